This is an optimization exercise on Yosys and OpenROAD, whose aim is small area, a short achievable clock period and few clock cycles per item, not a production implementation.
RTL that was checked went through simulation tests only; none was proved equivalent to the original.
Runs are listed by start time; runs that overlapped did not see each other's results, and the first one shown may already differ from the original design.
The series may have gaps, and a smaller design here may also do less where the tests do not look.
For runs 3 to 6, 9 to 15, 22 and 24 to 26, only the layout was checked, not whether the RTL still works.
No activity file was given, so power comes from the tool's default toggle rates.

==> design/flow/design.v <==
module mag_preamble (
    input  wire        clk,
    input  wire        rst,           
    input  wire        in_valid,
    output wire        in_ready,
    input  wire [7:0]  in_i,
    input  wire [7:0]  in_q,
    output wire        out_valid,
    input  wire        out_ready,
    output wire [15:0] out_mag,
    output wire [3:0]  out_verdict
);
    localparam [1:0] S_IDLE = 2'd0,
                     S_CALC = 2'd1,
                     S_OUT  = 2'd2;
    reg [1:0]  state;
    reg [4:0]  step;        
    reg [33:0] rad;         
    reg [19:0] rem;         
    reg [16:0] root;        
    reg [15:0] win [0:15];
    wire [7:0]  dev_i = (in_i > 8'd127) ? (in_i - 8'd127) : (8'd127 - in_i);
    wire [7:0]  dev_q = (in_q > 8'd127) ? (in_q - 8'd127) : (8'd127 - in_q);
    wire [15:0] dist2 = dev_i * dev_i + dev_q * dev_q;        
    wire [33:0] rad_in = dist2 * 34'd518400;
    wire [19:0] rem_sh   = {rem[17:0], rad[33:32]};
    wire [19:0] trial    = {1'b0, root, 2'b01};
    wire        take     = rem_sh >= trial;
    wire [19:0] rem_nx   = take ? (rem_sh - trial) : rem_sh;
    wire [16:0] root_nx  = {root[15:0], take};
    wire [16:0] root_rnd = root_nx + 17'd1;
    wire [15:0] mag_nx   = root_rnd[16:1];
    assign in_ready  = (state == S_IDLE);
    assign out_valid = (state == S_OUT);
    integer k;
    always @(posedge clk) begin
        if (rst) begin
            state <= S_IDLE;
            step  <= 5'd0;
            rad   <= 34'd0;
            rem   <= 20'd0;
            root  <= 17'd0;
            for (k = 0; k < 16; k = k + 1)
                win[k] <= 16'd0;
        end else begin
            case (state)
                S_IDLE: begin
                    if (in_valid) begin
                        rad   <= rad_in;
                        rem   <= 20'd0;
                        root  <= 17'd0;
                        step  <= 5'd16;
                        state <= S_CALC;
                    end
                end
                S_CALC: begin
                    rad  <= {rad[31:0], 2'b00};
                    rem  <= rem_nx;
                    root <= root_nx;
                    step <= step - 5'd1;
                    if (step == 5'd0) begin
                        for (k = 0; k < 15; k = k + 1)
                            win[k] <= win[k+1];
                        win[15] <= mag_nx;
                        state   <= S_OUT;
                    end
                end
                S_OUT: begin
                    if (out_ready)
                        state <= S_IDLE;
                end
                default: state <= S_IDLE;
            endcase
        end
    end
    wire [15:0] s0  = win[0],  s1  = win[1],  s2  = win[2],  s3  = win[3];
    wire [15:0] s4  = win[4],  s5  = win[5],  s6  = win[6],  s7  = win[7];
    wire [15:0] s8  = win[8],  s9  = win[9],  s10 = win[10], s11 = win[11];
    wire [15:0] s12 = win[12], s13 = win[13], s14 = win[14], s15 = win[15];
    wire [17:0] peak_sum  = s0 + s2 + s7 + s9;
    wire [15:0] mean_high = peak_sum[17:2];
    wire [17:0] mean3     = 3 * mean_high;
    wire fail1 = s0 <= s1;
    wire fail2 = s1 >= s2;
    wire fail3 = (s2 <= s3) || (s2 <= s4) || (s2 <= s5) || (s2 <= s6);
    wire fail4 = s6 >= s7;
    wire fail5 = s7 <= s8;
    wire fail6 = s8 >= s9;
    wire fail7 = (s9 <= s10) || (s9 <= s11) || (s9 <= s12) ||
                 (s9 <= s13) || (s9 <= s14) || (s9 <= s15);
    wire noisy = (mean_high == 16'd0) ||
                 ({2'b00, s0} >= mean3) || ({2'b00, s2} >= mean3) ||
                 ({2'b00, s7} >= mean3) || ({2'b00, s9} >= mean3);
    reg [3:0] verdict;
    always @(*) begin
        if      (fail1) verdict = 4'd1;
        else if (fail2) verdict = 4'd2;
        else if (fail3) verdict = 4'd3;
        else if (fail4) verdict = 4'd4;
        else if (fail5) verdict = 4'd5;
        else if (fail6) verdict = 4'd6;
        else if (fail7) verdict = 4'd7;
        else if (noisy) verdict = 4'd8;
        else            verdict = 4'd0;
    end
    assign out_mag     = s15;
    assign out_verdict = verdict;
endmodule
==> design/flow/run.sh <==
#!/bin/bash
# synth_recipe.tcl (not shown) runs the flow's synth.tcl, then flattens the netlist and writes it again
# the make line also repeats each setting of config.mk as NAME=value (left out here)
make -C /OpenROAD-flow-scripts/flow DESIGN_CONFIG=/design/flow/config.mk WORK_HOME=/design/flow/orfs CLKGATE_MAP_FILE= SYNTH_SCRIPT=/design/flow/synth_recipe.tcl finish
==> design/flow/config.mk <==
export PLATFORM = sky130hd
export DESIGN_NAME = mag_preamble
export DESIGN_NICKNAME = mag_preamble
export VERILOG_FILES = /design/flow/design.v
export SDC_FILE = /design/flow/constraint.sdc
export NUM_CORES = 4
export LEC_CHECK = 0
export CAP_MARGIN = 20
export CORE_MARGIN = 2
export CORE_UTILIZATION = 40
export SLEW_MARGIN = 20
==> design/flow/constraint.sdc <==
create_clock -name core_clock -period 12.0 [get_ports {clk}]
set_input_delay 2.4000 -clock core_clock [delete_from_list [all_inputs] [get_ports {clk}]]
set_output_delay 2.4000 -clock core_clock [all_outputs]
set_load 0.01 [all_outputs]
==> out/metrics.yaml, run 1 <==
setup_path:
  r2r_start: "root[0]"
  cp_top_family: "adder cells"
  critical_path_class: "in2reg"
  cp_max_fo: 4
  critPathCaptureType: "flip-flop"
  critPathSlowestCell: "fa_1"
  crit_required_ns: 12.44
  crit_path_frequent_cell: "fa_1"
  startpoint: "in_i[5]"
  startpoint_type: "primary input"
  cp_slowest_stage_delay_ns: 0.56
  cp_data_arrival_time_ns: 12.02
  cp_num_buf_inv: 10
finish:
  fin_nets: 4358
  drive_gt1_share_pct: 9.385
  num_antenna_cells: 0
  fin_area_sq_mm: 0.03309
  fin_util_pct: 46.45
  layout.cells.non_filler: 4658
  area_growth_pct: 15.40
sta:
  fmax_mhz: 86.32
  relSlewSlack_pct: 28.98
  worst_slew_pin_slew_ns: 1.038
  finalCriticalPeriod_ns: 11.58
  post-route-period-util_pct: 96.54
  fin_skew_ns: 0.02108
  drv_slew: 0
  hold_violations: 0
  whs_ns: 0.4608
  setup_viol: 0
job:
  cap_violations: 0
placed_design:
  finalWeightedCongestion: 0.8743
  placed_area_sq_mm: 0.03127
  portBuffers: 41
  dp_cells: 4579
  dpl.hpwl_um: 56310
synthesis:
  syn_area_sq_mm: 0.02868
  async_flop_share_pct: 0
  seq_area_frac_synth_pct: 22.62
  synth-edff-count: 0
  synth.avg_cell_area_sq_um: 8.166
  ys_types: 81
  ys_seq_elements: 324
  syn-instance-count: 3512
  synth-main-ff-cell: "dfxtp_1"
  yosys_warnings: 2
grt:
  first_global_vias: 23130
  grt_max_degree: 91
  grt_overflow: 0
  gr-usage-all-layers_pct: 19.73
  antenna_found_initial: 0
  grt_pass1_wl_um: 119800
clock_tree:
  cts_tree: "built"
  cts_htree_levels: 2
  clock_latency_ns: 0.57
  cts_sinks: 324
  cts_max_path_buffers: 3
  cts_buffers: 40
  cts.clk_slew.worst_paths_ns: 0.07
  postCtsHoldBufs: 0
  cts_root_buf: "clkbuf_16"
hold_path:
  hp-start: "win[11][9]"
  hold_path_class: "reg2reg"
detailed_routing:
  first_iter_violations: 1258
  drtPass1Iterations: 9
  routed_wl_um: 73080
  routedWlPerCell_um: 15.69
  ant_nets: 0
  viasPerCell: 5.105
  vias: 23780
  drc: 0
floorplan:
  ios: 42
  dieWidth_um: 271.8
  std_cell_rows: 98
  core_area_sq_mm: 0.07124
  die_h_um: 271.8
  fp.dieArea_sq_mm: 0.07385
  start_util_pct: 40.25
outcome:
  status: "timing/DRC/antenna clean"
[cells in the final DEF (no fill, tap or decap), drive strengths merged, types with 86 or more instances in the layout]
master,netlist,routed
buf,7,192
ha,502,502
nand2,594,594
dfxtp,324,324
inv,476,478
fa,155,155
nor2,157,157
a21oi,383,383
a21o,86,86
o21ai,99,99
[repair_timing]
item | CTS | global route
endpoints found under the setup margin | 4 | 11
setup buffers | 0 | 10
resized for setup | 4 | 80
pin swaps | 1 | 38
[final cells by class]
class / count / area [sq um]
clock buffers: 55 / 1117
clock inverters: 14 / 201.4
fillers: 7031 / 38150
inverters: 478 / 1794
multi-input cells: 2605 / 20410
flip-flops and latches: 324 / 6486
well taps: 950 / 1189
repair buffers: 232 / 1897
[state kept, by name, summed over array words and instances, names as in the netlist]
register / flops
rad: 26
rem: 18
root: 17
state: 2
step: 5
win: 256
[worst paths after layout]
path                      end  slack [ns]  depth (start not counted)
setup / recovery      rad[28]        0.42                         42
hold / removal     win[10][9]        0.46                          2
hold reg to reg    win[10][9]        0.46                          2
setup reg to reg  win[15][15]        7.41                         18
[synthesized netlist by cell type, types with 17 or more instances]
cell,n,share of area (%)
ha_1,502,22
xor2_1,46,1.4
nor3_1,19,0.33
a21o_1,86,2.3
nand3_1,45,0.79
xnor2_1,81,2.5
nor2_1,156,2.0
nor2b_1,38,0.83
clkbuf_1,108,1.4
a211oi_1,32,0.84
nand2b_1,29,0.63
o21ai_0,94,1.6
a22oi_1,25,0.65
and2_1,18,0.39
a21oi_1,380,6.6
inv_1,475,6.2
o21a_1,18,0.47
nand2_1,594,7.8
dfxtp_1,324,23
fa_1,155,11
nand4_1,54,1.2
a222oi_1,17,0.59
[routing by layer]
metal | track usage (%) | wire length [um] | vias up
met1 | 26.09 | 34360 | 11260
met2 | 34.29 | 35030 | 271
met4 | 4.569 | 1534 | 0
li1 | - | - | 12170
met3 | 2.309 | 2147 | 87
met5 | 0 | 0 | -
[per-stage QoR]
step	setup slack [ns]	TNS, ns
final	0.4157	0
after global routing	-0.03587	-0.07078
after CTS	0.01993	0
after detailed placement	-0.6702	-5.209
after global placement	-0.6016	-4.315
after floorplan	-0.02101	-0.02101
[kinds of logic (layout without fill, tap and decap cells)]
kind of cell / count (synthesis) / count (layout) / share of synthesized area [%]
simple gates: 1016 / 1016 / 15.47
other cells: 2 / 12 / 0.02619
compound gates: 776 / 776 / 16.80
flops: 324 / 324 / 22.62
xor+xnor: 131 / 131 / 4.106
buf+inv: 593 / 779 / 7.805
mux: 12 / 12 / 0.4232
fa+ha+maj: 658 / 658 / 32.76
[worst min-delay path, stage by stage (launching register included)]
cell     delay, ns
dfxtp_1       0.32
nand2_1       0.06
a21oi_1       0.05
Testbench counts, summed over its fixed seeds: cycles 114,000, items 6,000.
Power of run 1 is left out: the tool's default activity adds up to more than one toggle a clock period on the data nets, which glitch-free logic cannot reach.
==> run 2: changes to the inputs <==
==> design/flow/design.v (replaced) <==
module mag_preamble (
    input  wire        clk,
    input  wire        rst,           
    input  wire        in_valid,
    output wire        in_ready,
    input  wire [7:0]  in_i,
    input  wire [7:0]  in_q,
    output wire        out_valid,
    input  wire        out_ready,
    output wire [15:0] out_mag,
    output wire [3:0]  out_verdict
);
    reg run;                  
    assign in_ready = run;
    reg [7:0] a_i, a_q;
    reg       a_v;
    always @(posedge clk) begin
        if (rst)      a_v <= 1'b0;
        else if (run) a_v <= in_valid;
        if (run) begin
            a_i <= in_i;
            a_q <= in_q;
        end
    end
    wire [7:0]  dev_i = a_i[7] ? {1'b0, a_i[6:0]} + 8'd1 : {1'b0, ~a_i[6:0]};
    wire [7:0]  dev_q = a_q[7] ? {1'b0, a_q[6:0]} + 8'd1 : {1'b0, ~a_q[6:0]};
    wire [15:0] dist2 = dev_i * dev_i + dev_q * dev_q;       
    reg  [15:0] b_n;
    reg         b_v;
    always @(posedge clk) begin
        if (rst)      b_v <= 1'b0;
        else if (run) b_v <= a_v;
        if (run) b_n <= dist2;
    end
    wire [25:0] xval = b_n * 26'd2025;
    reg  [25:0] c_x;
    reg         c_v;
    always @(posedge clk) begin
        if (rst)      c_v <= 1'b0;
        else if (run) c_v <= b_v;
        if (run) c_x <= xval;
    end
    wire [2:0] sh1 = {1'b0, c_x[25:24]};
    wire [1:0] tr1 = 2'b01;
    wire [2:0] df1 = sh1 - tr1;
    wire tk1 = ~df1[2];
    wire [1:0] rm1 = tk1 ? df1[1:0] : sh1[1:0];
    wire [0:0] rt1 = tk1;
    wire [23:0] xr1 = c_x[23:0];
    wire [3:0] sh2 = {rm1, xr1[23:22]};
    wire [2:0] tr2 = {rt1, 2'b01};
    wire [3:0] df2 = sh2 - tr2;
    wire tk2 = ~df2[3];
    wire [2:0] rm2 = tk2 ? df2[2:0] : sh2[2:0];
    wire [1:0] rt2 = {rt1, tk2};
    wire [21:0] xr2 = xr1[21:0];
    reg [2:0] s1_rem;
    reg [1:0] s1_root;
    reg [21:0] s1_x;
    reg s1_v;
    always @(posedge clk) begin
        if (rst)      s1_v <= 1'b0;
        else if (run) s1_v <= c_v;
        if (run) begin
            s1_rem  <= rm2;
            s1_root <= rt2;
            s1_x    <= xr2;
        end
    end
    wire [4:0] sh3 = {s1_rem, s1_x[21:20]};
    wire [3:0] tr3 = {s1_root, 2'b01};
    wire [4:0] df3 = sh3 - tr3;
    wire tk3 = ~df3[4];
    wire [3:0] rm3 = tk3 ? df3[3:0] : sh3[3:0];
    wire [2:0] rt3 = {s1_root, tk3};
    wire [19:0] xr3 = s1_x[19:0];
    wire [5:0] sh4 = {rm3, xr3[19:18]};
    wire [4:0] tr4 = {rt3, 2'b01};
    wire [5:0] df4 = sh4 - tr4;
    wire tk4 = ~df4[5];
    wire [4:0] rm4 = tk4 ? df4[4:0] : sh4[4:0];
    wire [3:0] rt4 = {rt3, tk4};
    wire [17:0] xr4 = xr3[17:0];
    reg [4:0] s2_rem;
    reg [3:0] s2_root;
    reg [17:0] s2_x;
    reg s2_v;
    always @(posedge clk) begin
        if (rst)      s2_v <= 1'b0;
        else if (run) s2_v <= s1_v;
        if (run) begin
            s2_rem  <= rm4;
            s2_root <= rt4;
            s2_x    <= xr4;
        end
    end
    wire [6:0] sh5 = {s2_rem, s2_x[17:16]};
    wire [5:0] tr5 = {s2_root, 2'b01};
    wire [6:0] df5 = sh5 - tr5;
    wire tk5 = ~df5[6];
    wire [5:0] rm5 = tk5 ? df5[5:0] : sh5[5:0];
    wire [4:0] rt5 = {s2_root, tk5};
    wire [15:0] xr5 = s2_x[15:0];
    wire [7:0] sh6 = {rm5, xr5[15:14]};
    wire [6:0] tr6 = {rt5, 2'b01};
    wire [7:0] df6 = sh6 - tr6;
    wire tk6 = ~df6[7];
    wire [6:0] rm6 = tk6 ? df6[6:0] : sh6[6:0];
    wire [5:0] rt6 = {rt5, tk6};
    wire [13:0] xr6 = xr5[13:0];
    reg [6:0] s3_rem;
    reg [5:0] s3_root;
    reg [13:0] s3_x;
    reg s3_v;
    always @(posedge clk) begin
        if (rst)      s3_v <= 1'b0;
        else if (run) s3_v <= s2_v;
        if (run) begin
            s3_rem  <= rm6;
            s3_root <= rt6;
            s3_x    <= xr6;
        end
    end
    wire [8:0] sh7 = {s3_rem, s3_x[13:12]};
    wire [7:0] tr7 = {s3_root, 2'b01};
    wire [8:0] df7 = sh7 - tr7;
    wire tk7 = ~df7[8];
    wire [7:0] rm7 = tk7 ? df7[7:0] : sh7[7:0];
    wire [6:0] rt7 = {s3_root, tk7};
    wire [11:0] xr7 = s3_x[11:0];
    wire [9:0] sh8 = {rm7, xr7[11:10]};
    wire [8:0] tr8 = {rt7, 2'b01};
    wire [9:0] df8 = sh8 - tr8;
    wire tk8 = ~df8[9];
    wire [8:0] rm8 = tk8 ? df8[8:0] : sh8[8:0];
    wire [7:0] rt8 = {rt7, tk8};
    wire [9:0] xr8 = xr7[9:0];
    reg [8:0] s4_rem;
    reg [7:0] s4_root;
    reg [9:0] s4_x;
    reg s4_v;
    always @(posedge clk) begin
        if (rst)      s4_v <= 1'b0;
        else if (run) s4_v <= s3_v;
        if (run) begin
            s4_rem  <= rm8;
            s4_root <= rt8;
            s4_x    <= xr8;
        end
    end
    wire [10:0] sh9 = {s4_rem, s4_x[9:8]};
    wire [9:0] tr9 = {s4_root, 2'b01};
    wire [10:0] df9 = sh9 - tr9;
    wire tk9 = ~df9[10];
    wire [9:0] rm9 = tk9 ? df9[9:0] : sh9[9:0];
    wire [8:0] rt9 = {s4_root, tk9};
    wire [7:0] xr9 = s4_x[7:0];
    wire [11:0] sh10 = {rm9, xr9[7:6]};
    wire [10:0] tr10 = {rt9, 2'b01};
    wire [11:0] df10 = sh10 - tr10;
    wire tk10 = ~df10[11];
    wire [10:0] rm10 = tk10 ? df10[10:0] : sh10[10:0];
    wire [9:0] rt10 = {rt9, tk10};
    wire [5:0] xr10 = xr9[5:0];
    reg [10:0] s5_rem;
    reg [9:0] s5_root;
    reg [5:0] s5_x;
    reg s5_v;
    always @(posedge clk) begin
        if (rst)      s5_v <= 1'b0;
        else if (run) s5_v <= s4_v;
        if (run) begin
            s5_rem  <= rm10;
            s5_root <= rt10;
            s5_x    <= xr10;
        end
    end
    wire [12:0] sh11 = {s5_rem, s5_x[5:4]};
    wire [11:0] tr11 = {s5_root, 2'b01};
    wire [12:0] df11 = sh11 - tr11;
    wire tk11 = ~df11[12];
    wire [11:0] rm11 = tk11 ? df11[11:0] : sh11[11:0];
    wire [10:0] rt11 = {s5_root, tk11};
    wire [3:0] xr11 = s5_x[3:0];
    wire [13:0] sh12 = {rm11, xr11[3:2]};
    wire [12:0] tr12 = {rt11, 2'b01};
    wire [13:0] df12 = sh12 - tr12;
    wire tk12 = ~df12[13];
    wire [12:0] rm12 = tk12 ? df12[12:0] : sh12[12:0];
    wire [11:0] rt12 = {rt11, tk12};
    wire [1:0] xr12 = xr11[1:0];
    reg [12:0] s6_rem;
    reg [11:0] s6_root;
    reg [1:0] s6_x;
    reg s6_v;
    always @(posedge clk) begin
        if (rst)      s6_v <= 1'b0;
        else if (run) s6_v <= s5_v;
        if (run) begin
            s6_rem  <= rm12;
            s6_root <= rt12;
            s6_x    <= xr12;
        end
    end
    wire [14:0] sh13 = {s6_rem, s6_x[1:0]};
    wire [13:0] tr13 = {s6_root, 2'b01};
    wire [14:0] df13 = sh13 - tr13;
    wire tk13 = ~df13[14];
    wire [13:0] rm13 = tk13 ? df13[13:0] : sh13[13:0];
    wire [12:0] rt13 = {s6_root, tk13};
    wire [15:0] sh14 = {rm13, 2'b00};
    wire [14:0] tr14 = {rt13, 2'b01};
    wire [15:0] df14 = sh14 - tr14;
    wire tk14 = ~df14[15];
    wire [14:0] rm14 = tk14 ? df14[14:0] : sh14[14:0];
    wire [13:0] rt14 = {rt13, tk14};
    reg [14:0] s7_rem;
    reg [13:0] s7_root;
    reg s7_v;
    always @(posedge clk) begin
        if (rst)      s7_v <= 1'b0;
        else if (run) s7_v <= s6_v;
        if (run) begin
            s7_rem  <= rm14;
            s7_root <= rt14;
        end
    end
    wire [16:0] sh15 = {s7_rem, 2'b00};
    wire [15:0] tr15 = {s7_root, 2'b01};
    wire [16:0] df15 = sh15 - tr15;
    wire tk15 = ~df15[16];
    wire [15:0] rm15 = tk15 ? df15[15:0] : sh15[15:0];
    wire [14:0] rt15 = {s7_root, tk15};
    wire [17:0] sh16 = {rm15, 2'b00};
    wire [16:0] tr16 = {rt15, 2'b01};
    wire [17:0] df16 = sh16 - tr16;
    wire tk16 = ~df16[17];
    wire [16:0] rm16 = tk16 ? df16[16:0] : sh16[16:0];
    wire [15:0] rt16 = {rt15, tk16};
    reg [16:0] s8_rem;
    reg [15:0] s8_root;
    reg s8_v;
    always @(posedge clk) begin
        if (rst)      s8_v <= 1'b0;
        else if (run) s8_v <= s7_v;
        if (run) begin
            s8_rem  <= rm16;
            s8_root <= rt16;
        end
    end
    wire [18:0] sh17 = {s8_rem, 2'b00};
    wire [18:0] tr17 = {1'b0, s8_root, 2'b01};
    wire        tk17 = sh17 >= tr17;
    wire [15:0] mag_nx = s8_root + {15'd0, tk17};
    reg  [15:0] m_mag;
    reg         m_v;
    always @(posedge clk) begin
        if (rst)      m_v <= 1'b0;
        else if (run) m_v <= s8_v;
        if (run) m_mag <= mag_nx;
    end
    wire        arrive = run & m_v;
    wire [15:0] x = m_mag;
    reg  [15:0] h1, h2, h3, h4, h5, h6, h7, h8, h9;
    reg  [17:0] psum;         
    reg  [14:1] g1h;
    reg  [13:1] l1h;
    reg  [9:1]  p4h;
    reg  [6:1]  nzh;
    reg  [5:1]  p;            
    wire g1 = h1 > x;
    wire l1 = h1 < x;
    wire g2 = h2 > x;
    wire g3 = h3 > x;
    wire g4 = h4 > x;
    wire g5 = h5 > x;
    wire g6 = h6 > x;
    wire p1n = g1;
    wire p2n = p[1] & g2;
    wire p3n = p[2] & g3;
    wire p4n = p[3] & g4;
    wire p5n = p[4] & g5;
    wire p6n = p[5] & g6;
    wire [17:0] nsum = psum + {2'b00, x};
    wire [15:0] mean = nsum[17:2];
    wire [17:0] mean3 = {2'b00, mean} + {1'b0, mean, 1'b0};
    wire nz = (mean == 16'd0) ||
              ({2'b00, h9} >= mean3) || ({2'b00, h7} >= mean3) ||
              ({2'b00, h2} >= mean3) || ({2'b00, x} >= mean3);
    reg [3:0] verdict;
    always @(*) begin
        if      (!g1h[14])  verdict = 4'd1;
        else if (!l1h[13])  verdict = 4'd2;
        else if (!p4h[9])   verdict = 4'd3;
        else if (!l1h[8])   verdict = 4'd4;
        else if (!g1h[7])   verdict = 4'd5;
        else if (!l1h[6])   verdict = 4'd6;
        else if (!p6n)      verdict = 4'd7;
        else if (nzh[6])    verdict = 4'd8;
        else                verdict = 4'd0;
    end
    always @(posedge clk) begin
        if (rst) begin
            h1 <= 16'd0; h2 <= 16'd0; h3 <= 16'd0; h4 <= 16'd0; h5 <= 16'd0;
            h6 <= 16'd0; h7 <= 16'd0; h8 <= 16'd0; h9 <= 16'd0;
            psum <= 18'd0;
            g1h <= 14'd0;
            l1h <= 13'd0;
            p4h <= 9'd0;
            nzh <= 6'h3f;
            p   <= 5'd0;
        end else if (arrive) begin
            h1 <= x;  h2 <= h1; h3 <= h2; h4 <= h3; h5 <= h4;
            h6 <= h5; h7 <= h6; h8 <= h7; h9 <= h8;
            psum <= {2'b00, h8} + {2'b00, h6} + {2'b00, h1};
            g1h <= {g1h[13:1], g1};
            l1h <= {l1h[12:1], l1};
            p4h <= {p4h[8:1], p4n};
            nzh <= {nzh[5:1], nz};
            p   <= {p5n, p4n, p3n, p2n, p1n};
        end
    end
    reg [15:0] o_mag;
    reg [3:0]  o_ver;
    reg        o_v;
    reg [15:0] k_mag;
    reg [3:0]  k_ver;
    reg        k_v;
    wire       o_free = ~o_v | out_ready;
    always @(posedge clk) begin
        if (rst) begin
            o_v <= 1'b0;
            k_v <= 1'b0;
            run <= 1'b1;
        end else begin
            if (k_v) begin
                if (o_free) begin
                    o_v <= 1'b1;
                    k_v <= 1'b0;
                    run <= 1'b1;
                end
            end else if (arrive) begin
                if (o_free) begin
                    o_v <= 1'b1;
                end else begin
                    k_v <= 1'b1;
                    run <= 1'b0;
                end
            end else if (out_ready) begin
                o_v <= 1'b0;
            end
        end
        if (o_free) begin
            if (k_v) begin
                o_mag <= k_mag;
                o_ver <= k_ver;
            end else begin
                o_mag <= x;
                o_ver <= verdict;
            end
        end
        if (!k_v) begin
            k_mag <= x;
            k_ver <= verdict;
        end
    end
    assign out_valid   = o_v;
    assign out_mag     = o_mag;
    assign out_verdict = o_ver;
endmodule
==> run 2 against run 1 <==
Critical path depth down 16; non-clock buffer count shrank 176; global-route usage is 3.0 points lower; fmax up 65%; synthesized area is 33% higher; critical path type is now reg2reg; highest routed layer unchanged.
==> out/metrics.yaml, run 2 <==
floorplan:
  start_util_pct: 40.23  # about the same
  core_area_sq_mm: 0.09473  # +33%
  std_cell_rows: 113  # +15%
  dieWidth_um: 312.7  # +15%
  die_h_um: 312.7  # +15%
  ios: 42  # unchanged
  fp.dieArea_sq_mm: 0.09776  # +32%
finish:
  regMostFlops: "c_x"
  largest_reg_flops: 26  # -90%
  drive_gt1_share_pct: 5.106  # -4.3 points
  multiInputGateArea_sq_mm: 0.02204  # +8.0%
  final_cell_mix: "563 x nand2_1, 483 x ha_1, 376 x inv_1, 363 x a21oi_1, 316 x edfxtp_1"
  nFillCells: 9139  # +30%
  fin_nets: 4587  # +5.3%
  layout_commonest_cell: "nand2_1"
  area_growth_pct: 10.60
  num_antenna_cells: 0  # unchanged
  seq_area_sq_mm: 0.01434  # +120%
  largestRegisters: "c_x x26, s1_x x22"
setup_path:
  cp_slowest_stage_delay_ns: 0.55  # about the same
  critPathCaptureType: "flip-flop"
  critical_path_class: "reg2reg"
  cp_data_arrival_time_ns: 7.37  # -4.65 ns
  cp_max_fo: 10  # +6
  worstReg2RegEnd: "b_n[15]"
  cp_num_cells: 26  # -38%
  r2r_start: "a_q[0]"
  critPathSlowestCell: "edfxtp_1"
  startpoint_type: "flip-flop"
  ff2ff_path_depth: 26  # +8
  startpoint: "a_q[0]"
  cp_top_family: "adder cells"
  cp_num_buf_inv: 5  # -5
  rrSetupSlack_ns: 4.97  # -2.44 ns
  crit_required_ns: 12.34  # -0.10 ns
synthesis:
  ys_types: 84  # +3.7%
  async_flop_share_pct: 0  # unchanged
  synth-edff-count: 316  # +316
  synth.avg_cell_area_sq_um: 9.812  # +20%
  synth_top_cell_by_area: "edfxtp_1"
  yosys_warnings: 1  # -1
  ys_seq_elements: 558  # +72%
  synth_most_common_cell: "nand2_1"
  syn_area_sq_mm: 0.03811  # +33%
  seq_area_frac_synth_pct: 37.61  # +15 points
  ys_top_cells_by_area: "edfxtp_1 25%, ha_1 16%, dfxtp_1 13%"
  synth-main-ff-cell: "edfxtp_1"
  synth_common_cells: "564 x nand2_1, 483 x ha_1, 376 x inv_1"
  syn-instance-count: 3884  # +11%
  synth_top_area_share_pct: 24.90  # +2.3 points
sta:
  post-route-period-util_pct: 58.60  # -38 points
  tns_ns: 0  # unchanged
  worst_slew_pin_slew_ns: 0.9591  # -0.07942 ns
  rsz0062_at_grt: "no"
  finalCriticalPeriod_ns: 7.032  # -4.553 ns
  hold_violations: 0  # unchanged
  fin_skew_ns: 0.03571  # +0.01463 ns
  setup_viol: 0  # unchanged
  fmax_mhz: 142.2  # +65%
  relSlewSlack_pct: 36.06  # +7.1 points
  drv_slew: 0  # unchanged
clock_tree:
  cts_resized: 0  # -4
  cts_buffers: 66  # +65%
  cts_htree_levels: 3  # +1
  cts_tree: "built"
  postCtsHoldBufs: 0  # unchanged
  cts_max_path_buffers: 3  # unchanged
  clock_latency_ns: 0.61  # +0.04 ns
  cts_root_buf: "clkbuf_16"
  cts_sinks: 558  # +72%
  cts.clk_slew.worst_paths_ns: 0.06  # about the same
  cts_setup_buffers: 0  # unchanged
placed_design:
  dpl.hpwl_um: 61720  # +9.6%
  finalWeightedCongestion: 0.8321  # -4.8%
  portBuffers: 41  # unchanged
detailed_routing:
  top_layer_used: "met4"
  drtPass1Iterations: 7  # -2
  wl_met1_um: 39540  # +15%
  viasPerCell: 5.108  # about the same
  vias: 26770  # +13%
  wl_met2_um: 38230  # +9.1%
  met3WireLength_um: 2489  # +16%
  routed_wl_um: 81940  # +12%
  drc: 0  # unchanged
  routedWlPerCell_um: 15.63  # -0.35%
  first_iter_violations: 1506  # +20%
  ant_nets: 0  # unchanged
hold_path:
  worstHoldEndpoint: "s4_x[4]"
  hold_path_class: "reg2reg"
  holdPathStages: 0  # -2
  hp-start: "s3_x[4]"
job:
  cap_violations: 0  # unchanged
grt:
  first_global_vias: 25780  # +11%
  grt_pass1_wl_um: 134500  # +12%
  gr-usage-all-layers_pct: 16.74  # -3.0 points
  grt_overflow: 0  # unchanged
  antenna_found_initial: 0  # unchanged
  grt_max_degree: 156  # +71%
outcome:
  status: "timing/DRC/antenna clean"
-- run 2: changes by cell type after synthesis, moves of 19 or more --
cell	change
mux2_2	+51
nand2_1	-30
o31ai_1	+23
a22oi_1	-22
edfxtp_1	+316
mux2i_1	+22
xnor2_1	+65
o21ai_0	+50
o21a_1	+47
clkbuf_1	-25
inv_1	-99
ha_1	-19
dfxtp_1	-82
nor3_1	+53
-- run 2: logic make-up (layout without fill, tap and decap cells) --
| family | Yosys count | after routing | share of synthesized area (%) |
|---|---|---|---|
| simple gates | 1074 | 1074 | 12.56 |
| buf+inv | 474 | 556 | 4.701 |
| xor+xnor | 210 | 210 | 4.885 |
| other cells | 2 | 12 | 0.01971 |
| fa+ha+maj | 644 | 644 | 24.31 |
| compound gates | 835 | 835 | 13.43 |
| flops | 558 | 558 | 37.61 |
| mux | 87 | 87 | 2.479 |
-- run 2: worst register-to-register path: stages, from the launching register on --
cell and delay [ns]:
edfxtp_1 0.55, ha_1 0.29, nand2b_1 0.16, xnor2_1 0.55
inv_1 0.30, nand2_1 0.19, inv_1 0.07, fa_1 0.45
xor2_1 0.18, xnor2_1 0.15, fa_1 0.51, fa_1 0.51
fa_1 0.55, inv_1 0.05, fa_1 0.52, inv_1 0.04
ha_1 0.32, inv_1 0.07, o21bai_1 0.07, a21oi_1 0.22
nor2b_1 0.09, o21a_1 0.18, o21ai_0 0.14, nand2b_1 0.08
a21oi_1 0.21, o21ai_0 0.15, xnor2_1 0.14
-- run 2: how the worst max path moves through the flow --
stage	to	slack [ns]
final	b_n[15]	4.97
after global placement	b_n[15]	5.10
after CTS	b_n[15]	4.98
after detailed placement	b_n[15]	4.98
after floorplan	in_ready	2.76
after global routing	b_n[15]	4.57
-- run 2: cell type report --
class | instances | share of cell area [%]
multi-input combinational | 2862 | 52.30
sequential | 558 | 34.01
clock buffer | 94 | 4.536
tap | 1265 | 3.755
inverter | 379 | 3.375
timing repair buffer | 56 | 1.273
clock inverter | 27 | 0.7510
-- run 2: layer usage --
metal,GRT usage (%),vias up
met5,0,-
met2,27.47,364
met1,23.47,12650
li1,-,13660
met3,2.091,101
met4,4.121,0
-- run 2: metrics by stage --
stage	utilization (%)	hold slack [ns]	instances	instance area, sq um	setup slack (ns)
after floorplan	-	0.4003	3894	38150	2.758
after global placement	42.13	0.4009	5120	39910	5.098
after detailed placement	42.14	0.4045	5120	39920	4.978
after CTS	44.49	0.4063	5241	42150	4.976
after global routing	44.50	0.4164	5241	42150	4.569
final	44.50	0.4021	5241	42150	4.968
Testbench counts for the RTL of run 2, summed over its fixed seeds: cycles 6,052, items 6,000.
Power of run 2 is left out for the same reason.
## Run 3: large edit since run 2, in outline
design/flow/design.v: 370 -> 1835 lines; modules unchanged: 0
  mag_preamble: edited, 370 -> 1835 lines, shown in part
==> module mag_preamble, changes in run 3, first 34 of 2048 lines <==
@@ -11,263 +11,1123 @@
     output wire [3:0]  out_verdict
 );
     reg run;                  
-    assign in_ready = run;
-    reg [7:0] a_i, a_q;
-    reg       a_v;
+    reg run_n;                
+    assign in_ready = ~run_n;
+    reg rst_w;
+    always @(posedge clk) rst_w <= rst;
+    wire [7:0] dev_i = in_i[7] ? {1'b0, in_i[6:0]} + 8'd1 : {1'b0, ~in_i[6:0]};
+    wire [7:0] dev_q = in_q[7] ? {1'b0, in_q[6:0]} + 8'd1 : {1'b0, ~in_q[6:0]};
+    reg  [7:0] a_di, a_dq;
+    reg        a_v;
     always @(posedge clk) begin
         if (rst)      a_v <= 1'b0;
         else if (run) a_v <= in_valid;
         if (run) begin
-            a_i <= in_i;
-            a_q <= in_q;
+            a_di <= dev_i;
+            a_dq <= dev_q;
         end
     end
-    wire [7:0]  dev_i = a_i[7] ? {1'b0, a_i[6:0]} + 8'd1 : {1'b0, ~a_i[6:0]};
-    wire [7:0]  dev_q = a_q[7] ? {1'b0, a_q[6:0]} + 8'd1 : {1'b0, ~a_q[6:0]};
-    wire [15:0] dist2 = dev_i * dev_i + dev_q * dev_q;       
-    reg  [15:0] b_n;
+    wire nq_f1_s = (a_di[0] & a_di[5]) ^ (a_di[1] & a_di[4]) ^ (a_di[2] & a_di[3]);
+    wire nq_f1_c = ((a_di[0] & a_di[5]) & (a_di[1] & a_di[4])) | ((a_di[0] & a_di[5]) & (a_di[2] & a_di[3])) | ((a_di[1] & a_di[4]) & (a_di[2] & a_di[3]));
+    wire nq_h2_s = (a_di[0] & a_di[6]) ^ (a_di[1] & a_di[5]);
+    wire nq_h2_c = (a_di[0] & a_di[6]) & (a_di[1] & a_di[5]);
+    wire nq_f3_s = (a_di[1] & a_di[6]) ^ (a_di[2] & a_di[5]) ^ (a_di[3] & a_di[4]);
removed: design/flow/run.sh
==> design/flow/flow/run.sh (new file) <==
#!/bin/bash
bash standard.sh SETUP_SLACK_MARGIN=8.2 finish > standard.log 2>&1
==> design/flow/standard.sh (new file) <==
#!/bin/bash
# synth_recipe.tcl (not shown) runs the flow's synth.tcl, then flattens the netlist and writes it again
# the make line also repeats each setting of config.mk as NAME=value (left out here)
make -C /OpenROAD-flow-scripts/flow DESIGN_CONFIG=/design/flow/config.mk WORK_HOME=/design/flow/orfs CLKGATE_MAP_FILE= SYNTH_SCRIPT=/design/flow/synth_recipe.tcl "${@:-finish}"
==> run 3 against run 2 <==
Routed wire length is 1.0% lower; worst hold slack got worse by 0.0089 ns; clock skew is 0.0062 ns higher; sequential share of layout area is 10 points higher; fmax increased by 84%; critical path depth down 10; synthesized cell count decreased by 13%; cell area grew 15%; via count fell by 8.9%; sequential cell count rose by 238; setup slack improved by 3.2 ns; global-route usage decreased by 1.6 points; critical endpoint is now c_x[25].
==> out/metrics.yaml, run 3 <==
outcome:
  status: "timing/DRC/antenna clean"
finish:
  nFillCells: 9444  # +3.3%
  num_antenna_cells: 0  # unchanged
  largest_reg_flops: 26  # unchanged
  largestRegisters: "c_x x26, s1_x x22, s2_x x18"
  multiInputGateArea_sq_mm: 0.01968  # -11%
  fin_nets: 4184  # -8.8%
  area_growth_pct: 13.37
  final_cell_mix: "537 x edfxtp_1, 504 x ha_1, 401 x inv_1, 325 x xnor2_1, 254 x dfxtp_1"
  seq_area_sq_mm: 0.02132  # +49%
  layout.cells.non_filler: 4952  # -5.5%
  drive_gt1_share_pct: 7.975  # +2.9 points
  layout_commonest_cell: "edfxtp_1"
  regMostFlops: "c_x"
setup_path:
  critPathCaptureType: "flip-flop"
  critPathSlowestCell: "fa_1"
  startpoint_type: "flip-flop"
  crit_end: "c_x[25]"
  cp_num_cells: 16  # -38%
  worstReg2RegEnd: "c_x[25]"
  cp_max_fo: 4  # -6
  critical_path_class: "reg2reg"
  r2r_start: "b_n[2]"
  crit_path_frequent_cell: "fa_1"
  crit_required_ns: 12.40  # +0.06 ns
  cp_top_family: "adder cells"
  path_cells: "fa_1 -> inv_1 -> fa_1 -> inv_2 -> ha_4 -> a41oi_1 -> o21ai_1 -> a21oi_1 -> o21ai_2 -> nand2_2 -> o21ai_4 -> a31oi_2 -> o21a_1 -> fa_2 -> xnor2_2 -> xnor2_1"
  cp_slowest_stage_delay_ns: 0.54  # about the same
  cp_num_buf_inv: 2  # -3
  rrSetupSlack_ns: 8.18  # +3.21 ns
  ff2ff_path_depth: 16  # -38%
  cp_data_arrival_time_ns: 4.22  # -3.15 ns
  startpoint: "b_n[2]"
clock_tree:
  postCtsHoldBufs: 0  # unchanged
  cts_tree: "built"
  cts_htree_levels: 3  # unchanged
  cts_buffers: 88  # +33%
  clock_latency_ns: 0.68  # +0.07 ns
  cts_root_buf: "clkbuf_16"
  cts.clk_slew.worst_paths_ns: 0.06  # about the same
  cts_sinks: 796  # +43%
  cts_max_path_buffers: 3  # unchanged
placed_design:
  dpl.hpwl_um: 56620  # -8.3%
  portBuffers: 41  # unchanged
  finalWeightedCongestion: 0.8110  # -2.5%
  dp_cells: 4742  # -7.4%
synthesis:
  synth-main-ff-cell: "edfxtp_1"
  synth-edff-count: 537  # +70%
  ys_types: 65  # -23%
  synth_top_area_share_pct: 37.83  # +13 points
  synth.avg_cell_area_sq_um: 12.63  # +29%
  yosys_warnings: 1  # unchanged
  synth_most_common_cell: "edfxtp_1"
  syn-instance-count: 3375  # -13%
  synth_common_cells: "537 x edfxtp_1, 511 x ha_1, 405 x inv_1"
  async_flop_share_pct: 0  # unchanged
  synth_top_cell_by_area: "edfxtp_1"
  ys_top_cells_by_area: "edfxtp_1 38%, ha_1 15%, dfxtp_1 12%"
  syn_area_sq_mm: 0.04263  # +12%
  ys_seq_elements: 796  # +43%
  seq_area_frac_synth_pct: 49.99  # +12 points
grt:
  first_global_vias: 24470  # -5.1%
  grt_max_degree: 175  # +12%
  antenna_found_initial: 2  # +2
  grt_overflow: 0  # unchanged
  gr-usage-all-layers_pct: 15.18  # -1.6 points
  grt_pass1_wl_um: 131700  # -2.1%
sta:
  rsz0062_at_grt: "yes"
  relSlewSlack_pct: 28.92  # -7.1 points
  fin_skew_ns: 0.04196  # +0.006244 ns
  finalCriticalPeriod_ns: 3.820  # -3.211 ns
  drv_slew: 0  # unchanged
  setup_viol: 0  # unchanged
  fmax_mhz: 261.7  # +84%
  post-route-period-util_pct: 31.84  # -27 points
  worst_slew_pin_slew_ns: 1.066  # +0.1072 ns
  hold_violations: 0  # unchanged
  whs_ns: 0.3932  # -0.008873 ns
  tns_ns: 0  # unchanged
floorplan:
  std_cell_rows: 119  # +5.3%
  core_area_sq_mm: 0.1056  # +11%
  die_h_um: 330.5  # +5.7%
  ios: 42  # unchanged
  fp.dieArea_sq_mm: 0.1092  # +12%
  dieWidth_um: 330.5  # +5.7%
  start_util_pct: 40.38  # +0.15 points
detailed_routing:
  first_iter_violations: 1378  # -8.5%
  routedWlPerCell_um: 16.38  # +4.8%
  ant_nets: 0  # unchanged
  viasPerCell: 4.924  # -3.6%
  vias: 24380  # -8.9%
  drc: 0  # unchanged
  routed_wl_um: 81120  # -1.0%
  drtPass1Iterations: 5  # -2
hold_path:
  hold_path_class: "reg2reg"
  hp-start: "c_x[16]"
job:
  cap_violations: 0  # unchanged
run 3: cell count changes after synthesis, sizes merged, moves of 28 or more:
cell | previous run | this run
a22o | 3 | 155
nand2 | 565 | 130
ha | 483 | 511
edfxtp | 316 | 537
o21a | 65 | 13
mux2 | 53 | 2
a21o | 68 | 112
inv | 377 | 418
a21oi | 364 | 108
xor2 | 62 | 33
nor3 | 72 | 22
nor2 | 165 | 66
xnor2 | 147 | 327
o21ai | 145 | 109
run 3: area by class of cell:
type,instances,share of cell area (%)
clock buffer,117,5.144
tap,1391,3.601
sequential,796,44.12
timing repair buffer,100,1.882
multi-input combinational,2082,40.72
inverter,418,3.254
clock inverter,48,1.274
run 3: routing by layer:
| layer | share of wire (%) | up-vias | track usage (%) |
|---|---|---|---|
| li1 | - | 12130 | - |
| met1 | 47 | 11840 | 20.64 |
| met2 | 47 | 312 | 24.75 |
| met3 | 4.1 | 107 | 2.743 |
| met4 | 2.3 | 0 | 4.584 |
| met5 | 0 | - | 0 |
run 3: worst min path at each step:
stage / endpoint / cells past startpoint
floorplan: b_r0[14] / 0
detailed placement: s1_x[15] / 0
finish: s1_x[16] / 0
global route: s1_x[16] / 0
CTS: s1_x[16] / 0
global placement: s5_x[11] / 0
run 3: cell families (layout without fill, tap and decap cells):
logic type | Yosys count | after routing | synth area share (%)
xor gates and xnor gates | 360 | 360 | 7.396
adders and majority gates | 678 | 678 | 22.84
muxes | 22 | 22 | 0.5224
DFF | 796 | 796 | 49.99
and+or+nand+nor | 405 | 405 | 4.673
AOI/OAI and AO/OA | 617 | 617 | 10.19
buffers and inverters | 497 | 683 | 4.394
run 3: stage by stage:
step | utilization (%) | setup slack [ns] | area, sq um
global placement | 42.28 | 7.703 | 44630
global route | 45.78 | 8.042 | 48330
CTS | 45.51 | 8.030 | 48040
finish | 45.78 | 8.180 | 48330
detailed placement | 42.28 | 7.628 | 44630
floorplan | - | 7.110 | 42820
run 3: what timing repair did:
item,CTS,global route
endpoints found under the setup margin,40,20
setup buffers,22,21
gates resized for setup,56,20
cloned,1,0
pin swaps,18,9
Power of run 3 is not shown: the default activity estimate is doubtful for this run.
==> run 4: changes to the inputs <==
==> design/flow/flow/run.sh (replaced) <==
#!/bin/bash
bash standard.sh SETUP_SLACK_MARGIN=8.5 finish > standard.log 2>&1
==> run 4 against run 3 <==
Critical path depth unchanged; clock skew about the same; sequential cell count unchanged; non-clock buffer count increased by 44; largest cell class unchanged; core utilization increased by 0.38 points; highest routed layer unchanged; synthesized cell count unchanged.
==> out/metrics.yaml, run 4 <==
finish:
  area_growth_pct: 14.32
  num_antenna_cells: 0  # unchanged
  final_cell_mix: "537 x edfxtp_1, 504 x ha_1, 398 x inv_1, 323 x xnor2_1, 252 x dfxtp_1"
  regMostFlops: "c_x"
  drive_gt1_share_pct: 10.26  # +2.3 points
  fin_util_pct: 46.17  # +0.38 points
  nFillCells: 9414  # -0.32%
  largestRegisters: "c_x x26, s1_x x22, s2_x x18"
  fin_nets: 4228  # +1.1%
  layout.cells.non_filler: 4996  # +0.89%
  layout_commonest_cell: "edfxtp_1"
  largest_reg_flops: 26  # unchanged
floorplan:
  dieWidth_um: 330.5  # unchanged
  start_util_pct: 40.38  # unchanged
  die_h_um: 330.5  # unchanged
  ios: 42  # unchanged
  fp.dieArea_sq_mm: 0.1092  # unchanged
  std_cell_rows: 119  # unchanged
  core_area_sq_mm: 0.1056  # unchanged
setup_path:
  cp_data_arrival_time_ns: 4.22  # about the same
  crit_end: "c_x[25]"
  rrSetupSlack_ns: 8.19  # about the same
  worstReg2RegEnd: "c_x[25]"
  cp_slowest_stage_delay_ns: 0.53  # about the same
  path_cells: "fa_1 -> inv_1 -> fa_1 -> inv_2 -> ha_4 -> a41oi_2 -> o21ai_1 -> a21oi_2 -> o21ai_2 -> nand2_2 -> o21ai_4 -> a31oi_4 -> o21a_1 -> fa_2 -> xnor2_2 -> xnor2_1"
  critPathCaptureType: "flip-flop"
  startpoint_type: "flip-flop"
  ff2ff_path_depth: 16  # unchanged
  critPathSlowestCell: "fa_1"
  r2r_start: "b_n[2]"
  critical_path_class: "reg2reg"
  crit_path_frequent_cell: "fa_1"
  startpoint: "b_n[2]"
  cp_max_fo: 4  # unchanged
  crit_required_ns: 12.41  # about the same
sta:
  tns_ns: 0  # unchanged
  post-route-period-util_pct: 31.77  # -0.065 points
  drv_slew: 0  # unchanged
  rsz0062_at_grt: "yes"
  hold_violations: 0  # unchanged
  setup_viol: 0  # unchanged
  relSlewSlack_pct: 28.97  # +0.050 points
  worst_slew_pin_slew_ns: 1.066  # -0.0007510 ns
  fin_skew_ns: 0.04218  # +0.0002230 ns
  fmax_mhz: 262.3  # +0.21%
  finalCriticalPeriod_ns: 3.813  # -0.007830 ns
  setup_slack_ns: 8.187  # +0.007830 ns
clock_tree:
  cts_tree: "built"
  cts_sinks: 796  # unchanged
  cts_root_buf: "clkbuf_16"
  cts_htree_levels: 3  # unchanged
  clock_latency_ns: 0.67  # about the same
  cts_max_path_buffers: 3  # unchanged
  cts_buffers: 88  # unchanged
  cts.clk_slew.worst_paths_ns: 0.06  # about the same
synthesis:
  synth_common_cells: "537 x edfxtp_1, 511 x ha_1, 405 x inv_1"
  synth_top_cell_by_area: "edfxtp_1"
  ys_top_cells_by_area: "edfxtp_1 38%, ha_1 15%, dfxtp_1 12%"
  async_flop_share_pct: 0  # unchanged
  synth.avg_cell_area_sq_um: 12.63  # unchanged
  yosys_warnings: 1  # unchanged
  synth-edff-count: 537  # unchanged
  synth-main-ff-cell: "edfxtp_1"
  ys_seq_elements: 796  # unchanged
  synth_top_area_share_pct: 37.83  # unchanged
  seq_area_frac_synth_pct: 49.99  # unchanged
  syn_area_sq_mm: 0.04263  # unchanged
  syn-instance-count: 3375  # unchanged
  synth_most_common_cell: "edfxtp_1"
  ys_types: 65  # unchanged
hold_path:
  hp-start: "c_x[16]"
  hold_path_class: "reg2reg"
grt:
  gr-usage-all-layers_pct: 15.25  # +0.074 points
  first_global_vias: 24560  # +0.36%
  antenna_found_initial: 1  # -1
  grt_pass1_wl_um: 132200  # +0.40%
  grt_overflow: 0  # unchanged
  grt_max_degree: 175  # unchanged
detailed_routing:
  ant_nets: 0  # unchanged
  routedWlPerCell_um: 16.41  # +0.17%
  first_iter_violations: 1445  # +4.9%
  vias: 24570  # +0.77%
  routed_wl_um: 81970  # +1.1%
  drtPass1Iterations: 5  # unchanged
  viasPerCell: 4.918  # -0.12%
  drc: 0  # unchanged
placed_design:
  pre_cts_ws_ns: 7.628  # unchanged
  dpl.hpwl_um: 56620  # unchanged
  finalWeightedCongestion: 0.8110  # unchanged
  portBuffers: 41  # unchanged
  dp_cells: 4742  # unchanged
job:
  cap_violations: 0  # unchanged
outcome:
  status: "timing/DRC/antenna clean"
run 4: cell counts after synthesis:
No cell type changed its count.
run 4: worst min path at each step:
stage | end | slack (ns) | depth (start not counted)
5_1_grt | s1_x[16] | 0.42 | 0
2_1_floorplan | b_r0[14] | 0.40 | 0
4_1_cts | s1_x[16] | 0.40 | 0
3_3_place_gp | s5_x[11] | 0.40 | 0
3_5_place_dp | s1_x[15] | 0.40 | 0
6_report | s1_x[16] | 0.39 | 0
run 4: final cells by class:
cell class                 count  area, sq um  share of cell area, %
sequential                   796        21330                  43.77
multi-input combinational   2082        19790                  40.60
clock buffer                 117         2486                  5.101
tap                         1391         1740                  3.571
inverter                     418         1594                  3.271
timing repair buffer         144         1180                  2.421
clock inverter                48        615.6                  1.263
run 4: what timing repair did:
action	CTS	global route
setup endpoints to repair	237	61
pin swaps	30	21
setup buffers	36	52
cloned	1	0
hold buffers	0	0
resized for setup	146	41
run 4: logic make-up after synthesis:
logic type,count (synthesis),synth area share [%]
flops,796,49.99
fa+ha+maj,678,22.84
compound gates,617,10.19
buf+inv,497,4.394
simple gates,405,4.673
xor+xnor,360,7.396
mux,22,0.5224
run 4: through the flow:
step	hold slack [ns]	area, sq um
after floorplan	0.4003	42820
after global placement	0.4004	44630
after detailed placement	0.4045	44630
after CTS	0.3950	48180
after global routing	0.4173	48740
final	0.3914	48740
run 4: worst max-delay path: cells and delay by family, from the launching register on:
family / cells / cell delay, ns
AO/OA/AOI/OAI: 7 / 0.93
AND/OR/NAND/NOR: 1 / 0.11
adder cells (fa/ha/maj): 4 / 1.65
buffers and inverters: 2 / 0.10
XOR/XNOR: 2 / 0.28
flip-flops: 1 / 0.48
run 4: per-layer routing:
layer  track usage [%]  vias to the layer above  part of all wire (%)
li1                  -                    12210                     -
met1             20.70                    11950                    47
met2             24.95                      300                    47
met3             2.707                      113                   4.0
met4             4.613                        0                   2.4
met5                 0                        -                     0
Power of run 4 is not shown: the default activity estimate is doubtful for this run.
==> run 5: changes to the inputs <==
==> design/flow/flow/run.sh (replaced) <==
#!/bin/bash
bash standard.sh SETUP_SLACK_MARGIN=8.9 finish > standard.log 2>&1
==> run 5 against run 4 <==
Still clean on timing, DRC and antenna; global-route usage rose by 0.36 points; first-iteration DRC count rose by 1.1%; clock-buffer cell count did not move; synthesized area did not move; final cell count rose by 0.76%; register-to-register slack barely moved; cell area rose by 2.5%; core utilization rose by 1.1 points; die area did not move; synthesized cell count did not move; clock skew rose by 0.0013 ns; setup slack got worse by 0.0021 ns; critical path type unchanged; critical endpoint unchanged; largest cell class unchanged; highest routed layer unchanged.
==> out/metrics.yaml, run 5 <==
grt:
  grt_overflow: 0  # unchanged
  grt_pass1_wl_um: 134700  # +1.9%
  first_global_vias: 24870  # +1.3%
  antenna_found_initial: 1  # unchanged
  grt_max_degree: 95  # -46%
  gr-usage-all-layers_pct: 15.61  # +0.36 points
clock_tree:
  cts_htree_levels: 3  # unchanged
  cts_tree: "built"
  clock_latency_ns: 0.68  # about the same
  cts_buffers: 88  # unchanged
  postCtsHoldBufs: 0  # unchanged
  cts_max_path_buffers: 3  # unchanged
  cts_root_buf: "clkbuf_16"
  cts_sinks: 796  # unchanged
  cts.clk_slew.worst_paths_ns: 0.06  # about the same
setup_path:
  cp_slowest_stage_delay_ns: 0.53  # about the same
  cp_data_arrival_time_ns: 4.22  # about the same
  critPathCaptureType: "flip-flop"
  cp_max_fo: 4  # unchanged
  startpoint_type: "flip-flop"
  r2r_start: "b_n[2]"
  path_cells: "fa_1 -> inv_1 -> fa_1 -> inv_2 -> ha_4 -> a41oi_2 -> o21ai_1 -> a21oi_2 -> o21ai_2 -> nand2_2 -> o21ai_4 -> a31oi_4 -> o21a_1 -> fa_2 -> xnor2_2 -> xnor2_1"
  rrSetupSlack_ns: 8.19  # about the same
  critPathSlowestCell: "fa_1"
  crit_path_frequent_cell: "fa_1"
  worstReg2RegEnd: "c_x[25]"
  crit_required_ns: 12.41  # about the same
  critical_path_class: "reg2reg"
  ff2ff_path_depth: 16  # unchanged
synthesis:
  synth_most_common_cell: "edfxtp_1"
  seq_area_frac_synth_pct: 49.99  # unchanged
  synth-edff-count: 537  # unchanged
  ys_top_cells_by_area: "edfxtp_1 38%, ha_1 15%, dfxtp_1 12%"
  async_flop_share_pct: 0  # unchanged
  syn-instance-count: 3375  # unchanged
  synth_common_cells: "537 x edfxtp_1, 511 x ha_1, 405 x inv_1"
  syn_area_sq_mm: 0.04263  # unchanged
  synth-main-ff-cell: "edfxtp_1"
  synth_top_area_share_pct: 37.83  # unchanged
  ys_types: 65  # unchanged
  synth.avg_cell_area_sq_um: 12.63  # unchanged
  ys_seq_elements: 796  # unchanged
  synth_top_cell_by_area: "edfxtp_1"
  yosys_warnings: 1  # unchanged
job:
  cap_violations: 0  # unchanged
floorplan:
  ios: 42  # unchanged
  die_h_um: 330.5  # unchanged
  core_area_sq_mm: 0.1056  # unchanged
  std_cell_rows: 119  # unchanged
  fp.dieArea_sq_mm: 0.1092  # unchanged
  start_util_pct: 40.38  # unchanged
  dieWidth_um: 330.5  # unchanged
detailed_routing:
  routed_wl_um: 84420  # +3.0%
  first_iter_violations: 1461  # +1.1%
  drtPass1Iterations: 5  # unchanged
  routedWlPerCell_um: 16.77  # +2.2%
  viasPerCell: 4.947  # +0.59%
  vias: 24900  # +1.4%
  drc: 0  # unchanged
  ant_nets: 0  # unchanged
finish:
  area_growth_pct: 17.12
  fin_nets: 4266  # +0.90%
  drive_gt1_share_pct: 14.30  # +4.0 points
  num_antenna_cells: 0  # unchanged
  multiInputGateArea_sq_mm: 0.02054  # +3.8%
  largestRegisters: "c_x x26, s1_x x22, s2_x x18"
  final_cell_mix: "537 x edfxtp_1, 480 x ha_1, 393 x inv_1, 299 x xnor2_1, 246 x dfxtp_1"
  largest_reg_flops: 26  # unchanged
  seq_area_sq_mm: 0.02134  # about the same
  layout_commonest_cell: "edfxtp_1"
  regMostFlops: "c_x"
  nFillCells: 9288  # -1.3%
sta:
  post-route-period-util_pct: 31.79  # about the same
  setup_viol: 0  # unchanged
  tns_ns: 0  # unchanged
  rsz0062_at_grt: "yes"
  hold_violations: 0  # unchanged
  setup_slack_ns: 8.185  # -0.002080 ns
  fin_skew_ns: 0.04351  # +0.001336 ns
  worst_slew_pin_slew_ns: 1.042  # -0.02311 ns
  relSlewSlack_pct: 30.51  # +1.5 points
  drv_slew: 0  # unchanged
  fmax_mhz: 262.1  # about the same
  finalCriticalPeriod_ns: 3.815  # +0.002080 ns
placed_design:
  pre_cts_ws_ns: 7.628  # unchanged
  finalWeightedCongestion: 0.8110  # unchanged
  portBuffers: 41  # unchanged
  dpl.hpwl_um: 56620  # unchanged
hold_path:
  worstHoldEndpoint: "s1_x[16]"
  holdPathStages: 0  # unchanged
  hp-start: "c_x[16]"
  hold_path_class: "reg2reg"
outcome:
  status: "timing/DRC/antenna clean"
run 5: kinds of logic (layout without fill, tap and decap cells):
kind of cell	Yosys count	after routing	synth area share [%]
xor gates and xnor gates	360	360	7.396
DFF	796	796	49.99
AOI/OAI and AO/OA	617	617	10.19
muxes	22	22	0.5224
buffers and inverters	497	765	4.394
and+or+nand+nor	405	405	4.673
adders and majority gates	678	678	22.84
run 5: worst max-delay path, delay by kind of cell, from the launching register on:
kind / cells / cell delay (ns)
xor+xnor: 2 / 0.28
flops: 1 / 0.48
fa+ha+maj: 4 / 1.65
buf+inv: 2 / 0.10
compound gates: 7 / 0.92
simple gates: 1 / 0.11
run 5: area by class of cell:
class | count | share of cell area, %
repair buffers | 182 | 3.120
multi-input cells | 2082 | 41.14
well taps | 1391 | 3.486
clock buffers | 117 | 4.979
clock inverters | 48 | 1.233
inverters | 418 | 3.293
flip-flops and latches | 796 | 42.75
run 5: metrics by stage:
| stage | area (sq um) | util, % | cells | hold slack, ns |
|---|---|---|---|---|
| 2_1_floorplan | 42820 | - | 3375 | 0.4003 |
| 3_3_place_gp | 44630 | 42.28 | 4742 | 0.4004 |
| 3_5_place_dp | 44630 | 42.28 | 4742 | 0.4045 |
| 4_1_cts | 48880 | 46.31 | 4983 | 0.3950 |
| 5_1_grt | 49930 | 47.30 | 5034 | 0.4173 |
| 6_report | 49930 | 47.30 | 5034 | 0.3919 |
run 5: layer usage:
layer / GRT usage, % / part of all wire [%]
met1: 20.98 / 46
met2: 25.67 / 47
met3: 2.767 / 4.4
met4: 4.958 / 2.5
met5: 0 / 0
run 5: how the worst max path moves through the flow:
stage                     slack, ns       end  startpoint  depth (start not counted)
after floorplan                7.11       run         run                          6
after global placement         7.70  nsum[15]       h2[1]                         16
after detailed placement       7.63  nsum[15]       h2[1]                         16
after CTS                      8.18  in_ready       run_n                          3
after global routing           8.06   c_x[25]      b_n[2]                         16
final                          8.19   c_x[25]      b_n[2]                         16
run 5: repair_timing:
item | CTS | global route
pin swaps | 66 | 69
cloned | 2 | 0
gates resized for setup | 227 | 136
endpoints found under the setup margin | 426 | 237
setup buffers | 74 | 51
Power of run 5 is not shown: the default activity estimate is doubtful for this run.
==> run 6: changes to the inputs <==
--- a/design/flow/design.v
+++ b/design/flow/design.v
@@ -10,9 +10,10 @@
     output wire [15:0] out_mag,
     output wire [3:0]  out_verdict
 );
-    reg run;                  
     reg run_n;                
-    assign in_ready = ~run_n;
+    wire run = ~run_n;        
+    reg rdy;                  
+    assign in_ready = rdy;
     reg rst_w;
     always @(posedge clk) rst_w <= rst;
     wire [7:0] dev_i = in_i[7] ? {1'b0, in_i[6:0]} + 8'd1 : {1'b0, ~in_i[6:0]};
@@ -233,77 +234,7 @@
     wire xq_h71_c = b_n[13] & 1'b1;
     wire xq_h72_s = b_n[14] ^ 1'b1;
     wire xq_h72_c = b_n[14] & 1'b1;
-    wire [25:0] xadd_a = {xq_h71_c, xq_h70_c, xq_h69_c, xq_h68_c, xq_h67_c, xq_f66_c, xq_f65_c, xq_f64_c, xq_f63_c, xq_f62_c, xq_f61_c, xq_f60_c, xq_f59_c, xq_f58_c, xq_f57_c, xq_f56_c, xq_f55_c, xq_f54_c, xq_f53_c, xq_h52_c, xq_h52_s, b_n[1], b_n[0], b_n[2], b_n[1], b_n[0]};
-    wire [25:0] xadd_b = {xq_h72_s, xq_h71_s, xq_h70_s, xq_h69_s, xq_h68_s, xq_h67_s, xq_f66_s, xq_f65_s, xq_f64_s, xq_f63_s, xq_f62_s, xq_f61_s, xq_f60_s, xq_f59_s, xq_f58_s, xq_f57_s, xq_f56_s, xq_f55_s, xq_f54_s, xq_f53_s, 1'b1, b_n[4], b_n[3], 1'b0, 1'b0, 1'b0};
-    wire [25:0] xadd_p = xadd_a ^ xadd_b;
-    wire [25:0] xadd_g = xadd_a & xadd_b;
-    wire xadd_g0c = xadd_g[0] | (xadd_p[0] & 1'b0);
-    wire xadd_G1 = xadd_g[1] | (xadd_p[1] & xadd_g0c);
-    wire xadd_G2 = xadd_g[3] | (xadd_p[3] & xadd_g[2]);
-    wire xadd_P2 = xadd_p[3] & xadd_p[2];
-    wire xadd_G3 = xadd_g[5] | (xadd_p[5] & xadd_g[4]);
-    wire xadd_P3 = xadd_p[5] & xadd_p[4];
-    wire xadd_G4 = xadd_g[7] | (xadd_p[7] & xadd_g[6]);
-    wire xadd_P4 = xadd_p[7] & xadd_p[6];
-    wire xadd_G5 = xadd_g[9] | (xadd_p[9] & xadd_g[8]);
-    wire xadd_P5 = xadd_p[9] & xadd_p[8];
-    wire xadd_G6 = xadd_g[11] | (xadd_p[11] & xadd_g[10]);
-    wire xadd_P6 = xadd_p[11] & xadd_p[10];
-    wire xadd_G7 = xadd_g[13] | (xadd_p[13] & xadd_g[12]);
-    wire xadd_P7 = xadd_p[13] & xadd_p[12];
-    wire xadd_G8 = xadd_g[15] | (xadd_p[15] & xadd_g[14]);
-    wire xadd_P8 = xadd_p[15] & xadd_p[14];
-    wire xadd_G9 = xadd_g[17] | (xadd_p[17] & xadd_g[16]);
-    wire xadd_P9 = xadd_p[17] & xadd_p[16];
-    wire xadd_G10 = xadd_g[19] | (xadd_p[19] & xadd_g[18]);
-    wire xadd_P10 = xadd_p[19] & xadd_p[18];
-    wire xadd_G11 = xadd_g[21] | (xadd_p[21] & xadd_g[20]);
-    wire xadd_P11 = xadd_p[21] & xadd_p[20];
-    wire xadd_G12 = xadd_g[23] | (xadd_p[23] & xadd_g[22]);
-    wire xadd_P12 = xadd_p[23] & xadd_p[22];
-    wire xadd_G13 = xadd_g[25] | (xadd_p[25] & xadd_g[24]);
-    wire xadd_P13 = xadd_p[25] & xadd_p[24];
-    wire xadd_G14 = xadd_G2 | (xadd_P2 & xadd_G1);
-    wire xadd_G15 = xadd_G4 | (xadd_P4 & xadd_G3);
-    wire xadd_P15 = xadd_P4 & xadd_P3;
-    wire xadd_G16 = xadd_G6 | (xadd_P6 & xadd_G5);
-    wire xadd_P16 = xadd_P6 & xadd_P5;
-    wire xadd_G17 = xadd_G8 | (xadd_P8 & xadd_G7);
-    wire xadd_P17 = xadd_P8 & xadd_P7;
-    wire xadd_G18 = xadd_G10 | (xadd_P10 & xadd_G9);
-    wire xadd_P18 = xadd_P10 & xadd_P9;
-    wire xadd_G19 = xadd_G12 | (xadd_P12 & xadd_G11);
-    wire xadd_P19 = xadd_P12 & xadd_P11;
-    wire xadd_G20 = xadd_G15 | (xadd_P15 & xadd_G14);
-    wire xadd_G21 = xadd_G17 | (xadd_P17 & xadd_G16);
-    wire xadd_P21 = xadd_P17 & xadd_P16;
-    wire xadd_G22 = xadd_G19 | (xadd_P19 & xadd_G18);
-    wire xadd_P22 = xadd_P19 & xadd_P18;
-    wire xadd_G23 = xadd_G21 | (xadd_P21 & xadd_G20);
-    wire xadd_G24 = xadd_G22 | (xadd_P22 & xadd_G23);
-    wire xadd_G25 = xadd_G16 | (xadd_P16 & xadd_G20);
-    wire xadd_G26 = xadd_G18 | (xadd_P18 & xadd_G23);
-    wire xadd_G27 = xadd_G3 | (xadd_P3 & xadd_G14);
-    wire xadd_G28 = xadd_G5 | (xadd_P5 & xadd_G20);
-    wire xadd_G29 = xadd_G7 | (xadd_P7 & xadd_G25);
-    wire xadd_G30 = xadd_G9 | (xadd_P9 & xadd_G23);
-    wire xadd_G31 = xadd_G11 | (xadd_P11 & xadd_G26);
-    wire xadd_G32 = xadd_G13 | (xadd_P13 & xadd_G24);
-    wire xadd_G33 = xadd_g[2] | (xadd_p[2] & xadd_G1);
-    wire xadd_G34 = xadd_g[4] | (xadd_p[4] & xadd_G14);
-    wire xadd_G35 = xadd_g[6] | (xadd_p[6] & xadd_G27);
-    wire xadd_G36 = xadd_g[8] | (xadd_p[8] & xadd_G20);
-    wire xadd_G37 = xadd_g[10] | (xadd_p[10] & xadd_G28);
-    wire xadd_G38 = xadd_g[12] | (xadd_p[12] & xadd_G25);
-    wire xadd_G39 = xadd_g[14] | (xadd_p[14] & xadd_G29);
-    wire xadd_G40 = xadd_g[16] | (xadd_p[16] & xadd_G23);
-    wire xadd_G41 = xadd_g[18] | (xadd_p[18] & xadd_G30);
-    wire xadd_G42 = xadd_g[20] | (xadd_p[20] & xadd_G26);
-    wire xadd_G43 = xadd_g[22] | (xadd_p[22] & xadd_G31);
-    wire xadd_G44 = xadd_g[24] | (xadd_p[24] & xadd_G24);
-    wire [25:0] xadd_c = {xadd_G44, xadd_G24, xadd_G43, xadd_G31, xadd_G42, xadd_G26, xadd_G41, xadd_G30, xadd_G40, xadd_G23, xadd_G39, xadd_G29, xadd_G38, xadd_G25, xadd_G37, xadd_G28, xadd_G36, xadd_G20, xadd_G35, xadd_G27, xadd_G34, xadd_G14, xadd_G33, xadd_G1, xadd_g0c, 1'b0};
-    wire [25:0] xadd_s = xadd_p ^ xadd_c;
-    wire xadd_co = xadd_G32;
+    wire [25:0] xadd_s = {xq_h71_c, xq_h70_c, xq_h69_c, xq_h68_c, xq_h67_c, xq_f66_c, xq_f65_c, xq_f64_c, xq_f63_c, xq_f62_c, xq_f61_c, xq_f60_c, xq_f59_c, xq_f58_c, xq_f57_c, xq_f56_c, xq_f55_c, xq_f54_c, xq_f53_c, xq_h52_c, xq_h52_s, b_n[1], b_n[0], b_n[2], b_n[1], b_n[0]} + {xq_h72_s, xq_h71_s, xq_h70_s, xq_h69_s, xq_h68_s, xq_h67_s, xq_f66_s, xq_f65_s, xq_f64_s, xq_f63_s, xq_f62_s, xq_f61_s, xq_f60_s, xq_f59_s, xq_f58_s, xq_f57_s, xq_f56_s, xq_f55_s, xq_f54_s, xq_f53_s, 1'b1, b_n[4], b_n[3], 1'b0, 1'b0, 1'b0} + 1'b0;
     reg  [25:0] c_x;
     reg         c_v;
     always @(posedge clk) begin
@@ -1122,6 +1053,7 @@
     wire        arrive = run & m_v & ~rst_w;
     wire [15:0] x = m_mag;
     reg  [15:0] h1, h2, h3, h4, h5, h6, h7, h8, h9, h10;
+    reg  [17:0] psum;         
     reg  [17:0] nsum;
     reg  [9:1]  g1h;
     reg  [8:1]  l1h;
@@ -1660,123 +1592,45 @@
         else if (e5 == 3'd7)          verdict = 4'd8;
         else                          verdict = 4'd0;
     end
-    wire sq_h221_s = h9[0] ^ h7[0];
-    wire sq_h221_c = h9[0] & h7[0];
-    wire sq_f222_s = h9[1] ^ h7[1] ^ h2[1];
-    wire sq_f222_c = (h9[1] & h7[1]) | (h9[1] & h2[1]) | (h7[1] & h2[1]);
-    wire sq_f223_s = h9[2] ^ h7[2] ^ h2[2];
-    wire sq_f223_c = (h9[2] & h7[2]) | (h9[2] & h2[2]) | (h7[2] & h2[2]);
-    wire sq_f224_s = h9[3] ^ h7[3] ^ h2[3];
-    wire sq_f224_c = (h9[3] & h7[3]) | (h9[3] & h2[3]) | (h7[3] & h2[3]);
-    wire sq_f225_s = h9[4] ^ h7[4] ^ h2[4];
-    wire sq_f225_c = (h9[4] & h7[4]) | (h9[4] & h2[4]) | (h7[4] & h2[4]);
-    wire sq_f226_s = h9[5] ^ h7[5] ^ h2[5];
-    wire sq_f226_c = (h9[5] & h7[5]) | (h9[5] & h2[5]) | (h7[5] & h2[5]);
-    wire sq_f227_s = h9[6] ^ h7[6] ^ h2[6];
-    wire sq_f227_c = (h9[6] & h7[6]) | (h9[6] & h2[6]) | (h7[6] & h2[6]);
-    wire sq_f228_s = h9[7] ^ h7[7] ^ h2[7];
-    wire sq_f228_c = (h9[7] & h7[7]) | (h9[7] & h2[7]) | (h7[7] & h2[7]);
-    wire sq_f229_s = h9[8] ^ h7[8] ^ h2[8];
-    wire sq_f229_c = (h9[8] & h7[8]) | (h9[8] & h2[8]) | (h7[8] & h2[8]);
-    wire sq_f230_s = h9[9] ^ h7[9] ^ h2[9];
-    wire sq_f230_c = (h9[9] & h7[9]) | (h9[9] & h2[9]) | (h7[9] & h2[9]);
-    wire sq_f231_s = h9[10] ^ h7[10] ^ h2[10];
-    wire sq_f231_c = (h9[10] & h7[10]) | (h9[10] & h2[10]) | (h7[10] & h2[10]);
-    wire sq_f232_s = h9[11] ^ h7[11] ^ h2[11];
-    wire sq_f232_c = (h9[11] & h7[11]) | (h9[11] & h2[11]) | (h7[11] & h2[11]);
-    wire sq_f233_s = h9[12] ^ h7[12] ^ h2[12];
-    wire sq_f233_c = (h9[12] & h7[12]) | (h9[12] & h2[12]) | (h7[12] & h2[12]);
-    wire sq_f234_s = h9[13] ^ h7[13] ^ h2[13];
-    wire sq_f234_c = (h9[13] & h7[13]) | (h9[13] & h2[13]) | (h7[13] & h2[13]);
-    wire sq_f235_s = h9[14] ^ h7[14] ^ h2[14];
-    wire sq_f235_c = (h9[14] & h7[14]) | (h9[14] & h2[14]) | (h7[14] & h2[14]);
-    wire sq_f236_s = h9[15] ^ h7[15] ^ h2[15];
-    wire sq_f236_c = (h9[15] & h7[15]) | (h9[15] & h2[15]) | (h7[15] & h2[15]);
-    wire sq_h237_s = sq_h221_s ^ h2[0];
-    wire sq_h237_c = sq_h221_s & h2[0];
-    wire sq_f238_s = sq_h221_c ^ sq_f222_s ^ x[1];
-    wire sq_f238_c = (sq_h221_c & sq_f222_s) | (sq_h221_c & x[1]) | (sq_f222_s & x[1]);
-    wire sq_f239_s = sq_f222_c ^ sq_f223_s ^ x[2];
-    wire sq_f239_c = (sq_f222_c & sq_f223_s) | (sq_f222_c & x[2]) | (sq_f223_s & x[2]);
-    wire sq_f240_s = sq_f223_c ^ sq_f224_s ^ x[3];
-    wire sq_f240_c = (sq_f223_c & sq_f224_s) | (sq_f223_c & x[3]) | (sq_f224_s & x[3]);
-    wire sq_f241_s = sq_f224_c ^ sq_f225_s ^ x[4];
-    wire sq_f241_c = (sq_f224_c & sq_f225_s) | (sq_f224_c & x[4]) | (sq_f225_s & x[4]);
-    wire sq_f242_s = sq_f225_c ^ sq_f226_s ^ x[5];
-    wire sq_f242_c = (sq_f225_c & sq_f226_s) | (sq_f225_c & x[5]) | (sq_f226_s & x[5]);
-    wire sq_f243_s = sq_f226_c ^ sq_f227_s ^ x[6];
-    wire sq_f243_c = (sq_f226_c & sq_f227_s) | (sq_f226_c & x[6]) | (sq_f227_s & x[6]);
-    wire sq_f244_s = sq_f227_c ^ sq_f228_s ^ x[7];
-    wire sq_f244_c = (sq_f227_c & sq_f228_s) | (sq_f227_c & x[7]) | (sq_f228_s & x[7]);
-    wire sq_f245_s = sq_f228_c ^ sq_f229_s ^ x[8];
-    wire sq_f245_c = (sq_f228_c & sq_f229_s) | (sq_f228_c & x[8]) | (sq_f229_s & x[8]);
-    wire sq_f246_s = sq_f229_c ^ sq_f230_s ^ x[9];
-    wire sq_f246_c = (sq_f229_c & sq_f230_s) | (sq_f229_c & x[9]) | (sq_f230_s & x[9]);
-    wire sq_f247_s = sq_f230_c ^ sq_f231_s ^ x[10];
-    wire sq_f247_c = (sq_f230_c & sq_f231_s) | (sq_f230_c & x[10]) | (sq_f231_s & x[10]);
-    wire sq_f248_s = sq_f231_c ^ sq_f232_s ^ x[11];
-    wire sq_f248_c = (sq_f231_c & sq_f232_s) | (sq_f231_c & x[11]) | (sq_f232_s & x[11]);
-    wire sq_f249_s = sq_f232_c ^ sq_f233_s ^ x[12];
-    wire sq_f249_c = (sq_f232_c & sq_f233_s) | (sq_f232_c & x[12]) | (sq_f233_s & x[12]);
-    wire sq_f250_s = sq_f233_c ^ sq_f234_s ^ x[13];
-    wire sq_f250_c = (sq_f233_c & sq_f234_s) | (sq_f233_c & x[13]) | (sq_f234_s & x[13]);
-    wire sq_f251_s = sq_f234_c ^ sq_f235_s ^ x[14];
-    wire sq_f251_c = (sq_f234_c & sq_f235_s) | (sq_f234_c & x[14]) | (sq_f235_s & x[14]);
-    wire sq_f252_s = sq_f235_c ^ sq_f236_s ^ x[15];
-    wire sq_f252_c = (sq_f235_c & sq_f236_s) | (sq_f235_c & x[15]) | (sq_f236_s & x[15]);
-    wire [17:0] sadd_a = {1'b0, sq_f252_c, sq_f251_c, sq_f250_c, sq_f249_c, sq_f248_c, sq_f247_c, sq_f246_c, sq_f245_c, sq_f244_c, sq_f243_c, sq_f242_c, sq_f241_c, sq_f240_c, sq_f239_c, sq_f238_c, sq_h237_c, sq_h237_s};
-    wire [17:0] sadd_b = {1'b0, sq_f236_c, sq_f252_s, sq_f251_s, sq_f250_s, sq_f249_s, sq_f248_s, sq_f247_s, sq_f246_s, sq_f245_s, sq_f244_s, sq_f243_s, sq_f242_s, sq_f241_s, sq_f240_s, sq_f239_s, sq_f238_s, x[0]};
-    wire [17:0] sadd_p = sadd_a ^ sadd_b;
-    wire [17:0] sadd_g = sadd_a & sadd_b;
-    wire sadd_g0c = sadd_g[0] | (sadd_p[0] & 1'b0);
-    wire sadd_G1 = sadd_g[1] | (sadd_p[1] & sadd_g0c);
-    wire sadd_G2 = sadd_g[3] | (sadd_p[3] & sadd_g[2]);
-    wire sadd_P2 = sadd_p[3] & sadd_p[2];
-    wire sadd_G3 = sadd_g[5] | (sadd_p[5] & sadd_g[4]);
-    wire sadd_P3 = sadd_p[5] & sadd_p[4];
-    wire sadd_G4 = sadd_g[7] | (sadd_p[7] & sadd_g[6]);
-    wire sadd_P4 = sadd_p[7] & sadd_p[6];
-    wire sadd_G5 = sadd_g[9] | (sadd_p[9] & sadd_g[8]);
-    wire sadd_P5 = sadd_p[9] & sadd_p[8];
-    wire sadd_G6 = sadd_g[11] | (sadd_p[11] & sadd_g[10]);
-    wire sadd_P6 = sadd_p[11] & sadd_p[10];
-    wire sadd_G7 = sadd_g[13] | (sadd_p[13] & sadd_g[12]);
-    wire sadd_P7 = sadd_p[13] & sadd_p[12];
-    wire sadd_G8 = sadd_g[15] | (sadd_p[15] & sadd_g[14]);
-    wire sadd_P8 = sadd_p[15] & sadd_p[14];
-    wire sadd_G9 = sadd_g[17] | (sadd_p[17] & sadd_g[16]);
-    wire sadd_P9 = sadd_p[17] & sadd_p[16];
-    wire sadd_G10 = sadd_G2 | (sadd_P2 & sadd_G1);
-    wire sadd_G11 = sadd_G4 | (sadd_P4 & sadd_G3);
-    wire sadd_P11 = sadd_P4 & sadd_P3;
-    wire sadd_G12 = sadd_G6 | (sadd_P6 & sadd_G5);
-    wire sadd_P12 = sadd_P6 & sadd_P5;
-    wire sadd_G13 = sadd_G8 | (sadd_P8 & sadd_G7);
-    wire sadd_P13 = sadd_P8 & sadd_P7;
-    wire sadd_G14 = sadd_G11 | (sadd_P11 & sadd_G10);
-    wire sadd_G15 = sadd_G13 | (sadd_P13 & sadd_G12);
-    wire sadd_P15 = sadd_P13 & sadd_P12;
-    wire sadd_G16 = sadd_G15 | (sadd_P15 & sadd_G14);
-    wire sadd_G17 = sadd_G12 | (sadd_P12 & sadd_G14);
-    wire sadd_G18 = sadd_G3 | (sadd_P3 & sadd_G10);
-    wire sadd_G19 = sadd_G5 | (sadd_P5 & sadd_G14);
-    wire sadd_G20 = sadd_G7 | (sadd_P7 & sadd_G17);
-    wire sadd_G21 = sadd_G9 | (sadd_P9 & sadd_G16);
-    wire sadd_G22 = sadd_g[2] | (sadd_p[2] & sadd_G1);
-    wire sadd_G23 = sadd_g[4] | (sadd_p[4] & sadd_G10);
-    wire sadd_G24 = sadd_g[6] | (sadd_p[6] & sadd_G18);
-    wire sadd_G25 = sadd_g[8] | (sadd_p[8] & sadd_G14);
-    wire sadd_G26 = sadd_g[10] | (sadd_p[10] & sadd_G19);
-    wire sadd_G27 = sadd_g[12] | (sadd_p[12] & sadd_G17);
-    wire sadd_G28 = sadd_g[14] | (sadd_p[14] & sadd_G20);
-    wire sadd_G29 = sadd_g[16] | (sadd_p[16] & sadd_G16);
-    wire [17:0] sadd_c = {sadd_G29, sadd_G16, sadd_G28, sadd_G20, sadd_G27, sadd_G17, sadd_G26, sadd_G19, sadd_G25, sadd_G14, sadd_G24, sadd_G18, sadd_G23, sadd_G10, sadd_G22, sadd_G1, sadd_g0c, 1'b0};
-    wire [17:0] sadd_s = sadd_p ^ sadd_c;
-    wire sadd_co = sadd_G21;
+    wire pq_h221_s = h8[0] ^ h6[0];
+    wire pq_h221_c = h8[0] & h6[0];
+    wire pq_f222_s = h8[1] ^ h6[1] ^ h1[1];
+    wire pq_f222_c = (h8[1] & h6[1]) | (h8[1] & h1[1]) | (h6[1] & h1[1]);
+    wire pq_f223_s = h8[2] ^ h6[2] ^ h1[2];
+    wire pq_f223_c = (h8[2] & h6[2]) | (h8[2] & h1[2]) | (h6[2] & h1[2]);
+    wire pq_f224_s = h8[3] ^ h6[3] ^ h1[3];
+    wire pq_f224_c = (h8[3] & h6[3]) | (h8[3] & h1[3]) | (h6[3] & h1[3]);
+    wire pq_f225_s = h8[4] ^ h6[4] ^ h1[4];
+    wire pq_f225_c = (h8[4] & h6[4]) | (h8[4] & h1[4]) | (h6[4] & h1[4]);
+    wire pq_f226_s = h8[5] ^ h6[5] ^ h1[5];
+    wire pq_f226_c = (h8[5] & h6[5]) | (h8[5] & h1[5]) | (h6[5] & h1[5]);
+    wire pq_f227_s = h8[6] ^ h6[6] ^ h1[6];
+    wire pq_f227_c = (h8[6] & h6[6]) | (h8[6] & h1[6]) | (h6[6] & h1[6]);
+    wire pq_f228_s = h8[7] ^ h6[7] ^ h1[7];
+    wire pq_f228_c = (h8[7] & h6[7]) | (h8[7] & h1[7]) | (h6[7] & h1[7]);
+    wire pq_f229_s = h8[8] ^ h6[8] ^ h1[8];
+    wire pq_f229_c = (h8[8] & h6[8]) | (h8[8] & h1[8]) | (h6[8] & h1[8]);
+    wire pq_f230_s = h8[9] ^ h6[9] ^ h1[9];
+    wire pq_f230_c = (h8[9] & h6[9]) | (h8[9] & h1[9]) | (h6[9] & h1[9]);
+    wire pq_f231_s = h8[10] ^ h6[10] ^ h1[10];
+    wire pq_f231_c = (h8[10] & h6[10]) | (h8[10] & h1[10]) | (h6[10] & h1[10]);
+    wire pq_f232_s = h8[11] ^ h6[11] ^ h1[11];
+    wire pq_f232_c = (h8[11] & h6[11]) | (h8[11] & h1[11]) | (h6[11] & h1[11]);
+    wire pq_f233_s = h8[12] ^ h6[12] ^ h1[12];
+    wire pq_f233_c = (h8[12] & h6[12]) | (h8[12] & h1[12]) | (h6[12] & h1[12]);
+    wire pq_f234_s = h8[13] ^ h6[13] ^ h1[13];
+    wire pq_f234_c = (h8[13] & h6[13]) | (h8[13] & h1[13]) | (h6[13] & h1[13]);
+    wire pq_f235_s = h8[14] ^ h6[14] ^ h1[14];
+    wire pq_f235_c = (h8[14] & h6[14]) | (h8[14] & h1[14]) | (h6[14] & h1[14]);
+    wire pq_f236_s = h8[15] ^ h6[15] ^ h1[15];
+    wire pq_f236_c = (h8[15] & h6[15]) | (h8[15] & h1[15]) | (h6[15] & h1[15]);
+    wire [17:0] padd_s = {1'b0, pq_f236_c, pq_f235_c, pq_f234_c, pq_f233_c, pq_f232_c, pq_f231_c, pq_f230_c, pq_f229_c, pq_f228_c, pq_f227_c, pq_f226_c, pq_f225_c, pq_f224_c, pq_f223_c, pq_f222_c, pq_h221_c, pq_h221_s} + {1'b0, 1'b0, pq_f236_s, pq_f235_s, pq_f234_s, pq_f233_s, pq_f232_s, pq_f231_s, pq_f230_s, pq_f229_s, pq_f228_s, pq_f227_s, pq_f226_s, pq_f225_s, pq_f224_s, pq_f223_s, pq_f222_s, h1[0]} + 1'b0;
+    wire [17:0] nadd2_s = psum + {2'b00, x} + 1'b0;
     always @(posedge clk) begin
         if (rst_w) begin
             h1 <= 16'd0; h2 <= 16'd0; h3 <= 16'd0; h4 <= 16'd0; h5 <= 16'd0;
             h6 <= 16'd0; h7 <= 16'd0; h8 <= 16'd0; h9 <= 16'd0; h10 <= 16'd0;
+            psum <= 18'd0;
             nsum <= 18'd0;
             g1h <= 9'd0;
             l1h <= 8'd0;
@@ -1786,7 +1640,8 @@
         end else if (arrive) begin
             h1 <= x;  h2 <= h1; h3 <= h2; h4 <= h3; h5 <= h4;
             h6 <= h5; h7 <= h6; h8 <= h7; h9 <= h8; h10 <= h9;
-            nsum <= sadd_s;
+            psum <= padd_s;
+            nsum <= nadd2_s;
             g1h <= {g1h[8:1], g1};
             l1h <= {l1h[7:1], l1};
             p4h <= {p4h[3:1], p4n};
@@ -1797,8 +1652,7 @@
     reg [15:0] o_mag;
     reg [3:0]  o_ver;
     reg        o_v;
-    reg [15:0] k_mag;
-    reg [3:0]  k_ver;
+    reg [3:0]  k_ver;         
     reg        k_v;
     wire       o_free = ~o_v | out_ready;
     wire       k_v_nx = k_v ? ~o_free : (arrive & ~o_free);
@@ -1806,28 +1660,26 @@
         if (rst) begin
             o_v   <= 1'b0;
             k_v   <= 1'b0;
-            run   <= 1'b1;
+            rdy   <= 1'b1;
             run_n <= 1'b0;
         end else begin
             k_v   <= k_v_nx;
-            run   <= ~k_v_nx;
+            rdy   <= ~k_v_nx;
             run_n <= k_v_nx;
             if (o_free)
                 o_v <= k_v | arrive;
         end
         if (o_free) begin
             if (k_v) begin
-                o_mag <= k_mag;
+                o_mag <= h1;
                 o_ver <= k_ver;
             end else begin
                 o_mag <= x;
                 o_ver <= verdict;
             end
         end
-        if (!k_v) begin
-            k_mag <= x;
+        if (!k_v)
             k_ver <= verdict;
-        end
     end
     assign out_valid   = o_v;
     assign out_mag     = o_mag;
==> design/flow/flow/run.sh (replaced) <==
#!/bin/bash
bash standard.sh SETUP_SLACK_MARGIN=8.6 finish > standard.log 2>&1
==> run 6 against run 5 <==
Setup slack better by 0.20 ns; synthesized cell count increased by 4.8%; critical path depth down 15; via count increased by 3.3%; global-route usage is 0.46 points lower; sequential cell count is 2 higher; routed wire length is 1.3% lower; first-iteration DRC count decreased by 12%; final cell count is 2.4% higher; worst hold slack improved by 0.020 ns; critical endpoint is now out_verdict[0].
==> out/metrics.yaml, run 6 <==
synthesis:
  synth.avg_cell_area_sq_um: 12.25  # -3.0%
  ys_top_cells_by_area: "edfxtp_1 37%, ha_1 15%, dfxtp_1 12%"
  synth_common_cells: "537 x edfxtp_1, 527 x ha_1, 391 x inv_1"
  ys_seq_elements: 798  # +0.25%
  synth_most_common_cell: "edfxtp_1"
  synth_top_cell_by_area: "edfxtp_1"
  synth-edff-count: 537  # unchanged
  ys_types: 72  # +11%
  async_flop_share_pct: 0  # unchanged
  synth-main-ff-cell: "edfxtp_1"
  synth_top_area_share_pct: 37.22  # -0.61 points
  syn_area_sq_mm: 0.04333  # +1.6%
  yosys_warnings: 1  # unchanged
  syn-instance-count: 3537  # +4.8%
  seq_area_frac_synth_pct: 49.27  # -0.71 points
floorplan:
  dieWidth_um: 333.1  # +0.81%
  fp.dieArea_sq_mm: 0.1110  # +1.6%
  start_util_pct: 40.42  # about the same
  ios: 42  # unchanged
  die_h_um: 333.1  # +0.81%
  std_cell_rows: 120  # +0.84%
  core_area_sq_mm: 0.1072  # +1.6%
setup_path:
  crit_required_ns: 9.60  # -2.81 ns
  cp_num_buf_inv: 1  # -1
  cp_top_family: "flip-flops"
  critPathCaptureType: "output pin"
  cp_data_arrival_time_ns: 1.21  # -3.01 ns
  worstReg2RegEnd: "c_x[24]"
  r2r_start: "b_n[11]"
  rrSetupSlack_ns: 8.55  # +0.36 ns
  cp_max_fo: 1  # -3
  ff2ff_path_depth: 13  # -3
  cp_slowest_stage_delay_ns: 0.41  # -0.12 ns
  cp_num_cells: 1  # -15
  critical_path_class: "reg2out"
  critPathSlowestCell: "edfxtp_1"
  path_cells: "buf_6"
  startpoint_type: "flip-flop"
finish:
  regMostFlops: "c_x"
  fin_nets: 4360  # +2.2%
  largestRegisters: "c_x x26, s1_x x22"
  num_antenna_cells: 0  # unchanged
  area_growth_pct: 13.91
  largest_reg_flops: 26  # unchanged
  final_cell_mix: "537 x edfxtp_1, 516 x ha_1, 385 x inv_1, 333 x xnor2_1, 231 x dfxtp_1"
  drive_gt1_share_pct: 10.29  # -4.0 points
  layout_commonest_cell: "edfxtp_1"
  fin_area_sq_mm: 0.04936  # -1.2%
  nFillCells: 9748  # +5.0%
sta:
  setup_viol: 0  # unchanged
  post-route-period-util_pct: 30.12  # -1.7 points
  tns_ns: 0  # unchanged
  fin_skew_ns: 0.03620  # -0.007309 ns
  relSlewSlack_pct: 28.96  # -1.5 points
  fmax_mhz: 276.7  # +5.5%
  finalCriticalPeriod_ns: 3.614  # -0.2005 ns
  whs_ns: 0.4114  # +0.01955 ns
  drv_slew: 0  # unchanged
  hold_violations: 0  # unchanged
  worst_slew_pin_slew_ns: 1.064  # +0.02199 ns
  rsz0062_at_grt: "yes"
job:
  cap_violations: 0  # unchanged
detailed_routing:
  ant_nets: 0  # unchanged
  viasPerCell: 4.993  # +0.93%
  drtPass1Iterations: 5  # unchanged
  drc: 0  # unchanged
  routedWlPerCell_um: 16.16  # -3.6%
  vias: 25730  # +3.3%
  routed_wl_um: 83300  # -1.3%
  first_iter_violations: 1292  # -12%
clock_tree:
  cts_htree_levels: 3  # unchanged
  clock_latency_ns: 0.67  # about the same
  postCtsHoldBufs: 0  # unchanged
  cts_tree: "built"
  cts.clk_slew.worst_paths_ns: 0.06  # about the same
  cts_root_buf: "clkbuf_16"
  cts_buffers: 87  # -1.1%
  cts_sinks: 798  # +0.25%
  cts_max_path_buffers: 3  # unchanged
grt:
  grt_pass1_wl_um: 135500  # +0.59%
  gr-usage-all-layers_pct: 15.15  # -0.46 points
  grt_overflow: 0  # unchanged
  first_global_vias: 26070  # +4.8%
  antenna_found_initial: 1  # unchanged
  grt_max_degree: 192  # +100%
placed_design:
  finalWeightedCongestion: 0.7884  # -2.8%
  portBuffers: 41  # unchanged
  dpl.hpwl_um: 57560  # +1.7%
  placed_area_sq_mm: 0.04535  # +1.6%
hold_path:
  worstHoldEndpoint: "s2_x[9]"
  holdPathStages: 0  # unchanged
  hold_path_class: "reg2reg"
  hp-start: "s1_x[9]"
outcome:
  status: "timing/DRC/antenna clean"
==> run 6: cell count changes after synthesis, moves of 12 or more <==
cell / before / now
xor2_1: 33 / 45
nand2_1: 130 / 145
nor2_1: 66 / 97
fa_1: 167 / 135
a21o_1: 112 / 124
ha_1: 511 / 527
o21ai_0: 107 / 142
o21a_1: 13 / 26
xnor2_1: 327 / 343
inv_1: 405 / 391
==> run 6: layout make-up <==
type	instances	area, sq um	share of cell area [%]
clock buffer	117	2436	4.936
multi-input combinational	2253	20650	41.83
timing repair buffer	132	1030	2.086
sequential	798	21400	43.35
inverter	406	1622	3.285
tap	1403	1755	3.557
clock inverter	45	469.2	0.9506
==> run 6: kinds of logic after synthesis <==
family / after synthesis / share of synthesized area [%]
DFF: 798 / 49.27
AOI/OAI and AO/OA: 699 / 11.19
adders and majority gates: 662 / 21.45
buffers and inverters: 488 / 4.251
and+or+nand+nor: 480 / 5.472
xor gates and xnor gates: 388 / 7.843
muxes: 22 / 0.5140
==> run 6: what timing repair did <==
action / 4_1_cts / 5_1_grt
pin swaps: 18 / 41
resized for setup: 138 / 103
cloned: 1 / 1
endpoints found under the setup margin: 121 / 51
setup buffers: 45 / 34
==> run 6: how the worst max path moves through the flow <==
stage	start	to	slack (ns)
floorplan	s11_R[14]	s12_R[14]	8.61
finish	o_ver[0]	out_verdict[0]	8.39
CTS	o_mag[1]	out_mag[1]	8.20
global route	o_mag[11]	out_mag[11]	8.35
detailed placement	out_ready	rdy	8.01
global placement	out_ready	rdy	8.02
==> run 6: metal layers <==
layer  GRT usage (%)  share of wire [%]  vias to the layer above
met5               0                  0                        -
li1                -                  -                    12810
met3           2.372                3.6                      108
met2           25.39                 48                      325
met1           20.14                 46                    12490
met4           4.669                2.3                        0
==> run 6: metrics by stage <==
stage | cells | util, % | setup slack (ns)
after floorplan | 3537 | - | 8.611
after global placement | 4911 | 42.30 | 8.020
after detailed placement | 4911 | 42.30 | 8.007
after CTS | 5119 | 45.46 | 8.196
after global routing | 5154 | 46.04 | 8.345
final | 5154 | 46.04 | 8.386
Power of run 6 is not shown: the default activity estimate is doubtful for this run.
==> run 7: changes to the inputs <==
--- a/design/flow/design.v
+++ b/design/flow/design.v
@@ -234,7 +234,103 @@
     wire xq_h71_c = b_n[13] & 1'b1;
     wire xq_h72_s = b_n[14] ^ 1'b1;
     wire xq_h72_c = b_n[14] & 1'b1;
-    wire [25:0] xadd_s = {xq_h71_c, xq_h70_c, xq_h69_c, xq_h68_c, xq_h67_c, xq_f66_c, xq_f65_c, xq_f64_c, xq_f63_c, xq_f62_c, xq_f61_c, xq_f60_c, xq_f59_c, xq_f58_c, xq_f57_c, xq_f56_c, xq_f55_c, xq_f54_c, xq_f53_c, xq_h52_c, xq_h52_s, b_n[1], b_n[0], b_n[2], b_n[1], b_n[0]} + {xq_h72_s, xq_h71_s, xq_h70_s, xq_h69_s, xq_h68_s, xq_h67_s, xq_f66_s, xq_f65_s, xq_f64_s, xq_f63_s, xq_f62_s, xq_f61_s, xq_f60_s, xq_f59_s, xq_f58_s, xq_f57_s, xq_f56_s, xq_f55_s, xq_f54_s, xq_f53_s, 1'b1, b_n[4], b_n[3], 1'b0, 1'b0, 1'b0} + 1'b0;
+    wire [25:0] xadd_a = {xq_h71_c, xq_h70_c, xq_h69_c, xq_h68_c, xq_h67_c, xq_f66_c, xq_f65_c, xq_f64_c, xq_f63_c, xq_f62_c, xq_f61_c, xq_f60_c, xq_f59_c, xq_f58_c, xq_f57_c, xq_f56_c, xq_f55_c, xq_f54_c, xq_f53_c, xq_h52_c, xq_h52_s, b_n[1], b_n[0], b_n[2], b_n[1], b_n[0]};
+    wire [25:0] xadd_b = {xq_h72_s, xq_h71_s, xq_h70_s, xq_h69_s, xq_h68_s, xq_h67_s, xq_f66_s, xq_f65_s, xq_f64_s, xq_f63_s, xq_f62_s, xq_f61_s, xq_f60_s, xq_f59_s, xq_f58_s, xq_f57_s, xq_f56_s, xq_f55_s, xq_f54_s, xq_f53_s, 1'b1, b_n[4], b_n[3], 1'b0, 1'b0, 1'b0};
+    wire [25:0] xadd_p = xadd_a ^ xadd_b;
+    wire [25:0] xadd_g = xadd_a & xadd_b;
+    wire xadd_g0c = xadd_g[0] | (xadd_p[0] & 1'b0);
+    wire xadd_G1 = xadd_g[1] | (xadd_p[1] & xadd_g0c);
+    wire xadd_G2 = xadd_g[3] | (xadd_p[3] & xadd_g[2]);
+    wire xadd_P2 = xadd_p[3] & xadd_p[2];
+    wire xadd_G3 = xadd_g[5] | (xadd_p[5] & xadd_g[4]);
+    wire xadd_P3 = xadd_p[5] & xadd_p[4];
+    wire xadd_G4 = xadd_g[7] | (xadd_p[7] & xadd_g[6]);
+    wire xadd_P4 = xadd_p[7] & xadd_p[6];
+    wire xadd_G5 = xadd_g[9] | (xadd_p[9] & xadd_g[8]);
+    wire xadd_P5 = xadd_p[9] & xadd_p[8];
+    wire xadd_G6 = xadd_g[11] | (xadd_p[11] & xadd_g[10]);
+    wire xadd_P6 = xadd_p[11] & xadd_p[10];
+    wire xadd_G7 = xadd_g[13] | (xadd_p[13] & xadd_g[12]);
+    wire xadd_P7 = xadd_p[13] & xadd_p[12];
+    wire xadd_G8 = xadd_g[15] | (xadd_p[15] & xadd_g[14]);
+    wire xadd_P8 = xadd_p[15] & xadd_p[14];
+    wire xadd_G9 = xadd_g[17] | (xadd_p[17] & xadd_g[16]);
+    wire xadd_P9 = xadd_p[17] & xadd_p[16];
+    wire xadd_G10 = xadd_g[19] | (xadd_p[19] & xadd_g[18]);
+    wire xadd_P10 = xadd_p[19] & xadd_p[18];
+    wire xadd_G11 = xadd_g[21] | (xadd_p[21] & xadd_g[20]);
+    wire xadd_P11 = xadd_p[21] & xadd_p[20];
+    wire xadd_G12 = xadd_g[23] | (xadd_p[23] & xadd_g[22]);
+    wire xadd_P12 = xadd_p[23] & xadd_p[22];
+    wire xadd_G13 = xadd_g[25] | (xadd_p[25] & xadd_g[24]);
+    wire xadd_P13 = xadd_p[25] & xadd_p[24];
+    wire xadd_G14 = xadd_g[2] | (xadd_p[2] & xadd_G1);
+    wire xadd_G15 = xadd_G2 | (xadd_P2 & xadd_G1);
+    wire xadd_G16 = xadd_g[6] | (xadd_p[6] & xadd_G3);
+    wire xadd_P16 = xadd_p[6] & xadd_P3;
+    wire xadd_G17 = xadd_G4 | (xadd_P4 & xadd_G3);
+    wire xadd_P17 = xadd_P4 & xadd_P3;
+    wire xadd_G18 = xadd_g[10] | (xadd_p[10] & xadd_G5);
+    wire xadd_P18 = xadd_p[10] & xadd_P5;
+    wire xadd_G19 = xadd_G6 | (xadd_P6 & xadd_G5);
+    wire xadd_P19 = xadd_P6 & xadd_P5;
+    wire xadd_G20 = xadd_g[14] | (xadd_p[14] & xadd_G7);
+    wire xadd_P20 = xadd_p[14] & xadd_P7;
+    wire xadd_G21 = xadd_G8 | (xadd_P8 & xadd_G7);
+    wire xadd_P21 = xadd_P8 & xadd_P7;
+    wire xadd_G22 = xadd_g[18] | (xadd_p[18] & xadd_G9);
+    wire xadd_P22 = xadd_p[18] & xadd_P9;
+    wire xadd_G23 = xadd_G10 | (xadd_P10 & xadd_G9);
+    wire xadd_P23 = xadd_P10 & xadd_P9;
+    wire xadd_G24 = xadd_g[22] | (xadd_p[22] & xadd_G11);
+    wire xadd_P24 = xadd_p[22] & xadd_P11;
+    wire xadd_G25 = xadd_G12 | (xadd_P12 & xadd_G11);
+    wire xadd_P25 = xadd_P12 & xadd_P11;
+    wire xadd_G26 = xadd_g[4] | (xadd_p[4] & xadd_G15);
+    wire xadd_G27 = xadd_G3 | (xadd_P3 & xadd_G15);
+    wire xadd_G28 = xadd_G16 | (xadd_P16 & xadd_G15);
+    wire xadd_G29 = xadd_G17 | (xadd_P17 & xadd_G15);
+    wire xadd_G30 = xadd_g[12] | (xadd_p[12] & xadd_G19);
+    wire xadd_P30 = xadd_p[12] & xadd_P19;
+    wire xadd_G31 = xadd_G7 | (xadd_P7 & xadd_G19);
+    wire xadd_P31 = xadd_P7 & xadd_P19;
+    wire xadd_G32 = xadd_G20 | (xadd_P20 & xadd_G19);
+    wire xadd_P32 = xadd_P20 & xadd_P19;
+    wire xadd_G33 = xadd_G21 | (xadd_P21 & xadd_G19);
+    wire xadd_P33 = xadd_P21 & xadd_P19;
+    wire xadd_G34 = xadd_g[20] | (xadd_p[20] & xadd_G23);
+    wire xadd_P34 = xadd_p[20] & xadd_P23;
+    wire xadd_G35 = xadd_G11 | (xadd_P11 & xadd_G23);
+    wire xadd_P35 = xadd_P11 & xadd_P23;
+    wire xadd_G36 = xadd_G24 | (xadd_P24 & xadd_G23);
+    wire xadd_P36 = xadd_P24 & xadd_P23;
+    wire xadd_G37 = xadd_G25 | (xadd_P25 & xadd_G23);
+    wire xadd_P37 = xadd_P25 & xadd_P23;
+    wire xadd_G38 = xadd_g[8] | (xadd_p[8] & xadd_G29);
+    wire xadd_G39 = xadd_G5 | (xadd_P5 & xadd_G29);
+    wire xadd_G40 = xadd_G18 | (xadd_P18 & xadd_G29);
+    wire xadd_G41 = xadd_G19 | (xadd_P19 & xadd_G29);
+    wire xadd_G42 = xadd_G30 | (xadd_P30 & xadd_G29);
+    wire xadd_G43 = xadd_G31 | (xadd_P31 & xadd_G29);
+    wire xadd_G44 = xadd_G32 | (xadd_P32 & xadd_G29);
+    wire xadd_G45 = xadd_G33 | (xadd_P33 & xadd_G29);
+    wire xadd_G46 = xadd_g[24] | (xadd_p[24] & xadd_G37);
+    wire xadd_P46 = xadd_p[24] & xadd_P37;
+    wire xadd_G47 = xadd_G13 | (xadd_P13 & xadd_G37);
+    wire xadd_P47 = xadd_P13 & xadd_P37;
+    wire xadd_G48 = xadd_g[16] | (xadd_p[16] & xadd_G45);
+    wire xadd_G49 = xadd_G9 | (xadd_P9 & xadd_G45);
+    wire xadd_G50 = xadd_G22 | (xadd_P22 & xadd_G45);
+    wire xadd_G51 = xadd_G23 | (xadd_P23 & xadd_G45);
+    wire xadd_G52 = xadd_G34 | (xadd_P34 & xadd_G45);
+    wire xadd_G53 = xadd_G35 | (xadd_P35 & xadd_G45);
+    wire xadd_G54 = xadd_G36 | (xadd_P36 & xadd_G45);
+    wire xadd_G55 = xadd_G37 | (xadd_P37 & xadd_G45);
+    wire xadd_G56 = xadd_G46 | (xadd_P46 & xadd_G45);
+    wire xadd_G57 = xadd_G47 | (xadd_P47 & xadd_G45);
+    wire [25:0] xadd_c = {xadd_G56, xadd_G55, xadd_G54, xadd_G53, xadd_G52, xadd_G51, xadd_G50, xadd_G49, xadd_G48, xadd_G45, xadd_G44, xadd_G43, xadd_G42, xadd_G41, xadd_G40, xadd_G39, xadd_G38, xadd_G29, xadd_G28, xadd_G27, xadd_G26, xadd_G15, xadd_G14, xadd_G1, xadd_g0c, 1'b0};
+    wire [25:0] xadd_s = xadd_p ^ xadd_c;
+    wire xadd_co = xadd_G57;
     reg  [25:0] c_x;
     reg         c_v;
     always @(posedge clk) begin
@@ -1624,8 +1720,128 @@
     wire pq_f235_c = (h8[14] & h6[14]) | (h8[14] & h1[14]) | (h6[14] & h1[14]);
     wire pq_f236_s = h8[15] ^ h6[15] ^ h1[15];
     wire pq_f236_c = (h8[15] & h6[15]) | (h8[15] & h1[15]) | (h6[15] & h1[15]);
-    wire [17:0] padd_s = {1'b0, pq_f236_c, pq_f235_c, pq_f234_c, pq_f233_c, pq_f232_c, pq_f231_c, pq_f230_c, pq_f229_c, pq_f228_c, pq_f227_c, pq_f226_c, pq_f225_c, pq_f224_c, pq_f223_c, pq_f222_c, pq_h221_c, pq_h221_s} + {1'b0, 1'b0, pq_f236_s, pq_f235_s, pq_f234_s, pq_f233_s, pq_f232_s, pq_f231_s, pq_f230_s, pq_f229_s, pq_f228_s, pq_f227_s, pq_f226_s, pq_f225_s, pq_f224_s, pq_f223_s, pq_f222_s, h1[0]} + 1'b0;
-    wire [17:0] nadd2_s = psum + {2'b00, x} + 1'b0;
+    wire [17:0] padd_a = {1'b0, pq_f236_c, pq_f235_c, pq_f234_c, pq_f233_c, pq_f232_c, pq_f231_c, pq_f230_c, pq_f229_c, pq_f228_c, pq_f227_c, pq_f226_c, pq_f225_c, pq_f224_c, pq_f223_c, pq_f222_c, pq_h221_c, pq_h221_s};
+    wire [17:0] padd_b = {1'b0, 1'b0, pq_f236_s, pq_f235_s, pq_f234_s, pq_f233_s, pq_f232_s, pq_f231_s, pq_f230_s, pq_f229_s, pq_f228_s, pq_f227_s, pq_f226_s, pq_f225_s, pq_f224_s, pq_f223_s, pq_f222_s, h1[0]};
+    wire [17:0] padd_p = padd_a ^ padd_b;
+    wire [17:0] padd_g = padd_a & padd_b;
+    wire padd_g0c = padd_g[0] | (padd_p[0] & 1'b0);
+    wire padd_G1 = padd_g[1] | (padd_p[1] & padd_g0c);
+    wire padd_G2 = padd_g[3] | (padd_p[3] & padd_g[2]);
+    wire padd_P2 = padd_p[3] & padd_p[2];
+    wire padd_G3 = padd_g[5] | (padd_p[5] & padd_g[4]);
+    wire padd_P3 = padd_p[5] & padd_p[4];
+    wire padd_G4 = padd_g[7] | (padd_p[7] & padd_g[6]);
+    wire padd_P4 = padd_p[7] & padd_p[6];
+    wire padd_G5 = padd_g[9] | (padd_p[9] & padd_g[8]);
+    wire padd_P5 = padd_p[9] & padd_p[8];
+    wire padd_G6 = padd_g[11] | (padd_p[11] & padd_g[10]);
+    wire padd_P6 = padd_p[11] & padd_p[10];
+    wire padd_G7 = padd_g[13] | (padd_p[13] & padd_g[12]);
+    wire padd_P7 = padd_p[13] & padd_p[12];
+    wire padd_G8 = padd_g[15] | (padd_p[15] & padd_g[14]);
+    wire padd_P8 = padd_p[15] & padd_p[14];
+    wire padd_G9 = padd_g[17] | (padd_p[17] & padd_g[16]);
+    wire padd_P9 = padd_p[17] & padd_p[16];
+    wire padd_G10 = padd_g[2] | (padd_p[2] & padd_G1);
+    wire padd_G11 = padd_G2 | (padd_P2 & padd_G1);
+    wire padd_G12 = padd_g[6] | (padd_p[6] & padd_G3);
+    wire padd_P12 = padd_p[6] & padd_P3;
+    wire padd_G13 = padd_G4 | (padd_P4 & padd_G3);
+    wire padd_P13 = padd_P4 & padd_P3;
+    wire padd_G14 = padd_g[10] | (padd_p[10] & padd_G5);
+    wire padd_P14 = padd_p[10] & padd_P5;
+    wire padd_G15 = padd_G6 | (padd_P6 & padd_G5);
+    wire padd_P15 = padd_P6 & padd_P5;
+    wire padd_G16 = padd_g[14] | (padd_p[14] & padd_G7);
+    wire padd_P16 = padd_p[14] & padd_P7;
+    wire padd_G17 = padd_G8 | (padd_P8 & padd_G7);
+    wire padd_P17 = padd_P8 & padd_P7;
+    wire padd_G18 = padd_g[4] | (padd_p[4] & padd_G11);
+    wire padd_G19 = padd_G3 | (padd_P3 & padd_G11);
+    wire padd_G20 = padd_G12 | (padd_P12 & padd_G11);
+    wire padd_G21 = padd_G13 | (padd_P13 & padd_G11);
+    wire padd_G22 = padd_g[12] | (padd_p[12] & padd_G15);
+    wire padd_P22 = padd_p[12] & padd_P15;
+    wire padd_G23 = padd_G7 | (padd_P7 & padd_G15);
+    wire padd_P23 = padd_P7 & padd_P15;
+    wire padd_G24 = padd_G16 | (padd_P16 & padd_G15);
+    wire padd_P24 = padd_P16 & padd_P15;
+    wire padd_G25 = padd_G17 | (padd_P17 & padd_G15);
+    wire padd_P25 = padd_P17 & padd_P15;
+    wire padd_G26 = padd_g[8] | (padd_p[8] & padd_G21);
+    wire padd_G27 = padd_G5 | (padd_P5 & padd_G21);
+    wire padd_G28 = padd_G14 | (padd_P14 & padd_G21);
+    wire padd_G29 = padd_G15 | (padd_P15 & padd_G21);
+    wire padd_G30 = padd_G22 | (padd_P22 & padd_G21);
+    wire padd_G31 = padd_G23 | (padd_P23 & padd_G21);
+    wire padd_G32 = padd_G24 | (padd_P24 & padd_G21);
+    wire padd_G33 = padd_G25 | (padd_P25 & padd_G21);
+    wire padd_G34 = padd_g[16] | (padd_p[16] & padd_G33);
+    wire padd_G35 = padd_G9 | (padd_P9 & padd_G33);
+    wire [17:0] padd_c = {padd_G34, padd_G33, padd_G32, padd_G31, padd_G30, padd_G29, padd_G28, padd_G27, padd_G26, padd_G21, padd_G20, padd_G19, padd_G18, padd_G11, padd_G10, padd_G1, padd_g0c, 1'b0};
+    wire [17:0] padd_s = padd_p ^ padd_c;
+    wire padd_co = padd_G35;
+    wire [17:0] nadd2_a = psum;
+    wire [17:0] nadd2_b = {2'b00, x};
+    wire [17:0] nadd2_p = nadd2_a ^ nadd2_b;
+    wire [17:0] nadd2_g = nadd2_a & nadd2_b;
+    wire nadd2_g0c = nadd2_g[0] | (nadd2_p[0] & 1'b0);
+    wire nadd2_G1 = nadd2_g[1] | (nadd2_p[1] & nadd2_g0c);
+    wire nadd2_G2 = nadd2_g[3] | (nadd2_p[3] & nadd2_g[2]);
+    wire nadd2_P2 = nadd2_p[3] & nadd2_p[2];
+    wire nadd2_G3 = nadd2_g[5] | (nadd2_p[5] & nadd2_g[4]);
+    wire nadd2_P3 = nadd2_p[5] & nadd2_p[4];
+    wire nadd2_G4 = nadd2_g[7] | (nadd2_p[7] & nadd2_g[6]);
+    wire nadd2_P4 = nadd2_p[7] & nadd2_p[6];
+    wire nadd2_G5 = nadd2_g[9] | (nadd2_p[9] & nadd2_g[8]);
+    wire nadd2_P5 = nadd2_p[9] & nadd2_p[8];
+    wire nadd2_G6 = nadd2_g[11] | (nadd2_p[11] & nadd2_g[10]);
+    wire nadd2_P6 = nadd2_p[11] & nadd2_p[10];
+    wire nadd2_G7 = nadd2_g[13] | (nadd2_p[13] & nadd2_g[12]);
+    wire nadd2_P7 = nadd2_p[13] & nadd2_p[12];
+    wire nadd2_G8 = nadd2_g[15] | (nadd2_p[15] & nadd2_g[14]);
+    wire nadd2_P8 = nadd2_p[15] & nadd2_p[14];
+    wire nadd2_G9 = nadd2_g[17] | (nadd2_p[17] & nadd2_g[16]);
+    wire nadd2_P9 = nadd2_p[17] & nadd2_p[16];
+    wire nadd2_G10 = nadd2_g[2] | (nadd2_p[2] & nadd2_G1);
+    wire nadd2_G11 = nadd2_G2 | (nadd2_P2 & nadd2_G1);
+    wire nadd2_G12 = nadd2_g[6] | (nadd2_p[6] & nadd2_G3);
+    wire nadd2_P12 = nadd2_p[6] & nadd2_P3;
+    wire nadd2_G13 = nadd2_G4 | (nadd2_P4 & nadd2_G3);
+    wire nadd2_P13 = nadd2_P4 & nadd2_P3;
+    wire nadd2_G14 = nadd2_g[10] | (nadd2_p[10] & nadd2_G5);
+    wire nadd2_P14 = nadd2_p[10] & nadd2_P5;
+    wire nadd2_G15 = nadd2_G6 | (nadd2_P6 & nadd2_G5);
+    wire nadd2_P15 = nadd2_P6 & nadd2_P5;
+    wire nadd2_G16 = nadd2_g[14] | (nadd2_p[14] & nadd2_G7);
+    wire nadd2_P16 = nadd2_p[14] & nadd2_P7;
+    wire nadd2_G17 = nadd2_G8 | (nadd2_P8 & nadd2_G7);
+    wire nadd2_P17 = nadd2_P8 & nadd2_P7;
+    wire nadd2_G18 = nadd2_g[4] | (nadd2_p[4] & nadd2_G11);
+    wire nadd2_G19 = nadd2_G3 | (nadd2_P3 & nadd2_G11);
+    wire nadd2_G20 = nadd2_G12 | (nadd2_P12 & nadd2_G11);
+    wire nadd2_G21 = nadd2_G13 | (nadd2_P13 & nadd2_G11);
+    wire nadd2_G22 = nadd2_g[12] | (nadd2_p[12] & nadd2_G15);
+    wire nadd2_P22 = nadd2_p[12] & nadd2_P15;
+    wire nadd2_G23 = nadd2_G7 | (nadd2_P7 & nadd2_G15);
+    wire nadd2_P23 = nadd2_P7 & nadd2_P15;
+    wire nadd2_G24 = nadd2_G16 | (nadd2_P16 & nadd2_G15);
+    wire nadd2_P24 = nadd2_P16 & nadd2_P15;
+    wire nadd2_G25 = nadd2_G17 | (nadd2_P17 & nadd2_G15);
+    wire nadd2_P25 = nadd2_P17 & nadd2_P15;
+    wire nadd2_G26 = nadd2_g[8] | (nadd2_p[8] & nadd2_G21);
+    wire nadd2_G27 = nadd2_G5 | (nadd2_P5 & nadd2_G21);
+    wire nadd2_G28 = nadd2_G14 | (nadd2_P14 & nadd2_G21);
+    wire nadd2_G29 = nadd2_G15 | (nadd2_P15 & nadd2_G21);
+    wire nadd2_G30 = nadd2_G22 | (nadd2_P22 & nadd2_G21);
+    wire nadd2_G31 = nadd2_G23 | (nadd2_P23 & nadd2_G21);
+    wire nadd2_G32 = nadd2_G24 | (nadd2_P24 & nadd2_G21);
+    wire nadd2_G33 = nadd2_G25 | (nadd2_P25 & nadd2_G21);
+    wire nadd2_G34 = nadd2_g[16] | (nadd2_p[16] & nadd2_G33);
+    wire nadd2_G35 = nadd2_G9 | (nadd2_P9 & nadd2_G33);
+    wire [17:0] nadd2_c = {nadd2_G34, nadd2_G33, nadd2_G32, nadd2_G31, nadd2_G30, nadd2_G29, nadd2_G28, nadd2_G27, nadd2_G26, nadd2_G21, nadd2_G20, nadd2_G19, nadd2_G18, nadd2_G11, nadd2_G10, nadd2_G1, nadd2_g0c, 1'b0};
+    wire [17:0] nadd2_s = nadd2_p ^ nadd2_c;
+    wire nadd2_co = nadd2_G35;
     always @(posedge clk) begin
         if (rst_w) begin
             h1 <= 16'd0; h2 <= 16'd0; h3 <= 16'd0; h4 <= 16'd0; h5 <= 16'd0;
==> run 7 against run 6 <==
Still clean on timing, DRC and antenna; cell area decreased by 0.97%; final cell count shrank 2.1%; first-iteration DRC count shrank 0.23%; setup slack improved by 0.011 ns; register-to-register slack better by 0.05 ns; largest cell class unchanged.
==> out/metrics.yaml, run 7 <==
grt:
  grt_max_degree: 178  # -7.3%
  first_global_vias: 25510  # -2.2%
  antenna_found_initial: 0  # -1
  gr-usage-all-layers_pct: 15.43  # +0.28 points
  grt_overflow: 0  # unchanged
  grt_pass1_wl_um: 135600  # about the same
sta:
  hold_violations: 0  # unchanged
  rsz0062_at_grt: "yes"
  drv_slew: 0  # unchanged
  fin_skew_ns: 0.03320  # -0.003005 ns
  worst_slew_pin_slew_ns: 1.055  # -0.009797 ns
  setup_viol: 0  # unchanged
  fmax_mhz: 277.5  # +0.31%
  tns_ns: 0  # unchanged
  relSlewSlack_pct: 29.69  # +0.73 points
  post-route-period-util_pct: 30.02  # -0.093 points
  finalCriticalPeriod_ns: 3.603  # -0.01122 ns
setup_path:
  critPathSlowestCell: "edfxtp_1"
  critPathCaptureType: "output pin"
  cp_num_buf_inv: 1  # unchanged
  crit_required_ns: 9.60  # about the same
  ff2ff_path_depth: 12  # -1
  startpoint_type: "flip-flop"
  cp_top_family: "flip-flops"
  critical_path_class: "reg2out"
  path_cells: "buf_2"
  cp_slowest_stage_delay_ns: 0.39  # -0.02 ns
  cp_num_cells: 1  # unchanged
  cp_data_arrival_time_ns: 1.20  # about the same
  cp_max_fo: 1  # unchanged
clock_tree:
  cts_buffers: 88  # +1.1%
  cts_sinks: 798  # unchanged
  cts_htree_levels: 3  # unchanged
  clock_latency_ns: 0.66  # about the same
  cts.clk_slew.worst_paths_ns: 0.06  # about the same
  cts_tree: "built"
  cts_root_buf: "clkbuf_16"
  cts_max_path_buffers: 3  # unchanged
  postCtsHoldBufs: 0  # unchanged
finish:
  layout.cells.non_filler: 5045  # -2.1%
  drive_gt1_share_pct: 9.665  # -0.63 points
  regMostFlops: "c_x"
  largestRegisters: "c_x x26, s1_x x22"
  fin_area_sq_mm: 0.04888  # -0.97%
  num_antenna_cells: 0  # unchanged
  layout_commonest_cell: "edfxtp_1"
  fin_nets: 4266  # -2.2%
  area_growth_pct: 13.96  # about the same
  final_cell_mix: "537 x edfxtp_1, 516 x ha_1, 368 x inv_1, 333 x xnor2_1, 244 x dfxtp_1"
  fin_util_pct: 45.79  # -0.25 points
  largest_reg_flops: 26  # unchanged
job:
  cap_violations: 0  # unchanged
synthesis:
  async_flop_share_pct: 0  # unchanged
  synth.avg_cell_area_sq_um: 12.45  # +1.7%
  ys_seq_elements: 798  # unchanged
  synth_common_cells: "537 x edfxtp_1, 528 x ha_1, 373 x inv_1"
  synth-main-ff-cell: "edfxtp_1"
  yosys_warnings: 1  # unchanged
  ys_types: 65  # -9.7%
  synth_top_area_share_pct: 37.60  # +0.38 points
  synth-edff-count: 537  # unchanged
  synth_most_common_cell: "edfxtp_1"
  syn-instance-count: 3444  # -2.6%
  seq_area_frac_synth_pct: 49.78  # +0.51 points
  syn_area_sq_mm: 0.04289  # -1.0%
  synth_top_cell_by_area: "edfxtp_1"
  ys_top_cells_by_area: "edfxtp_1 38%, ha_1 15%, dfxtp_1 12%"
placed_design:
  portBuffers: 41  # unchanged
  dpl.hpwl_um: 58020  # +0.81%
  finalWeightedCongestion: 0.8052  # +2.1%
  placed_area_sq_mm: 0.04488  # -1.0%
  dp_cells: 4819  # -1.9%
hold_path:
  holdPathStages: 0  # unchanged
  hold_path_class: "reg2reg"
outcome:
  status: "timing/DRC/antenna clean"
floorplan:
  core_area_sq_mm: 0.1068  # -0.42%
  die_h_um: 331.4  # -0.51%
  fp.dieArea_sq_mm: 0.1099  # -1.0%
  std_cell_rows: 120  # unchanged
  dieWidth_um: 331.4  # -0.51%
  start_util_pct: 40.18  # -0.24 points
  ios: 42  # unchanged
detailed_routing:
  routed_wl_um: 84230  # +1.1%
  ant_nets: 0  # unchanged
  drc: 0  # unchanged
  vias: 25140  # -2.3%
  first_iter_violations: 1289  # -0.23%
  drtPass1Iterations: 5  # unchanged
  routedWlPerCell_um: 16.70  # +3.3%
  viasPerCell: 4.983  # -0.20%
run 7: worst paths after layout:
kind                  start           to  slack (ns)
setup / recovery  o_mag[15]  out_mag[15]        8.40
setup reg to reg    b_n[10]      c_x[24]        8.60
hold / removal      s2_x[9]      s3_x[9]        0.41
hold reg to reg     s2_x[9]      s3_x[9]        0.41
run 7: what timing repair did:
item	in CTS	in global routing
gates cloned	2	0
setup buffers	42	25
pin swaps	38	41
setup endpoints to repair	238	132
gates resized for setup	149	78
run 7: cell type report:
type | instances | area, sq um
fill | 9614 | 57880
sequential | 798 | 21380
multi-input combinational | 2179 | 20300
clock buffer | 117 | 2435
tap | 1403 | 1755
inverter | 386 | 1498
timing repair buffer | 122 | 1025
clock inverter | 40 | 488.0
run 7: cells by family (layout without fill, tap and decap cells):
logic type | after synthesis | count (layout) | synth area share, %
AO/OA/AOI/OAI | 665 | 665 | 10.83
buffers and inverters | 468 | 665 | 4.116
multiplexers | 23 | 23 | 0.5426
adder cells (fa/ha/maj) | 671 | 671 | 22.08
flip-flops | 798 | 798 | 49.78
XOR/XNOR | 377 | 377 | 7.699
AND/OR/NAND/NOR | 442 | 443 | 4.957
run 7: metrics by stage:
stage	worst slack [ns]	hold WS [ns]
final	8.397	0.4123
after global routing	8.351	0.4201
after CTS	8.244	0.4149
after detailed placement	7.801	0.4045
after global placement	7.856	0.4004
after floorplan	2.663	0.4003
run 7: layer usage:
metal	wire [um]	GRT usage, %	vias to the layer above
li1	-	-	12460
met1	37840	20.06	12190
met2	40330	25.89	373
met3	3602	2.625	116
met4	2465	5.577	0
met5	0	0	-
Testbench counts for the RTL of run 7, summed over its fixed seeds: cycles 6,084, items 6,000.
Power of run 7 is not shown: the default activity estimate is doubtful for this run.
==> run 8: changes to the inputs <==
==> design/flow/flow/run.sh (replaced) <==
#!/bin/bash
bash standard.sh SETUP_SLACK_MARGIN=8.6 CTS_CLUSTER_SIZE=32 CTS_CLUSTER_DIAMETER=120 finish > standard.log 2>&1
==> run 8 against run 7 <==
Sequential share of layout area increased by 1.7 points; die area did not move; worst hold slack worse by 0.029 ns.
==> out/metrics.yaml, run 8 <==
synthesis:
  synth-edff-count: 537  # unchanged
  synth.avg_cell_area_sq_um: 12.45  # unchanged
  ys_top_cells_by_area: "edfxtp_1 38%, ha_1 15%, dfxtp_1 12%"
  synth_most_common_cell: "edfxtp_1"
  synth_top_area_share_pct: 37.60  # unchanged
  syn_area_sq_mm: 0.04289  # unchanged
  yosys.area_share.simple_pct: 4.957  # unchanged
  ys_seq_elements: 798  # unchanged
  synth_top_cell_by_area: "edfxtp_1"
  synthAdderAreaFrac_pct: 22.08  # unchanged
  yosys_warnings: 1  # unchanged
  synth-main-ff-cell: "edfxtp_1"
  synth_compound_area_share_pct: 10.83  # unchanged
  synth_comb_area_leader: "adder cells"
  syn-instance-count: 3444  # unchanged
  seq_area_frac_synth_pct: 49.78  # unchanged
  synth.area.mux_share_pct: 0.5426  # unchanged
  ys_types: 65  # unchanged
  async_flop_share_pct: 0  # unchanged
  synth_xor_area_share_pct: 7.699  # unchanged
  synth_common_cells: "537 x edfxtp_1, 528 x ha_1, 373 x inv_1"
finish:
  nFillCells: 9764  # +1.6%
  area_growth_pct: 9.858
  largest_reg_flops: 26  # unchanged
  layout_commonest_cell: "edfxtp_1"
  drive_gt1_share_pct: 7.666  # -2.0 points
  final_cell_mix: "537 x edfxtp_1, 519 x ha_1, 368 x inv_1, 333 x xnor2_1, 239 x dfxtp_1"
  layout.cells.non_filler: 4951  # -1.9%
  regMostFlops: "c_x"
  largestRegisters: "c_x x26, s1_x x22"
  fin_nets: 4214  # -1.2%
  num_antenna_cells: 0  # unchanged
sta:
  rsz0062_at_grt: "yes"
  worst_slew_pin_slew_ns: 1.102  # +0.04771 ns
  tns_ns: 0  # unchanged
  setup_viol: 0  # unchanged
  hold_violations: 0  # unchanged
  fmax_mhz: 275.4  # -0.76%
  drv_slew: 0  # unchanged
  finalCriticalPeriod_ns: 3.631  # +0.02772 ns
  relSlewSlack_pct: 26.51  # -3.2 points
  post-route-period-util_pct: 30.26  # +0.23 points
  fin_skew_ns: 0.07380  # +0.04060 ns
detailed_routing:
  drc: 0  # unchanged
  viasPerCell: 4.984  # about the same
  vias: 24670  # -1.8%
  ant_nets: 0  # unchanged
  routed_wl_um: 82840  # -1.7%
  first_iter_violations: 1255  # -2.6%
  routedWlPerCell_um: 16.73  # +0.21%
  drtPass1Iterations: 5  # unchanged
outcome:
  status: "timing/DRC/antenna clean"
grt:
  grt_pass1_wl_um: 133500  # -1.6%
  grt_overflow: 0  # unchanged
  grt_max_degree: 178  # unchanged
  antenna_found_initial: 0  # unchanged
  first_global_vias: 24970  # -2.1%
  gr-usage-all-layers_pct: 15.14  # -0.29 points
setup_path:
  worstReg2RegEnd: "c_x[14]"
  rrSetupSlack_ns: 8.56  # -0.04 ns
  cp_top_family: "flip-flops"
  path_cells: "buf_2"
  critical_path_class: "reg2out"
  critPathSlowestCell: "edfxtp_1"
  ff2ff_path_depth: 13  # +1
  cp_slowest_stage_delay_ns: 0.41  # +0.02 ns
  cp_data_arrival_time_ns: 1.23  # +0.03 ns
  cp_max_fo: 1  # unchanged
  startpoint_type: "flip-flop"
  critPathCaptureType: "output pin"
  r2r_start: "b_n[7]"
  cp_num_buf_inv: 1  # unchanged
  startpoint: "o_mag[15]"
  crit_required_ns: 9.60  # about the same
floorplan:
  dieWidth_um: 331.4  # unchanged
  start_util_pct: 40.18  # unchanged
  fp.dieArea_sq_mm: 0.1099  # unchanged
  die_h_um: 331.4  # unchanged
  ios: 42  # unchanged
  std_cell_rows: 120  # unchanged
  core_area_sq_mm: 0.1068  # unchanged
clock_tree:
  cts_sinks: 798  # unchanged
  cts_root_buf: "clkbuf_16"
  cts_tree: "built"
  clock_latency_ns: 0.66  # about the same
  postCtsHoldBufs: 0  # unchanged
  cts_buffers: 34  # -61%
  cts_htree_levels: 2  # -1
  cts_max_path_buffers: 3  # unchanged
  cts.clk_slew.worst_paths_ns: 0.12  # +0.06 ns
hold_path:
  holdPathStages: 0  # unchanged
  worstHoldEndpoint: "s1_x[21]"
  hp-start: "c_x[21]"
  hold_path_class: "reg2reg"
placed_design:
  finalWeightedCongestion: 0.8052  # unchanged
  dp_cells: 4819  # unchanged
  portBuffers: 41  # unchanged
  dpl.hpwl_um: 58020  # unchanged
job:
  cap_violations: 0  # unchanged
## run 8: metal layers
layer  wire, um  global-route usage [%]  part of all wire, %
met5          0                       0                    0
met4       2144                   4.634                  2.6
met3       2801                   1.842                  3.4
met2      39930                   25.95                   48
met1      37970                   20.01                   46
## run 8: worst max-delay path by stage
stage               depth (start not counted)  slack [ns]           to
finish                                      1        8.37  out_mag[15]
global route                                1        8.33  out_mag[15]
CTS                                         1        8.24   out_mag[0]
global placement                            4        7.86          rdy
detailed placement                          2        7.80     o_mag[8]
floorplan                                   6        2.66       h8[10]
## run 8: cell type report
type | count | area [sq um] | area share [%]
inverter | 386 | 1508 | 3.200
multi-input combinational | 2179 | 20270 | 43.02
sequential | 798 | 21390 | 45.39
tap | 1403 | 1755 | 3.726
clock buffer | 49 | 949.7 | 2.016
clock inverter | 12 | 207.7 | 0.4408
timing repair buffer | 124 | 1040 | 2.207
## run 8: what timing repair did
item,in CTS,in global routing
pin swaps,30,42
setup endpoints to repair,237,134
gates cloned,2,0
setup buffers,47,22
gates resized for setup,147,92
## run 8: per-stage QoR
stage | hold WS, ns | instance area [sq um] | setup slack [ns] | util (%)
after global placement | 0.4004 | 44880 | 7.856 | 42.05
after CTS | 0.3821 | 46640 | 8.243 | 43.69
after detailed placement | 0.4045 | 44880 | 7.801 | 42.05
after floorplan | 0.4003 | 42980 | 2.663 | -
final | 0.3835 | 47120 | 8.369 | 44.14
after global routing | 0.3811 | 47120 | 8.334 | 44.14
## run 8: kinds of logic after synthesis
group | Yosys count
flops | 798
fa+ha+maj | 671
compound gates | 665
buf+inv | 468
simple gates | 442
xor+xnor | 377
mux | 23
Power of run 8 is not shown: the default activity estimate is doubtful for this run.
## Run 9: large edit since run 8, in outline
design/flow/design.v: 1903 -> 1978 lines; modules unchanged: 0
  mag_preamble: edited, 1903 -> 1978 lines, not shown
==> design/flow/flow/run.sh (replaced) <==
#!/bin/bash
bash standard.sh SETUP_SLACK_MARGIN=8.6 CTS_CLUSTER_SIZE=24 CTS_CLUSTER_DIAMETER=100 finish > standard.log 2>&1
==> run 9 against run 8 <==
Final cell count up 2.7%; via count rose by 0.57%; clock-buffer cell count up 8; synthesized cell count increased by 4.8%; setup slack lost 0.60 ns.
==> out/metrics.yaml, run 9 <==
outcome:
  status: "timing/DRC/antenna clean"
synthesis:
  ys_top_cells_by_area: "edfxtp_1 39%, ha_1 13%, dfxtp_1 13%"
  syn-instance-count: 3610  # +4.8%
  synth_comb_area_leader: "adder cells"
  synthAdderAreaFrac_pct: 19.75  # -2.3 points
  ys_seq_elements: 800  # +0.25%
  synth_compound_area_share_pct: 9.207  # -1.6 points
  synth.avg_cell_area_sq_um: 11.49  # -7.7%
  syn_area_sq_mm: 0.04147  # -3.3%
  synth_top_area_share_pct: 38.88  # +1.3 points
  synth-main-ff-cell: "edfxtp_1"
  synth_most_common_cell: "edfxtp_1"
  seq_area_frac_synth_pct: 51.58  # +1.8 points
  yosys.area_share.simple_pct: 8.842  # +3.9 points
  yosys_warnings: 1  # unchanged
  ys_types: 69  # +6.2%
  synth.area.mux_share_pct: 0.5099  # -0.033 points
  async_flop_share_pct: 0  # unchanged
  synth_common_cells: "537 x edfxtp_1, 508 x nand2_1, 421 x ha_1"
  synth-edff-count: 537  # unchanged
  synth_top_cell_by_area: "edfxtp_1"
  synth_xor_area_share_pct: 5.596  # -2.1 points
finish:
  regMostFlops: "c_x"
  area_growth_pct: 9.998
  largestRegisters: "c_x x26, s1_x x22"
  final_cell_mix: "537 x edfxtp_1, 504 x nand2_1, 413 x ha_1, 387 x inv_1, 288 x a21oi_1"
  fin_nets: 4270  # +1.3%
  largest_reg_flops: 26  # unchanged
  drive_gt1_share_pct: 7.447  # -0.22 points
  layout_commonest_cell: "edfxtp_1"
placed_design:
  portBuffers: 41  # unchanged
  dpl.hpwl_um: 54360  # -6.3%
  pre_cts_ws_ns: 7.414  # -0.3866 ns
  finalWeightedCongestion: 0.8422  # +4.6%
sta:
  fmax_mhz: 236.5  # -14%
  rsz0062_at_grt: "yes"
  fin_skew_ns: 0.04361  # -0.03019 ns
  setup_viol: 0  # unchanged
  worst_slew_pin_slew_ns: 0.9427  # -0.1597 ns
  setup_slack_ns: 7.772  # -0.5971 ns
  hold_violations: 0  # unchanged
  finalCriticalPeriod_ns: 4.228  # +0.5971 ns
  relSlewSlack_pct: 37.16  # +11 points
  whs_ns: 0.4232  # +0.03970 ns
  post-route-period-util_pct: 35.23  # +5.0 points
  tns_ns: 0  # unchanged
  drv_slew: 0  # unchanged
clock_tree:
  clock_latency_ns: 0.64  # -0.02 ns
  cts_htree_levels: 2  # unchanged
  cts_tree: "built"
  cts_root_buf: "clkbuf_16"
  postCtsHoldBufs: 0  # unchanged
  cts.clk_slew.worst_paths_ns: 0.11  # about the same
  cts_sinks: 800  # +0.25%
  cts_max_path_buffers: 3  # unchanged
  cts_buffers: 40  # +18%
detailed_routing:
  routed_wl_um: 77700  # -6.2%
  ant_nets: 0  # unchanged
  drc: 0  # unchanged
  vias: 24820  # +0.57%
  viasPerCell: 4.878  # -2.1%
  routedWlPerCell_um: 15.27  # -8.7%
  drtPass1Iterations: 5  # unchanged
  first_iter_violations: 1484  # +18%
grt:
  gr-usage-all-layers_pct: 14.66  # -0.47 points
  busiest_layer: "met2"
  antenna_found_initial: 0  # unchanged
  use_met1_pct: 20.55  # +0.54 points
  grt_pass1_wl_um: 126900  # -4.9%
  met2_usage_pct: 24.01  # -1.9 points
  grt_util_met3_pct: 2.241  # +0.40 points
  grt_max_degree: 108  # -39%
  grt_overflow: 0  # unchanged
  first_global_vias: 24210  # -3.0%
setup_path:
  crit_path_frequent_cell: "o21a_1"
  cp_num_cells: 19  # +18
  rrSetupSlack_ns: 7.77  # -0.79 ns
  r2r_start: "m_mag[1]"
  critical_path_class: "reg2reg"
  crit_required_ns: 12.52  # +2.92 ns
  cp_slowest_stage_delay_ns: 0.41  # about the same
  path_cells: "ha_1 -> a31o_2 -> a21oi_2 -> o21a_1 -> o21ba_4 -> nor2b_2 -> o21a_1 -> nor2_2 -> fa_2 -> xnor2_2 -> ha_1 -> a21o_1 -> a221oi_4 -> o21ai_2 -> buf_4 -> buf_6 -> o21a_1 -> or3_1 -> a32o_1"
  critPathCaptureType: "flip-flop"
  worstReg2RegEnd: "m3[14]"
  cp_num_buf_inv: 2  # +1
  ff2ff_path_depth: 19  # +6
  startpoint: "m_mag[1]"
  cp_data_arrival_time_ns: 4.75  # +3.52 ns
  cp_max_fo: 3  # +2
  critPathSlowestCell: "edfxtp_1"
  cp_top_family: "compound AO/OA/AOI/OAI gates"
  startpoint_type: "flip-flop"
hold_path:
  holdPathStages: 0  # unchanged
  hp-start: "s8_x[2]"
  hold_path_class: "reg2reg"
  worstHoldEndpoint: "s9_x[2]"
floorplan:
  fp.dieArea_sq_mm: 0.1063  # -3.3%
  core_area_sq_mm: 0.1032  # -3.3%
  die_h_um: 326  # -1.6%
  dieWidth_um: 326  # -1.6%
  ios: 42  # unchanged
  std_cell_rows: 118  # -1.7%
  start_util_pct: 40.19  # about the same
job:
  cap_violations: 0  # unchanged
## run 9: cell count changes after synthesis, sizes merged, moves of 13 or more
| cell | previous run | this run |
|---|---|---|
| o21ai | 132 | 93 |
| a21oi | 110 | 306 |
| a21o | 127 | 82 |
| xnor2 | 343 | 229 |
| a22o | 167 | 4 |
| clkbuf | 73 | 91 |
| ha | 528 | 421 |
| nand2 | 138 | 508 |
| o22ai | 18 | 5 |
## run 9: cells by family (layout without fill, tap and decap cells)
family / Yosys count / count (layout)
flip-flops: 800 / 800
multiplexers: 21 / 21
XOR/XNOR: 265 / 265
AND/OR/NAND/NOR: 835 / 835
buffers and inverters: 497 / 593
adder cells (fa/ha/maj): 567 / 567
other: 0 / 1
AO/OA/AOI/OAI: 625 / 625
## run 9: cell type report
class	count	area (sq um)
Fill cell	9513	57580
Sequential cell	800	21410
Multi-Input combinational cell	2313	18670
Tap cell	1380	1727
Inverter	390	1468
Timing Repair Buffer	138	1146
Clock buffer	57	1095
Clock inverter	8	107.6
Antenna cell	1	2.502
## run 9: stage by stage
step	util, %	area (sq um)	std cells
2_1_floorplan	-	41480	3610
3_3_place_gp	42.01	43360	4942
3_5_place_dp	42.02	43370	4943
4_1_cts	43.79	45190	5068
5_1_grt	44.20	45620	5086
6_report	44.20	45620	5087
## run 9: worst reg2reg max path, cell delays in order, from the launching register on
cell and delay, ns:
edfxtp_1 0.41, ha_1 0.29, a31o_2 0.18, a21oi_2 0.06
o21a_1 0.20, o21ba_4 0.23, nor2b_2 0.12, o21a_1 0.15
nor2_2 0.05, fa_2 0.36, xnor2_2 0.20, ha_1 0.28
a21o_1 0.19, a221oi_4 0.33, o21ai_2 0.09, buf_4 0.14
buf_6 0.11, o21a_1 0.17, or3_1 0.30, a32o_1 0.26
## run 9: timing repair
| action | 4_1_cts | 5_1_grt |
|---|---|---|
| pin swaps | 49 | 68 |
| resized for setup | 144 | 67 |
| setup endpoints to repair | 250 | 77 |
| setup buffers | 60 | 16 |
## run 9: per-layer routing
metal  part of all wire, %  up-vias  wire length [um]
met5                     0        -                 0
met1                    48    11990             37250
met3                   3.8       71              2963
met4                   1.9        0              1446
li1                      -    12480                 -
met2                    46      269             36040
## run 9: worst max path at each step
stage | end | slack [ns]
after floorplan | h5[11] | 3.23
after global placement | m3[16] | 7.42
after detailed placement | m3[16] | 7.41
after CTS | m3[16] | 7.68
after global routing | m3[14] | 7.57
final | m3[14] | 7.77
Power of run 9 is not shown: the default activity estimate is doubtful for this run.
==> run 10: changes to the inputs <==
--- a/design/flow/design.v
+++ b/design/flow/design.v
@@ -1128,22 +1128,12 @@
     wire [19:0] ad17_s = ad17_p ^ ad17_c;
     wire ad17_co = ad17_G20;
     wire q17 = ~ad17_s[19];
-    reg [15:0] t_Q;
-    reg        t_q, t_v;
-    always @(posedge clk) begin
-        if (rst_w)    t_v <= 1'b0;
-        else if (run) t_v <= s14_v;
-        if (run) begin
-            t_Q <= s14_Q;
-            t_q <= q17;
-        end
-    end
-    wire [15:0] mag_nx = t_Q + {15'd0, t_q};
+    wire [15:0] mag_nx = s14_Q + {15'd0, q17};
     reg  [15:0] m_mag;
     reg         m_v;
     always @(posedge clk) begin
         if (rst_w)    m_v <= 1'b0;
-        else if (run) m_v <= t_v;
+        else if (run) m_v <= s14_v;
         if (run) m_mag <= mag_nx;
     end
     wire        arrive = run & m_v & ~rst_w;
==> run 10 against run 9 <==
Core utilization increased by 0.59 points; critical path depth decreased by 1; clock skew fell by 0.023 ns; sequential share of layout area is 1.1 points lower; fmax increased by 11%; sequential cell count shrank 18; cell area is 0.11% lower; global-route usage grew 0.42 points; via count increased by 1.0%; clock-buffer cell count unchanged; setup slack better by 0.43 ns; routed wire length is 2.1% higher; critical endpoint is now m3[16].
==> out/metrics.yaml, run 10 <==
detailed_routing:
  drtPass1Iterations: 7  # +2
  drc: 0  # unchanged
  viasPerCell: 4.921  # +0.89%
  first_iter_violations: 1733  # +17%
  routed_wl_um: 79340  # +2.1%
  vias: 25070  # +1.0%
  ant_nets: 0  # unchanged
  routedWlPerCell_um: 15.57  # +1.9%
grt:
  antenna_found_initial: 1  # +1
  first_global_vias: 24600  # +1.6%
  gr-usage-all-layers_pct: 15.08  # +0.42 points
  busiest_layer: "met2"
  grt_pass1_wl_um: 129800  # +2.3%
  grt_overflow: 0  # unchanged
  met2_usage_pct: 24.54  # +0.52 points
  use_met1_pct: 21.51  # +0.96 points
  grt_util_met3_pct: 1.960  # -0.28 points
  grt_max_degree: 182  # +69%
sta:
  rsz0062_at_grt: "yes"
  fmax_mhz: 263.6  # +11%
  hold_violations: 0  # unchanged
  tns_ns: 0  # unchanged
  setup_viol: 0  # unchanged
  relSlewSlack_pct: 28.65  # -8.5 points
  fin_skew_ns: 0.02078  # -0.02283 ns
  finalCriticalPeriod_ns: 3.793  # -0.4345 ns
  worst_slew_pin_slew_ns: 1.070  # +0.1276 ns
  drv_slew: 0  # unchanged
  post-route-period-util_pct: 31.61  # -3.6 points
synthesis:
  seq_area_frac_synth_pct: 50.80  # -0.78 points
  synth_most_common_cell: "nand2_1"
  synth_top_area_share_pct: 38.02  # -0.86 points
  syn_area_sq_mm: 0.04107  # -0.98%
  synth_top_cell_by_area: "edfxtp_1"
  synth.avg_cell_area_sq_um: 11.34  # -1.3%
  synth_common_cells: "521 x nand2_1, 520 x edfxtp_1, 421 x ha_1"
  synth-edff-count: 520  # -3.2%
  async_flop_share_pct: 0  # unchanged
  synth-main-ff-cell: "edfxtp_1"
  ys_top_cells_by_area: "edfxtp_1 38%, ha_1 13%, dfxtp_1 13%"
  ys_types: 74  # +7.2%
  yosys_warnings: 1  # unchanged
  syn-instance-count: 3622  # +0.33%
  ys_seq_elements: 782  # -2.3%
finish:
  largestRegisters: "c_x x26, s1_x x22"
  largest_reg_flops: 26  # unchanged
  regMostFlops: "c_x"
  layout_commonest_cell: "edfxtp_1"
  num_antenna_cells: 0  # -1
  drive_gt1_share_pct: 8.506  # +1.1 points
  fin_nets: 4291  # +0.49%
  area_growth_pct: 10.97
  final_cell_mix: "520 x edfxtp_1, 518 x nand2_1, 400 x ha_1, 373 x inv_1, 301 x a21oi_1"
clock_tree:
  cts_sinks: 782  # -2.3%
  cts.clk_slew.worst_paths_ns: 0.10  # about the same
  cts_tree: "built"
  cts_htree_levels: 2  # unchanged
  cts_max_path_buffers: 3  # unchanged
  cts_buffers: 39  # -2.5%
  clock_latency_ns: 0.63  # about the same
  cts_root_buf: "clkbuf_16"
outcome:
  status: "timing/DRC/antenna clean"
floorplan:
  fp.dieArea_sq_mm: 0.1052  # -0.97%
  std_cell_rows: 117  # -0.85%
  dieWidth_um: 324.4  # -0.49%
  ios: 42  # unchanged
  start_util_pct: 40.36  # +0.18 points
  die_h_um: 324.4  # -0.49%
  core_area_sq_mm: 0.1017  # -1.4%
hold_path:
  worstHoldEndpoint: "s9_x[0]"
  hold_path_class: "reg2reg"
  holdPathStages: 0  # unchanged
  hp-start: "s8_x[0]"
placed_design:
  finalWeightedCongestion: 0.8193  # -2.7%
  portBuffers: 41  # unchanged
  dpl.hpwl_um: 54990  # +1.2%
setup_path:
  critPathCaptureType: "flip-flop"
  worstReg2RegEnd: "m3[16]"
  cp_data_arrival_time_ns: 4.34  # -0.41 ns
  crit_required_ns: 12.54  # +0.02 ns
  ff2ff_path_depth: 18  # -1
  startpoint_type: "flip-flop"
  critical_path_class: "reg2reg"
  rrSetupSlack_ns: 8.21  # +0.43 ns
  r2r_start: "m_mag[1]"
  cp_max_fo: 3  # unchanged
job:
  cap_violations: 0  # unchanged
-- run 10: cell types whose count changed in the layout (fill, tap and decap cells not counted), moves of 9 or more --
cell and delta:
nor3_1 +9, ha_1 -13, o21ai_0 -10, buf_4 +14, inv_1 -14, o21a_1 -10, a21o_1 -27, a21boi_0 -9
nand2b_1 +9, ha_4 +9, nand2_1 +14, a21oi_1 +13, edfxtp_1 -17
-- run 10: what timing repair did --
item,in CTS,in global routing
pin swaps,49,69
hold buffers,0,0
cloned,2,0
resized for setup,166,81
setup buffers,50,41
endpoints found under the setup margin,309,70
-- run 10: worst max-delay path by stage --
stage,start,to,depth (start not counted)
2_1_floorplan,run_n,e2[2],6
3_3_place_gp,m_mag[2],m3[16],18
3_5_place_dp,m_mag[2],m3[16],18
4_1_cts,m_mag[1],m3[16],19
5_1_grt,m_mag[1],m3[16],19
6_report,m_mag[1],m3[16],18
-- run 10: metal layers --
metal	share of wire [%]	wire, um
met3	3.7	2953
met4	1.7	1375
met1	48	38400
met2	46	36610
met5	0	0
-- run 10: cells by family after synthesis --
kind of cell | synth area share [%]
AOI/OAI and AO/OA | 8.954
xor gates and xnor gates | 5.865
adders and majority gates | 19.94
buffers and inverters | 4.436
DFF | 50.80
muxes | 0.5667
and+or+nand+nor | 9.439
-- run 10: critical path, stage by stage (launching register included) --
cell      delay (ns)
edfxtp_1        0.45
ha_4            0.30
nand4_1         0.13
nand2_1         0.13
a21oi_2         0.08
fa_2            0.59
inv_4           0.05
ha_4            0.22
a211oi_4        0.22
o21ai_2         0.12
a311oi_4        0.26
o21ai_2         0.13
a31oi_4         0.21
o21bai_4        0.09
a21oi_2         0.12
o21bai_1        0.08
ha_2            0.31
nand2_1         0.05
a21oi_1         0.16
-- run 10: stage by stage --
stage | std cells | instance area [sq um] | worst slack [ns] | hold slack (ns) | utilization (%)
CTS | 5054 | 44850 | 8.246 | 0.4261 | 44.08
detailed placement | 4938 | 42940 | 7.684 | 0.4045 | 42.21
global placement | 4938 | 42940 | 7.673 | 0.4000 | 42.21
global route | 5095 | 45570 | 8.054 | 0.4308 | 44.79
floorplan | 3622 | 41070 | 3.237 | 0.4003 | -
finish | 5095 | 45570 | 8.207 | 0.4200 | 44.79
-- run 10: area by class of cell --
class / count / area [sq um]
clock buffers: 57 / 1096
clock inverters: 7 / 77.57
fillers: 9426 / 56170
inverters: 378 / 1425
multi-input cells: 2355 / 19120
flip-flops and latches: 782 / 20890
well taps: 1368 / 1712
repair buffers: 147 / 1249
repair inverters: 1 / 5.005
Power of run 10 is not shown: the default activity estimate is doubtful for this run.
==> run 11: changes to the inputs <==
--- a/design/flow/design.v
+++ b/design/flow/design.v
@@ -1785,69 +1785,95 @@
     wire [17:0] padd_c = {padd_G34, padd_G33, padd_G32, padd_G31, padd_G30, padd_G29, padd_G28, padd_G27, padd_G26, padd_G21, padd_G20, padd_G19, padd_G18, padd_G11, padd_G10, padd_G1, padd_g0c, 1'b0};
     wire [17:0] padd_s = padd_p ^ padd_c;
     wire padd_co = padd_G35;
-    wire [17:0] nadd2_a = psum;
-    wire [17:0] nadd2_b = {2'b00, x};
-    wire [17:0] nadd2_p = nadd2_a ^ nadd2_b;
-    wire [17:0] nadd2_g = nadd2_a & nadd2_b;
-    wire nadd2_g0c = nadd2_g[0] | (nadd2_p[0] & 1'b0);
-    wire nadd2_G1 = nadd2_g[1] | (nadd2_p[1] & nadd2_g0c);
-    wire nadd2_G2 = nadd2_g[3] | (nadd2_p[3] & nadd2_g[2]);
-    wire nadd2_P2 = nadd2_p[3] & nadd2_p[2];
-    wire nadd2_G3 = nadd2_g[5] | (nadd2_p[5] & nadd2_g[4]);
-    wire nadd2_P3 = nadd2_p[5] & nadd2_p[4];
-    wire nadd2_G4 = nadd2_g[7] | (nadd2_p[7] & nadd2_g[6]);
-    wire nadd2_P4 = nadd2_p[7] & nadd2_p[6];
-    wire nadd2_G5 = nadd2_g[9] | (nadd2_p[9] & nadd2_g[8]);
-    wire nadd2_P5 = nadd2_p[9] & nadd2_p[8];
-    wire nadd2_G6 = nadd2_g[11] | (nadd2_p[11] & nadd2_g[10]);
-    wire nadd2_P6 = nadd2_p[11] & nadd2_p[10];
-    wire nadd2_G7 = nadd2_g[13] | (nadd2_p[13] & nadd2_g[12]);
-    wire nadd2_P7 = nadd2_p[13] & nadd2_p[12];
-    wire nadd2_G8 = nadd2_g[15] | (nadd2_p[15] & nadd2_g[14]);
-    wire nadd2_P8 = nadd2_p[15] & nadd2_p[14];
-    wire nadd2_G9 = nadd2_g[17] | (nadd2_p[17] & nadd2_g[16]);
-    wire nadd2_P9 = nadd2_p[17] & nadd2_p[16];
-    wire nadd2_G10 = nadd2_g[2] | (nadd2_p[2] & nadd2_G1);
-    wire nadd2_G11 = nadd2_G2 | (nadd2_P2 & nadd2_G1);
-    wire nadd2_G12 = nadd2_g[6] | (nadd2_p[6] & nadd2_G3);
-    wire nadd2_P12 = nadd2_p[6] & nadd2_P3;
-    wire nadd2_G13 = nadd2_G4 | (nadd2_P4 & nadd2_G3);
-    wire nadd2_P13 = nadd2_P4 & nadd2_P3;
-    wire nadd2_G14 = nadd2_g[10] | (nadd2_p[10] & nadd2_G5);
-    wire nadd2_P14 = nadd2_p[10] & nadd2_P5;
-    wire nadd2_G15 = nadd2_G6 | (nadd2_P6 & nadd2_G5);
-    wire nadd2_P15 = nadd2_P6 & nadd2_P5;
-    wire nadd2_G16 = nadd2_g[14] | (nadd2_p[14] & nadd2_G7);
-    wire nadd2_P16 = nadd2_p[14] & nadd2_P7;
-    wire nadd2_G17 = nadd2_G8 | (nadd2_P8 & nadd2_G7);
-    wire nadd2_P17 = nadd2_P8 & nadd2_P7;
-    wire nadd2_G18 = nadd2_g[4] | (nadd2_p[4] & nadd2_G11);
-    wire nadd2_G19 = nadd2_G3 | (nadd2_P3 & nadd2_G11);
-    wire nadd2_G20 = nadd2_G12 | (nadd2_P12 & nadd2_G11);
-    wire nadd2_G21 = nadd2_G13 | (nadd2_P13 & nadd2_G11);
-    wire nadd2_G22 = nadd2_g[12] | (nadd2_p[12] & nadd2_G15);
-    wire nadd2_P22 = nadd2_p[12] & nadd2_P15;
-    wire nadd2_G23 = nadd2_G7 | (nadd2_P7 & nadd2_G15);
-    wire nadd2_P23 = nadd2_P7 & nadd2_P15;
-    wire nadd2_G24 = nadd2_G16 | (nadd2_P16 & nadd2_G15);
-    wire nadd2_P24 = nadd2_P16 & nadd2_P15;
-    wire nadd2_G25 = nadd2_G17 | (nadd2_P17 & nadd2_G15);
-    wire nadd2_P25 = nadd2_P17 & nadd2_P15;
-    wire nadd2_G26 = nadd2_g[8] | (nadd2_p[8] & nadd2_G21);
-    wire nadd2_G27 = nadd2_G5 | (nadd2_P5 & nadd2_G21);
-    wire nadd2_G28 = nadd2_G14 | (nadd2_P14 & nadd2_G21);
-    wire nadd2_G29 = nadd2_G15 | (nadd2_P15 & nadd2_G21);
-    wire nadd2_G30 = nadd2_G22 | (nadd2_P22 & nadd2_G21);
-    wire nadd2_G31 = nadd2_G23 | (nadd2_P23 & nadd2_G21);
-    wire nadd2_G32 = nadd2_G24 | (nadd2_P24 & nadd2_G21);
-    wire nadd2_G33 = nadd2_G25 | (nadd2_P25 & nadd2_G21);
-    wire nadd2_G34 = nadd2_g[16] | (nadd2_p[16] & nadd2_G33);
-    wire nadd2_G35 = nadd2_G9 | (nadd2_P9 & nadd2_G33);
-    wire [17:0] nadd2_c = {nadd2_G34, nadd2_G33, nadd2_G32, nadd2_G31, nadd2_G30, nadd2_G29, nadd2_G28, nadd2_G27, nadd2_G26, nadd2_G21, nadd2_G20, nadd2_G19, nadd2_G18, nadd2_G11, nadd2_G10, nadd2_G1, nadd2_g0c, 1'b0};
-    wire [17:0] nadd2_s = nadd2_p ^ nadd2_c;
-    wire nadd2_co = nadd2_G35;
-    wire [17:0] m3add_a = {2'b00, nadd2_s[17:2]};
-    wire [17:0] m3add_b = {1'b0, nadd2_s[17:2], 1'b0};
+    wire c2 = (psum[1] & x[1]) | ((psum[1] ^ x[1]) & psum[0] & x[0]);
+    wire mq_h89_s = psum[2] ^ x[2];
+    wire mq_h89_c = psum[2] & x[2];
+    wire mq_h90_s = psum[3] ^ x[3];
+    wire mq_h90_c = psum[3] & x[3];
+    wire mq_h91_s = psum[4] ^ x[4];
+    wire mq_h91_c = psum[4] & x[4];
+    wire mq_h92_s = psum[5] ^ x[5];
+    wire mq_h92_c = psum[5] & x[5];
+    wire mq_h93_s = psum[6] ^ x[6];
+    wire mq_h93_c = psum[6] & x[6];
+    wire mq_h94_s = psum[7] ^ x[7];
+    wire mq_h94_c = psum[7] & x[7];
+    wire mq_h95_s = psum[8] ^ x[8];
+    wire mq_h95_c = psum[8] & x[8];
+    wire mq_h96_s = psum[9] ^ x[9];
+    wire mq_h96_c = psum[9] & x[9];
+    wire mq_h97_s = psum[10] ^ x[10];
+    wire mq_h97_c = psum[10] & x[10];
+    wire mq_h98_s = psum[11] ^ x[11];
+    wire mq_h98_c = psum[11] & x[11];
+    wire mq_h99_s = psum[12] ^ x[12];
+    wire mq_h99_c = psum[12] & x[12];
+    wire mq_h100_s = psum[13] ^ x[13];
+    wire mq_h100_c = psum[13] & x[13];
+    wire mq_h101_s = psum[14] ^ x[14];
+    wire mq_h101_c = psum[14] & x[14];
+    wire mq_h102_s = mq_h89_s ^ psum[3];
+    wire mq_h102_c = mq_h89_s & psum[3];
+    wire mq_f103_s = mq_h89_c ^ mq_h90_s ^ psum[4];
+    wire mq_f103_c = (mq_h89_c & mq_h90_s) | (mq_h89_c & psum[4]) | (mq_h90_s & psum[4]);
+    wire mq_f104_s = mq_h90_c ^ mq_h91_s ^ psum[5];
+    wire mq_f104_c = (mq_h90_c & mq_h91_s) | (mq_h90_c & psum[5]) | (mq_h91_s & psum[5]);
+    wire mq_f105_s = mq_h91_c ^ mq_h92_s ^ psum[6];
+    wire mq_f105_c = (mq_h91_c & mq_h92_s) | (mq_h91_c & psum[6]) | (mq_h92_s & psum[6]);
+    wire mq_f106_s = mq_h92_c ^ mq_h93_s ^ psum[7];
+    wire mq_f106_c = (mq_h92_c & mq_h93_s) | (mq_h92_c & psum[7]) | (mq_h93_s & psum[7]);
+    wire mq_f107_s = mq_h93_c ^ mq_h94_s ^ psum[8];
+    wire mq_f107_c = (mq_h93_c & mq_h94_s) | (mq_h93_c & psum[8]) | (mq_h94_s & psum[8]);
+    wire mq_f108_s = mq_h94_c ^ mq_h95_s ^ psum[9];
+    wire mq_f108_c = (mq_h94_c & mq_h95_s) | (mq_h94_c & psum[9]) | (mq_h95_s & psum[9]);
+    wire mq_f109_s = mq_h95_c ^ mq_h96_s ^ psum[10];
+    wire mq_f109_c = (mq_h95_c & mq_h96_s) | (mq_h95_c & psum[10]) | (mq_h96_s & psum[10]);
+    wire mq_f110_s = mq_h96_c ^ mq_h97_s ^ psum[11];
+    wire mq_f110_c = (mq_h96_c & mq_h97_s) | (mq_h96_c & psum[11]) | (mq_h97_s & psum[11]);
+    wire mq_f111_s = mq_h97_c ^ mq_h98_s ^ psum[12];
+    wire mq_f111_c = (mq_h97_c & mq_h98_s) | (mq_h97_c & psum[12]) | (mq_h98_s & psum[12]);
+    wire mq_f112_s = mq_h98_c ^ mq_h99_s ^ psum[13];
+    wire mq_f112_c = (mq_h98_c & mq_h99_s) | (mq_h98_c & psum[13]) | (mq_h99_s & psum[13]);
+    wire mq_f113_s = mq_h99_c ^ mq_h100_s ^ psum[14];
+    wire mq_f113_c = (mq_h99_c & mq_h100_s) | (mq_h99_c & psum[14]) | (mq_h100_s & psum[14]);
+    wire mq_f114_s = mq_h100_c ^ mq_h101_s ^ psum[15];
+    wire mq_f114_c = (mq_h100_c & mq_h101_s) | (mq_h100_c & psum[15]) | (mq_h101_s & psum[15]);
+    wire mq_f115_s = mq_h101_c ^ psum[15] ^ x[15];
+    wire mq_f115_c = (mq_h101_c & psum[15]) | (mq_h101_c & x[15]) | (psum[15] & x[15]);
+    wire mq_h116_s = psum[2] ^ x[2];
+    wire mq_h116_c = psum[2] & x[2];
+    wire mq_f117_s = mq_h102_s ^ x[3] ^ c2;
+    wire mq_f117_c = (mq_h102_s & x[3]) | (mq_h102_s & c2) | (x[3] & c2);
+    wire mq_f118_s = mq_h102_c ^ mq_f103_s ^ x[4];
+    wire mq_f118_c = (mq_h102_c & mq_f103_s) | (mq_h102_c & x[4]) | (mq_f103_s & x[4]);
+    wire mq_f119_s = mq_f103_c ^ mq_f104_s ^ x[5];
+    wire mq_f119_c = (mq_f103_c & mq_f104_s) | (mq_f103_c & x[5]) | (mq_f104_s & x[5]);
+    wire mq_f120_s = mq_f104_c ^ mq_f105_s ^ x[6];
+    wire mq_f120_c = (mq_f104_c & mq_f105_s) | (mq_f104_c & x[6]) | (mq_f105_s & x[6]);
+    wire mq_f121_s = mq_f105_c ^ mq_f106_s ^ x[7];
+    wire mq_f121_c = (mq_f105_c & mq_f106_s) | (mq_f105_c & x[7]) | (mq_f106_s & x[7]);
+    wire mq_f122_s = mq_f106_c ^ mq_f107_s ^ x[8];
+    wire mq_f122_c = (mq_f106_c & mq_f107_s) | (mq_f106_c & x[8]) | (mq_f107_s & x[8]);
+    wire mq_f123_s = mq_f107_c ^ mq_f108_s ^ x[9];
+    wire mq_f123_c = (mq_f107_c & mq_f108_s) | (mq_f107_c & x[9]) | (mq_f108_s & x[9]);
+    wire mq_f124_s = mq_f108_c ^ mq_f109_s ^ x[10];
+    wire mq_f124_c = (mq_f108_c & mq_f109_s) | (mq_f108_c & x[10]) | (mq_f109_s & x[10]);
+    wire mq_f125_s = mq_f109_c ^ mq_f110_s ^ x[11];
+    wire mq_f125_c = (mq_f109_c & mq_f110_s) | (mq_f109_c & x[11]) | (mq_f110_s & x[11]);
+    wire mq_f126_s = mq_f110_c ^ mq_f111_s ^ x[12];
+    wire mq_f126_c = (mq_f110_c & mq_f111_s) | (mq_f110_c & x[12]) | (mq_f111_s & x[12]);
+    wire mq_f127_s = mq_f111_c ^ mq_f112_s ^ x[13];
+    wire mq_f127_c = (mq_f111_c & mq_f112_s) | (mq_f111_c & x[13]) | (mq_f112_s & x[13]);
+    wire mq_f128_s = mq_f112_c ^ mq_f113_s ^ x[14];
+    wire mq_f128_c = (mq_f112_c & mq_f113_s) | (mq_f112_c & x[14]) | (mq_f113_s & x[14]);
+    wire mq_f129_s = mq_f113_c ^ mq_f114_s ^ x[15];
+    wire mq_f129_c = (mq_f113_c & mq_f114_s) | (mq_f113_c & x[15]) | (mq_f114_s & x[15]);
+    wire mq_f130_s = mq_f114_c ^ mq_f115_s ^ psum[16];
+    wire mq_f130_c = (mq_f114_c & mq_f115_s) | (mq_f114_c & psum[16]) | (mq_f115_s & psum[16]);
+    wire mq_f131_s = mq_f115_c ^ psum[16] ^ psum[17];
+    wire mq_f131_c = (mq_f115_c & psum[16]) | (mq_f115_c & psum[17]) | (psum[16] & psum[17]);
+    wire [17:0] m3add_a = {1'b0, mq_f131_c, mq_f130_c, mq_f129_c, mq_f128_c, mq_f127_c, mq_f126_c, mq_f125_c, mq_f124_c, mq_f123_c, mq_f122_c, mq_f121_c, mq_f120_c, mq_f119_c, mq_f118_c, mq_f117_c, mq_h116_c, mq_h116_s};
+    wire [17:0] m3add_b = {1'b0, psum[17], mq_f131_s, mq_f130_s, mq_f129_s, mq_f128_s, mq_f127_s, mq_f126_s, mq_f125_s, mq_f124_s, mq_f123_s, mq_f122_s, mq_f121_s, mq_f120_s, mq_f119_s, mq_f118_s, mq_f117_s, c2};
     wire [17:0] m3add_p = m3add_a ^ m3add_b;
     wire [17:0] m3add_g = m3add_a & m3add_b;
     wire m3add_g0c = m3add_g[0] | (m3add_p[0] & 1'b0);
==> run 11 against run 10 <==
First-iteration DRC count shrank 16%; routed wire length shrank 3.3%; clock skew shrank 0.0018 ns; non-clock buffer count is the same; die area grew 0.84%; sequential cell count is the same; clock-buffer cell count shrank 7; synthesized area grew 0.85%; register-to-register slack lost 0.40 ns; setup slack lost 0.40 ns; fmax shrank 9.4%; critical path type unchanged; largest cell class unchanged.
==> out/metrics.yaml, run 11 <==
placed_design:
  finalWeightedCongestion: 0.8027  # -2.0%
  portBuffers: 41  # unchanged
  pre_cts_ws_ns: 7.127  # -0.5571 ns
  dpl.hpwl_um: 53350  # -3.0%
finish:
  fin_util_pct: 44.48  # -0.31 points
  nFillCells: 9656  # +2.4%
  area_growth_pct: 10.67
  num_antenna_cells: 0  # unchanged
  largestRegisters: "c_x x26, s1_x x22"
  layout_commonest_cell: "edfxtp_1"
  final_cell_mix: "520 x edfxtp_1, 502 x nand2_1, 418 x inv_1, 408 x ha_1, 290 x a21oi_1"
  seq_area_sq_mm: 0.02088  # about the same
  drive_gt1_share_pct: 8.177  # -0.33 points
  regMostFlops: "c_x"
  fin_nets: 4322  # +0.72%
  multiInputGateArea_sq_mm: 0.01919  # +0.39%
  largest_reg_flops: 26  # unchanged
clock_tree:
  cts_tree: "built"
  cts_root_buf: "clkbuf_16"
  cts_max_path_buffers: 3  # unchanged
  postCtsHoldBufs: 0  # unchanged
  cts_buffers: 41  # +5.1%
  cts_htree_levels: 2  # unchanged
  cts.clk_slew.worst_paths_ns: 0.10  # about the same
  cts_sinks: 782  # unchanged
  clock_latency_ns: 0.63  # about the same
synthesis:
  ys_types: 67  # -9.5%
  synth_top_area_share_pct: 37.70  # -0.32 points
  synth_most_common_cell: "edfxtp_1"
  synth_compound_area_share_pct: 8.640  # -0.31 points
  synth.avg_cell_area_sq_um: 11.41  # +0.63%
  syn-instance-count: 3630  # +0.22%
  synth.area.mux_share_pct: 0.5377  # -0.029 points
  synth_common_cells: "520 x edfxtp_1, 505 x nand2_1, 420 x inv_1"
  ys_seq_elements: 782  # unchanged
  async_flop_share_pct: 0  # unchanged
  yosys.area_share.simple_pct: 9.108  # -0.33 points
  synth_top_cell_by_area: "edfxtp_1"
  seq_area_frac_synth_pct: 50.37  # -0.43 points
  synth-main-ff-cell: "edfxtp_1"
  ys_top_cells_by_area: "edfxtp_1 38%, dfxtp_1 13%, ha_1 13%"
  synth-edff-count: 520  # unchanged
  synthAdderAreaFrac_pct: 21.02  # +1.1 points
  synth_xor_area_share_pct: 5.519  # -0.35 points
  synth_comb_area_leader: "adder cells"
  yosys_warnings: 1  # unchanged
  syn_area_sq_mm: 0.04142  # +0.85%
setup_path:
  cp_max_fo: 2  # -1
  cp_data_arrival_time_ns: 4.75  # +0.41 ns
  cp_num_buf_inv: 2  # +1
  rrSetupSlack_ns: 7.81  # -0.40 ns
  critPathSlowestCell: "fa_1"
  crit_path_frequent_cell: "fa_1"
  startpoint_type: "flip-flop"
  critPathCaptureType: "flip-flop"
  cp_top_family: "adder cells"
  path_cells: "ha_1 -> inv_1 -> fa_1 -> fa_1 -> inv_2 -> ha_4 -> nor2b_4 -> o31a_1 -> o211a_4 -> o31ai_4 -> a211oi_2 -> o21ai_2 -> nand2b_1 -> a21o_1 -> fa_1 -> nand2_1 -> a21oi_1"
  crit_required_ns: 12.56  # +0.02 ns
  worstReg2RegEnd: "m3[16]"
  r2r_start: "m_mag[3]"
  ff2ff_path_depth: 17  # -1
  cp_slowest_stage_delay_ns: 0.56  # -0.03 ns
  critical_path_class: "reg2reg"
hold_path:
  holdPathStages: 0  # unchanged
  hold_path_class: "reg2reg"
  hp-start: "s2_x[6]"
  worstHoldEndpoint: "s3_x[6]"
sta:
  rsz0062_at_grt: "yes"
  setup_viol: 0  # unchanged
  setup_slack_ns: 7.811  # -0.3956 ns
  fmax_mhz: 238.7  # -9.4%
  worst_slew_pin_slew_ns: 0.9957  # -0.07455 ns
  finalCriticalPeriod_ns: 4.189  # +0.3956 ns
  tns_ns: 0  # unchanged
  fin_skew_ns: 0.01898  # -0.001805 ns
  hold_violations: 0  # unchanged
  post-route-period-util_pct: 34.91  # +3.3 points
  relSlewSlack_pct: 33.01  # +4.4 points
  drv_slew: 0  # unchanged
grt:
  grt_overflow: 0  # unchanged
  grt_pass1_wl_um: 126400  # -2.6%
  grt_max_degree: 181  # -0.55%
  first_global_vias: 24530  # -0.28%
  antenna_found_initial: 0  # -1
  gr-usage-all-layers_pct: 14.52  # -0.56 points
floorplan:
  fp.dieArea_sq_mm: 0.1061  # +0.84%
  die_h_um: 325.8  # +0.42%
  std_cell_rows: 118  # +0.85%
  ios: 42  # unchanged
  start_util_pct: 40.19  # -0.18 points
  dieWidth_um: 325.8  # +0.42%
  core_area_sq_mm: 0.1031  # +1.3%
detailed_routing:
  first_iter_violations: 1461  # -16%
  wl_met2_um: 36780  # +0.47%
  routedWlPerCell_um: 15.02  # -3.5%
  ant_nets: 0  # unchanged
  drc: 0  # unchanged
  met3WireLength_um: 2697  # -8.7%
  routed_wl_um: 76750  # -3.3%
  viasPerCell: 4.893  # -0.58%
  top_layer_used: "met4"
  vias: 25000  # -0.29%
  wl_met1_um: 35990  # -6.3%
  drtPass1Iterations: 5  # -2
job:
  cap_violations: 0  # unchanged
outcome:
  status: "timing/DRC/antenna clean"
## run 11: changes by cell type after synthesis, moves of 16 or more
cell and change:
o21ai_0 +16, a21oi_1 -21, o21ai_1 -25, nand2_1 -16, xnor2_1 -16, fa_1 +27
inv_1 +43
## run 11: stage by stage
stage | hold WS [ns] | std cells | area, sq um
global route | 0.4231 | 5110 | 45840
global placement | 0.4006 | 4956 | 43330
floorplan | 0.4003 | 3630 | 41470
detailed placement | 0.4045 | 4956 | 43330
CTS | 0.4216 | 5061 | 45060
finish | 0.4157 | 5110 | 45840
## run 11: worst max-delay path by stage
stage	start	cells after the start	to
5_1_grt	m_mag[5]	16	m3[16]
3_5_place_dp	m_mag[3]	17	m3[16]
2_1_floorplan	run_n	2	a_di[0]
4_1_cts	m_mag[3]	17	m3[16]
6_report	m_mag[3]	17	m3[16]
3_3_place_gp	m_mag[3]	17	m3[16]
## run 11: area by class of cell
class                   instances  share of cell area (%)
clock buffers                  50                   2.356
clock inverters                13                  0.3985
inverters                     420                   3.448
multi-input cells            2318                   41.87
flip-flops and latches        782                   45.56
well taps                    1380                   3.767
repair buffers                147                   2.604
## run 11: metal layers
| metal | global-route usage [%] | up-vias |
|---|---|---|
| met5 | 0 | - |
| met4 | 3.005 | 0 |
| met3 | 1.888 | 74 |
| met2 | 24.67 | 286 |
| met1 | 19.90 | 12130 |
| li1 | - | 12510 |
## run 11: logic make-up (layout without fill, tap and decap cells)
logic type	Yosys count	count (layout)
AOI/OAI and AO/OA	591	591
and+or+nand+nor	852	852
xor gates and xnor gates	261	261
buffers and inverters	530	630
DFF	782	782
adders and majority gates	592	592
muxes	22	22
## run 11: repair_timing
action / CTS / global route
pin swaps: 35 / 50
setup buffers: 42 / 48
endpoints found under the setup margin: 196 / 99
gates resized for setup: 150 / 77
gates cloned: 0 / 0
Power of run 11 is not shown: the default activity estimate is doubtful for this run.
==> run 12: changes to the inputs <==
--- a/design/flow/design.v
+++ b/design/flow/design.v
@@ -1959,7 +1959,7 @@
     reg [15:0] o_mag;
     reg [3:0]  o_ver;
     reg        o_v;
-    reg [3:0]  k_ver;         
+    reg [3:0]  v1, v2;        
     reg        k_v;
     wire       o_free = ~o_v | out_ready;
     wire       k_v_nx = k_v ? ~o_free : (arrive & ~o_free);
@@ -1976,17 +1976,17 @@
             if (o_free)
                 o_v <= k_v | arrive;
         end
+        if (arrive) begin
+            v1 <= verdict;
+            v2 <= v1;
+        end
         if (o_free) begin
-            if (k_v) begin
-                o_mag <= h1;
-                o_ver <= k_ver;
-            end else begin
-                o_mag <= x;
-                o_ver <= verdict;
-            end
+            o_mag <= k_v ? h1 : x;
+            o_ver <= k_v ? v1 : verdict;
+        end else begin
+            o_mag <= k_v ? h2 : h1;
+            o_ver <= k_v ? v2 : v1;
         end
-        if (!k_v)
-            k_ver <= verdict;
     end
     assign out_valid   = o_v;
     assign out_mag     = o_mag;
==> run 12 against run 11 <==
Final cell count increased by 1.4%; critical path depth is the same; first-iteration DRC count rose by 1.3%; register-to-register slack worse by 0.27 ns; fmax down 6.0%.
==> out/metrics.yaml, run 12 <==
setup_path:
  cp_num_cells: 17  # unchanged
  crit_end: "m3[16]"
  cp_slowest_stage_delay_ns: 0.54  # -0.02 ns
  path_cells: "ha_1 -> inv_1 -> fa_1 -> fa_1 -> inv_1 -> ha_1 -> nor2b_4 -> o31a_1 -> o211a_1 -> o31a_1 -> o221a_4 -> a31oi_4 -> a21oi_2 -> or2_4 -> fa_1 -> nand2_1 -> a21oi_1"
  r2r_start: "m_mag[3]"
  critPathSlowestCell: "fa_1"
  cp_num_buf_inv: 2  # unchanged
  startpoint: "m_mag[3]"
  startpoint_type: "flip-flop"
  cp_top_family: "adder cells"
  cp_data_arrival_time_ns: 5.03  # +0.28 ns
  ff2ff_path_depth: 17  # unchanged
  critical_path_class: "reg2reg"
  crit_path_frequent_cell: "fa_1"
  worstReg2RegEnd: "m3[16]"
  crit_required_ns: 12.57  # about the same
  cp_max_fo: 2  # unchanged
  rrSetupSlack_ns: 7.55  # -0.27 ns
  critPathCaptureType: "flip-flop"
placed_design:
  dpl.hpwl_um: 54140  # +1.5%
  portBuffers: 41  # unchanged
  dp_cells: 5031  # +1.5%
  pre_cts_ws_ns: 7.114  # -0.01236 ns
  finalWeightedCongestion: 0.8093  # +0.82%
finish:
  num_antenna_cells: 0  # unchanged
  fin_nets: 4392  # +1.6%
  largestRegisters: "c_x x26, s1_x x22"
  multiInputGateArea_sq_mm: 0.01939  # +1.1%
  drive_gt1_share_pct: 7.787  # -0.39 points
  seq_area_sq_mm: 0.02088  # about the same
  nFillCells: 9642  # -0.14%
  largest_reg_flops: 26  # unchanged
  layout_commonest_cell: "nand2_1"
  final_cell_mix: "532 x nand2_1, 508 x edfxtp_1, 422 x inv_1, 411 x ha_1, 288 x a21oi_1"
  layout.cells.non_filler: 5181  # +1.4%
  fin_util_pct: 44.50  # about the same
  area_growth_pct: 10.35
  regMostFlops: "c_x"
synthesis:
  ys_top_cells_by_area: "edfxtp_1 37%, dfxtp_1 13%, ha_1 13%"
  ys_types: 66  # -1.5%
  yosys_warnings: 1  # unchanged
  yosys.area_share.simple_pct: 9.472  # +0.36 points
  syn_area_sq_mm: 0.04179  # +0.91%
  synth_top_cell_by_area: "edfxtp_1"
  synth-main-ff-cell: "edfxtp_1"
  synth.area.mux_share_pct: 0.5299  # -0.0078 points
  synth_common_cells: "534 x nand2_1, 508 x edfxtp_1, 424 x inv_1"
  synth-edff-count: 508  # -2.3%
  synth_comb_area_leader: "adder cells"
  synth_most_common_cell: "nand2_1"
  synth_compound_area_share_pct: 8.993  # +0.35 points
  syn-instance-count: 3711  # +2.2%
  async_flop_share_pct: 0  # unchanged
  synth.avg_cell_area_sq_um: 11.26  # -1.3%
  ys_seq_elements: 786  # +0.51%
  synth_top_area_share_pct: 36.50  # -1.2 points
  seq_area_frac_synth_pct: 49.82  # -0.55 points
  synth_xor_area_share_pct: 5.491  # -0.029 points
  synthAdderAreaFrac_pct: 20.83  # -0.19 points
clock_tree:
  cts_root_buf: "clkbuf_16"
  cts_tree: "built"
  cts_sinks: 786  # +0.51%
  cts_max_path_buffers: 3  # unchanged
  cts.clk_slew.worst_paths_ns: 0.10  # about the same
  clock_latency_ns: 0.64  # about the same
  cts_htree_levels: 2  # unchanged
  cts_buffers: 40  # -2.4%
detailed_routing:
  drtPass1Iterations: 7  # +2
  first_iter_violations: 1480  # +1.3%
  ant_nets: 0  # unchanged
  routedWlPerCell_um: 15.43  # +2.7%
  vias: 25550  # +2.2%
  drc: 0  # unchanged
  viasPerCell: 4.932  # +0.80%
  routed_wl_um: 79940  # +4.2%
sta:
  post-route-period-util_pct: 37.12  # +2.2 points
  rsz0062_at_grt: "yes"
  fmax_mhz: 224.5  # -6.0%
  finalCriticalPeriod_ns: 4.454  # +0.2656 ns
  relSlewSlack_pct: 38.47  # +5.5 points
  worst_slew_pin_slew_ns: 0.9229  # -0.07281 ns
  drv_slew: 0  # unchanged
  fin_skew_ns: 0.04237  # +0.02339 ns
  setup_viol: 0  # unchanged
  tns_ns: 0  # unchanged
  hold_violations: 0  # unchanged
  setup_slack_ns: 7.546  # -0.2656 ns
grt:
  gr-usage-all-layers_pct: 15.14  # +0.62 points
  antenna_found_initial: 0  # unchanged
  grt_pass1_wl_um: 132100  # +4.4%
  first_global_vias: 25410  # +3.6%
  grt_overflow: 0  # unchanged
  grt_max_degree: 153  # -15%
floorplan:
  fp.dieArea_sq_mm: 0.1071  # +0.90%
  start_util_pct: 40.32  # +0.13 points
  std_cell_rows: 118  # unchanged
  ios: 42  # unchanged
  die_h_um: 327.2  # +0.45%
  core_area_sq_mm: 0.1036  # +0.57%
  dieWidth_um: 327.2  # +0.45%
outcome:
  status: "timing/DRC/antenna clean"
hold_path:
  hold_path_class: "reg2reg"
job:
  cap_violations: 0  # unchanged
-- run 12: changes by cell type in the layout (fill, tap and decap cells not counted), sizes merged, moves of 13 or more --
| cell | before | now |
|---|---|---|
| nand2 | 505 | 534 |
| a31oi | 6 | 26 |
| nor2 | 89 | 102 |
| nand3 | 49 | 34 |
| dfxtp | 262 | 278 |
| a211oi | 17 | 37 |
-- run 12: logic make-up after synthesis --
family | Yosys count
adders and majority gates | 592
buffers and inverters | 541
and+or+nand+nor | 893
muxes | 22
xor gates and xnor gates | 262
AOI/OAI and AO/OA | 615
DFF | 786
-- run 12: worst min path at each step --
stage          slack, ns  depth (start not counted)  endpoint     start
6_report            0.42                          0   s6_x[4]   s5_x[4]
5_1_grt             0.43                          0  s3_x[12]  s2_x[12]
4_1_cts             0.42                          0   s5_x[0]   s4_x[0]
3_5_place_dp        0.40                          0   s2_x[1]   s1_x[1]
3_3_place_gp        0.40                          0   s5_x[1]   s4_x[1]
2_1_floorplan       0.40                          0  b_r0[14]   a_di[7]
-- run 12: final cells by class --
| class | instances | area share, % |
|---|---|---|
| Sequential cell | 786 | 45.28 |
| Multi-Input combinational cell | 2388 | 42.05 |
| Tap cell | 1380 | 3.744 |
| Inverter | 425 | 3.467 |
| Timing Repair Buffer | 139 | 2.873 |
| Clock buffer | 56 | 2.415 |
| Clock inverter | 7 | 0.1709 |
-- run 12: repair_timing --
action,4_1_cts,5_1_grt
setup buffers,48,33
gates cloned,5,1
gates resized for setup,181,74
hold buffers,0,0
pin swaps,25,51
endpoints found under the setup margin,568,376
-- run 12: through the flow --
step	area, sq um	hold slack [ns]
after floorplan	41800	0.4003
after global placement	43660	0.4007
after detailed placement	43660	0.4045
after CTS	45550	0.4214
after global routing	46120	0.4268
final	46120	0.4166
-- run 12: metal layers --
layer	vias to the layer above	routed length (um)	GRT usage [%]
li1	12770	-	-
met1	12380	36700	19.74
met2	299	38790	26.34
met3	105	2259	1.786
met4	0	2181	4.637
met5	-	0	0
Power of run 12 is not shown: the default activity estimate is doubtful for this run.
## Run 13: large edit since run 12, in outline
design/flow/design.v: 1994 -> 2088 lines; modules unchanged: 0
  mag_preamble: edited, 1994 -> 2088 lines, shown in part
==> module mag_preamble, changes in run 13, first 32 of 999 lines <==
@@ -132,31 +132,43 @@
     wire nadd_P7 = nadd_p[13] & nadd_p[12];
     wire nadd_G8 = nadd_g[15] | (nadd_p[15] & nadd_g[14]);
     wire nadd_P8 = nadd_p[15] & nadd_p[14];
-    wire nadd_G9 = nadd_G2 | (nadd_P2 & nadd_G1);
-    wire nadd_G10 = nadd_G4 | (nadd_P4 & nadd_G3);
-    wire nadd_P10 = nadd_P4 & nadd_P3;
-    wire nadd_G11 = nadd_G6 | (nadd_P6 & nadd_G5);
-    wire nadd_P11 = nadd_P6 & nadd_P5;
-    wire nadd_G12 = nadd_G8 | (nadd_P8 & nadd_G7);
-    wire nadd_P12 = nadd_P8 & nadd_P7;
-    wire nadd_G13 = nadd_G10 | (nadd_P10 & nadd_G9);
-    wire nadd_G14 = nadd_G12 | (nadd_P12 & nadd_G11);
-    wire nadd_P14 = nadd_P12 & nadd_P11;
-    wire nadd_G15 = nadd_G14 | (nadd_P14 & nadd_G13);
-    wire nadd_G16 = nadd_G11 | (nadd_P11 & nadd_G13);
-    wire nadd_G17 = nadd_G3 | (nadd_P3 & nadd_G9);
-    wire nadd_G18 = nadd_G5 | (nadd_P5 & nadd_G13);
-    wire nadd_G19 = nadd_G7 | (nadd_P7 & nadd_G16);
-    wire nadd_G20 = nadd_g[2] | (nadd_p[2] & nadd_G1);
-    wire nadd_G21 = nadd_g[4] | (nadd_p[4] & nadd_G9);
-    wire nadd_G22 = nadd_g[6] | (nadd_p[6] & nadd_G17);
-    wire nadd_G23 = nadd_g[8] | (nadd_p[8] & nadd_G13);
-    wire nadd_G24 = nadd_g[10] | (nadd_p[10] & nadd_G18);
-    wire nadd_G25 = nadd_g[12] | (nadd_p[12] & nadd_G16);
-    wire nadd_G26 = nadd_g[14] | (nadd_p[14] & nadd_G19);
-    wire [15:0] nadd_c = {nadd_G26, nadd_G19, nadd_G25, nadd_G16, nadd_G24, nadd_G18, nadd_G23, nadd_G13, nadd_G22, nadd_G17, nadd_G21, nadd_G9, nadd_G20, nadd_G1, nadd_g0c, 1'b0};
+    wire nadd_G9 = nadd_g[2] | (nadd_p[2] & nadd_G1);
+    wire nadd_G10 = nadd_G2 | (nadd_P2 & nadd_G1);
+    wire nadd_G11 = nadd_g[6] | (nadd_p[6] & nadd_G3);
+    wire nadd_P11 = nadd_p[6] & nadd_P3;
+    wire nadd_G12 = nadd_G4 | (nadd_P4 & nadd_G3);
==> run 13 against run 12 <==
Worst hold slack improved by 0.0038 ns; cell area is 1.6% lower; register-to-register slack improved by 0.55 ns; synthesized cell count fell by 1.3%; first-iteration DRC count rose by 1.7%; final cell count is 1.3% lower; synthesized area is 1.6% lower; still clean on timing, DRC and antenna; via count is 1.0% lower; clock-buffer cell count decreased by 3; non-clock buffer count increased by 1; critical path depth is 3 lower.
==> out/metrics.yaml, run 13 <==
synthesis:
  synth-main-ff-cell: "edfxtp_1"
  synth_most_common_cell: "nand2_1"
  synth-edff-count: 508  # unchanged
  synth_common_cells: "552 x nand2_1, 508 x edfxtp_1, 412 x ha_1"
  synth_top_area_share_pct: 37.08  # +0.58 points
  syn-instance-count: 3664  # -1.3%
  syn_area_sq_mm: 0.04114  # -1.6%
  yosys_warnings: 1  # unchanged
  seq_area_frac_synth_pct: 50.61  # +0.80 points
  ys_types: 61  # -7.6%
  async_flop_share_pct: 0  # unchanged
  ys_top_cells_by_area: "edfxtp_1 37%, dfxtp_1 14%, ha_1 13%"
  synth_top_cell_by_area: "edfxtp_1"
  synth.avg_cell_area_sq_um: 11.23  # -0.31%
  ys_seq_elements: 786  # unchanged
setup_path:
  ff2ff_path_depth: 14  # -3
  cp_top_family: "adder cells"
  cp_slowest_stage_delay_ns: 0.52  # -0.02 ns
  cp_num_cells: 14  # -3
  startpoint_type: "flip-flop"
  crit_required_ns: 12.53  # -0.04 ns
  worstReg2RegEnd: "m3[16]"
  path_cells: "fa_1 -> fa_1 -> ha_1 -> nor2b_4 -> o21ai_2 -> a21boi_2 -> o41a_1 -> o221a_4 -> a41o_1 -> o21ai_1 -> nand2b_1 -> fa_2 -> nand2_1 -> a21oi_1"
  cp_max_fo: 2  # unchanged
  startpoint: "m_mag[3]"
  crit_end: "m3[16]"
  critPathCaptureType: "flip-flop"
  critical_path_class: "reg2reg"
  r2r_start: "m_mag[3]"
  cp_data_arrival_time_ns: 4.44  # -0.59 ns
  cp_num_buf_inv: 0  # -2
  rrSetupSlack_ns: 8.10  # +0.55 ns
  crit_path_frequent_cell: "fa_1"
  critPathSlowestCell: "fa_1"
floorplan:
  std_cell_rows: 117  # -0.85%
  start_util_pct: 40.37  # +0.051 points
  die_h_um: 324.7  # -0.78%
  fp.dieArea_sq_mm: 0.1054  # -1.6%
  core_area_sq_mm: 0.1019  # -1.7%
  dieWidth_um: 324.7  # -0.78%
  ios: 42  # unchanged
clock_tree:
  cts_root_buf: "clkbuf_16"
  cts_buffers: 39  # -2.5%
  postCtsHoldBufs: 0  # unchanged
  cts_max_path_buffers: 3  # unchanged
  clock_latency_ns: 0.62  # -0.02 ns
  cts_sinks: 786  # unchanged
  cts_tree: "built"
  cts_htree_levels: 2  # unchanged
  cts.clk_slew.worst_paths_ns: 0.10  # about the same
sta:
  worst_slew_pin_slew_ns: 1.100  # +0.1770 ns
  tns_ns: 0  # unchanged
  relSlewSlack_pct: 26.67  # -12 points
  post-route-period-util_pct: 32.52  # -4.6 points
  fmax_mhz: 256.2  # +14%
  drv_slew: 0  # unchanged
  hold_violations: 0  # unchanged
  rsz0062_at_grt: "yes"
  setup_slack_ns: 8.097  # +0.5518 ns
  setup_viol: 0  # unchanged
  fin_skew_ns: 0.02548  # -0.01689 ns
  finalCriticalPeriod_ns: 3.903  # -0.5518 ns
outcome:
  status: "timing/DRC/antenna clean"
placed_design:
  finalWeightedCongestion: 0.7988  # -1.3%
  dp_cells: 4968  # -1.3%
  dpl.hpwl_um: 51480  # -4.9%
  pre_cts_ws_ns: 7.549  # +0.4343 ns
  portBuffers: 41  # unchanged
grt:
  first_global_vias: 25000  # -1.6%
  grt_overflow: 0  # unchanged
  antenna_found_initial: 0  # unchanged
  grt_max_degree: 216  # +41%
  gr-usage-all-layers_pct: 14.23  # -0.91 points
  grt_pass1_wl_um: 125400  # -5.1%
detailed_routing:
  drtPass1Iterations: 5  # -2
  routedWlPerCell_um: 14.85  # -3.7%
  first_iter_violations: 1505  # +1.7%
  viasPerCell: 4.943  # +0.23%
  vias: 25280  # -1.0%
  drc: 0  # unchanged
  routed_wl_um: 75960  # -5.0%
  ant_nets: 0  # unchanged
finish:
  final_cell_mix: "550 x nand2_1, 508 x edfxtp_1, 399 x ha_1, 296 x inv_1, 287 x a21oi_1"
  largest_reg_flops: 26  # unchanged
  nFillCells: 9575  # -0.69%
  drive_gt1_share_pct: 7.713  # -0.075 points
  regMostFlops: "c_x"
  layout.cells.non_filler: 5115  # -1.3%
  area_growth_pct: 10.36  # about the same
  num_antenna_cells: 0  # unchanged
  layout_commonest_cell: "nand2_1"
  largestRegisters: "c_x x26, s1_x x22"
  fin_nets: 4299  # -2.1%
hold_path:
  hold_path_class: "reg2reg"
job:
  cap_violations: 0  # unchanged
run 13: routing by layer:
metal  global-route usage (%)  wire, um  vias up
met5                        0         0        -
met4                    3.694      1637        0
met3                    1.374      1911       74
met2                    24.70     37150      254
met1                    19.04     35260    12190
li1                         -         -    12770
run 13: kinds of logic after synthesis:
logic type / synth area share, %
buffers and inverters: 3.842
DFF: 50.61
and+or+nand+nor: 10.24
AOI/OAI and AO/OA: 9.511
adders and majority gates: 19.30
xor gates and xnor gates: 5.983
muxes: 0.5140
run 13: area by class of cell:
| cell class | instances | area [sq um] | share of cell area, % |
|---|---|---|---|
| clock buffer | 53 | 1039 | 2.288 |
| clock inverter | 7 | 85.08 | 0.1874 |
| inverter | 301 | 1135 | 2.500 |
| multi-input combinational | 2460 | 19340 | 42.61 |
| sequential | 786 | 20850 | 45.93 |
| tap | 1368 | 1712 | 3.770 |
| timing repair buffer | 140 | 1234 | 2.718 |
run 13: what timing repair did:
item | in CTS | in global routing
cloned | 2 | 1
pin swaps | 34 | 67
resized for setup | 163 | 84
endpoints found under the setup margin | 91 | 65
setup buffers | 45 | 39
run 13: worst min-delay path by stage:
stage / cells past startpoint / to / start
detailed placement: 0 / s1_x[3] / c_x[3]
CTS: 0 / s3_x[15] / s2_x[15]
floorplan: 0 / b_r0[14] / a_di[7]
global route: 0 / s3_x[4] / s2_x[4]
finish: 0 / s4_x[0] / s3_x[0]
global placement: 0 / s2_x[4] / s1_x[4]
run 13: stage by stage:
stage	hold slack, ns	util, %	cell area [sq um]
floorplan	0.4003	-	41280
global placement	0.4002	42.17	42970
detailed placement	0.4045	42.17	42970
CTS	0.4222	43.86	44690
global route	0.4310	44.56	45400
finish	0.4203	44.56	45400
Power of run 13 is not shown: the default activity estimate is doubtful for this run.
==> run 14: changes to the inputs <==
--- a/design/flow/design.v
+++ b/design/flow/design.v
@@ -132,43 +132,31 @@
     wire nadd_P7 = nadd_p[13] & nadd_p[12];
     wire nadd_G8 = nadd_g[15] | (nadd_p[15] & nadd_g[14]);
     wire nadd_P8 = nadd_p[15] & nadd_p[14];
-    wire nadd_G9 = nadd_g[2] | (nadd_p[2] & nadd_G1);
-    wire nadd_G10 = nadd_G2 | (nadd_P2 & nadd_G1);
-    wire nadd_G11 = nadd_g[6] | (nadd_p[6] & nadd_G3);
-    wire nadd_P11 = nadd_p[6] & nadd_P3;
-    wire nadd_G12 = nadd_G4 | (nadd_P4 & nadd_G3);
-    wire nadd_P12 = nadd_P4 & nadd_P3;
-    wire nadd_G13 = nadd_g[10] | (nadd_p[10] & nadd_G5);
-    wire nadd_P13 = nadd_p[10] & nadd_P5;
-    wire nadd_G14 = nadd_G6 | (nadd_P6 & nadd_G5);
-    wire nadd_P14 = nadd_P6 & nadd_P5;
-    wire nadd_G15 = nadd_g[14] | (nadd_p[14] & nadd_G7);
-    wire nadd_P15 = nadd_p[14] & nadd_P7;
-    wire nadd_G16 = nadd_G8 | (nadd_P8 & nadd_G7);
-    wire nadd_P16 = nadd_P8 & nadd_P7;
-    wire nadd_G17 = nadd_g[4] | (nadd_p[4] & nadd_G10);
-    wire nadd_G18 = nadd_G3 | (nadd_P3 & nadd_G10);
-    wire nadd_G19 = nadd_G11 | (nadd_P11 & nadd_G10);
-    wire nadd_G20 = nadd_G12 | (nadd_P12 & nadd_G10);
-    wire nadd_G21 = nadd_g[12] | (nadd_p[12] & nadd_G14);
-    wire nadd_P21 = nadd_p[12] & nadd_P14;
-    wire nadd_G22 = nadd_G7 | (nadd_P7 & nadd_G14);
-    wire nadd_P22 = nadd_P7 & nadd_P14;
-    wire nadd_G23 = nadd_G15 | (nadd_P15 & nadd_G14);
-    wire nadd_P23 = nadd_P15 & nadd_P14;
-    wire nadd_G24 = nadd_G16 | (nadd_P16 & nadd_G14);
-    wire nadd_P24 = nadd_P16 & nadd_P14;
-    wire nadd_G25 = nadd_g[8] | (nadd_p[8] & nadd_G20);
-    wire nadd_G26 = nadd_G5 | (nadd_P5 & nadd_G20);
-    wire nadd_G27 = nadd_G13 | (nadd_P13 & nadd_G20);
-    wire nadd_G28 = nadd_G14 | (nadd_P14 & nadd_G20);
-    wire nadd_G29 = nadd_G21 | (nadd_P21 & nadd_G20);
-    wire nadd_G30 = nadd_G22 | (nadd_P22 & nadd_G20);
-    wire nadd_G31 = nadd_G23 | (nadd_P23 & nadd_G20);
-    wire nadd_G32 = nadd_G24 | (nadd_P24 & nadd_G20);
-    wire [15:0] nadd_c = {nadd_G31, nadd_G30, nadd_G29, nadd_G28, nadd_G27, nadd_G26, nadd_G25, nadd_G20, nadd_G19, nadd_G18, nadd_G17, nadd_G10, nadd_G9, nadd_G1, nadd_g0c, 1'b0};
+    wire nadd_G9 = nadd_G2 | (nadd_P2 & nadd_G1);
+    wire nadd_G10 = nadd_G4 | (nadd_P4 & nadd_G3);
+    wire nadd_P10 = nadd_P4 & nadd_P3;
+    wire nadd_G11 = nadd_G6 | (nadd_P6 & nadd_G5);
+    wire nadd_P11 = nadd_P6 & nadd_P5;
+    wire nadd_G12 = nadd_G8 | (nadd_P8 & nadd_G7);
+    wire nadd_P12 = nadd_P8 & nadd_P7;
+    wire nadd_G13 = nadd_G10 | (nadd_P10 & nadd_G9);
+    wire nadd_G14 = nadd_G12 | (nadd_P12 & nadd_G11);
+    wire nadd_P14 = nadd_P12 & nadd_P11;
+    wire nadd_G15 = nadd_G14 | (nadd_P14 & nadd_G13);
+    wire nadd_G16 = nadd_G11 | (nadd_P11 & nadd_G13);
+    wire nadd_G17 = nadd_G3 | (nadd_P3 & nadd_G9);
+    wire nadd_G18 = nadd_G5 | (nadd_P5 & nadd_G13);
+    wire nadd_G19 = nadd_G7 | (nadd_P7 & nadd_G16);
+    wire nadd_G20 = nadd_g[2] | (nadd_p[2] & nadd_G1);
+    wire nadd_G21 = nadd_g[4] | (nadd_p[4] & nadd_G9);
+    wire nadd_G22 = nadd_g[6] | (nadd_p[6] & nadd_G17);
+    wire nadd_G23 = nadd_g[8] | (nadd_p[8] & nadd_G13);
+    wire nadd_G24 = nadd_g[10] | (nadd_p[10] & nadd_G18);
+    wire nadd_G25 = nadd_g[12] | (nadd_p[12] & nadd_G16);
+    wire nadd_G26 = nadd_g[14] | (nadd_p[14] & nadd_G19);
+    wire [15:0] nadd_c = {nadd_G26, nadd_G19, nadd_G25, nadd_G16, nadd_G24, nadd_G18, nadd_G23, nadd_G13, nadd_G22, nadd_G17, nadd_G21, nadd_G9, nadd_G20, nadd_G1, nadd_g0c, 1'b0};
     wire [15:0] nadd_s = nadd_p ^ nadd_c;
-    wire nadd_co = nadd_G32;
+    wire nadd_co = nadd_G15;
     reg  [15:0] b_n;
     reg         b2_v;
     always @(posedge clk) begin
@@ -364,10 +352,10 @@
     wire ad2_G1 = ad2_g[1] | (ad2_p[1] & ad2_g0c);
     wire ad2_G2 = ad2_g[3] | (ad2_p[3] & ad2_g[2]);
     wire ad2_P2 = ad2_p[3] & ad2_p[2];
-    wire ad2_G3 = ad2_g[2] | (ad2_p[2] & ad2_G1);
-    wire ad2_G4 = ad2_G2 | (ad2_P2 & ad2_G1);
-    wire ad2_G5 = ad2_g[4] | (ad2_p[4] & ad2_G4);
-    wire [4:0] ad2_c = {ad2_G4, ad2_G3, ad2_G1, ad2_g0c, 1'b0};
+    wire ad2_G3 = ad2_G2 | (ad2_P2 & ad2_G1);
+    wire ad2_G4 = ad2_g[2] | (ad2_p[2] & ad2_G1);
+    wire ad2_G5 = ad2_g[4] | (ad2_p[4] & ad2_G3);
+    wire [4:0] ad2_c = {ad2_G3, ad2_G4, ad2_G1, ad2_g0c, 1'b0};
     wire [4:0] ad2_s = ad2_p ^ ad2_c;
     wire ad2_co = ad2_G5;
     wire [3:0] R2 = ad2_s[3:0];
@@ -398,13 +386,13 @@
     wire ad3_P2 = ad3_p[3] & ad3_p[2];
     wire ad3_G3 = ad3_g[5] | (ad3_p[5] & ad3_g[4]);
     wire ad3_P3 = ad3_p[5] & ad3_p[4];
-    wire ad3_G4 = ad3_g[2] | (ad3_p[2] & ad3_G1);
-    wire ad3_G5 = ad3_G2 | (ad3_P2 & ad3_G1);
-    wire ad3_G6 = ad3_g[4] | (ad3_p[4] & ad3_G5);
-    wire ad3_G7 = ad3_G3 | (ad3_P3 & ad3_G5);
-    wire [5:0] ad3_c = {ad3_G6, ad3_G5, ad3_G4, ad3_G1, ad3_g0c, 1'b0};
+    wire ad3_G4 = ad3_G2 | (ad3_P2 & ad3_G1);
+    wire ad3_G5 = ad3_G3 | (ad3_P3 & ad3_G4);
+    wire ad3_G6 = ad3_g[2] | (ad3_p[2] & ad3_G1);
+    wire ad3_G7 = ad3_g[4] | (ad3_p[4] & ad3_G4);
+    wire [5:0] ad3_c = {ad3_G7, ad3_G4, ad3_G6, ad3_G1, ad3_g0c, 1'b0};
     wire [5:0] ad3_s = ad3_p ^ ad3_c;
-    wire ad3_co = ad3_G7;
+    wire ad3_co = ad3_G5;
     wire [4:0] R3 = ad3_s[4:0];
     wire [2:0] Q3 = {s1_Q, ~ad3_s[5]};
     wire [19:0] xr3 = s1_x[19:0];
@@ -420,16 +408,14 @@
     wire ad4_P2 = ad4_p[3] & ad4_p[2];
     wire ad4_G3 = ad4_g[5] | (ad4_p[5] & ad4_g[4]);
     wire ad4_P3 = ad4_p[5] & ad4_p[4];
-    wire ad4_G4 = ad4_g[2] | (ad4_p[2] & ad4_G1);
-    wire ad4_G5 = ad4_G2 | (ad4_P2 & ad4_G1);
-    wire ad4_G6 = ad4_g[6] | (ad4_p[6] & ad4_G3);
-    wire ad4_P6 = ad4_p[6] & ad4_P3;
-    wire ad4_G7 = ad4_g[4] | (ad4_p[4] & ad4_G5);
-    wire ad4_G8 = ad4_G3 | (ad4_P3 & ad4_G5);
-    wire ad4_G9 = ad4_G6 | (ad4_P6 & ad4_G5);
-    wire [6:0] ad4_c = {ad4_G8, ad4_G7, ad4_G5, ad4_G4, ad4_G1, ad4_g0c, 1'b0};
+    wire ad4_G4 = ad4_G2 | (ad4_P2 & ad4_G1);
+    wire ad4_G5 = ad4_G3 | (ad4_P3 & ad4_G4);
+    wire ad4_G6 = ad4_g[2] | (ad4_p[2] & ad4_G1);
+    wire ad4_G7 = ad4_g[4] | (ad4_p[4] & ad4_G4);
+    wire ad4_G8 = ad4_g[6] | (ad4_p[6] & ad4_G5);
+    wire [6:0] ad4_c = {ad4_G5, ad4_G7, ad4_G4, ad4_G6, ad4_G1, ad4_g0c, 1'b0};
     wire [6:0] ad4_s = ad4_p ^ ad4_c;
-    wire ad4_co = ad4_G9;
+    wire ad4_co = ad4_G8;
     wire [5:0] R4 = ad4_s[5:0];
     wire [3:0] Q4 = {Q3, ~ad4_s[6]};
     wire [17:0] xr4 = xr3[17:0];
@@ -460,19 +446,17 @@
     wire ad5_P3 = ad5_p[5] & ad5_p[4];
     wire ad5_G4 = ad5_g[7] | (ad5_p[7] & ad5_g[6]);
     wire ad5_P4 = ad5_p[7] & ad5_p[6];
-    wire ad5_G5 = ad5_g[2] | (ad5_p[2] & ad5_G1);
-    wire ad5_G6 = ad5_G2 | (ad5_P2 & ad5_G1);
-    wire ad5_G7 = ad5_g[6] | (ad5_p[6] & ad5_G3);
-    wire ad5_P7 = ad5_p[6] & ad5_P3;
-    wire ad5_G8 = ad5_G4 | (ad5_P4 & ad5_G3);
-    wire ad5_P8 = ad5_P4 & ad5_P3;
-    wire ad5_G9 = ad5_g[4] | (ad5_p[4] & ad5_G6);
-    wire ad5_G10 = ad5_G3 | (ad5_P3 & ad5_G6);
-    wire ad5_G11 = ad5_G7 | (ad5_P7 & ad5_G6);
-    wire ad5_G12 = ad5_G8 | (ad5_P8 & ad5_G6);
-    wire [7:0] ad5_c = {ad5_G11, ad5_G10, ad5_G9, ad5_G6, ad5_G5, ad5_G1, ad5_g0c, 1'b0};
+    wire ad5_G5 = ad5_G2 | (ad5_P2 & ad5_G1);
+    wire ad5_G6 = ad5_G4 | (ad5_P4 & ad5_G3);
+    wire ad5_P6 = ad5_P4 & ad5_P3;
+    wire ad5_G7 = ad5_G6 | (ad5_P6 & ad5_G5);
+    wire ad5_G8 = ad5_G3 | (ad5_P3 & ad5_G5);
+    wire ad5_G9 = ad5_g[2] | (ad5_p[2] & ad5_G1);
+    wire ad5_G10 = ad5_g[4] | (ad5_p[4] & ad5_G5);
+    wire ad5_G11 = ad5_g[6] | (ad5_p[6] & ad5_G8);
+    wire [7:0] ad5_c = {ad5_G11, ad5_G8, ad5_G10, ad5_G5, ad5_G9, ad5_G1, ad5_g0c, 1'b0};
     wire [7:0] ad5_s = ad5_p ^ ad5_c;
-    wire ad5_co = ad5_G12;
+    wire ad5_co = ad5_G7;
     wire [6:0] R5 = ad5_s[6:0];
     wire [4:0] Q5 = {s2_Q, ~ad5_s[7]};
     wire [15:0] xr5 = s2_x[15:0];
@@ -503,20 +487,18 @@
     wire ad6_P3 = ad6_p[5] & ad6_p[4];
     wire ad6_G4 = ad6_g[7] | (ad6_p[7] & ad6_g[6]);
     wire ad6_P4 = ad6_p[7] & ad6_p[6];
-    wire ad6_G5 = ad6_g[2] | (ad6_p[2] & ad6_G1);
-    wire ad6_G6 = ad6_G2 | (ad6_P2 & ad6_G1);
-    wire ad6_G7 = ad6_g[6] | (ad6_p[6] & ad6_G3);
-    wire ad6_P7 = ad6_p[6] & ad6_P3;
-    wire ad6_G8 = ad6_G4 | (ad6_P4 & ad6_G3);
-    wire ad6_P8 = ad6_P4 & ad6_P3;
-    wire ad6_G9 = ad6_g[4] | (ad6_p[4] & ad6_G6);
-    wire ad6_G10 = ad6_G3 | (ad6_P3 & ad6_G6);
-    wire ad6_G11 = ad6_G7 | (ad6_P7 & ad6_G6);
-    wire ad6_G12 = ad6_G8 | (ad6_P8 & ad6_G6);
-    wire ad6_G13 = ad6_g[8] | (ad6_p[8] & ad6_G12);
-    wire [8:0] ad6_c = {ad6_G12, ad6_G11, ad6_G10, ad6_G9, ad6_G6, ad6_G5, ad6_G1, ad6_g0c, 1'b0};
+    wire ad6_G5 = ad6_G2 | (ad6_P2 & ad6_G1);
+    wire ad6_G6 = ad6_G4 | (ad6_P4 & ad6_G3);
+    wire ad6_P6 = ad6_P4 & ad6_P3;
+    wire ad6_G7 = ad6_G6 | (ad6_P6 & ad6_G5);
+    wire ad6_G8 = ad6_G3 | (ad6_P3 & ad6_G5);
+    wire ad6_G9 = ad6_g[2] | (ad6_p[2] & ad6_G1);
+    wire ad6_G10 = ad6_g[4] | (ad6_p[4] & ad6_G5);
+    wire ad6_G11 = ad6_g[6] | (ad6_p[6] & ad6_G8);
+    wire ad6_G12 = ad6_g[8] | (ad6_p[8] & ad6_G7);
+    wire [8:0] ad6_c = {ad6_G7, ad6_G11, ad6_G8, ad6_G10, ad6_G5, ad6_G9, ad6_G1, ad6_g0c, 1'b0};
     wire [8:0] ad6_s = ad6_p ^ ad6_c;
-    wire ad6_co = ad6_G13;
+    wire ad6_co = ad6_G12;
     wire [7:0] R6 = ad6_s[7:0];
     wire [5:0] Q6 = {s3_Q, ~ad6_s[8]};
     wire [13:0] xr6 = s3_x[13:0];
@@ -549,21 +531,19 @@
     wire ad7_P4 = ad7_p[7] & ad7_p[6];
     wire ad7_G5 = ad7_g[9] | (ad7_p[9] & ad7_g[8]);
     wire ad7_P5 = ad7_p[9] & ad7_p[8];
-    wire ad7_G6 = ad7_g[2] | (ad7_p[2] & ad7_G1);
-    wire ad7_G7 = ad7_G2 | (ad7_P2 & ad7_G1);
-    wire ad7_G8 = ad7_g[6] | (ad7_p[6] & ad7_G3);
-    wire ad7_P8 = ad7_p[6] & ad7_P3;
-    wire ad7_G9 = ad7_G4 | (ad7_P4 & ad7_G3);
-    wire ad7_P9 = ad7_P4 & ad7_P3;
-    wire ad7_G10 = ad7_g[4] | (ad7_p[4] & ad7_G7);
-    wire ad7_G11 = ad7_G3 | (ad7_P3 & ad7_G7);
-    wire ad7_G12 = ad7_G8 | (ad7_P8 & ad7_G7);
-    wire ad7_G13 = ad7_G9 | (ad7_P9 & ad7_G7);
-    wire ad7_G14 = ad7_g[8] | (ad7_p[8] & ad7_G13);
-    wire ad7_G15 = ad7_G5 | (ad7_P5 & ad7_G13);
-    wire [9:0] ad7_c = {ad7_G14, ad7_G13, ad7_G12, ad7_G11, ad7_G10, ad7_G7, ad7_G6, ad7_G1, ad7_g0c, 1'b0};
+    wire ad7_G6 = ad7_G2 | (ad7_P2 & ad7_G1);
+    wire ad7_G7 = ad7_G4 | (ad7_P4 & ad7_G3);
+    wire ad7_P7 = ad7_P4 & ad7_P3;
+    wire ad7_G8 = ad7_G7 | (ad7_P7 & ad7_G6);
+    wire ad7_G9 = ad7_G3 | (ad7_P3 & ad7_G6);
+    wire ad7_G10 = ad7_G5 | (ad7_P5 & ad7_G8);
+    wire ad7_G11 = ad7_g[2] | (ad7_p[2] & ad7_G1);
+    wire ad7_G12 = ad7_g[4] | (ad7_p[4] & ad7_G6);
+    wire ad7_G13 = ad7_g[6] | (ad7_p[6] & ad7_G9);
+    wire ad7_G14 = ad7_g[8] | (ad7_p[8] & ad7_G8);
+    wire [9:0] ad7_c = {ad7_G14, ad7_G8, ad7_G13, ad7_G9, ad7_G12, ad7_G6, ad7_G11, ad7_G1, ad7_g0c, 1'b0};
     wire [9:0] ad7_s = ad7_p ^ ad7_c;
-    wire ad7_co = ad7_G15;
+    wire ad7_co = ad7_G10;
     wire [8:0] R7 = ad7_s[8:0];
     wire [6:0] Q7 = {s4_Q, ~ad7_s[9]};
     wire [11:0] xr7 = s4_x[11:0];
@@ -596,24 +576,20 @@
     wire ad8_P4 = ad8_p[7] & ad8_p[6];
     wire ad8_G5 = ad8_g[9] | (ad8_p[9] & ad8_g[8]);
     wire ad8_P5 = ad8_p[9] & ad8_p[8];
-    wire ad8_G6 = ad8_g[2] | (ad8_p[2] & ad8_G1);
-    wire ad8_G7 = ad8_G2 | (ad8_P2 & ad8_G1);
-    wire ad8_G8 = ad8_g[6] | (ad8_p[6] & ad8_G3);
-    wire ad8_P8 = ad8_p[6] & ad8_P3;
-    wire ad8_G9 = ad8_G4 | (ad8_P4 & ad8_G3);
-    wire ad8_P9 = ad8_P4 & ad8_P3;
-    wire ad8_G10 = ad8_g[10] | (ad8_p[10] & ad8_G5);
-    wire ad8_P10 = ad8_p[10] & ad8_P5;
-    wire ad8_G11 = ad8_g[4] | (ad8_p[4] & ad8_G7);
-    wire ad8_G12 = ad8_G3 | (ad8_P3 & ad8_G7);
-    wire ad8_G13 = ad8_G8 | (ad8_P8 & ad8_G7);
-    wire ad8_G14 = ad8_G9 | (ad8_P9 & ad8_G7);
-    wire ad8_G15 = ad8_g[8] | (ad8_p[8] & ad8_G14);
-    wire ad8_G16 = ad8_G5 | (ad8_P5 & ad8_G14);
-    wire ad8_G17 = ad8_G10 | (ad8_P10 & ad8_G14);
-    wire [10:0] ad8_c = {ad8_G16, ad8_G15, ad8_G14, ad8_G13, ad8_G12, ad8_G11, ad8_G7, ad8_G6, ad8_G1, ad8_g0c, 1'b0};
+    wire ad8_G6 = ad8_G2 | (ad8_P2 & ad8_G1);
+    wire ad8_G7 = ad8_G4 | (ad8_P4 & ad8_G3);
+    wire ad8_P7 = ad8_P4 & ad8_P3;
+    wire ad8_G8 = ad8_G7 | (ad8_P7 & ad8_G6);
+    wire ad8_G9 = ad8_G3 | (ad8_P3 & ad8_G6);
+    wire ad8_G10 = ad8_G5 | (ad8_P5 & ad8_G8);
+    wire ad8_G11 = ad8_g[2] | (ad8_p[2] & ad8_G1);
+    wire ad8_G12 = ad8_g[4] | (ad8_p[4] & ad8_G6);
+    wire ad8_G13 = ad8_g[6] | (ad8_p[6] & ad8_G9);
+    wire ad8_G14 = ad8_g[8] | (ad8_p[8] & ad8_G8);
+    wire ad8_G15 = ad8_g[10] | (ad8_p[10] & ad8_G10);
+    wire [10:0] ad8_c = {ad8_G10, ad8_G14, ad8_G8, ad8_G13, ad8_G9, ad8_G12, ad8_G6, ad8_G11, ad8_G1, ad8_g0c, 1'b0};
     wire [10:0] ad8_s = ad8_p ^ ad8_c;
-    wire ad8_co = ad8_G17;
+    wire ad8_co = ad8_G15;
     wire [9:0] R8 = ad8_s[9:0];
     wire [7:0] Q8 = {s5_Q, ~ad8_s[10]};
     wire [9:0] xr8 = s5_x[9:0];
@@ -648,27 +624,23 @@
     wire ad9_P5 = ad9_p[9] & ad9_p[8];
     wire ad9_G6 = ad9_g[11] | (ad9_p[11] & ad9_g[10]);
     wire ad9_P6 = ad9_p[11] & ad9_p[10];
-    wire ad9_G7 = ad9_g[2] | (ad9_p[2] & ad9_G1);
-    wire ad9_G8 = ad9_G2 | (ad9_P2 & ad9_G1);
-    wire ad9_G9 = ad9_g[6] | (ad9_p[6] & ad9_G3);
-    wire ad9_P9 = ad9_p[6] & ad9_P3;
-    wire ad9_G10 = ad9_G4 | (ad9_P4 & ad9_G3);
-    wire ad9_P10 = ad9_P4 & ad9_P3;
-    wire ad9_G11 = ad9_g[10] | (ad9_p[10] & ad9_G5);
-    wire ad9_P11 = ad9_p[10] & ad9_P5;
-    wire ad9_G12 = ad9_G6 | (ad9_P6 & ad9_G5);
-    wire ad9_P12 = ad9_P6 & ad9_P5;
-    wire ad9_G13 = ad9_g[4] | (ad9_p[4] & ad9_G8);
-    wire ad9_G14 = ad9_G3 | (ad9_P3 & ad9_G8);
-    wire ad9_G15 = ad9_G9 | (ad9_P9 & ad9_G8);
-    wire ad9_G16 = ad9_G10 | (ad9_P10 & ad9_G8);
-    wire ad9_G17 = ad9_g[8] | (ad9_p[8] & ad9_G16);
-    wire ad9_G18 = ad9_G5 | (ad9_P5 & ad9_G16);
-    wire ad9_G19 = ad9_G11 | (ad9_P11 & ad9_G16);
-    wire ad9_G20 = ad9_G12 | (ad9_P12 & ad9_G16);
-    wire [11:0] ad9_c = {ad9_G19, ad9_G18, ad9_G17, ad9_G16, ad9_G15, ad9_G14, ad9_G13, ad9_G8, ad9_G7, ad9_G1, ad9_g0c, 1'b0};
+    wire ad9_G7 = ad9_G2 | (ad9_P2 & ad9_G1);
+    wire ad9_G8 = ad9_G4 | (ad9_P4 & ad9_G3);
+    wire ad9_P8 = ad9_P4 & ad9_P3;
+    wire ad9_G9 = ad9_G6 | (ad9_P6 & ad9_G5);
+    wire ad9_P9 = ad9_P6 & ad9_P5;
+    wire ad9_G10 = ad9_G8 | (ad9_P8 & ad9_G7);
+    wire ad9_G11 = ad9_G9 | (ad9_P9 & ad9_G10);
+    wire ad9_G12 = ad9_G3 | (ad9_P3 & ad9_G7);
+    wire ad9_G13 = ad9_G5 | (ad9_P5 & ad9_G10);
+    wire ad9_G14 = ad9_g[2] | (ad9_p[2] & ad9_G1);
+    wire ad9_G15 = ad9_g[4] | (ad9_p[4] & ad9_G7);
+    wire ad9_G16 = ad9_g[6] | (ad9_p[6] & ad9_G12);
+    wire ad9_G17 = ad9_g[8] | (ad9_p[8] & ad9_G10);
+    wire ad9_G18 = ad9_g[10] | (ad9_p[10] & ad9_G13);
+    wire [11:0] ad9_c = {ad9_G18, ad9_G13, ad9_G17, ad9_G10, ad9_G16, ad9_G12, ad9_G15, ad9_G7, ad9_G14, ad9_G1, ad9_g0c, 1'b0};
     wire [11:0] ad9_s = ad9_p ^ ad9_c;
-    wire ad9_co = ad9_G20;
+    wire ad9_co = ad9_G11;
     wire [10:0] R9 = ad9_s[10:0];
     wire [8:0] Q9 = {s6_Q, ~ad9_s[11]};
     wire [7:0] xr9 = s6_x[7:0];
@@ -703,30 +675,24 @@
     wire ad10_P5 = ad10_p[9] & ad10_p[8];
     wire ad10_G6 = ad10_g[11] | (ad10_p[11] & ad10_g[10]);
     wire ad10_P6 = ad10_p[11] & ad10_p[10];
-    wire ad10_G7 = ad10_g[2] | (ad10_p[2] & ad10_G1);
-    wire ad10_G8 = ad10_G2 | (ad10_P2 & ad10_G1);
-    wire ad10_G9 = ad10_g[6] | (ad10_p[6] & ad10_G3);
-    wire ad10_P9 = ad10_p[6] & ad10_P3;
-    wire ad10_G10 = ad10_G4 | (ad10_P4 & ad10_G3);
-    wire ad10_P10 = ad10_P4 & ad10_P3;
-    wire ad10_G11 = ad10_g[10] | (ad10_p[10] & ad10_G5);
-    wire ad10_P11 = ad10_p[10] & ad10_P5;
-    wire ad10_G12 = ad10_G6 | (ad10_P6 & ad10_G5);
-    wire ad10_P12 = ad10_P6 & ad10_P5;
-    wire ad10_G13 = ad10_g[4] | (ad10_p[4] & ad10_G8);
-    wire ad10_G14 = ad10_G3 | (ad10_P3 & ad10_G8);
-    wire ad10_G15 = ad10_G9 | (ad10_P9 & ad10_G8);
-    wire ad10_G16 = ad10_G10 | (ad10_P10 & ad10_G8);
-    wire ad10_G17 = ad10_g[12] | (ad10_p[12] & ad10_G12);
-    wire ad10_P17 = ad10_p[12] & ad10_P12;
-    wire ad10_G18 = ad10_g[8] | (ad10_p[8] & ad10_G16);
-    wire ad10_G19 = ad10_G5 | (ad10_P5 & ad10_G16);
-    wire ad10_G20 = ad10_G11 | (ad10_P11 & ad10_G16);
-    wire ad10_G21 = ad10_G12 | (ad10_P12 & ad10_G16);
-    wire ad10_G22 = ad10_G17 | (ad10_P17 & ad10_G16);
-    wire [12:0] ad10_c = {ad10_G21, ad10_G20, ad10_G19, ad10_G18, ad10_G16, ad10_G15, ad10_G14, ad10_G13, ad10_G8, ad10_G7, ad10_G1, ad10_g0c, 1'b0};
+    wire ad10_G7 = ad10_G2 | (ad10_P2 & ad10_G1);
+    wire ad10_G8 = ad10_G4 | (ad10_P4 & ad10_G3);
+    wire ad10_P8 = ad10_P4 & ad10_P3;
+    wire ad10_G9 = ad10_G6 | (ad10_P6 & ad10_G5);
+    wire ad10_P9 = ad10_P6 & ad10_P5;
+    wire ad10_G10 = ad10_G8 | (ad10_P8 & ad10_G7);
+    wire ad10_G11 = ad10_G9 | (ad10_P9 & ad10_G10);
+    wire ad10_G12 = ad10_G3 | (ad10_P3 & ad10_G7);
+    wire ad10_G13 = ad10_G5 | (ad10_P5 & ad10_G10);
+    wire ad10_G14 = ad10_g[2] | (ad10_p[2] & ad10_G1);
+    wire ad10_G15 = ad10_g[4] | (ad10_p[4] & ad10_G7);
+    wire ad10_G16 = ad10_g[6] | (ad10_p[6] & ad10_G12);
+    wire ad10_G17 = ad10_g[8] | (ad10_p[8] & ad10_G10);
+    wire ad10_G18 = ad10_g[10] | (ad10_p[10] & ad10_G13);
+    wire ad10_G19 = ad10_g[12] | (ad10_p[12] & ad10_G11);
+    wire [12:0] ad10_c = {ad10_G11, ad10_G18, ad10_G13, ad10_G17, ad10_G10, ad10_G16, ad10_G12, ad10_G15, ad10_G7, ad10_G14, ad10_G1, ad10_g0c, 1'b0};
     wire [12:0] ad10_s = ad10_p ^ ad10_c;
-    wire ad10_co = ad10_G22;
+    wire ad10_co = ad10_G19;
     wire [11:0] R10 = ad10_s[11:0];
     wire [9:0] Q10 = {s7_Q, ~ad10_s[12]};
     wire [5:0] xr10 = s7_x[5:0];
@@ -763,33 +729,25 @@
     wire ad11_P6 = ad11_p[11] & ad11_p[10];
     wire ad11_G7 = ad11_g[13] | (ad11_p[13] & ad11_g[12]);
     wire ad11_P7 = ad11_p[13] & ad11_p[12];
-    wire ad11_G8 = ad11_g[2] | (ad11_p[2] & ad11_G1);
-    wire ad11_G9 = ad11_G2 | (ad11_P2 & ad11_G1);
-    wire ad11_G10 = ad11_g[6] | (ad11_p[6] & ad11_G3);
-    wire ad11_P10 = ad11_p[6] & ad11_P3;
-    wire ad11_G11 = ad11_G4 | (ad11_P4 & ad11_G3);
-    wire ad11_P11 = ad11_P4 & ad11_P3;
-    wire ad11_G12 = ad11_g[10] | (ad11_p[10] & ad11_G5);
-    wire ad11_P12 = ad11_p[10] & ad11_P5;
-    wire ad11_G13 = ad11_G6 | (ad11_P6 & ad11_G5);
-    wire ad11_P13 = ad11_P6 & ad11_P5;
-    wire ad11_G14 = ad11_g[4] | (ad11_p[4] & ad11_G9);
-    wire ad11_G15 = ad11_G3 | (ad11_P3 & ad11_G9);
-    wire ad11_G16 = ad11_G10 | (ad11_P10 & ad11_G9);
-    wire ad11_G17 = ad11_G11 | (ad11_P11 & ad11_G9);
-    wire ad11_G18 = ad11_g[12] | (ad11_p[12] & ad11_G13);
-    wire ad11_P18 = ad11_p[12] & ad11_P13;
-    wire ad11_G19 = ad11_G7 | (ad11_P7 & ad11_G13);
-    wire ad11_P19 = ad11_P7 & ad11_P13;
-    wire ad11_G20 = ad11_g[8] | (ad11_p[8] & ad11_G17);
-    wire ad11_G21 = ad11_G5 | (ad11_P5 & ad11_G17);
-    wire ad11_G22 = ad11_G12 | (ad11_P12 & ad11_G17);
-    wire ad11_G23 = ad11_G13 | (ad11_P13 & ad11_G17);
-    wire ad11_G24 = ad11_G18 | (ad11_P18 & ad11_G17);
-    wire ad11_G25 = ad11_G19 | (ad11_P19 & ad11_G17);
-    wire [13:0] ad11_c = {ad11_G24, ad11_G23, ad11_G22, ad11_G21, ad11_G20, ad11_G17, ad11_G16, ad11_G15, ad11_G14, ad11_G9, ad11_G8, ad11_G1, ad11_g0c, 1'b0};
+    wire ad11_G8 = ad11_G2 | (ad11_P2 & ad11_G1);
+    wire ad11_G9 = ad11_G4 | (ad11_P4 & ad11_G3);
+    wire ad11_P9 = ad11_P4 & ad11_P3;
+    wire ad11_G10 = ad11_G6 | (ad11_P6 & ad11_G5);
+    wire ad11_P10 = ad11_P6 & ad11_P5;
+    wire ad11_G11 = ad11_G9 | (ad11_P9 & ad11_G8);
+    wire ad11_G12 = ad11_G10 | (ad11_P10 & ad11_G11);
+    wire ad11_G13 = ad11_G3 | (ad11_P3 & ad11_G8);
+    wire ad11_G14 = ad11_G5 | (ad11_P5 & ad11_G11);
+    wire ad11_G15 = ad11_G7 | (ad11_P7 & ad11_G12);
+    wire ad11_G16 = ad11_g[2] | (ad11_p[2] & ad11_G1);
+    wire ad11_G17 = ad11_g[4] | (ad11_p[4] & ad11_G8);
+    wire ad11_G18 = ad11_g[6] | (ad11_p[6] & ad11_G13);
+    wire ad11_G19 = ad11_g[8] | (ad11_p[8] & ad11_G11);
+    wire ad11_G20 = ad11_g[10] | (ad11_p[10] & ad11_G14);
+    wire ad11_G21 = ad11_g[12] | (ad11_p[12] & ad11_G12);
+    wire [13:0] ad11_c = {ad11_G21, ad11_G12, ad11_G20, ad11_G14, ad11_G19, ad11_G11, ad11_G18, ad11_G13, ad11_G17, ad11_G8, ad11_G16, ad11_G1, ad11_g0c, 1'b0};
     wire [13:0] ad11_s = ad11_p ^ ad11_c;
-    wire ad11_co = ad11_G25;
+    wire ad11_co = ad11_G15;
     wire [12:0] R11 = ad11_s[12:0];
     wire [10:0] Q11 = {s8_Q, ~ad11_s[13]};
     wire [3:0] xr11 = s8_x[3:0];
@@ -826,38 +784,26 @@
     wire ad12_P6 = ad12_p[11] & ad12_p[10];
     wire ad12_G7 = ad12_g[13] | (ad12_p[13] & ad12_g[12]);
     wire ad12_P7 = ad12_p[13] & ad12_p[12];
-    wire ad12_G8 = ad12_g[2] | (ad12_p[2] & ad12_G1);
-    wire ad12_G9 = ad12_G2 | (ad12_P2 & ad12_G1);
-    wire ad12_G10 = ad12_g[6] | (ad12_p[6] & ad12_G3);
-    wire ad12_P10 = ad12_p[6] & ad12_P3;
-    wire ad12_G11 = ad12_G4 | (ad12_P4 & ad12_G3);
-    wire ad12_P11 = ad12_P4 & ad12_P3;
-    wire ad12_G12 = ad12_g[10] | (ad12_p[10] & ad12_G5);
-    wire ad12_P12 = ad12_p[10] & ad12_P5;
-    wire ad12_G13 = ad12_G6 | (ad12_P6 & ad12_G5);
-    wire ad12_P13 = ad12_P6 & ad12_P5;
-    wire ad12_G14 = ad12_g[14] | (ad12_p[14] & ad12_G7);
-    wire ad12_P14 = ad12_p[14] & ad12_P7;
-    wire ad12_G15 = ad12_g[4] | (ad12_p[4] & ad12_G9);
-    wire ad12_G16 = ad12_G3 | (ad12_P3 & ad12_G9);
-    wire ad12_G17 = ad12_G10 | (ad12_P10 & ad12_G9);
-    wire ad12_G18 = ad12_G11 | (ad12_P11 & ad12_G9);
-    wire ad12_G19 = ad12_g[12] | (ad12_p[12] & ad12_G13);
-    wire ad12_P19 = ad12_p[12] & ad12_P13;
-    wire ad12_G20 = ad12_G7 | (ad12_P7 & ad12_G13);
-    wire ad12_P20 = ad12_P7 & ad12_P13;
-    wire ad12_G21 = ad12_G14 | (ad12_P14 & ad12_G13);
-    wire ad12_P21 = ad12_P14 & ad12_P13;
-    wire ad12_G22 = ad12_g[8] | (ad12_p[8] & ad12_G18);
-    wire ad12_G23 = ad12_G5 | (ad12_P5 & ad12_G18);
-    wire ad12_G24 = ad12_G12 | (ad12_P12 & ad12_G18);
-    wire ad12_G25 = ad12_G13 | (ad12_P13 & ad12_G18);
-    wire ad12_G26 = ad12_G19 | (ad12_P19 & ad12_G18);
-    wire ad12_G27 = ad12_G20 | (ad12_P20 & ad12_G18);
-    wire ad12_G28 = ad12_G21 | (ad12_P21 & ad12_G18);
-    wire [14:0] ad12_c = {ad12_G27, ad12_G26, ad12_G25, ad12_G24, ad12_G23, ad12_G22, ad12_G18, ad12_G17, ad12_G16, ad12_G15, ad12_G9, ad12_G8, ad12_G1, ad12_g0c, 1'b0};
+    wire ad12_G8 = ad12_G2 | (ad12_P2 & ad12_G1);
+    wire ad12_G9 = ad12_G4 | (ad12_P4 & ad12_G3);
+    wire ad12_P9 = ad12_P4 & ad12_P3;
+    wire ad12_G10 = ad12_G6 | (ad12_P6 & ad12_G5);
+    wire ad12_P10 = ad12_P6 & ad12_P5;
+    wire ad12_G11 = ad12_G9 | (ad12_P9 & ad12_G8);
+    wire ad12_G12 = ad12_G10 | (ad12_P10 & ad12_G11);
+    wire ad12_G13 = ad12_G3 | (ad12_P3 & ad12_G8);
+    wire ad12_G14 = ad12_G5 | (ad12_P5 & ad12_G11);
+    wire ad12_G15 = ad12_G7 | (ad12_P7 & ad12_G12);
+    wire ad12_G16 = ad12_g[2] | (ad12_p[2] & ad12_G1);
+    wire ad12_G17 = ad12_g[4] | (ad12_p[4] & ad12_G8);
+    wire ad12_G18 = ad12_g[6] | (ad12_p[6] & ad12_G13);
+    wire ad12_G19 = ad12_g[8] | (ad12_p[8] & ad12_G11);
+    wire ad12_G20 = ad12_g[10] | (ad12_p[10] & ad12_G14);
+    wire ad12_G21 = ad12_g[12] | (ad12_p[12] & ad12_G12);
+    wire ad12_G22 = ad12_g[14] | (ad12_p[14] & ad12_G15);
+    wire [14:0] ad12_c = {ad12_G15, ad12_G21, ad12_G12, ad12_G20, ad12_G14, ad12_G19, ad12_G11, ad12_G18, ad12_G13, ad12_G17, ad12_G8, ad12_G16, ad12_G1, ad12_g0c, 1'b0};
     wire [14:0] ad12_s = ad12_p ^ ad12_c;
-    wire ad12_co = ad12_G28;
+    wire ad12_co = ad12_G22;
     wire [13:0] R12 = ad12_s[13:0];
     wire [11:0] Q12 = {s9_Q, ~ad12_s[14]};
     wire [1:0] xr12 = s9_x[1:0];
@@ -896,43 +842,31 @@
     wire ad13_P7 = ad13_p[13] & ad13_p[12];
     wire ad13_G8 = ad13_g[15] | (ad13_p[15] & ad13_g[14]);
     wire ad13_P8 = ad13_p[15] & ad13_p[14];
-    wire ad13_G9 = ad13_g[2] | (ad13_p[2] & ad13_G1);
-    wire ad13_G10 = ad13_G2 | (ad13_P2 & ad13_G1);
-    wire ad13_G11 = ad13_g[6] | (ad13_p[6] & ad13_G3);
-    wire ad13_P11 = ad13_p[6] & ad13_P3;
-    wire ad13_G12 = ad13_G4 | (ad13_P4 & ad13_G3);
-    wire ad13_P12 = ad13_P4 & ad13_P3;
-    wire ad13_G13 = ad13_g[10] | (ad13_p[10] & ad13_G5);
-    wire ad13_P13 = ad13_p[10] & ad13_P5;
-    wire ad13_G14 = ad13_G6 | (ad13_P6 & ad13_G5);
-    wire ad13_P14 = ad13_P6 & ad13_P5;
-    wire ad13_G15 = ad13_g[14] | (ad13_p[14] & ad13_G7);
-    wire ad13_P15 = ad13_p[14] & ad13_P7;
-    wire ad13_G16 = ad13_G8 | (ad13_P8 & ad13_G7);
-    wire ad13_P16 = ad13_P8 & ad13_P7;
-    wire ad13_G17 = ad13_g[4] | (ad13_p[4] & ad13_G10);
-    wire ad13_G18 = ad13_G3 | (ad13_P3 & ad13_G10);
-    wire ad13_G19 = ad13_G11 | (ad13_P11 & ad13_G10);
-    wire ad13_G20 = ad13_G12 | (ad13_P12 & ad13_G10);
-    wire ad13_G21 = ad13_g[12] | (ad13_p[12] & ad13_G14);
-    wire ad13_P21 = ad13_p[12] & ad13_P14;
-    wire ad13_G22 = ad13_G7 | (ad13_P7 & ad13_G14);
-    wire ad13_P22 = ad13_P7 & ad13_P14;
-    wire ad13_G23 = ad13_G15 | (ad13_P15 & ad13_G14);
-    wire ad13_P23 = ad13_P15 & ad13_P14;
-    wire ad13_G24 = ad13_G16 | (ad13_P16 & ad13_G14);
-    wire ad13_P24 = ad13_P16 & ad13_P14;
-    wire ad13_G25 = ad13_g[8] | (ad13_p[8] & ad13_G20);
-    wire ad13_G26 = ad13_G5 | (ad13_P5 & ad13_G20);
-    wire ad13_G27 = ad13_G13 | (ad13_P13 & ad13_G20);
-    wire ad13_G28 = ad13_G14 | (ad13_P14 & ad13_G20);
-    wire ad13_G29 = ad13_G21 | (ad13_P21 & ad13_G20);
-    wire ad13_G30 = ad13_G22 | (ad13_P22 & ad13_G20);
-    wire ad13_G31 = ad13_G23 | (ad13_P23 & ad13_G20);
-    wire ad13_G32 = ad13_G24 | (ad13_P24 & ad13_G20);
-    wire [15:0] ad13_c = {ad13_G31, ad13_G30, ad13_G29, ad13_G28, ad13_G27, ad13_G26, ad13_G25, ad13_G20, ad13_G19, ad13_G18, ad13_G17, ad13_G10, ad13_G9, ad13_G1, ad13_g0c, 1'b0};
+    wire ad13_G9 = ad13_G2 | (ad13_P2 & ad13_G1);
+    wire ad13_G10 = ad13_G4 | (ad13_P4 & ad13_G3);
+    wire ad13_P10 = ad13_P4 & ad13_P3;
+    wire ad13_G11 = ad13_G6 | (ad13_P6 & ad13_G5);
+    wire ad13_P11 = ad13_P6 & ad13_P5;
+    wire ad13_G12 = ad13_G8 | (ad13_P8 & ad13_G7);
+    wire ad13_P12 = ad13_P8 & ad13_P7;
+    wire ad13_G13 = ad13_G10 | (ad13_P10 & ad13_G9);
+    wire ad13_G14 = ad13_G12 | (ad13_P12 & ad13_G11);
+    wire ad13_P14 = ad13_P12 & ad13_P11;
+    wire ad13_G15 = ad13_G14 | (ad13_P14 & ad13_G13);
+    wire ad13_G16 = ad13_G11 | (ad13_P11 & ad13_G13);
+    wire ad13_G17 = ad13_G3 | (ad13_P3 & ad13_G9);
+    wire ad13_G18 = ad13_G5 | (ad13_P5 & ad13_G13);
+    wire ad13_G19 = ad13_G7 | (ad13_P7 & ad13_G16);
+    wire ad13_G20 = ad13_g[2] | (ad13_p[2] & ad13_G1);
+    wire ad13_G21 = ad13_g[4] | (ad13_p[4] & ad13_G9);
+    wire ad13_G22 = ad13_g[6] | (ad13_p[6] & ad13_G17);
+    wire ad13_G23 = ad13_g[8] | (ad13_p[8] & ad13_G13);
+    wire ad13_G24 = ad13_g[10] | (ad13_p[10] & ad13_G18);
+    wire ad13_G25 = ad13_g[12] | (ad13_p[12] & ad13_G16);
+    wire ad13_G26 = ad13_g[14] | (ad13_p[14] & ad13_G19);
+    wire [15:0] ad13_c = {ad13_G26, ad13_G19, ad13_G25, ad13_G16, ad13_G24, ad13_G18, ad13_G23, ad13_G13, ad13_G22, ad13_G17, ad13_G21, ad13_G9, ad13_G20, ad13_G1, ad13_g0c, 1'b0};
     wire [15:0] ad13_s = ad13_p ^ ad13_c;
-    wire ad13_co = ad13_G32;
+    wire ad13_co = ad13_G15;
     wire [14:0] R13 = ad13_s[14:0];
     wire [12:0] Q13 = {s10_Q, ~ad13_s[15]};
     reg [14:0] s11_R;
@@ -968,44 +902,32 @@
     wire ad14_P7 = ad14_p[13] & ad14_p[12];
     wire ad14_G8 = ad14_g[15] | (ad14_p[15] & ad14_g[14]);
     wire ad14_P8 = ad14_p[15] & ad14_p[14];
-    wire ad14_G9 = ad14_g[2] | (ad14_p[2] & ad14_G1);
-    wire ad14_G10 = ad14_G2 | (ad14_P2 & ad14_G1);
-    wire ad14_G11 = ad14_g[6] | (ad14_p[6] & ad14_G3);
-    wire ad14_P11 = ad14_p[6] & ad14_P3;
-    wire ad14_G12 = ad14_G4 | (ad14_P4 & ad14_G3);
-    wire ad14_P12 = ad14_P4 & ad14_P3;
-    wire ad14_G13 = ad14_g[10] | (ad14_p[10] & ad14_G5);
-    wire ad14_P13 = ad14_p[10] & ad14_P5;
-    wire ad14_G14 = ad14_G6 | (ad14_P6 & ad14_G5);
-    wire ad14_P14 = ad14_P6 & ad14_P5;
-    wire ad14_G15 = ad14_g[14] | (ad14_p[14] & ad14_G7);
-    wire ad14_P15 = ad14_p[14] & ad14_P7;
-    wire ad14_G16 = ad14_G8 | (ad14_P8 & ad14_G7);
-    wire ad14_P16 = ad14_P8 & ad14_P7;
-    wire ad14_G17 = ad14_g[4] | (ad14_p[4] & ad14_G10);
-    wire ad14_G18 = ad14_G3 | (ad14_P3 & ad14_G10);
-    wire ad14_G19 = ad14_G11 | (ad14_P11 & ad14_G10);
-    wire ad14_G20 = ad14_G12 | (ad14_P12 & ad14_G10);
-    wire ad14_G21 = ad14_g[12] | (ad14_p[12] & ad14_G14);
-    wire ad14_P21 = ad14_p[12] & ad14_P14;
-    wire ad14_G22 = ad14_G7 | (ad14_P7 & ad14_G14);
-    wire ad14_P22 = ad14_P7 & ad14_P14;
-    wire ad14_G23 = ad14_G15 | (ad14_P15 & ad14_G14);
-    wire ad14_P23 = ad14_P15 & ad14_P14;
-    wire ad14_G24 = ad14_G16 | (ad14_P16 & ad14_G14);
-    wire ad14_P24 = ad14_P16 & ad14_P14;
-    wire ad14_G25 = ad14_g[8] | (ad14_p[8] & ad14_G20);
-    wire ad14_G26 = ad14_G5 | (ad14_P5 & ad14_G20);
-    wire ad14_G27 = ad14_G13 | (ad14_P13 & ad14_G20);
-    wire ad14_G28 = ad14_G14 | (ad14_P14 & ad14_G20);
-    wire ad14_G29 = ad14_G21 | (ad14_P21 & ad14_G20);
-    wire ad14_G30 = ad14_G22 | (ad14_P22 & ad14_G20);
-    wire ad14_G31 = ad14_G23 | (ad14_P23 & ad14_G20);
-    wire ad14_G32 = ad14_G24 | (ad14_P24 & ad14_G20);
-    wire ad14_G33 = ad14_g[16] | (ad14_p[16] & ad14_G32);
-    wire [16:0] ad14_c = {ad14_G32, ad14_G31, ad14_G30, ad14_G29, ad14_G28, ad14_G27, ad14_G26, ad14_G25, ad14_G20, ad14_G19, ad14_G18, ad14_G17, ad14_G10, ad14_G9, ad14_G1, ad14_g0c, 1'b0};
+    wire ad14_G9 = ad14_G2 | (ad14_P2 & ad14_G1);
+    wire ad14_G10 = ad14_G4 | (ad14_P4 & ad14_G3);
+    wire ad14_P10 = ad14_P4 & ad14_P3;
+    wire ad14_G11 = ad14_G6 | (ad14_P6 & ad14_G5);
+    wire ad14_P11 = ad14_P6 & ad14_P5;
+    wire ad14_G12 = ad14_G8 | (ad14_P8 & ad14_G7);
+    wire ad14_P12 = ad14_P8 & ad14_P7;
+    wire ad14_G13 = ad14_G10 | (ad14_P10 & ad14_G9);
+    wire ad14_G14 = ad14_G12 | (ad14_P12 & ad14_G11);
+    wire ad14_P14 = ad14_P12 & ad14_P11;
+    wire ad14_G15 = ad14_G14 | (ad14_P14 & ad14_G13);
+    wire ad14_G16 = ad14_G11 | (ad14_P11 & ad14_G13);
+    wire ad14_G17 = ad14_G3 | (ad14_P3 & ad14_G9);
+    wire ad14_G18 = ad14_G5 | (ad14_P5 & ad14_G13);
+    wire ad14_G19 = ad14_G7 | (ad14_P7 & ad14_G16);
+    wire ad14_G20 = ad14_g[2] | (ad14_p[2] & ad14_G1);
+    wire ad14_G21 = ad14_g[4] | (ad14_p[4] & ad14_G9);
+    wire ad14_G22 = ad14_g[6] | (ad14_p[6] & ad14_G17);
+    wire ad14_G23 = ad14_g[8] | (ad14_p[8] & ad14_G13);
+    wire ad14_G24 = ad14_g[10] | (ad14_p[10] & ad14_G18);
+    wire ad14_G25 = ad14_g[12] | (ad14_p[12] & ad14_G16);
+    wire ad14_G26 = ad14_g[14] | (ad14_p[14] & ad14_G19);
+    wire ad14_G27 = ad14_g[16] | (ad14_p[16] & ad14_G15);
+    wire [16:0] ad14_c = {ad14_G15, ad14_G26, ad14_G19, ad14_G25, ad14_G16, ad14_G24, ad14_G18, ad14_G23, ad14_G13, ad14_G22, ad14_G17, ad14_G21, ad14_G9, ad14_G20, ad14_G1, ad14_g0c, 1'b0};
     wire [16:0] ad14_s = ad14_p ^ ad14_c;
-    wire ad14_co = ad14_G33;
+    wire ad14_co = ad14_G27;
     wire [15:0] R14 = ad14_s[15:0];
     wire [13:0] Q14 = {s11_Q, ~ad14_s[16]};
     reg [15:0] s12_R;
@@ -1043,45 +965,33 @@
     wire ad15_P8 = ad15_p[15] & ad15_p[14];
     wire ad15_G9 = ad15_g[17] | (ad15_p[17] & ad15_g[16]);
     wire ad15_P9 = ad15_p[17] & ad15_p[16];
-    wire ad15_G10 = ad15_g[2] | (ad15_p[2] & ad15_G1);
-    wire ad15_G11 = ad15_G2 | (ad15_P2 & ad15_G1);
-    wire ad15_G12 = ad15_g[6] | (ad15_p[6] & ad15_G3);
-    wire ad15_P12 = ad15_p[6] & ad15_P3;
-    wire ad15_G13 = ad15_G4 | (ad15_P4 & ad15_G3);
-    wire ad15_P13 = ad15_P4 & ad15_P3;
-    wire ad15_G14 = ad15_g[10] | (ad15_p[10] & ad15_G5);
-    wire ad15_P14 = ad15_p[10] & ad15_P5;
-    wire ad15_G15 = ad15_G6 | (ad15_P6 & ad15_G5);
-    wire ad15_P15 = ad15_P6 & ad15_P5;
-    wire ad15_G16 = ad15_g[14] | (ad15_p[14] & ad15_G7);
-    wire ad15_P16 = ad15_p[14] & ad15_P7;
-    wire ad15_G17 = ad15_G8 | (ad15_P8 & ad15_G7);
-    wire ad15_P17 = ad15_P8 & ad15_P7;
-    wire ad15_G18 = ad15_g[4] | (ad15_p[4] & ad15_G11);
-    wire ad15_G19 = ad15_G3 | (ad15_P3 & ad15_G11);
-    wire ad15_G20 = ad15_G12 | (ad15_P12 & ad15_G11);
-    wire ad15_G21 = ad15_G13 | (ad15_P13 & ad15_G11);
-    wire ad15_G22 = ad15_g[12] | (ad15_p[12] & ad15_G15);
-    wire ad15_P22 = ad15_p[12] & ad15_P15;
-    wire ad15_G23 = ad15_G7 | (ad15_P7 & ad15_G15);
-    wire ad15_P23 = ad15_P7 & ad15_P15;
-    wire ad15_G24 = ad15_G16 | (ad15_P16 & ad15_G15);
-    wire ad15_P24 = ad15_P16 & ad15_P15;
-    wire ad15_G25 = ad15_G17 | (ad15_P17 & ad15_G15);
-    wire ad15_P25 = ad15_P17 & ad15_P15;
-    wire ad15_G26 = ad15_g[8] | (ad15_p[8] & ad15_G21);
-    wire ad15_G27 = ad15_G5 | (ad15_P5 & ad15_G21);
-    wire ad15_G28 = ad15_G14 | (ad15_P14 & ad15_G21);
-    wire ad15_G29 = ad15_G15 | (ad15_P15 & ad15_G21);
-    wire ad15_G30 = ad15_G22 | (ad15_P22 & ad15_G21);
-    wire ad15_G31 = ad15_G23 | (ad15_P23 & ad15_G21);
-    wire ad15_G32 = ad15_G24 | (ad15_P24 & ad15_G21);
-    wire ad15_G33 = ad15_G25 | (ad15_P25 & ad15_G21);
-    wire ad15_G34 = ad15_g[16] | (ad15_p[16] & ad15_G33);
-    wire ad15_G35 = ad15_G9 | (ad15_P9 & ad15_G33);
-    wire [17:0] ad15_c = {ad15_G34, ad15_G33, ad15_G32, ad15_G31, ad15_G30, ad15_G29, ad15_G28, ad15_G27, ad15_G26, ad15_G21, ad15_G20, ad15_G19, ad15_G18, ad15_G11, ad15_G10, ad15_G1, ad15_g0c, 1'b0};
+    wire ad15_G10 = ad15_G2 | (ad15_P2 & ad15_G1);
+    wire ad15_G11 = ad15_G4 | (ad15_P4 & ad15_G3);
+    wire ad15_P11 = ad15_P4 & ad15_P3;
+    wire ad15_G12 = ad15_G6 | (ad15_P6 & ad15_G5);
+    wire ad15_P12 = ad15_P6 & ad15_P5;
+    wire ad15_G13 = ad15_G8 | (ad15_P8 & ad15_G7);
+    wire ad15_P13 = ad15_P8 & ad15_P7;
+    wire ad15_G14 = ad15_G11 | (ad15_P11 & ad15_G10);
+    wire ad15_G15 = ad15_G13 | (ad15_P13 & ad15_G12);
+    wire ad15_P15 = ad15_P13 & ad15_P12;
+    wire ad15_G16 = ad15_G15 | (ad15_P15 & ad15_G14);
+    wire ad15_G17 = ad15_G12 | (ad15_P12 & ad15_G14);
+    wire ad15_G18 = ad15_G3 | (ad15_P3 & ad15_G10);
+    wire ad15_G19 = ad15_G5 | (ad15_P5 & ad15_G14);
+    wire ad15_G20 = ad15_G7 | (ad15_P7 & ad15_G17);
+    wire ad15_G21 = ad15_G9 | (ad15_P9 & ad15_G16);
+    wire ad15_G22 = ad15_g[2] | (ad15_p[2] & ad15_G1);
+    wire ad15_G23 = ad15_g[4] | (ad15_p[4] & ad15_G10);
+    wire ad15_G24 = ad15_g[6] | (ad15_p[6] & ad15_G18);
+    wire ad15_G25 = ad15_g[8] | (ad15_p[8] & ad15_G14);
+    wire ad15_G26 = ad15_g[10] | (ad15_p[10] & ad15_G19);
+    wire ad15_G27 = ad15_g[12] | (ad15_p[12] & ad15_G17);
+    wire ad15_G28 = ad15_g[14] | (ad15_p[14] & ad15_G20);
+    wire ad15_G29 = ad15_g[16] | (ad15_p[16] & ad15_G16);
+    wire [17:0] ad15_c = {ad15_G29, ad15_G16, ad15_G28, ad15_G20, ad15_G27, ad15_G17, ad15_G26, ad15_G19, ad15_G25, ad15_G14, ad15_G24, ad15_G18, ad15_G23, ad15_G10, ad15_G22, ad15_G1, ad15_g0c, 1'b0};
     wire [17:0] ad15_s = ad15_p ^ ad15_c;
-    wire ad15_co = ad15_G35;
+    wire ad15_co = ad15_G21;
     wire [16:0] R15 = ad15_s[16:0];
     wire [14:0] Q15 = {s12_Q, ~ad15_s[17]};
     reg [16:0] s13_R;
@@ -1119,48 +1029,34 @@
     wire ad16_P8 = ad16_p[15] & ad16_p[14];
     wire ad16_G9 = ad16_g[17] | (ad16_p[17] & ad16_g[16]);
     wire ad16_P9 = ad16_p[17] & ad16_p[16];
-    wire ad16_G10 = ad16_g[2] | (ad16_p[2] & ad16_G1);
-    wire ad16_G11 = ad16_G2 | (ad16_P2 & ad16_G1);
-    wire ad16_G12 = ad16_g[6] | (ad16_p[6] & ad16_G3);
-    wire ad16_P12 = ad16_p[6] & ad16_P3;
-    wire ad16_G13 = ad16_G4 | (ad16_P4 & ad16_G3);
-    wire ad16_P13 = ad16_P4 & ad16_P3;
-    wire ad16_G14 = ad16_g[10] | (ad16_p[10] & ad16_G5);
-    wire ad16_P14 = ad16_p[10] & ad16_P5;
-    wire ad16_G15 = ad16_G6 | (ad16_P6 & ad16_G5);
-    wire ad16_P15 = ad16_P6 & ad16_P5;
-    wire ad16_G16 = ad16_g[14] | (ad16_p[14] & ad16_G7);
-    wire ad16_P16 = ad16_p[14] & ad16_P7;
-    wire ad16_G17 = ad16_G8 | (ad16_P8 & ad16_G7);
-    wire ad16_P17 = ad16_P8 & ad16_P7;
-    wire ad16_G18 = ad16_g[18] | (ad16_p[18] & ad16_G9);
-    wire ad16_P18 = ad16_p[18] & ad16_P9;
-    wire ad16_G19 = ad16_g[4] | (ad16_p[4] & ad16_G11);
-    wire ad16_G20 = ad16_G3 | (ad16_P3 & ad16_G11);
-    wire ad16_G21 = ad16_G12 | (ad16_P12 & ad16_G11);
-    wire ad16_G22 = ad16_G13 | (ad16_P13 & ad16_G11);
-    wire ad16_G23 = ad16_g[12] | (ad16_p[12] & ad16_G15);
-    wire ad16_P23 = ad16_p[12] & ad16_P15;
-    wire ad16_G24 = ad16_G7 | (ad16_P7 & ad16_G15);
-    wire ad16_P24 = ad16_P7 & ad16_P15;
-    wire ad16_G25 = ad16_G16 | (ad16_P16 & ad16_G15);
-    wire ad16_P25 = ad16_P16 & ad16_P15;
-    wire ad16_G26 = ad16_G17 | (ad16_P17 & ad16_G15);
-    wire ad16_P26 = ad16_P17 & ad16_P15;
-    wire ad16_G27 = ad16_g[8] | (ad16_p[8] & ad16_G22);
-    wire ad16_G28 = ad16_G5 | (ad16_P5 & ad16_G22);
-    wire ad16_G29 = ad16_G14 | (ad16_P14 & ad16_G22);
-    wire ad16_G30 = ad16_G15 | (ad16_P15 & ad16_G22);
-    wire ad16_G31 = ad16_G23 | (ad16_P23 & ad16_G22);
-    wire ad16_G32 = ad16_G24 | (ad16_P24 & ad16_G22);
-    wire ad16_G33 = ad16_G25 | (ad16_P25 & ad16_G22);
-    wire ad16_G34 = ad16_G26 | (ad16_P26 & ad16_G22);
-    wire ad16_G35 = ad16_g[16] | (ad16_p[16] & ad16_G34);
-    wire ad16_G36 = ad16_G9 | (ad16_P9 & ad16_G34);
-    wire ad16_G37 = ad16_G18 | (ad16_P18 & ad16_G34);
-    wire [18:0] ad16_c = {ad16_G36, ad16_G35, ad16_G34, ad16_G33, ad16_G32, ad16_G31, ad16_G30, ad16_G29, ad16_G28, ad16_G27, ad16_G22, ad16_G21, ad16_G20, ad16_G19, ad16_G11, ad16_G10, ad16_G1, ad16_g0c, 1'b0};
+    wire ad16_G10 = ad16_G2 | (ad16_P2 & ad16_G1);
+    wire ad16_G11 = ad16_G4 | (ad16_P4 & ad16_G3);
+    wire ad16_P11 = ad16_P4 & ad16_P3;
+    wire ad16_G12 = ad16_G6 | (ad16_P6 & ad16_G5);
+    wire ad16_P12 = ad16_P6 & ad16_P5;
+    wire ad16_G13 = ad16_G8 | (ad16_P8 & ad16_G7);
+    wire ad16_P13 = ad16_P8 & ad16_P7;
+    wire ad16_G14 = ad16_G11 | (ad16_P11 & ad16_G10);
+    wire ad16_G15 = ad16_G13 | (ad16_P13 & ad16_G12);
+    wire ad16_P15 = ad16_P13 & ad16_P12;
+    wire ad16_G16 = ad16_G15 | (ad16_P15 & ad16_G14);
+    wire ad16_G17 = ad16_G12 | (ad16_P12 & ad16_G14);
+    wire ad16_G18 = ad16_G3 | (ad16_P3 & ad16_G10);
+    wire ad16_G19 = ad16_G5 | (ad16_P5 & ad16_G14);
+    wire ad16_G20 = ad16_G7 | (ad16_P7 & ad16_G17);
+    wire ad16_G21 = ad16_G9 | (ad16_P9 & ad16_G16);
+    wire ad16_G22 = ad16_g[2] | (ad16_p[2] & ad16_G1);
+    wire ad16_G23 = ad16_g[4] | (ad16_p[4] & ad16_G10);
+    wire ad16_G24 = ad16_g[6] | (ad16_p[6] & ad16_G18);
+    wire ad16_G25 = ad16_g[8] | (ad16_p[8] & ad16_G14);
+    wire ad16_G26 = ad16_g[10] | (ad16_p[10] & ad16_G19);
+    wire ad16_G27 = ad16_g[12] | (ad16_p[12] & ad16_G17);
+    wire ad16_G28 = ad16_g[14] | (ad16_p[14] & ad16_G20);
+    wire ad16_G29 = ad16_g[16] | (ad16_p[16] & ad16_G16);
+    wire ad16_G30 = ad16_g[18] | (ad16_p[18] & ad16_G21);
+    wire [18:0] ad16_c = {ad16_G21, ad16_G29, ad16_G16, ad16_G28, ad16_G20, ad16_G27, ad16_G17, ad16_G26, ad16_G19, ad16_G25, ad16_G14, ad16_G24, ad16_G18, ad16_G23, ad16_G10, ad16_G22, ad16_G1, ad16_g0c, 1'b0};
     wire [18:0] ad16_s = ad16_p ^ ad16_c;
-    wire ad16_co = ad16_G37;
+    wire ad16_co = ad16_G30;
     wire [17:0] R16 = ad16_s[17:0];
     wire [15:0] Q16 = {s13_Q, ~ad16_s[18]};
     reg [17:0] s14_R;
@@ -1200,51 +1096,37 @@
     wire ad17_P9 = ad17_p[17] & ad17_p[16];
     wire ad17_G10 = ad17_g[19] | (ad17_p[19] & ad17_g[18]);
     wire ad17_P10 = ad17_p[19] & ad17_p[18];
-    wire ad17_G11 = ad17_g[2] | (ad17_p[2] & ad17_G1);
-    wire ad17_G12 = ad17_G2 | (ad17_P2 & ad17_G1);
-    wire ad17_G13 = ad17_g[6] | (ad17_p[6] & ad17_G3);
-    wire ad17_P13 = ad17_p[6] & ad17_P3;
-    wire ad17_G14 = ad17_G4 | (ad17_P4 & ad17_G3);
-    wire ad17_P14 = ad17_P4 & ad17_P3;
-    wire ad17_G15 = ad17_g[10] | (ad17_p[10] & ad17_G5);
-    wire ad17_P15 = ad17_p[10] & ad17_P5;
-    wire ad17_G16 = ad17_G6 | (ad17_P6 & ad17_G5);
-    wire ad17_P16 = ad17_P6 & ad17_P5;
-    wire ad17_G17 = ad17_g[14] | (ad17_p[14] & ad17_G7);
-    wire ad17_P17 = ad17_p[14] & ad17_P7;
-    wire ad17_G18 = ad17_G8 | (ad17_P8 & ad17_G7);
-    wire ad17_P18 = ad17_P8 & ad17_P7;
-    wire ad17_G19 = ad17_g[18] | (ad17_p[18] & ad17_G9);
-    wire ad17_P19 = ad17_p[18] & ad17_P9;
-    wire ad17_G20 = ad17_G10 | (ad17_P10 & ad17_G9);
-    wire ad17_P20 = ad17_P10 & ad17_P9;
-    wire ad17_G21 = ad17_g[4] | (ad17_p[4] & ad17_G12);
-    wire ad17_G22 = ad17_G3 | (ad17_P3 & ad17_G12);
-    wire ad17_G23 = ad17_G13 | (ad17_P13 & ad17_G12);
-    wire ad17_G24 = ad17_G14 | (ad17_P14 & ad17_G12);
-    wire ad17_G25 = ad17_g[12] | (ad17_p[12] & ad17_G16);
-    wire ad17_P25 = ad17_p[12] & ad17_P16;
-    wire ad17_G26 = ad17_G7 | (ad17_P7 & ad17_G16);
-    wire ad17_P26 = ad17_P7 & ad17_P16;
-    wire ad17_G27 = ad17_G17 | (ad17_P17 & ad17_G16);
-    wire ad17_P27 = ad17_P17 & ad17_P16;
-    wire ad17_G28 = ad17_G18 | (ad17_P18 & ad17_G16);
-    wire ad17_P28 = ad17_P18 & ad17_P16;
-    wire ad17_G29 = ad17_g[8] | (ad17_p[8] & ad17_G24);
-    wire ad17_G30 = ad17_G5 | (ad17_P5 & ad17_G24);
-    wire ad17_G31 = ad17_G15 | (ad17_P15 & ad17_G24);
-    wire ad17_G32 = ad17_G16 | (ad17_P16 & ad17_G24);
-    wire ad17_G33 = ad17_G25 | (ad17_P25 & ad17_G24);
-    wire ad17_G34 = ad17_G26 | (ad17_P26 & ad17_G24);
-    wire ad17_G35 = ad17_G27 | (ad17_P27 & ad17_G24);
-    wire ad17_G36 = ad17_G28 | (ad17_P28 & ad17_G24);
-    wire ad17_G37 = ad17_g[16] | (ad17_p[16] & ad17_G36);
-    wire ad17_G38 = ad17_G9 | (ad17_P9 & ad17_G36);
-    wire ad17_G39 = ad17_G19 | (ad17_P19 & ad17_G36);
-    wire ad17_G40 = ad17_G20 | (ad17_P20 & ad17_G36);
-    wire [19:0] ad17_c = {ad17_G39, ad17_G38, ad17_G37, ad17_G36, ad17_G35, ad17_G34, ad17_G33, ad17_G32, ad17_G31, ad17_G30, ad17_G29, ad17_G24, ad17_G23, ad17_G22, ad17_G21, ad17_G12, ad17_G11, ad17_G1, ad17_g0c, 1'b0};
+    wire ad17_G11 = ad17_G2 | (ad17_P2 & ad17_G1);
+    wire ad17_G12 = ad17_G4 | (ad17_P4 & ad17_G3);
+    wire ad17_P12 = ad17_P4 & ad17_P3;
+    wire ad17_G13 = ad17_G6 | (ad17_P6 & ad17_G5);
+    wire ad17_P13 = ad17_P6 & ad17_P5;
+    wire ad17_G14 = ad17_G8 | (ad17_P8 & ad17_G7);
+    wire ad17_P14 = ad17_P8 & ad17_P7;
+    wire ad17_G15 = ad17_G10 | (ad17_P10 & ad17_G9);
+    wire ad17_P15 = ad17_P10 & ad17_P9;
+    wire ad17_G16 = ad17_G12 | (ad17_P12 & ad17_G11);
+    wire ad17_G17 = ad17_G14 | (ad17_P14 & ad17_G13);
+    wire ad17_P17 = ad17_P14 & ad17_P13;
+    wire ad17_G18 = ad17_G17 | (ad17_P17 & ad17_G16);
+    wire ad17_G19 = ad17_G13 | (ad17_P13 & ad17_G16);
+    wire ad17_G20 = ad17_G15 | (ad17_P15 & ad17_G18);
+    wire ad17_G21 = ad17_G3 | (ad17_P3 & ad17_G11);
+    wire ad17_G22 = ad17_G5 | (ad17_P5 & ad17_G16);
+    wire ad17_G23 = ad17_G7 | (ad17_P7 & ad17_G19);
+    wire ad17_G24 = ad17_G9 | (ad17_P9 & ad17_G18);
+    wire ad17_G25 = ad17_g[2] | (ad17_p[2] & ad17_G1);
+    wire ad17_G26 = ad17_g[4] | (ad17_p[4] & ad17_G11);
+    wire ad17_G27 = ad17_g[6] | (ad17_p[6] & ad17_G21);
+    wire ad17_G28 = ad17_g[8] | (ad17_p[8] & ad17_G16);
+    wire ad17_G29 = ad17_g[10] | (ad17_p[10] & ad17_G22);
+    wire ad17_G30 = ad17_g[12] | (ad17_p[12] & ad17_G19);
+    wire ad17_G31 = ad17_g[14] | (ad17_p[14] & ad17_G23);
+    wire ad17_G32 = ad17_g[16] | (ad17_p[16] & ad17_G18);
+    wire ad17_G33 = ad17_g[18] | (ad17_p[18] & ad17_G24);
+    wire [19:0] ad17_c = {ad17_G33, ad17_G24, ad17_G32, ad17_G18, ad17_G31, ad17_G23, ad17_G30, ad17_G19, ad17_G29, ad17_G22, ad17_G28, ad17_G16, ad17_G27, ad17_G21, ad17_G26, ad17_G11, ad17_G25, ad17_G1, ad17_g0c, 1'b0};
     wire [19:0] ad17_s = ad17_p ^ ad17_c;
-    wire ad17_co = ad17_G40;
+    wire ad17_co = ad17_G20;
     wire q17 = ~ad17_s[19];
     wire [15:0] mag_nx = s14_Q + {15'd0, q17};
     reg  [15:0] m_mag;
==> run 14 against run 13 <==
Sequential share of layout area fell by 0.18 points; critical path depth rose by 1; still clean; register-to-register slack got worse by 0.18 ns; largest cell class unchanged; die area rose by 0.85%; non-clock buffer count fell by 3; critical endpoint unchanged; setup slack got worse by 0.18 ns; cell area rose by 0.44%; sequential cell count did not move; clock-buffer cell count fell by 1.
==> out/metrics.yaml, run 14 <==
setup_path:
  cp_max_fo: 2  # unchanged
  cp_num_buf_inv: 1  # +1
  rrSetupSlack_ns: 7.91  # -0.18 ns
  worstReg2RegEnd: "m3[16]"
  cp_num_cells: 15  # +1
  ff2ff_path_depth: 15  # +1
  r2r_start: "m_mag[2]"
  cp_data_arrival_time_ns: 4.67  # +0.23 ns
  path_cells: "fa_2 -> fa_1 -> inv_2 -> fa_2 -> nor2b_4 -> o31a_1 -> o211a_1 -> o31a_1 -> o41a_1 -> a41o_1 -> o21ai_1 -> nand2b_1 -> fa_1 -> nand2_1 -> a21oi_1"
  critPathSlowestCell: "fa_2"
  cp_top_family: "adder cells"
  critical_path_class: "reg2reg"
  critPathCaptureType: "flip-flop"
  crit_required_ns: 12.58  # +0.05 ns
  startpoint_type: "flip-flop"
  cp_slowest_stage_delay_ns: 0.56  # +0.04 ns
sta:
  setup_slack_ns: 7.913  # -0.1845 ns
  relSlewSlack_pct: 24.36  # -2.3 points
  drv_slew: 0  # unchanged
  post-route-period-util_pct: 34.06  # +1.5 points
  setup_viol: 0  # unchanged
  hold_violations: 0  # unchanged
  worst_slew_pin_slew_ns: 1.135  # +0.03466 ns
  fin_skew_ns: 0.04447  # +0.01899 ns
  tns_ns: 0  # unchanged
  finalCriticalPeriod_ns: 4.087  # +0.1845 ns
  fmax_mhz: 244.7  # -4.5%
  rsz0062_at_grt: "yes"
clock_tree:
  postCtsHoldBufs: 0  # unchanged
  cts_root_buf: "clkbuf_16"
  clock_latency_ns: 0.65  # +0.03 ns
  cts_tree: "built"
  cts_max_path_buffers: 3  # unchanged
  cts.clk_slew.worst_paths_ns: 0.10  # about the same
  cts_htree_levels: 2  # unchanged
  cts_sinks: 786  # unchanged
  cts_buffers: 40  # +2.6%
hold_path:
  holdPathStages: 0  # unchanged
  worstHoldEndpoint: "s3_x[8]"
  hold_path_class: "reg2reg"
  hp-start: "s2_x[8]"
grt:
  antenna_found_initial: 1  # +1
  grt_pass1_wl_um: 131300  # +4.8%
  grt_max_degree: 190  # -12%
  met2_usage_pct: 27.24  # +2.5 points
  grt_util_met3_pct: 1.693  # +0.32 points
  first_global_vias: 25180  # +0.73%
  use_met1_pct: 19.19  # +0.15 points
  gr-usage-all-layers_pct: 15.15  # +0.91 points
  busiest_layer: "met2"
  grt_overflow: 0  # unchanged
placed_design:
  finalWeightedCongestion: 0.8104  # +1.5%
  dpl.hpwl_um: 54900  # +6.6%
  pre_cts_ws_ns: 7.612  # +0.06288 ns
  placed_area_sq_mm: 0.04336  # +0.91%
  portBuffers: 41  # unchanged
synthesis:
  synth-edff-count: 508  # unchanged
  synth_common_cells: "538 x nand2_1, 508 x edfxtp_1, 407 x ha_1"
  ys_top_cells_by_area: "edfxtp_1 37%, dfxtp_1 13%, ha_1 12%"
  ys_types: 72  # +18%
  synth_top_cell_by_area: "edfxtp_1"
  syn-instance-count: 3664  # unchanged
  synth_xor_area_share_pct: 5.531  # -0.45 points
  synth.area.mux_share_pct: 0.5338  # +0.020 points
  synth-main-ff-cell: "edfxtp_1"
  seq_area_frac_synth_pct: 50.18  # -0.43 points
  ys_seq_elements: 786  # unchanged
  syn_area_sq_mm: 0.04149  # +0.86%
  synth_most_common_cell: "nand2_1"
  synth.avg_cell_area_sq_um: 11.32  # +0.86%
  async_flop_share_pct: 0  # unchanged
  yosys.area_share.simple_pct: 9.424  # -0.82 points
  yosys_warnings: 1  # unchanged
  synth_comb_area_leader: "adder cells"
  synth_compound_area_share_pct: 9.177  # -0.33 points
  synthAdderAreaFrac_pct: 20.62  # +1.3 points
  synth_top_area_share_pct: 36.77  # -0.32 points
detailed_routing:
  ant_nets: 0  # unchanged
  vias: 25520  # +0.93%
  drc: 0  # unchanged
  first_iter_violations: 1769  # +18%
  routedWlPerCell_um: 15.65  # +5.4%
  drtPass1Iterations: 5  # unchanged
  viasPerCell: 4.974  # +0.63%
  routed_wl_um: 80290  # +5.7%
finish:
  seq_area_sq_mm: 0.02086  # about the same
  regMostFlops: "c_x"
  fin_util_pct: 44.18  # -0.37 points
  num_antenna_cells: 0  # unchanged
  fin_nets: 4329  # +0.70%
  multiInputGateArea_sq_mm: 0.01918  # -0.81%
  final_cell_mix: "534 x nand2_1, 508 x edfxtp_1, 397 x ha_1, 378 x inv_1, 286 x a21oi_1"
  area_growth_pct: 9.901
  nFillCells: 9611  # +0.38%
  layout_commonest_cell: "nand2_1"
  largestRegisters: "c_x x26, s1_x x22"
  fin_area_sq_mm: 0.04560  # +0.44%
  drive_gt1_share_pct: 7.493  # -0.22 points
  largest_reg_flops: 26  # unchanged
floorplan:
  core_area_sq_mm: 0.1032  # +1.3%
  dieWidth_um: 326.1  # +0.42%
  die_h_um: 326.1  # +0.42%
  std_cell_rows: 118  # +0.85%
  start_util_pct: 40.20  # -0.17 points
  ios: 42  # unchanged
  fp.dieArea_sq_mm: 0.1063  # +0.85%
outcome:
  status: "timing/DRC/antenna clean"
job:
  cap_violations: 0  # unchanged
-- run 14: timing repair --
action | CTS | global route
setup endpoints to repair | 85 | 157
gates cloned | 3 | 0
pin swaps | 22 | 47
gates resized for setup | 164 | 53
setup buffers | 37 | 45
-- run 14: stage by stage --
step                      hold WS (ns)  std cells
after floorplan                 0.4003       3664
after global placement          0.4015       4982
after detailed placement        0.4045       4982
after CTS                       0.4211       5085
after global routing            0.4257       5130
final                           0.4169       5130
-- run 14: area by class of cell --
type,count,share of cell area [%]
clock inverters,11,0.2470
multi-input cells,2381,42.07
flip-flops and latches,786,45.76
inverters,383,3.164
clock buffers,52,2.294
repair buffers,137,2.681
well taps,1380,3.787
-- run 14: per-layer routing --
| layer | vias up | wire length [um] |
|---|---|---|
| met4 | 2 | 1766 |
| li1 | 12660 | - |
| met3 | 88 | 2534 |
| met5 | - | 13 |
| met2 | 319 | 40950 |
| met1 | 12450 | 35030 |
-- run 14: logic make-up (layout without fill, tap and decap cells) --
logic type	after synthesis	in the layout
fa+ha+maj	580	580
mux	22	22
xor+xnor	262	262
simple gates	895	898
flops	786	786
buf+inv	500	583
compound gates	619	619
-- run 14: how the worst max path moves through the flow --
stage	start	endpoint
after floorplan	run_n	p[3]
after global placement	out_ready	o_mag[15]
after detailed placement	out_ready	o_mag[4]
after CTS	m_mag[2]	m3[16]
after global routing	m_mag[2]	m3[16]
final	m_mag[2]	m3[16]
-- run 14: worst register-to-register path: stages (launching register included) --
cell and delay (ns):
edfxtp_1 0.43, fa_2 0.56, fa_1 0.43, inv_2 0.08, fa_2 0.24, nor2b_4 0.05
o31a_1 0.26, o211a_1 0.26, o31a_1 0.28, o41a_1 0.35, a41o_1 0.22, o21ai_1 0.13
nand2b_1 0.08, fa_1 0.48, nand2_1 0.05, a21oi_1 0.14
Power of run 14 is not shown: the default activity estimate is doubtful for this run.
--- run 15: outline of the changes from run 14 ---
design/flow/design.v: 1970 -> 2326 lines; modules unchanged: 0
  mag_preamble: edited, 1970 -> 2326 lines, shown in part
==> module mag_preamble, changes in run 15, first 32 of 1833 lines <==
@@ -132,31 +132,43 @@
     wire nadd_P7 = nadd_p[13] & nadd_p[12];
     wire nadd_G8 = nadd_g[15] | (nadd_p[15] & nadd_g[14]);
     wire nadd_P8 = nadd_p[15] & nadd_p[14];
-    wire nadd_G9 = nadd_G2 | (nadd_P2 & nadd_G1);
-    wire nadd_G10 = nadd_G4 | (nadd_P4 & nadd_G3);
-    wire nadd_P10 = nadd_P4 & nadd_P3;
-    wire nadd_G11 = nadd_G6 | (nadd_P6 & nadd_G5);
-    wire nadd_P11 = nadd_P6 & nadd_P5;
-    wire nadd_G12 = nadd_G8 | (nadd_P8 & nadd_G7);
-    wire nadd_P12 = nadd_P8 & nadd_P7;
-    wire nadd_G13 = nadd_G10 | (nadd_P10 & nadd_G9);
-    wire nadd_G14 = nadd_G12 | (nadd_P12 & nadd_G11);
-    wire nadd_P14 = nadd_P12 & nadd_P11;
-    wire nadd_G15 = nadd_G14 | (nadd_P14 & nadd_G13);
-    wire nadd_G16 = nadd_G11 | (nadd_P11 & nadd_G13);
-    wire nadd_G17 = nadd_G3 | (nadd_P3 & nadd_G9);
-    wire nadd_G18 = nadd_G5 | (nadd_P5 & nadd_G13);
-    wire nadd_G19 = nadd_G7 | (nadd_P7 & nadd_G16);
-    wire nadd_G20 = nadd_g[2] | (nadd_p[2] & nadd_G1);
-    wire nadd_G21 = nadd_g[4] | (nadd_p[4] & nadd_G9);
-    wire nadd_G22 = nadd_g[6] | (nadd_p[6] & nadd_G17);
-    wire nadd_G23 = nadd_g[8] | (nadd_p[8] & nadd_G13);
-    wire nadd_G24 = nadd_g[10] | (nadd_p[10] & nadd_G18);
-    wire nadd_G25 = nadd_g[12] | (nadd_p[12] & nadd_G16);
-    wire nadd_G26 = nadd_g[14] | (nadd_p[14] & nadd_G19);
-    wire [15:0] nadd_c = {nadd_G26, nadd_G19, nadd_G25, nadd_G16, nadd_G24, nadd_G18, nadd_G23, nadd_G13, nadd_G22, nadd_G17, nadd_G21, nadd_G9, nadd_G20, nadd_G1, nadd_g0c, 1'b0};
+    wire nadd_G9 = nadd_g[2] | (nadd_p[2] & nadd_G1);
+    wire nadd_G10 = nadd_G2 | (nadd_P2 & nadd_G1);
+    wire nadd_G11 = nadd_g[6] | (nadd_p[6] & nadd_G3);
+    wire nadd_P11 = nadd_p[6] & nadd_P3;
+    wire nadd_G12 = nadd_G4 | (nadd_P4 & nadd_G3);
==> run 15 against run 14 <==
Still clean; clock-buffer cell count up 4; register-to-register slack gained 0.44 ns; first-iteration DRC count fell by 7.1%; die area is 5.2% higher; clock skew down 0.0088 ns; sequential share of layout area fell by 2.5 points; via count rose by 5.4%; critical endpoint is now c_x[22].
==> out/metrics.yaml, run 15 <==
floorplan:
  start_util_pct: 40.23  # about the same
  core_area_sq_mm: 0.1086  # +5.2%
  die_h_um: 334.4  # +2.6%
  dieWidth_um: 334.4  # +2.6%
  fp.dieArea_sq_mm: 0.1118  # +5.2%
  ios: 42  # unchanged
  std_cell_rows: 121  # +2.5%
clock_tree:
  clock_latency_ns: 0.62  # -0.03 ns
  cts_root_buf: "clkbuf_16"
  cts.clk_slew.worst_paths_ns: 0.10  # about the same
  cts_max_path_buffers: 3  # unchanged
  cts_sinks: 784  # -0.25%
  cts_buffers: 40  # unchanged
  cts_tree: "built"
  cts_htree_levels: 2  # unchanged
  postCtsHoldBufs: 0  # unchanged
finish:
  num_antenna_cells: 0  # unchanged
  area_growth_pct: 10.62
  final_cell_mix: "531 x nand2_1, 527 x ha_1, 508 x edfxtp_1, 334 x xnor2_1, 291 x inv_1"
  fin_util_pct: 44.50  # +0.32 points
  largest_reg_flops: 26  # unchanged
  largestRegisters: "c_x x26, s1_x x22"
  fin_nets: 4656  # +7.6%
  layout_commonest_cell: "nand2_1"
  regMostFlops: "c_x"
  drive_gt1_share_pct: 8.705  # +1.2 points
synthesis:
  synth_top_cell_by_area: "edfxtp_1"
  synth_common_cells: "542 x ha_1, 534 x nand2_1, 508 x edfxtp_1"
  syn-instance-count: 3922  # +7.0%
  ys_seq_elements: 784  # -0.25%
  synth_top_area_share_pct: 34.93  # -1.8 points
  syn_area_sq_mm: 0.04367  # +5.2%
  ys_top_cells_by_area: "edfxtp_1 35%, ha_1 16%, dfxtp_1 13%"
  synth.avg_cell_area_sq_um: 11.13  # -1.7%
  synth-main-ff-cell: "edfxtp_1"
  seq_area_frac_synth_pct: 47.59  # -2.6 points
  yosys_warnings: 1  # unchanged
  async_flop_share_pct: 0  # unchanged
  ys_types: 73  # +1.4%
  synth_most_common_cell: "ha_1"
  synth-edff-count: 508  # unchanged
setup_path:
  cp_num_cells: 13  # -2
  cp_num_buf_inv: 2  # +1
  path_cells: "fa_1 -> fa_1 -> ha_4 -> a21o_1 -> a21oi_2 -> o21bai_2 -> a31oi_4 -> a211oi_4 -> buf_4 -> buf_4 -> or3_4 -> a31oi_4 -> xnor2_1"
  cp_slowest_stage_delay_ns: 0.55  # about the same
  cp_max_fo: 3  # +1
  startpoint_type: "flip-flop"
  cp_data_arrival_time_ns: 4.03  # -0.64 ns
  crit_required_ns: 12.38  # -0.20 ns
  critPathSlowestCell: "fa_1"
  critPathCaptureType: "flip-flop"
  cp_top_family: "adder cells"
  critical_path_class: "reg2reg"
  ff2ff_path_depth: 13  # -2
detailed_routing:
  drtPass1Iterations: 5  # unchanged
  routedWlPerCell_um: 15.35  # -1.9%
  drc: 0  # unchanged
  ant_nets: 0  # unchanged
  routed_wl_um: 83220  # +3.7%
  first_iter_violations: 1643  # -7.1%
  vias: 26910  # +5.4%
  viasPerCell: 4.962  # -0.25%
placed_design:
  dpl.hpwl_um: 57910  # +5.5%
  finalWeightedCongestion: 0.8040  # -0.79%
  portBuffers: 41  # unchanged
sta:
  post-route-period-util_pct: 30.39  # -3.7 points
  drv_slew: 0  # unchanged
  fmax_mhz: 274.2  # +12%
  rsz0062_at_grt: "yes"
  tns_ns: 0  # unchanged
  finalCriticalPeriod_ns: 3.647  # -0.4399 ns
  hold_violations: 0  # unchanged
  relSlewSlack_pct: 30.85  # +6.5 points
  setup_viol: 0  # unchanged
  worst_slew_pin_slew_ns: 1.037  # -0.09742 ns
  fin_skew_ns: 0.03567  # -0.008809 ns
  whs_ns: 0.4218  # +0.004930 ns
power_and_ir_drop:
  p_leak_nw: 19.70
  power.density_mw_per_mm2: 280.6
  ir_drop_mv: 0.2021
  finalPower_w: 0.01355
grt:
  grt_max_degree: 204  # +7.4%
  met2_usage_pct: 24.96  # -2.3 points
  busiest_layer: "met2"
  use_met1_pct: 20.83  # +1.6 points
  grt_pass1_wl_um: 137000  # +4.3%
  antenna_found_initial: 0  # -1
  grt_overflow: 0  # unchanged
  grt_util_met3_pct: 1.972  # +0.28 points
  gr-usage-all-layers_pct: 14.98  # -0.17 points
  first_global_vias: 26260  # +4.3%
outcome:
  status: "timing/DRC/antenna clean"
job:
  cap_violations: 0  # unchanged
hold_path:
  holdPathStages: 0  # unchanged
  hold_path_class: "reg2reg"
==> run 15: path summary, 6_finish.rpt <==
kind                 from      end  slack, ns
hold reg to reg   s8_x[0]  s9_x[0]       0.42
hold / removal    s8_x[0]  s9_x[0]       0.42
setup reg to reg  b_n[10]  c_x[22]       8.35
setup / recovery  b_n[10]  c_x[22]       8.35
==> run 15: where the power goes <==
group	internal (W)	switching [W]
Sequential	0.00444	0.000586
Clock	0.000713	0.000895
Combinational	0.00345	0.00348
==> run 15: metrics by stage <==
step	cell area (sq um)	cells	setup slack (ns)
final	48310	5423	8.353
after global routing	48310	5423	8.261
after CTS	47530	5376	8.241
after detailed placement	45620	5272	7.574
after global placement	45620	5272	7.605
after floorplan	43740	3922	8.470
==> run 15: worst register-to-register path, delay by kind of cell, from the launching register on <==
kind                     cells  cell delay, ns
AO/OA/AOI/OAI                6            0.93
XOR/XNOR                     1            0.09
adder cells (fa/ha/maj)      3            1.28
buffers and inverters        2            0.27
flip-flops                   1            0.43
AND/OR/NAND/NOR              1            0.41
==> run 15: metal layers <==
layer / vias up / routed length, um
met1: 12790 / 39710
met3: 79 / 3122
met5: - / 0
met2: 296 / 38900
li1: 13740 / -
met4: 0 / 1492
==> run 15: final cells by class <==
type	instances	area (sq um)
clock buffers	56	1124
repair buffers	139	1257
flip-flops and latches	784	20900
fillers	10010	60240
clock inverters	10	138.9
multi-input cells	2712	21890
inverters	308	1231
well taps	1414	1769
==> run 15: logic make-up (layout without fill, tap and decap cells) <==
group | count (synthesis) | after routing | share of synthesized area (%)
compound gates | 709 | 709 | 10.32
xor+xnor | 390 | 390 | 7.822
fa+ha+maj | 651 | 651 | 20.53
buf+inv | 426 | 513 | 3.673
flops | 784 | 784 | 47.59
mux | 22 | 22 | 0.5072
simple gates | 940 | 940 | 9.565
==> run 15: what timing repair did <==
item                       4_1_cts  5_1_grt
gates cloned                     0        0
pin swaps                       23       50
gates resized for setup        224      106
setup endpoints to repair      255      278
setup buffers                   38       47
## Run 16: large edit since run 15, in outline
design/flow/design.v: 2326 -> 2091 lines; modules unchanged: 0
  mag_preamble: edited, 2326 -> 2091 lines, shown in part
==> module mag_preamble, changes in run 16, first 49 of 928 lines <==
@@ -1256,14 +1256,15 @@
     end
     wire        arrive = run & m_v & ~rst_w;
     wire [15:0] x = m_mag;
-    reg  [15:0] h1, h2, h3, h4, h5, h6, h7, h8, h9, h10;
+    reg  [15:0] h1, h2, h3, h4, h5, h6, h7, h8, h9, h10, h11;
     reg  [17:0] psum;         
     reg  [17:0] nsum;         
-    reg  [9:1]  g1h;
-    reg  [8:1]  l1h;
-    reg  [4:1]  p4h;
+    reg  [17:0] m3;           
+    reg  [10:1] g1h;
+    reg  [9:1]  l1h;
+    reg  [5:1]  p4h;
     reg  [5:1]  p;
-    reg  [2:0]  e1, e2, e3, e4, e5;
+    reg  [2:0]  e1, e2, e3, e4;
     wire [15:0] g1_a = h1;
     wire [15:0] g1_b = ~x;
     wire [15:0] g1_p = g1_a ^ g1_b;
@@ -1591,560 +1592,259 @@
     wire p4n = p[3] & g4;
     wire p5n = p[4] & g5;
     wire p6n = p[5] & g6;
-    wire [15:0] mean = nsum[17:2];
-    wire nh10_h73_s = h10[1] ^ ~mean[1];
-    wire nh10_h73_c = h10[1] & ~mean[1];
-    wire nh10_h74_s = h10[2] ^ ~mean[2];
-    wire nh10_h74_c = h10[2] & ~mean[2];
-    wire nh10_h75_s = h10[3] ^ ~mean[3];
-    wire nh10_h75_c = h10[3] & ~mean[3];
-    wire nh10_h76_s = h10[4] ^ ~mean[4];
-    wire nh10_h76_c = h10[4] & ~mean[4];
-    wire nh10_h77_s = h10[5] ^ ~mean[5];
-    wire nh10_h77_c = h10[5] & ~mean[5];
-    wire nh10_h78_s = h10[6] ^ ~mean[6];
-    wire nh10_h78_c = h10[6] & ~mean[6];
-    wire nh10_h79_s = h10[7] ^ ~mean[7];
-    wire nh10_h79_c = h10[7] & ~mean[7];
-    wire nh10_h80_s = h10[8] ^ ~mean[8];
-    wire nh10_h80_c = h10[8] & ~mean[8];
-    wire nh10_h81_s = h10[9] ^ ~mean[9];
-    wire nh10_h81_c = h10[9] & ~mean[9];
-    wire nh10_h82_s = h10[10] ^ ~mean[10];
-    wire nh10_h82_c = h10[10] & ~mean[10];
-    wire nh10_h83_s = h10[11] ^ ~mean[11];
-    wire nh10_h83_c = h10[11] & ~mean[11];
-    wire nh10_h84_s = h10[12] ^ ~mean[12];
==> design/flow/flow/run.sh (replaced) <==
#!/bin/bash
bash standard.sh SETUP_SLACK_MARGIN=8.45 CTS_CLUSTER_SIZE=24 CTS_CLUSTER_DIAMETER=100 finish > standard.log 2>&1
==> run 16 against run 15 <==
Still clean on timing, DRC and antenna; clock-buffer cell count is 7 lower; via count is 3.7% lower; first-iteration DRC count is 6.5% higher; non-clock buffer count decreased by 32; die area decreased by 3.8%; register-to-register slack better by 0.03 ns; sequential share of layout area grew 3.8 points; setup slack better by 0.026 ns; synthesized cell count fell by 3.7%; fmax is 0.72% higher; critical path depth decreased by 1; critical path type unchanged; highest routed layer unchanged.
==> out/metrics.yaml, run 16 <==
synthesis:
  synth_top_area_share_pct: 36.31  # +1.4 points
  synthAdderAreaFrac_pct: 18.03  # -2.5 points
  synth-main-ff-cell: "edfxtp_1"
  ys_seq_elements: 818  # +4.3%
  synth-edff-count: 508  # unchanged
  synth.area.mux_share_pct: 0.5510  # +0.044 points
  syn-instance-count: 3777  # -3.7%
  syn_area_sq_mm: 0.04201  # -3.8%
  yosys.area_share.simple_pct: 10.24  # +0.67 points
  synth_common_cells: "578 x nand2_1, 508 x edfxtp_1, 426 x ha_1"
  ys_types: 64  # -12%
  synth_compound_area_share_pct: 10.24  # -0.075 points
  synth_top_cell_by_area: "edfxtp_1"
  seq_area_frac_synth_pct: 51.09  # +3.5 points
  yosys_warnings: 1  # unchanged
  synth_most_common_cell: "nand2_1"
  ys_top_cells_by_area: "edfxtp_1 36%, dfxtp_1 15%, ha_1 13%"
  async_flop_share_pct: 0  # unchanged
  synth_comb_area_leader: "adder cells"
  synth.avg_cell_area_sq_um: 11.12  # -0.11%
  synth_xor_area_share_pct: 6.109  # -1.7 points
setup_path:
  critPathCaptureType: "flip-flop"
  startpoint: "b_n[4]"
  critical_path_class: "reg2reg"
  r2r_start: "b_n[4]"
  worstReg2RegEnd: "c_x[25]"
  startpoint_type: "flip-flop"
  ff2ff_path_depth: 12  # -1
  cp_data_arrival_time_ns: 3.98  # -0.05 ns
  crit_required_ns: 12.35  # -0.03 ns
  rrSetupSlack_ns: 8.38  # +0.03 ns
  crit_end: "c_x[25]"
  cp_max_fo: 3  # unchanged
finish:
  drive_gt1_share_pct: 6.026  # -2.7 points
  fin_nets: 4360  # -6.4%
  num_antenna_cells: 0  # unchanged
  area_growth_pct: 8.918
  layout_commonest_cell: "nand2_1"
  final_cell_mix: "577 x nand2_1, 508 x edfxtp_1, 415 x ha_1, 328 x a21oi_1, 293 x inv_1"
  largestRegisters: "c_x x26, s1_x x22"
  nFillCells: 9638  # -3.7%
  largest_reg_flops: 26  # unchanged
  regMostFlops: "c_x"
  layout.cells.non_filler: 5197  # -4.2%
grt:
  gr-usage-all-layers_pct: 15.13  # +0.15 points
  first_global_vias: 25250  # -3.9%
  grt_overflow: 0  # unchanged
  grt_pass1_wl_um: 133000  # -2.9%
  antenna_found_initial: 0  # unchanged
  grt_max_degree: 222  # +8.8%
floorplan:
  dieWidth_um: 328.1  # -1.9%
  die_h_um: 328.1  # -1.9%
  core_area_sq_mm: 0.1038  # -4.4%
  std_cell_rows: 118  # -2.5%
  start_util_pct: 40.47  # +0.25 points
  ios: 42  # unchanged
  fp.dieArea_sq_mm: 0.1076  # -3.8%
detailed_routing:
  routedWlPerCell_um: 15.63  # +1.8%
  routed_wl_um: 81230  # -2.4%
  viasPerCell: 4.983  # +0.44%
  drc: 0  # unchanged
  ant_nets: 0  # unchanged
  first_iter_violations: 1749  # +6.5%
  drtPass1Iterations: 5  # unchanged
  vias: 25900  # -3.7%
sta:
  rsz0062_at_grt: "yes"
  worst_slew_pin_slew_ns: 1.212  # +0.1743 ns
  relSlewSlack_pct: 19.23  # -12 points
  drv_slew: 0  # unchanged
  hold_violations: 0  # unchanged
  fmax_mhz: 276.1  # +0.72%
  fin_skew_ns: 0.04889  # +0.01323 ns
  finalCriticalPeriod_ns: 3.621  # -0.02603 ns
  setup_slack_ns: 8.379  # +0.02603 ns
  setup_viol: 0  # unchanged
  post-route-period-util_pct: 30.18  # -0.22 points
  tns_ns: 0  # unchanged
placed_design:
  portBuffers: 41  # unchanged
  dpl.hpwl_um: 56150  # -3.0%
  pre_cts_ws_ns: 7.880  # +0.3059 ns
  dp_cells: 5087  # -3.5%
  finalWeightedCongestion: 0.8063  # +0.29%
clock_tree:
  cts_htree_levels: 2  # unchanged
  cts_buffers: 41  # +2.5%
  cts.clk_slew.worst_paths_ns: 0.09  # about the same
  cts_tree: "built"
  cts_sinks: 818  # +4.3%
  clock_latency_ns: 0.62  # about the same
  cts_max_path_buffers: 3  # unchanged
  cts_root_buf: "clkbuf_16"
job:
  cap_violations: 0  # unchanged
outcome:
  status: "timing/DRC/antenna clean"
hold_path:
  hold_path_class: "reg2reg"
run 16: cell count changes after synthesis, sizes merged, moves of 14 or more:
cell and delta:
a211oi +15, a21o -71, a21oi +36, dfxtp +34, ha -116, inv -14, nand2 +44, o21a -15
o21ai +34, xnor2 -104
run 16: layout make-up:
type                       instances  area, sq um  share of cell area [%]
tap                             1380         1727                   3.774
clock buffer                      49         1056                   2.308
clock inverter                     9        81.33                  0.1778
inverter                         294         1130                   2.469
sequential                       818        21520                   47.03
multi-input combinational       2540        19290                   42.17
timing repair buffer             107        948.4                   2.073
run 16: worst max-delay path, cell delays in order, from the launching register on:
cell	delay [ns]
edfxtp_1	0.50
buf_6	0.18
fa_1	0.48
fa_1	0.53
ha_4	0.30
nand4_1	0.15
nor2_2	0.18
o31ai_2	0.07
o31a_1	0.14
o311a_1	0.35
o31ai_4	0.28
a21oi_2	0.09
xnor2_1	0.13
run 16: repair_timing:
action / in CTS / in global routing
pin swaps: 14 / 23
endpoints found under the setup margin: 286 / 146
hold buffers: 0 / 0
setup buffers: 28 / 24
gates resized for setup: 154 / 47
run 16: layer usage:
metal / global-route usage [%] / wire length, um / vias up
met4: 3.301 / 1606 / 0
met1: 21.35 / 39260 / 12430
li1: - / - / 13110
met2: 25.04 / 37910 / 265
met5: 0 / 0 / -
met3: 1.715 / 2446 / 89
run 16: logic make-up after synthesis:
logic type	Yosys count
mux	23
fa+ha+maj	538
buf+inv	419
simple gates	979
flops	818
compound gates	707
xor+xnor	293
run 16: worst min-delay path by stage:
stage                     depth (start not counted)  endpoint     from  slack (ns)
final                                             0   s6_x[1]  s5_x[1]        0.42
after global routing                              0   s2_x[7]  s1_x[7]        0.43
after CTS                                         0   s2_x[7]  s1_x[7]        0.43
after detailed placement                          0   s1_x[2]   c_x[2]        0.40
after global placement                            0   s9_x[3]  s8_x[3]        0.40
after floorplan                                   0  b_r0[14]  a_di[7]        0.40
run 16: per-stage QoR:
step	cell area [sq um]	hold slack (ns)	utilization, %
after floorplan	42020	0.4003	-
after detailed placement	43870	0.4045	42.26
after global routing	45750	0.4294	44.08
final	45750	0.4237	44.08
after CTS	45390	0.4262	43.73
after global placement	43860	0.4003	42.26
Testbench counts for the RTL of run 16, summed over its fixed seeds: cycles 6,080, items 6,000.
Power of run 16 is not shown: the default activity estimate is doubtful for this run.
==> run 17: changes to the inputs <==
==> design/flow/flow/run.sh (replaced) <==
#!/bin/bash
bash standard.sh SETUP_SLACK_MARGIN=8.6 CTS_CLUSTER_SIZE=24 CTS_CLUSTER_DIAMETER=100 finish > standard.log 2>&1
==> run 17 against run 16 <==
Still clean; register-to-register slack better by 0.09 ns; die area did not move; clock-buffer cell count is 1 higher; global-route usage is essentially flat; first-iteration DRC count is 7.7% lower; fmax up 2.5%; critical path type is now reg2out; highest routed layer unchanged.
==> out/metrics.yaml, run 17 <==
setup_path:
  critPathSlowestCell: "dfxtp_4"
  path_cells: "buf_6"
  cp_top_family: "flip-flops"
  startpoint_type: "flip-flop"
  crit_required_ns: 9.60  # -2.75 ns
  cp_num_buf_inv: 1  # unchanged
  cp_slowest_stage_delay_ns: 0.40  # -0.13 ns
  critical_path_class: "reg2out"
  cp_data_arrival_time_ns: 1.13  # -2.85 ns
  cp_max_fo: 1  # -2
  critPathCaptureType: "output pin"
finish:
  fin_nets: 4388  # +0.64%
  regMostFlops: "c_x"
  multiInputGateArea_sq_mm: 0.01941  # +0.58%
  largestRegisters: "c_x x26, s1_x x22"
  nFillCells: 9625  # -0.13%
  largest_reg_flops: 26  # unchanged
  seq_area_sq_mm: 0.02152  # about the same
  layout_commonest_cell: "nand2_1"
  drive_gt1_share_pct: 7.100  # +1.1 points
  final_cell_mix: "577 x nand2_1, 508 x edfxtp_1, 414 x ha_1, 325 x a21oi_1, 293 x inv_1"
  area_growth_pct: 9.877
  num_antenna_cells: 0  # unchanged
sta:
  relSlewSlack_pct: 29.39  # +10 points
  fmax_mhz: 283.0  # +2.5%
  rsz0062_at_grt: "yes"
  finalCriticalPeriod_ns: 3.534  # -0.08734 ns
  setup_slack_ns: 8.466  # +0.08734 ns
  worst_slew_pin_slew_ns: 1.059  # -0.1524 ns
  setup_viol: 0  # unchanged
  post-route-period-util_pct: 29.45  # -0.73 points
  fin_skew_ns: 0.03655  # -0.01235 ns
  drv_slew: 0  # unchanged
  tns_ns: 0  # unchanged
  hold_violations: 0  # unchanged
grt:
  busiest_layer: "met2"
  met2_usage_pct: 25.39  # +0.36 points
  grt_util_met3_pct: 1.721  # +0.0060 points
  grt_pass1_wl_um: 132900  # about the same
  use_met1_pct: 21.13  # -0.22 points
  grt_overflow: 0  # unchanged
  gr-usage-all-layers_pct: 15.13  # about the same
  antenna_found_initial: 0  # unchanged
  first_global_vias: 25450  # +0.82%
  grt_max_degree: 196  # -12%
placed_design:
  pre_cts_ws_ns: 7.894  # +0.01442 ns
  dpl.hpwl_um: 56120  # about the same
  finalWeightedCongestion: 0.8080  # +0.21%
  portBuffers: 41  # unchanged
synthesis:
  synth-main-ff-cell: "edfxtp_1"
  synth.avg_cell_area_sq_um: 11.12  # unchanged
  ys_types: 64  # unchanged
  synth_top_area_share_pct: 36.31  # unchanged
  ys_top_cells_by_area: "edfxtp_1 36%, dfxtp_1 15%, ha_1 13%"
  synth-edff-count: 508  # unchanged
  syn_area_sq_mm: 0.04201  # unchanged
  synth_most_common_cell: "nand2_1"
  synth_top_cell_by_area: "edfxtp_1"
  ys_seq_elements: 818  # unchanged
  async_flop_share_pct: 0  # unchanged
  syn-instance-count: 3777  # unchanged
  seq_area_frac_synth_pct: 51.09  # unchanged
  synth_common_cells: "578 x nand2_1, 508 x edfxtp_1, 426 x ha_1"
  yosys_warnings: 1  # unchanged
floorplan:
  core_area_sq_mm: 0.1038  # unchanged
  fp.dieArea_sq_mm: 0.1076  # unchanged
  die_h_um: 328.1  # unchanged
  ios: 42  # unchanged
  dieWidth_um: 328.1  # unchanged
  start_util_pct: 40.47  # unchanged
  std_cell_rows: 118  # unchanged
job:
  cap_violations: 0  # unchanged
clock_tree:
  clock_latency_ns: 0.62  # about the same
  cts_root_buf: "clkbuf_16"
  cts_buffers: 41  # unchanged
  cts_sinks: 818  # unchanged
  cts_max_path_buffers: 3  # unchanged
  cts_htree_levels: 2  # unchanged
  cts_tree: "built"
  cts.clk_slew.worst_paths_ns: 0.10  # about the same
detailed_routing:
  first_iter_violations: 1614  # -7.7%
  vias: 26070  # +0.65%
  routed_wl_um: 80670  # -0.69%
  ant_nets: 0  # unchanged
  drc: 0  # unchanged
  drtPass1Iterations: 5  # unchanged
  routedWlPerCell_um: 15.44  # -1.2%
  viasPerCell: 4.989  # +0.11%
outcome:
  status: "timing/DRC/antenna clean"
hold_path:
  hold_path_class: "reg2reg"
==> run 17: cell families (layout without fill, tap and decap cells) <==
logic type / Yosys count / count (layout) / synth area share (%)
adder cells (fa/ha/maj): 538 / 538 / 18.03
buffers and inverters: 419 / 487 / 3.747
AND/OR/NAND/NOR: 979 / 979 / 10.24
multiplexers: 23 / 23 / 0.5510
flip-flops: 818 / 818 / 51.09
XOR/XNOR: 293 / 293 / 6.109
AO/OA/AOI/OAI: 707 / 707 / 10.24
==> run 17: layout make-up <==
| cell class | instances | area share (%) |
|---|---|---|
| clock buffers | 50 | 2.318 |
| repair buffers | 135 | 2.619 |
| clock inverters | 8 | 0.2087 |
| well taps | 1380 | 3.741 |
| inverters | 294 | 2.448 |
| flip-flops and latches | 818 | 46.62 |
| multi-input cells | 2540 | 42.04 |
==> run 17: worst paths after layout <==
check | start | endpoint | slack (ns) | cells after the start
hold / removal | s2_x[1] | s3_x[1] | 0.42 | 0
setup / recovery | o_mag[7] | out_mag[7] | 8.47 | 1
hold reg to reg | s2_x[1] | s3_x[1] | 0.42 | 0
setup reg to reg | b_n[4] | c_x[25] | 8.47 | 12
==> run 17: metrics by stage <==
step / hold WS [ns] / util (%) / std cells / area (sq um)
after floorplan: 0.4003 / - / 3777 / 42070
after global placement: 0.4008 / 42.31 / 5089 / 43910
after detailed placement: 0.4045 / 42.31 / 5089 / 43910
after CTS: 0.4251 / 44.04 / 5192 / 45710
after global routing: 0.4301 / 44.47 / 5225 / 46160
final: 0.4236 / 44.47 / 5225 / 46160
==> run 17: metal layers <==
layer	share of wire [%]	vias to the layer above
met3	3.1	78
met4	1.6	0
met1	48	12540
met2	47	284
met5	0	-
li1	-	13170
==> run 17: repair_timing <==
| action | CTS | global route |
|---|---|---|
| setup buffers | 45 | 33 |
| hold buffers | 0 | 0 |
| pin swaps | 28 | 38 |
| gates resized for setup | 178 | 57 |
| endpoints found under the setup margin | 365 | 181 |
Power of run 17 is not shown: the default activity estimate is doubtful for this run.
==> run 18: changes to the inputs <==
--- a/design/flow/design.v
+++ b/design/flow/design.v
@@ -373,21 +373,8 @@
     wire [3:0] R2 = ad2_s[3:0];
     wire [1:0] Q2 = {Q1, ~ad2_s[4]};
     wire [21:0] xr2 = xr1[21:0];
-    reg [3:0] s1_R;
-    reg [1:0] s1_Q;
-    reg [21:0] s1_x;
-    reg s1_v;
-    always @(posedge clk) begin
-        if (rst_w)    s1_v <= 1'b0;
-        else if (run) s1_v <= c_v;
-        if (run) begin
-            s1_R <= R2;
-            s1_Q <= Q2;
-            s1_x <= xr2;
-        end
-    end
-    wire [5:0] sh3 = {s1_R, s1_x[21:20]};
-    wire [5:0] op3 = { {2{~s1_R[3]}}, s1_Q ^ {2{~s1_R[3]}}, 2'b11 };
+    wire [5:0] sh3 = {R2, xr2[21:20]};
+    wire [5:0] op3 = { {2{~R2[3]}}, Q2 ^ {2{~R2[3]}}, 2'b11 };
     wire [5:0] ad3_a = sh3;
     wire [5:0] ad3_b = op3;
     wire [5:0] ad3_p = ad3_a ^ ad3_b;
@@ -406,10 +393,23 @@
     wire [5:0] ad3_s = ad3_p ^ ad3_c;
     wire ad3_co = ad3_G7;
     wire [4:0] R3 = ad3_s[4:0];
-    wire [2:0] Q3 = {s1_Q, ~ad3_s[5]};
-    wire [19:0] xr3 = s1_x[19:0];
-    wire [6:0] sh4 = {R3, xr3[19:18]};
-    wire [6:0] op4 = { {2{~R3[4]}}, Q3 ^ {3{~R3[4]}}, 2'b11 };
+    wire [2:0] Q3 = {Q2, ~ad3_s[5]};
+    wire [19:0] xr3 = xr2[19:0];
+    reg [4:0] s1_R;
+    reg [2:0] s1_Q;
+    reg [19:0] s1_x;
+    reg s1_v;
+    always @(posedge clk) begin
+        if (rst_w)    s1_v <= 1'b0;
+        else if (run) s1_v <= c_v;
+        if (run) begin
+            s1_R <= R3;
+            s1_Q <= Q3;
+            s1_x <= xr3;
+        end
+    end
+    wire [6:0] sh4 = {s1_R, s1_x[19:18]};
+    wire [6:0] op4 = { {2{~s1_R[4]}}, s1_Q ^ {3{~s1_R[4]}}, 2'b11 };
     wire [6:0] ad4_a = sh4;
     wire [6:0] ad4_b = op4;
     wire [6:0] ad4_p = ad4_a ^ ad4_b;
@@ -431,23 +431,10 @@
     wire [6:0] ad4_s = ad4_p ^ ad4_c;
     wire ad4_co = ad4_G9;
     wire [5:0] R4 = ad4_s[5:0];
-    wire [3:0] Q4 = {Q3, ~ad4_s[6]};
-    wire [17:0] xr4 = xr3[17:0];
-    reg [5:0] s2_R;
-    reg [3:0] s2_Q;
-    reg [17:0] s2_x;
-    reg s2_v;
-    always @(posedge clk) begin
-        if (rst_w)    s2_v <= 1'b0;
-        else if (run) s2_v <= s1_v;
-        if (run) begin
-            s2_R <= R4;
-            s2_Q <= Q4;
-            s2_x <= xr4;
-        end
-    end
-    wire [7:0] sh5 = {s2_R, s2_x[17:16]};
-    wire [7:0] op5 = { {2{~s2_R[5]}}, s2_Q ^ {4{~s2_R[5]}}, 2'b11 };
+    wire [3:0] Q4 = {s1_Q, ~ad4_s[6]};
+    wire [17:0] xr4 = s1_x[17:0];
+    wire [7:0] sh5 = {R4, xr4[17:16]};
+    wire [7:0] op5 = { {2{~R4[5]}}, Q4 ^ {4{~R4[5]}}, 2'b11 };
     wire [7:0] ad5_a = sh5;
     wire [7:0] ad5_b = op5;
     wire [7:0] ad5_p = ad5_a ^ ad5_b;
@@ -474,23 +461,23 @@
     wire [7:0] ad5_s = ad5_p ^ ad5_c;
     wire ad5_co = ad5_G12;
     wire [6:0] R5 = ad5_s[6:0];
-    wire [4:0] Q5 = {s2_Q, ~ad5_s[7]};
-    wire [15:0] xr5 = s2_x[15:0];
-    reg [6:0] s3_R;
-    reg [4:0] s3_Q;
-    reg [15:0] s3_x;
-    reg s3_v;
+    wire [4:0] Q5 = {Q4, ~ad5_s[7]};
+    wire [15:0] xr5 = xr4[15:0];
+    reg [6:0] s2_R;
+    reg [4:0] s2_Q;
+    reg [15:0] s2_x;
+    reg s2_v;
     always @(posedge clk) begin
-        if (rst_w)    s3_v <= 1'b0;
-        else if (run) s3_v <= s2_v;
+        if (rst_w)    s2_v <= 1'b0;
+        else if (run) s2_v <= s1_v;
         if (run) begin
-            s3_R <= R5;
-            s3_Q <= Q5;
-            s3_x <= xr5;
+            s2_R <= R5;
+            s2_Q <= Q5;
+            s2_x <= xr5;
         end
     end
-    wire [8:0] sh6 = {s3_R, s3_x[15:14]};
-    wire [8:0] op6 = { {2{~s3_R[6]}}, s3_Q ^ {5{~s3_R[6]}}, 2'b11 };
+    wire [8:0] sh6 = {s2_R, s2_x[15:14]};
+    wire [8:0] op6 = { {2{~s2_R[6]}}, s2_Q ^ {5{~s2_R[6]}}, 2'b11 };
     wire [8:0] ad6_a = sh6;
     wire [8:0] ad6_b = op6;
     wire [8:0] ad6_p = ad6_a ^ ad6_b;
@@ -518,23 +505,23 @@
     wire [8:0] ad6_s = ad6_p ^ ad6_c;
     wire ad6_co = ad6_G13;
     wire [7:0] R6 = ad6_s[7:0];
-    wire [5:0] Q6 = {s3_Q, ~ad6_s[8]};
-    wire [13:0] xr6 = s3_x[13:0];
-    reg [7:0] s4_R;
-    reg [5:0] s4_Q;
-    reg [13:0] s4_x;
-    reg s4_v;
+    wire [5:0] Q6 = {s2_Q, ~ad6_s[8]};
+    wire [13:0] xr6 = s2_x[13:0];
+    reg [7:0] s3_R;
+    reg [5:0] s3_Q;
+    reg [13:0] s3_x;
+    reg s3_v;
     always @(posedge clk) begin
-        if (rst_w)    s4_v <= 1'b0;
-        else if (run) s4_v <= s3_v;
+        if (rst_w)    s3_v <= 1'b0;
+        else if (run) s3_v <= s2_v;
         if (run) begin
-            s4_R <= R6;
-            s4_Q <= Q6;
-            s4_x <= xr6;
+            s3_R <= R6;
+            s3_Q <= Q6;
+            s3_x <= xr6;
         end
     end
-    wire [9:0] sh7 = {s4_R, s4_x[13:12]};
-    wire [9:0] op7 = { {2{~s4_R[7]}}, s4_Q ^ {6{~s4_R[7]}}, 2'b11 };
+    wire [9:0] sh7 = {s3_R, s3_x[13:12]};
+    wire [9:0] op7 = { {2{~s3_R[7]}}, s3_Q ^ {6{~s3_R[7]}}, 2'b11 };
     wire [9:0] ad7_a = sh7;
     wire [9:0] ad7_b = op7;
     wire [9:0] ad7_p = ad7_a ^ ad7_b;
@@ -565,23 +552,23 @@
     wire [9:0] ad7_s = ad7_p ^ ad7_c;
     wire ad7_co = ad7_G15;
     wire [8:0] R7 = ad7_s[8:0];
-    wire [6:0] Q7 = {s4_Q, ~ad7_s[9]};
-    wire [11:0] xr7 = s4_x[11:0];
-    reg [8:0] s5_R;
-    reg [6:0] s5_Q;
-    reg [11:0] s5_x;
-    reg s5_v;
+    wire [6:0] Q7 = {s3_Q, ~ad7_s[9]};
+    wire [11:0] xr7 = s3_x[11:0];
+    reg [8:0] s4_R;
+    reg [6:0] s4_Q;
+    reg [11:0] s4_x;
+    reg s4_v;
     always @(posedge clk) begin
-        if (rst_w)    s5_v <= 1'b0;
-        else if (run) s5_v <= s4_v;
+        if (rst_w)    s4_v <= 1'b0;
+        else if (run) s4_v <= s3_v;
         if (run) begin
-            s5_R <= R7;
-            s5_Q <= Q7;
-            s5_x <= xr7;
+            s4_R <= R7;
+            s4_Q <= Q7;
+            s4_x <= xr7;
         end
     end
-    wire [10:0] sh8 = {s5_R, s5_x[11:10]};
-    wire [10:0] op8 = { {2{~s5_R[8]}}, s5_Q ^ {7{~s5_R[8]}}, 2'b11 };
+    wire [10:0] sh8 = {s4_R, s4_x[11:10]};
+    wire [10:0] op8 = { {2{~s4_R[8]}}, s4_Q ^ {7{~s4_R[8]}}, 2'b11 };
     wire [10:0] ad8_a = sh8;
     wire [10:0] ad8_b = op8;
     wire [10:0] ad8_p = ad8_a ^ ad8_b;
@@ -615,23 +602,23 @@
     wire [10:0] ad8_s = ad8_p ^ ad8_c;
     wire ad8_co = ad8_G17;
     wire [9:0] R8 = ad8_s[9:0];
-    wire [7:0] Q8 = {s5_Q, ~ad8_s[10]};
-    wire [9:0] xr8 = s5_x[9:0];
-    reg [9:0] s6_R;
-    reg [7:0] s6_Q;
-    reg [9:0] s6_x;
-    reg s6_v;
+    wire [7:0] Q8 = {s4_Q, ~ad8_s[10]};
+    wire [9:0] xr8 = s4_x[9:0];
+    reg [9:0] s5_R;
+    reg [7:0] s5_Q;
+    reg [9:0] s5_x;
+    reg s5_v;
     always @(posedge clk) begin
-        if (rst_w)    s6_v <= 1'b0;
-        else if (run) s6_v <= s5_v;
+        if (rst_w)    s5_v <= 1'b0;
+        else if (run) s5_v <= s4_v;
         if (run) begin
-            s6_R <= R8;
-            s6_Q <= Q8;
-            s6_x <= xr8;
+            s5_R <= R8;
+            s5_Q <= Q8;
+            s5_x <= xr8;
         end
     end
-    wire [11:0] sh9 = {s6_R, s6_x[9:8]};
-    wire [11:0] op9 = { {2{~s6_R[9]}}, s6_Q ^ {8{~s6_R[9]}}, 2'b11 };
+    wire [11:0] sh9 = {s5_R, s5_x[9:8]};
+    wire [11:0] op9 = { {2{~s5_R[9]}}, s5_Q ^ {8{~s5_R[9]}}, 2'b11 };
     wire [11:0] ad9_a = sh9;
     wire [11:0] ad9_b = op9;
     wire [11:0] ad9_p = ad9_a ^ ad9_b;
@@ -670,23 +657,23 @@
     wire [11:0] ad9_s = ad9_p ^ ad9_c;
     wire ad9_co = ad9_G20;
     wire [10:0] R9 = ad9_s[10:0];
-    wire [8:0] Q9 = {s6_Q, ~ad9_s[11]};
-    wire [7:0] xr9 = s6_x[7:0];
-    reg [10:0] s7_R;
-    reg [8:0] s7_Q;
-    reg [7:0] s7_x;
-    reg s7_v;
+    wire [8:0] Q9 = {s5_Q, ~ad9_s[11]};
+    wire [7:0] xr9 = s5_x[7:0];
+    reg [10:0] s6_R;
+    reg [8:0] s6_Q;
+    reg [7:0] s6_x;
+    reg s6_v;
     always @(posedge clk) begin
-        if (rst_w)    s7_v <= 1'b0;
-        else if (run) s7_v <= s6_v;
+        if (rst_w)    s6_v <= 1'b0;
+        else if (run) s6_v <= s5_v;
         if (run) begin
-            s7_R <= R9;
-            s7_Q <= Q9;
-            s7_x <= xr9;
+            s6_R <= R9;
+            s6_Q <= Q9;
+            s6_x <= xr9;
         end
     end
-    wire [12:0] sh10 = {s7_R, s7_x[7:6]};
-    wire [12:0] op10 = { {2{~s7_R[10]}}, s7_Q ^ {9{~s7_R[10]}}, 2'b11 };
+    wire [12:0] sh10 = {s6_R, s6_x[7:6]};
+    wire [12:0] op10 = { {2{~s6_R[10]}}, s6_Q ^ {9{~s6_R[10]}}, 2'b11 };
     wire [12:0] ad10_a = sh10;
     wire [12:0] ad10_b = op10;
     wire [12:0] ad10_p = ad10_a ^ ad10_b;
@@ -728,23 +715,23 @@
     wire [12:0] ad10_s = ad10_p ^ ad10_c;
     wire ad10_co = ad10_G22;
     wire [11:0] R10 = ad10_s[11:0];
-    wire [9:0] Q10 = {s7_Q, ~ad10_s[12]};
-    wire [5:0] xr10 = s7_x[5:0];
-    reg [11:0] s8_R;
-    reg [9:0] s8_Q;
-    reg [5:0] s8_x;
-    reg s8_v;
+    wire [9:0] Q10 = {s6_Q, ~ad10_s[12]};
+    wire [5:0] xr10 = s6_x[5:0];
+    reg [11:0] s7_R;
+    reg [9:0] s7_Q;
+    reg [5:0] s7_x;
+    reg s7_v;
     always @(posedge clk) begin
-        if (rst_w)    s8_v <= 1'b0;
-        else if (run) s8_v <= s7_v;
+        if (rst_w)    s7_v <= 1'b0;
+        else if (run) s7_v <= s6_v;
         if (run) begin
-            s8_R <= R10;
-            s8_Q <= Q10;
-            s8_x <= xr10;
+            s7_R <= R10;
+            s7_Q <= Q10;
+            s7_x <= xr10;
         end
     end
-    wire [13:0] sh11 = {s8_R, s8_x[5:4]};
-    wire [13:0] op11 = { {2{~s8_R[11]}}, s8_Q ^ {10{~s8_R[11]}}, 2'b11 };
+    wire [13:0] sh11 = {s7_R, s7_x[5:4]};
+    wire [13:0] op11 = { {2{~s7_R[11]}}, s7_Q ^ {10{~s7_R[11]}}, 2'b11 };
     wire [13:0] ad11_a = sh11;
     wire [13:0] ad11_b = op11;
     wire [13:0] ad11_p = ad11_a ^ ad11_b;
@@ -791,23 +778,23 @@
     wire [13:0] ad11_s = ad11_p ^ ad11_c;
     wire ad11_co = ad11_G25;
     wire [12:0] R11 = ad11_s[12:0];
-    wire [10:0] Q11 = {s8_Q, ~ad11_s[13]};
-    wire [3:0] xr11 = s8_x[3:0];
-    reg [12:0] s9_R;
-    reg [10:0] s9_Q;
-    reg [3:0] s9_x;
-    reg s9_v;
+    wire [10:0] Q11 = {s7_Q, ~ad11_s[13]};
+    wire [3:0] xr11 = s7_x[3:0];
+    reg [12:0] s8_R;
+    reg [10:0] s8_Q;
+    reg [3:0] s8_x;
+    reg s8_v;
     always @(posedge clk) begin
-        if (rst_w)    s9_v <= 1'b0;
-        else if (run) s9_v <= s8_v;
+        if (rst_w)    s8_v <= 1'b0;
+        else if (run) s8_v <= s7_v;
         if (run) begin
-            s9_R <= R11;
-            s9_Q <= Q11;
-            s9_x <= xr11;
+            s8_R <= R11;
+            s8_Q <= Q11;
+            s8_x <= xr11;
         end
     end
-    wire [14:0] sh12 = {s9_R, s9_x[3:2]};
-    wire [14:0] op12 = { {2{~s9_R[12]}}, s9_Q ^ {11{~s9_R[12]}}, 2'b11 };
+    wire [14:0] sh12 = {s8_R, s8_x[3:2]};
+    wire [14:0] op12 = { {2{~s8_R[12]}}, s8_Q ^ {11{~s8_R[12]}}, 2'b11 };
     wire [14:0] ad12_a = sh12;
     wire [14:0] ad12_b = op12;
     wire [14:0] ad12_p = ad12_a ^ ad12_b;
@@ -859,23 +846,23 @@
     wire [14:0] ad12_s = ad12_p ^ ad12_c;
     wire ad12_co = ad12_G28;
     wire [13:0] R12 = ad12_s[13:0];
-    wire [11:0] Q12 = {s9_Q, ~ad12_s[14]};
-    wire [1:0] xr12 = s9_x[1:0];
-    reg [13:0] s10_R;
-    reg [11:0] s10_Q;
-    reg [1:0] s10_x;
-    reg s10_v;
+    wire [11:0] Q12 = {s8_Q, ~ad12_s[14]};
+    wire [1:0] xr12 = s8_x[1:0];
+    reg [13:0] s9_R;
+    reg [11:0] s9_Q;
+    reg [1:0] s9_x;
+    reg s9_v;
     always @(posedge clk) begin
-        if (rst_w)    s10_v <= 1'b0;
-        else if (run) s10_v <= s9_v;
+        if (rst_w)    s9_v <= 1'b0;
+        else if (run) s9_v <= s8_v;
         if (run) begin
-            s10_R <= R12;
-            s10_Q <= Q12;
-            s10_x <= xr12;
+            s9_R <= R12;
+            s9_Q <= Q12;
+            s9_x <= xr12;
         end
     end
-    wire [15:0] sh13 = {s10_R, s10_x[1:0]};
-    wire [15:0] op13 = { {2{~s10_R[13]}}, s10_Q ^ {12{~s10_R[13]}}, 2'b11 };
+    wire [15:0] sh13 = {s9_R, s9_x[1:0]};
+    wire [15:0] op13 = { {2{~s9_R[13]}}, s9_Q ^ {12{~s9_R[13]}}, 2'b11 };
     wire [15:0] ad13_a = sh13;
     wire [15:0] ad13_b = op13;
     wire [15:0] ad13_p = ad13_a ^ ad13_b;
@@ -934,20 +921,20 @@
     wire [15:0] ad13_s = ad13_p ^ ad13_c;
     wire ad13_co = ad13_G32;
     wire [14:0] R13 = ad13_s[14:0];
-    wire [12:0] Q13 = {s10_Q, ~ad13_s[15]};
-    reg [14:0] s11_R;
-    reg [12:0] s11_Q;
-    reg s11_v;
+    wire [12:0] Q13 = {s9_Q, ~ad13_s[15]};
+    reg [14:0] s10_R;
+    reg [12:0] s10_Q;
+    reg s10_v;
     always @(posedge clk) begin
-        if (rst_w)    s11_v <= 1'b0;
-        else if (run) s11_v <= s10_v;
+        if (rst_w)    s10_v <= 1'b0;
+        else if (run) s10_v <= s9_v;
         if (run) begin
-            s11_R <= R13;
-            s11_Q <= Q13;
+            s10_R <= R13;
+            s10_Q <= Q13;
         end
     end
-    wire [16:0] sh14 = {s11_R, 2'b00};
-    wire [16:0] op14 = { {2{~s11_R[14]}}, s11_Q ^ {13{~s11_R[14]}}, 2'b11 };
+    wire [16:0] sh14 = {s10_R, 2'b00};
+    wire [16:0] op14 = { {2{~s10_R[14]}}, s10_Q ^ {13{~s10_R[14]}}, 2'b11 };
     wire [16:0] ad14_a = sh14;
     wire [16:0] ad14_b = op14;
     wire [16:0] ad14_p = ad14_a ^ ad14_b;
@@ -1007,20 +994,20 @@
     wire [16:0] ad14_s = ad14_p ^ ad14_c;
     wire ad14_co = ad14_G33;
     wire [15:0] R14 = ad14_s[15:0];
-    wire [13:0] Q14 = {s11_Q, ~ad14_s[16]};
-    reg [15:0] s12_R;
-    reg [13:0] s12_Q;
-    reg s12_v;
+    wire [13:0] Q14 = {s10_Q, ~ad14_s[16]};
+    reg [15:0] s11_R;
+    reg [13:0] s11_Q;
+    reg s11_v;
     always @(posedge clk) begin
-        if (rst_w)    s12_v <= 1'b0;
-        else if (run) s12_v <= s11_v;
+        if (rst_w)    s11_v <= 1'b0;
+        else if (run) s11_v <= s10_v;
         if (run) begin
-            s12_R <= R14;
-            s12_Q <= Q14;
+            s11_R <= R14;
+            s11_Q <= Q14;
         end
     end
-    wire [17:0] sh15 = {s12_R, 2'b00};
-    wire [17:0] op15 = { {2{~s12_R[15]}}, s12_Q ^ {14{~s12_R[15]}}, 2'b11 };
+    wire [17:0] sh15 = {s11_R, 2'b00};
+    wire [17:0] op15 = { {2{~s11_R[15]}}, s11_Q ^ {14{~s11_R[15]}}, 2'b11 };
     wire [17:0] ad15_a = sh15;
     wire [17:0] ad15_b = op15;
     wire [17:0] ad15_p = ad15_a ^ ad15_b;
@@ -1083,20 +1070,20 @@
     wire [17:0] ad15_s = ad15_p ^ ad15_c;
     wire ad15_co = ad15_G35;
     wire [16:0] R15 = ad15_s[16:0];
-    wire [14:0] Q15 = {s12_Q, ~ad15_s[17]};
-    reg [16:0] s13_R;
-    reg [14:0] s13_Q;
-    reg s13_v;
+    wire [14:0] Q15 = {s11_Q, ~ad15_s[17]};
+    reg [16:0] s12_R;
+    reg [14:0] s12_Q;
+    reg s12_v;
     always @(posedge clk) begin
-        if (rst_w)    s13_v <= 1'b0;
-        else if (run) s13_v <= s12_v;
+        if (rst_w)    s12_v <= 1'b0;
+        else if (run) s12_v <= s11_v;
         if (run) begin
-            s13_R <= R15;
-            s13_Q <= Q15;
+            s12_R <= R15;
+            s12_Q <= Q15;
         end
     end
-    wire [18:0] sh16 = {s13_R, 2'b00};
-    wire [18:0] op16 = { {2{~s13_R[16]}}, s13_Q ^ {15{~s13_R[16]}}, 2'b11 };
+    wire [18:0] sh16 = {s12_R, 2'b00};
+    wire [18:0] op16 = { {2{~s12_R[16]}}, s12_Q ^ {15{~s12_R[16]}}, 2'b11 };
     wire [18:0] ad16_a = sh16;
     wire [18:0] ad16_b = op16;
     wire [18:0] ad16_p = ad16_a ^ ad16_b;
@@ -1162,20 +1149,20 @@
     wire [18:0] ad16_s = ad16_p ^ ad16_c;
     wire ad16_co = ad16_G37;
     wire [17:0] R16 = ad16_s[17:0];
-    wire [15:0] Q16 = {s13_Q, ~ad16_s[18]};
-    reg [17:0] s14_R;
-    reg [15:0] s14_Q;
-    reg s14_v;
+    wire [15:0] Q16 = {s12_Q, ~ad16_s[18]};
+    reg [17:0] s13_R;
+    reg [15:0] s13_Q;
+    reg s13_v;
     always @(posedge clk) begin
-        if (rst_w)    s14_v <= 1'b0;
-        else if (run) s14_v <= s13_v;
+        if (rst_w)    s13_v <= 1'b0;
+        else if (run) s13_v <= s12_v;
         if (run) begin
-            s14_R <= R16;
-            s14_Q <= Q16;
+            s13_R <= R16;
+            s13_Q <= Q16;
         end
     end
-    wire [19:0] sh17 = {s14_R, 2'b00};
-    wire [19:0] op17 = { {2{~s14_R[17]}}, s14_Q ^ {16{~s14_R[17]}}, 2'b11 };
+    wire [19:0] sh17 = {s13_R, 2'b00};
+    wire [19:0] op17 = { {2{~s13_R[17]}}, s13_Q ^ {16{~s13_R[17]}}, 2'b11 };
     wire [19:0] ad17_a = sh17;
     wire [19:0] ad17_b = op17;
     wire [19:0] ad17_p = ad17_a ^ ad17_b;
@@ -1246,12 +1233,12 @@
     wire [19:0] ad17_s = ad17_p ^ ad17_c;
     wire ad17_co = ad17_G40;
     wire q17 = ~ad17_s[19];
-    wire [15:0] mag_nx = s14_Q + {15'd0, q17};
+    wire [15:0] mag_nx = s13_Q + {15'd0, q17};
     reg  [15:0] m_mag;
     reg         m_v;
     always @(posedge clk) begin
         if (rst_w)    m_v <= 1'b0;
-        else if (run) m_v <= s14_v;
+        else if (run) m_v <= s13_v;
         if (run) m_mag <= mag_nx;
     end
     wire        arrive = run & m_v & ~rst_w;
==> run 18 against run 17 <==
Global-route usage rose by 0.16 points; synthesized area fell by 1.5%; routed wire length rose by 0.97%; synthesized cell count rose by 0.48%; cell area fell by 1.6%; clock-buffer cell count rose by 5; via count rose by 1.6%; critical path depth did not move; sequential cell count fell by 29; first-iteration DRC count rose by 13%.
==> out/metrics.yaml, run 18 <==
outcome:
  status: "timing/DRC/antenna clean"
detailed_routing:
  wl_met1_um: 36970  # -4.7%
  vias: 26480  # +1.6%
  routed_wl_um: 81450  # +0.97%
  viasPerCell: 5.072  # +1.7%
  top_layer_used: "met4"
  first_iter_violations: 1822  # +13%
  drc: 0  # unchanged
  drtPass1Iterations: 5  # unchanged
  ant_nets: 0  # unchanged
  met3WireLength_um: 3206  # +26%
  routedWlPerCell_um: 15.60  # +1.0%
  wl_met2_um: 39790  # +4.6%
grt:
  gr-usage-all-layers_pct: 15.29  # +0.16 points
  grt_pass1_wl_um: 134000  # +0.84%
  first_global_vias: 26050  # +2.4%
  grt_overflow: 0  # unchanged
  antenna_found_initial: 0  # unchanged
  grt_max_degree: 201  # +2.6%
setup_path:
  path_cells: "buf_6"
  cp_num_buf_inv: 1  # unchanged
  crit_end: "out_mag[8]"
  ff2ff_path_depth: 14  # +2
  critical_path_class: "reg2out"
  crit_required_ns: 9.60  # about the same
  cp_data_arrival_time_ns: 1.12  # about the same
  cp_num_cells: 1  # unchanged
  cp_max_fo: 1  # unchanged
  critPathCaptureType: "output pin"
  startpoint: "o_mag[8]"
  r2r_start: "s1_Q[0]"
  rrSetupSlack_ns: 8.63  # +0.16 ns
  cp_slowest_stage_delay_ns: 0.38  # -0.02 ns
  worstReg2RegEnd: "s2_Q[0]"
  critPathSlowestCell: "dfxtp_4"
  cp_top_family: "flip-flops"
  startpoint_type: "flip-flop"
synthesis:
  async_flop_share_pct: 0  # unchanged
  syn-instance-count: 3795  # +0.48%
  ys_top_cells_by_area: "edfxtp_1 35%, dfxtp_1 15%, ha_1 13%"
  seq_area_frac_synth_pct: 49.78  # -1.3 points
  synth_top_area_share_pct: 34.83  # -1.5 points
  yosys_warnings: 1  # unchanged
  synth_most_common_cell: "nand2_1"
  synth_top_cell_by_area: "edfxtp_1"
  syn_area_sq_mm: 0.04138  # -1.5%
  ys_seq_elements: 789  # -3.5%
  synth.avg_cell_area_sq_um: 10.90  # -2.0%
  synth_common_cells: "606 x nand2_1, 480 x edfxtp_1, 426 x ha_1"
  synth-edff-count: 480  # -5.5%
  synth-main-ff-cell: "edfxtp_1"
  ys_types: 78  # +22%
clock_tree:
  cts_htree_levels: 2  # unchanged
  postCtsHoldBufs: 0  # unchanged
  clock_latency_ns: 0.63  # about the same
  cts_root_buf: "clkbuf_16"
  cts.clk_slew.worst_paths_ns: 0.10  # about the same
  cts_max_path_buffers: 3  # unchanged
  cts_tree: "built"
  cts_buffers: 41  # unchanged
  cts_sinks: 789  # -3.5%
finish:
  regMostFlops: "c_x"
  final_cell_mix: "605 x nand2_1, 480 x edfxtp_1, 417 x ha_1, 330 x a21oi_1, 296 x inv_1"
  multiInputGateArea_sq_mm: 0.01957  # +0.82%
  largestRegisters: "c_x x26, s1_x x20"
  seq_area_sq_mm: 0.02066  # -4.0%
  fin_nets: 4386  # -0.046%
  layout_commonest_cell: "nand2_1"
  nFillCells: 9643  # +0.19%
  drive_gt1_share_pct: 6.514  # -0.59 points
  area_growth_pct: 9.724
  largest_reg_flops: 26  # unchanged
  num_antenna_cells: 0  # unchanged
floorplan:
  core_area_sq_mm: 0.1022  # -1.6%
  start_util_pct: 40.50  # about the same
  std_cell_rows: 117  # -0.85%
  fp.dieArea_sq_mm: 0.1060  # -1.5%
  die_h_um: 325.6  # -0.74%
  ios: 42  # unchanged
  dieWidth_um: 325.6  # -0.74%
placed_design:
  finalWeightedCongestion: 0.8445  # +4.5%
  dpl.hpwl_um: 56370  # +0.45%
  portBuffers: 41  # unchanged
power_and_ir_drop:
  p_leak_nw: 18.22
  finalPower_w: 0.01324
  ir_drop_mv: 0.2952
  power.density_mw_per_mm2: 291.6
sta:
  post-route-period-util_pct: 29.37  # -0.076 points
  tns_ns: 0  # unchanged
  worst_slew_pin_slew_ns: 1.071  # +0.01208 ns
  fmax_mhz: 283.7  # +0.26%
  setup_viol: 0  # unchanged
  fin_skew_ns: 0.04608  # +0.009530 ns
  rsz0062_at_grt: "yes"
  drv_slew: 0  # unchanged
  relSlewSlack_pct: 27.93  # -1.5 points
  hold_violations: 0  # unchanged
  finalCriticalPeriod_ns: 3.525  # -0.009170 ns
job:
  cap_violations: 0  # unchanged
hold_path:
  hold_path_class: "reg2reg"
[run 18: cell types whose count changed after synthesis, sizes merged, moves of 9 or more]
cell    before  now
edfxtp     508  480
nor3        28   39
nand3       38   48
o211ai      19   10
nand2      578  606
a21o        55   75
[run 18: routing by layer]
layer	track usage [%]	up-vias
met5	0	-
met4	3.617	0
met3	1.845	91
met2	26.91	392
met1	20.05	12830
li1	-	13170
[run 18: cells by family after synthesis]
logic type      share of synthesized area [%]
fa+ha+maj                               18.25
mux                                    0.4838
flops                                   49.78
simple gates                            10.71
compound gates                          10.79
xor+xnor                                6.117
buf+inv                                 3.867
[run 18: through the flow]
step           instances  utilization, %  cell area (sq um)  setup WS, ns  hold slack, ns
2_1_floorplan       3795               -              41430         3.769          0.4003
3_5_place_dp        5092           42.31              43230         7.630          0.4045
6_report            5221           44.43              45400         8.475          0.4217
3_3_place_gp        5092           42.31              43230         7.684          0.4016
4_1_cts             5184           43.88              44840         8.427          0.4216
5_1_grt             5221           44.43              45400         8.428          0.4306
[run 18: worst min path at each step]
stage / start / end / slack (ns) / cells past startpoint
CTS: h10[12] / h11[12] / 0.42 / 2
global placement: s2_x[13] / s3_x[13] / 0.40 / 0
global route: s6_x[5] / s7_x[5] / 0.43 / 0
finish: h10[12] / h11[12] / 0.42 / 2
detailed placement: c_x[10] / s1_x[10] / 0.40 / 0
floorplan: a_di[7] / b_r0[14] / 0.40 / 0
[run 18: layout make-up]
cell class	count	area share, %
clock buffer	55	2.444
clock inverter	12	0.3417
inverter	297	2.464
multi-input combinational	2584	43.09
sequential	789	45.51
tap	1368	3.770
timing repair buffer	116	2.378
[run 18: repair_timing]
action,CTS,global route
cloned,2,1
pin swaps,16,34
gates resized for setup,158,48
setup buffers,23,36
endpoints found under the setup margin,151,112
[run 18: where the power goes]
| group | switching, W | leakage, nW | internal [W] |
|---|---|---|---|
| Clock | 0.000900 | 0.615 | 0.000695 |
| Combinational | 0.00338 | 10.0 | 0.00334 |
| Sequential | 0.000539 | 7.60 | 0.00439 |
| Total | 0.00482 | 18.2 | 0.00842 |
Testbench counts for the RTL of run 18, summed over its fixed seeds: cycles 6,076, items 6,000.
==> run 19: changes to the inputs <==
==> design/flow/flow/run.sh (replaced) <==
#!/bin/bash
bash standard.sh SETUP_SLACK_MARGIN=8.6 CTS_CLUSTER_SIZE=24 CTS_CLUSTER_DIAMETER=100 CORE_UTILIZATION=65 PLACE_DENSITY=0.75 finish > standard.log 2>&1
==> run 19 against run 18 <==
Final cell count fell by 10%; cell area fell by 2.1%; worst hold slack got worse by 0.014 ns; routed wire length rose by 5.0%; sequential cell count did not move; via count rose by 2.8%; first-iteration DRC count rose by 11%; synthesized cell count did not move; setup slack improved by 0.044 ns; sequential share of layout area rose by 0.91 points.
==> out/metrics.yaml, run 19 <==
finish:
  fin_area_sq_mm: 0.04447  # -2.1%
  layout.cells.non_filler: 4681  # -10%
  drive_gt1_share_pct: 6.310  # -0.20 points
  largestRegisters: "c_x x26, s1_x x20"
  area_growth_pct: 7.472
  layout_commonest_cell: "nand2_1"
  regMostFlops: "c_x"
  num_antenna_cells: 0  # unchanged
  largest_reg_flops: 26  # unchanged
  fin_nets: 4382  # -0.091%
  final_cell_mix: "605 x nand2_1, 480 x edfxtp_1, 415 x ha_1, 332 x a21oi_1, 294 x inv_1"
sta:
  setup_viol: 0  # unchanged
  worst_slew_pin_slew_ns: 1.163  # +0.09144 ns
  relSlewSlack_pct: 22.49  # -5.4 points
  whs_ns: 0.4075  # -0.01412 ns
  fmax_mhz: 287.3  # +1.3%
  fin_skew_ns: 0.03515  # -0.01092 ns
  post-route-period-util_pct: 29.00  # -0.37 points
  rsz0062_at_grt: "yes"
  tns_ns: 0  # unchanged
  drv_slew: 0  # unchanged
  finalCriticalPeriod_ns: 3.480  # -0.04430 ns
  hold_violations: 0  # unchanged
placed_design:
  dpl.hpwl_um: 60490  # +7.3%
  dp_cells: 4571  # -10%
  portBuffers: 41  # unchanged
  finalWeightedCongestion: 0.9351  # +11%
  placed_area_sq_mm: 0.04256  # -1.6%
detailed_routing:
  drc: 0  # unchanged
  routed_wl_um: 85530  # +5.0%
  routedWlPerCell_um: 18.27  # +17%
  drtPass1Iterations: 5  # unchanged
  first_iter_violations: 2015  # +11%
  viasPerCell: 5.814  # +15%
  vias: 27210  # +2.8%
  ant_nets: 0  # unchanged
synthesis:
  synth_top_cell_by_area: "edfxtp_1"
  synth.avg_cell_area_sq_um: 10.90  # unchanged
  ys_seq_elements: 789  # unchanged
  synth_most_common_cell: "nand2_1"
  yosys_warnings: 1  # unchanged
  seq_area_frac_synth_pct: 49.78  # unchanged
  synth_common_cells: "606 x nand2_1, 480 x edfxtp_1, 426 x ha_1"
  async_flop_share_pct: 0  # unchanged
  synth_top_area_share_pct: 34.83  # unchanged
  synth-edff-count: 480  # unchanged
  synth-main-ff-cell: "edfxtp_1"
  ys_top_cells_by_area: "edfxtp_1 35%, dfxtp_1 15%, ha_1 13%"
  ys_types: 78  # unchanged
  syn-instance-count: 3795  # unchanged
  syn_area_sq_mm: 0.04138  # unchanged
floorplan:
  std_cell_rows: 92  # -21%
  start_util_pct: 65.72  # +25 points
  die_h_um: 256.3  # -21%
  fp.dieArea_sq_mm: 0.06569  # -38%
  core_area_sq_mm: 0.06297  # -38%
  ios: 42  # unchanged
  dieWidth_um: 256.3  # -21%
setup_path:
  r2r_start: "s1_R[4]"
  cp_slowest_stage_delay_ns: 0.37  # about the same
  cp_top_family: "flip-flops"
  crit_required_ns: 9.60  # about the same
  cp_max_fo: 1  # unchanged
  critPathCaptureType: "output pin"
  rrSetupSlack_ns: 8.55  # -0.08 ns
  ff2ff_path_depth: 14  # unchanged
  worstReg2RegEnd: "s2_Q[0]"
  startpoint_type: "flip-flop"
  critPathSlowestCell: "dfxtp_2"
  cp_data_arrival_time_ns: 1.08  # -0.04 ns
  path_cells: "buf_6"
  critical_path_class: "reg2out"
  cp_num_buf_inv: 1  # unchanged
job:
  cap_violations: 0  # unchanged
hold_path:
  worstHoldEndpoint: "s3_x[2]"
  hp-start: "s2_x[2]"
  hold_path_class: "reg2reg"
  holdPathStages: 0  # -2
clock_tree:
  cts_max_path_buffers: 3  # unchanged
  clock_latency_ns: 0.60  # -0.03 ns
  cts_tree: "built"
  cts_sinks: 789  # unchanged
  cts_htree_levels: 2  # unchanged
  cts.clk_slew.worst_paths_ns: 0.10  # about the same
  postCtsHoldBufs: 0  # unchanged
  cts_buffers: 39  # -4.9%
  cts_root_buf: "clkbuf_16"
grt:
  grt_pass1_wl_um: 137700  # +2.7%
  grt_max_degree: 203  # +1.0%
  first_global_vias: 28100  # +7.8%
  gr-usage-all-layers_pct: 25.83  # +11 points
  grt_overflow: 0  # unchanged
  antenna_found_initial: 0  # unchanged
outcome:
  status: "timing/DRC/antenna clean"
==> run 19: cell count changes in the layout (fill, tap and decap cells not counted), moves of 3 or more <==
cell       delta
buf_12        +3
clkbuf_1      -3
fa_2          +3
dfxtp_2      +11
dfxtp_4       -9
fa_1          -3
clkbuf_16     -4
buf_4         -5
==> run 19: cell type report <==
class | count | area (sq um)
clock buffer | 48 | 1010
clock inverter | 3 | 37.54
fill | 4494 | 18490
inverter | 297 | 1119
multi-input combinational | 2586 | 19580
sequential | 789 | 20640
tap | 846 | 1059
timing repair buffer | 111 | 1018
timing repair inverter | 1 | 7.507
==> run 19: cells by family after synthesis <==
logic type	share of synthesized area, %
compound gates	10.79
buf+inv	3.867
simple gates	10.71
fa+ha+maj	18.25
flops	49.78
xor+xnor	6.117
mux	0.4838
==> run 19: per-stage QoR <==
stage / util (%) / setup WS, ns
3_5_place_dp: 67.59 / 7.621
4_1_cts: 69.85 / 8.484
5_1_grt: 70.63 / 8.417
2_1_floorplan: - / 3.769
3_3_place_gp: 67.59 / 7.772
6_report: 70.63 / 8.520
==> run 19: worst max path at each step <==
stage | from | endpoint | slack (ns) | cells past startpoint
after floorplan | run_n | h1[0] | 3.77 | 7
after global placement | out_ready | o_mag[0] | 7.77 | 5
after detailed placement | out_ready | o_ver[2] | 7.62 | 6
after CTS | o_mag[13] | out_mag[13] | 8.48 | 1
after global routing | s1_R[4] | s2_Q[0] | 8.42 | 14
final | o_mag[13] | out_mag[13] | 8.52 | 1
==> run 19: metal layers <==
metal  vias up  part of all wire, %  GRT usage, %
li1      13150                    -             -
met2       558                   53         48.68
met5         -                    0             0
met1     13310                   39         29.45
met4         0                  4.4         11.71
met3       190                  3.2         2.570
==> run 19: repair_timing <==
| item | in CTS | in global routing |
|---|---|---|
| resized for setup | 152 | 48 |
| endpoints found under the setup margin | 220 | 51 |
| setup buffers | 22 | 32 |
| pin swaps | 22 | 19 |
| cloned | 5 | 0 |
Power of run 19 is not shown: the default activity estimate is doubtful for this run.
==> run 20: changes to the inputs <==
==> design/flow/flow/run.sh (replaced) <==
#!/bin/bash
bash standard.sh SETUP_SLACK_MARGIN=8.6 CTS_CLUSTER_SIZE=24 CTS_CLUSTER_DIAMETER=100 CORE_UTILIZATION=75 PLACE_DENSITY=0.85 finish > standard.log 2>&1
==> run 20 against run 19 <==
Clock-buffer cell count grew 15; critical endpoint is now s2_Q[0]; first-iteration DRC count grew 28%; register-to-register slack lost 0.06 ns; final cell count shrank 2.6%; still clean; fmax shrank 0.79%; routed wire length grew 7.1%; sequential share of layout area is essentially flat.
==> out/metrics.yaml, run 20 <==
outcome:
  status: "timing/DRC/antenna clean"
sta:
  finalCriticalPeriod_ns: 3.508  # +0.02787 ns
  setup_slack_ns: 8.492  # -0.02787 ns
  post-route-period-util_pct: 29.24  # +0.23 points
  rsz0062_at_grt: "yes"
  fmax_mhz: 285.0  # -0.79%
  worst_slew_pin_slew_ns: 1.274  # +0.1117 ns
  fin_skew_ns: 0.03118  # -0.003970 ns
  tns_ns: 0  # unchanged
  drv_slew: 0  # unchanged
  setup_viol: 0  # unchanged
  hold_violations: 0  # unchanged
  relSlewSlack_pct: 15.04  # -7.4 points
synthesis:
  async_flop_share_pct: 0  # unchanged
  seq_area_frac_synth_pct: 49.78  # unchanged
  syn_area_sq_mm: 0.04138  # unchanged
  synth_xor_area_share_pct: 6.117  # unchanged
  synth_comb_area_leader: "adder cells"
  synth-edff-count: 480  # unchanged
  synthAdderAreaFrac_pct: 18.25  # unchanged
  yosys.area_share.simple_pct: 10.71  # unchanged
  synth_top_cell_by_area: "edfxtp_1"
  synth-main-ff-cell: "edfxtp_1"
  syn-instance-count: 3795  # unchanged
  synth_most_common_cell: "nand2_1"
  synth_top_area_share_pct: 34.83  # unchanged
  ys_types: 78  # unchanged
  yosys_warnings: 1  # unchanged
  ys_seq_elements: 789  # unchanged
  synth_compound_area_share_pct: 10.79  # unchanged
  synth_common_cells: "606 x nand2_1, 480 x edfxtp_1, 426 x ha_1"
  ys_top_cells_by_area: "edfxtp_1 35%, dfxtp_1 15%, ha_1 13%"
  synth.avg_cell_area_sq_um: 10.90  # unchanged
  synth.area.mux_share_pct: 0.4838  # unchanged
setup_path:
  startpoint_type: "flip-flop"
  cp_top_family: "adder cells"
  critPathCaptureType: "flip-flop"
  critPathSlowestCell: "edfxtp_1"
  cp_data_arrival_time_ns: 3.86  # +2.78 ns
  ff2ff_path_depth: 14  # unchanged
  cp_slowest_stage_delay_ns: 0.47  # +0.10 ns
  critical_path_class: "reg2reg"
  cp_num_cells: 14  # +13
  path_cells: "buf_4 -> xnor2_1 -> ha_1 -> a21o_1 -> fa_2 -> xor2_4 -> xnor2_2 -> ha_1 -> nor2b_1 -> o21ai_1 -> nand2b_1 -> a21o_1 -> a21o_1 -> a21o_1"
  cp_max_fo: 3  # +2
  cp_num_buf_inv: 1  # unchanged
  crit_required_ns: 12.35  # +2.75 ns
  crit_path_frequent_cell: "a21o_1"
clock_tree:
  cts_htree_levels: 2  # unchanged
  cts_root_buf: "clkbuf_16"
  clock_latency_ns: 0.61  # about the same
  cts.clk_slew.worst_paths_ns: 0.10  # about the same
  cts_tree: "built"
  cts_sinks: 789  # unchanged
  cts_max_path_buffers: 3  # unchanged
  cts_buffers: 38  # -2.6%
detailed_routing:
  routed_wl_um: 91620  # +7.1%
  top_layer_used: "met4"
  drtPass1Iterations: 9  # +4
  viasPerCell: 6.189  # +6.5%
  ant_nets: 0  # unchanged
  wl_met1_um: 33580  # +0.77%
  met3WireLength_um: 4331  # +57%
  wl_met2_um: 48000  # +5.1%
  first_iter_violations: 2570  # +28%
  drc: 0  # unchanged
  vias: 28230  # +3.7%
  routedWlPerCell_um: 20.09  # +9.9%
grt:
  grt_max_degree: 229  # +13%
  antenna_found_initial: 0  # unchanged
  grt_overflow: 0  # unchanged
  first_global_vias: 28590  # +1.7%
  grt_pass1_wl_um: 142300  # +3.3%
  gr-usage-all-layers_pct: 31.49  # +5.7 points
floorplan:
  core_area_sq_mm: 0.05477  # -13%
  std_cell_rows: 86  # -6.5%
  dieWidth_um: 238.9  # -6.8%
  die_h_um: 238.9  # -6.8%
  ios: 42  # unchanged
  fp.dieArea_sq_mm: 0.05707  # -13%
  start_util_pct: 75.55  # +9.8 points
finish:
  layout_commonest_cell: "nand2_1"
  largestRegisters: "c_x x26, s1_x x20"
  area_growth_pct: 7.514  # about the same
  regMostFlops: "c_x"
  largest_reg_flops: 26  # unchanged
  num_antenna_cells: 0  # unchanged
  nFillCells: 3071  # -32%
  final_cell_mix: "605 x nand2_1, 480 x edfxtp_1, 416 x ha_1, 331 x a21oi_1, 296 x inv_1"
  drive_gt1_share_pct: 6.534  # +0.22 points
  fin_nets: 4388  # +0.14%
placed_design:
  dpl.hpwl_um: 62270  # +2.9%
  finalWeightedCongestion: 0.9157  # -2.1%
  pre_cts_ws_ns: 7.098  # -0.5234 ns
  portBuffers: 41  # unchanged
hold_path:
  holdPathStages: 0  # unchanged
  hold_path_class: "reg2reg"
job:
  cap_violations: 0  # unchanged
==> run 20: kinds of logic after synthesis <==
| family | Yosys count |
|---|---|
| multiplexers | 20 |
| AO/OA/AOI/OAI | 715 |
| flip-flops | 789 |
| AND/OR/NAND/NOR | 1021 |
| adder cells (fa/ha/maj) | 537 |
| XOR/XNOR | 289 |
| buffers and inverters | 424 |
==> run 20: repair_timing <==
action	CTS	global route
endpoints found under the setup margin	540	271
setup buffers	33	30
gates resized for setup	166	55
pin swaps	17	22
cloned	4	2
hold buffers	0	0
==> run 20: final cells by class <==
type / instances / area, sq um / share of cell area, %
Sequential cell: 789 / 20640 / 46.40
Clock inverter: 3 / 33.78 / 0.07593
Inverter: 297 / 1119 / 2.514
Timing Repair inverter: 2 / 12.51 / 0.02812
Timing Repair Buffer: 117 / 1140 / 2.562
Multi-Input combinational cell: 2586 / 19610 / 44.07
Clock buffer: 63 / 1055 / 2.371
Tap cell: 704 / 880.8 / 1.980
==> run 20: routing by layer <==
| metal | global-route usage (%) | vias up |
|---|---|---|
| met5 | 0 | - |
| met4 | 17.48 | 0 |
| met3 | 3.811 | 335 |
| met2 | 57.63 | 1025 |
| met1 | 35.74 | 13700 |
| li1 | - | 13170 |
==> run 20: final timing paths <==
| kind | from | endpoint | slack [ns] |
|---|---|---|---|
| setup / recovery | s1_R[4] | s2_Q[0] | 8.49 |
| setup reg to reg | s1_R[4] | s2_Q[0] | 8.49 |
| hold / removal | s3_x[9] | s4_x[9] | 0.42 |
| hold reg to reg | s3_x[9] | s4_x[9] | 0.42 |
==> run 20: per-stage QoR <==
stage,instance area (sq um),hold slack [ns],std cells,utilization [%]
after floorplan,41430,0.4003,3795,-
after global routing,44490,0.4350,4561,81.23
after global placement,42370,0.4027,4426,77.36
after detailed placement,42370,0.4051,4426,77.36
after CTS,43940,0.4267,4529,80.23
final,44490,0.4235,4561,81.23
Power of run 20 is not shown: the default activity estimate is doubtful for this run.
==> run 21: changes to the inputs <==
==> design/flow/flow/run.sh (replaced) <==
#!/bin/bash
bash standard.sh SETUP_SLACK_MARGIN=8.6 CTS_CLUSTER_SIZE=24 CTS_CLUSTER_DIAMETER=100 CORE_UTILIZATION=55 PLACE_DENSITY=0.68 finish > standard.log 2>&1
==> run 21 against run 20 <==
Die area rose by 36%; register-to-register slack improved by 0.098 ns; sequential cell count did not move; critical path depth fell by 13; fmax rose by 0.37%; global-route usage fell by 10 points; cell area fell by 0.17%; worst hold slack got worse by 0.011 ns; final cell count rose by 5.1%; highest routed layer unchanged.
==> out/metrics.yaml, run 21 <==
floorplan:
  die_h_um: 278.3  # +16%
  ios: 42  # unchanged
  start_util_pct: 55.58  # -20 points
  fp.dieArea_sq_mm: 0.07745  # +36%
  std_cell_rows: 100  # +16%
  core_area_sq_mm: 0.07445  # +36%
  dieWidth_um: 278.3  # +16%
detailed_routing:
  ant_nets: 0  # unchanged
  viasPerCell: 5.489  # -11%
  first_iter_violations: 2035  # -21%
  drtPass1Iterations: 7  # -2
  routedWlPerCell_um: 16.95  # -16%
  vias: 26300  # -6.8%
  routed_wl_um: 81210  # -11%
  drc: 0  # unchanged
finish:
  largestRegisters: "c_x x26, s1_x x20"
  drive_gt1_share_pct: 5.650  # -0.88 points
  fin_nets: 4362  # -0.59%
  largest_reg_flops: 26  # unchanged
  multiInputGateArea_sq_mm: 0.01949  # -0.59%
  final_cell_mix: "605 x nand2_1, 480 x edfxtp_1, 419 x ha_1, 331 x a21oi_1, 296 x inv_1"
  layout_commonest_cell: "nand2_1"
  num_antenna_cells: 0  # unchanged
  nFillCells: 6176  # +100%
  area_growth_pct: 7.336
  seq_area_sq_mm: 0.02064  # about the same
  regMostFlops: "c_x"
synthesis:
  synth-edff-count: 480  # unchanged
  synth.avg_cell_area_sq_um: 10.90  # unchanged
  ys_seq_elements: 789  # unchanged
  async_flop_share_pct: 0  # unchanged
  syn-instance-count: 3795  # unchanged
  ys_types: 78  # unchanged
  yosys_warnings: 1  # unchanged
  synth-main-ff-cell: "edfxtp_1"
  seq_area_frac_synth_pct: 49.78  # unchanged
  syn_area_sq_mm: 0.04138  # unchanged
  synth_most_common_cell: "nand2_1"
  ys_top_cells_by_area: "edfxtp_1 35%, dfxtp_1 15%, ha_1 13%"
  synth_top_cell_by_area: "edfxtp_1"
  synth_top_area_share_pct: 34.83  # unchanged
  synth_common_cells: "606 x nand2_1, 480 x edfxtp_1, 426 x ha_1"
clock_tree:
  cts_root_buf: "clkbuf_16"
  cts_buffers: 39  # +2.6%
  cts_tree: "built"
  clock_latency_ns: 0.60  # about the same
  cts.clk_slew.worst_paths_ns: 0.10  # about the same
  cts_max_path_buffers: 3  # unchanged
  cts_htree_levels: 2  # unchanged
  cts_sinks: 789  # unchanged
sta:
  fin_skew_ns: 0.03453  # +0.003351 ns
  fmax_mhz: 286.1  # +0.37%
  drv_slew: 0  # unchanged
  worst_slew_pin_slew_ns: 1.075  # -0.1990 ns
  rsz0062_at_grt: "yes"
  relSlewSlack_pct: 28.30  # +13 points
  finalCriticalPeriod_ns: 3.495  # -0.01290 ns
  hold_violations: 0  # unchanged
  tns_ns: 0  # unchanged
  post-route-period-util_pct: 29.13  # -0.11 points
  setup_viol: 0  # unchanged
setup_path:
  critPathSlowestCell: "dfxtp_2"
  crit_required_ns: 9.60  # -2.75 ns
  startpoint_type: "flip-flop"
  cp_top_family: "flip-flops"
  cp_num_buf_inv: 1  # unchanged
  critical_path_class: "reg2out"
  cp_data_arrival_time_ns: 1.10  # -2.76 ns
  cp_max_fo: 1  # -2
  path_cells: "buf_6"
  critPathCaptureType: "output pin"
  cp_slowest_stage_delay_ns: 0.38  # -0.09 ns
grt:
  use_met1_pct: 28.50  # -7.2 points
  met2_usage_pct: 36.10  # -22 points
  grt_overflow: 0  # unchanged
  busiest_layer: "met2"
  grt_pass1_wl_um: 132000  # -7.2%
  grt_util_met3_pct: 2.275  # -1.5 points
  grt_max_degree: 202  # -12%
  antenna_found_initial: 0  # unchanged
  gr-usage-all-layers_pct: 21.01  # -10 points
  first_global_vias: 25500  # -11%
hold_path:
  hold_path_class: "reg2reg"
placed_design:
  dpl.hpwl_um: 56370  # -9.5%
  portBuffers: 41  # unchanged
  finalWeightedCongestion: 0.8719  # -4.8%
job:
  cap_violations: 0  # unchanged
outcome:
  status: "timing/DRC/antenna clean"
[run 21: cell count changes in the layout (fill, tap and decap cells not counted), moves of 3 or more]
cell      delta
buf_12       -3
buf_4       -14
buf_6        -3
buf_8        -3
clkbuf_1     -9
dfxtp_1      +4
dfxtp_2      -5
ha_1         +3
o21ai_1      -3
xnor2_1      +3
[run 21: cells by family after synthesis]
group,synth area share [%]
xor+xnor,6.117
simple gates,10.71
fa+ha+maj,18.25
buf+inv,3.867
compound gates,10.79
flops,49.78
mux,0.4838
[run 21: worst reg2reg max path: stages, from the launching register on]
cell      delay, ns
edfxtp_1       0.47
xnor2_2        0.19
ha_1           0.30
a21o_1         0.16
a21o_1         0.20
fa_2           0.40
xor2_4         0.18
xnor2_2        0.15
ha_1           0.27
nor2b_1        0.12
o21ai_1        0.12
nand2b_1       0.11
fa_2           0.35
xor2_1         0.16
[run 21: timing repair]
action	CTS	global route
hold buffers	0	0
endpoints found under the setup margin	69	54
setup buffers	20	17
hold endpoints to repair	0	0
gates resized for setup	138	46
cloned	2	0
pin swaps	18	15
[run 21: layout make-up]
type	instances	area share (%)
clock buffers	55	2.355
clock inverters	4	0.08451
inverters	297	2.518
multi-input cells	2584	43.88
flip-flops and latches	789	46.47
well taps	969	2.730
repair buffers	94	1.958
[run 21: stage by stage]
step                hold WS [ns]  utilization, %  cells  instance area (sq um)  setup WS (ns)
floorplan                 0.4003               -   3795                  41430          3.769
global placement          0.4034           57.42   4694                  42750          7.712
detailed placement        0.4052           57.42   4694                  42750          7.643
CTS                       0.4112           59.21   4775                  44080          8.343
global route              0.4176           59.66   4792                  44420          8.449
finish                    0.4121           59.66   4792                  44420          8.505
[run 21: worst paths after layout]
check           endpoint       from  cells after the start  slack [ns]
max          out_mag[11]  o_mag[11]                      1        8.50
min              s2_x[4]    s1_x[4]                      0        0.41
max reg2reg      s2_R[5]    s1_R[4]                     13        8.59
min reg2reg      s2_x[4]    s1_x[4]                      0        0.41
[run 21: metal layers]
layer	vias to the layer above	wire, um	part of all wire, %
met4	0	1898	2.3
met3	92	3252	4.0
li1	13120	-	-
met2	445	39750	49
met1	12650	36310	45
met5	-	0	0
Power of run 21 is not shown: the default activity estimate is doubtful for this run.
==> run 22: changes to the inputs <==
--- a/design/flow/design.v
+++ b/design/flow/design.v
@@ -354,46 +354,42 @@
     wire [2:0] R1 = r1_s;
     wire [0:0] Q1 = ~r1_s[2];
     wire [23:0] xr1 = c_x[23:0];
-    wire [4:0] sh2 = {R1, xr1[23:22]};
-    wire [4:0] op2 = { {2{~R1[2]}}, Q1 ^ {1{~R1[2]}}, 2'b11 };
-    wire [4:0] ad2_a = sh2;
-    wire [4:0] ad2_b = op2;
-    wire [4:0] ad2_p = ad2_a ^ ad2_b;
-    wire [4:0] ad2_g = ad2_a & ad2_b;
+    wire [3:0] sh2 = {R1[1:0], xr1[23:22]};
+    wire [3:0] op2 = { ~R1[2], Q1 ^ {1{~R1[2]}}, 2'b11 };
+    wire [3:0] ad2_a = sh2;
+    wire [3:0] ad2_b = op2;
+    wire [3:0] ad2_p = ad2_a ^ ad2_b;
+    wire [3:0] ad2_g = ad2_a & ad2_b;
     wire ad2_g0c = ad2_g[0] | (ad2_p[0] & 1'b0);
     wire ad2_G1 = ad2_g[1] | (ad2_p[1] & ad2_g0c);
     wire ad2_G2 = ad2_g[3] | (ad2_p[3] & ad2_g[2]);
     wire ad2_P2 = ad2_p[3] & ad2_p[2];
     wire ad2_G3 = ad2_g[2] | (ad2_p[2] & ad2_G1);
     wire ad2_G4 = ad2_G2 | (ad2_P2 & ad2_G1);
-    wire ad2_G5 = ad2_g[4] | (ad2_p[4] & ad2_G4);
-    wire [4:0] ad2_c = {ad2_G4, ad2_G3, ad2_G1, ad2_g0c, 1'b0};
-    wire [4:0] ad2_s = ad2_p ^ ad2_c;
-    wire ad2_co = ad2_G5;
+    wire [3:0] ad2_c = {ad2_G3, ad2_G1, ad2_g0c, 1'b0};
+    wire [3:0] ad2_s = ad2_p ^ ad2_c;
+    wire ad2_co = ad2_G4;
     wire [3:0] R2 = ad2_s[3:0];
-    wire [1:0] Q2 = {Q1, ~ad2_s[4]};
+    wire [1:0] Q2 = {Q1, ~ad2_s[3]};
     wire [21:0] xr2 = xr1[21:0];
-    wire [5:0] sh3 = {R2, xr2[21:20]};
-    wire [5:0] op3 = { {2{~R2[3]}}, Q2 ^ {2{~R2[3]}}, 2'b11 };
-    wire [5:0] ad3_a = sh3;
-    wire [5:0] ad3_b = op3;
-    wire [5:0] ad3_p = ad3_a ^ ad3_b;
-    wire [5:0] ad3_g = ad3_a & ad3_b;
+    wire [4:0] sh3 = {R2[2:0], xr2[21:20]};
+    wire [4:0] op3 = { ~R2[3], Q2 ^ {2{~R2[3]}}, 2'b11 };
+    wire [4:0] ad3_a = sh3;
+    wire [4:0] ad3_b = op3;
+    wire [4:0] ad3_p = ad3_a ^ ad3_b;
+    wire [4:0] ad3_g = ad3_a & ad3_b;
     wire ad3_g0c = ad3_g[0] | (ad3_p[0] & 1'b0);
     wire ad3_G1 = ad3_g[1] | (ad3_p[1] & ad3_g0c);
     wire ad3_G2 = ad3_g[3] | (ad3_p[3] & ad3_g[2]);
     wire ad3_P2 = ad3_p[3] & ad3_p[2];
-    wire ad3_G3 = ad3_g[5] | (ad3_p[5] & ad3_g[4]);
-    wire ad3_P3 = ad3_p[5] & ad3_p[4];
-    wire ad3_G4 = ad3_g[2] | (ad3_p[2] & ad3_G1);
-    wire ad3_G5 = ad3_G2 | (ad3_P2 & ad3_G1);
-    wire ad3_G6 = ad3_g[4] | (ad3_p[4] & ad3_G5);
-    wire ad3_G7 = ad3_G3 | (ad3_P3 & ad3_G5);
-    wire [5:0] ad3_c = {ad3_G6, ad3_G5, ad3_G4, ad3_G1, ad3_g0c, 1'b0};
-    wire [5:0] ad3_s = ad3_p ^ ad3_c;
-    wire ad3_co = ad3_G7;
+    wire ad3_G3 = ad3_g[2] | (ad3_p[2] & ad3_G1);
+    wire ad3_G4 = ad3_G2 | (ad3_P2 & ad3_G1);
+    wire ad3_G5 = ad3_g[4] | (ad3_p[4] & ad3_G4);
+    wire [4:0] ad3_c = {ad3_G4, ad3_G3, ad3_G1, ad3_g0c, 1'b0};
+    wire [4:0] ad3_s = ad3_p ^ ad3_c;
+    wire ad3_co = ad3_G5;
     wire [4:0] R3 = ad3_s[4:0];
-    wire [2:0] Q3 = {Q2, ~ad3_s[5]};
+    wire [2:0] Q3 = {Q2, ~ad3_s[4]};
     wire [19:0] xr3 = xr2[19:0];
     reg [4:0] s1_R;
     reg [2:0] s1_Q;
@@ -408,12 +404,12 @@
             s1_x <= xr3;
         end
     end
-    wire [6:0] sh4 = {s1_R, s1_x[19:18]};
-    wire [6:0] op4 = { {2{~s1_R[4]}}, s1_Q ^ {3{~s1_R[4]}}, 2'b11 };
-    wire [6:0] ad4_a = sh4;
-    wire [6:0] ad4_b = op4;
-    wire [6:0] ad4_p = ad4_a ^ ad4_b;
-    wire [6:0] ad4_g = ad4_a & ad4_b;
+    wire [5:0] sh4 = {s1_R[3:0], s1_x[19:18]};
+    wire [5:0] op4 = { ~s1_R[4], s1_Q ^ {3{~s1_R[4]}}, 2'b11 };
+    wire [5:0] ad4_a = sh4;
+    wire [5:0] ad4_b = op4;
+    wire [5:0] ad4_p = ad4_a ^ ad4_b;
+    wire [5:0] ad4_g = ad4_a & ad4_b;
     wire ad4_g0c = ad4_g[0] | (ad4_p[0] & 1'b0);
     wire ad4_G1 = ad4_g[1] | (ad4_p[1] & ad4_g0c);
     wire ad4_G2 = ad4_g[3] | (ad4_p[3] & ad4_g[2]);
@@ -422,46 +418,38 @@
     wire ad4_P3 = ad4_p[5] & ad4_p[4];
     wire ad4_G4 = ad4_g[2] | (ad4_p[2] & ad4_G1);
     wire ad4_G5 = ad4_G2 | (ad4_P2 & ad4_G1);
-    wire ad4_G6 = ad4_g[6] | (ad4_p[6] & ad4_G3);
-    wire ad4_P6 = ad4_p[6] & ad4_P3;
-    wire ad4_G7 = ad4_g[4] | (ad4_p[4] & ad4_G5);
-    wire ad4_G8 = ad4_G3 | (ad4_P3 & ad4_G5);
-    wire ad4_G9 = ad4_G6 | (ad4_P6 & ad4_G5);
-    wire [6:0] ad4_c = {ad4_G8, ad4_G7, ad4_G5, ad4_G4, ad4_G1, ad4_g0c, 1'b0};
-    wire [6:0] ad4_s = ad4_p ^ ad4_c;
-    wire ad4_co = ad4_G9;
+    wire ad4_G6 = ad4_g[4] | (ad4_p[4] & ad4_G5);
+    wire ad4_G7 = ad4_G3 | (ad4_P3 & ad4_G5);
+    wire [5:0] ad4_c = {ad4_G6, ad4_G5, ad4_G4, ad4_G1, ad4_g0c, 1'b0};
+    wire [5:0] ad4_s = ad4_p ^ ad4_c;
+    wire ad4_co = ad4_G7;
     wire [5:0] R4 = ad4_s[5:0];
-    wire [3:0] Q4 = {s1_Q, ~ad4_s[6]};
+    wire [3:0] Q4 = {s1_Q, ~ad4_s[5]};
     wire [17:0] xr4 = s1_x[17:0];
-    wire [7:0] sh5 = {R4, xr4[17:16]};
-    wire [7:0] op5 = { {2{~R4[5]}}, Q4 ^ {4{~R4[5]}}, 2'b11 };
-    wire [7:0] ad5_a = sh5;
-    wire [7:0] ad5_b = op5;
-    wire [7:0] ad5_p = ad5_a ^ ad5_b;
-    wire [7:0] ad5_g = ad5_a & ad5_b;
+    wire [6:0] sh5 = {R4[4:0], xr4[17:16]};
+    wire [6:0] op5 = { ~R4[5], Q4 ^ {4{~R4[5]}}, 2'b11 };
+    wire [6:0] ad5_a = sh5;
+    wire [6:0] ad5_b = op5;
+    wire [6:0] ad5_p = ad5_a ^ ad5_b;
+    wire [6:0] ad5_g = ad5_a & ad5_b;
     wire ad5_g0c = ad5_g[0] | (ad5_p[0] & 1'b0);
     wire ad5_G1 = ad5_g[1] | (ad5_p[1] & ad5_g0c);
     wire ad5_G2 = ad5_g[3] | (ad5_p[3] & ad5_g[2]);
     wire ad5_P2 = ad5_p[3] & ad5_p[2];
     wire ad5_G3 = ad5_g[5] | (ad5_p[5] & ad5_g[4]);
     wire ad5_P3 = ad5_p[5] & ad5_p[4];
-    wire ad5_G4 = ad5_g[7] | (ad5_p[7] & ad5_g[6]);
-    wire ad5_P4 = ad5_p[7] & ad5_p[6];
-    wire ad5_G5 = ad5_g[2] | (ad5_p[2] & ad5_G1);
-    wire ad5_G6 = ad5_G2 | (ad5_P2 & ad5_G1);
-    wire ad5_G7 = ad5_g[6] | (ad5_p[6] & ad5_G3);
-    wire ad5_P7 = ad5_p[6] & ad5_P3;
-    wire ad5_G8 = ad5_G4 | (ad5_P4 & ad5_G3);
-    wire ad5_P8 = ad5_P4 & ad5_P3;
-    wire ad5_G9 = ad5_g[4] | (ad5_p[4] & ad5_G6);
-    wire ad5_G10 = ad5_G3 | (ad5_P3 & ad5_G6);
-    wire ad5_G11 = ad5_G7 | (ad5_P7 & ad5_G6);
-    wire ad5_G12 = ad5_G8 | (ad5_P8 & ad5_G6);
-    wire [7:0] ad5_c = {ad5_G11, ad5_G10, ad5_G9, ad5_G6, ad5_G5, ad5_G1, ad5_g0c, 1'b0};
-    wire [7:0] ad5_s = ad5_p ^ ad5_c;
-    wire ad5_co = ad5_G12;
+    wire ad5_G4 = ad5_g[2] | (ad5_p[2] & ad5_G1);
+    wire ad5_G5 = ad5_G2 | (ad5_P2 & ad5_G1);
+    wire ad5_G6 = ad5_g[6] | (ad5_p[6] & ad5_G3);
+    wire ad5_P6 = ad5_p[6] & ad5_P3;
+    wire ad5_G7 = ad5_g[4] | (ad5_p[4] & ad5_G5);
+    wire ad5_G8 = ad5_G3 | (ad5_P3 & ad5_G5);
+    wire ad5_G9 = ad5_G6 | (ad5_P6 & ad5_G5);
+    wire [6:0] ad5_c = {ad5_G8, ad5_G7, ad5_G5, ad5_G4, ad5_G1, ad5_g0c, 1'b0};
+    wire [6:0] ad5_s = ad5_p ^ ad5_c;
+    wire ad5_co = ad5_G9;
     wire [6:0] R5 = ad5_s[6:0];
-    wire [4:0] Q5 = {Q4, ~ad5_s[7]};
+    wire [4:0] Q5 = {Q4, ~ad5_s[6]};
     wire [15:0] xr5 = xr4[15:0];
     reg [6:0] s2_R;
     reg [4:0] s2_Q;
@@ -476,12 +464,12 @@
             s2_x <= xr5;
         end
     end
-    wire [8:0] sh6 = {s2_R, s2_x[15:14]};
-    wire [8:0] op6 = { {2{~s2_R[6]}}, s2_Q ^ {5{~s2_R[6]}}, 2'b11 };
-    wire [8:0] ad6_a = sh6;
-    wire [8:0] ad6_b = op6;
-    wire [8:0] ad6_p = ad6_a ^ ad6_b;
-    wire [8:0] ad6_g = ad6_a & ad6_b;
+    wire [7:0] sh6 = {s2_R[5:0], s2_x[15:14]};
+    wire [7:0] op6 = { ~s2_R[6], s2_Q ^ {5{~s2_R[6]}}, 2'b11 };
+    wire [7:0] ad6_a = sh6;
+    wire [7:0] ad6_b = op6;
+    wire [7:0] ad6_p = ad6_a ^ ad6_b;
+    wire [7:0] ad6_g = ad6_a & ad6_b;
     wire ad6_g0c = ad6_g[0] | (ad6_p[0] & 1'b0);
     wire ad6_G1 = ad6_g[1] | (ad6_p[1] & ad6_g0c);
     wire ad6_G2 = ad6_g[3] | (ad6_p[3] & ad6_g[2]);
@@ -500,12 +488,11 @@
     wire ad6_G10 = ad6_G3 | (ad6_P3 & ad6_G6);
     wire ad6_G11 = ad6_G7 | (ad6_P7 & ad6_G6);
     wire ad6_G12 = ad6_G8 | (ad6_P8 & ad6_G6);
-    wire ad6_G13 = ad6_g[8] | (ad6_p[8] & ad6_G12);
-    wire [8:0] ad6_c = {ad6_G12, ad6_G11, ad6_G10, ad6_G9, ad6_G6, ad6_G5, ad6_G1, ad6_g0c, 1'b0};
-    wire [8:0] ad6_s = ad6_p ^ ad6_c;
-    wire ad6_co = ad6_G13;
+    wire [7:0] ad6_c = {ad6_G11, ad6_G10, ad6_G9, ad6_G6, ad6_G5, ad6_G1, ad6_g0c, 1'b0};
+    wire [7:0] ad6_s = ad6_p ^ ad6_c;
+    wire ad6_co = ad6_G12;
     wire [7:0] R6 = ad6_s[7:0];
-    wire [5:0] Q6 = {s2_Q, ~ad6_s[8]};
+    wire [5:0] Q6 = {s2_Q, ~ad6_s[7]};
     wire [13:0] xr6 = s2_x[13:0];
     reg [7:0] s3_R;
     reg [5:0] s3_Q;
@@ -520,12 +507,12 @@
             s3_x <= xr6;
         end
     end
-    wire [9:0] sh7 = {s3_R, s3_x[13:12]};
-    wire [9:0] op7 = { {2{~s3_R[7]}}, s3_Q ^ {6{~s3_R[7]}}, 2'b11 };
-    wire [9:0] ad7_a = sh7;
-    wire [9:0] ad7_b = op7;
-    wire [9:0] ad7_p = ad7_a ^ ad7_b;
-    wire [9:0] ad7_g = ad7_a & ad7_b;
+    wire [8:0] sh7 = {s3_R[6:0], s3_x[13:12]};
+    wire [8:0] op7 = { ~s3_R[7], s3_Q ^ {6{~s3_R[7]}}, 2'b11 };
+    wire [8:0] ad7_a = sh7;
+    wire [8:0] ad7_b = op7;
+    wire [8:0] ad7_p = ad7_a ^ ad7_b;
+    wire [8:0] ad7_g = ad7_a & ad7_b;
     wire ad7_g0c = ad7_g[0] | (ad7_p[0] & 1'b0);
     wire ad7_G1 = ad7_g[1] | (ad7_p[1] & ad7_g0c);
     wire ad7_G2 = ad7_g[3] | (ad7_p[3] & ad7_g[2]);
@@ -534,25 +521,22 @@
     wire ad7_P3 = ad7_p[5] & ad7_p[4];
     wire ad7_G4 = ad7_g[7] | (ad7_p[7] & ad7_g[6]);
     wire ad7_P4 = ad7_p[7] & ad7_p[6];
-    wire ad7_G5 = ad7_g[9] | (ad7_p[9] & ad7_g[8]);
-    wire ad7_P5 = ad7_p[9] & ad7_p[8];
-    wire ad7_G6 = ad7_g[2] | (ad7_p[2] & ad7_G1);
-    wire ad7_G7 = ad7_G2 | (ad7_P2 & ad7_G1);
-    wire ad7_G8 = ad7_g[6] | (ad7_p[6] & ad7_G3);
-    wire ad7_P8 = ad7_p[6] & ad7_P3;
-    wire ad7_G9 = ad7_G4 | (ad7_P4 & ad7_G3);
-    wire ad7_P9 = ad7_P4 & ad7_P3;
-    wire ad7_G10 = ad7_g[4] | (ad7_p[4] & ad7_G7);
-    wire ad7_G11 = ad7_G3 | (ad7_P3 & ad7_G7);
-    wire ad7_G12 = ad7_G8 | (ad7_P8 & ad7_G7);
-    wire ad7_G13 = ad7_G9 | (ad7_P9 & ad7_G7);
-    wire ad7_G14 = ad7_g[8] | (ad7_p[8] & ad7_G13);
-    wire ad7_G15 = ad7_G5 | (ad7_P5 & ad7_G13);
-    wire [9:0] ad7_c = {ad7_G14, ad7_G13, ad7_G12, ad7_G11, ad7_G10, ad7_G7, ad7_G6, ad7_G1, ad7_g0c, 1'b0};
-    wire [9:0] ad7_s = ad7_p ^ ad7_c;
-    wire ad7_co = ad7_G15;
+    wire ad7_G5 = ad7_g[2] | (ad7_p[2] & ad7_G1);
+    wire ad7_G6 = ad7_G2 | (ad7_P2 & ad7_G1);
+    wire ad7_G7 = ad7_g[6] | (ad7_p[6] & ad7_G3);
+    wire ad7_P7 = ad7_p[6] & ad7_P3;
+    wire ad7_G8 = ad7_G4 | (ad7_P4 & ad7_G3);
+    wire ad7_P8 = ad7_P4 & ad7_P3;
+    wire ad7_G9 = ad7_g[4] | (ad7_p[4] & ad7_G6);
+    wire ad7_G10 = ad7_G3 | (ad7_P3 & ad7_G6);
+    wire ad7_G11 = ad7_G7 | (ad7_P7 & ad7_G6);
+    wire ad7_G12 = ad7_G8 | (ad7_P8 & ad7_G6);
+    wire ad7_G13 = ad7_g[8] | (ad7_p[8] & ad7_G12);
+    wire [8:0] ad7_c = {ad7_G12, ad7_G11, ad7_G10, ad7_G9, ad7_G6, ad7_G5, ad7_G1, ad7_g0c, 1'b0};
+    wire [8:0] ad7_s = ad7_p ^ ad7_c;
+    wire ad7_co = ad7_G13;
     wire [8:0] R7 = ad7_s[8:0];
-    wire [6:0] Q7 = {s3_Q, ~ad7_s[9]};
+    wire [6:0] Q7 = {s3_Q, ~ad7_s[8]};
     wire [11:0] xr7 = s3_x[11:0];
     reg [8:0] s4_R;
     reg [6:0] s4_Q;
@@ -567,12 +551,12 @@
             s4_x <= xr7;
         end
     end
-    wire [10:0] sh8 = {s4_R, s4_x[11:10]};
-    wire [10:0] op8 = { {2{~s4_R[8]}}, s4_Q ^ {7{~s4_R[8]}}, 2'b11 };
-    wire [10:0] ad8_a = sh8;
-    wire [10:0] ad8_b = op8;
-    wire [10:0] ad8_p = ad8_a ^ ad8_b;
-    wire [10:0] ad8_g = ad8_a & ad8_b;
+    wire [9:0] sh8 = {s4_R[7:0], s4_x[11:10]};
+    wire [9:0] op8 = { ~s4_R[8], s4_Q ^ {7{~s4_R[8]}}, 2'b11 };
+    wire [9:0] ad8_a = sh8;
+    wire [9:0] ad8_b = op8;
+    wire [9:0] ad8_p = ad8_a ^ ad8_b;
+    wire [9:0] ad8_g = ad8_a & ad8_b;
     wire ad8_g0c = ad8_g[0] | (ad8_p[0] & 1'b0);
     wire ad8_G1 = ad8_g[1] | (ad8_p[1] & ad8_g0c);
     wire ad8_G2 = ad8_g[3] | (ad8_p[3] & ad8_g[2]);
@@ -589,20 +573,17 @@
     wire ad8_P8 = ad8_p[6] & ad8_P3;
     wire ad8_G9 = ad8_G4 | (ad8_P4 & ad8_G3);
     wire ad8_P9 = ad8_P4 & ad8_P3;
-    wire ad8_G10 = ad8_g[10] | (ad8_p[10] & ad8_G5);
-    wire ad8_P10 = ad8_p[10] & ad8_P5;
-    wire ad8_G11 = ad8_g[4] | (ad8_p[4] & ad8_G7);
-    wire ad8_G12 = ad8_G3 | (ad8_P3 & ad8_G7);
-    wire ad8_G13 = ad8_G8 | (ad8_P8 & ad8_G7);
-    wire ad8_G14 = ad8_G9 | (ad8_P9 & ad8_G7);
-    wire ad8_G15 = ad8_g[8] | (ad8_p[8] & ad8_G14);
-    wire ad8_G16 = ad8_G5 | (ad8_P5 & ad8_G14);
-    wire ad8_G17 = ad8_G10 | (ad8_P10 & ad8_G14);
-    wire [10:0] ad8_c = {ad8_G16, ad8_G15, ad8_G14, ad8_G13, ad8_G12, ad8_G11, ad8_G7, ad8_G6, ad8_G1, ad8_g0c, 1'b0};
-    wire [10:0] ad8_s = ad8_p ^ ad8_c;
-    wire ad8_co = ad8_G17;
+    wire ad8_G10 = ad8_g[4] | (ad8_p[4] & ad8_G7);
+    wire ad8_G11 = ad8_G3 | (ad8_P3 & ad8_G7);
+    wire ad8_G12 = ad8_G8 | (ad8_P8 & ad8_G7);
+    wire ad8_G13 = ad8_G9 | (ad8_P9 & ad8_G7);
+    wire ad8_G14 = ad8_g[8] | (ad8_p[8] & ad8_G13);
+    wire ad8_G15 = ad8_G5 | (ad8_P5 & ad8_G13);
+    wire [9:0] ad8_c = {ad8_G14, ad8_G13, ad8_G12, ad8_G11, ad8_G10, ad8_G7, ad8_G6, ad8_G1, ad8_g0c, 1'b0};
+    wire [9:0] ad8_s = ad8_p ^ ad8_c;
+    wire ad8_co = ad8_G15;
     wire [9:0] R8 = ad8_s[9:0];
-    wire [7:0] Q8 = {s4_Q, ~ad8_s[10]};
+    wire [7:0] Q8 = {s4_Q, ~ad8_s[9]};
     wire [9:0] xr8 = s4_x[9:0];
     reg [9:0] s5_R;
     reg [7:0] s5_Q;
@@ -617,12 +598,12 @@
             s5_x <= xr8;
         end
     end
-    wire [11:0] sh9 = {s5_R, s5_x[9:8]};
-    wire [11:0] op9 = { {2{~s5_R[9]}}, s5_Q ^ {8{~s5_R[9]}}, 2'b11 };
-    wire [11:0] ad9_a = sh9;
-    wire [11:0] ad9_b = op9;
-    wire [11:0] ad9_p = ad9_a ^ ad9_b;
-    wire [11:0] ad9_g = ad9_a & ad9_b;
+    wire [10:0] sh9 = {s5_R[8:0], s5_x[9:8]};
+    wire [10:0] op9 = { ~s5_R[9], s5_Q ^ {8{~s5_R[9]}}, 2'b11 };
+    wire [10:0] ad9_a = sh9;
+    wire [10:0] ad9_b = op9;
+    wire [10:0] ad9_p = ad9_a ^ ad9_b;
+    wire [10:0] ad9_g = ad9_a & ad9_b;
     wire ad9_g0c = ad9_g[0] | (ad9_p[0] & 1'b0);
     wire ad9_G1 = ad9_g[1] | (ad9_p[1] & ad9_g0c);
     wire ad9_G2 = ad9_g[3] | (ad9_p[3] & ad9_g[2]);
@@ -633,31 +614,26 @@
     wire ad9_P4 = ad9_p[7] & ad9_p[6];
     wire ad9_G5 = ad9_g[9] | (ad9_p[9] & ad9_g[8]);
     wire ad9_P5 = ad9_p[9] & ad9_p[8];
-    wire ad9_G6 = ad9_g[11] | (ad9_p[11] & ad9_g[10]);
-    wire ad9_P6 = ad9_p[11] & ad9_p[10];
-    wire ad9_G7 = ad9_g[2] | (ad9_p[2] & ad9_G1);
-    wire ad9_G8 = ad9_G2 | (ad9_P2 & ad9_G1);
-    wire ad9_G9 = ad9_g[6] | (ad9_p[6] & ad9_G3);
-    wire ad9_P9 = ad9_p[6] & ad9_P3;
-    wire ad9_G10 = ad9_G4 | (ad9_P4 & ad9_G3);
-    wire ad9_P10 = ad9_P4 & ad9_P3;
-    wire ad9_G11 = ad9_g[10] | (ad9_p[10] & ad9_G5);
-    wire ad9_P11 = ad9_p[10] & ad9_P5;
-    wire ad9_G12 = ad9_G6 | (ad9_P6 & ad9_G5);
-    wire ad9_P12 = ad9_P6 & ad9_P5;
-    wire ad9_G13 = ad9_g[4] | (ad9_p[4] & ad9_G8);
-    wire ad9_G14 = ad9_G3 | (ad9_P3 & ad9_G8);
-    wire ad9_G15 = ad9_G9 | (ad9_P9 & ad9_G8);
-    wire ad9_G16 = ad9_G10 | (ad9_P10 & ad9_G8);
-    wire ad9_G17 = ad9_g[8] | (ad9_p[8] & ad9_G16);
-    wire ad9_G18 = ad9_G5 | (ad9_P5 & ad9_G16);
-    wire ad9_G19 = ad9_G11 | (ad9_P11 & ad9_G16);
-    wire ad9_G20 = ad9_G12 | (ad9_P12 & ad9_G16);
-    wire [11:0] ad9_c = {ad9_G19, ad9_G18, ad9_G17, ad9_G16, ad9_G15, ad9_G14, ad9_G13, ad9_G8, ad9_G7, ad9_G1, ad9_g0c, 1'b0};
-    wire [11:0] ad9_s = ad9_p ^ ad9_c;
-    wire ad9_co = ad9_G20;
+    wire ad9_G6 = ad9_g[2] | (ad9_p[2] & ad9_G1);
+    wire ad9_G7 = ad9_G2 | (ad9_P2 & ad9_G1);
+    wire ad9_G8 = ad9_g[6] | (ad9_p[6] & ad9_G3);
+    wire ad9_P8 = ad9_p[6] & ad9_P3;
+    wire ad9_G9 = ad9_G4 | (ad9_P4 & ad9_G3);
+    wire ad9_P9 = ad9_P4 & ad9_P3;
+    wire ad9_G10 = ad9_g[10] | (ad9_p[10] & ad9_G5);
+    wire ad9_P10 = ad9_p[10] & ad9_P5;
+    wire ad9_G11 = ad9_g[4] | (ad9_p[4] & ad9_G7);
+    wire ad9_G12 = ad9_G3 | (ad9_P3 & ad9_G7);
+    wire ad9_G13 = ad9_G8 | (ad9_P8 & ad9_G7);
+    wire ad9_G14 = ad9_G9 | (ad9_P9 & ad9_G7);
+    wire ad9_G15 = ad9_g[8] | (ad9_p[8] & ad9_G14);
+    wire ad9_G16 = ad9_G5 | (ad9_P5 & ad9_G14);
+    wire ad9_G17 = ad9_G10 | (ad9_P10 & ad9_G14);
+    wire [10:0] ad9_c = {ad9_G16, ad9_G15, ad9_G14, ad9_G13, ad9_G12, ad9_G11, ad9_G7, ad9_G6, ad9_G1, ad9_g0c, 1'b0};
+    wire [10:0] ad9_s = ad9_p ^ ad9_c;
+    wire ad9_co = ad9_G17;
     wire [10:0] R9 = ad9_s[10:0];
-    wire [8:0] Q9 = {s5_Q, ~ad9_s[11]};
+    wire [8:0] Q9 = {s5_Q, ~ad9_s[10]};
     wire [7:0] xr9 = s5_x[7:0];
     reg [10:0] s6_R;
     reg [8:0] s6_Q;
@@ -672,12 +648,12 @@
             s6_x <= xr9;
         end
     end
-    wire [12:0] sh10 = {s6_R, s6_x[7:6]};
-    wire [12:0] op10 = { {2{~s6_R[10]}}, s6_Q ^ {9{~s6_R[10]}}, 2'b11 };
-    wire [12:0] ad10_a = sh10;
-    wire [12:0] ad10_b = op10;
-    wire [12:0] ad10_p = ad10_a ^ ad10_b;
-    wire [12:0] ad10_g = ad10_a & ad10_b;
+    wire [11:0] sh10 = {s6_R[9:0], s6_x[7:6]};
+    wire [11:0] op10 = { ~s6_R[10], s6_Q ^ {9{~s6_R[10]}}, 2'b11 };
+    wire [11:0] ad10_a = sh10;
+    wire [11:0] ad10_b = op10;
+    wire [11:0] ad10_p = ad10_a ^ ad10_b;
+    wire [11:0] ad10_g = ad10_a & ad10_b;
     wire ad10_g0c = ad10_g[0] | (ad10_p[0] & 1'b0);
     wire ad10_G1 = ad10_g[1] | (ad10_p[1] & ad10_g0c);
     wire ad10_G2 = ad10_g[3] | (ad10_p[3] & ad10_g[2]);
@@ -704,18 +680,15 @@
     wire ad10_G14 = ad10_G3 | (ad10_P3 & ad10_G8);
     wire ad10_G15 = ad10_G9 | (ad10_P9 & ad10_G8);
     wire ad10_G16 = ad10_G10 | (ad10_P10 & ad10_G8);
-    wire ad10_G17 = ad10_g[12] | (ad10_p[12] & ad10_G12);
-    wire ad10_P17 = ad10_p[12] & ad10_P12;
-    wire ad10_G18 = ad10_g[8] | (ad10_p[8] & ad10_G16);
-    wire ad10_G19 = ad10_G5 | (ad10_P5 & ad10_G16);
-    wire ad10_G20 = ad10_G11 | (ad10_P11 & ad10_G16);
-    wire ad10_G21 = ad10_G12 | (ad10_P12 & ad10_G16);
-    wire ad10_G22 = ad10_G17 | (ad10_P17 & ad10_G16);
-    wire [12:0] ad10_c = {ad10_G21, ad10_G20, ad10_G19, ad10_G18, ad10_G16, ad10_G15, ad10_G14, ad10_G13, ad10_G8, ad10_G7, ad10_G1, ad10_g0c, 1'b0};
-    wire [12:0] ad10_s = ad10_p ^ ad10_c;
-    wire ad10_co = ad10_G22;
+    wire ad10_G17 = ad10_g[8] | (ad10_p[8] & ad10_G16);
+    wire ad10_G18 = ad10_G5 | (ad10_P5 & ad10_G16);
+    wire ad10_G19 = ad10_G11 | (ad10_P11 & ad10_G16);
+    wire ad10_G20 = ad10_G12 | (ad10_P12 & ad10_G16);
+    wire [11:0] ad10_c = {ad10_G19, ad10_G18, ad10_G17, ad10_G16, ad10_G15, ad10_G14, ad10_G13, ad10_G8, ad10_G7, ad10_G1, ad10_g0c, 1'b0};
+    wire [11:0] ad10_s = ad10_p ^ ad10_c;
+    wire ad10_co = ad10_G20;
     wire [11:0] R10 = ad10_s[11:0];
-    wire [9:0] Q10 = {s6_Q, ~ad10_s[12]};
+    wire [9:0] Q10 = {s6_Q, ~ad10_s[11]};
     wire [5:0] xr10 = s6_x[5:0];
     reg [11:0] s7_R;
     reg [9:0] s7_Q;
@@ -730,12 +703,12 @@
             s7_x <= xr10;
         end
     end
-    wire [13:0] sh11 = {s7_R, s7_x[5:4]};
-    wire [13:0] op11 = { {2{~s7_R[11]}}, s7_Q ^ {10{~s7_R[11]}}, 2'b11 };
-    wire [13:0] ad11_a = sh11;
-    wire [13:0] ad11_b = op11;
-    wire [13:0] ad11_p = ad11_a ^ ad11_b;
-    wire [13:0] ad11_g = ad11_a & ad11_b;
+    wire [12:0] sh11 = {s7_R[10:0], s7_x[5:4]};
+    wire [12:0] op11 = { ~s7_R[11], s7_Q ^ {10{~s7_R[11]}}, 2'b11 };
+    wire [12:0] ad11_a = sh11;
+    wire [12:0] ad11_b = op11;
+    wire [12:0] ad11_p = ad11_a ^ ad11_b;
+    wire [12:0] ad11_g = ad11_a & ad11_b;
     wire ad11_g0c = ad11_g[0] | (ad11_p[0] & 1'b0);
     wire ad11_G1 = ad11_g[1] | (ad11_p[1] & ad11_g0c);
     wire ad11_G2 = ad11_g[3] | (ad11_p[3] & ad11_g[2]);
@@ -748,37 +721,32 @@
     wire ad11_P5 = ad11_p[9] & ad11_p[8];
     wire ad11_G6 = ad11_g[11] | (ad11_p[11] & ad11_g[10]);
     wire ad11_P6 = ad11_p[11] & ad11_p[10];
-    wire ad11_G7 = ad11_g[13] | (ad11_p[13] & ad11_g[12]);
-    wire ad11_P7 = ad11_p[13] & ad11_p[12];
-    wire ad11_G8 = ad11_g[2] | (ad11_p[2] & ad11_G1);
-    wire ad11_G9 = ad11_G2 | (ad11_P2 & ad11_G1);
-    wire ad11_G10 = ad11_g[6] | (ad11_p[6] & ad11_G3);
-    wire ad11_P10 = ad11_p[6] & ad11_P3;
-    wire ad11_G11 = ad11_G4 | (ad11_P4 & ad11_G3);
-    wire ad11_P11 = ad11_P4 & ad11_P3;
-    wire ad11_G12 = ad11_g[10] | (ad11_p[10] & ad11_G5);
-    wire ad11_P12 = ad11_p[10] & ad11_P5;
-    wire ad11_G13 = ad11_G6 | (ad11_P6 & ad11_G5);
-    wire ad11_P13 = ad11_P6 & ad11_P5;
-    wire ad11_G14 = ad11_g[4] | (ad11_p[4] & ad11_G9);
-    wire ad11_G15 = ad11_G3 | (ad11_P3 & ad11_G9);
-    wire ad11_G16 = ad11_G10 | (ad11_P10 & ad11_G9);
-    wire ad11_G17 = ad11_G11 | (ad11_P11 & ad11_G9);
-    wire ad11_G18 = ad11_g[12] | (ad11_p[12] & ad11_G13);
-    wire ad11_P18 = ad11_p[12] & ad11_P13;
-    wire ad11_G19 = ad11_G7 | (ad11_P7 & ad11_G13);
-    wire ad11_P19 = ad11_P7 & ad11_P13;
-    wire ad11_G20 = ad11_g[8] | (ad11_p[8] & ad11_G17);
-    wire ad11_G21 = ad11_G5 | (ad11_P5 & ad11_G17);
-    wire ad11_G22 = ad11_G12 | (ad11_P12 & ad11_G17);
-    wire ad11_G23 = ad11_G13 | (ad11_P13 & ad11_G17);
-    wire ad11_G24 = ad11_G18 | (ad11_P18 & ad11_G17);
-    wire ad11_G25 = ad11_G19 | (ad11_P19 & ad11_G17);
-    wire [13:0] ad11_c = {ad11_G24, ad11_G23, ad11_G22, ad11_G21, ad11_G20, ad11_G17, ad11_G16, ad11_G15, ad11_G14, ad11_G9, ad11_G8, ad11_G1, ad11_g0c, 1'b0};
-    wire [13:0] ad11_s = ad11_p ^ ad11_c;
-    wire ad11_co = ad11_G25;
+    wire ad11_G7 = ad11_g[2] | (ad11_p[2] & ad11_G1);
+    wire ad11_G8 = ad11_G2 | (ad11_P2 & ad11_G1);
+    wire ad11_G9 = ad11_g[6] | (ad11_p[6] & ad11_G3);
+    wire ad11_P9 = ad11_p[6] & ad11_P3;
+    wire ad11_G10 = ad11_G4 | (ad11_P4 & ad11_G3);
+    wire ad11_P10 = ad11_P4 & ad11_P3;
+    wire ad11_G11 = ad11_g[10] | (ad11_p[10] & ad11_G5);
+    wire ad11_P11 = ad11_p[10] & ad11_P5;
+    wire ad11_G12 = ad11_G6 | (ad11_P6 & ad11_G5);
+    wire ad11_P12 = ad11_P6 & ad11_P5;
+    wire ad11_G13 = ad11_g[4] | (ad11_p[4] & ad11_G8);
+    wire ad11_G14 = ad11_G3 | (ad11_P3 & ad11_G8);
+    wire ad11_G15 = ad11_G9 | (ad11_P9 & ad11_G8);
+    wire ad11_G16 = ad11_G10 | (ad11_P10 & ad11_G8);
+    wire ad11_G17 = ad11_g[12] | (ad11_p[12] & ad11_G12);
+    wire ad11_P17 = ad11_p[12] & ad11_P12;
+    wire ad11_G18 = ad11_g[8] | (ad11_p[8] & ad11_G16);
+    wire ad11_G19 = ad11_G5 | (ad11_P5 & ad11_G16);
+    wire ad11_G20 = ad11_G11 | (ad11_P11 & ad11_G16);
+    wire ad11_G21 = ad11_G12 | (ad11_P12 & ad11_G16);
+    wire ad11_G22 = ad11_G17 | (ad11_P17 & ad11_G16);
+    wire [12:0] ad11_c = {ad11_G21, ad11_G20, ad11_G19, ad11_G18, ad11_G16, ad11_G15, ad11_G14, ad11_G13, ad11_G8, ad11_G7, ad11_G1, ad11_g0c, 1'b0};
+    wire [12:0] ad11_s = ad11_p ^ ad11_c;
+    wire ad11_co = ad11_G22;
     wire [12:0] R11 = ad11_s[12:0];
-    wire [10:0] Q11 = {s7_Q, ~ad11_s[13]};
+    wire [10:0] Q11 = {s7_Q, ~ad11_s[12]};
     wire [3:0] xr11 = s7_x[3:0];
     reg [12:0] s8_R;
     reg [10:0] s8_Q;
@@ -793,12 +761,12 @@
             s8_x <= xr11;
         end
     end
-    wire [14:0] sh12 = {s8_R, s8_x[3:2]};
-    wire [14:0] op12 = { {2{~s8_R[12]}}, s8_Q ^ {11{~s8_R[12]}}, 2'b11 };
-    wire [14:0] ad12_a = sh12;
-    wire [14:0] ad12_b = op12;
-    wire [14:0] ad12_p = ad12_a ^ ad12_b;
-    wire [14:0] ad12_g = ad12_a & ad12_b;
+    wire [13:0] sh12 = {s8_R[11:0], s8_x[3:2]};
+    wire [13:0] op12 = { ~s8_R[12], s8_Q ^ {11{~s8_R[12]}}, 2'b11 };
+    wire [13:0] ad12_a = sh12;
+    wire [13:0] ad12_b = op12;
+    wire [13:0] ad12_p = ad12_a ^ ad12_b;
+    wire [13:0] ad12_g = ad12_a & ad12_b;
     wire ad12_g0c = ad12_g[0] | (ad12_p[0] & 1'b0);
     wire ad12_G1 = ad12_g[1] | (ad12_p[1] & ad12_g0c);
     wire ad12_G2 = ad12_g[3] | (ad12_p[3] & ad12_g[2]);
@@ -823,30 +791,25 @@
     wire ad12_P12 = ad12_p[10] & ad12_P5;
     wire ad12_G13 = ad12_G6 | (ad12_P6 & ad12_G5);
     wire ad12_P13 = ad12_P6 & ad12_P5;
-    wire ad12_G14 = ad12_g[14] | (ad12_p[14] & ad12_G7);
-    wire ad12_P14 = ad12_p[14] & ad12_P7;
-    wire ad12_G15 = ad12_g[4] | (ad12_p[4] & ad12_G9);
-    wire ad12_G16 = ad12_G3 | (ad12_P3 & ad12_G9);
-    wire ad12_G17 = ad12_G10 | (ad12_P10 & ad12_G9);
-    wire ad12_G18 = ad12_G11 | (ad12_P11 & ad12_G9);
-    wire ad12_G19 = ad12_g[12] | (ad12_p[12] & ad12_G13);
-    wire ad12_P19 = ad12_p[12] & ad12_P13;
-    wire ad12_G20 = ad12_G7 | (ad12_P7 & ad12_G13);
-    wire ad12_P20 = ad12_P7 & ad12_P13;
-    wire ad12_G21 = ad12_G14 | (ad12_P14 & ad12_G13);
-    wire ad12_P21 = ad12_P14 & ad12_P13;
-    wire ad12_G22 = ad12_g[8] | (ad12_p[8] & ad12_G18);
-    wire ad12_G23 = ad12_G5 | (ad12_P5 & ad12_G18);
-    wire ad12_G24 = ad12_G12 | (ad12_P12 & ad12_G18);
-    wire ad12_G25 = ad12_G13 | (ad12_P13 & ad12_G18);
-    wire ad12_G26 = ad12_G19 | (ad12_P19 & ad12_G18);
-    wire ad12_G27 = ad12_G20 | (ad12_P20 & ad12_G18);
-    wire ad12_G28 = ad12_G21 | (ad12_P21 & ad12_G18);
-    wire [14:0] ad12_c = {ad12_G27, ad12_G26, ad12_G25, ad12_G24, ad12_G23, ad12_G22, ad12_G18, ad12_G17, ad12_G16, ad12_G15, ad12_G9, ad12_G8, ad12_G1, ad12_g0c, 1'b0};
-    wire [14:0] ad12_s = ad12_p ^ ad12_c;
-    wire ad12_co = ad12_G28;
+    wire ad12_G14 = ad12_g[4] | (ad12_p[4] & ad12_G9);
+    wire ad12_G15 = ad12_G3 | (ad12_P3 & ad12_G9);
+    wire ad12_G16 = ad12_G10 | (ad12_P10 & ad12_G9);
+    wire ad12_G17 = ad12_G11 | (ad12_P11 & ad12_G9);
+    wire ad12_G18 = ad12_g[12] | (ad12_p[12] & ad12_G13);
+    wire ad12_P18 = ad12_p[12] & ad12_P13;
+    wire ad12_G19 = ad12_G7 | (ad12_P7 & ad12_G13);
+    wire ad12_P19 = ad12_P7 & ad12_P13;
+    wire ad12_G20 = ad12_g[8] | (ad12_p[8] & ad12_G17);
+    wire ad12_G21 = ad12_G5 | (ad12_P5 & ad12_G17);
+    wire ad12_G22 = ad12_G12 | (ad12_P12 & ad12_G17);
+    wire ad12_G23 = ad12_G13 | (ad12_P13 & ad12_G17);
+    wire ad12_G24 = ad12_G18 | (ad12_P18 & ad12_G17);
+    wire ad12_G25 = ad12_G19 | (ad12_P19 & ad12_G17);
+    wire [13:0] ad12_c = {ad12_G24, ad12_G23, ad12_G22, ad12_G21, ad12_G20, ad12_G17, ad12_G16, ad12_G15, ad12_G14, ad12_G9, ad12_G8, ad12_G1, ad12_g0c, 1'b0};
+    wire [13:0] ad12_s = ad12_p ^ ad12_c;
+    wire ad12_co = ad12_G25;
     wire [13:0] R12 = ad12_s[13:0];
-    wire [11:0] Q12 = {s8_Q, ~ad12_s[14]};
+    wire [11:0] Q12 = {s8_Q, ~ad12_s[13]};
     wire [1:0] xr12 = s8_x[1:0];
     reg [13:0] s9_R;
     reg [11:0] s9_Q;
@@ -861,12 +824,12 @@
             s9_x <= xr12;
         end
     end
-    wire [15:0] sh13 = {s9_R, s9_x[1:0]};
-    wire [15:0] op13 = { {2{~s9_R[13]}}, s9_Q ^ {12{~s9_R[13]}}, 2'b11 };
-    wire [15:0] ad13_a = sh13;
-    wire [15:0] ad13_b = op13;
-    wire [15:0] ad13_p = ad13_a ^ ad13_b;
-    wire [15:0] ad13_g = ad13_a & ad13_b;
+    wire [14:0] sh13 = {s9_R[12:0], s9_x[1:0]};
+    wire [14:0] op13 = { ~s9_R[13], s9_Q ^ {12{~s9_R[13]}}, 2'b11 };
+    wire [14:0] ad13_a = sh13;
+    wire [14:0] ad13_b = op13;
+    wire [14:0] ad13_p = ad13_a ^ ad13_b;
+    wire [14:0] ad13_g = ad13_a & ad13_b;
     wire ad13_g0c = ad13_g[0] | (ad13_p[0] & 1'b0);
     wire ad13_G1 = ad13_g[1] | (ad13_p[1] & ad13_g0c);
     wire ad13_G2 = ad13_g[3] | (ad13_p[3] & ad13_g[2]);
@@ -881,47 +844,40 @@
     wire ad13_P6 = ad13_p[11] & ad13_p[10];
     wire ad13_G7 = ad13_g[13] | (ad13_p[13] & ad13_g[12]);
     wire ad13_P7 = ad13_p[13] & ad13_p[12];
-    wire ad13_G8 = ad13_g[15] | (ad13_p[15] & ad13_g[14]);
-    wire ad13_P8 = ad13_p[15] & ad13_p[14];
-    wire ad13_G9 = ad13_g[2] | (ad13_p[2] & ad13_G1);
-    wire ad13_G10 = ad13_G2 | (ad13_P2 & ad13_G1);
-    wire ad13_G11 = ad13_g[6] | (ad13_p[6] & ad13_G3);
-    wire ad13_P11 = ad13_p[6] & ad13_P3;
-    wire ad13_G12 = ad13_G4 | (ad13_P4 & ad13_G3);
-    wire ad13_P12 = ad13_P4 & ad13_P3;
-    wire ad13_G13 = ad13_g[10] | (ad13_p[10] & ad13_G5);
-    wire ad13_P13 = ad13_p[10] & ad13_P5;
-    wire ad13_G14 = ad13_G6 | (ad13_P6 & ad13_G5);
-    wire ad13_P14 = ad13_P6 & ad13_P5;
-    wire ad13_G15 = ad13_g[14] | (ad13_p[14] & ad13_G7);
-    wire ad13_P15 = ad13_p[14] & ad13_P7;
-    wire ad13_G16 = ad13_G8 | (ad13_P8 & ad13_G7);
-    wire ad13_P16 = ad13_P8 & ad13_P7;
-    wire ad13_G17 = ad13_g[4] | (ad13_p[4] & ad13_G10);
-    wire ad13_G18 = ad13_G3 | (ad13_P3 & ad13_G10);
-    wire ad13_G19 = ad13_G11 | (ad13_P11 & ad13_G10);
-    wire ad13_G20 = ad13_G12 | (ad13_P12 & ad13_G10);
-    wire ad13_G21 = ad13_g[12] | (ad13_p[12] & ad13_G14);
-    wire ad13_P21 = ad13_p[12] & ad13_P14;
-    wire ad13_G22 = ad13_G7 | (ad13_P7 & ad13_G14);
-    wire ad13_P22 = ad13_P7 & ad13_P14;
-    wire ad13_G23 = ad13_G15 | (ad13_P15 & ad13_G14);
-    wire ad13_P23 = ad13_P15 & ad13_P14;
-    wire ad13_G24 = ad13_G16 | (ad13_P16 & ad13_G14);
-    wire ad13_P24 = ad13_P16 & ad13_P14;
-    wire ad13_G25 = ad13_g[8] | (ad13_p[8] & ad13_G20);
-    wire ad13_G26 = ad13_G5 | (ad13_P5 & ad13_G20);
-    wire ad13_G27 = ad13_G13 | (ad13_P13 & ad13_G20);
-    wire ad13_G28 = ad13_G14 | (ad13_P14 & ad13_G20);
-    wire ad13_G29 = ad13_G21 | (ad13_P21 & ad13_G20);
-    wire ad13_G30 = ad13_G22 | (ad13_P22 & ad13_G20);
-    wire ad13_G31 = ad13_G23 | (ad13_P23 & ad13_G20);
-    wire ad13_G32 = ad13_G24 | (ad13_P24 & ad13_G20);
-    wire [15:0] ad13_c = {ad13_G31, ad13_G30, ad13_G29, ad13_G28, ad13_G27, ad13_G26, ad13_G25, ad13_G20, ad13_G19, ad13_G18, ad13_G17, ad13_G10, ad13_G9, ad13_G1, ad13_g0c, 1'b0};
-    wire [15:0] ad13_s = ad13_p ^ ad13_c;
-    wire ad13_co = ad13_G32;
+    wire ad13_G8 = ad13_g[2] | (ad13_p[2] & ad13_G1);
+    wire ad13_G9 = ad13_G2 | (ad13_P2 & ad13_G1);
+    wire ad13_G10 = ad13_g[6] | (ad13_p[6] & ad13_G3);
+    wire ad13_P10 = ad13_p[6] & ad13_P3;
+    wire ad13_G11 = ad13_G4 | (ad13_P4 & ad13_G3);
+    wire ad13_P11 = ad13_P4 & ad13_P3;
+    wire ad13_G12 = ad13_g[10] | (ad13_p[10] & ad13_G5);
+    wire ad13_P12 = ad13_p[10] & ad13_P5;
+    wire ad13_G13 = ad13_G6 | (ad13_P6 & ad13_G5);
+    wire ad13_P13 = ad13_P6 & ad13_P5;
+    wire ad13_G14 = ad13_g[14] | (ad13_p[14] & ad13_G7);
+    wire ad13_P14 = ad13_p[14] & ad13_P7;
+    wire ad13_G15 = ad13_g[4] | (ad13_p[4] & ad13_G9);
+    wire ad13_G16 = ad13_G3 | (ad13_P3 & ad13_G9);
+    wire ad13_G17 = ad13_G10 | (ad13_P10 & ad13_G9);
+    wire ad13_G18 = ad13_G11 | (ad13_P11 & ad13_G9);
+    wire ad13_G19 = ad13_g[12] | (ad13_p[12] & ad13_G13);
+    wire ad13_P19 = ad13_p[12] & ad13_P13;
+    wire ad13_G20 = ad13_G7 | (ad13_P7 & ad13_G13);
+    wire ad13_P20 = ad13_P7 & ad13_P13;
+    wire ad13_G21 = ad13_G14 | (ad13_P14 & ad13_G13);
+    wire ad13_P21 = ad13_P14 & ad13_P13;
+    wire ad13_G22 = ad13_g[8] | (ad13_p[8] & ad13_G18);
+    wire ad13_G23 = ad13_G5 | (ad13_P5 & ad13_G18);
+    wire ad13_G24 = ad13_G12 | (ad13_P12 & ad13_G18);
+    wire ad13_G25 = ad13_G13 | (ad13_P13 & ad13_G18);
+    wire ad13_G26 = ad13_G19 | (ad13_P19 & ad13_G18);
+    wire ad13_G27 = ad13_G20 | (ad13_P20 & ad13_G18);
+    wire ad13_G28 = ad13_G21 | (ad13_P21 & ad13_G18);
+    wire [14:0] ad13_c = {ad13_G27, ad13_G26, ad13_G25, ad13_G24, ad13_G23, ad13_G22, ad13_G18, ad13_G17, ad13_G16, ad13_G15, ad13_G9, ad13_G8, ad13_G1, ad13_g0c, 1'b0};
+    wire [14:0] ad13_s = ad13_p ^ ad13_c;
+    wire ad13_co = ad13_G28;
     wire [14:0] R13 = ad13_s[14:0];
-    wire [12:0] Q13 = {s9_Q, ~ad13_s[15]};
+    wire [12:0] Q13 = {s9_Q, ~ad13_s[14]};
     reg [14:0] s10_R;
     reg [12:0] s10_Q;
     reg s10_v;
@@ -933,12 +889,12 @@
             s10_Q <= Q13;
         end
     end
-    wire [16:0] sh14 = {s10_R, 2'b00};
-    wire [16:0] op14 = { {2{~s10_R[14]}}, s10_Q ^ {13{~s10_R[14]}}, 2'b11 };
-    wire [16:0] ad14_a = sh14;
-    wire [16:0] ad14_b = op14;
-    wire [16:0] ad14_p = ad14_a ^ ad14_b;
-    wire [16:0] ad14_g = ad14_a & ad14_b;
+    wire [15:0] sh14 = {s10_R[13:0], 2'b00};
+    wire [15:0] op14 = { ~s10_R[14], s10_Q ^ {13{~s10_R[14]}}, 2'b11 };
+    wire [15:0] ad14_a = sh14;
+    wire [15:0] ad14_b = op14;
+    wire [15:0] ad14_p = ad14_a ^ ad14_b;
+    wire [15:0] ad14_g = ad14_a & ad14_b;
     wire ad14_g0c = ad14_g[0] | (ad14_p[0] & 1'b0);
     wire ad14_G1 = ad14_g[1] | (ad14_p[1] & ad14_g0c);
     wire ad14_G2 = ad14_g[3] | (ad14_p[3] & ad14_g[2]);
@@ -989,12 +945,11 @@
     wire ad14_G30 = ad14_G22 | (ad14_P22 & ad14_G20);
     wire ad14_G31 = ad14_G23 | (ad14_P23 & ad14_G20);
     wire ad14_G32 = ad14_G24 | (ad14_P24 & ad14_G20);
-    wire ad14_G33 = ad14_g[16] | (ad14_p[16] & ad14_G32);
-    wire [16:0] ad14_c = {ad14_G32, ad14_G31, ad14_G30, ad14_G29, ad14_G28, ad14_G27, ad14_G26, ad14_G25, ad14_G20, ad14_G19, ad14_G18, ad14_G17, ad14_G10, ad14_G9, ad14_G1, ad14_g0c, 1'b0};
-    wire [16:0] ad14_s = ad14_p ^ ad14_c;
-    wire ad14_co = ad14_G33;
+    wire [15:0] ad14_c = {ad14_G31, ad14_G30, ad14_G29, ad14_G28, ad14_G27, ad14_G26, ad14_G25, ad14_G20, ad14_G19, ad14_G18, ad14_G17, ad14_G10, ad14_G9, ad14_G1, ad14_g0c, 1'b0};
+    wire [15:0] ad14_s = ad14_p ^ ad14_c;
+    wire ad14_co = ad14_G32;
     wire [15:0] R14 = ad14_s[15:0];
-    wire [13:0] Q14 = {s10_Q, ~ad14_s[16]};
+    wire [13:0] Q14 = {s10_Q, ~ad14_s[15]};
     reg [15:0] s11_R;
     reg [13:0] s11_Q;
     reg s11_v;
@@ -1006,12 +961,12 @@
             s11_Q <= Q14;
         end
     end
-    wire [17:0] sh15 = {s11_R, 2'b00};
-    wire [17:0] op15 = { {2{~s11_R[15]}}, s11_Q ^ {14{~s11_R[15]}}, 2'b11 };
-    wire [17:0] ad15_a = sh15;
-    wire [17:0] ad15_b = op15;
-    wire [17:0] ad15_p = ad15_a ^ ad15_b;
-    wire [17:0] ad15_g = ad15_a & ad15_b;
+    wire [16:0] sh15 = {s11_R[14:0], 2'b00};
+    wire [16:0] op15 = { ~s11_R[15], s11_Q ^ {14{~s11_R[15]}}, 2'b11 };
+    wire [16:0] ad15_a = sh15;
+    wire [16:0] ad15_b = op15;
+    wire [16:0] ad15_p = ad15_a ^ ad15_b;
+    wire [16:0] ad15_g = ad15_a & ad15_b;
     wire ad15_g0c = ad15_g[0] | (ad15_p[0] & 1'b0);
     wire ad15_G1 = ad15_g[1] | (ad15_p[1] & ad15_g0c);
     wire ad15_G2 = ad15_g[3] | (ad15_p[3] & ad15_g[2]);
@@ -1028,49 +983,46 @@
     wire ad15_P7 = ad15_p[13] & ad15_p[12];
     wire ad15_G8 = ad15_g[15] | (ad15_p[15] & ad15_g[14]);
     wire ad15_P8 = ad15_p[15] & ad15_p[14];
-    wire ad15_G9 = ad15_g[17] | (ad15_p[17] & ad15_g[16]);
-    wire ad15_P9 = ad15_p[17] & ad15_p[16];
-    wire ad15_G10 = ad15_g[2] | (ad15_p[2] & ad15_G1);
-    wire ad15_G11 = ad15_G2 | (ad15_P2 & ad15_G1);
-    wire ad15_G12 = ad15_g[6] | (ad15_p[6] & ad15_G3);
-    wire ad15_P12 = ad15_p[6] & ad15_P3;
-    wire ad15_G13 = ad15_G4 | (ad15_P4 & ad15_G3);
-    wire ad15_P13 = ad15_P4 & ad15_P3;
-    wire ad15_G14 = ad15_g[10] | (ad15_p[10] & ad15_G5);
-    wire ad15_P14 = ad15_p[10] & ad15_P5;
-    wire ad15_G15 = ad15_G6 | (ad15_P6 & ad15_G5);
-    wire ad15_P15 = ad15_P6 & ad15_P5;
-    wire ad15_G16 = ad15_g[14] | (ad15_p[14] & ad15_G7);
-    wire ad15_P16 = ad15_p[14] & ad15_P7;
-    wire ad15_G17 = ad15_G8 | (ad15_P8 & ad15_G7);
-    wire ad15_P17 = ad15_P8 & ad15_P7;
-    wire ad15_G18 = ad15_g[4] | (ad15_p[4] & ad15_G11);
-    wire ad15_G19 = ad15_G3 | (ad15_P3 & ad15_G11);
-    wire ad15_G20 = ad15_G12 | (ad15_P12 & ad15_G11);
-    wire ad15_G21 = ad15_G13 | (ad15_P13 & ad15_G11);
-    wire ad15_G22 = ad15_g[12] | (ad15_p[12] & ad15_G15);
-    wire ad15_P22 = ad15_p[12] & ad15_P15;
-    wire ad15_G23 = ad15_G7 | (ad15_P7 & ad15_G15);
-    wire ad15_P23 = ad15_P7 & ad15_P15;
-    wire ad15_G24 = ad15_G16 | (ad15_P16 & ad15_G15);
-    wire ad15_P24 = ad15_P16 & ad15_P15;
-    wire ad15_G25 = ad15_G17 | (ad15_P17 & ad15_G15);
-    wire ad15_P25 = ad15_P17 & ad15_P15;
-    wire ad15_G26 = ad15_g[8] | (ad15_p[8] & ad15_G21);
-    wire ad15_G27 = ad15_G5 | (ad15_P5 & ad15_G21);
-    wire ad15_G28 = ad15_G14 | (ad15_P14 & ad15_G21);
-    wire ad15_G29 = ad15_G15 | (ad15_P15 & ad15_G21);
-    wire ad15_G30 = ad15_G22 | (ad15_P22 & ad15_G21);
-    wire ad15_G31 = ad15_G23 | (ad15_P23 & ad15_G21);
-    wire ad15_G32 = ad15_G24 | (ad15_P24 & ad15_G21);
-    wire ad15_G33 = ad15_G25 | (ad15_P25 & ad15_G21);
-    wire ad15_G34 = ad15_g[16] | (ad15_p[16] & ad15_G33);
-    wire ad15_G35 = ad15_G9 | (ad15_P9 & ad15_G33);
-    wire [17:0] ad15_c = {ad15_G34, ad15_G33, ad15_G32, ad15_G31, ad15_G30, ad15_G29, ad15_G28, ad15_G27, ad15_G26, ad15_G21, ad15_G20, ad15_G19, ad15_G18, ad15_G11, ad15_G10, ad15_G1, ad15_g0c, 1'b0};
-    wire [17:0] ad15_s = ad15_p ^ ad15_c;
-    wire ad15_co = ad15_G35;
+    wire ad15_G9 = ad15_g[2] | (ad15_p[2] & ad15_G1);
+    wire ad15_G10 = ad15_G2 | (ad15_P2 & ad15_G1);
+    wire ad15_G11 = ad15_g[6] | (ad15_p[6] & ad15_G3);
+    wire ad15_P11 = ad15_p[6] & ad15_P3;
+    wire ad15_G12 = ad15_G4 | (ad15_P4 & ad15_G3);
+    wire ad15_P12 = ad15_P4 & ad15_P3;
+    wire ad15_G13 = ad15_g[10] | (ad15_p[10] & ad15_G5);
+    wire ad15_P13 = ad15_p[10] & ad15_P5;
+    wire ad15_G14 = ad15_G6 | (ad15_P6 & ad15_G5);
+    wire ad15_P14 = ad15_P6 & ad15_P5;
+    wire ad15_G15 = ad15_g[14] | (ad15_p[14] & ad15_G7);
+    wire ad15_P15 = ad15_p[14] & ad15_P7;
+    wire ad15_G16 = ad15_G8 | (ad15_P8 & ad15_G7);
+    wire ad15_P16 = ad15_P8 & ad15_P7;
+    wire ad15_G17 = ad15_g[4] | (ad15_p[4] & ad15_G10);
+    wire ad15_G18 = ad15_G3 | (ad15_P3 & ad15_G10);
+    wire ad15_G19 = ad15_G11 | (ad15_P11 & ad15_G10);
+    wire ad15_G20 = ad15_G12 | (ad15_P12 & ad15_G10);
+    wire ad15_G21 = ad15_g[12] | (ad15_p[12] & ad15_G14);
+    wire ad15_P21 = ad15_p[12] & ad15_P14;
+    wire ad15_G22 = ad15_G7 | (ad15_P7 & ad15_G14);
+    wire ad15_P22 = ad15_P7 & ad15_P14;
+    wire ad15_G23 = ad15_G15 | (ad15_P15 & ad15_G14);
+    wire ad15_P23 = ad15_P15 & ad15_P14;
+    wire ad15_G24 = ad15_G16 | (ad15_P16 & ad15_G14);
+    wire ad15_P24 = ad15_P16 & ad15_P14;
+    wire ad15_G25 = ad15_g[8] | (ad15_p[8] & ad15_G20);
+    wire ad15_G26 = ad15_G5 | (ad15_P5 & ad15_G20);
+    wire ad15_G27 = ad15_G13 | (ad15_P13 & ad15_G20);
+    wire ad15_G28 = ad15_G14 | (ad15_P14 & ad15_G20);
+    wire ad15_G29 = ad15_G21 | (ad15_P21 & ad15_G20);
+    wire ad15_G30 = ad15_G22 | (ad15_P22 & ad15_G20);
+    wire ad15_G31 = ad15_G23 | (ad15_P23 & ad15_G20);
+    wire ad15_G32 = ad15_G24 | (ad15_P24 & ad15_G20);
+    wire ad15_G33 = ad15_g[16] | (ad15_p[16] & ad15_G32);
+    wire [16:0] ad15_c = {ad15_G32, ad15_G31, ad15_G30, ad15_G29, ad15_G28, ad15_G27, ad15_G26, ad15_G25, ad15_G20, ad15_G19, ad15_G18, ad15_G17, ad15_G10, ad15_G9, ad15_G1, ad15_g0c, 1'b0};
+    wire [16:0] ad15_s = ad15_p ^ ad15_c;
+    wire ad15_co = ad15_G33;
     wire [16:0] R15 = ad15_s[16:0];
-    wire [14:0] Q15 = {s11_Q, ~ad15_s[17]};
+    wire [14:0] Q15 = {s11_Q, ~ad15_s[16]};
     reg [16:0] s12_R;
     reg [14:0] s12_Q;
     reg s12_v;
@@ -1082,12 +1034,12 @@
             s12_Q <= Q15;
         end
     end
-    wire [18:0] sh16 = {s12_R, 2'b00};
-    wire [18:0] op16 = { {2{~s12_R[16]}}, s12_Q ^ {15{~s12_R[16]}}, 2'b11 };
-    wire [18:0] ad16_a = sh16;
-    wire [18:0] ad16_b = op16;
-    wire [18:0] ad16_p = ad16_a ^ ad16_b;
-    wire [18:0] ad16_g = ad16_a & ad16_b;
+    wire [17:0] sh16 = {s12_R[15:0], 2'b00};
+    wire [17:0] op16 = { ~s12_R[16], s12_Q ^ {15{~s12_R[16]}}, 2'b11 };
+    wire [17:0] ad16_a = sh16;
+    wire [17:0] ad16_b = op16;
+    wire [17:0] ad16_p = ad16_a ^ ad16_b;
+    wire [17:0] ad16_g = ad16_a & ad16_b;
     wire ad16_g0c = ad16_g[0] | (ad16_p[0] & 1'b0);
     wire ad16_G1 = ad16_g[1] | (ad16_p[1] & ad16_g0c);
     wire ad16_G2 = ad16_g[3] | (ad16_p[3] & ad16_g[2]);
@@ -1120,36 +1072,33 @@
     wire ad16_P16 = ad16_p[14] & ad16_P7;
     wire ad16_G17 = ad16_G8 | (ad16_P8 & ad16_G7);
     wire ad16_P17 = ad16_P8 & ad16_P7;
-    wire ad16_G18 = ad16_g[18] | (ad16_p[18] & ad16_G9);
-    wire ad16_P18 = ad16_p[18] & ad16_P9;
-    wire ad16_G19 = ad16_g[4] | (ad16_p[4] & ad16_G11);
-    wire ad16_G20 = ad16_G3 | (ad16_P3 & ad16_G11);
-    wire ad16_G21 = ad16_G12 | (ad16_P12 & ad16_G11);
-    wire ad16_G22 = ad16_G13 | (ad16_P13 & ad16_G11);
-    wire ad16_G23 = ad16_g[12] | (ad16_p[12] & ad16_G15);
-    wire ad16_P23 = ad16_p[12] & ad16_P15;
-    wire ad16_G24 = ad16_G7 | (ad16_P7 & ad16_G15);
-    wire ad16_P24 = ad16_P7 & ad16_P15;
-    wire ad16_G25 = ad16_G16 | (ad16_P16 & ad16_G15);
-    wire ad16_P25 = ad16_P16 & ad16_P15;
-    wire ad16_G26 = ad16_G17 | (ad16_P17 & ad16_G15);
-    wire ad16_P26 = ad16_P17 & ad16_P15;
-    wire ad16_G27 = ad16_g[8] | (ad16_p[8] & ad16_G22);
-    wire ad16_G28 = ad16_G5 | (ad16_P5 & ad16_G22);
-    wire ad16_G29 = ad16_G14 | (ad16_P14 & ad16_G22);
-    wire ad16_G30 = ad16_G15 | (ad16_P15 & ad16_G22);
-    wire ad16_G31 = ad16_G23 | (ad16_P23 & ad16_G22);
-    wire ad16_G32 = ad16_G24 | (ad16_P24 & ad16_G22);
-    wire ad16_G33 = ad16_G25 | (ad16_P25 & ad16_G22);
-    wire ad16_G34 = ad16_G26 | (ad16_P26 & ad16_G22);
-    wire ad16_G35 = ad16_g[16] | (ad16_p[16] & ad16_G34);
-    wire ad16_G36 = ad16_G9 | (ad16_P9 & ad16_G34);
-    wire ad16_G37 = ad16_G18 | (ad16_P18 & ad16_G34);
-    wire [18:0] ad16_c = {ad16_G36, ad16_G35, ad16_G34, ad16_G33, ad16_G32, ad16_G31, ad16_G30, ad16_G29, ad16_G28, ad16_G27, ad16_G22, ad16_G21, ad16_G20, ad16_G19, ad16_G11, ad16_G10, ad16_G1, ad16_g0c, 1'b0};
-    wire [18:0] ad16_s = ad16_p ^ ad16_c;
-    wire ad16_co = ad16_G37;
+    wire ad16_G18 = ad16_g[4] | (ad16_p[4] & ad16_G11);
+    wire ad16_G19 = ad16_G3 | (ad16_P3 & ad16_G11);
+    wire ad16_G20 = ad16_G12 | (ad16_P12 & ad16_G11);
+    wire ad16_G21 = ad16_G13 | (ad16_P13 & ad16_G11);
+    wire ad16_G22 = ad16_g[12] | (ad16_p[12] & ad16_G15);
+    wire ad16_P22 = ad16_p[12] & ad16_P15;
+    wire ad16_G23 = ad16_G7 | (ad16_P7 & ad16_G15);
+    wire ad16_P23 = ad16_P7 & ad16_P15;
+    wire ad16_G24 = ad16_G16 | (ad16_P16 & ad16_G15);
+    wire ad16_P24 = ad16_P16 & ad16_P15;
+    wire ad16_G25 = ad16_G17 | (ad16_P17 & ad16_G15);
+    wire ad16_P25 = ad16_P17 & ad16_P15;
+    wire ad16_G26 = ad16_g[8] | (ad16_p[8] & ad16_G21);
+    wire ad16_G27 = ad16_G5 | (ad16_P5 & ad16_G21);
+    wire ad16_G28 = ad16_G14 | (ad16_P14 & ad16_G21);
+    wire ad16_G29 = ad16_G15 | (ad16_P15 & ad16_G21);
+    wire ad16_G30 = ad16_G22 | (ad16_P22 & ad16_G21);
+    wire ad16_G31 = ad16_G23 | (ad16_P23 & ad16_G21);
+    wire ad16_G32 = ad16_G24 | (ad16_P24 & ad16_G21);
+    wire ad16_G33 = ad16_G25 | (ad16_P25 & ad16_G21);
+    wire ad16_G34 = ad16_g[16] | (ad16_p[16] & ad16_G33);
+    wire ad16_G35 = ad16_G9 | (ad16_P9 & ad16_G33);
+    wire [17:0] ad16_c = {ad16_G34, ad16_G33, ad16_G32, ad16_G31, ad16_G30, ad16_G29, ad16_G28, ad16_G27, ad16_G26, ad16_G21, ad16_G20, ad16_G19, ad16_G18, ad16_G11, ad16_G10, ad16_G1, ad16_g0c, 1'b0};
+    wire [17:0] ad16_s = ad16_p ^ ad16_c;
+    wire ad16_co = ad16_G35;
     wire [17:0] R16 = ad16_s[17:0];
-    wire [15:0] Q16 = {s12_Q, ~ad16_s[18]};
+    wire [15:0] Q16 = {s12_Q, ~ad16_s[17]};
     reg [17:0] s13_R;
     reg [15:0] s13_Q;
     reg s13_v;
@@ -1161,12 +1110,12 @@
             s13_Q <= Q16;
         end
     end
-    wire [19:0] sh17 = {s13_R, 2'b00};
-    wire [19:0] op17 = { {2{~s13_R[17]}}, s13_Q ^ {16{~s13_R[17]}}, 2'b11 };
-    wire [19:0] ad17_a = sh17;
-    wire [19:0] ad17_b = op17;
-    wire [19:0] ad17_p = ad17_a ^ ad17_b;
-    wire [19:0] ad17_g = ad17_a & ad17_b;
+    wire [18:0] sh17 = {s13_R[16:0], 2'b00};
+    wire [18:0] op17 = { ~s13_R[17], s13_Q ^ {16{~s13_R[17]}}, 2'b11 };
+    wire [18:0] ad17_a = sh17;
+    wire [18:0] ad17_b = op17;
+    wire [18:0] ad17_p = ad17_a ^ ad17_b;
+    wire [18:0] ad17_g = ad17_a & ad17_b;
     wire ad17_g0c = ad17_g[0] | (ad17_p[0] & 1'b0);
     wire ad17_G1 = ad17_g[1] | (ad17_p[1] & ad17_g0c);
     wire ad17_G2 = ad17_g[3] | (ad17_p[3] & ad17_g[2]);
@@ -1185,54 +1134,49 @@
     wire ad17_P8 = ad17_p[15] & ad17_p[14];
     wire ad17_G9 = ad17_g[17] | (ad17_p[17] & ad17_g[16]);
     wire ad17_P9 = ad17_p[17] & ad17_p[16];
-    wire ad17_G10 = ad17_g[19] | (ad17_p[19] & ad17_g[18]);
-    wire ad17_P10 = ad17_p[19] & ad17_p[18];
-    wire ad17_G11 = ad17_g[2] | (ad17_p[2] & ad17_G1);
-    wire ad17_G12 = ad17_G2 | (ad17_P2 & ad17_G1);
-    wire ad17_G13 = ad17_g[6] | (ad17_p[6] & ad17_G3);
-    wire ad17_P13 = ad17_p[6] & ad17_P3;
-    wire ad17_G14 = ad17_G4 | (ad17_P4 & ad17_G3);
-    wire ad17_P14 = ad17_P4 & ad17_P3;
-    wire ad17_G15 = ad17_g[10] | (ad17_p[10] & ad17_G5);
-    wire ad17_P15 = ad17_p[10] & ad17_P5;
-    wire ad17_G16 = ad17_G6 | (ad17_P6 & ad17_G5);
-    wire ad17_P16 = ad17_P6 & ad17_P5;
-    wire ad17_G17 = ad17_g[14] | (ad17_p[14] & ad17_G7);
-    wire ad17_P17 = ad17_p[14] & ad17_P7;
-    wire ad17_G18 = ad17_G8 | (ad17_P8 & ad17_G7);
-    wire ad17_P18 = ad17_P8 & ad17_P7;
-    wire ad17_G19 = ad17_g[18] | (ad17_p[18] & ad17_G9);
-    wire ad17_P19 = ad17_p[18] & ad17_P9;
-    wire ad17_G20 = ad17_G10 | (ad17_P10 & ad17_G9);
-    wire ad17_P20 = ad17_P10 & ad17_P9;
-    wire ad17_G21 = ad17_g[4] | (ad17_p[4] & ad17_G12);
-    wire ad17_G22 = ad17_G3 | (ad17_P3 & ad17_G12);
-    wire ad17_G23 = ad17_G13 | (ad17_P13 & ad17_G12);
-    wire ad17_G24 = ad17_G14 | (ad17_P14 & ad17_G12);
-    wire ad17_G25 = ad17_g[12] | (ad17_p[12] & ad17_G16);
-    wire ad17_P25 = ad17_p[12] & ad17_P16;
-    wire ad17_G26 = ad17_G7 | (ad17_P7 & ad17_G16);
-    wire ad17_P26 = ad17_P7 & ad17_P16;
-    wire ad17_G27 = ad17_G17 | (ad17_P17 & ad17_G16);
-    wire ad17_P27 = ad17_P17 & ad17_P16;
-    wire ad17_G28 = ad17_G18 | (ad17_P18 & ad17_G16);
-    wire ad17_P28 = ad17_P18 & ad17_P16;
-    wire ad17_G29 = ad17_g[8] | (ad17_p[8] & ad17_G24);
-    wire ad17_G30 = ad17_G5 | (ad17_P5 & ad17_G24);
-    wire ad17_G31 = ad17_G15 | (ad17_P15 & ad17_G24);
-    wire ad17_G32 = ad17_G16 | (ad17_P16 & ad17_G24);
-    wire ad17_G33 = ad17_G25 | (ad17_P25 & ad17_G24);
-    wire ad17_G34 = ad17_G26 | (ad17_P26 & ad17_G24);
-    wire ad17_G35 = ad17_G27 | (ad17_P27 & ad17_G24);
-    wire ad17_G36 = ad17_G28 | (ad17_P28 & ad17_G24);
-    wire ad17_G37 = ad17_g[16] | (ad17_p[16] & ad17_G36);
-    wire ad17_G38 = ad17_G9 | (ad17_P9 & ad17_G36);
-    wire ad17_G39 = ad17_G19 | (ad17_P19 & ad17_G36);
-    wire ad17_G40 = ad17_G20 | (ad17_P20 & ad17_G36);
-    wire [19:0] ad17_c = {ad17_G39, ad17_G38, ad17_G37, ad17_G36, ad17_G35, ad17_G34, ad17_G33, ad17_G32, ad17_G31, ad17_G30, ad17_G29, ad17_G24, ad17_G23, ad17_G22, ad17_G21, ad17_G12, ad17_G11, ad17_G1, ad17_g0c, 1'b0};
-    wire [19:0] ad17_s = ad17_p ^ ad17_c;
-    wire ad17_co = ad17_G40;
-    wire q17 = ~ad17_s[19];
+    wire ad17_G10 = ad17_g[2] | (ad17_p[2] & ad17_G1);
+    wire ad17_G11 = ad17_G2 | (ad17_P2 & ad17_G1);
+    wire ad17_G12 = ad17_g[6] | (ad17_p[6] & ad17_G3);
+    wire ad17_P12 = ad17_p[6] & ad17_P3;
+    wire ad17_G13 = ad17_G4 | (ad17_P4 & ad17_G3);
+    wire ad17_P13 = ad17_P4 & ad17_P3;
+    wire ad17_G14 = ad17_g[10] | (ad17_p[10] & ad17_G5);
+    wire ad17_P14 = ad17_p[10] & ad17_P5;
+    wire ad17_G15 = ad17_G6 | (ad17_P6 & ad17_G5);
+    wire ad17_P15 = ad17_P6 & ad17_P5;
+    wire ad17_G16 = ad17_g[14] | (ad17_p[14] & ad17_G7);
+    wire ad17_P16 = ad17_p[14] & ad17_P7;
+    wire ad17_G17 = ad17_G8 | (ad17_P8 & ad17_G7);
+    wire ad17_P17 = ad17_P8 & ad17_P7;
+    wire ad17_G18 = ad17_g[18] | (ad17_p[18] & ad17_G9);
+    wire ad17_P18 = ad17_p[18] & ad17_P9;
+    wire ad17_G19 = ad17_g[4] | (ad17_p[4] & ad17_G11);
+    wire ad17_G20 = ad17_G3 | (ad17_P3 & ad17_G11);
+    wire ad17_G21 = ad17_G12 | (ad17_P12 & ad17_G11);
+    wire ad17_G22 = ad17_G13 | (ad17_P13 & ad17_G11);
+    wire ad17_G23 = ad17_g[12] | (ad17_p[12] & ad17_G15);
+    wire ad17_P23 = ad17_p[12] & ad17_P15;
+    wire ad17_G24 = ad17_G7 | (ad17_P7 & ad17_G15);
+    wire ad17_P24 = ad17_P7 & ad17_P15;
+    wire ad17_G25 = ad17_G16 | (ad17_P16 & ad17_G15);
+    wire ad17_P25 = ad17_P16 & ad17_P15;
+    wire ad17_G26 = ad17_G17 | (ad17_P17 & ad17_G15);
+    wire ad17_P26 = ad17_P17 & ad17_P15;
+    wire ad17_G27 = ad17_g[8] | (ad17_p[8] & ad17_G22);
+    wire ad17_G28 = ad17_G5 | (ad17_P5 & ad17_G22);
+    wire ad17_G29 = ad17_G14 | (ad17_P14 & ad17_G22);
+    wire ad17_G30 = ad17_G15 | (ad17_P15 & ad17_G22);
+    wire ad17_G31 = ad17_G23 | (ad17_P23 & ad17_G22);
+    wire ad17_G32 = ad17_G24 | (ad17_P24 & ad17_G22);
+    wire ad17_G33 = ad17_G25 | (ad17_P25 & ad17_G22);
+    wire ad17_G34 = ad17_G26 | (ad17_P26 & ad17_G22);
+    wire ad17_G35 = ad17_g[16] | (ad17_p[16] & ad17_G34);
+    wire ad17_G36 = ad17_G9 | (ad17_P9 & ad17_G34);
+    wire ad17_G37 = ad17_G18 | (ad17_P18 & ad17_G34);
+    wire [18:0] ad17_c = {ad17_G36, ad17_G35, ad17_G34, ad17_G33, ad17_G32, ad17_G31, ad17_G30, ad17_G29, ad17_G28, ad17_G27, ad17_G22, ad17_G21, ad17_G20, ad17_G19, ad17_G11, ad17_G10, ad17_G1, ad17_g0c, 1'b0};
+    wire [18:0] ad17_s = ad17_p ^ ad17_c;
+    wire ad17_co = ad17_G37;
+    wire q17 = ~ad17_s[18];
     wire [15:0] mag_nx = s13_Q + {15'd0, q17};
     reg  [15:0] m_mag;
     reg         m_v;
==> run 22 against run 21 <==
Still clean; sequential share of layout area increased by 0.76 points; clock skew decreased by 0.0030 ns; final cell count decreased by 9.6%; routed wire length decreased by 4.2%; critical path depth increased by 16; global-route usage increased by 0.075 points; critical path type is now reg2reg; largest cell class unchanged; highest routed layer unchanged.
==> out/metrics.yaml, run 22 <==
sta:
  drv_slew: 0  # unchanged
  rsz0062_at_grt: "yes"
  relSlewSlack_pct: 24.64  # -3.7 points
  hold_violations: 0  # unchanged
  worst_slew_pin_slew_ns: 1.130  # +0.05490 ns
  fin_skew_ns: 0.03157  # -0.002968 ns
  fmax_mhz: 277.7  # -2.9%
  tns_ns: 0  # unchanged
  setup_viol: 0  # unchanged
  finalCriticalPeriod_ns: 3.601  # +0.1055 ns
  post-route-period-util_pct: 30.01  # +0.88 points
detailed_routing:
  viasPerCell: 5.688  # +3.6%
  top_layer_used: "met4"
  vias: 24640  # -6.3%
  met3WireLength_um: 3068  # -5.7%
  drtPass1Iterations: 5  # -2
  wl_met1_um: 34460  # -5.1%
  drc: 0  # unchanged
  first_iter_violations: 1777  # -13%
  routedWlPerCell_um: 17.97  # +6.0%
  routed_wl_um: 77830  # -4.2%
  wl_met2_um: 37920  # -4.6%
  ant_nets: 0  # unchanged
synthesis:
  synth_compound_area_share_pct: 12.48  # +1.7 points
  synth_top_cell_by_area: "edfxtp_1"
  synthAdderAreaFrac_pct: 18.20  # -0.047 points
  synth.area.mux_share_pct: 0.5253  # +0.042 points
  syn_area_sq_mm: 0.04002  # -3.3%
  ys_top_cells_by_area: "edfxtp_1 36%, dfxtp_1 15%, ha_1 13%"
  ys_types: 80  # +2.6%
  synth_xor_area_share_pct: 6.632  # +0.51 points
  yosys_warnings: 1  # unchanged
  synth_top_area_share_pct: 36.02  # +1.2 points
  ys_seq_elements: 789  # unchanged
  synth_most_common_cell: "edfxtp_1"
  synth_comb_area_leader: "adder cells"
  yosys.area_share.simple_pct: 7.063  # -3.6 points
  seq_area_frac_synth_pct: 51.48  # +1.7 points
  synth.avg_cell_area_sq_um: 12.19  # +12%
  synth_common_cells: "480 x edfxtp_1, 411 x ha_1, 309 x dfxtp_1"
  synth-edff-count: 480  # unchanged
  async_flop_share_pct: 0  # unchanged
  synth-main-ff-cell: "edfxtp_1"
  syn-instance-count: 3284  # -13%
grt:
  first_global_vias: 25410  # -0.39%
  gr-usage-all-layers_pct: 21.09  # +0.075 points
  grt_overflow: 0  # unchanged
  antenna_found_initial: 0  # unchanged
  grt_pass1_wl_um: 128100  # -3.0%
  grt_max_degree: 230  # +14%
floorplan:
  core_area_sq_mm: 0.07173  # -3.6%
  start_util_pct: 55.79  # +0.20 points
  dieWidth_um: 273.7  # -1.6%
  die_h_um: 273.7  # -1.6%
  ios: 42  # unchanged
  std_cell_rows: 98  # -2.0%
  fp.dieArea_sq_mm: 0.07493  # -3.2%
clock_tree:
  cts.clk_slew.worst_paths_ns: 0.10  # about the same
  clock_latency_ns: 0.60  # about the same
  cts_root_buf: "clkbuf_16"
  cts_max_path_buffers: 3  # unchanged
  cts_htree_levels: 2  # unchanged
  cts_sinks: 789  # unchanged
  postCtsHoldBufs: 0  # unchanged
  cts_buffers: 38  # -2.6%
  cts_tree: "built"
finish:
  largestRegisters: "c_x x26, s1_x x20"
  area_growth_pct: 9.274
  num_antenna_cells: 0  # unchanged
  regMostFlops: "c_x"
  fin_nets: 3905  # -10%
  final_cell_mix: "480 x edfxtp_1, 399 x ha_1, 285 x inv_1, 276 x dfxtp_1, 231 x xnor2_1"
  layout_commonest_cell: "edfxtp_1"
  largest_reg_flops: 26  # unchanged
  drive_gt1_share_pct: 8.959  # +3.3 points
  nFillCells: 5563  # -9.9%
setup_path:
  critical_path_class: "reg2reg"
  cp_top_family: "simple AND/OR/NAND/NOR gates"
  critPathSlowestCell: "or4_1"
  cp_num_cells: 17  # +16
  cp_max_fo: 6  # +5
  startpoint_type: "flip-flop"
  critPathCaptureType: "flip-flop"
  path_cells: "buf_6 -> buf_6 -> xnor2_1 -> ha_1 -> nand4_1 -> or4_1 -> a31oi_1 -> nor2_1 -> xnor2_1 -> ha_2 -> nand4_1 -> nor2_2 -> buf_4 -> buf_4 -> buf_6 -> nand3_2 -> xnor2_1"
  ff2ff_path_depth: 17  # +4
  cp_slowest_stage_delay_ns: 0.54  # +0.16 ns
  cp_num_buf_inv: 5  # +4
  cp_data_arrival_time_ns: 3.95  # +2.85 ns
  crit_required_ns: 12.35  # +2.75 ns
placed_design:
  dpl.hpwl_um: 53630  # -4.9%
  portBuffers: 41  # unchanged
  finalWeightedCongestion: 0.8595  # -1.4%
hold_path:
  hold_path_class: "reg2reg"
  holdPathStages: 0  # unchanged
outcome:
  status: "timing/DRC/antenna clean"
job:
  cap_violations: 0  # unchanged
## run 22: path summary, 6_finish.rpt
kind | startpoint | end | slack [ns]
max | s13_R[17] | m_mag[9] | 8.40
max reg2reg | s13_R[17] | m_mag[9] | 8.40
min reg2reg | s1_x[1] | s2_x[1] | 0.42
min | s1_x[1] | s2_x[1] | 0.42
## run 22: area by class of cell
cell class                      instances  area [sq um]  share of cell area, %
Sequential cell                       789         20650                  47.23
Multi-Input combinational cell       2115         18500                  42.30
Timing Repair Buffer                  135          1250                  2.859
Clock inverter                          4         38.79                0.08870
Clock buffer                           51         999.7                  2.286
Tap cell                              950          1189                  2.718
Timing Repair inverter                  1         5.005                0.01145
Inverter                              287          1094                  2.501
## run 22: metrics by stage
step | setup slack (ns) | cell area (sq um) | utilization, % | instances | hold slack [ns]
6_report | 8.399 | 43730 | 60.96 | 4332 | 0.4205
5_1_grt | 8.254 | 43730 | 60.96 | 4332 | 0.4326
4_1_cts | 8.388 | 43170 | 60.18 | 4298 | 0.4267
3_5_place_dp | 7.557 | 41420 | 57.75 | 4187 | 0.4045
3_3_place_gp | 7.687 | 41420 | 57.75 | 4187 | 0.4001
2_1_floorplan | 4.130 | 40090 | - | 3284 | 0.4003
## run 22: cell families (layout without fill, tap and decap cells)
| family | after synthesis | count (layout) |
|---|---|---|
| flops | 789 | 789 |
| xor+xnor | 303 | 303 |
| simple gates | 587 | 590 |
| buf+inv | 383 | 478 |
| mux | 21 | 21 |
| compound gates | 683 | 683 |
| fa+ha+maj | 518 | 518 |
## run 22: timing repair
action	CTS	global route
setup buffers	52	34
endpoints found under the hold margin	0	0
cloned	4	0
pin swaps	36	54
gates resized for setup	181	70
endpoints found under the setup margin	265	251
## run 22: per-layer routing
metal / vias to the layer above / track usage (%)
li1: 11970 / -
met1: 12080 / 27.78
met2: 447 / 36.34
met3: 141 / 2.482
met4: 0 / 6.759
met5: - / 0
Power of run 22 is not shown: the default activity estimate is doubtful for this run.
==> run 23: changes to the inputs <==
==> design/flow/design.v: back to that of run 18 <==
==> design/flow/flow/run.sh (replaced) <==
#!/bin/bash
bash standard.sh SETUP_SLACK_MARGIN=8.6 CTS_CLUSTER_SIZE=28 CTS_CLUSTER_DIAMETER=100 CORE_UTILIZATION=55 PLACE_DENSITY=0.68 finish > standard.log 2>&1
==> run 23 against run 22 <==
Routed wire length grew 4.4%; die area rose by 3.4%; final cell count is 11% higher; synthesized cell count is 16% higher; clock skew increased by 0.0035 ns; cell area up 1.6%; fmax is 2.6% higher; critical path depth is 16 lower; core utilization is 1.3 points lower; sequential cell count unchanged; register-to-register slack gained 0.20 ns.
==> out/metrics.yaml, run 23 <==
clock_tree:
  cts_sinks: 789  # unchanged
  cts_root_buf: "clkbuf_16"
  cts.clk_slew.worst_paths_ns: 0.12  # +0.02 ns
  cts_htree_levels: 2  # unchanged
  clock_latency_ns: 0.63  # +0.03 ns
  cts_buffers: 35  # -7.9%
  cts_tree: "built"
  cts_max_path_buffers: 3  # unchanged
sta:
  finalCriticalPeriod_ns: 3.509  # -0.09234 ns
  drv_slew: 0  # unchanged
  setup_viol: 0  # unchanged
  relSlewSlack_pct: 29.91  # +5.3 points
  fin_skew_ns: 0.03502  # +0.003452 ns
  rsz0062_at_grt: "yes"
  setup_slack_ns: 8.491  # +0.09234 ns
  hold_violations: 0  # unchanged
  fmax_mhz: 285.0  # +2.6%
  post-route-period-util_pct: 29.24  # -0.77 points
  tns_ns: 0  # unchanged
  worst_slew_pin_slew_ns: 1.051  # -0.07900 ns
detailed_routing:
  viasPerCell: 5.485  # -3.6%
  routedWlPerCell_um: 16.95  # -5.7%
  routed_wl_um: 81240  # +4.4%
  first_iter_violations: 2003  # +13%
  drtPass1Iterations: 5  # unchanged
  ant_nets: 0  # unchanged
  vias: 26300  # +6.7%
  drc: 0  # unchanged
finish:
  largestRegisters: "c_x x26, s1_x x20"
  final_cell_mix: "605 x nand2_1, 480 x edfxtp_1, 419 x ha_1, 330 x a21oi_1, 296 x inv_1"
  num_antenna_cells: 0  # unchanged
  largest_reg_flops: 26  # unchanged
  fin_nets: 4357  # +12%
  nFillCells: 6187  # +11%
  layout_commonest_cell: "nand2_1"
  regMostFlops: "c_x"
  drive_gt1_share_pct: 5.595  # -3.4 points
  area_growth_pct: 7.351
floorplan:
  core_area_sq_mm: 0.07445  # +3.8%
  dieWidth_um: 278.3  # +1.7%
  die_h_um: 278.3  # +1.7%
  start_util_pct: 55.58  # -0.20 points
  fp.dieArea_sq_mm: 0.07745  # +3.4%
  ios: 42  # unchanged
  std_cell_rows: 100  # +2.0%
grt:
  grt_overflow: 0  # unchanged
  first_global_vias: 25430  # +0.098%
  gr-usage-all-layers_pct: 21.02  # -0.072 points
  grt_pass1_wl_um: 131800  # +2.9%
  antenna_found_initial: 0  # unchanged
  grt_max_degree: 202  # -12%
setup_path:
  startpoint_type: "flip-flop"
  ff2ff_path_depth: 13  # -4
  cp_data_arrival_time_ns: 1.11  # -2.84 ns
  crit_end: "out_mag[9]"
  critical_path_class: "reg2out"
  cp_num_buf_inv: 1  # -4
  crit_required_ns: 9.60  # -2.75 ns
  path_cells: "buf_2"
  r2r_start: "s1_R[4]"
  cp_num_cells: 1  # -16
  rrSetupSlack_ns: 8.60  # +0.20 ns
  startpoint: "o_mag[9]"
  cp_max_fo: 1  # -5
  critPathCaptureType: "output pin"
  cp_top_family: "flip-flops"
  critPathSlowestCell: "dfxtp_2"
  cp_slowest_stage_delay_ns: 0.36  # -0.18 ns
  worstReg2RegEnd: "s2_R[5]"
synthesis:
  synth-main-ff-cell: "edfxtp_1"
  ys_types: 78  # -2.5%
  synth-edff-count: 480  # unchanged
  async_flop_share_pct: 0  # unchanged
  synth.avg_cell_area_sq_um: 10.90  # -11%
  ys_top_cells_by_area: "edfxtp_1 35%, dfxtp_1 15%, ha_1 13%"
  synth_common_cells: "606 x nand2_1, 480 x edfxtp_1, 426 x ha_1"
  syn-instance-count: 3795  # +16%
  seq_area_frac_synth_pct: 49.78  # -1.7 points
  synth_top_area_share_pct: 34.83  # -1.2 points
  syn_area_sq_mm: 0.04138  # +3.4%
  synth_top_cell_by_area: "edfxtp_1"
  yosys_warnings: 1  # unchanged
  ys_seq_elements: 789  # unchanged
  synth_most_common_cell: "nand2_1"
placed_design:
  finalWeightedCongestion: 0.8719  # +1.4%
  portBuffers: 41  # unchanged
  dpl.hpwl_um: 56370  # +5.1%
  pre_cts_ws_ns: 7.643  # +0.08671 ns
job:
  cap_violations: 0  # unchanged
hold_path:
  holdPathStages: 0  # unchanged
  hold_path_class: "reg2reg"
outcome:
  status: "timing/DRC/antenna clean"
## run 23: cell types whose count changed after synthesis, moves of 21 or more
| cell | delta |
|---|---|
| nand2_1 | +427 |
| o22ai_1 | -27 |
| clkbuf_1 | +35 |
| a22o_1 | -183 |
| nand3_1 | +21 |
| o21ai_1 | -22 |
| a21oi_1 | +256 |
## run 23: worst min path at each step
stage | startpoint | to | slack (ns)
after CTS | s8_x[1] | s9_x[1] | 0.41
after global routing | s8_x[1] | s9_x[1] | 0.41
after floorplan | a_di[7] | b_r0[14] | 0.40
final | s5_x[0] | s6_x[0] | 0.40
after detailed placement | s1_x[10] | s2_x[10] | 0.41
after global placement | s1_x[4] | s2_x[4] | 0.40
## run 23: layout make-up
class	instances	area, sq um	area share, %
sequential	789	20640	46.47
inverter	297	1119	2.518
clock buffer	52	939.7	2.115
multi-input combinational	2584	19490	43.88
timing repair buffer	93	855.8	1.927
clock inverter	10	163.9	0.3690
tap	969	1212	2.729
## run 23: timing repair
action                     CTS  global route
hold buffers                 0             0
gates cloned                 2             0
setup buffers               17            19
setup endpoints to repair   69            54
hold endpoints to repair     0             0
gates resized for setup    144            38
pin swaps                   17            13
## run 23: per-stage QoR
stage	util [%]	instances	hold WS, ns	area, sq um
floorplan	-	3795	0.4003	41430
global placement	57.42	4694	0.4034	42750
detailed placement	57.42	4694	0.4052	42750
CTS	59.23	4775	0.4071	44100
global route	59.67	4794	0.4139	44420
finish	59.67	4794	0.4010	44420
## run 23: cells by family after synthesis
| family | share of synthesized area, % |
|---|---|
| mux | 0.4838 |
| buf+inv | 3.867 |
| fa+ha+maj | 18.25 |
| flops | 49.78 |
| compound gates | 10.79 |
| simple gates | 10.71 |
| xor+xnor | 6.117 |
## run 23: routing by layer
layer / share of wire, % / global-route usage (%) / vias to the layer above
li1: - / - / 13110
met1: 45 / 28.43 / 12700
met2: 49 / 36.24 / 393
met3: 3.6 / 2.057 / 101
met4: 2.5 / 5.669 / 0
met5: 0 / 0 / -
Testbench counts for the RTL of run 23, summed over its fixed seeds: cycles 6,076, items 6,000.
Power of run 23 is not shown: the default activity estimate is doubtful for this run.
--- run 24: outline of the changes from run 23 ---
design/flow/design.v: 2078 -> 2023 lines; modules unchanged: 0
  mag_preamble: edited, 2078 -> 2023 lines, not shown
==> design/flow/flow/run.sh (replaced) <==
#!/bin/bash
bash standard.sh SETUP_SLACK_MARGIN=8.6 CTS_CLUSTER_SIZE=24 CTS_CLUSTER_DIAMETER=100 CORE_UTILIZATION=55 PLACE_DENSITY=0.68 finish > standard.log 2>&1
==> run 24 against run 23 <==
Non-clock buffer count increased by 44; fmax decreased by 4.1%; register-to-register slack got worse by 0.26 ns; critical path type is now reg2reg; critical endpoint is now psum[16]; largest cell class unchanged; highest routed layer unchanged.
==> out/metrics.yaml, run 24 <==
outcome:
  status: "timing/DRC/antenna clean"
sta:
  setup_viol: 0  # unchanged
  rsz0062_at_grt: "yes"
  finalCriticalPeriod_ns: 3.659  # +0.1507 ns
  hold_violations: 0  # unchanged
  tns_ns: 0  # unchanged
  post-route-period-util_pct: 30.49  # +1.3 points
  drv_slew: 0  # unchanged
  fmax_mhz: 273.3  # -4.1%
  relSlewSlack_pct: 19.76  # -10 points
  fin_skew_ns: 0.03685  # +0.001832 ns
  worst_slew_pin_slew_ns: 1.204  # +0.1523 ns
clock_tree:
  clock_latency_ns: 0.60  # -0.03 ns
  cts_tree: "built"
  cts_max_path_buffers: 3  # unchanged
  cts_buffers: 39  # +11%
  postCtsHoldBufs: 0  # unchanged
  cts_htree_levels: 2  # unchanged
  cts.clk_slew.worst_paths_ns: 0.10  # -0.02 ns
  cts_root_buf: "clkbuf_16"
  cts_sinks: 789  # unchanged
floorplan:
  dieWidth_um: 278.1  # about the same
  start_util_pct: 55.49  # -0.097 points
  die_h_um: 278.1  # about the same
  std_cell_rows: 100  # unchanged
  core_area_sq_mm: 0.07445  # unchanged
  fp.dieArea_sq_mm: 0.07731  # -0.17%
  ios: 42  # unchanged
grt:
  antenna_found_initial: 0  # unchanged
  first_global_vias: 25430  # -0.0079%
  gr-usage-all-layers_pct: 20.08  # -0.93 points
  grt_max_degree: 193  # -4.5%
  grt_pass1_wl_um: 128000  # -2.9%
  grt_overflow: 0  # unchanged
placed_design:
  portBuffers: 41  # unchanged
  dp_cells: 4685  # -0.19%
  finalWeightedCongestion: 0.8095  # -7.2%
  dpl.hpwl_um: 52740  # -6.4%
finish:
  largestRegisters: "c_x x26, s1_x x20"
  layout_commonest_cell: "nand2_1"
  area_growth_pct: 8.599
  largest_reg_flops: 26  # unchanged
  final_cell_mix: "606 x nand2_1, 480 x edfxtp_1, 401 x ha_1, 320 x a21oi_1, 288 x dfxtp_1"
  layout.cells.non_filler: 4828  # +0.71%
  drive_gt1_share_pct: 6.945  # +1.4 points
  num_antenna_cells: 0  # unchanged
  fin_nets: 4382  # +0.57%
  regMostFlops: "c_x"
synthesis:
  synth_top_area_share_pct: 34.89  # +0.061 points
  syn_area_sq_mm: 0.04131  # -0.18%
  syn-instance-count: 3790  # -0.13%
  yosys_warnings: 1  # unchanged
  ys_types: 81  # +3.8%
  ys_seq_elements: 789  # unchanged
  async_flop_share_pct: 0  # unchanged
  synth_top_cell_by_area: "edfxtp_1"
  synth_common_cells: "608 x nand2_1, 480 x edfxtp_1, 410 x ha_1"
  ys_top_cells_by_area: "edfxtp_1 35%, dfxtp_1 15%, ha_1 12%"
  synth-main-ff-cell: "edfxtp_1"
  seq_area_frac_synth_pct: 49.87  # +0.087 points
  synth.avg_cell_area_sq_um: 10.90  # about the same
  synth_most_common_cell: "nand2_1"
  synth-edff-count: 480  # unchanged
detailed_routing:
  drc: 0  # unchanged
  first_iter_violations: 1641  # -18%
  ant_nets: 0  # unchanged
  viasPerCell: 5.477  # -0.16%
  vias: 26440  # +0.55%
  drtPass1Iterations: 5  # unchanged
  routedWlPerCell_um: 16.07  # -5.2%
  routed_wl_um: 77570  # -4.5%
setup_path:
  cp_max_fo: 3  # +2
  cp_data_arrival_time_ns: 4.19  # +3.08 ns
  startpoint_type: "flip-flop"
  critical_path_class: "reg2reg"
  crit_required_ns: 12.53  # +2.93 ns
  critPathCaptureType: "flip-flop"
  rrSetupSlack_ns: 8.34  # -0.26 ns
hold_path:
  hold_path_class: "reg2reg"
job:
  cap_violations: 0  # unchanged
-- run 24: cell count changes after synthesis, sizes merged, moves of 8 or more --
cell,change
o21a,+10
inv,-21
nand3,-12
nand2b,-10
and3,+8
ha,-16
nor3,+11
or2,+8
o21ai,-22
xor2,+19
a21oi,-10
-- run 24: area by class of cell --
| class | count | area [sq um] |
|---|---|---|
| inverters | 277 | 1044 |
| flip-flops and latches | 789 | 20640 |
| clock inverters | 4 | 53.80 |
| fillers | 6097 | 29590 |
| repair inverters | 1 | 5.005 |
| multi-input cells | 2600 | 19610 |
| clock buffers | 51 | 1042 |
| repair buffers | 137 | 1261 |
| well taps | 969 | 1212 |
-- run 24: repair_timing --
action,in CTS,in global routing
cloned,2,4
setup endpoints to repair,216,130
setup buffers,29,53
gates resized for setup,152,44
pin swaps,25,40
endpoints found under the hold margin,0,0
-- run 24: routing by layer --
layer	global-route usage (%)	wire length [um]
met5	0	0
met4	4.782	1462
met3	1.671	2836
met2	34.31	37880
met1	27.90	35390
-- run 24: kinds of logic after synthesis --
family | count (synthesis) | share of synthesized area (%)
xor+xnor | 309 | 6.552
flops | 789 | 49.87
mux | 23 | 0.5604
buf+inv | 405 | 3.692
fa+ha+maj | 517 | 17.60
simple gates | 1050 | 11.24
compound gates | 697 | 10.48
-- run 24: worst paths after layout --
check | startpoint | endpoint | depth (start not counted)
setup / recovery | h1[2] | psum[16] | 13
hold / removal | s4_x[7] | s5_x[7] | 0
setup reg to reg | h1[2] | psum[16] | 13
hold reg to reg | s4_x[7] | s5_x[7] | 0
-- run 24: worst max-delay path: stages, from the launching register on --
cell and delay (ns):
dfxtp_4 0.37, fa_1 0.50, ha_1 0.32, nor2b_4 0.13
o31a_1 0.30, o311a_1 0.31, o31a_1 0.28, o41a_1 0.40
a41o_1 0.25, o21ai_1 0.13, nand2b_1 0.08, ha_2 0.32
nand2_1 0.04, a21oi_1 0.15
-- run 24: per-stage QoR --
step	setup slack [ns]	hold slack [ns]	util, %	area [sq um]
finish	8.341	0.4229	60.26	44860
detailed placement	7.534	0.4045	57.24	42610
global route	8.227	0.4308	60.26	44860
floorplan	3.202	0.4003	-	41320
CTS	8.347	0.4200	59.29	44140
global placement	7.620	0.4005	57.24	42610
Power of run 24 is not shown: the default activity estimate is doubtful for this run.
==> run 25: changes to the inputs <==
--- a/design/flow/design.v
+++ b/design/flow/design.v
@@ -1189,6 +1189,7 @@
     wire        arrive = run & m_v & ~rst_w;
     wire [15:0] x = m_mag;
     reg  [15:0] h1, h2, h3, h4, h5, h6, h7, h8, h9, h10, h11;
+    reg  [16:0] pair;         
     reg  [17:0] psum;         
     reg  [17:0] nsum;         
     reg  [17:0] m3;           
@@ -1743,40 +1744,66 @@
         else if (e4 == 3'd7)          verdict = 4'd8;
         else                          verdict = 4'd0;
     end
-    wire pq_h73_s = h8[0] ^ h6[0];
-    wire pq_h73_c = h8[0] & h6[0];
-    wire pq_f74_s = h8[1] ^ h6[1] ^ h1[1];
-    wire pq_f74_c = (h8[1] & h6[1]) | (h8[1] & h1[1]) | (h6[1] & h1[1]);
-    wire pq_f75_s = h8[2] ^ h6[2] ^ h1[2];
-    wire pq_f75_c = (h8[2] & h6[2]) | (h8[2] & h1[2]) | (h6[2] & h1[2]);
-    wire pq_f76_s = h8[3] ^ h6[3] ^ h1[3];
-    wire pq_f76_c = (h8[3] & h6[3]) | (h8[3] & h1[3]) | (h6[3] & h1[3]);
-    wire pq_f77_s = h8[4] ^ h6[4] ^ h1[4];
-    wire pq_f77_c = (h8[4] & h6[4]) | (h8[4] & h1[4]) | (h6[4] & h1[4]);
-    wire pq_f78_s = h8[5] ^ h6[5] ^ h1[5];
-    wire pq_f78_c = (h8[5] & h6[5]) | (h8[5] & h1[5]) | (h6[5] & h1[5]);
-    wire pq_f79_s = h8[6] ^ h6[6] ^ h1[6];
-    wire pq_f79_c = (h8[6] & h6[6]) | (h8[6] & h1[6]) | (h6[6] & h1[6]);
-    wire pq_f80_s = h8[7] ^ h6[7] ^ h1[7];
-    wire pq_f80_c = (h8[7] & h6[7]) | (h8[7] & h1[7]) | (h6[7] & h1[7]);
-    wire pq_f81_s = h8[8] ^ h6[8] ^ h1[8];
-    wire pq_f81_c = (h8[8] & h6[8]) | (h8[8] & h1[8]) | (h6[8] & h1[8]);
-    wire pq_f82_s = h8[9] ^ h6[9] ^ h1[9];
-    wire pq_f82_c = (h8[9] & h6[9]) | (h8[9] & h1[9]) | (h6[9] & h1[9]);
-    wire pq_f83_s = h8[10] ^ h6[10] ^ h1[10];
-    wire pq_f83_c = (h8[10] & h6[10]) | (h8[10] & h1[10]) | (h6[10] & h1[10]);
-    wire pq_f84_s = h8[11] ^ h6[11] ^ h1[11];
-    wire pq_f84_c = (h8[11] & h6[11]) | (h8[11] & h1[11]) | (h6[11] & h1[11]);
-    wire pq_f85_s = h8[12] ^ h6[12] ^ h1[12];
-    wire pq_f85_c = (h8[12] & h6[12]) | (h8[12] & h1[12]) | (h6[12] & h1[12]);
-    wire pq_f86_s = h8[13] ^ h6[13] ^ h1[13];
-    wire pq_f86_c = (h8[13] & h6[13]) | (h8[13] & h1[13]) | (h6[13] & h1[13]);
-    wire pq_f87_s = h8[14] ^ h6[14] ^ h1[14];
-    wire pq_f87_c = (h8[14] & h6[14]) | (h8[14] & h1[14]) | (h6[14] & h1[14]);
-    wire pq_f88_s = h8[15] ^ h6[15] ^ h1[15];
-    wire pq_f88_c = (h8[15] & h6[15]) | (h8[15] & h1[15]) | (h6[15] & h1[15]);
-    wire [17:0] padd_a = {1'b0, pq_f88_c, pq_f87_c, pq_f86_c, pq_f85_c, pq_f84_c, pq_f83_c, pq_f82_c, pq_f81_c, pq_f80_c, pq_f79_c, pq_f78_c, pq_f77_c, pq_f76_c, pq_f75_c, pq_f74_c, pq_h73_c, pq_h73_s};
-    wire [17:0] padd_b = {1'b0, 1'b0, pq_f88_s, pq_f87_s, pq_f86_s, pq_f85_s, pq_f84_s, pq_f83_s, pq_f82_s, pq_f81_s, pq_f80_s, pq_f79_s, pq_f78_s, pq_f77_s, pq_f76_s, pq_f75_s, pq_f74_s, h1[0]};
+    wire [16:0] gadd_a = {1'b0, h7};
+    wire [16:0] gadd_b = {1'b0, h5};
+    wire [16:0] gadd_p = gadd_a ^ gadd_b;
+    wire [16:0] gadd_g = gadd_a & gadd_b;
+    wire gadd_g0c = gadd_g[0] | (gadd_p[0] & 1'b0);
+    wire gadd_G1 = gadd_g[1] | (gadd_p[1] & gadd_g0c);
+    wire gadd_G2 = gadd_g[3] | (gadd_p[3] & gadd_g[2]);
+    wire gadd_P2 = gadd_p[3] & gadd_p[2];
+    wire gadd_G3 = gadd_g[5] | (gadd_p[5] & gadd_g[4]);
+    wire gadd_P3 = gadd_p[5] & gadd_p[4];
+    wire gadd_G4 = gadd_g[7] | (gadd_p[7] & gadd_g[6]);
+    wire gadd_P4 = gadd_p[7] & gadd_p[6];
+    wire gadd_G5 = gadd_g[9] | (gadd_p[9] & gadd_g[8]);
+    wire gadd_P5 = gadd_p[9] & gadd_p[8];
+    wire gadd_G6 = gadd_g[11] | (gadd_p[11] & gadd_g[10]);
+    wire gadd_P6 = gadd_p[11] & gadd_p[10];
+    wire gadd_G7 = gadd_g[13] | (gadd_p[13] & gadd_g[12]);
+    wire gadd_P7 = gadd_p[13] & gadd_p[12];
+    wire gadd_G8 = gadd_g[15] | (gadd_p[15] & gadd_g[14]);
+    wire gadd_P8 = gadd_p[15] & gadd_p[14];
+    wire gadd_G9 = gadd_g[2] | (gadd_p[2] & gadd_G1);
+    wire gadd_G10 = gadd_G2 | (gadd_P2 & gadd_G1);
+    wire gadd_G11 = gadd_g[6] | (gadd_p[6] & gadd_G3);
+    wire gadd_P11 = gadd_p[6] & gadd_P3;
+    wire gadd_G12 = gadd_G4 | (gadd_P4 & gadd_G3);
+    wire gadd_P12 = gadd_P4 & gadd_P3;
+    wire gadd_G13 = gadd_g[10] | (gadd_p[10] & gadd_G5);
+    wire gadd_P13 = gadd_p[10] & gadd_P5;
+    wire gadd_G14 = gadd_G6 | (gadd_P6 & gadd_G5);
+    wire gadd_P14 = gadd_P6 & gadd_P5;
+    wire gadd_G15 = gadd_g[14] | (gadd_p[14] & gadd_G7);
+    wire gadd_P15 = gadd_p[14] & gadd_P7;
+    wire gadd_G16 = gadd_G8 | (gadd_P8 & gadd_G7);
+    wire gadd_P16 = gadd_P8 & gadd_P7;
+    wire gadd_G17 = gadd_g[4] | (gadd_p[4] & gadd_G10);
+    wire gadd_G18 = gadd_G3 | (gadd_P3 & gadd_G10);
+    wire gadd_G19 = gadd_G11 | (gadd_P11 & gadd_G10);
+    wire gadd_G20 = gadd_G12 | (gadd_P12 & gadd_G10);
+    wire gadd_G21 = gadd_g[12] | (gadd_p[12] & gadd_G14);
+    wire gadd_P21 = gadd_p[12] & gadd_P14;
+    wire gadd_G22 = gadd_G7 | (gadd_P7 & gadd_G14);
+    wire gadd_P22 = gadd_P7 & gadd_P14;
+    wire gadd_G23 = gadd_G15 | (gadd_P15 & gadd_G14);
+    wire gadd_P23 = gadd_P15 & gadd_P14;
+    wire gadd_G24 = gadd_G16 | (gadd_P16 & gadd_G14);
+    wire gadd_P24 = gadd_P16 & gadd_P14;
+    wire gadd_G25 = gadd_g[8] | (gadd_p[8] & gadd_G20);
+    wire gadd_G26 = gadd_G5 | (gadd_P5 & gadd_G20);
+    wire gadd_G27 = gadd_G13 | (gadd_P13 & gadd_G20);
+    wire gadd_G28 = gadd_G14 | (gadd_P14 & gadd_G20);
+    wire gadd_G29 = gadd_G21 | (gadd_P21 & gadd_G20);
+    wire gadd_G30 = gadd_G22 | (gadd_P22 & gadd_G20);
+    wire gadd_G31 = gadd_G23 | (gadd_P23 & gadd_G20);
+    wire gadd_G32 = gadd_G24 | (gadd_P24 & gadd_G20);
+    wire gadd_G33 = gadd_g[16] | (gadd_p[16] & gadd_G32);
+    wire [16:0] gadd_c = {gadd_G32, gadd_G31, gadd_G30, gadd_G29, gadd_G28, gadd_G27, gadd_G26, gadd_G25, gadd_G20, gadd_G19, gadd_G18, gadd_G17, gadd_G10, gadd_G9, gadd_G1, gadd_g0c, 1'b0};
+    wire [16:0] gadd_s = gadd_p ^ gadd_c;
+    wire gadd_co = gadd_G33;
+    wire [17:0] padd_a = {1'b0, pair};
+    wire [17:0] padd_b = {2'b00, h1};
     wire [17:0] padd_p = padd_a ^ padd_b;
     wire [17:0] padd_g = padd_a & padd_b;
     wire padd_g0c = padd_g[0] | (padd_p[0] & 1'b0);
@@ -1964,6 +1991,7 @@
             h6 <= 16'd0; h7 <= 16'd0; h8 <= 16'd0; h9 <= 16'd0; h10 <= 16'd0;
             h11 <= 16'd0;
             nsum <= 18'd0;
+            pair <= 17'd0;
             psum <= 18'd0;
             m3   <= 18'd0;
             g1h <= 10'd0;
@@ -1976,6 +2004,7 @@
             h6 <= h5; h7 <= h6; h8 <= h7; h9 <= h8; h10 <= h9;
             h11 <= h10;
             nsum <= nadd2_s;
+            pair <= gadd_s;
             psum <= padd_s;
             m3   <= m3add_s;
             g1h <= {g1h[9:1], g1};
==> run 25 against run 24 <==
Cell area rose by 1.2%; synthesized cell count rose by 2.8%; non-clock buffer count fell by 22; register-to-register slack improved by 0.18 ns; clock-buffer cell count rose by 11; first-iteration DRC count rose by 13%; final cell count rose by 2.1%; critical path type is now reg2out; still clean; via count rose by 2.6%; worst hold slack got worse by 0.0013 ns.
==> out/metrics.yaml, run 25 <==
clock_tree:
  cts_buffers: 40  # +2.6%
  cts_root_buf: "clkbuf_16"
  cts_max_path_buffers: 3  # unchanged
  cts_tree: "built"
  postCtsHoldBufs: 0  # unchanged
  cts_htree_levels: 2  # unchanged
  clock_latency_ns: 0.63  # +0.03 ns
  cts_sinks: 806  # +2.2%
  cts.clk_slew.worst_paths_ns: 0.10  # about the same
floorplan:
  die_h_um: 280.1  # +0.74%
  ios: 42  # unchanged
  std_cell_rows: 101  # +1.0%
  start_util_pct: 55.40  # -0.090 points
  dieWidth_um: 280.1  # +0.74%
  fp.dieArea_sq_mm: 0.07847  # +1.5%
  core_area_sq_mm: 0.07570  # +1.7%
synthesis:
  seq_area_frac_synth_pct: 49.94  # +0.068 points
  synth.avg_cell_area_sq_um: 10.77  # -1.2%
  synth-main-ff-cell: "edfxtp_1"
  async_flop_share_pct: 0  # unchanged
  synth_most_common_cell: "nand2_1"
  synth-edff-count: 480  # unchanged
  yosys_warnings: 1  # unchanged
  syn-instance-count: 3895  # +2.8%
  synth_top_cell_by_area: "edfxtp_1"
  ys_seq_elements: 806  # +2.2%
  synth_top_area_share_pct: 34.37  # -0.52 points
  synth_common_cells: "616 x nand2_1, 480 x edfxtp_1, 424 x ha_1"
  ys_top_cells_by_area: "edfxtp_1 34%, dfxtp_1 16%, ha_1 13%"
  syn_area_sq_mm: 0.04193  # +1.5%
  ys_types: 70  # -14%
placed_design:
  finalWeightedCongestion: 0.8400  # +3.8%
  portBuffers: 41  # unchanged
  dpl.hpwl_um: 58080  # +10%
  placed_area_sq_mm: 0.04323  # +1.5%
detailed_routing:
  routed_wl_um: 84840  # +9.4%
  drc: 0  # unchanged
  viasPerCell: 5.508  # +0.58%
  routedWlPerCell_um: 17.22  # +7.2%
  first_iter_violations: 1850  # +13%
  drtPass1Iterations: 5  # unchanged
  ant_nets: 0  # unchanged
  vias: 27140  # +2.6%
job:
  cap_violations: 0  # unchanged
sta:
  fin_skew_ns: 0.04129  # +0.004438 ns
  post-route-period-util_pct: 29.85  # -0.65 points
  tns_ns: 0  # unchanged
  worst_slew_pin_slew_ns: 1.193  # -0.01104 ns
  relSlewSlack_pct: 20.50  # +0.74 points
  fmax_mhz: 279.2  # +2.2%
  finalCriticalPeriod_ns: 3.582  # -0.07767 ns
  hold_violations: 0  # unchanged
  rsz0062_at_grt: "yes"
  setup_viol: 0  # unchanged
  drv_slew: 0  # unchanged
grt:
  antenna_found_initial: 3  # +3
  grt_pass1_wl_um: 134200  # +4.8%
  first_global_vias: 25390  # -0.16%
  grt_overflow: 0  # unchanged
  gr-usage-all-layers_pct: 21.36  # +1.3 points
  grt_max_degree: 242  # +25%
finish:
  nFillCells: 6199  # +1.7%
  layout_commonest_cell: "nand2_1"
  area_growth_pct: 8.253
  fin_nets: 4461  # +1.8%
  num_antenna_cells: 0  # unchanged
  fin_area_sq_mm: 0.04539  # +1.2%
  final_cell_mix: "615 x nand2_1, 480 x edfxtp_1, 419 x ha_1, 332 x a21oi_1, 301 x dfxtp_1"
  largest_reg_flops: 26  # unchanged
  largestRegisters: "c_x x26, s1_x x20"
  drive_gt1_share_pct: 6.128  # -0.82 points
  regMostFlops: "c_x"
setup_path:
  startpoint: "o_mag[3]"
  crit_required_ns: 9.60  # -2.93 ns
  cp_slowest_stage_delay_ns: 0.43  # -0.07 ns
  cp_num_buf_inv: 1  # +1
  critical_path_class: "reg2out"
  critPathCaptureType: "output pin"
  cp_max_fo: 1  # -2
  path_cells: "buf_6"
  cp_top_family: "flip-flops"
  r2r_start: "b_n[2]"
  startpoint_type: "flip-flop"
  critPathSlowestCell: "dfxtp_4"
  cp_data_arrival_time_ns: 1.18  # -3.01 ns
hold_path:
  hold_path_class: "reg2reg"
  hp-start: "s2_x[6]"
outcome:
  status: "timing/DRC/antenna clean"
[run 25: cell count changes after synthesis, sizes merged, moves of 8 or more]
cell / previous run / this run
fa: 107 / 96
dfxtp: 309 / 326
nor2: 151 / 177
xor2: 68 / 55
nand2: 608 / 616
xnor2: 241 / 255
o21ai: 76 / 104
nand3: 36 / 51
ha: 410 / 424
a21oi: 327 / 339
a21o: 72 / 55
[run 25: path summary, 6_finish.rpt]
kind	slack, ns	cells after the start	to
min reg2reg	0.42	0	s3_x[6]
max reg2reg	8.52	12	c_x[22]
max	8.42	1	out_mag[3]
min	0.42	0	s3_x[6]
[run 25: cells by family after synthesis]
family | Yosys count | share of synthesized area, %
compound gates | 715 | 10.42
simple gates | 1111 | 11.68
xor+xnor | 310 | 6.475
flops | 806 | 49.94
mux | 23 | 0.5520
fa+ha+maj | 520 | 17.23
buf+inv | 410 | 3.709
[run 25: stage by stage]
step	hold slack (ns)	utilization, %	cells	setup WS (ns)
floorplan	0.4003	-	3895	3.888
global placement	0.4005	57.10	4791	7.658
detailed placement	0.4045	57.11	4791	7.619
CTS	0.4245	59.33	4894	8.396
global route	0.4310	59.97	4927	8.399
finish	0.4216	59.97	4927	8.418
[run 25: what timing repair did]
item	CTS	global route
setup buffers	29	32
pin swaps	7	34
cloned	4	1
gates resized for setup	174	43
setup endpoints to repair	98	166
[run 25: metal layers]
metal / global-route usage (%) / share of wire, % / vias to the layer above
li1: - / - / 13560
met1: 30.74 / 46 / 12990
met2: 35.14 / 47 / 493
met3: 1.849 / 5.0 / 89
met4: 5.060 / 2.1 / 0
met5: 0 / 0 / -
[run 25: cell type report]
type	instances	area (sq um)	share of cell area, %
Timing Repair Buffer	115	1105	2.434
Tap cell	978	1224	2.696
Clock buffer	62	1084	2.387
Inverter	275	1037	2.285
Multi-Input combinational cell	2683	19840	43.71
Clock inverter	8	91.34	0.2012
Sequential cell	806	21010	46.29
Power of run 25 is not shown: the default activity estimate is doubtful for this run.
==> run 26: changes to the inputs <==
--- a/design/flow/design.v
+++ b/design/flow/design.v
@@ -246,103 +246,129 @@
     wire xq_h71_c = b_n[13] & 1'b1;
     wire xq_h72_s = b_n[14] ^ 1'b1;
     wire xq_h72_c = b_n[14] & 1'b1;
-    wire [25:0] xadd_a = {xq_h71_c, xq_h70_c, xq_h69_c, xq_h68_c, xq_h67_c, xq_f66_c, xq_f65_c, xq_f64_c, xq_f63_c, xq_f62_c, xq_f61_c, xq_f60_c, xq_f59_c, xq_f58_c, xq_f57_c, xq_f56_c, xq_f55_c, xq_f54_c, xq_f53_c, xq_h52_c, xq_h52_s, b_n[1], b_n[0], b_n[2], b_n[1], b_n[0]};
-    wire [25:0] xadd_b = {xq_h72_s, xq_h71_s, xq_h70_s, xq_h69_s, xq_h68_s, xq_h67_s, xq_f66_s, xq_f65_s, xq_f64_s, xq_f63_s, xq_f62_s, xq_f61_s, xq_f60_s, xq_f59_s, xq_f58_s, xq_f57_s, xq_f56_s, xq_f55_s, xq_f54_s, xq_f53_s, 1'b1, b_n[4], b_n[3], 1'b0, 1'b0, 1'b0};
-    wire [25:0] xadd_p = xadd_a ^ xadd_b;
-    wire [25:0] xadd_g = xadd_a & xadd_b;
-    wire xadd_g0c = xadd_g[0] | (xadd_p[0] & 1'b0);
-    wire xadd_G1 = xadd_g[1] | (xadd_p[1] & xadd_g0c);
-    wire xadd_G2 = xadd_g[3] | (xadd_p[3] & xadd_g[2]);
-    wire xadd_P2 = xadd_p[3] & xadd_p[2];
-    wire xadd_G3 = xadd_g[5] | (xadd_p[5] & xadd_g[4]);
-    wire xadd_P3 = xadd_p[5] & xadd_p[4];
-    wire xadd_G4 = xadd_g[7] | (xadd_p[7] & xadd_g[6]);
-    wire xadd_P4 = xadd_p[7] & xadd_p[6];
-    wire xadd_G5 = xadd_g[9] | (xadd_p[9] & xadd_g[8]);
-    wire xadd_P5 = xadd_p[9] & xadd_p[8];
-    wire xadd_G6 = xadd_g[11] | (xadd_p[11] & xadd_g[10]);
-    wire xadd_P6 = xadd_p[11] & xadd_p[10];
-    wire xadd_G7 = xadd_g[13] | (xadd_p[13] & xadd_g[12]);
-    wire xadd_P7 = xadd_p[13] & xadd_p[12];
-    wire xadd_G8 = xadd_g[15] | (xadd_p[15] & xadd_g[14]);
-    wire xadd_P8 = xadd_p[15] & xadd_p[14];
-    wire xadd_G9 = xadd_g[17] | (xadd_p[17] & xadd_g[16]);
-    wire xadd_P9 = xadd_p[17] & xadd_p[16];
-    wire xadd_G10 = xadd_g[19] | (xadd_p[19] & xadd_g[18]);
-    wire xadd_P10 = xadd_p[19] & xadd_p[18];
-    wire xadd_G11 = xadd_g[21] | (xadd_p[21] & xadd_g[20]);
-    wire xadd_P11 = xadd_p[21] & xadd_p[20];
-    wire xadd_G12 = xadd_g[23] | (xadd_p[23] & xadd_g[22]);
-    wire xadd_P12 = xadd_p[23] & xadd_p[22];
-    wire xadd_G13 = xadd_g[25] | (xadd_p[25] & xadd_g[24]);
-    wire xadd_P13 = xadd_p[25] & xadd_p[24];
-    wire xadd_G14 = xadd_g[2] | (xadd_p[2] & xadd_G1);
-    wire xadd_G15 = xadd_G2 | (xadd_P2 & xadd_G1);
-    wire xadd_G16 = xadd_g[6] | (xadd_p[6] & xadd_G3);
-    wire xadd_P16 = xadd_p[6] & xadd_P3;
-    wire xadd_G17 = xadd_G4 | (xadd_P4 & xadd_G3);
-    wire xadd_P17 = xadd_P4 & xadd_P3;
-    wire xadd_G18 = xadd_g[10] | (xadd_p[10] & xadd_G5);
-    wire xadd_P18 = xadd_p[10] & xadd_P5;
-    wire xadd_G19 = xadd_G6 | (xadd_P6 & xadd_G5);
-    wire xadd_P19 = xadd_P6 & xadd_P5;
-    wire xadd_G20 = xadd_g[14] | (xadd_p[14] & xadd_G7);
-    wire xadd_P20 = xadd_p[14] & xadd_P7;
-    wire xadd_G21 = xadd_G8 | (xadd_P8 & xadd_G7);
-    wire xadd_P21 = xadd_P8 & xadd_P7;
-    wire xadd_G22 = xadd_g[18] | (xadd_p[18] & xadd_G9);
-    wire xadd_P22 = xadd_p[18] & xadd_P9;
-    wire xadd_G23 = xadd_G10 | (xadd_P10 & xadd_G9);
-    wire xadd_P23 = xadd_P10 & xadd_P9;
-    wire xadd_G24 = xadd_g[22] | (xadd_p[22] & xadd_G11);
-    wire xadd_P24 = xadd_p[22] & xadd_P11;
-    wire xadd_G25 = xadd_G12 | (xadd_P12 & xadd_G11);
-    wire xadd_P25 = xadd_P12 & xadd_P11;
-    wire xadd_G26 = xadd_g[4] | (xadd_p[4] & xadd_G15);
-    wire xadd_G27 = xadd_G3 | (xadd_P3 & xadd_G15);
-    wire xadd_G28 = xadd_G16 | (xadd_P16 & xadd_G15);
-    wire xadd_G29 = xadd_G17 | (xadd_P17 & xadd_G15);
-    wire xadd_G30 = xadd_g[12] | (xadd_p[12] & xadd_G19);
-    wire xadd_P30 = xadd_p[12] & xadd_P19;
-    wire xadd_G31 = xadd_G7 | (xadd_P7 & xadd_G19);
-    wire xadd_P31 = xadd_P7 & xadd_P19;
-    wire xadd_G32 = xadd_G20 | (xadd_P20 & xadd_G19);
-    wire xadd_P32 = xadd_P20 & xadd_P19;
-    wire xadd_G33 = xadd_G21 | (xadd_P21 & xadd_G19);
-    wire xadd_P33 = xadd_P21 & xadd_P19;
-    wire xadd_G34 = xadd_g[20] | (xadd_p[20] & xadd_G23);
-    wire xadd_P34 = xadd_p[20] & xadd_P23;
-    wire xadd_G35 = xadd_G11 | (xadd_P11 & xadd_G23);
-    wire xadd_P35 = xadd_P11 & xadd_P23;
-    wire xadd_G36 = xadd_G24 | (xadd_P24 & xadd_G23);
-    wire xadd_P36 = xadd_P24 & xadd_P23;
-    wire xadd_G37 = xadd_G25 | (xadd_P25 & xadd_G23);
-    wire xadd_P37 = xadd_P25 & xadd_P23;
-    wire xadd_G38 = xadd_g[8] | (xadd_p[8] & xadd_G29);
-    wire xadd_G39 = xadd_G5 | (xadd_P5 & xadd_G29);
-    wire xadd_G40 = xadd_G18 | (xadd_P18 & xadd_G29);
-    wire xadd_G41 = xadd_G19 | (xadd_P19 & xadd_G29);
-    wire xadd_G42 = xadd_G30 | (xadd_P30 & xadd_G29);
-    wire xadd_G43 = xadd_G31 | (xadd_P31 & xadd_G29);
-    wire xadd_G44 = xadd_G32 | (xadd_P32 & xadd_G29);
-    wire xadd_G45 = xadd_G33 | (xadd_P33 & xadd_G29);
-    wire xadd_G46 = xadd_g[24] | (xadd_p[24] & xadd_G37);
-    wire xadd_P46 = xadd_p[24] & xadd_P37;
-    wire xadd_G47 = xadd_G13 | (xadd_P13 & xadd_G37);
-    wire xadd_P47 = xadd_P13 & xadd_P37;
-    wire xadd_G48 = xadd_g[16] | (xadd_p[16] & xadd_G45);
-    wire xadd_G49 = xadd_G9 | (xadd_P9 & xadd_G45);
-    wire xadd_G50 = xadd_G22 | (xadd_P22 & xadd_G45);
-    wire xadd_G51 = xadd_G23 | (xadd_P23 & xadd_G45);
-    wire xadd_G52 = xadd_G34 | (xadd_P34 & xadd_G45);
-    wire xadd_G53 = xadd_G35 | (xadd_P35 & xadd_G45);
-    wire xadd_G54 = xadd_G36 | (xadd_P36 & xadd_G45);
-    wire xadd_G55 = xadd_G37 | (xadd_P37 & xadd_G45);
-    wire xadd_G56 = xadd_G46 | (xadd_P46 & xadd_G45);
-    wire xadd_G57 = xadd_G47 | (xadd_P47 & xadd_G45);
-    wire [25:0] xadd_c = {xadd_G56, xadd_G55, xadd_G54, xadd_G53, xadd_G52, xadd_G51, xadd_G50, xadd_G49, xadd_G48, xadd_G45, xadd_G44, xadd_G43, xadd_G42, xadd_G41, xadd_G40, xadd_G39, xadd_G38, xadd_G29, xadd_G28, xadd_G27, xadd_G26, xadd_G15, xadd_G14, xadd_G1, xadd_g0c, 1'b0};
-    wire [25:0] xadd_s = xadd_p ^ xadd_c;
-    wire xadd_co = xadd_G57;
+    wire [25:0] xrw0 = {xq_h71_c, xq_h70_c, xq_h69_c, xq_h68_c, xq_h67_c, xq_f66_c, xq_f65_c, xq_f64_c, xq_f63_c, xq_f62_c, xq_f61_c, xq_f60_c, xq_f59_c, xq_f58_c, xq_f57_c, xq_f56_c, xq_f55_c, xq_f54_c, xq_f53_c, xq_h52_c, xq_h52_s, b_n[1], b_n[0], b_n[2], b_n[1], b_n[0]};
+    wire [25:0] xrw1 = {xq_h72_s, xq_h71_s, xq_h70_s, xq_h69_s, xq_h68_s, xq_h67_s, xq_f66_s, xq_f65_s, xq_f64_s, xq_f63_s, xq_f62_s, xq_f61_s, xq_f60_s, xq_f59_s, xq_f58_s, xq_f57_s, xq_f56_s, xq_f55_s, xq_f54_s, xq_f53_s, 1'b1, b_n[4], b_n[3], 1'b0, 1'b0, 1'b0};
+    wire [12:0] xlo_a = xrw0[12:0];
+    wire [12:0] xlo_b = xrw1[12:0];
+    wire [12:0] xlo_p = xlo_a ^ xlo_b;
+    wire [12:0] xlo_g = xlo_a & xlo_b;
+    wire xlo_g0c = xlo_g[0] | (xlo_p[0] & 1'b0);
+    wire xlo_G1 = xlo_g[1] | (xlo_p[1] & xlo_g0c);
+    wire xlo_G2 = xlo_g[3] | (xlo_p[3] & xlo_g[2]);
+    wire xlo_P2 = xlo_p[3] & xlo_p[2];
+    wire xlo_G3 = xlo_g[5] | (xlo_p[5] & xlo_g[4]);
+    wire xlo_P3 = xlo_p[5] & xlo_p[4];
+    wire xlo_G4 = xlo_g[7] | (xlo_p[7] & xlo_g[6]);
+    wire xlo_P4 = xlo_p[7] & xlo_p[6];
+    wire xlo_G5 = xlo_g[9] | (xlo_p[9] & xlo_g[8]);
+    wire xlo_P5 = xlo_p[9] & xlo_p[8];
+    wire xlo_G6 = xlo_g[11] | (xlo_p[11] & xlo_g[10]);
+    wire xlo_P6 = xlo_p[11] & xlo_p[10];
+    wire xlo_G7 = xlo_g[2] | (xlo_p[2] & xlo_G1);
+    wire xlo_G8 = xlo_G2 | (xlo_P2 & xlo_G1);
+    wire xlo_G9 = xlo_g[6] | (xlo_p[6] & xlo_G3);
+    wire xlo_P9 = xlo_p[6] & xlo_P3;
+    wire xlo_G10 = xlo_G4 | (xlo_P4 & xlo_G3);
+    wire xlo_P10 = xlo_P4 & xlo_P3;
+    wire xlo_G11 = xlo_g[10] | (xlo_p[10] & xlo_G5);
+    wire xlo_P11 = xlo_p[10] & xlo_P5;
+    wire xlo_G12 = xlo_G6 | (xlo_P6 & xlo_G5);
+    wire xlo_P12 = xlo_P6 & xlo_P5;
+    wire xlo_G13 = xlo_g[4] | (xlo_p[4] & xlo_G8);
+    wire xlo_G14 = xlo_G3 | (xlo_P3 & xlo_G8);
+    wire xlo_G15 = xlo_G9 | (xlo_P9 & xlo_G8);
+    wire xlo_G16 = xlo_G10 | (xlo_P10 & xlo_G8);
+    wire xlo_G17 = xlo_g[12] | (xlo_p[12] & xlo_G12);
+    wire xlo_P17 = xlo_p[12] & xlo_P12;
+    wire xlo_G18 = xlo_g[8] | (xlo_p[8] & xlo_G16);
+    wire xlo_G19 = xlo_G5 | (xlo_P5 & xlo_G16);
+    wire xlo_G20 = xlo_G11 | (xlo_P11 & xlo_G16);
+    wire xlo_G21 = xlo_G12 | (xlo_P12 & xlo_G16);
+    wire xlo_G22 = xlo_G17 | (xlo_P17 & xlo_G16);
+    wire [12:0] xlo_c = {xlo_G21, xlo_G20, xlo_G19, xlo_G18, xlo_G16, xlo_G15, xlo_G14, xlo_G13, xlo_G8, xlo_G7, xlo_G1, xlo_g0c, 1'b0};
+    wire [12:0] xlo_s = xlo_p ^ xlo_c;
+    wire xlo_co = xlo_G22;
+    wire [12:0] xh0_a = xrw0[25:13];
+    wire [12:0] xh0_b = xrw1[25:13];
+    wire [12:0] xh0_p = xh0_a ^ xh0_b;
+    wire [12:0] xh0_g = xh0_a & xh0_b;
+    wire xh0_g0c = xh0_g[0] | (xh0_p[0] & 1'b0);
+    wire xh0_G1 = xh0_g[1] | (xh0_p[1] & xh0_g0c);
+    wire xh0_G2 = xh0_g[3] | (xh0_p[3] & xh0_g[2]);
+    wire xh0_P2 = xh0_p[3] & xh0_p[2];
+    wire xh0_G3 = xh0_g[5] | (xh0_p[5] & xh0_g[4]);
+    wire xh0_P3 = xh0_p[5] & xh0_p[4];
+    wire xh0_G4 = xh0_g[7] | (xh0_p[7] & xh0_g[6]);
+    wire xh0_P4 = xh0_p[7] & xh0_p[6];
+    wire xh0_G5 = xh0_g[9] | (xh0_p[9] & xh0_g[8]);
+    wire xh0_P5 = xh0_p[9] & xh0_p[8];
+    wire xh0_G6 = xh0_g[11] | (xh0_p[11] & xh0_g[10]);
+    wire xh0_P6 = xh0_p[11] & xh0_p[10];
+    wire xh0_G7 = xh0_g[2] | (xh0_p[2] & xh0_G1);
+    wire xh0_G8 = xh0_G2 | (xh0_P2 & xh0_G1);
+    wire xh0_G9 = xh0_g[6] | (xh0_p[6] & xh0_G3);
+    wire xh0_P9 = xh0_p[6] & xh0_P3;
+    wire xh0_G10 = xh0_G4 | (xh0_P4 & xh0_G3);
+    wire xh0_P10 = xh0_P4 & xh0_P3;
+    wire xh0_G11 = xh0_g[10] | (xh0_p[10] & xh0_G5);
+    wire xh0_P11 = xh0_p[10] & xh0_P5;
+    wire xh0_G12 = xh0_G6 | (xh0_P6 & xh0_G5);
+    wire xh0_P12 = xh0_P6 & xh0_P5;
+    wire xh0_G13 = xh0_g[4] | (xh0_p[4] & xh0_G8);
+    wire xh0_G14 = xh0_G3 | (xh0_P3 & xh0_G8);
+    wire xh0_G15 = xh0_G9 | (xh0_P9 & xh0_G8);
+    wire xh0_G16 = xh0_G10 | (xh0_P10 & xh0_G8);
+    wire xh0_G17 = xh0_g[12] | (xh0_p[12] & xh0_G12);
+    wire xh0_P17 = xh0_p[12] & xh0_P12;
+    wire xh0_G18 = xh0_g[8] | (xh0_p[8] & xh0_G16);
+    wire xh0_G19 = xh0_G5 | (xh0_P5 & xh0_G16);
+    wire xh0_G20 = xh0_G11 | (xh0_P11 & xh0_G16);
+    wire xh0_G21 = xh0_G12 | (xh0_P12 & xh0_G16);
+    wire xh0_G22 = xh0_G17 | (xh0_P17 & xh0_G16);
+    wire [12:0] xh0_c = {xh0_G21, xh0_G20, xh0_G19, xh0_G18, xh0_G16, xh0_G15, xh0_G14, xh0_G13, xh0_G8, xh0_G7, xh0_G1, xh0_g0c, 1'b0};
+    wire [12:0] xh0_s = xh0_p ^ xh0_c;
+    wire xh0_co = xh0_G22;
+    wire [12:0] xh1_a = xrw0[25:13];
+    wire [12:0] xh1_b = xrw1[25:13];
+    wire [12:0] xh1_p = xh1_a ^ xh1_b;
+    wire [12:0] xh1_g = xh1_a & xh1_b;
+    wire xh1_g0c = xh1_g[0] | (xh1_p[0] & 1'b1);
+    wire xh1_G1 = xh1_g[1] | (xh1_p[1] & xh1_g0c);
+    wire xh1_G2 = xh1_g[3] | (xh1_p[3] & xh1_g[2]);
+    wire xh1_P2 = xh1_p[3] & xh1_p[2];
+    wire xh1_G3 = xh1_g[5] | (xh1_p[5] & xh1_g[4]);
+    wire xh1_P3 = xh1_p[5] & xh1_p[4];
+    wire xh1_G4 = xh1_g[7] | (xh1_p[7] & xh1_g[6]);
+    wire xh1_P4 = xh1_p[7] & xh1_p[6];
+    wire xh1_G5 = xh1_g[9] | (xh1_p[9] & xh1_g[8]);
+    wire xh1_P5 = xh1_p[9] & xh1_p[8];
+    wire xh1_G6 = xh1_g[11] | (xh1_p[11] & xh1_g[10]);
+    wire xh1_P6 = xh1_p[11] & xh1_p[10];
+    wire xh1_G7 = xh1_g[2] | (xh1_p[2] & xh1_G1);
+    wire xh1_G8 = xh1_G2 | (xh1_P2 & xh1_G1);
+    wire xh1_G9 = xh1_g[6] | (xh1_p[6] & xh1_G3);
+    wire xh1_P9 = xh1_p[6] & xh1_P3;
+    wire xh1_G10 = xh1_G4 | (xh1_P4 & xh1_G3);
+    wire xh1_P10 = xh1_P4 & xh1_P3;
+    wire xh1_G11 = xh1_g[10] | (xh1_p[10] & xh1_G5);
+    wire xh1_P11 = xh1_p[10] & xh1_P5;
+    wire xh1_G12 = xh1_G6 | (xh1_P6 & xh1_G5);
+    wire xh1_P12 = xh1_P6 & xh1_P5;
+    wire xh1_G13 = xh1_g[4] | (xh1_p[4] & xh1_G8);
+    wire xh1_G14 = xh1_G3 | (xh1_P3 & xh1_G8);
+    wire xh1_G15 = xh1_G9 | (xh1_P9 & xh1_G8);
+    wire xh1_G16 = xh1_G10 | (xh1_P10 & xh1_G8);
+    wire xh1_G17 = xh1_g[12] | (xh1_p[12] & xh1_G12);
+    wire xh1_P17 = xh1_p[12] & xh1_P12;
+    wire xh1_G18 = xh1_g[8] | (xh1_p[8] & xh1_G16);
+    wire xh1_G19 = xh1_G5 | (xh1_P5 & xh1_G16);
+    wire xh1_G20 = xh1_G11 | (xh1_P11 & xh1_G16);
+    wire xh1_G21 = xh1_G12 | (xh1_P12 & xh1_G16);
+    wire xh1_G22 = xh1_G17 | (xh1_P17 & xh1_G16);
+    wire [12:0] xh1_c = {xh1_G21, xh1_G20, xh1_G19, xh1_G18, xh1_G16, xh1_G15, xh1_G14, xh1_G13, xh1_G8, xh1_G7, xh1_G1, xh1_g0c, 1'b1};
+    wire [12:0] xh1_s = xh1_p ^ xh1_c;
+    wire xh1_co = xh1_G22;
+    wire [25:0] xadd_s = {xlo_co ? xh1_s : xh0_s, xlo_s};
     reg  [25:0] c_x;
     reg         c_v;
     always @(posedge clk) begin
==> run 26 against run 25 <==
Non-clock buffer count rose by 25; synthesized area is 0.29% lower; clock-buffer cell count up 1; setup slack got worse by 0.23 ns; routed wire length shrank 2.7%; critical endpoint is now c_x[21].
==> out/metrics.yaml, run 26 <==
outcome:
  status: "timing/DRC/antenna clean"
finish:
  seq_area_sq_mm: 0.02101  # about the same
  largestRegisters: "c_x x26, s1_x x20"
  layout_commonest_cell: "nand2_1"
  fin_nets: 4450  # -0.25%
  regMostFlops: "c_x"
  nFillCells: 6184  # -0.24%
  largest_reg_flops: 26  # unchanged
  num_antenna_cells: 0  # unchanged
  drive_gt1_share_pct: 7.121  # +0.99 points
  layout.cells.non_filler: 4910  # -0.35%
  final_cell_mix: "621 x nand2_1, 480 x edfxtp_1, 415 x ha_1, 316 x a21oi_1, 301 x dfxtp_1"
  multiInputGateArea_sq_mm: 0.01973  # -0.57%
  area_growth_pct: 8.813
floorplan:
  core_area_sq_mm: 0.07557  # -0.17%
  ios: 42  # unchanged
  die_h_um: 279.7  # -0.14%
  dieWidth_um: 279.7  # -0.14%
  start_util_pct: 55.33  # -0.066 points
  fp.dieArea_sq_mm: 0.07824  # -0.29%
  std_cell_rows: 101  # unchanged
setup_path:
  path_cells: "fa_1 -> inv_1 -> fa_1 -> inv_1 -> ha_1 -> nand2_2 -> or3_1 -> nor3_2 -> o31a_1 -> a41o_1 -> inv_2 -> fa_2 -> inv_1"
  crit_path_frequent_cell: "inv_1"
  startpoint_type: "flip-flop"
  cp_num_buf_inv: 4  # +3
  ff2ff_path_depth: 13  # +1
  crit_end: "c_x[21]"
  crit_required_ns: 12.37  # +2.77 ns
  r2r_start: "b_n[4]"
  cp_slowest_stage_delay_ns: 0.55  # +0.12 ns
  startpoint: "b_n[4]"
  critPathCaptureType: "flip-flop"
  cp_top_family: "adder cells"
  cp_data_arrival_time_ns: 4.18  # +3.00 ns
  critical_path_class: "reg2reg"
  worstReg2RegEnd: "c_x[21]"
  critPathSlowestCell: "fa_1"
  cp_max_fo: 3  # +2
  rrSetupSlack_ns: 8.19  # -0.33 ns
  cp_num_cells: 13  # +12
synthesis:
  async_flop_share_pct: 0  # unchanged
  seq_area_frac_synth_pct: 50.08  # +0.14 points
  ys_types: 79  # +13%
  ys_seq_elements: 806  # unchanged
  synth_common_cells: "624 x nand2_1, 480 x edfxtp_1, 425 x ha_1"
  ys_top_cells_by_area: "edfxtp_1 34%, dfxtp_1 16%, ha_1 13%"
  synth.avg_cell_area_sq_um: 10.84  # +0.72%
  yosys_warnings: 1  # unchanged
  syn_area_sq_mm: 0.04181  # -0.29%
  synth_top_cell_by_area: "edfxtp_1"
  synth_top_area_share_pct: 34.47  # +0.099 points
  synth-main-ff-cell: "edfxtp_1"
  synth-edff-count: 480  # unchanged
  synth_most_common_cell: "nand2_1"
  syn-instance-count: 3856  # -1.0%
clock_tree:
  cts_max_path_buffers: 3  # unchanged
  cts_buffers: 39  # -2.5%
  cts.clk_slew.worst_paths_ns: 0.09  # about the same
  cts_htree_levels: 2  # unchanged
  cts_tree: "built"
  cts_root_buf: "clkbuf_16"
  clock_latency_ns: 0.60  # -0.03 ns
  postCtsHoldBufs: 0  # unchanged
  cts_sinks: 806  # unchanged
detailed_routing:
  routedWlPerCell_um: 16.81  # -2.4%
  drc: 0  # unchanged
  first_iter_violations: 1788  # -3.4%
  met3WireLength_um: 3529  # -16%
  ant_nets: 0  # unchanged
  top_layer_used: "met4"
  routed_wl_um: 82550  # -2.7%
  wl_met2_um: 39720  # -1.2%
  drtPass1Iterations: 5  # unchanged
  viasPerCell: 5.420  # -1.6%
  wl_met1_um: 37260  # -3.6%
  vias: 26610  # -1.9%
sta:
  drv_slew: 0  # unchanged
  relSlewSlack_pct: 30.89  # +10 points
  rsz0062_at_grt: "yes"
  worst_slew_pin_slew_ns: 1.037  # -0.1558 ns
  fin_skew_ns: 0.02999  # -0.01130 ns
  hold_violations: 0  # unchanged
  post-route-period-util_pct: 31.73  # +1.9 points
  fmax_mhz: 262.6  # -5.9%
  tns_ns: 0  # unchanged
  setup_viol: 0  # unchanged
  finalCriticalPeriod_ns: 3.808  # +0.2260 ns
placed_design:
  dp_cells: 4761  # -0.63%
  dpl.hpwl_um: 56890  # -2.1%
  portBuffers: 41  # unchanged
  finalWeightedCongestion: 0.8321  # -0.94%
grt:
  gr-usage-all-layers_pct: 20.99  # -0.36 points
  grt_max_degree: 175  # -28%
  antenna_found_initial: 1  # -2
  grt_overflow: 0  # unchanged
  grt_pass1_wl_um: 131900  # -1.7%
  first_global_vias: 25070  # -1.3%
hold_path:
  hold_path_class: "reg2reg"
job:
  cap_violations: 0  # unchanged
## run 26: repair_timing
item / CTS / global route
gates resized for setup: 193 / 49
setup endpoints to repair: 173 / 169
pin swaps: 21 / 30
gates cloned: 3 / 0
setup buffers: 48 / 32
## run 26: logic make-up (layout without fill, tap and decap cells)
group | count (synthesis) | in the layout | share of synthesized area, %
AND/OR/NAND/NOR | 1058 | 1061 | 11.05
flip-flops | 806 | 806 | 50.08
AO/OA/AOI/OAI | 690 | 690 | 10.23
adder cells (fa/ha/maj) | 523 | 523 | 17.41
buffers and inverters | 437 | 510 | 3.980
XOR/XNOR | 319 | 319 | 6.700
multiplexers | 23 | 23 | 0.5536
## run 26: worst min path at each step
stage,start,to,slack (ns),depth (start not counted)
finish,s4_x[2],s5_x[2],0.42,0
global route,s4_x[6],s5_x[6],0.43,0
CTS,s5_x[0],s6_x[0],0.41,0
detailed placement,s1_x[4],s2_x[4],0.40,0
global placement,s2_x[1],s3_x[1],0.40,0
floorplan,a_di[7],b_r0[14],0.40,0
## run 26: worst register-to-register path, stage by stage (launching register included)
cell      delay [ns]
edfxtp_1        0.48
fa_1            0.55
inv_1           0.06
fa_1            0.52
inv_1           0.05
ha_1            0.28
nand2_2         0.06
or3_1           0.33
nor3_2          0.19
o31a_1          0.21
a41o_1          0.25
inv_2           0.06
fa_2            0.52
inv_1           0.04
## run 26: area by class of cell
cell class                 count  share of cell area (%)
tap                          978                   2.690
clock buffer                  63                   2.343
multi-input combinational   2616                   43.36
sequential                   806                   46.19
clock inverter                 3                 0.09075
inverter                     304                   2.516
timing repair buffer         140                   2.813
## run 26: metal layers
layer  global-route usage (%)  vias up
met5                        0        -
met1                    28.70    12690
li1                         -    13400
met3                    3.186      108
met2                    35.05      419
met4                    5.444        0
## run 26: through the flow
stage               cell area, sq um  worst slack, ns  hold slack [ns]  utilization, %
floorplan                      41910            3.988           0.4003               -
global placement               43200            7.636           0.4005           57.16
detailed placement             43200            7.545           0.4045           57.16
CTS                            45010            8.212           0.4147           59.56
global route                   45500            8.071           0.4306           60.21
finish                         45500            8.192           0.4176           60.21
Power of run 26 is not shown: the default activity estimate is doubtful for this run.
==> run 27: changes to the inputs <==
==> design/flow/design.v: back to that of run 18 <==
==> design/flow/flow/run.sh (replaced) <==
#!/bin/bash
bash standard.sh SETUP_SLACK_MARGIN=8.75 CTS_CLUSTER_SIZE=24 CTS_CLUSTER_DIAMETER=100 CORE_UTILIZATION=55 PLACE_DENSITY=0.68 finish > standard.log 2>&1
==> run 27 against run 26 <==
Largest cell class unchanged; clock-buffer cell count unchanged; sequential cell count is 17 lower; via count shrank 1.1%; still clean; global-route usage fell by 0.057 points.
==> out/metrics.yaml, run 27 <==
setup_path:
  r2r_start: "s1_R[4]"
  cp_top_family: "flip-flops"
  critPathSlowestCell: "dfxtp_4"
  worstReg2RegEnd: "s2_R[5]"
  cp_data_arrival_time_ns: 1.12  # -3.06 ns
  cp_slowest_stage_delay_ns: 0.40  # -0.15 ns
  cp_max_fo: 1  # -2
  crit_required_ns: 9.60  # -2.77 ns
  rrSetupSlack_ns: 8.61  # +0.42 ns
  cp_num_buf_inv: 1  # -3
  path_cells: "buf_6"
  cp_num_cells: 1  # -12
  startpoint_type: "flip-flop"
  critPathCaptureType: "output pin"
  crit_end: "out_mag[11]"
  critical_path_class: "reg2out"
  startpoint: "o_mag[11]"
  ff2ff_path_depth: 13  # unchanged
synthesis:
  ys_seq_elements: 789  # -2.1%
  synth_top_cell_by_area: "edfxtp_1"
  synth-main-ff-cell: "edfxtp_1"
  async_flop_share_pct: 0  # unchanged
  syn_area_sq_mm: 0.04138  # -1.0%
  ys_types: 78  # -1.3%
  synth.avg_cell_area_sq_um: 10.90  # +0.56%
  ys_top_cells_by_area: "edfxtp_1 35%, dfxtp_1 15%, ha_1 13%"
  syn-instance-count: 3795  # -1.6%
  synth-edff-count: 480  # unchanged
  synth_top_area_share_pct: 34.83  # +0.36 points
  yosys_warnings: 1  # unchanged
  seq_area_frac_synth_pct: 49.78  # -0.30 points
  synth_most_common_cell: "nand2_1"
  synth_common_cells: "606 x nand2_1, 480 x edfxtp_1, 426 x ha_1"
clock_tree:
  cts_root_buf: "clkbuf_16"
  clock_latency_ns: 0.61  # about the same
  cts_sinks: 789  # -2.1%
  cts.clk_slew.worst_paths_ns: 0.10  # about the same
  cts_htree_levels: 2  # unchanged
  cts_buffers: 39  # unchanged
  cts_tree: "built"
  postCtsHoldBufs: 0  # unchanged
  cts_max_path_buffers: 3  # unchanged
outcome:
  status: "timing/DRC/antenna clean"
detailed_routing:
  routedWlPerCell_um: 16.86  # +0.26%
  ant_nets: 0  # unchanged
  first_iter_violations: 1764  # -1.3%
  drtPass1Iterations: 5  # unchanged
  drc: 0  # unchanged
  viasPerCell: 5.418  # about the same
  vias: 26330  # -1.1%
  routed_wl_um: 81910  # -0.78%
sta:
  fmax_mhz: 283.8  # +8.1%
  hold_violations: 0  # unchanged
  relSlewSlack_pct: 33.79  # +2.9 points
  finalCriticalPeriod_ns: 3.524  # -0.2840 ns
  setup_slack_ns: 8.476  # +0.2840 ns
  worst_slew_pin_slew_ns: 0.9932  # -0.04351 ns
  tns_ns: 0  # unchanged
  drv_slew: 0  # unchanged
  fin_skew_ns: 0.04188  # +0.01189 ns
  post-route-period-util_pct: 29.36  # -2.4 points
  setup_viol: 0  # unchanged
  rsz0062_at_grt: "yes"
grt:
  grt_pass1_wl_um: 132300  # +0.31%
  antenna_found_initial: 0  # -1
  gr-usage-all-layers_pct: 20.93  # -0.057 points
  grt_overflow: 0  # unchanged
  first_global_vias: 25530  # +1.8%
  grt_max_degree: 210  # +20%
placed_design:
  pre_cts_ws_ns: 7.663  # +0.1179 ns
  dpl.hpwl_um: 55620  # -2.2%
  portBuffers: 41  # unchanged
  finalWeightedCongestion: 0.8355  # +0.41%
  dp_cells: 4695  # -1.4%
hold_path:
  hold_path_class: "reg2reg"
finish:
  layout.cells.non_filler: 4859  # -1.0%
  area_growth_pct: 9.821
  fin_nets: 4421  # -0.65%
  largestRegisters: "c_x x26, s1_x x20"
  layout_commonest_cell: "nand2_1"
  largest_reg_flops: 26  # unchanged
  final_cell_mix: "605 x nand2_1, 480 x edfxtp_1, 404 x ha_1, 330 x a21oi_1, 295 x inv_1"
  regMostFlops: "c_x"
  drive_gt1_share_pct: 8.123  # +1.0 points
  num_antenna_cells: 0  # unchanged
floorplan:
  core_area_sq_mm: 0.07445  # -1.5%
  fp.dieArea_sq_mm: 0.07745  # -1.0%
  dieWidth_um: 278.3  # -0.51%
  std_cell_rows: 100  # -0.99%
  die_h_um: 278.3  # -0.51%
  start_util_pct: 55.58  # +0.25 points
  ios: 42  # unchanged
job:
  cap_violations: 0  # unchanged
-- run 27: changes by cell type in the layout (fill, tap and decap cells not counted), moves of 10 or more --
| cell | before | now |
|---|---|---|
| dfxtp_2 | 8 | 18 |
| nand2_1 | 621 | 605 |
| xor2_1 | 72 | 48 |
| ha_4 | 9 | 19 |
| dfxtp_1 | 301 | 284 |
| nor2b_1 | 43 | 33 |
| dfxtp_4 | 17 | 7 |
| ha_1 | 415 | 404 |
| a21oi_1 | 316 | 330 |
-- run 27: cell families (layout without fill, tap and decap cells) --
group | count (synthesis) | count (layout) | share of synthesized area, %
flip-flops | 789 | 789 | 49.78
AO/OA/AOI/OAI | 715 | 715 | 10.79
multiplexers | 20 | 20 | 0.4838
XOR/XNOR | 289 | 289 | 6.117
adder cells (fa/ha/maj) | 537 | 537 | 18.25
buffers and inverters | 424 | 516 | 3.867
AND/OR/NAND/NOR | 1021 | 1024 | 10.71
-- run 27: layout make-up --
cell class / instances / area (sq um)
Clock inverter: 4 / 50.05
Clock buffer: 63 / 1117
Inverter: 297 / 1119
Tap cell: 969 / 1212
Fill cell: 6086 / 29000
Timing Repair inverter: 1 / 5.005
Timing Repair Buffer: 151 / 1423
Multi-Input combinational cell: 2585 / 19870
Sequential cell: 789 / 20650
-- run 27: worst min-delay path by stage --
stage             from  endpoint  slack [ns]  cells after the start
5_1_grt         c_x[1]   s1_x[1]        0.43                      0
2_1_floorplan  a_di[7]  b_r0[14]        0.40                      0
3_3_place_gp   s1_x[2]   s2_x[2]        0.40                      0
3_5_place_dp    c_x[1]   s1_x[1]        0.40                      0
6_report        c_x[1]   s1_x[1]        0.42                      0
4_1_cts        s4_x[2]   s5_x[2]        0.42                      0
-- run 27: repair_timing --
item	4_1_cts	5_1_grt
endpoints found under the setup margin	469	302
setup buffers	37	54
pin swaps	28	59
cloned	3	3
resized for setup	174	83
endpoints found under the hold margin	0	0
-- run 27: through the flow --
stage | instance area [sq um] | utilization (%) | hold WS [ns]
3_5_place_dp | 42730 | 57.40 | 0.4045
5_1_grt | 45440 | 61.04 | 0.4268
4_1_cts | 44570 | 59.86 | 0.4157
2_1_floorplan | 41460 | - | 0.4003
6_report | 45440 | 61.04 | 0.4218
3_3_place_gp | 42730 | 57.40 | 0.4011
-- run 27: metal layers --
layer / up-vias / part of all wire, % / track usage (%)
li1: 13240 / - / -
met1: 12600 / 46 / 29.43
met2: 396 / 48 / 35.14
met3: 85 / 3.7 / 2.275
met4: 0 / 1.9 / 4.546
met5: - / 0 / 0
Testbench counts for the RTL of run 27, summed over its fixed seeds: cycles 6,076, items 6,000.
Power of run 27 is not shown: the default activity estimate is doubtful for this run.

## static timing again, ports no longer ideal
The flow's constraints put no driver on any port. The routed layouts listed below were extracted and timed again, unchanged, in two steps.
Step 1: set_driving_cell puts a clkbuf_16 on clk and a buf_2 on each other input, an assumption about the parent block.
Step 2, shift: input delay + t, output delay - t, t = (earliest + latest rising clock arrival at the registers) / 2. This alone moves slack from input paths to output paths.
a / b / c = ideal / step 1 / step 2; a / b = the first two.
run	t, ns	slack for setup (ns)	latest minus earliest clock arrival (ns)
run 1	0.619	0.416 / 0.455 / -0.164	0.026 / 0.026
run 2	0.665	4.968 / 4.968 / 4.968	0.037 / 0.037
run 3	0.720	8.180 / 8.169 / 8.179	0.043 / 0.043
run 4	0.720	8.187 / 8.165 / 8.179	0.045 / 0.045
run 5	0.724	8.185 / 8.163 / 8.185	0.044 / 0.045
run 6	0.714	8.386 / 8.320 / 8.265	0.038 / 0.037
run 7	0.716	8.397 / 8.328 / 8.202	0.033 / 0.033
run 8	0.694	8.369 / 8.299 / 8.244	0.074 / 0.074
run 9	0.676	7.772 / 7.772 / 7.772	0.059 / 0.059
run 10	0.675	8.207 / 8.207 / 8.207	0.026 / 0.026
run 11	0.679	7.811 / 7.811 / 7.811	0.020 / 0.020
run 12	0.681	7.546 / 7.546 / 7.546	0.045 / 0.045
run 13	0.663	8.097 / 8.097 / 8.097	0.032 / 0.031
run 14	0.696	7.913 / 7.913 / 7.913	0.047 / 0.047
run 15	0.672	8.353 / 8.353 / 8.087	0.036 / 0.036
run 16	0.660	8.379 / 8.379 / 7.981	0.049 / 0.050
run 17	0.669	8.466 / 8.400 / 8.081	0.038 / 0.038
run 18	0.673	8.475 / 8.408 / 8.103	0.052 / 0.052
run 19	0.653	8.520 / 8.455 / 8.209	0.048 / 0.047
run 20	0.658	8.492 / 8.466 / 8.199	0.034 / 0.034
run 21	0.651	8.505 / 8.440 / 8.195	0.035 / 0.035
run 22	0.651	8.399 / 8.395 / 8.170	0.034 / 0.033
run 23	0.669	8.491 / 8.428 / 8.198	0.042 / 0.042
run 24	0.652	8.341 / 8.341 / 8.011	0.041 / 0.040
run 25	0.674	8.418 / 8.354 / 8.235	0.046 / 0.046
run 26	0.659	8.192 / 8.192 / 7.981	0.031 / 0.031
run 27	0.655	8.476 / 8.413 / 8.225	0.046 / 0.046
Met with ideal ports but missed after step 2: setup timing in run 1. For run 1, which loses most, drivers alone change the setup slack by +0.039 ns; drivers and shift together by -0.580 ns.
